From an optimization exercise on the open Yosys and OpenROAD flow, aimed at a short achievable clock period and few clock cycles; shortcuts taken in it are not production practice.
RTL that was checked went through simulation tests only; none was proved equivalent to the original.
Runs are listed by start time; runs that overlapped did not see each other's results, and the first one shown may already differ from the original design.
The series may have gaps, and a smaller design here may also do less where the tests do not look.
For runs 5 to 9, 13, 14, 17, 18, 20 and 25, only the layout was checked, not whether the RTL still works.
No activity file was given, so power comes from the tool's default toggle rates.

==> flow/design.v <==
module a362m (
    input  wire        clk,
    input  wire        rst_n,
    input  wire        cmd_valid,
    input  wire [39:0] cmd_word,
    output wire        cmd_ready,
    output reg         done_valid,
    output reg  [2:0]  done_status,
    output reg  [15:0] rd,
    output reg  [15:0] fx,
    output reg  [15:0] fy,
    output reg  [15:0] fz,
    output reg  [15:0] ft,
    output reg  [63:0] burst_buf,
    output reg  [3:0]  bufn,
    output reg  [7:0]  want,
    output reg  [7:0]  echo,
    output reg  [2:0]  status,
    output reg  [3:0]  err,
    output wire        busy,
    output reg         cs_open,
    output wire        tx_valid,
    output wire [7:0]  tx_byte,
    input  wire        rx_valid,
    input  wire [7:0]  rx_byte,
    input  wire        bus_fail
);
    localparam [7:0] OPC_WRITE = 8'h0A;
    localparam [7:0] OPC_READ  = 8'h0B;
    localparam [4:0] OP_RD1    = 5'h01, OP_WR1   = 5'h02, OP_RD2    = 5'h03,
                     OP_WR2    = 5'h04, OP_RDB   = 5'h05, OP_DEC    = 5'h08,
                     OP_RDS8   = 5'h09, OP_RDS12 = 5'h0A, OP_RDXYZT = 5'h0B,
                     OP_WRC    = 5'h10, OP_SETB  = 5'h11, OP_SETF   = 5'h12,
                     OP_RDF    = 5'h13, OP_MEASON= 5'h14, OP_SRESET = 5'h15,
                     OP_CFGACT = 5'h18, OP_CFGINACT = 5'h19;
    localparam [7:0] A_X8 = 8'h08, A_Y8 = 8'h09, A_Z8 = 8'h0A, A_X12 = 8'h0E,
                     A_SOFT_RESET = 8'h1F, A_THRESH_ACT = 8'h20,
                     A_TIME_ACT = 8'h22, A_THRESH_INACT = 8'h23,
                     A_TIME_INACT = 8'h25, A_ACT_INACT_CTL = 8'h27,
                     A_POWER_CTL = 8'h2D;
    localparam [2:0] ST_OK = 3'd0, ST_TF = 3'd1, ST_VM = 3'd2, ST_IF = 3'd3,
                     ST_IC = 3'd4;
    localparam [1:0] RX_NONE = 2'd0, RX_RESULT = 2'd1, RX_T = 2'd2,
                     RX_VERIFY = 2'd3;
    localparam [2:0] S_IDLE = 3'd0, S_CHECK = 3'd1, S_XFER = 3'd2,
                     S_NEXT = 3'd3;
    function [3:0] ctz8(input [7:0] m);
        integer i;
        begin
            ctz8 = 4'd8;
            for (i = 7; i >= 0; i = i - 1)
                if (m[i]) ctz8 = i[3:0];
        end
    endfunction
    function [3:0] popcount8(input [7:0] m);
        integer i;
        begin
            popcount8 = 4'd0;
            for (i = 0; i < 8; i = i + 1)
                popcount8 = popcount8 + {3'd0, m[i]};
        end
    endfunction
    function contiguous8(input [7:0] m);
        reg [7:0] sh;
        begin
            sh = m >> ctz8(m);
            contiguous8 = (m != 8'd0) && (((sh + 8'd1) & sh) == 8'd0);
        end
    endfunction
    function [7:0] ins_field(input [7:0] t, input [7:0] m, input [7:0] v);
        ins_field = (t & ~m) | ((v << ctz8(m)) & m);
    endfunction
    function [7:0] ext_field(input [7:0] t, input [7:0] m);
        ext_field = (t & m) >> ctz8(m);
    endfunction
    function [15:0] decode(input [7:0] lo, input [7:0] hi, input s);
        decode = s ? {hi, lo} : {4'h0, hi[3:0], lo};
    endfunction
    reg [2:0]  state;
    reg [39:0] cw;           
    reg [2:0]  step;         
    reg [3:0]  bidx;         
    reg [63:0] rxbuf;        
    reg [7:0]  t_reg;        
    reg [7:0]  wval;         
    wire [4:0]  op    = cw[39:35];
    wire        s_bit = cw[34];
    wire        m_bit = cw[33];
    wire [7:0]  addr  = cw[31:24];
    wire [7:0]  mask  = cw[23:16];
    wire [7:0]  val8  = cw[7:0];
    wire [15:0] val16 = cw[15:0];
    wire [15:0] thr   = cw[31:16];
    wire [15:0] tim   = cw[15:0];
    wire [1:0]  ch    = cw[1:0];
    wire [7:0]  nburst= cw[7:0];
    reg [39:0] dec_mask, dec_match;
    reg        dec_known;
    always @(*) begin
        dec_known = 1'b1;
        dec_mask  = 40'h0;
        dec_match = 40'h0;
        case (op)
            OP_RD1:      begin dec_match = 40'h0800000000; dec_mask = 40'hFF00FFFFFF; end
            OP_WR1:      begin dec_match = 40'h1000000000; dec_mask = 40'hFF00FFFF00; end
            OP_RD2:      begin dec_match = 40'h1800000000; dec_mask = 40'hFF00FFFFFF; end
            OP_WR2:      begin dec_match = 40'h2000000000; dec_mask = 40'hFF00FF0000; end
            OP_RDB:      begin dec_match = 40'h2800000000; dec_mask = 40'hFF00FFFF00; end
            OP_DEC:      begin dec_match = 40'h4000000000; dec_mask = 40'hFBFFFF0000; end
            OP_RDS8:     begin dec_match = 40'h4800000000; dec_mask = 40'hFFFFFFFFFC; end
            OP_RDS12:    begin dec_match = 40'h5000000000; dec_mask = 40'hFBFFFFFFFC; end
            OP_RDXYZT:   begin dec_match = 40'h5800000000; dec_mask = 40'hFBFFFFFFFF; end
            OP_WRC:      begin dec_match = 40'h8000000000; dec_mask = 40'hFF00FFFF00; end
            OP_SETB:     begin dec_match = 40'h8800000000; dec_mask = 40'hFF0000FFFF; end
            OP_SETF:     begin dec_match = 40'h9000000000; dec_mask = 40'hFF0000FF00; end
            OP_RDF:      begin dec_match = 40'h9800000000; dec_mask = 40'hFF0000FFFF; end
            OP_MEASON:   begin dec_match = 40'hA000000000; dec_mask = 40'hFFFFFFFFFF; end
            OP_SRESET:   begin dec_match = 40'hA800000000; dec_mask = 40'hFFFFFFFFFF; end
            OP_CFGACT:   begin dec_match = 40'hC000000000; dec_mask = 40'hFD00000000; end
            OP_CFGINACT: begin dec_match = 40'hC800000000; dec_mask = 40'hFD00000000; end
            default:     dec_known = 1'b0;
        endcase
    end
    wire legal    = dec_known && ((cw & dec_mask) == dec_match);
    wire ctrl_ok  = (addr >= 8'h20) && (addr <= 8'h2E);
    wire aic      = (addr == A_ACT_INACT_CTL);
    reg invalid;
    always @(*) begin
        case (op)
            OP_RDB:      invalid = (nburst == 8'd0) || (nburst > 8'd8);
            OP_RDS8:     invalid = (ch == 2'd3);
            OP_WRC,
            OP_SETB:     invalid = !ctrl_ok;
            OP_SETF:     invalid = !ctrl_ok || !contiguous8(mask) ||
                                   ({1'b0, val8} >= (9'd1 << popcount8(mask)));
            OP_RDF:      invalid = !ctrl_ok || !contiguous8(mask);
            OP_CFGACT:   invalid = (thr > 16'h07FF) || (tim > 16'h00FF);
            OP_CFGINACT: invalid = (thr > 16'h07FF);
            default:     invalid = 1'b0;
        endcase
    end
    reg        tr_write;     
    reg [7:0]  tr_addr;
    reg [3:0]  tr_len;       
    reg [7:0]  tr_p0, tr_p1; 
    reg [1:0]  tr_rx;        
    reg        tr_last;      
    wire [7:0] setb_w = t_reg | mask;
    wire [7:0] setf_w = ins_field(t_reg, mask, val8);
    wire [7:0] act_w  = t_reg | (m_bit ? 8'h03 : 8'h01);
    wire [7:0] inact_w= t_reg | (m_bit ? 8'h0C : 8'h04);
    always @(*) begin
        tr_write = 1'b0;
        tr_addr  = addr;
        tr_len   = 4'd1;
        tr_p0    = 8'h00;
        tr_p1    = 8'h00;
        tr_rx    = RX_NONE;
        tr_last  = 1'b1;
        case (op)
            OP_RD1: tr_rx = RX_RESULT;
            OP_WR1: begin tr_write = 1'b1; tr_p0 = val8; end
            OP_RD2: begin tr_len = 4'd2; tr_rx = RX_RESULT; end
            OP_WR2: begin tr_write = 1'b1; tr_len = 4'd2;
                          tr_p0 = val16[7:0]; tr_p1 = val16[15:8]; end
            OP_RDB: begin tr_len = nburst[3:0]; tr_rx = RX_RESULT; end
            OP_RDS8: begin
                tr_addr = (ch == 2'd0) ? A_X8 : (ch == 2'd1) ? A_Y8 : A_Z8;
                tr_rx   = RX_RESULT;
            end
            OP_RDS12: begin
                tr_addr = A_X12 + {5'd0, ch, 1'b0};
                tr_len  = 4'd2;
                tr_rx   = RX_RESULT;
            end
            OP_RDXYZT: begin tr_addr = A_X12; tr_len = 4'd8; tr_rx = RX_RESULT; end
            OP_WRC: begin
                if (step == 3'd0) begin
                    tr_write = 1'b1; tr_p0 = val8; tr_last = !aic;
                end else begin
                    tr_rx = RX_VERIFY;
                end
            end
            OP_SETB, OP_SETF: begin
                case (step)
                    3'd0: begin tr_rx = RX_T; tr_last = 1'b0; end
                    3'd1: begin tr_write = 1'b1; tr_last = !aic;
                                tr_p0 = (op == OP_SETB) ? setb_w : setf_w; end
                    default: tr_rx = RX_VERIFY;
                endcase
            end
            OP_RDF: tr_rx = RX_RESULT;
            OP_MEASON: begin
                tr_addr = A_POWER_CTL;
                if (step == 3'd0) begin
                    tr_rx = RX_T; tr_last = 1'b0;
                end else begin
                    tr_write = 1'b1; tr_p0 = t_reg | 8'h02;
                end
            end
            OP_SRESET: begin tr_write = 1'b1; tr_addr = A_SOFT_RESET; tr_p0 = 8'h52; end
            OP_CFGACT, OP_CFGINACT: begin
                tr_last = 1'b0;
                case (step)
                    3'd0: begin
                        tr_write = 1'b1; tr_len = 4'd2;
                        tr_addr = (op == OP_CFGACT) ? A_THRESH_ACT : A_THRESH_INACT;
                        tr_p0 = thr[7:0]; tr_p1 = thr[15:8];
                    end
                    3'd1: begin
                        tr_write = 1'b1;
                        tr_addr = (op == OP_CFGACT) ? A_TIME_ACT : A_TIME_INACT;
                        tr_len  = (op == OP_CFGACT) ? 4'd1 : 4'd2;
                        tr_p0 = tim[7:0]; tr_p1 = tim[15:8];
                    end
                    3'd2: begin tr_addr = A_ACT_INACT_CTL; tr_rx = RX_T; end
                    3'd3: begin
                        tr_write = 1'b1; tr_addr = A_ACT_INACT_CTL;
                        tr_p0 = (op == OP_CFGACT) ? act_w : inact_w;
                    end
                    default: begin
                        tr_addr = A_ACT_INACT_CTL; tr_rx = RX_VERIFY; tr_last = 1'b1;
                    end
                endcase
            end
            default: ;
        endcase
    end
    wire [7:0] frame_byte = (bidx == 4'd0) ? (tr_write ? OPC_WRITE : OPC_READ) :
                            (bidx == 4'd1) ? tr_addr :
                            !tr_write      ? 8'h00 :
                            (bidx == 4'd2) ? tr_p0 : tr_p1;
    wire last_byte = (bidx == tr_len + 4'd1);
    assign tx_valid  = (state == S_XFER);
    assign tx_byte   = tx_valid ? frame_byte : 8'h00;
    assign cmd_ready = (state == S_IDLE);
    assign busy      = !cmd_ready;
    integer i;
    always @(posedge clk) begin
        if (!rst_n) begin
            state       <= S_IDLE;
            cw          <= 40'h0;
            step        <= 3'd0;
            bidx        <= 4'd0;
            rxbuf       <= 64'h0;
            t_reg       <= 8'h00;
            wval        <= 8'h00;
            cs_open     <= 1'b0;
            done_valid  <= 1'b0;
            done_status <= 3'd0;
            rd          <= 16'h0;
            fx          <= 16'h0;
            fy          <= 16'h0;
            fz          <= 16'h0;
            ft          <= 16'h0;
            burst_buf   <= 64'h0;
            bufn        <= 4'h0;
            want        <= 8'h00;
            echo        <= 8'h00;
            status      <= ST_OK;
            err         <= 4'h0;
        end else begin
            done_valid <= 1'b0;
            case (state)
                S_IDLE: begin
                    if (cmd_valid) begin
                        cw    <= cmd_word;
                        state <= S_CHECK;
                    end
                end
                S_CHECK: begin
                    if (!legal) begin
                        finish(ST_IC);
                    end else if (invalid) begin
                        finish(ST_IF);
                    end else if (op == OP_DEC) begin
                        rd <= decode(cw[7:0], cw[15:8], s_bit);
                        finish(ST_OK);
                    end else begin
                        step    <= 3'd0;
                        bidx    <= 4'd0;
                        cs_open <= 1'b1;
                        state   <= S_XFER;
                    end
                end
                S_XFER: begin
                    if (bus_fail) begin
                        cs_open <= 1'b0;
                        finish(ST_TF);
                    end else if (rx_valid) begin
                        if (bidx >= 4'd2)
                            rxbuf[8*(bidx-4'd2) +: 8] <= rx_byte;
                        if (tr_write && tr_addr == A_ACT_INACT_CTL)
                            wval <= tr_p0;
                        if (last_byte) begin
                            cs_open <= 1'b0;
                            state   <= S_NEXT;
                        end else begin
                            bidx <= bidx + 4'd1;
                        end
                    end
                end
                S_NEXT: begin
                    if (tr_rx == RX_T)
                        t_reg <= rxbuf[7:0];
                    if (tr_last) begin
                        if (tr_rx == RX_VERIFY) begin
                            want <= wval;
                            echo <= rxbuf[7:0];
                            finish((rxbuf[7:0] == wval) ? ST_OK : ST_VM);
                        end else begin
                            commit_result();
                            finish(ST_OK);
                        end
                    end else begin
                        step    <= step + 3'd1;
                        bidx    <= 4'd0;
                        cs_open <= 1'b1;
                        state   <= S_XFER;
                    end
                end
                default: state <= S_IDLE;
            endcase
        end
    end
    task finish(input [2:0] code);
        begin
            status      <= code;
            done_status <= code;
            done_valid  <= 1'b1;
            case (code)
                ST_TF:   err[0] <= 1'b1;
                ST_VM:   err[1] <= 1'b1;
                ST_IF:   err[2] <= 1'b1;
                ST_IC:   err[3] <= 1'b1;
                default: ;
            endcase
            state <= S_IDLE;
        end
    endtask
    task commit_result;
        begin
            case (op)
                OP_RD1, OP_RDS8: rd <= {8'h00, rxbuf[7:0]};
                OP_RD2:          rd <= rxbuf[15:0];
                OP_RDS12:        rd <= decode(rxbuf[7:0], rxbuf[15:8], s_bit);
                OP_RDF:          rd <= {8'h00, ext_field(rxbuf[7:0], mask)};
                OP_RDB: begin
                    for (i = 0; i < 8; i = i + 1)
                        if (i < nburst)
                            burst_buf[8*i +: 8] <= rxbuf[8*i +: 8];
                    bufn <= nburst[3:0];
                end
                OP_RDXYZT: begin
                    fx <= decode(rxbuf[7:0],   rxbuf[15:8],  s_bit);
                    fy <= decode(rxbuf[23:16], rxbuf[31:24], s_bit);
                    fz <= decode(rxbuf[39:32], rxbuf[47:40], s_bit);
                    ft <= decode(rxbuf[55:48], rxbuf[63:56], s_bit);
                end
                default: ;
            endcase
        end
    endtask
endmodule
==> flow/run.sh <==
#!/bin/bash
# synth_recipe.tcl (not shown) runs the flow's synth.tcl, then flattens the netlist and writes it again
# the make line also repeats each setting of config.mk as NAME=value (left out here)
make -C /OpenROAD-flow-scripts/flow DESIGN_CONFIG=/design/flow/config.mk WORK_HOME=/design/flow/orfs CLKGATE_MAP_FILE= SYNTH_SCRIPT=/design/flow/synth_recipe.tcl finish
==> flow/config.mk <==
export PLATFORM = sky130hd
export DESIGN_NAME = a362m
export DESIGN_NICKNAME = a362m
export VERILOG_FILES = /design/flow/design.v
export SDC_FILE = /design/flow/constraint.sdc
export NUM_CORES = 4
export LEC_CHECK = 0
export CAP_MARGIN = 20
export CORE_MARGIN = 2
export CORE_UTILIZATION = 40
export PLACE_DENSITY = 0.6
export SLEW_MARGIN = 20
==> flow/constraint.sdc <==
create_clock -name core_clock -period 7.0 [get_ports {clk}]
set_input_delay 1.4000 -clock core_clock [delete_from_list [all_inputs] [get_ports {clk}]]
set_output_delay 1.4000 -clock core_clock [all_outputs]
set_load 0.01 [all_outputs]
==> impl_table.tex, run 1 <==
\begin{tabular}{lr}
\hline
Metric & Value \\
\hline
\multicolumn{2}{l}{\textbf{Routing}} \\
\quad Detail-routed via count per cell & 5.623 \\
\quad Via count of the routed design & 14.28k \\
\quad Iteration-0 DRC count of the detailed router & 992 \\
\quad DRT antenna net count & 0 \\
\quad Iteration count of the initial detailed-routing pass & 6 \\
\quad Final wirelength & 53730 um \\
\quad Drt drc & 0 \\
\quad Routed length per placed instance & 21.16 um \\
\multicolumn{2}{l}{\textbf{CTS}} \\
\quad Root buffer cell & sky130\_fd\_sc\_hd\_\_clkbuf\_16 \\
\quad Number of clock sinks seen by CTS & 315 \\
\quad Clock Tree Buf Depth & 3 \\
\quad Number of hold buffers added after CTS & 0 \\
\quad Insertion delay of the later-clocked pin in the worst-skew pair & 0.52 ns \\
\quad Number of buffers inserted by post-CTS setup repair & 0 \\
\quad Number of clock buffers inserted by TritonCTS & 36 \\
\quad Clock tree from TritonCTS & built \\
\quad Number of gates resized after CTS & 0 \\
\quad CTS HTree Levels & 2 \\
\quad Clk slew on worst S/H paths & 0.05 ns \\
\multicolumn{2}{l}{\textbf{Setup path}} \\
\quad Critical path start-end classification & flip-flop to primary output \\
\quad Master of the slowest instance on the critical path & sky130\_fd\_sc\_hd\_\_a211oi\_1 \\
\quad Cell-by-cell listing of the critical path & or3b\_1, a211oi\_1, o21ai\_0, o31ai\_1, nor2\_1, o31ai\_1, clkdlybuf4s50\_1 \\
\quad CP dominant cell by count & sky130\_fd\_sc\_hd\_\_o31ai\_1 \\
\quad Highest fanout seen on the critical path & 24 \\
\quad Sort of element at the end of the critical path & primary output \\
\quad Maximum single-stage delay on the critical path & 0.89 ns \\
\quad Startpoint kind of the worst setup timing path & flip-flop \\
\quad Worst endpoint data arrival time & 4.34 ns \\
\quad Critical Path RT & 5.60 ns \\
\multicolumn{2}{l}{\textbf{STA}} \\
\quad Period Utilization, post-route & 81.94\% \\
\quad Final count of pins violating max slew & 0 \\
\quad Slew at the pin with the worst max-slew slack & 1.197 ns \\
\quad Sum of negative setup slack & 0 ns \\
\quad Final clock skew & 0.01298 ns \\
\quad Max Fclk & 0.1743 GHz \\
\quad Relative max-transition margin & 19.49\% \\
\quad Time the worst path needs with I/O delays and setup & 5.736 ns \\
\quad Final Hold Viols & 0 \\
\quad Final number of setup-violating endpoints & 0 \\
\quad Tightest hold margin & 0.4523 ns \\
\quad RSZ-0062 raised after global routing & no \\
\multicolumn{2}{l}{\textbf{Synth}} \\
\quad Count of distinct cell types in the synthesized netlist & 90 \\
\quad Net count after synthesis & 1934 \\
\quad Leading register cell type out of synthesis & sky130\_fd\_sc\_hd\_\_dfxtp\_1 \\
\quad Register bit total from synthesis & 315 \\
\quad Cell area after technology mapping & 15330 um2 \\
\quad Average cell area after synthesis & 8.334 um2 \\
\quad Proportion of register bits with asynchronous set or reset after synthesis & 0\% \\
\quad Dominant cell type by area after synthesis & sky130\_fd\_sc\_hd\_\_dfxtp\_1 \\
\quad Sequential-to-total area share from yosys stat & 41.15\% \\
\quad Number of flops mapped to enable cells by yosys & 0 \\
\quad Portion of synthesized cell area occupied by the leading cell type & 41.15\% \\
\quad Synth Instances & 1839 \\
\quad Yosys warns & 1 \\
\quad Leading post-synthesis cells by cell area & sky130\_fd\_sc\_hd\_\_dfxtp\_1, sky130\_fd\_sc\_hd\_\_mux2i\_1, sky130\_fd\_sc\_hd\_\_nand2\_1, sky130\_fd\_sc\_hd\_\_a21oi\_1, sky130\_fd\_sc\_hd\_\_nor2\_1 \\
\multicolumn{2}{l}{\textbf{Floorplan}} \\
\quad Die Span Y & 199.7 um \\
\quad Floorplan die width & 199.7 um \\
\quad Placement Rows & 71 \\
\quad Number of ports placed on the die boundary & 240 \\
\quad Starting utilization of the core area & 40.69\% \\
\quad Core region area & 37670 um2 \\
\quad Full die area & 39900 um2 \\
\multicolumn{2}{l}{\textbf{Layout}} \\
\quad Top Registers & burst\_buf: 64 flops, rxbuf: 64 flops, cw: 40 flops \\
\quad Share of cells above drive strength 1 & 6.164\% \\
\quad P\&R area growth vs syn & 24.89\% \\
\quad Share of the core filled with cells in the final layout & 50.82\% \\
\quad NumNets Final & 2098 \\
\quad Number of antenna repair diodes & 0 \\
\quad Fill count & 3637 \\
\multicolumn{2}{l}{\textbf{Power}} \\
\quad Power density relative to cell area & 218.8 nW/um2 \\
\quad Switching part of the total power & 26.40\% \\
\quad Design Power & 4.188 mW \\
\quad Switching Power & 1.106 mW \\
\quad Relative contribution of the clock network to total power & 43.6\% \\
\quad Relative contribution of combinational cells to total power & 11.7\% \\
\quad Largest vdd supply drop & 0.0001731 V \\
\quad Sequential fraction of design power & 44.7\% \\
\quad Static power due to leakage & 6.954 nW \\
\quad Internal power summed over all cells & 3.082 mW \\
\multicolumn{2}{l}{\textbf{Worst hold path}} \\
\quad Hold/Removal Path Class & flip-flop to flip-flop \\
\multicolumn{2}{l}{\textbf{Global routing}} \\
\quad Global route overflow & 0 \\
\quad Number of antenna violations at the first check in global routing & 0 \\
\quad Overall track demand over capacity in global routing & 26.58\% \\
\quad Pin count of the biggest net entering global routing & 174 \\
\quad First-pass GRT wire length & 81920 um \\
\quad Vias in the first global route & 13.78k \\
\multicolumn{2}{l}{\textbf{Placement}} \\
\quad Gp weighted congestion & 0.9218 \\
\quad Post-DP HPWL & 38250 um \\
\quad Count of buffers inserted at the top-level ports & 239 \\
\multicolumn{2}{l}{\textbf{Run}} \\
\quad Max\_cap viols & 0 \\
\multicolumn{2}{l}{\textbf{Outcome}} \\
\quad Outcome & timing/DRC/antenna clean \\
\hline
\end{tabular}
==> stage by stage <==
stage	cell area (um2)	worst slack, ns	instances
after CTS	19130	1.208	2539
after global routing	19140	1.142	2539
after global placement	17980	1.632	2476
final	19140	1.264	2539
after detailed placement	17980	1.556	2476
after floorplan	15330	2.114	1839
==> power groups by stage <==
stage / Sequential [mW] / Combinational, mW / Clock [mW]
global route: 1.87 / 0.541 / 1.93
finish: 1.87 / 0.490 / 1.83
detailed placement: 1.91 / 0.482 / 0
global placement: 1.91 / 0.476 / 0
floorplan: 1.88 / 0.341 / 0
CTS: 1.87 / 0.484 / 1.87
==> Yosys cell counts, drive strengths merged (24+ instances only) <==
master	instances
nand2	298
clkbuf	84
dfxtp	315
inv	41
a21oi	172
buf	52
nor2	228
ha	38
mux2i	144
a22oi	24
o21ai	45
nand2b	26
nand3	50
==> cell usage in the layout (no fill, tap or decap), types with 13 or more instances in the layout <==
| master | n |
|---|---|
| sky130_fd_sc_hd__ha_1 | 38 |
| sky130_fd_sc_hd__mux2i_1 | 144 |
| sky130_fd_sc_hd__a21o_1 | 13 |
| sky130_fd_sc_hd__a221oi_1 | 16 |
| sky130_fd_sc_hd__nand2b_1 | 26 |
| sky130_fd_sc_hd__nand3_1 | 49 |
| sky130_fd_sc_hd__clkbuf_16 | 37 |
| sky130_fd_sc_hd__a21oi_1 | 169 |
| sky130_fd_sc_hd__xor2_1 | 13 |
| sky130_fd_sc_hd__clkdlybuf4s50_1 | 239 |
| sky130_fd_sc_hd__a211oi_1 | 15 |
| sky130_fd_sc_hd__a22oi_1 | 24 |
| sky130_fd_sc_hd__nor3_1 | 19 |
| sky130_fd_sc_hd__o21ai_0 | 43 |
| sky130_fd_sc_hd__nor2_1 | 224 |
| sky130_fd_sc_hd__nor4_1 | 13 |
| sky130_fd_sc_hd__dfxtp_1 | 315 |
| sky130_fd_sc_hd__and3_1 | 14 |
| sky130_fd_sc_hd__inv_1 | 38 |
| sky130_fd_sc_hd__buf_4 | 22 |
| sky130_fd_sc_hd__nand2_1 | 297 |
| sky130_fd_sc_hd__xnor2_1 | 13 |
==> layout make-up <==
cell class | count | area [um2] | area share (%)
Clock inverter | 8 | 53.80 | 0.2811
Multi-Input combinational cell | 1345 | 8302 | 43.37
Inverter | 43 | 168.9 | 0.8825
Clock buffer | 55 | 1094 | 5.713
Sequential cell | 315 | 6306 | 32.95
Tap cell | 511 | 639.4 | 3.340
Timing Repair Buffer | 262 | 2577 | 13.47
==> cells by family (layout without fill, tap and decap cells) <==
family / Yosys count / in the layout / share of synthesized area (%)
adders and majority gates: 43 / 43 / 3.690
buffers and inverters: 179 / 368 / 4.833
muxes: 149 / 149 / 9.919
and+or+nand+nor: 717 / 717 / 21.06
AOI/OAI and AO/OA: 410 / 410 / 17.86
xor gates and xnor gates: 26 / 26 / 1.486
DFF: 315 / 315 / 41.15
==> critical path, delay by kind of cell (launching register included) <==
family / cells / cell delay [ns]
AOI/OAI and AO/OA: 4 / 1.93
buffers and inverters: 1 / 0.58
DFF: 1 / 0.56
and+or+nand+nor: 2 / 0.74
==> worst paths after layout <==
kind / start / to / slack, ns / cells after the start
setup reg to reg: cw[17]$_SDFFE_PN0P_ / bidx[1]$_SDFFE_PN0P_ / 1.48 / 20
setup / recovery: cw[37]$_SDFFE_PN0P_ / tx_byte[5] / 1.26 / 7
hold / removal: fy[4]$_SDFFE_PN0P_ / fy[4]$_SDFFE_PN0P_ / 0.45 / 2
hold reg to reg: fy[4]$_SDFFE_PN0P_ / fy[4]$_SDFFE_PN0P_ / 0.45 / 2
==> per-layer routing <==
layer	up-vias	part of all wire, %	GRT usage (%)
li1	6771	-	-
met1	6847	45	36.38
met2	546	45	42.71
met3	112	6.0	3.411
met5	-	0	0
met4	0	3.9	10.32
Testbench counts, summed over its fixed seeds: cycles 120,278.
==> run 2, diff against run 1 <==
==> flow/design.v (replaced) <==
module a362m (
    input  wire        clk,
    input  wire        rst_n,
    input  wire        cmd_valid,
    input  wire [39:0] cmd_word,
    output reg         cmd_ready,
    output reg         done_valid,
    output reg  [2:0]  done_status,
    output reg  [15:0] rd,
    output reg  [15:0] fx,
    output reg  [15:0] fy,
    output reg  [15:0] fz,
    output reg  [15:0] ft,
    output reg  [63:0] burst_buf,
    output reg  [3:0]  bufn,
    output reg  [7:0]  want,
    output reg  [7:0]  echo,
    output reg  [2:0]  status,
    output reg  [3:0]  err,
    output reg         busy,
    output reg         cs_open,
    output reg         tx_valid,
    output reg  [7:0]  tx_byte,
    input  wire        rx_valid,
    input  wire [7:0]  rx_byte,
    input  wire        bus_fail
);
    localparam [4:0] OP_RD1    = 5'h01, OP_WR1   = 5'h02, OP_RD2    = 5'h03,
                     OP_WR2    = 5'h04, OP_RDB   = 5'h05, OP_DEC    = 5'h08,
                     OP_RDS8   = 5'h09, OP_RDS12 = 5'h0A, OP_RDXYZT = 5'h0B,
                     OP_WRC    = 5'h10, OP_SETB  = 5'h11, OP_SETF   = 5'h12,
                     OP_RDF    = 5'h13, OP_MEASON= 5'h14, OP_SRESET = 5'h15,
                     OP_CFGACT = 5'h18, OP_CFGINACT = 5'h19;
    localparam [2:0] ST_OK = 3'd0, ST_TF = 3'd1, ST_VM = 3'd2, ST_IF = 3'd3,
                     ST_IC = 3'd4;
    function [15:0] decode(input [7:0] lo, input [7:0] hi, input s);
        decode = s ? {hi, lo} : {4'h0, hi[3:0], lo};
    endfunction
    wire [4:0] c_op   = cmd_word[39:35];
    wire [7:0] c_addr = cmd_word[31:24];
    wire [7:0] c_m    = cmd_word[23:16];
    wire [7:0] c_v    = cmd_word[7:0];
    reg c_known, c_match;
    always @(*) begin
        c_known = 1'b1;
        c_match = 1'b0;
        case (c_op)
            OP_RD1, OP_RD2:  c_match = (cmd_word[34:32] == 3'b0) && (cmd_word[23:0] == 24'h0);
            OP_WR1, OP_RDB, OP_WRC:
                             c_match = (cmd_word[34:32] == 3'b0) && (cmd_word[23:8] == 16'h0);
            OP_WR2:          c_match = (cmd_word[34:32] == 3'b0) && (cmd_word[23:16] == 8'h0);
            OP_DEC:          c_match = (cmd_word[33:16] == 18'h0);
            OP_RDS8:         c_match = (cmd_word[34:2] == 33'h0);
            OP_RDS12:        c_match = (cmd_word[33:2] == 32'h0);
            OP_RDXYZT:       c_match = (cmd_word[33:0] == 34'h0);
            OP_SETB, OP_RDF: c_match = (cmd_word[34:32] == 3'b0) && (cmd_word[15:0] == 16'h0);
            OP_SETF:         c_match = (cmd_word[34:32] == 3'b0) && (cmd_word[15:8] == 8'h0);
            OP_MEASON, OP_SRESET:
                             c_match = (cmd_word[34:0] == 35'h0);
            OP_CFGACT, OP_CFGINACT:
                             c_match = (cmd_word[34] == 1'b0) && (cmd_word[32] == 1'b0);
            default:         c_known = 1'b0;
        endcase
    end
    wire c_legal = c_known && c_match;
    wire [7:0] c_lo_or, c_hi_or;    
    genvar gj;
    generate
        for (gj = 0; gj < 8; gj = gj + 1) begin : g_or
            assign c_lo_or[gj] = |c_m[gj:0];
            assign c_hi_or[gj] = |c_m[7:gj];
        end
    endgenerate
    reg c_gap;
    integer ci;
    always @(*) begin
        c_gap = 1'b0;
        for (ci = 1; ci < 7; ci = ci + 1)
            if (!c_m[ci] && c_lo_or[ci-1] && c_hi_or[ci+1]) c_gap = 1'b1;
    end
    wire c_contig = (c_m != 8'h00) && !c_gap;
    reg [7:0] c_pgt;
    reg       c_acc;
    integer pk, pj;
    always @(*) begin
        for (pk = 0; pk < 8; pk = pk + 1) begin
            c_pgt[pk] = 1'b0;
            for (pj = 0; pj + pk < 8; pj = pj + 1) begin
                c_acc = 1'b1;
                for (ci = 0; ci <= pk; ci = ci + 1)
                    c_acc = c_acc & c_m[pj + ci];
                c_pgt[pk] = c_pgt[pk] | c_acc;
            end
        end
    end
    wire c_fits  = ((c_v & ~c_pgt) == 8'h00);
    wire c_ctrl  = (c_addr[7:4] == 4'h2) && (c_addr[3:0] != 4'hF);
    reg c_invalid;
    always @(*) begin
        case (c_op)
            OP_RDB:      c_invalid = (c_v[7:4] != 4'h0) || (c_v[3] ? (c_v[2:0] != 3'd0) : (c_v[2:0] == 3'd0));
            OP_RDS8:     c_invalid = (cmd_word[1:0] == 2'd3);
            OP_WRC,
            OP_SETB:     c_invalid = !c_ctrl;
            OP_SETF:     c_invalid = !c_ctrl || !c_contig || !c_fits;
            OP_RDF:      c_invalid = !c_ctrl || !c_contig;
            OP_CFGACT:   c_invalid = (cmd_word[31:27] != 5'h0) || (cmd_word[15:8] != 8'h0);
            OP_CFGINACT: c_invalid = (cmd_word[31:27] != 5'h0);
            default:     c_invalid = 1'b0;
        endcase
    end
    wire c_isdec   = (c_op == OP_DEC);
    wire c_go      = c_legal && !c_invalid && !c_isdec;
    wire c_decok   = c_isdec && (cmd_word[33:16] == 18'h0);
    wire c_rdfirst = (c_op == OP_RD1) || (c_op == OP_RD2) || (c_op == OP_RDB) ||
                     (c_op == OP_RDS8) || (c_op == OP_RDS12) || (c_op == OP_RDXYZT) ||
                     (c_op == OP_SETB) || (c_op == OP_SETF) || (c_op == OP_RDF) ||
                     (c_op == OP_MEASON);
    reg        idle;         
    reg        gap;          
    reg [39:0] cw;           
    reg [2:0]  step;         
    reg [3:0]  pos;          
    reg        last;         
    reg        endc;         
    reg        rdfr;         
    reg        vfy;          
    reg [7:0]  capsel;       
    reg [63:0] rxbuf;        
    reg [7:0]  w_q;          
    reg [7:0]  vsh;          
    reg [63:0] rdfm;         
    reg [7:0]  bsel;         
    wire [4:0]  op    = cw[39:35];
    wire        s_bit = cw[34];
    wire        m_bit = cw[33];
    wire [7:0]  addr  = cw[31:24];
    wire [7:0]  mask  = cw[23:16];
    wire [7:0]  val8  = cw[7:0];
    wire [1:0]  ch    = cw[1:0];
    wire [7:0]  t     = rxbuf[7:0];
    wire        aic   = (addr == 8'h27);
    wire o_rd1  = (op == OP_RD1),   o_wr1  = (op == OP_WR1),  o_rd2 = (op == OP_RD2);
    wire o_wr2  = (op == OP_WR2),   o_rdb  = (op == OP_RDB),  o_rds8 = (op == OP_RDS8);
    wire o_rds12= (op == OP_RDS12), o_xyzt = (op == OP_RDXYZT);
    wire o_wrc  = (op == OP_WRC),   o_setb = (op == OP_SETB), o_setf = (op == OP_SETF);
    wire o_rdf  = (op == OP_RDF),   o_meas = (op == OP_MEASON), o_srst = (op == OP_SRESET);
    wire o_cact = (op == OP_CFGACT), o_cin = (op == OP_CFGINACT);
    wire o_cfg  = o_cact || o_cin;
    reg        d_wr, d_fin, d_vfy;
    reg [7:0]  d_addr, d_p0, d_p1;
    reg [3:0]  d_len;
    always @(*) begin
        d_wr   = 1'b0;
        d_fin  = 1'b1;
        d_vfy  = 1'b0;
        d_addr = addr;
        d_len  = 4'd1;
        d_p0   = val8;
        d_p1   = cw[15:8];
        if (o_wr1) d_wr = 1'b1;
        if (o_rd2 || o_wr2 || o_rds12) d_len = 4'd2;
        if (o_wr2) d_wr = 1'b1;
        if (o_rdb) d_len = cw[3:0];
        if (o_rds8) d_addr = {6'b000010, ch};
        if (o_rds12) d_addr = 8'h0E + {5'd0, ch, 1'b0};
        if (o_xyzt) begin d_addr = 8'h0E; d_len = 4'd8; end
        if (o_wrc) begin
            if (step == 3'd0) begin d_wr = 1'b1; d_fin = !aic; end
            else d_vfy = 1'b1;
        end
        if (o_setb || o_setf) begin
            case (step)
                3'd0:    d_fin = 1'b0;
                3'd1:    begin d_wr = 1'b1; d_fin = !aic; d_p0 = w_q; end
                default: d_vfy = 1'b1;
            endcase
        end
        if (o_meas) begin
            d_addr = 8'h2D;
            if (step == 3'd0) d_fin = 1'b0;
            else begin d_wr = 1'b1; d_p0 = w_q; end
        end
        if (o_srst) begin d_wr = 1'b1; d_addr = 8'h1F; d_p0 = 8'h52; end
        if (o_cfg) begin
            d_fin = 1'b0;
            case (step)
                3'd0: begin
                    d_wr = 1'b1; d_len = 4'd2;
                    d_addr = o_cact ? 8'h20 : 8'h23;
                    d_p0 = cw[23:16]; d_p1 = cw[31:24];
                end
                3'd1: begin
                    d_wr = 1'b1;
                    d_addr = o_cact ? 8'h22 : 8'h25;
                    d_len  = o_cact ? 4'd1 : 4'd2;
                end
                3'd2: d_addr = 8'h27;
                3'd3: begin d_wr = 1'b1; d_addr = 8'h27; d_p0 = w_q; end
                default: begin d_addr = 8'h27; d_vfy = 1'b1; d_fin = 1'b1; end
            endcase
        end
    end
    wire [7:0] nxt = (pos == 4'd0) ? d_addr :
                     !d_wr         ? 8'h00  :
                     (pos == 4'd1) ? d_p0   :
                     (pos == 4'd2) ? d_p1   : 8'h00;
    wire nlast = (pos == d_len);
    reg [7:0] wcalc;
    always @(*) begin
        if (o_setb)      wcalc = t | mask;
        else if (o_setf) wcalc = (t & ~mask) | vsh;
        else if (o_meas) wcalc = t | 8'h02;
        else if (o_cact) wcalc = t | (m_bit ? 8'h03 : 8'h01);
        else if (o_cin)  wcalc = t | (m_bit ? 8'h0C : 8'h04);
        else             wcalc = val8;
    end
    reg [7:0] ctz1h;
    integer zi;
    always @(*) begin
        ctz1h = 8'h00;
        for (zi = 7; zi >= 0; zi = zi - 1)
            if (mask[zi]) ctz1h = 8'h01 << zi;
    end
    reg [7:0] vsh_c;
    reg [63:0] rdfm_c;
    integer zc, zj;
    always @(*) begin
        vsh_c  = 8'h00;
        rdfm_c = 64'h0;
        for (zc = 0; zc < 8; zc = zc + 1) begin
            if (ctz1h[zc]) vsh_c = (val8 << zc) & mask;
            for (zj = 0; zj + zc < 8; zj = zj + 1)
                rdfm_c[8*zc + zj] = ctz1h[zc] & mask[zj + zc];
        end
    end
    reg [7:0] rdf_v;
    integer fc, fj;
    always @(*) begin
        rdf_v = 8'h00;
        for (fj = 0; fj < 8; fj = fj + 1)
            for (fc = 0; fj + fc < 8; fc = fc + 1)
                rdf_v[fj] = rdf_v[fj] | (rdfm[8*fc + fj] & rx_byte[fj + fc]);
    end
    wire [7:0]  b0 = rxbuf[7:0];
    reg  [15:0] rd_new;
    always @(*) begin
        if (o_rd2)        rd_new = {rx_byte, b0};
        else if (o_rds12) rd_new = decode(b0, rx_byte, s_bit);
        else if (o_rdf)   rd_new = {8'h00, rdf_v};
        else              rd_new = {8'h00, rx_byte};
    end
    wire rd_op = o_rd1 || o_rd2 || o_rds8 || o_rds12 || o_rdf;
    integer i;
    wire fin_ok = rx_valid && endc;
    always @(posedge clk) begin
        vsh  <= vsh_c;
        rdfm <= rdfm_c;
        for (i = 0; i < 8; i = i + 1)
            bsel[i] <= (i < cw[3:0]);
        if (idle)
            cw <= cmd_word;
        if (!idle && !gap)
            for (i = 0; i < 8; i = i + 1)
                if (capsel[i]) rxbuf[8*i +: 8] <= rx_byte;
        if (gap)
            w_q <= wcalc;
        if (!rst_n) begin
            idle        <= 1'b1;
            cmd_ready   <= 1'b1;
            busy        <= 1'b0;
            gap         <= 1'b0;
            cs_open     <= 1'b0;
            tx_valid    <= 1'b0;
            done_valid  <= 1'b0;
            done_status <= 3'd0;
            rd          <= 16'h0;
            fx          <= 16'h0;
            fy          <= 16'h0;
            fz          <= 16'h0;
            ft          <= 16'h0;
            burst_buf   <= 64'h0;
            bufn        <= 4'h0;
            want        <= 8'h00;
            echo        <= 8'h00;
            status      <= ST_OK;
            err         <= 4'h0;
        end else begin
            done_valid <= 1'b0;
            if (idle) begin
                if (cmd_valid) begin
                    if (c_go) begin
                        idle      <= 1'b0;
                        cmd_ready <= 1'b0;
                        busy      <= 1'b1;
                        cs_open   <= 1'b1;
                        tx_valid  <= 1'b1;
                        tx_byte   <= {7'b0000101, c_rdfirst};
                        rdfr      <= c_rdfirst;
                        vfy       <= 1'b0;
                        step      <= 3'd0;
                        pos       <= 4'd0;
                        last      <= 1'b0;
                        endc      <= 1'b0;
                        capsel    <= 8'h00;
                    end else begin
                        done_valid  <= 1'b1;
                        done_status <= !c_legal ? ST_IC : c_invalid ? ST_IF : ST_OK;
                        status      <= !c_legal ? ST_IC : c_invalid ? ST_IF : ST_OK;
                        if (!c_legal)      err[3] <= 1'b1;
                        else if (c_invalid) err[2] <= 1'b1;
                        if (c_decok)
                            rd <= decode(cmd_word[7:0], cmd_word[15:8], cmd_word[34]);
                    end
                end
            end else if (gap) begin
                gap      <= 1'b0;
                cs_open  <= 1'b1;
                tx_valid <= 1'b1;
                tx_byte  <= {7'b0000101, !d_wr};
                rdfr     <= !d_wr;
                vfy      <= d_vfy;
                pos      <= 4'd0;
                last     <= 1'b0;
                endc     <= 1'b0;
                capsel   <= 8'h00;
            end else if (bus_fail) begin
                idle        <= 1'b1;
                cmd_ready   <= 1'b1;
                busy        <= 1'b0;
                cs_open     <= 1'b0;
                tx_valid    <= 1'b0;
                done_valid  <= 1'b1;
                done_status <= ST_TF;
                status      <= ST_TF;
                err[0]      <= 1'b1;
            end else if (rx_valid) begin
                if (last) begin
                    cs_open  <= 1'b0;
                    tx_valid <= 1'b0;
                    if (!endc) begin
                        gap  <= 1'b1;
                        step <= step + 3'd1;
                    end
                end else begin
                    tx_byte <= nxt;
                    pos     <= pos + 4'd1;
                    last    <= nlast;
                    endc    <= nlast && d_fin;
                    if (rdfr)
                        capsel <= (pos == 4'd1) ? 8'h01 : {capsel[6:0], 1'b0};
                end
                if (endc) begin
                    idle      <= 1'b1;
                    cmd_ready <= 1'b1;
                    busy      <= 1'b0;
                    done_valid <= 1'b1;
                    if (vfy) begin
                        want <= w_q;
                        echo <= rx_byte;
                        if (rx_byte == w_q) begin
                            done_status <= ST_OK;
                            status      <= ST_OK;
                        end else begin
                            done_status <= ST_VM;
                            status      <= ST_VM;
                            err[1]      <= 1'b1;
                        end
                    end else begin
                        done_status <= ST_OK;
                        status      <= ST_OK;
                    end
                    if (rd_op) rd <= rd_new;
                    if (o_xyzt) begin
                        fx <= decode(rxbuf[7:0],   rxbuf[15:8],  s_bit);
                        fy <= decode(rxbuf[23:16], rxbuf[31:24], s_bit);
                        fz <= decode(rxbuf[39:32], rxbuf[47:40], s_bit);
                        ft <= decode(rxbuf[55:48], rx_byte,      s_bit);
                    end
                    if (o_rdb) begin
                        for (i = 0; i < 8; i = i + 1)
                            if (bsel[i])
                                burst_buf[8*i +: 8] <= capsel[i] ? rx_byte : rxbuf[8*i +: 8];
                        bufn <= cw[3:0];
                    end
                end
            end
        end
    end
endmodule
==> impl_table.tex, run 2 <==
\begin{tabular}{lr}
\hline
Metric & Value \\
\hline
\multicolumn{2}{l}{\textbf{Setup path}} \\
\quad Sort of element at the end of the critical path & flip-flop \\
\quad Critical Path RT & 7.20 ns (+1.60 ns) \\
\quad Count of cells along the worst register-to-register path & 8 (-60\%) \\
\quad Critical path start-end classification & input pin to flip-flop \\
\quad Highest fanout seen on the critical path & 14 (-42\%) \\
\quad Worst endpoint data arrival time & 4.70 ns (+0.36 ns) \\
\quad Startpoint kind of the worst setup timing path & input pin \\
\multicolumn{2}{l}{\textbf{Synth}} \\
\quad Sequential-to-total area share from yosys stat & 53.79\% (+13 points) \\
\quad Number of flops mapped to enable cells by yosys & 138 (+138) \\
\quad Leading post-synthesis cells by cell area & sky130\_fd\_sc\_hd\_\_dfxtp\_1, sky130\_fd\_sc\_hd\_\_edfxtp\_1, sky130\_fd\_sc\_hd\_\_nand2\_1, sky130\_fd\_sc\_hd\_\_mux2i\_1, sky130\_fd\_sc\_hd\_\_mux2\_2 \\
\quad Count of distinct cell types in the synthesized netlist & 85 (-5.6\%) \\
\quad Leading register cell type out of synthesis & sky130\_fd\_sc\_hd\_\_dfxtp\_1 \\
\quad Most used standard cell by instance count after synthesis & sky130\_fd\_sc\_hd\_\_dfxtp\_1 \\
\quad Synth Instances & 1627 (-12\%) \\
\quad Yosys warns & 1 (unchanged) \\
\quad Portion of synthesized cell area occupied by the leading cell type & 28.25\% (-13 points) \\
\quad Register bit total from synthesis & 367 (+17\%) \\
\quad Cell area after technology mapping & 16230 um2 (+5.9\%) \\
\quad Dominant cell type by area after synthesis & sky130\_fd\_sc\_hd\_\_dfxtp\_1 \\
\quad Average cell area after synthesis & 9.973 um2 (+20\%) \\
\quad Proportion of register bits with asynchronous set or reset after synthesis & 0\% (unchanged) \\
\quad Leading post-synthesis cells by instance count & sky130\_fd\_sc\_hd\_\_dfxtp\_1, sky130\_fd\_sc\_hd\_\_nand2\_1, sky130\_fd\_sc\_hd\_\_nor2\_1, sky130\_fd\_sc\_hd\_\_edfxtp\_1, sky130\_fd\_sc\_hd\_\_a21oi\_1 \\
\quad Net count after synthesis & 1691 (-13\%) \\
\multicolumn{2}{l}{\textbf{Layout}} \\
\quad Commonest non-fill, non-tap cells in the layout & sky130\_fd\_sc\_hd\_\_clkdlybuf4s50\_1, sky130\_fd\_sc\_hd\_\_dfxtp\_1, sky130\_fd\_sc\_hd\_\_nand2\_1 \\
\quad Commonest non-fill, non-tap cell in the layout & sky130\_fd\_sc\_hd\_\_clkdlybuf4s50\_1 \\
\quad NumNets Final & 1876 (-11\%) \\
\quad Number of antenna repair diodes & 0 (unchanged) \\
\quad Final cell area excluding filler cells & 20360 um2 (+6.3\%) \\
\quad Top Registers & burst\_buf: 64 flops, rxbuf: 64 flops, cw: 39 flops \\
\quad Share of cells above drive strength 1 & 9.702\% (+3.5 points) \\
\quad P\&R area growth vs syn & 25.46\% \\
\multicolumn{2}{l}{\textbf{Global routing}} \\
\quad Overall track demand over capacity in global routing & 24.78\% (-1.8 points) \\
\quad Global route overflow & 0 (unchanged) \\
\quad Number of antenna violations at the first check in global routing & 0 (unchanged) \\
\quad Vias in the first global route & 12.70k (-7.9\%) \\
\quad First-pass GRT wire length & 78890 um (-3.7\%) \\
\quad Pin count of the biggest net entering global routing & 87 (-50\%) \\
\multicolumn{2}{l}{\textbf{STA}} \\
\quad Final clock skew & 0.01683 ns (+0.003858 ns) \\
\quad Final Hold Viols & 0 (unchanged) \\
\quad Tightest hold margin & 0.4509 ns (-0.001396 ns) \\
\quad Final number of setup-violating endpoints & 0 (unchanged) \\
\quad Period Utilization, post-route & 64.37\% (-18 points) \\
\quad Relative max-transition margin & 24.40\% (+4.9 points) \\
\quad RSZ-0062 raised after global routing & no \\
\quad Time the worst path needs with I/O delays and setup & 4.506 ns (-1.230 ns) \\
\quad Slew at the pin with the worst max-slew slack & 1.130 ns (-0.06647 ns) \\
\quad Max Fclk & 0.2219 GHz (+27\%) \\
\quad Final count of pins violating max slew & 0 (unchanged) \\
\quad Sum of negative setup slack & 0 ns (unchanged) \\
\quad Smallest setup slack after layout & 2.494 ns (+1.230 ns) \\
\multicolumn{2}{l}{\textbf{Floorplan}} \\
\quad Number of ports placed on the die boundary & 240 (unchanged) \\
\quad Core region area & 39910 um2 (+6.0\%) \\
\quad Floorplan die width & 205.4 um (+2.8\%) \\
\quad Starting utilization of the core area & 40.65\% (about the same) \\
\quad Placement Rows & 73 (+2.8\%) \\
\quad Full die area & 42190 um2 (+5.8\%) \\
\quad Die Span Y & 205.4 um (+2.8\%) \\
\multicolumn{2}{l}{\textbf{CTS}} \\
\quad CTS HTree Levels & 2 (unchanged) \\
\quad Number of gates resized after CTS & 0 (unchanged) \\
\quad Clk slew on worst S/H paths & 0.06 ns (about the same) \\
\quad Number of clock buffers inserted by TritonCTS & 41 (+14\%) \\
\quad Clock tree from TritonCTS & built \\
\quad Root buffer cell & sky130\_fd\_sc\_hd\_\_clkbuf\_16 \\
\quad Number of hold buffers added after CTS & 0 (unchanged) \\
\quad Number of clock sinks seen by CTS & 367 (+17\%) \\
\quad Clock Tree Buf Depth & 3 (unchanged) \\
\quad Insertion delay of the later-clocked pin in the worst-skew pair & 0.57 ns (+0.05 ns) \\
\quad Number of buffers inserted by post-CTS setup repair & 0 (unchanged) \\
\multicolumn{2}{l}{\textbf{Run}} \\
\quad Max\_cap viols & 0 (unchanged) \\
\multicolumn{2}{l}{\textbf{Power}} \\
\quad Power density relative to cell area & 232.7 nW/um2 (+6.4\%) \\
\quad Design Power & 4.737 mW (+13\%) \\
\quad Largest vdd supply drop & 0.0001653 V (-4.5\%) \\
\quad Static power due to leakage & 6.956 nW (about the same) \\
\multicolumn{2}{l}{\textbf{Routing}} \\
\quad Via count of the routed design & 13.31k (-6.8\%) \\
\quad DRT antenna net count & 0 (unchanged) \\
\quad Routed length per placed instance & 22.25 um (+5.2\%) \\
\quad Final wirelength & 52740 um (-1.8\%) \\
\quad Detail-routed via count per cell & 5.616 (-0.11\%) \\
\quad Iteration-0 DRC count of the detailed router & 1159 (+17\%) \\
\quad Drt drc & 0 (unchanged) \\
\quad Iteration count of the initial detailed-routing pass & 6 (unchanged) \\
\multicolumn{2}{l}{\textbf{Worst hold path}} \\
\quad Hold Path Cell Cnt & 2 (unchanged) \\
\quad Hold/Removal Path Class & flip-flop to flip-flop \\
\multicolumn{2}{l}{\textbf{Placement}} \\
\quad Worst-case setup slack after placement & 1.740 ns (+0.1833 ns) \\
\quad Count of buffers inserted at the top-level ports & 239 (unchanged) \\
\quad Gp weighted congestion & 0.9110 (-1.2\%) \\
\quad Post-DP HPWL & 36270 um (-5.2\%) \\
\quad Placement Cell Area & 18970 um2 (+5.5\%) \\
\multicolumn{2}{l}{\textbf{Outcome}} \\
\quad Outcome & timing/DRC/antenna clean \\
\hline
\end{tabular}
-- run 2: cell types whose count changed in the layout (fill, tap and decap cells not counted), moves of 37 or more --
cell	delta
sky130_fd_sc_hd__edfxtp_1	+138
sky130_fd_sc_hd__dfxtp_1	-87
sky130_fd_sc_hd__mux2_2	+61
sky130_fd_sc_hd__nor2_1	-69
sky130_fd_sc_hd__a21oi_1	-37
sky130_fd_sc_hd__nand2_1	-73
sky130_fd_sc_hd__mux2i_1	-63
-- run 2: through the flow --
step | utilization [%] | instances
3_3_place_gp | 47.52 | 2293
6_report | 51.00 | 2370
2_1_floorplan | - | 1627
5_1_grt | 51.00 | 2370
4_1_cts | 50.96 | 2369
3_5_place_dp | 47.52 | 2293
-- run 2: where the power goes --
group / switching (mW) / total [mW] / leakage, nW / internal [mW]
logic: 0.169 / 0.270 / 3.08 / 0.100
clock network: 0.891 / 2.19 / 0.681 / 1.30
registers: 0.0407 / 2.28 / 3.20 / 2.24
total: 1.10 / 4.74 / 6.96 / 3.64
-- run 2: metal layers --
layer	routed length [um]	global-route usage [%]	up-vias
li1	-	-	6209
met1	23750	34.78	6492
met5	0	0	-
met2	23790	38.75	523
met3	3462	3.595	87
met4	1740	9.301	0
-- run 2: final cells by class --
cell class | count | area [um2]
Clock buffer | 61 | 1229
Clock inverter | 15 | 147.6
Fill cell | 3703 | 19560
Inverter | 32 | 123.9
Multi-Input combinational cell | 1108 | 6900
Sequential cell | 367 | 8730
Tap cell | 525 | 656.9
Timing Repair Buffer | 262 | 2569
-- run 2: path summary, 6_finish.rpt --
kind	end	slack, ns	from
worst max register to register	burst_buf[23]$_SDFFE_PN0P_	3.38	gap$_SDFFE_PN0N_
worst max-delay path	capsel[4]$_SDFFCE_PP0P_	2.49	cmd_word[37]
worst min register to register	fx[13]$_SDFFE_PN0P_	0.45	fx[13]$_SDFFE_PN0P_
worst min-delay path	fx[13]$_SDFFE_PN0P_	0.45	fx[13]$_SDFFE_PN0P_
-- run 2: worst max-delay path, stage by stage --
cell and delay [ns]:
sky130_fd_sc_hd__clkdlybuf4s50_1 0.69, sky130_fd_sc_hd__nor2_1 0.28, sky130_fd_sc_hd__nand4_1 0.19, sky130_fd_sc_hd__a221oi_1 0.32, sky130_fd_sc_hd__o221ai_1 0.20, sky130_fd_sc_hd__a311oi_1 0.28, sky130_fd_sc_hd__or3_1 0.50, sky130_fd_sc_hd__a31oi_4 0.18
sky130_fd_sc_hd__nor3_2 0.64
-- run 2: cell families (layout without fill, tap and decap cells) --
group                      Yosys count  in the layout  synth area share [%]
AOI/OAI and AO/OA                  356            356                 14.40
xor gates and xnor gates            14             14                0.7557
adders and majority gates           11             11                0.8482
buffers and inverters              152            370                 3.871
DFF                                367            367                 53.79
muxes                              146            146                 9.508
and+or+nand+nor                    581            581                 16.83
Testbench counts for the RTL of run 2, summed over its fixed seeds: cycles 99,125.
==> run 3, diff against run 2 <==
--- a/flow/config.mk
+++ b/flow/config.mk
@@ -9,4 +9,5 @@
 export CORE_MARGIN = 2
 export CORE_UTILIZATION = 40
 export PLACE_DENSITY = 0.6
+export SETUP_SLACK_MARGIN = 4.5
 export SLEW_MARGIN = 20
==> impl_table.tex, run 3 <==
\begin{tabular}{lr}
\hline
Metric & Value \\
\hline
\multicolumn{2}{l}{\textbf{Placement}} \\
\quad Count of buffers inserted at the top-level ports & 239 (unchanged) \\
\quad Post-DP HPWL & 35750 um (-1.4\%) \\
\quad Gp weighted congestion & 0.9185 (+0.82\%) \\
\quad Placement Cell Area & 19090 um2 (+0.67\%) \\
\quad Worst-case setup slack after placement & 2.195 ns (+0.4558 ns) \\
\multicolumn{2}{l}{\textbf{CTS}} \\
\quad Number of hold buffers added after CTS & 0 (unchanged) \\
\quad CTS HTree Levels & 2 (unchanged) \\
\quad Root buffer cell & sky130\_fd\_sc\_hd\_\_clkbuf\_16 \\
\quad Clock tree from TritonCTS & built \\
\quad Clock Tree Buf Depth & 3 (unchanged) \\
\quad Clk slew on worst S/H paths & 0.06 ns (about the same) \\
\quad Number of clock sinks seen by CTS & 367 (unchanged) \\
\quad Insertion delay of the later-clocked pin in the worst-skew pair & 0.58 ns (about the same) \\
\quad Number of clock buffers inserted by TritonCTS & 40 (-2.4\%) \\
\multicolumn{2}{l}{\textbf{Synth}} \\
\quad Compound-gate portion of the synthesized area & 14.40\% (unchanged) \\
\quad Leading register cell type out of synthesis & sky130\_fd\_sc\_hd\_\_dfxtp\_1 \\
\quad Count of distinct cell types in the synthesized netlist & 85 (unchanged) \\
\quad Proportion of register bits with asynchronous set or reset after synthesis & 0\% (unchanged) \\
\quad Simple-gate portion of the synthesized area & 16.83\% (unchanged) \\
\quad Register bit total from synthesis & 367 (unchanged) \\
\quad Leading post-synthesis cells by cell area & sky130\_fd\_sc\_hd\_\_dfxtp\_1, sky130\_fd\_sc\_hd\_\_edfxtp\_1, sky130\_fd\_sc\_hd\_\_nand2\_1, sky130\_fd\_sc\_hd\_\_mux2i\_1, sky130\_fd\_sc\_hd\_\_mux2\_2 \\
\quad Leading post-synthesis cells by instance count & sky130\_fd\_sc\_hd\_\_dfxtp\_1, sky130\_fd\_sc\_hd\_\_nand2\_1, sky130\_fd\_sc\_hd\_\_nor2\_1, sky130\_fd\_sc\_hd\_\_edfxtp\_1, sky130\_fd\_sc\_hd\_\_a21oi\_1 \\
\quad Fraction of the mapped netlist area in adder cells & 0.8482\% (unchanged) \\
\quad Average cell area after synthesis & 9.973 um2 (unchanged) \\
\quad Dominant cell type by area after synthesis & sky130\_fd\_sc\_hd\_\_dfxtp\_1 \\
\quad Fraction of synthesized cell area in xor and xnor cells & 0.7557\% (unchanged) \\
\quad Sequential-to-total area share from yosys stat & 53.79\% (unchanged) \\
\quad Cell area after technology mapping & 16230 um2 (unchanged) \\
\quad Most used standard cell by instance count after synthesis & sky130\_fd\_sc\_hd\_\_dfxtp\_1 \\
\quad Yosys warns & 1 (unchanged) \\
\quad Portion of synthesized cell area occupied by the leading cell type & 28.25\% (unchanged) \\
\quad Number of flops mapped to enable cells by yosys & 138 (unchanged) \\
\quad Largest family of logic cells by synthesized area & simple AND/OR/NAND/NOR gates \\
\quad Multiplexer share of the synthesized area & 9.508\% (unchanged) \\
\quad Net count after synthesis & 1691 (unchanged) \\
\quad Synth Instances & 1627 (unchanged) \\
\multicolumn{2}{l}{\textbf{Floorplan}} \\
\quad Die Span Y & 205.4 um (unchanged) \\
\quad Placement Rows & 73 (unchanged) \\
\quad Starting utilization of the core area & 40.65\% (unchanged) \\
\quad Core region area & 39910 um2 (unchanged) \\
\quad Full die area & 42190 um2 (unchanged) \\
\quad Number of ports placed on the die boundary & 240 (unchanged) \\
\quad Floorplan die width & 205.4 um (unchanged) \\
\multicolumn{2}{l}{\textbf{Global routing}} \\
\quad Global route overflow & 0 (unchanged) \\
\quad Vias in the first global route & 13.53k (+6.5\%) \\
\quad Number of antenna violations at the first check in global routing & 0 (unchanged) \\
\quad Overall track demand over capacity in global routing & 26.62\% (+1.8 points) \\
\quad Pin count of the biggest net entering global routing & 73 (-16\%) \\
\quad First-pass GRT wire length & 84530 um (+7.1\%) \\
\multicolumn{2}{l}{\textbf{STA}} \\
\quad Max Fclk & 0.3087 GHz (+39\%) \\
\quad Sum of negative setup slack & 0 ns (unchanged) \\
\quad RSZ-0062 raised after global routing & yes \\
\quad Slew at the pin with the worst max-slew slack & 1.026 ns (-0.1048 ns) \\
\quad Period Utilization, post-route & 46.28\% (-18 points) \\
\quad Smallest setup slack after layout & 3.761 ns (+1.266 ns) \\
\quad Final clock skew & 0.02527 ns (+0.008438 ns) \\
\quad Final count of pins violating max slew & 0 (unchanged) \\
\quad Relative max-transition margin & 31.62\% (+7.2 points) \\
\quad Final Hold Viols & 0 (unchanged) \\
\quad Final number of setup-violating endpoints & 0 (unchanged) \\
\quad Time the worst path needs with I/O delays and setup & 3.239 ns (-1.266 ns) \\
\multicolumn{2}{l}{\textbf{Layout}} \\
\quad Share of cells above drive strength 1 & 35.32\% (+26 points) \\
\quad Top Registers & burst\_buf: 64 flops, rxbuf: 64 flops, cw: 39 flops \\
\quad Number of antenna repair diodes & 0 (unchanged) \\
\quad Commonest non-fill, non-tap cell in the layout & sky130\_fd\_sc\_hd\_\_nand2\_1 \\
\quad P\&R area growth vs syn & 33.37\% \\
\quad Commonest non-fill, non-tap cells in the layout & sky130\_fd\_sc\_hd\_\_nand2\_1, sky130\_fd\_sc\_hd\_\_buf\_2, sky130\_fd\_sc\_hd\_\_dfxtp\_1 \\
\quad NumNets Final & 2008 (+7.0\%) \\
\quad Final cell area excluding filler cells & 21640 um2 (+6.3\%) \\
\multicolumn{2}{l}{\textbf{Routing}} \\
\quad Iteration count of the initial detailed-routing pass & 5 (-1) \\
\quad Final wirelength & 57310 um (+8.7\%) \\
\quad Iteration-0 DRC count of the detailed router & 1298 (+12\%) \\
\quad Detail-routed via count per cell & 5.683 (+1.2\%) \\
\quad DRT met1 WL & 24700 um (+4.0\%) \\
\quad Met3 wire length & 4057 um (+17\%) \\
\quad DRT antenna net count & 0 (unchanged) \\
\quad Top layer used by detailed routing & met4 \\
\quad Routed length per placed instance & 22.91 um (+3.0\%) \\
\quad Via count of the routed design & 14.21k (+6.8\%) \\
\quad Drt drc & 0 (unchanged) \\
\quad Metal2 WL & 26740 um (+12\%) \\
\multicolumn{2}{l}{\textbf{Setup path}} \\
\quad Startpoint kind of the worst setup timing path & input pin \\
\quad Launching instance or port of the critical path & cmd\_word[11] \\
\quad Critical path start-end classification & input pin to flip-flop \\
\quad Highest fanout seen on the critical path & 6 (-8) \\
\quad Maximum single-stage delay on the critical path & 0.34 ns (-0.35 ns) \\
\quad Critical Path RT & 7.28 ns (+0.08 ns) \\
\quad Worst endpoint data arrival time & 3.52 ns (-1.18 ns) \\
\quad Cell class contributing the biggest share of worst-path delay & simple AND/OR/NAND/NOR gates \\
\quad Buffering stage count on the worst path with inverters included & 3 (+2) \\
\quad R2r startpoint & cw[38]\$\_DFFE\_PP\_ \\
\quad Cell-by-cell listing of the critical path & buf\_2, nor4\_4, nand2\_1, buf\_6, a221oi\_2, o221ai\_2, a311oi\_2, or3\_4, a31oi\_4, nor2\_4, clkbuf\_16 \\
\quad Sort of element at the end of the critical path & flip-flop \\
\quad Master of the slowest instance on the critical path & sky130\_fd\_sc\_hd\_\_nor4\_4 \\
\multicolumn{2}{l}{\textbf{Power}} \\
\quad Largest vdd supply drop & 0.0001585 V (-4.1\%) \\
\quad Power density relative to cell area & 223.1 nW/um2 (-4.1\%) \\
\quad Relative contribution of combinational cells to total power & 7.5\% (+1.8 points) \\
\quad Switching part of the total power & 23.85\% (+0.60 points) \\
\quad Static power due to leakage & 8.339 nW (+20\%) \\
\quad Switching Power & 1.152 mW (+4.5\%) \\
\quad Relative contribution of the clock network to total power & 45.4\% (-0.8 points) \\
\quad Sequential fraction of design power & 47.0\% (-1.1 points) \\
\quad Internal power summed over all cells & 3.676 mW (+1.1\%) \\
\multicolumn{2}{l}{\textbf{Worst hold path}} \\
\quad Hold/Removal Path Class & flip-flop to flip-flop \\
\quad Hold path start & fz[7]\$\_SDFFE\_PN0P\_ \\
\multicolumn{2}{l}{\textbf{Run}} \\
\quad Max\_cap viols & 0 (unchanged) \\
\multicolumn{2}{l}{\textbf{Outcome}} \\
\quad Outcome & timing/DRC/antenna clean \\
\hline
\end{tabular}
-- run 3: per-stage QoR --
step / total power, mW / std cells / hold slack (ns) / utilization [%]
after floorplan: 2.462 / 1627 / 0.3462 / -
after global placement: 2.592 / 2291 / 0.4410 / 47.84
after detailed placement: 2.593 / 2291 / 0.4404 / 47.84
after CTS: 4.822 / 2458 / 0.4475 / 52.34
after global routing: 4.970 / 2501 / 0.4648 / 54.22
final: 4.828 / 2501 / 0.4466 / 54.22
-- run 3: tightest hold or removal path, cell delays in order, from the launching register on --
cell                      delay (ns)
sky130_fd_sc_hd__dfxtp_1        0.31
sky130_fd_sc_hd__nand2_1        0.05
sky130_fd_sc_hd__a21oi_1        0.05
-- run 3: worst paths after layout --
kind / to / slack (ns) / cells past startpoint
worst max-delay path: pos[1]$_SDFFCE_PN0P_ / 3.76 / 11
worst min-delay path: fz[7]$_SDFFE_PN0P_ / 0.45 / 2
worst max register to register: rd[3]$_SDFFE_PN0P_ / 4.31 / 9
worst min register to register: fz[7]$_SDFFE_PN0P_ / 0.45 / 2
-- run 3: power groups by stage --
stage	Sequential [mW]	Combinational [mW]	Clock, mW
2_1_floorplan	2.30	0.167	0
3_3_place_gp	2.32	0.269	0
3_5_place_dp	2.32	0.270	0
4_1_cts	2.27	0.325	2.23
5_1_grt	2.27	0.384	2.31
6_report	2.27	0.364	2.19
-- run 3: cell type report --
type                    instances  area, um2
repair inverters                2      17.52
multi-input cells            1109       7565
flip-flops and latches        367       8817
clock inverters                 9      98.84
well taps                     525      656.9
fillers                      3583      18270
repair buffers                392       3063
clock buffers                  65       1270
inverters                      32      152.6
-- run 3: layer usage --
metal / vias to the layer above / global-route usage, %
met4: 0 / 8.582
li1: 6498 / -
met5: - / 0
met2: 602 / 42.82
met3: 120 / 4.150
met1: 6992 / 36.72
-- run 3: cell families after synthesis --
family | after synthesis
buffers and inverters | 152
adders and majority gates | 11
and+or+nand+nor | 581
xor gates and xnor gates | 14
AOI/OAI and AO/OA | 356
muxes | 146
DFF | 367
-- run 3: what timing repair did --
| item | CTS | global route |
|---|---|---|
| setup endpoints to repair | 482 | 149 |
| setup buffers | 86 | 41 |
| resized for setup | 1119 | 108 |
| pin swaps | 40 | 51 |
| gates cloned | 7 | 2 |
==> run 4, diff against run 3 <==
--- a/flow/design.v
+++ b/flow/design.v
@@ -40,82 +40,68 @@
     wire [7:0] c_addr = cmd_word[31:24];
     wire [7:0] c_m    = cmd_word[23:16];
     wire [7:0] c_v    = cmd_word[7:0];
-    reg c_known, c_match;
+    wire z34  = !cmd_word[34];
+    wire z33  = !cmd_word[33];
+    wire z32  = !cmd_word[32];
+    wire zA   = (cmd_word[31:24] == 8'h00);
+    wire zM   = (cmd_word[23:16] == 8'h00);
+    wire zH   = (cmd_word[15:8]  == 8'h00);
+    wire zL72 = (cmd_word[7:2]   == 6'h00);
+    wire zL10 = (cmd_word[1:0]   == 2'h0);
+    wire zT   = (cmd_word[31:27] == 5'h00);
+    wire k_rd1  = (c_op == OP_RD1),    k_wr1  = (c_op == OP_WR1);
+    wire k_rd2  = (c_op == OP_RD2),    k_wr2  = (c_op == OP_WR2);
+    wire k_rdb  = (c_op == OP_RDB),    k_dec  = (c_op == OP_DEC);
+    wire k_rds8 = (c_op == OP_RDS8),   k_rds12= (c_op == OP_RDS12);
+    wire k_xyzt = (c_op == OP_RDXYZT), k_wrc  = (c_op == OP_WRC);
+    wire k_setb = (c_op == OP_SETB),   k_setf = (c_op == OP_SETF);
+    wire k_rdf  = (c_op == OP_RDF),    k_meas = (c_op == OP_MEASON);
+    wire k_srst = (c_op == OP_SRESET), k_cact = (c_op == OP_CFGACT);
+    wire k_cin  = (c_op == OP_CFGINACT);
+    wire l_rd1  = k_rd1  & z34 & z33 & z32 & zM & zH & zL72 & zL10;
+    wire l_rd2  = k_rd2  & z34 & z33 & z32 & zM & zH & zL72 & zL10;
+    wire l_wr1  = k_wr1  & z34 & z33 & z32 & zM & zH;
+    wire l_rdb  = k_rdb  & z34 & z33 & z32 & zM & zH;
+    wire l_wrc  = k_wrc  & z34 & z33 & z32 & zM & zH;
+    wire l_wr2  = k_wr2  & z34 & z33 & z32 & zM;
+    wire l_dec  = k_dec  & z33 & z32 & zA & zM;
+    wire l_rds8 = k_rds8 & z34 & z33 & z32 & zA & zM & zH & zL72;
+    wire l_rds12= k_rds12& z33 & z32 & zA & zM & zH & zL72;
+    wire l_xyzt = k_xyzt & z33 & z32 & zA & zM & zH & zL72 & zL10;
+    wire l_setb = k_setb & z34 & z33 & z32 & zH & zL72 & zL10;
+    wire l_rdf  = k_rdf  & z34 & z33 & z32 & zH & zL72 & zL10;
+    wire l_setf = k_setf & z34 & z33 & z32 & zH;
+    wire l_meas = k_meas & z34 & z33 & z32 & zA & zM & zH & zL72 & zL10;
+    wire l_srst = k_srst & z34 & z33 & z32 & zA & zM & zH & zL72 & zL10;
+    wire l_cact = k_cact & z34 & z32;
+    wire l_cin  = k_cin  & z34 & z32;
+    wire c_legal = l_rd1 | l_rd2 | l_wr1 | l_rdb | l_wrc | l_wr2 | l_dec |
+                   l_rds8 | l_rds12 | l_xyzt | l_setb | l_rdf | l_setf |
+                   l_meas | l_srst | l_cact | l_cin;
+    wire v_n    = (c_v[7:4] == 4'h0) & (c_v[3] ? (c_v[2:0] == 3'd0) : (c_v[2:0] != 3'd0));
+    wire v_ch   = !(cmd_word[1] & cmd_word[0]);
+    wire v_ctrl = (c_addr[7:4] == 4'h2) & (c_addr[3:0] != 4'hF);
+    reg c_run, c_fit;
+    integer rc, rp;
     always @(*) begin
-        c_known = 1'b1;
-        c_match = 1'b0;
-        case (c_op)
-            OP_RD1, OP_RD2:  c_match = (cmd_word[34:32] == 3'b0) && (cmd_word[23:0] == 24'h0);
-            OP_WR1, OP_RDB, OP_WRC:
-                             c_match = (cmd_word[34:32] == 3'b0) && (cmd_word[23:8] == 16'h0);
-            OP_WR2:          c_match = (cmd_word[34:32] == 3'b0) && (cmd_word[23:16] == 8'h0);
-            OP_DEC:          c_match = (cmd_word[33:16] == 18'h0);
-            OP_RDS8:         c_match = (cmd_word[34:2] == 33'h0);
-            OP_RDS12:        c_match = (cmd_word[33:2] == 32'h0);
-            OP_RDXYZT:       c_match = (cmd_word[33:0] == 34'h0);
-            OP_SETB, OP_RDF: c_match = (cmd_word[34:32] == 3'b0) && (cmd_word[15:0] == 16'h0);
-            OP_SETF:         c_match = (cmd_word[34:32] == 3'b0) && (cmd_word[15:8] == 8'h0);
-            OP_MEASON, OP_SRESET:
-                             c_match = (cmd_word[34:0] == 35'h0);
-            OP_CFGACT, OP_CFGINACT:
-                             c_match = (cmd_word[34] == 1'b0) && (cmd_word[32] == 1'b0);
-            default:         c_known = 1'b0;
-        endcase
-    end
-    wire c_legal = c_known && c_match;
-    wire [7:0] c_lo_or, c_hi_or;    
-    genvar gj;
-    generate
-        for (gj = 0; gj < 8; gj = gj + 1) begin : g_or
-            assign c_lo_or[gj] = |c_m[gj:0];
-            assign c_hi_or[gj] = |c_m[7:gj];
-        end
-    endgenerate
-    reg c_gap;
-    integer ci;
-    always @(*) begin
-        c_gap = 1'b0;
-        for (ci = 1; ci < 7; ci = ci + 1)
-            if (!c_m[ci] && c_lo_or[ci-1] && c_hi_or[ci+1]) c_gap = 1'b1;
-    end
-    wire c_contig = (c_m != 8'h00) && !c_gap;
-    reg [7:0] c_pgt;
-    reg       c_acc;
-    integer pk, pj;
-    always @(*) begin
-        for (pk = 0; pk < 8; pk = pk + 1) begin
-            c_pgt[pk] = 1'b0;
-            for (pj = 0; pj + pk < 8; pj = pj + 1) begin
-                c_acc = 1'b1;
-                for (ci = 0; ci <= pk; ci = ci + 1)
-                    c_acc = c_acc & c_m[pj + ci];
-                c_pgt[pk] = c_pgt[pk] | c_acc;
-            end
-        end
-    end
-    wire c_fits  = ((c_v & ~c_pgt) == 8'h00);
-    wire c_ctrl  = (c_addr[7:4] == 4'h2) && (c_addr[3:0] != 4'hF);
-    reg c_invalid;
-    always @(*) begin
-        case (c_op)
-            OP_RDB:      c_invalid = (c_v[7:4] != 4'h0) || (c_v[3] ? (c_v[2:0] != 3'd0) : (c_v[2:0] == 3'd0));
-            OP_RDS8:     c_invalid = (cmd_word[1:0] == 2'd3);
-            OP_WRC,
-            OP_SETB:     c_invalid = !c_ctrl;
-            OP_SETF:     c_invalid = !c_ctrl || !c_contig || !c_fits;
-            OP_RDF:      c_invalid = !c_ctrl || !c_contig;
-            OP_CFGACT:   c_invalid = (cmd_word[31:27] != 5'h0) || (cmd_word[15:8] != 8'h0);
-            OP_CFGINACT: c_invalid = (cmd_word[31:27] != 5'h0);
-            default:     c_invalid = 1'b0;
-        endcase
+        c_run = 1'b0;
+        c_fit = 1'b0;
+        for (rc = 0; rc < 8; rc = rc + 1)
+            for (rp = 1; rc + rp <= 8; rp = rp + 1)
+                if (c_m == ((8'hFF >> (8 - rp)) << rc)) begin
+                    c_run = 1'b1;
+                    if ((c_v >> rp) == 8'h00) c_fit = 1'b1;
+                end
     end
-    wire c_isdec   = (c_op == OP_DEC);
-    wire c_go      = c_legal && !c_invalid && !c_isdec;
-    wire c_decok   = c_isdec && (cmd_word[33:16] == 18'h0);
-    wire c_rdfirst = (c_op == OP_RD1) || (c_op == OP_RD2) || (c_op == OP_RDB) ||
-                     (c_op == OP_RDS8) || (c_op == OP_RDS12) || (c_op == OP_RDXYZT) ||
-                     (c_op == OP_SETB) || (c_op == OP_SETF) || (c_op == OP_RDF) ||
-                     (c_op == OP_MEASON);
+    wire c_go = l_rd1 | l_rd2 | l_wr1 | (l_rdb & v_n) | (l_wrc & v_ctrl) |
+                l_wr2 | (l_rds8 & v_ch) | l_rds12 | l_xyzt |
+                (l_setb & v_ctrl) | (l_rdf & v_ctrl & c_run) |
+                (l_setf & v_ctrl & c_fit) | l_meas | l_srst |
+                (l_cact & zT & zH) | (l_cin & zT);
+    wire c_invalid = !c_go & !l_dec;       
+    wire c_decok   = l_dec;
+    wire c_rdfirst = k_rd1 | k_rd2 | k_rdb | k_rds8 | k_rds12 | k_xyzt |
+                     k_setb | k_setf | k_rdf | k_meas;
     reg        idle;         
     reg        gap;          
     reg [39:0] cw;           
@@ -265,6 +251,36 @@
                 if (capsel[i]) rxbuf[8*i +: 8] <= rx_byte;
         if (gap)
             w_q <= wcalc;
+        if (idle) begin
+            tx_byte <= {7'b0000101, c_rdfirst};
+            rdfr    <= c_rdfirst;
+            vfy     <= 1'b0;
+            step    <= 3'd0;
+            pos     <= 4'd0;
+            last    <= 1'b0;
+            endc    <= 1'b0;
+            capsel  <= 8'h00;
+        end else if (gap) begin
+            tx_byte <= {7'b0000101, !d_wr};
+            rdfr    <= !d_wr;
+            vfy     <= d_vfy;
+            pos     <= 4'd0;
+            last    <= 1'b0;
+            endc    <= 1'b0;
+            capsel  <= 8'h00;
+        end else if (rx_valid) begin
+            if (last) begin
+                if (!endc)
+                    step <= step + 3'd1;
+            end else begin
+                tx_byte <= nxt;
+                pos     <= pos + 4'd1;
+                last    <= nlast;
+                endc    <= nlast && d_fin;
+                if (rdfr)
+                    capsel <= (pos == 4'd1) ? 8'h01 : {capsel[6:0], 1'b0};
+            end
+        end
         if (!rst_n) begin
             idle        <= 1'b1;
             cmd_ready   <= 1'b1;
@@ -295,14 +311,6 @@
                         busy      <= 1'b1;
                         cs_open   <= 1'b1;
                         tx_valid  <= 1'b1;
-                        tx_byte   <= {7'b0000101, c_rdfirst};
-                        rdfr      <= c_rdfirst;
-                        vfy       <= 1'b0;
-                        step      <= 3'd0;
-                        pos       <= 4'd0;
-                        last      <= 1'b0;
-                        endc      <= 1'b0;
-                        capsel    <= 8'h00;
                     end else begin
                         done_valid  <= 1'b1;
                         done_status <= !c_legal ? ST_IC : c_invalid ? ST_IF : ST_OK;
@@ -317,13 +325,6 @@
                 gap      <= 1'b0;
                 cs_open  <= 1'b1;
                 tx_valid <= 1'b1;
-                tx_byte  <= {7'b0000101, !d_wr};
-                rdfr     <= !d_wr;
-                vfy      <= d_vfy;
-                pos      <= 4'd0;
-                last     <= 1'b0;
-                endc     <= 1'b0;
-                capsel   <= 8'h00;
             end else if (bus_fail) begin
                 idle        <= 1'b1;
                 cmd_ready   <= 1'b1;
@@ -338,17 +339,8 @@
                 if (last) begin
                     cs_open  <= 1'b0;
                     tx_valid <= 1'b0;
-                    if (!endc) begin
+                    if (!endc)
                         gap  <= 1'b1;
-                        step <= step + 3'd1;
-                    end
-                end else begin
-                    tx_byte <= nxt;
-                    pos     <= pos + 4'd1;
-                    last    <= nlast;
-                    endc    <= nlast && d_fin;
-                    if (rdfr)
-                        capsel <= (pos == 4'd1) ? 8'h01 : {capsel[6:0], 1'b0};
                 end
                 if (endc) begin
                     idle      <= 1'b1;
==> impl_table.tex, run 4 <==
\begin{tabular}{lr}
\hline
Metric & Value \\
\hline
\multicolumn{2}{l}{\textbf{Global routing}} \\
\quad Global route overflow & 0 (unchanged) \\
\quad First-pass GRT wire length & 84750 um (+0.26\%) \\
\quad Pin count of the biggest net entering global routing & 80 (+9.6\%) \\
\quad Vias in the first global route & 13.69k (+1.2\%) \\
\quad Number of antenna violations at the first check in global routing & 0 (unchanged) \\
\quad Overall track demand over capacity in global routing & 25.20\% (-1.4 points) \\
\multicolumn{2}{l}{\textbf{Synth}} \\
\quad Most used standard cell by instance count after synthesis & sky130\_fd\_sc\_hd\_\_nand2\_1 \\
\quad Cell area after technology mapping & 16610 um2 (+2.4\%) \\
\quad Net count after synthesis & 1780 (+5.3\%) \\
\quad Leading post-synthesis cells by cell area & sky130\_fd\_sc\_hd\_\_dfxtp\_1, sky130\_fd\_sc\_hd\_\_edfxtp\_1, sky130\_fd\_sc\_hd\_\_mux2i\_1, sky130\_fd\_sc\_hd\_\_nand2\_1, sky130\_fd\_sc\_hd\_\_a21oi\_1 \\
\quad Sequential-to-total area share from yosys stat & 51.04\% (-2.8 points) \\
\quad Fraction of the mapped netlist area in adder cells & 0.8889\% (+0.041 points) \\
\quad Number of flops mapped to enable cells by yosys & 113 (-18\%) \\
\quad Multiplexer share of the synthesized area & 10.67\% (+1.2 points) \\
\quad Fraction of synthesized cell area in xor and xnor cells & 1.213\% (+0.46 points) \\
\quad Compound-gate portion of the synthesized area & 13.79\% (-0.61 points) \\
\quad Portion of synthesized cell area occupied by the leading cell type & 30.61\% (+2.4 points) \\
\quad Leading post-synthesis cells by instance count & sky130\_fd\_sc\_hd\_\_nand2\_1, sky130\_fd\_sc\_hd\_\_dfxtp\_1, sky130\_fd\_sc\_hd\_\_a21oi\_1, sky130\_fd\_sc\_hd\_\_nor2\_1, sky130\_fd\_sc\_hd\_\_edfxtp\_1 \\
\quad Average cell area after synthesis & 9.679 um2 (-2.9\%) \\
\quad Count of distinct cell types in the synthesized netlist & 93 (+9.4\%) \\
\quad Synth Instances & 1716 (+5.5\%) \\
\quad Leading register cell type out of synthesis & sky130\_fd\_sc\_hd\_\_dfxtp\_1 \\
\quad Proportion of register bits with asynchronous set or reset after synthesis & 0\% (unchanged) \\
\quad Dominant cell type by area after synthesis & sky130\_fd\_sc\_hd\_\_dfxtp\_1 \\
\quad Yosys warns & 1 (unchanged) \\
\quad Simple-gate portion of the synthesized area & 17.77\% (+0.94 points) \\
\quad Largest family of logic cells by synthesized area & simple AND/OR/NAND/NOR gates \\
\quad Register bit total from synthesis & 367 (unchanged) \\
\multicolumn{2}{l}{\textbf{STA}} \\
\quad Final count of pins violating max slew & 0 (unchanged) \\
\quad Relative max-transition margin & 34.29\% (+2.7 points) \\
\quad Time the worst path needs with I/O delays and setup & 3.091 ns (-0.1483 ns) \\
\quad Sum of negative setup slack & 0 ns (unchanged) \\
\quad Period Utilization, post-route & 44.16\% (-2.1 points) \\
\quad Final Hold Viols & 0 (unchanged) \\
\quad Final clock skew & 0.01858 ns (-0.006695 ns) \\
\quad Final number of setup-violating endpoints & 0 (unchanged) \\
\quad Slew at the pin with the worst max-slew slack & 0.9782 ns (-0.04755 ns) \\
\quad Smallest setup slack after layout & 3.909 ns (+0.1483 ns) \\
\quad RSZ-0062 raised after global routing & yes \\
\quad Max Fclk & 0.3235 GHz (+4.8\%) \\
\multicolumn{2}{l}{\textbf{Placement}} \\
\quad Gp weighted congestion & 0.9601 (+4.5\%) \\
\quad Post-DP HPWL & 36550 um (+2.2\%) \\
\quad Count of buffers inserted at the top-level ports & 239 (unchanged) \\
\quad Worst-case setup slack after placement & 2.141 ns (-0.05429 ns) \\
\quad Placement Cell Area & 19230 um2 (+0.73\%) \\
\multicolumn{2}{l}{\textbf{Worst hold path}} \\
\quad Hold/Removal Path Class & flip-flop to flip-flop \\
\multicolumn{2}{l}{\textbf{Routing}} \\
\quad Detail-routed via count per cell & 5.607 (-1.3\%) \\
\quad Final wirelength & 56890 um (-0.72\%) \\
\quad Via count of the routed design & 14.30k (+0.61\%) \\
\quad Iteration-0 DRC count of the detailed router & 1094 (-16\%) \\
\quad Drt drc & 0 (unchanged) \\
\quad DRT antenna net count & 0 (unchanged) \\
\quad Iteration count of the initial detailed-routing pass & 5 (unchanged) \\
\quad Routed length per placed instance & 22.31 um (-2.6\%) \\
\multicolumn{2}{l}{\textbf{Layout}} \\
\quad Area taken by multi-input logic gates & 8120 um2 (+7.3\%) \\
\quad Share of the core filled with cells in the final layout & 52.64\% (-1.6 points) \\
\quad P\&R area growth vs syn & 29.69\% \\
\quad Storage cell area & 8579 um2 (-2.7\%) \\
\quad Final cell area excluding filler cells & 21540 um2 (-0.46\%) \\
\quad Number of antenna repair diodes & 0 (unchanged) \\
\quad Top Registers & burst\_buf: 64 flops, rxbuf: 64 flops, cw: 39 flops \\
\quad Share of cells above drive strength 1 & 33.60\% (-1.7 points) \\
\quad NumNets Final & 2049 (+2.0\%) \\
\quad Commonest non-fill, non-tap cells in the layout & sky130\_fd\_sc\_hd\_\_nand2\_1, sky130\_fd\_sc\_hd\_\_buf\_2, sky130\_fd\_sc\_hd\_\_dfxtp\_1 \\
\quad Commonest non-fill, non-tap cell in the layout & sky130\_fd\_sc\_hd\_\_nand2\_1 \\
\quad Fill count & 3770 (+5.2\%) \\
\multicolumn{2}{l}{\textbf{Power}} \\
\quad Static power due to leakage & 8.090 nW (-3.0\%) \\
\quad Switching part of the total power & 23.51\% (-0.34 points) \\
\quad Relative contribution of combinational cells to total power & 6.9\% (-0.6 points) \\
\quad Internal power summed over all cells & 3.667 mW (-0.24\%) \\
\quad Relative contribution of the clock network to total power & 46.3\% (+0.9 points) \\
\quad Design Power & 4.795 mW (-0.68\%) \\
\quad Switching Power & 1.127 mW (-2.1\%) \\
\quad Power density relative to cell area & 222.6 nW/um2 (-0.22\%) \\
\quad Sequential fraction of design power & 46.8\% (-0.2 points) \\
\quad Largest vdd supply drop & 0.0001674 V (+5.6\%) \\
\multicolumn{2}{l}{\textbf{Setup path}} \\
\quad Critical Path RT & 7.46 ns (+0.18 ns) \\
\quad Worst endpoint data arrival time & 3.55 ns (+0.03 ns) \\
\quad Highest fanout seen on the critical path & 5 (-1) \\
\quad Sort of element at the end of the critical path & flip-flop \\
\quad Startpoint kind of the worst setup timing path & input pin \\
\quad Critical path start-end classification & input pin to flip-flop \\
\multicolumn{2}{l}{\textbf{Run}} \\
\quad Max\_cap viols & 0 (unchanged) \\
\multicolumn{2}{l}{\textbf{Outcome}} \\
\quad Outcome & timing/DRC/antenna clean \\
\multicolumn{2}{l}{\textbf{Floorplan}} \\
\quad Placement Rows & 74 (+1.4\%) \\
\quad Number of ports placed on the die boundary & 240 (unchanged) \\
\quad Full die area & 43170 um2 (+2.3\%) \\
\quad Floorplan die width & 207.8 um (+1.2\%) \\
\quad Die Span Y & 207.8 um (+1.2\%) \\
\quad Core region area & 40920 um2 (+2.5\%) \\
\quad Starting utilization of the core area & 40.59\% (-0.064 points) \\
\multicolumn{2}{l}{\textbf{CTS}} \\
\quad CTS HTree Levels & 2 (unchanged) \\
\quad Clock Tree Buf Depth & 3 (unchanged) \\
\quad Number of hold buffers added after CTS & 0 (unchanged) \\
\quad Number of clock sinks seen by CTS & 367 (unchanged) \\
\quad Insertion delay of the later-clocked pin in the worst-skew pair & 0.57 ns (about the same) \\
\quad Clock tree from TritonCTS & built \\
\quad Root buffer cell & sky130\_fd\_sc\_hd\_\_clkbuf\_16 \\
\quad Clk slew on worst S/H paths & 0.06 ns (about the same) \\
\quad Number of clock buffers inserted by TritonCTS & 41 (+2.5\%) \\
\hline
\end{tabular}
[run 4: path summary, 6_finish.rpt]
path | start | to | slack (ns) | cells after the start
worst min register to register | fy[14]$_SDFFE_PN0P_ | fy[14]$_SDFFE_PN0P_ | 0.45 | 2
worst max-delay path | cmd_word[33] | done_status[0]$_SDFFE_PN0P_ | 3.91 | 10
worst min-delay path | fy[14]$_SDFFE_PN0P_ | fy[14]$_SDFFE_PN0P_ | 0.45 | 2
worst max register to register | cw[38]$_DFFE_PP_ | rd[4]$_SDFFE_PN0P_ | 4.21 | 9
[run 4: cell families (layout without fill, tap and decap cells)]
| family | after synthesis | after routing |
|---|---|---|
| simple gates | 626 | 626 |
| buf+inv | 160 | 462 |
| xor+xnor | 23 | 23 |
| mux | 169 | 169 |
| fa+ha+maj | 12 | 12 |
| compound gates | 359 | 359 |
| flops | 367 | 367 |
[run 4: repair_timing]
item	CTS	global route
pin swaps	53	53
gates cloned	3	1
endpoints found under the setup margin	396	185
setup buffers	63	29
gates resized for setup	1089	122
[run 4: cell type report]
type                    count  share of cell area, %
flip-flops and latches    367                  39.83
clock buffers              60                  5.663
multi-input cells        1189                  37.70
well taps                 532                  3.090
repair buffers            356                  12.34
clock inverters            16                 0.8248
inverters                  30                 0.5518
[run 4: stage by stage]
stage | hold WS, ns | cells
after floorplan | 0.3907 | 1716
after global placement | 0.4398 | 2378
after detailed placement | 0.4447 | 2378
after CTS | 0.4487 | 2520
after global routing | 0.4664 | 2550
final | 0.4474 | 2550
[run 4: power by group through the flow]
stage / clock network [mW] / logic [mW] / registers [mW]
floorplan: 0 / 0.158 / 2.27
global placement: 0 / 0.259 / 2.29
detailed placement: 0 / 0.259 / 2.29
CTS: 2.27 / 0.296 / 2.24
global route: 2.34 / 0.350 / 2.24
finish: 2.22 / 0.330 / 2.24
[run 4: critical path: stages]
cell and delay [ns]:
sky130_fd_sc_hd__clkdlybuf4s15_2 0.27, sky130_fd_sc_hd__nor4_2 0.33, sky130_fd_sc_hd__nand2_2 0.15, sky130_fd_sc_hd__nor3_4 0.22
sky130_fd_sc_hd__nand2_2 0.12, sky130_fd_sc_hd__o311ai_4 0.31, sky130_fd_sc_hd__nor4_2 0.09, sky130_fd_sc_hd__buf_4 0.16
sky130_fd_sc_hd__or2_4 0.24, sky130_fd_sc_hd__o221a_1 0.26
[run 4: per-layer routing]
layer  GRT usage, %  share of wire [%]  up-vias
li1               -                  -     6669
met1          35.82                 45     6936
met2          38.89                 45      601
met3          5.129                8.1       92
met4          6.945                2.5        0
met5              0                  0        -
Testbench counts for the RTL of run 4, summed over its fixed seeds: cycles 99,125.
==> run 5, diff against run 4 <==
==> flow/design.v (replaced) <==
module a362m (
    input  wire        clk,
    input  wire        rst_n,
    input  wire        cmd_valid,
    input  wire [39:0] cmd_word,
    output reg         cmd_ready,
    output reg         done_valid,
    output reg  [2:0]  done_status,
    output reg  [15:0] rd,
    output reg  [15:0] fx,
    output reg  [15:0] fy,
    output reg  [15:0] fz,
    output reg  [15:0] ft,
    output reg  [63:0] burst_buf,
    output reg  [3:0]  bufn,
    output reg  [7:0]  want,
    output reg  [7:0]  echo,
    output reg  [2:0]  status,
    output reg  [3:0]  err,
    output reg         busy,
    output reg         cs_open,
    output reg         tx_valid,
    output reg  [7:0]  tx_byte,
    input  wire        rx_valid,
    input  wire [7:0]  rx_byte,
    input  wire        bus_fail
);
    localparam [4:0] OP_RD1    = 5'h01, OP_WR1   = 5'h02, OP_RD2    = 5'h03,
                     OP_WR2    = 5'h04, OP_RDB   = 5'h05, OP_DEC    = 5'h08,
                     OP_RDS8   = 5'h09, OP_RDS12 = 5'h0A, OP_RDXYZT = 5'h0B,
                     OP_WRC    = 5'h10, OP_SETB  = 5'h11, OP_SETF   = 5'h12,
                     OP_RDF    = 5'h13, OP_MEASON= 5'h14, OP_SRESET = 5'h15,
                     OP_CFGACT = 5'h18, OP_CFGINACT = 5'h19;
    localparam [2:0] ST_OK = 3'd0, ST_TF = 3'd1, ST_VM = 3'd2, ST_IF = 3'd3,
                     ST_IC = 3'd4;
    function [15:0] decode(input [7:0] lo, input [7:0] hi, input s);
        decode = s ? {hi, lo} : {4'h0, hi[3:0], lo};
    endfunction
    wire        acc = !busy && cmd_valid && rst_n;    
    wire [16:0] c_d;         
    wire [16:0] c_dl;        
    wire [16:0] c_z;         
    wire [13:0] c_t;         
    wire        c_zs, c_zr;  
    wire        c_run, c_fit;
    wire        hold_cs;     
    wire        go_main, cs_next, c_legal;
    a362m_opdec  u_opd (.op(cmd_word[39:35]), .en(acc), .d(c_d));
    a362m_opdec1 u_opl (.op(cmd_word[39:35]), .d(c_dl));
    a362m_chk    u_chk (.w(cmd_word[34:0]), .z(c_z), .t(c_t), .zs(c_zs), .zr(c_zr));
    a362m_runchk u_run (.m(cmd_word[23:16]), .v(cmd_word[7:0]), .run(c_run), .fit(c_fit));
    a362m_ao14   u_go  (.d(c_d[13:0]), .t(c_t), .hold(hold_cs), .y(go_main));
    a362m_late   u_late(.a(go_main), .ds(c_d[14]), .zs(c_zs), .fit(c_fit),
                        .dr(c_d[15]), .zr(c_zr), .run(c_run), .y(cs_next));
    a362m_ao17   u_lg  (.d(c_dl), .t(c_z), .y(c_legal));
    wire [4:0] c_op = cmd_word[39:35];
    wire c_rdfirst = (c_op == OP_RD1) | (c_op == OP_RD2) | (c_op == OP_RDB) |
                     (c_op == OP_RDS8) | (c_op == OP_RDS12) | (c_op == OP_RDXYZT) |
                     (c_op == OP_SETB) | (c_op == OP_SETF) | (c_op == OP_RDF) |
                     (c_op == OP_MEASON);
    reg        gap;          
    reg        first;        
    reg        lg_q;         
    reg        dec_q;        
    reg [39:0] cw;           
    reg [2:0]  step;         
    reg [3:0]  pos;          
    reg        last;         
    reg        endc;         
    reg        e_rd, e_xyzt; 
    reg [7:0]  e_rdb;        
    reg        rdfr;         
    reg        vfy;          
    reg [7:0]  capsel;       
    reg [63:0] rxbuf;        
    reg [7:0]  w_q;          
    reg [7:0]  vsh;          
    reg [63:0] rdfm;         
    reg [7:0]  bsel;         
    wire [4:0]  op    = cw[39:35];
    wire        s_bit = cw[34];
    wire        m_bit = cw[33];
    wire [7:0]  addr  = cw[31:24];
    wire [7:0]  mask  = cw[23:16];
    wire [7:0]  val8  = cw[7:0];
    wire [1:0]  ch    = cw[1:0];
    wire [7:0]  t     = rxbuf[7:0];
    wire        aic   = (addr == 8'h27);
    wire o_rd1  = (op == OP_RD1),   o_wr1  = (op == OP_WR1),  o_rd2 = (op == OP_RD2);
    wire o_wr2  = (op == OP_WR2),   o_rdb  = (op == OP_RDB),  o_rds8 = (op == OP_RDS8);
    wire o_rds12= (op == OP_RDS12), o_xyzt = (op == OP_RDXYZT);
    wire o_wrc  = (op == OP_WRC),   o_setb = (op == OP_SETB), o_setf = (op == OP_SETF);
    wire o_rdf  = (op == OP_RDF),   o_meas = (op == OP_MEASON), o_srst = (op == OP_SRESET);
    wire o_cact = (op == OP_CFGACT), o_cin = (op == OP_CFGINACT);
    wire o_cfg  = o_cact || o_cin;
    reg        d_wr, d_fin, d_vfy;
    reg [7:0]  d_addr, d_p0, d_p1;
    reg [3:0]  d_len;
    always @(*) begin
        d_wr   = 1'b0;
        d_fin  = 1'b1;
        d_vfy  = 1'b0;
        d_addr = addr;
        d_len  = 4'd1;
        d_p0   = val8;
        d_p1   = cw[15:8];
        if (o_wr1) d_wr = 1'b1;
        if (o_rd2 || o_wr2 || o_rds12) d_len = 4'd2;
        if (o_wr2) d_wr = 1'b1;
        if (o_rdb) d_len = cw[3:0];
        if (o_rds8) d_addr = {6'b000010, ch};
        if (o_rds12) d_addr = 8'h0E + {5'd0, ch, 1'b0};
        if (o_xyzt) begin d_addr = 8'h0E; d_len = 4'd8; end
        if (o_wrc) begin
            if (step == 3'd0) begin d_wr = 1'b1; d_fin = !aic; end
            else d_vfy = 1'b1;
        end
        if (o_setb || o_setf) begin
            case (step)
                3'd0:    d_fin = 1'b0;
                3'd1:    begin d_wr = 1'b1; d_fin = !aic; d_p0 = w_q; end
                default: d_vfy = 1'b1;
            endcase
        end
        if (o_meas) begin
            d_addr = 8'h2D;
            if (step == 3'd0) d_fin = 1'b0;
            else begin d_wr = 1'b1; d_p0 = w_q; end
        end
        if (o_srst) begin d_wr = 1'b1; d_addr = 8'h1F; d_p0 = 8'h52; end
        if (o_cfg) begin
            d_fin = 1'b0;
            case (step)
                3'd0: begin
                    d_wr = 1'b1; d_len = 4'd2;
                    d_addr = o_cact ? 8'h20 : 8'h23;
                    d_p0 = cw[23:16]; d_p1 = cw[31:24];
                end
                3'd1: begin
                    d_wr = 1'b1;
                    d_addr = o_cact ? 8'h22 : 8'h25;
                    d_len  = o_cact ? 4'd1 : 4'd2;
                end
                3'd2: d_addr = 8'h27;
                3'd3: begin d_wr = 1'b1; d_addr = 8'h27; d_p0 = w_q; end
                default: begin d_addr = 8'h27; d_vfy = 1'b1; d_fin = 1'b1; end
            endcase
        end
    end
    wire [7:0] nxt = (pos == 4'd0) ? d_addr :
                     !d_wr         ? 8'h00  :
                     (pos == 4'd1) ? d_p0   :
                     (pos == 4'd2) ? d_p1   : 8'h00;
    wire nlast = (pos == d_len);
    wire nendc = nlast && d_fin;
    reg [7:0] wcalc;
    always @(*) begin
        if (o_setb)      wcalc = t | mask;
        else if (o_setf) wcalc = (t & ~mask) | vsh;
        else if (o_meas) wcalc = t | 8'h02;
        else if (o_cact) wcalc = t | (m_bit ? 8'h03 : 8'h01);
        else if (o_cin)  wcalc = t | (m_bit ? 8'h0C : 8'h04);
        else             wcalc = val8;
    end
    reg [7:0] ctz1h;
    integer zi;
    always @(*) begin
        ctz1h = 8'h00;
        for (zi = 7; zi >= 0; zi = zi - 1)
            if (mask[zi]) ctz1h = 8'h01 << zi;
    end
    reg [7:0] vsh_c;
    reg [63:0] rdfm_c;
    integer zc, zj;
    always @(*) begin
        vsh_c  = 8'h00;
        rdfm_c = 64'h0;
        for (zc = 0; zc < 8; zc = zc + 1) begin
            if (ctz1h[zc]) vsh_c = (val8 << zc) & mask;
            for (zj = 0; zj + zc < 8; zj = zj + 1)
                rdfm_c[8*zc + zj] = ctz1h[zc] & mask[zj + zc];
        end
    end
    reg [7:0] rdf_v;
    integer fc, fj;
    always @(*) begin
        rdf_v = 8'h00;
        for (fj = 0; fj < 8; fj = fj + 1)
            for (fc = 0; fj + fc < 8; fc = fc + 1)
                rdf_v[fj] = rdf_v[fj] | (rdfm[8*fc + fj] & rx_byte[fj + fc]);
    end
    wire [7:0]  b0 = rxbuf[7:0];
    reg  [15:0] rd_new;
    always @(*) begin
        if (o_rd2)        rd_new = {rx_byte, b0};
        else if (o_rds12) rd_new = decode(b0, rx_byte, s_bit);
        else if (o_rdf)   rd_new = {8'h00, rdf_v};
        else              rd_new = {8'h00, rx_byte};
    end
    wire rd_op = o_rd1 || o_rd2 || o_rds8 || o_rds12 || o_rdf;
    wire ans    = cs_open && rx_valid && !bus_fail;    
    wire fail   = cs_open && bus_fail;                 
    wire fin_ok = ans && endc;                         
    wire zdone  = first && !cs_open;                   
    wire done_evt = fin_ok || fail || zdone;
    wire eq     = (rx_byte == w_q);
    assign hold_cs = rst_n && busy && (gap || (cs_open && !bus_fail && !(rx_valid && last)));
    integer i;
    always @(posedge clk) begin
        vsh   <= vsh_c;
        rdfm  <= rdfm_c;
        for (i = 0; i < 8; i = i + 1)
            bsel[i] <= (i < cw[3:0]);
        lg_q  <= c_legal;
        dec_q <= (c_op == OP_DEC);
        if (!busy)
            cw <= cmd_word;
        if (cs_open)
            for (i = 0; i < 8; i = i + 1)
                if (capsel[i]) rxbuf[8*i +: 8] <= rx_byte;
        if (gap)
            w_q <= wcalc;
        if (!busy) begin
            tx_byte <= {7'b0000101, c_rdfirst};
            rdfr    <= c_rdfirst;
            vfy     <= 1'b0;
            step    <= 3'd0;
            pos     <= 4'd0;
            last    <= 1'b0;
            endc    <= 1'b0;
            e_rd    <= 1'b0;
            e_xyzt  <= 1'b0;
            e_rdb   <= 8'h00;
            capsel  <= 8'h00;
        end else if (gap) begin
            tx_byte <= {7'b0000101, !d_wr};
            rdfr    <= !d_wr;
            vfy     <= d_vfy;
            pos     <= 4'd0;
            last    <= 1'b0;
            endc    <= 1'b0;
            e_rd    <= 1'b0;
            e_xyzt  <= 1'b0;
            e_rdb   <= 8'h00;
            capsel  <= 8'h00;
        end else if (ans) begin
            if (last) begin
                if (!endc)
                    step <= step + 3'd1;
            end else begin
                tx_byte <= nxt;
                pos     <= pos + 4'd1;
                last    <= nlast;
                endc    <= nendc;
                e_rd    <= nendc && rd_op;
                e_xyzt  <= nendc && o_xyzt;
                e_rdb   <= (nendc && o_rdb) ? bsel : 8'h00;
                if (rdfr)
                    capsel <= (pos == 4'd1) ? 8'h01 : {capsel[6:0], 1'b0};
            end
        end
    end
    always @(posedge clk) begin
        cs_open  <= cs_next;
        tx_valid <= cs_next;
        if (!rst_n) begin
            busy        <= 1'b0;
            cmd_ready   <= 1'b1;
            first       <= 1'b0;
            gap         <= 1'b0;
            done_valid  <= 1'b0;
            done_status <= 3'd0;
            rd          <= 16'h0;
            fx          <= 16'h0;
            fy          <= 16'h0;
            fz          <= 16'h0;
            ft          <= 16'h0;
            burst_buf   <= 64'h0;
            bufn        <= 4'h0;
            want        <= 8'h00;
            echo        <= 8'h00;
            status      <= ST_OK;
            err         <= 4'h0;
        end else begin
            first      <= acc;
            gap        <= ans && last && !endc;
            done_valid <= done_evt;
            if (acc) begin
                busy      <= 1'b1;
                cmd_ready <= 1'b0;
            end else if (done_evt) begin
                busy      <= 1'b0;
                cmd_ready <= 1'b1;
            end
            if (fail) begin
                done_status <= ST_TF;
                status      <= ST_TF;
                err[0]      <= 1'b1;
            end else if (fin_ok) begin
                if (vfy && !eq) begin
                    done_status <= ST_VM;
                    status      <= ST_VM;
                    err[1]      <= 1'b1;
                end else begin
                    done_status <= ST_OK;
                    status      <= ST_OK;
                end
            end else if (zdone) begin
                if (!lg_q) begin
                    done_status <= ST_IC;
                    status      <= ST_IC;
                    err[3]      <= 1'b1;
                end else if (!dec_q) begin
                    done_status <= ST_IF;
                    status      <= ST_IF;
                    err[2]      <= 1'b1;
                end else begin
                    done_status <= ST_OK;
                    status      <= ST_OK;
                end
            end
            if (zdone && lg_q && dec_q)
                rd <= decode(cw[7:0], cw[15:8], cw[34]);
            else if (ans && e_rd)
                rd <= rd_new;
            if (ans && e_xyzt) begin
                fx <= decode(rxbuf[7:0],   rxbuf[15:8],  s_bit);
                fy <= decode(rxbuf[23:16], rxbuf[31:24], s_bit);
                fz <= decode(rxbuf[39:32], rxbuf[47:40], s_bit);
                ft <= decode(rxbuf[55:48], rx_byte,      s_bit);
            end
            for (i = 0; i < 8; i = i + 1)
                if (ans && e_rdb[i])
                    burst_buf[8*i +: 8] <= capsel[i] ? rx_byte : rxbuf[8*i +: 8];
            if (ans && e_rdb[0])
                bufn <= cw[3:0];
            if (fin_ok && vfy) begin
                want <= w_q;
                echo <= rx_byte;
            end
        end
    end
endmodule
module a362m_opdec (
    input  wire [4:0]  op,
    input  wire        en,
    output wire [16:0] d
);
    assign d[0]  = en && (op == 5'h01);
    assign d[1]  = en && (op == 5'h02);
    assign d[2]  = en && (op == 5'h03);
    assign d[3]  = en && (op == 5'h04);
    assign d[4]  = en && (op == 5'h05);
    assign d[5]  = en && (op == 5'h09);
    assign d[6]  = en && (op == 5'h0A);
    assign d[7]  = en && (op == 5'h0B);
    assign d[8]  = en && (op == 5'h10);
    assign d[9]  = en && (op == 5'h11);
    assign d[10] = en && (op == 5'h14);
    assign d[11] = en && (op == 5'h15);
    assign d[12] = en && (op == 5'h18);
    assign d[13] = en && (op == 5'h19);
    assign d[14] = en && (op == 5'h12);
    assign d[15] = en && (op == 5'h13);
    assign d[16] = en && (op == 5'h08);
endmodule
module a362m_opdec1 (
    input  wire [4:0]  op,
    output wire [16:0] d
);
    assign d[0]  = (op == 5'h01);
    assign d[1]  = (op == 5'h02);
    assign d[2]  = (op == 5'h03);
    assign d[3]  = (op == 5'h04);
    assign d[4]  = (op == 5'h05);
    assign d[5]  = (op == 5'h09);
    assign d[6]  = (op == 5'h0A);
    assign d[7]  = (op == 5'h0B);
    assign d[8]  = (op == 5'h10);
    assign d[9]  = (op == 5'h11);
    assign d[10] = (op == 5'h14);
    assign d[11] = (op == 5'h15);
    assign d[12] = (op == 5'h18);
    assign d[13] = (op == 5'h19);
    assign d[14] = (op == 5'h12);
    assign d[15] = (op == 5'h13);
    assign d[16] = (op == 5'h08);
endmodule
module a362m_chk (
    input  wire [34:0] w,
    output wire [16:0] z,
    output wire [13:0] t,
    output wire        zs,
    output wire        zr
);
    assign z[0]  = ((w & 35'h700FFFFFF) == 35'h0);    
    assign z[1]  = ((w & 35'h700FFFF00) == 35'h0);    
    assign z[2]  = ((w & 35'h700FFFFFF) == 35'h0);    
    assign z[3]  = ((w & 35'h700FF0000) == 35'h0);    
    assign z[4]  = ((w & 35'h700FFFF00) == 35'h0);    
    assign z[5]  = ((w & 35'h7FFFFFFFC) == 35'h0);    
    assign z[6]  = ((w & 35'h3FFFFFFFC) == 35'h0);    
    assign z[7]  = ((w & 35'h3FFFFFFFF) == 35'h0);    
    assign z[8]  = ((w & 35'h700FFFF00) == 35'h0);    
    assign z[9]  = ((w & 35'h70000FFFF) == 35'h0);    
    assign z[10] = ((w & 35'h7FFFFFFFF) == 35'h0);    
    assign z[11] = ((w & 35'h7FFFFFFFF) == 35'h0);    
    assign z[12] = ((w & 35'h500000000) == 35'h0);    
    assign z[13] = ((w & 35'h500000000) == 35'h0);    
    assign z[14] = ((w & 35'h70000FF00) == 35'h0);    
    assign z[15] = ((w & 35'h70000FFFF) == 35'h0);    
    assign z[16] = ((w & 35'h3FFFF0000) == 35'h0);    
    wire [7:0] a = w[31:24];
    wire [7:0] n = w[7:0];
    wire ctrl = (a[7:4] == 4'h2) && (a[3:0] != 4'hF);
    wire v_n  = (n[7:4] == 4'h0) && (n[3] ? (n[2:0] == 3'd0) : (n[2:0] != 3'd0));
    wire v_ch = !(n[1] && n[0]);
    wire v_th = (w[31:27] == 5'h00);
    assign t[0]  = z[0];
    assign t[1]  = z[1];
    assign t[2]  = z[2];
    assign t[3]  = z[3];
    assign t[4]  = z[4] && v_n;
    assign t[5]  = z[5] && v_ch;
    assign t[6]  = z[6];
    assign t[7]  = z[7];
    assign t[8]  = z[8] && ctrl;
    assign t[9]  = z[9] && ctrl;
    assign t[10] = z[10];
    assign t[11] = z[11];
    assign t[12] = z[12] && v_th && (w[15:8] == 8'h00);
    assign t[13] = z[13] && v_th;
    assign zs    = z[14] && ctrl;
    assign zr    = z[15] && ctrl;
endmodule
module a362m_runchk (
    input  wire [7:0] m,
    input  wire [7:0] v,
    output reg        run,
    output reg        fit
);
    integer rc, rp;
    always @(*) begin
        run = 1'b0;
        fit = 1'b0;
        for (rc = 0; rc < 8; rc = rc + 1)
            for (rp = 1; rc + rp <= 8; rp = rp + 1)
                if (m == ((8'hFF >> (8 - rp)) << rc)) begin
                    run = 1'b1;
                    if ((v >> rp) == 8'h00) fit = 1'b1;
                end
    end
endmodule
module a362m_ao14 (
    input  wire [13:0] d,
    input  wire [13:0] t,
    input  wire        hold,
    output wire        y
);
    assign y = hold || ((d & t) != 14'h0);
endmodule
module a362m_ao17 (
    input  wire [16:0] d,
    input  wire [16:0] t,
    output wire        y
);
    assign y = ((d & t) != 17'h0);
endmodule
module a362m_late (
    input  wire a,
    input  wire ds,
    input  wire zs,
    input  wire fit,
    input  wire dr,
    input  wire zr,
    input  wire run,
    output wire y
);
    assign y = a || (ds && zs && fit) || (dr && zr && run);
endmodule
==> impl_table.tex, run 5 <==
\begin{tabular}{lr}
\hline
Metric & Value \\
\hline
\multicolumn{2}{l}{\textbf{Routing}} \\
\quad Detail-routed via count per cell & 5.716 (+1.9\%) \\
\quad Iteration-0 DRC count of the detailed router & 1274 (+16\%) \\
\quad Via count of the routed design & 14.51k (+1.5\%) \\
\quad Routed length per placed instance & 23.16 um (+3.8\%) \\
\quad Iteration count of the initial detailed-routing pass & 5 (unchanged) \\
\quad Final wirelength & 58810 um (+3.4\%) \\
\quad Drt drc & 0 (unchanged) \\
\quad DRT antenna net count & 0 (unchanged) \\
\multicolumn{2}{l}{\textbf{Global routing}} \\
\quad Pin count of the biggest net entering global routing & 75 (-6.3\%) \\
\quad Vias in the first global route & 13.77k (+0.61\%) \\
\quad Global route overflow & 0 (unchanged) \\
\quad First-pass GRT wire length & 87060 um (+2.7\%) \\
\quad Overall track demand over capacity in global routing & 26.14\% (+0.94 points) \\
\quad Number of antenna violations at the first check in global routing & 0 (unchanged) \\
\multicolumn{2}{l}{\textbf{CTS}} \\
\quad Insertion delay of the later-clocked pin in the worst-skew pair & 0.57 ns (about the same) \\
\quad Number of clock sinks seen by CTS & 379 (+3.3\%) \\
\quad Clk slew on worst S/H paths & 0.06 ns (about the same) \\
\quad Clock Tree Buf Depth & 3 (unchanged) \\
\quad CTS HTree Levels & 2 (unchanged) \\
\quad Clock tree from TritonCTS & built \\
\quad Number of hold buffers added after CTS & 0 (unchanged) \\
\quad Number of clock buffers inserted by TritonCTS & 41 (unchanged) \\
\quad Root buffer cell & sky130\_fd\_sc\_hd\_\_clkbuf\_16 \\
\multicolumn{2}{l}{\textbf{Synth}} \\
\quad Cell area after technology mapping & 16550 um2 (-0.37\%) \\
\quad Yosys warns & 2 (+1) \\
\quad Portion of synthesized cell area occupied by the leading cell type & 32.18\% (+1.6 points) \\
\quad Number of flops mapped to enable cells by yosys & 113 (unchanged) \\
\quad Most used standard cell by instance count after synthesis & sky130\_fd\_sc\_hd\_\_nand2\_1 \\
\quad Synth Instances & 1713 (-0.17\%) \\
\quad Leading register cell type out of synthesis & sky130\_fd\_sc\_hd\_\_dfxtp\_1 \\
\quad Average cell area after synthesis & 9.660 um2 (-0.19\%) \\
\quad Leading post-synthesis cells by cell area & sky130\_fd\_sc\_hd\_\_dfxtp\_1, sky130\_fd\_sc\_hd\_\_edfxtp\_1, sky130\_fd\_sc\_hd\_\_nand2\_1, sky130\_fd\_sc\_hd\_\_a21oi\_1, sky130\_fd\_sc\_hd\_\_mux2i\_1 \\
\quad Net count after synthesis & 1777 (-0.17\%) \\
\quad Count of distinct cell types in the synthesized netlist & 84 (-9.7\%) \\
\quad Register bit total from synthesis & 379 (+3.3\%) \\
\quad Sequential-to-total area share from yosys stat & 52.68\% (+1.6 points) \\
\quad Dominant cell type by area after synthesis & sky130\_fd\_sc\_hd\_\_dfxtp\_1 \\
\quad Proportion of register bits with asynchronous set or reset after synthesis & 0\% (unchanged) \\
\quad Leading post-synthesis cells by instance count & sky130\_fd\_sc\_hd\_\_nand2\_1, sky130\_fd\_sc\_hd\_\_dfxtp\_1, sky130\_fd\_sc\_hd\_\_a21oi\_1, sky130\_fd\_sc\_hd\_\_nor2\_1, sky130\_fd\_sc\_hd\_\_edfxtp\_1 \\
\multicolumn{2}{l}{\textbf{Layout}} \\
\quad NumNets Final & 2037 (-0.59\%) \\
\quad Share of the core filled with cells in the final layout & 51.42\% (-1.2 points) \\
\quad Top Registers & burst\_buf: 64 flops, rxbuf: 64 flops, cw: 39 flops \\
\quad Commonest non-fill, non-tap cells in the layout & sky130\_fd\_sc\_hd\_\_nand2\_1, sky130\_fd\_sc\_hd\_\_dfxtp\_1, sky130\_fd\_sc\_hd\_\_buf\_2 \\
\quad Fill count & 3877 (+2.8\%) \\
\quad Share of cells above drive strength 1 & 30.06\% (-3.5 points) \\
\quad P\&R area growth vs syn & 26.87\% \\
\quad Final cell area excluding filler cells & 21000 um2 (-2.5\%) \\
\quad Commonest non-fill, non-tap cell in the layout & sky130\_fd\_sc\_hd\_\_nand2\_1 \\
\multicolumn{2}{l}{\textbf{Setup path}} \\
\quad Sort of element at the end of the critical path & flip-flop \\
\quad Critical path start-end classification & input pin to flip-flop \\
\quad Startpoint kind of the worst setup timing path & input pin \\
\quad Worst endpoint data arrival time & 3.23 ns (-0.32 ns) \\
\quad Master of the slowest instance on the critical path & sky130\_fd\_sc\_hd\_\_or4\_4 \\
\quad Maximum single-stage delay on the critical path & 0.55 ns (+0.22 ns) \\
\quad Highest fanout seen on the critical path & 2 (-3) \\
\quad CP dominant cell by count & sky130\_fd\_sc\_hd\_\_or4\_4 \\
\quad Critical Path RT & 7.50 ns (+0.04 ns) \\
\quad Cell-by-cell listing of the critical path & buf\_8, or4\_4, or3\_4, or4\_4, a21oi\_2, o32ai\_2, nand3\_1 \\
\multicolumn{2}{l}{\textbf{Worst hold path}} \\
\quad Hold/Removal Path Class & flip-flop to flip-flop \\
\multicolumn{2}{l}{\textbf{Floorplan}} \\
\quad Core region area & 40830 um2 (-0.23\%) \\
\quad Starting utilization of the core area & 40.53\% (-0.058 points) \\
\quad Number of ports placed on the die boundary & 240 (unchanged) \\
\quad Die Span Y & 207.4 um (-0.18\%) \\
\quad Floorplan die width & 207.4 um (-0.18\%) \\
\quad Placement Rows & 74 (unchanged) \\
\quad Full die area & 43010 um2 (-0.36\%) \\
\multicolumn{2}{l}{\textbf{STA}} \\
\quad Final Hold Viols & 0 (unchanged) \\
\quad Slew at the pin with the worst max-slew slack & 1.035 ns (+0.05666 ns) \\
\quad Final count of pins violating max slew & 0 (unchanged) \\
\quad Time the worst path needs with I/O delays and setup & 2.734 ns (-0.3568 ns) \\
\quad Sum of negative setup slack & 0 ns (unchanged) \\
\quad Smallest setup slack after layout & 4.266 ns (+0.3568 ns) \\
\quad Final clock skew & 0.01818 ns (-0.0003988 ns) \\
\quad Relative max-transition margin & 31.01\% (-3.3 points) \\
\quad Max Fclk & 0.3657 GHz (+13\%) \\
\quad Period Utilization, post-route & 39.06\% (-5.1 points) \\
\quad Final number of setup-violating endpoints & 0 (unchanged) \\
\quad RSZ-0062 raised after global routing & yes \\
\multicolumn{2}{l}{\textbf{Power}} \\
\quad Switching Power & 1.203 mW (+6.7\%) \\
\quad Internal power summed over all cells & 3.633 mW (-0.93\%) \\
\quad Switching part of the total power & 24.88\% (+1.4 points) \\
\quad Relative contribution of combinational cells to total power & 8.6\% (+1.7 points) \\
\quad Power density relative to cell area & 230.4 nW/um2 (+3.5\%) \\
\quad Relative contribution of the clock network to total power & 42.3\% (-4.0 points) \\
\quad Largest vdd supply drop & 0.0001450 V (-13\%) \\
\quad Static power due to leakage & 7.682 nW (-5.1\%) \\
\quad Sequential fraction of design power & 49.1\% (+2.3 points) \\
\multicolumn{2}{l}{\textbf{Placement}} \\
\quad Count of buffers inserted at the top-level ports & 239 (unchanged) \\
\quad Placement Cell Area & 19260 um2 (+0.15\%) \\
\quad Gp weighted congestion & 0.9761 (+1.7\%) \\
\quad Post-DP HPWL & 37920 um (+3.8\%) \\
\quad Worst-case setup slack after placement & 2.569 ns (+0.4276 ns) \\
\multicolumn{2}{l}{\textbf{Outcome}} \\
\quad Outcome & timing/DRC/antenna clean \\
\multicolumn{2}{l}{\textbf{Run}} \\
\quad Max\_cap viols & 0 (unchanged) \\
\hline
\end{tabular}
[run 5: changes by cell type in the layout (fill, tap and decap cells not counted), moves of 9 or more]
| cell | change |
|---|---|
| sky130_fd_sc_hd__clkbuf_1 | +12 |
| sky130_fd_sc_hd__nand3_1 | +20 |
| sky130_fd_sc_hd__o32a_1 | -9 |
| sky130_fd_sc_hd__dfxtp_2 | -14 |
| sky130_fd_sc_hd__a32oi_1 | +11 |
| sky130_fd_sc_hd__nor2_1 | -24 |
| sky130_fd_sc_hd__mux2i_1 | -28 |
| sky130_fd_sc_hd__a21oi_1 | +12 |
| sky130_fd_sc_hd__nand4_1 | -9 |
| sky130_fd_sc_hd__dfxtp_1 | +24 |
| sky130_fd_sc_hd__a22o_1 | +10 |
[run 5: critical path, delay by kind of cell]
family | cells | cell delay, ns
compound gates | 2 | 0.22
buf+inv | 1 | 0.10
simple gates | 4 | 1.52
[run 5: area by class of cell]
cell class | instances | area, um2 | share of cell area (%)
antenna | 1 | 2.502 | 0.01192
clock buffer | 67 | 1185 | 5.644
clock inverter | 9 | 68.82 | 0.3278
inverter | 25 | 120.1 | 0.5721
multi-input combinational | 1181 | 7704 | 36.69
sequential | 379 | 8810 | 41.96
tap | 532 | 665.6 | 3.170
timing repair buffer | 343 | 2422 | 11.54
timing repair inverter | 2 | 17.52 | 0.08343
[run 5: power by group through the flow]
stage               Clock (mW)  Sequential [mW]  Combinational (mW)
finish                    2.04             2.38               0.416
detailed placement           0             2.44               0.313
CTS                       2.08             2.37               0.362
global placement             0             2.44               0.312
global route              2.17             2.38               0.441
floorplan                    0             2.38               0.215
[run 5: final timing paths]
path | startpoint | endpoint | slack [ns] | depth (start not counted)
worst max-delay path | cmd_word[5] | tx_valid$_DFF_P_ | 4.27 | 7
worst min-delay path | bsel[7]$_DFF_P_ | e_rdb[7]$_SDFFE_PP0P_ | 0.44 | 1
worst max register to register | cw[38]$_DFFE_PN_ | w_q[5]$_DFFE_PP_ | 4.51 | 6
worst min register to register | bsel[7]$_DFF_P_ | e_rdb[7]$_SDFFE_PP0P_ | 0.44 | 1
[run 5: repair_timing]
action                                  CTS  global route
pin swaps                                18            29
resized for setup                       992           116
cloned                                    3             1
endpoints found under the setup margin  401            85
setup buffers                            46            40
[run 5: logic make-up (layout without fill, tap and decap cells)]
group	after synthesis	in the layout	synth area share, %
xor gates and xnor gates	17	17	0.8997
AOI/OAI and AO/OA	391	391	15.05
DFF	379	379	52.68
adders and majority gates	11	11	0.8317
and+or+nand+nor	622	623	17.87
muxes	139	139	8.884
other	0	1	0
buffers and inverters	154	446	3.788
[run 5: through the flow]
stage | power (mW) | hold WS [ns] | std cells
after CTS | 4.813 | 0.4376 | 2497
after floorplan | 2.594 | 0.3692 | 1713
after global routing | 4.988 | 0.4590 | 2538
after global placement | 2.752 | 0.4233 | 2372
final | 4.836 | 0.4397 | 2539
after detailed placement | 2.752 | 0.4275 | 2372
[run 5: metal layers]
metal	GRT usage, %	wire length, um	up-vias
li1	-	-	6700
met1	35.21	25260	7072
met2	42.36	27560	633
met3	5.098	4322	107
met4	8.350	1669	0
met5	0	0	-
==> run 6, diff against run 5 <==
--- a/flow/config.mk
+++ b/flow/config.mk
@@ -11,3 +11,4 @@
 export PLACE_DENSITY = 0.6
 export SETUP_SLACK_MARGIN = 4.5
 export SLEW_MARGIN = 20
+export SYNTH_HIERARCHICAL = 1
==> impl_table.tex, run 6 <==
\begin{tabular}{lr}
\hline
Metric & Value \\
\hline
\multicolumn{2}{l}{\textbf{Outcome}} \\
\quad Outcome & timing/DRC/antenna clean \\
\multicolumn{2}{l}{\textbf{Floorplan}} \\
\quad Full die area & 46500 um2 (+8.1\%) \\
\quad Floorplan die width & 215.6 um (+4.0\%) \\
\quad Starting utilization of the core area & 40.52\% (about the same) \\
\quad Placement Rows & 77 (+4.1\%) \\
\quad Number of ports placed on the die boundary & 240 (unchanged) \\
\quad Die Span Y & 215.6 um (+4.0\%) \\
\quad Core region area & 44220 um2 (+8.3\%) \\
\multicolumn{2}{l}{\textbf{CTS}} \\
\quad Insertion delay of the later-clocked pin in the worst-skew pair & 0.57 ns (about the same) \\
\quad Clock tree from TritonCTS & built \\
\quad Root buffer cell & sky130\_fd\_sc\_hd\_\_clkbuf\_16 \\
\quad Number of clock sinks seen by CTS & 379 (unchanged) \\
\quad CTS HTree Levels & 2 (unchanged) \\
\quad Clock Tree Buf Depth & 3 (unchanged) \\
\quad Clk slew on worst S/H paths & 0.05 ns (about the same) \\
\quad Number of clock buffers inserted by TritonCTS & 42 (+2.4\%) \\
\multicolumn{2}{l}{\textbf{Global routing}} \\
\quad Pin count of the biggest net entering global routing & 97 (+29\%) \\
\quad Vias in the first global route & 14.74k (+7.1\%) \\
\quad Number of antenna violations at the first check in global routing & 0 (unchanged) \\
\quad Global route overflow & 0 (unchanged) \\
\quad First-pass GRT wire length & 91130 um (+4.7\%) \\
\quad Overall track demand over capacity in global routing & 25.34\% (-0.80 points) \\
\multicolumn{2}{l}{\textbf{Setup path}} \\
\quad Maximum single-stage delay on the critical path & 0.37 ns (-0.18 ns) \\
\quad R2r startpoint & cw[35]\$\_DFFE\_PN\_ \\
\quad Master of the slowest instance on the critical path & sky130\_fd\_sc\_hd\_\_dfxtp\_4 \\
\quad Critical Path RT & 5.60 ns (-1.90 ns) \\
\quad Startpoint kind of the worst setup timing path & flip-flop \\
\quad Slack of the worst reg-to-reg path & 4.56 ns (+0.05 ns) \\
\quad Launching instance or port of the critical path & cs\_open\$\_DFF\_P\_ \\
\quad Cell-by-cell listing of the critical path & buf\_12, buf\_6 \\
\quad Worst endpoint data arrival time & 1.19 ns (-2.04 ns) \\
\quad Cell class contributing the biggest share of worst-path delay & flip-flops \\
\quad Sort of element at the end of the critical path & primary output \\
\quad Highest fanout seen on the critical path & 3 (+1) \\
\quad Buffering stage count on the worst path with inverters included & 2 (+1) \\
\quad Critical path start-end classification & flip-flop to primary output \\
\multicolumn{2}{l}{\textbf{Routing}} \\
\quad Final wirelength & 60580 um (+3.0\%) \\
\quad DRT antenna net count & 0 (unchanged) \\
\quad Via count of the routed design & 15.12k (+4.2\%) \\
\quad Iteration-0 DRC count of the detailed router & 1452 (+14\%) \\
\quad Iteration count of the initial detailed-routing pass & 6 (+1) \\
\quad Routed length per placed instance & 22.39 um (-3.3\%) \\
\quad Detail-routed via count per cell & 5.588 (-2.2\%) \\
\quad Drt drc & 0 (unchanged) \\
\multicolumn{2}{l}{\textbf{Power}} \\
\quad Static power due to leakage & 8.159 nW (+6.2\%) \\
\quad Power density relative to cell area & 220.2 nW/um2 (-4.4\%) \\
\quad Largest vdd supply drop & 0.0001551 V (+7.0\%) \\
\multicolumn{2}{l}{\textbf{Placement}} \\
\quad Gp weighted congestion & 0.9515 (-2.5\%) \\
\quad Count of buffers inserted at the top-level ports & 239 (unchanged) \\
\quad Post-DP HPWL & 39690 um (+4.7\%) \\
\quad Worst-case setup slack after placement & 2.928 ns (+0.3590 ns) \\
\quad Placement Cell Area & 20570 um2 (+6.8\%) \\
\multicolumn{2}{l}{\textbf{Worst hold path}} \\
\quad Hold/Removal Path Class & flip-flop to flip-flop \\
\quad Hold path start & e\_rdb[4]\$\_SDFFE\_PP0P\_ \\
\multicolumn{2}{l}{\textbf{Layout}} \\
\quad P\&R area growth vs syn & 25.17\% \\
\quad Commonest non-fill, non-tap cells in the layout & sky130\_fd\_sc\_hd\_\_nand2\_1, sky130\_fd\_sc\_hd\_\_buf\_2, sky130\_fd\_sc\_hd\_\_dfxtp\_1 \\
\quad Final cell area excluding filler cells & 22430 um2 (+6.8\%) \\
\quad Storage cell area & 8853 um2 (+0.50\%) \\
\quad Fill count & 4128 (+6.5\%) \\
\quad Top Registers & burst\_buf: 64 flops, rxbuf: 64 flops, cw: 39 flops \\
\quad Share of cells above drive strength 1 & 31.13\% (+1.1 points) \\
\quad NumNets Final & 2145 (+5.3\%) \\
\quad Number of antenna repair diodes & 0 (-1) \\
\quad Commonest non-fill, non-tap cell in the layout & sky130\_fd\_sc\_hd\_\_nand2\_1 \\
\quad Area taken by multi-input logic gates & 8892 um2 (+15\%) \\
\multicolumn{2}{l}{\textbf{STA}} \\
\quad Final number of setup-violating endpoints & 0 (unchanged) \\
\quad Final Hold Viols & 0 (unchanged) \\
\quad RSZ-0062 raised after global routing & yes \\
\quad Time the worst path needs with I/O delays and setup & 2.593 ns (-0.1407 ns) \\
\quad Relative max-transition margin & 30.35\% (-0.66 points) \\
\quad Period Utilization, post-route & 37.05\% (-2.0 points) \\
\quad Slew at the pin with the worst max-slew slack & 1.037 ns (+0.001906 ns) \\
\quad Final count of pins violating max slew & 0 (unchanged) \\
\quad Final clock skew & 0.01905 ns (+0.0008733 ns) \\
\quad Smallest setup slack after layout & 4.407 ns (+0.1407 ns) \\
\quad Max Fclk & 0.3856 GHz (+5.4\%) \\
\quad Sum of negative setup slack & 0 ns (unchanged) \\
\multicolumn{2}{l}{\textbf{Synth}} \\
\quad Net count after synthesis & 1920 (+8.0\%) \\
\quad Yosys warns & 8 (+6) \\
\quad Average cell area after synthesis & 9.654 um2 (about the same) \\
\quad Synth Instances & 1856 (+8.3\%) \\
\quad Cell area after technology mapping & 17920 um2 (+8.3\%) \\
\multicolumn{2}{l}{\textbf{Run}} \\
\quad Max\_cap viols & 0 (unchanged) \\
\hline
\end{tabular}
## run 6: changes by cell type in the layout (fill, tap and decap cells not counted), sizes merged, moves of 12 or more
| cell | delta |
|---|---|
| a22o | -12 |
| a21boi | +99 |
| nor2b | +74 |
| nor3 | +14 |
| o21ai | +18 |
| a21oi | -100 |
| nor2 | -40 |
## run 6: final timing paths
path / endpoint / depth (start not counted)
setup reg to reg: w_q[5]$_DFFE_PP_ / 8
hold reg to reg: e_rdb[4]$_SDFFE_PP0P_ / 2
hold / removal: e_rdb[4]$_SDFFE_PP0P_ / 2
setup / recovery: cs_open / 2
## run 6: power by group
group / internal [mW] / switching, mW / leakage, nW
clock: 1.27 / 0.894 / 0.673
combinational: 0.162 / 0.249 / 4.44
sequential: 2.30 / 0.0602 / 3.05
## run 6: tightest hold or removal path: cells and delay by family, from the launching register on
| family | cells | cell delay, ns |
|---|---|---|
| flip-flops | 1 | 0.30 |
| AO/OA/AOI/OAI | 1 | 0.05 |
| AND/OR/NAND/NOR | 1 | 0.05 |
## run 6: what timing repair did
item / CTS / global route
cloned: 5 / 1
endpoints found under the setup margin: 405 / 119
hold buffers: 0 / 0
resized for setup: 1091 / 83
setup buffers: 50 / 18
pin swaps: 34 / 24
## run 6: routing by layer
metal | part of all wire, % | vias to the layer above | GRT usage [%]
met2 | 49 | 558 | 42.97
li1 | - | 7100 | -
met1 | 42 | 7355 | 32.70
met3 | 5.8 | 108 | 4.101
met5 | 0 | - | 0
met4 | 3.3 | 0 | 8.851
## run 6: cell type report
| type | count | area share (%) |
|---|---|---|
| clock inverter | 9 | 0.2343 |
| clock buffer | 68 | 5.802 |
| sequential | 379 | 39.48 |
| multi-input combinational | 1297 | 39.65 |
| timing repair buffer | 333 | 11.05 |
| inverter | 28 | 0.4909 |
| tap | 592 | 3.303 |
## run 6: stage by stage
stage	hold WS [ns]	power, mW	std cells	utilization (%)
after detailed placement	0.4360	2.763	2555	46.51
after global placement	0.4303	2.760	2555	46.51
after floorplan	0.4214	2.602	1856	-
after CTS	0.4442	4.950	2687	49.98
after global routing	0.4645	5.100	2706	50.72
final	0.4423	4.938	2706	50.72
==> run 7, diff against run 6 <==
--- a/flow/design.v
+++ b/flow/design.v
@@ -36,7 +36,9 @@
     function [15:0] decode(input [7:0] lo, input [7:0] hi, input s);
         decode = s ? {hi, lo} : {4'h0, hi[3:0], lo};
     endfunction
-    wire        acc = !busy && cmd_valid && rst_n;    
+    reg         bsy;         
+    reg         frm;         
+    wire        acc = !bsy && cmd_valid && rst_n;     
     wire [16:0] c_d;         
     wire [16:0] c_dl;        
     wire [16:0] c_z;         
@@ -44,15 +46,19 @@
     wire        c_zs, c_zr;  
     wire        c_run, c_fit;
     wire        hold_cs;     
-    wire        go_main, cs_next, c_legal;
+    wire        cs_next, tv_next, frm_next, lg_a, lg_b;
     a362m_opdec  u_opd (.op(cmd_word[39:35]), .en(acc), .d(c_d));
     a362m_opdec1 u_opl (.op(cmd_word[39:35]), .d(c_dl));
     a362m_chk    u_chk (.w(cmd_word[34:0]), .z(c_z), .t(c_t), .zs(c_zs), .zr(c_zr));
     a362m_runchk u_run (.m(cmd_word[23:16]), .v(cmd_word[7:0]), .run(c_run), .fit(c_fit));
-    a362m_ao14   u_go  (.d(c_d[13:0]), .t(c_t), .hold(hold_cs), .y(go_main));
-    a362m_late   u_late(.a(go_main), .ds(c_d[14]), .zs(c_zs), .fit(c_fit),
-                        .dr(c_d[15]), .zr(c_zr), .run(c_run), .y(cs_next));
-    a362m_ao17   u_lg  (.d(c_dl), .t(c_z), .y(c_legal));
+    a362m_go     u_gcs (.d(c_d[15:0]), .t(c_t), .zs(c_zs), .fit(c_fit), .zr(c_zr),
+                        .run(c_run), .hold(hold_cs), .y(cs_next));
+    a362m_go     u_gtv (.d(c_d[15:0]), .t(c_t), .zs(c_zs), .fit(c_fit), .zr(c_zr),
+                        .run(c_run), .hold(hold_cs), .y(tv_next));
+    a362m_go     u_gfr (.d(c_d[15:0]), .t(c_t), .zs(c_zs), .fit(c_fit), .zr(c_zr),
+                        .run(c_run), .hold(hold_cs), .y(frm_next));
+    a362m_ao9    u_lga (.d(c_dl[8:0]), .t(c_z[8:0]), .y(lg_a));
+    a362m_ao8    u_lgb (.d(c_dl[16:9]), .t(c_z[16:9]), .y(lg_b));
     wire [4:0] c_op = cmd_word[39:35];
     wire c_rdfirst = (c_op == OP_RD1) | (c_op == OP_RD2) | (c_op == OP_RDB) |
                      (c_op == OP_RDS8) | (c_op == OP_RDS12) | (c_op == OP_RDXYZT) |
@@ -60,7 +66,8 @@
                      (c_op == OP_MEASON);
     reg        gap;          
     reg        first;        
-    reg        lg_q;         
+    reg [1:0]  lg_q;         
+    reg [16:0] opq;          
     reg        dec_q;        
     reg [39:0] cw;           
     reg [2:0]  step;         
@@ -86,12 +93,10 @@
     wire [1:0]  ch    = cw[1:0];
     wire [7:0]  t     = rxbuf[7:0];
     wire        aic   = (addr == 8'h27);
-    wire o_rd1  = (op == OP_RD1),   o_wr1  = (op == OP_WR1),  o_rd2 = (op == OP_RD2);
-    wire o_wr2  = (op == OP_WR2),   o_rdb  = (op == OP_RDB),  o_rds8 = (op == OP_RDS8);
-    wire o_rds12= (op == OP_RDS12), o_xyzt = (op == OP_RDXYZT);
-    wire o_wrc  = (op == OP_WRC),   o_setb = (op == OP_SETB), o_setf = (op == OP_SETF);
-    wire o_rdf  = (op == OP_RDF),   o_meas = (op == OP_MEASON), o_srst = (op == OP_SRESET);
-    wire o_cact = (op == OP_CFGACT), o_cin = (op == OP_CFGINACT);
+    wire o_rd1  = opq[0],  o_wr1  = opq[1],  o_rd2  = opq[2],  o_wr2  = opq[3];
+    wire o_rdb  = opq[4],  o_rds8 = opq[5],  o_rds12= opq[6],  o_xyzt = opq[7];
+    wire o_wrc  = opq[8],  o_setb = opq[9],  o_meas = opq[10], o_srst = opq[11];
+    wire o_cact = opq[12], o_cin  = opq[13], o_setf = opq[14], o_rdf  = opq[15];
     wire o_cfg  = o_cact || o_cin;
     reg        d_wr, d_fin, d_vfy;
     reg [7:0]  d_addr, d_p0, d_p1;
@@ -198,30 +203,35 @@
         else              rd_new = {8'h00, rx_byte};
     end
     wire rd_op = o_rd1 || o_rd2 || o_rds8 || o_rds12 || o_rdf;
-    wire ans    = cs_open && rx_valid && !bus_fail;    
-    wire fail   = cs_open && bus_fail;                 
+    wire ans    = frm && rx_valid && !bus_fail;        
+    wire fail   = frm && bus_fail;                     
     wire fin_ok = ans && endc;                         
-    wire zdone  = first && !cs_open;                   
+    wire zdone  = first && !frm;                       
     wire done_evt = fin_ok || fail || zdone;
     wire eq     = (rx_byte == w_q);
-    assign hold_cs = rst_n && busy && (gap || (cs_open && !bus_fail && !(rx_valid && last)));
+    assign hold_cs = rst_n && bsy && (gap || (frm && !bus_fail && !(rx_valid && last)));
+    wire lg = lg_q[0] || lg_q[1];
+    wire busy_next, bsy_next;
+    a362m_bsy u_bo (.rst_n(rst_n), .acc(acc), .bsy(bsy), .done(done_evt), .y(busy_next));
+    a362m_bsy u_bi (.rst_n(rst_n), .acc(acc), .bsy(bsy), .done(done_evt), .y(bsy_next));
     integer i;
     always @(posedge clk) begin
         vsh   <= vsh_c;
         rdfm  <= rdfm_c;
         for (i = 0; i < 8; i = i + 1)
             bsel[i] <= (i < cw[3:0]);
-        lg_q  <= c_legal;
+        lg_q  <= {lg_b, lg_a};
         dec_q <= (c_op == OP_DEC);
-        if (!busy)
-            cw <= cmd_word;
-        if (cs_open)
+        if (!bsy) begin
+            cw  <= cmd_word;
+            opq <= c_dl;
+        end
+        if (frm)
             for (i = 0; i < 8; i = i + 1)
                 if (capsel[i]) rxbuf[8*i +: 8] <= rx_byte;
         if (gap)
             w_q <= wcalc;
-        if (!busy) begin
-            tx_byte <= {7'b0000101, c_rdfirst};
+        if (!bsy) begin
             rdfr    <= c_rdfirst;
             vfy     <= 1'b0;
             step    <= 3'd0;
@@ -233,7 +243,6 @@
             e_rdb   <= 8'h00;
             capsel  <= 8'h00;
         end else if (gap) begin
-            tx_byte <= {7'b0000101, !d_wr};
             rdfr    <= !d_wr;
             vfy     <= d_vfy;
             pos     <= 4'd0;
@@ -248,7 +257,6 @@
                 if (!endc)
                     step <= step + 3'd1;
             end else begin
-                tx_byte <= nxt;
                 pos     <= pos + 4'd1;
                 last    <= nlast;
                 endc    <= nendc;
@@ -262,9 +270,12 @@
     end
     always @(posedge clk) begin
         cs_open  <= cs_next;
-        tx_valid <= cs_next;
+        tx_valid <= tv_next;
+        frm      <= frm_next;
+        busy     <= busy_next;
+        bsy      <= bsy_next;
         if (!rst_n) begin
-            busy        <= 1'b0;
+            tx_byte     <= 8'h00;
             cmd_ready   <= 1'b1;
             first       <= 1'b0;
             gap         <= 1'b0;
@@ -285,13 +296,16 @@
             first      <= acc;
             gap        <= ans && last && !endc;
             done_valid <= done_evt;
-            if (acc) begin
-                busy      <= 1'b1;
+            if (acc)
                 cmd_ready <= 1'b0;
-            end else if (done_evt) begin
-                busy      <= 1'b0;
+            else if (done_evt)
                 cmd_ready <= 1'b1;
-            end
+            if (!bsy)
+                tx_byte <= {7'b0000101, c_rdfirst};
+            else if (gap)
+                tx_byte <= {7'b0000101, !d_wr};
+            else if (ans && !last)
+                tx_byte <= nxt;
             if (fail) begin
                 done_status <= ST_TF;
                 status      <= ST_TF;
@@ -306,7 +320,7 @@
                     status      <= ST_OK;
                 end
             end else if (zdone) begin
-                if (!lg_q) begin
+                if (!lg) begin
                     done_status <= ST_IC;
                     status      <= ST_IC;
                     err[3]      <= 1'b1;
@@ -319,7 +333,7 @@
                     status      <= ST_OK;
                 end
             end
-            if (zdone && lg_q && dec_q)
+            if (zdone && lg && dec_q)
                 rd <= decode(cw[7:0], cw[15:8], cw[34]);
             else if (ans && e_rd)
                 rd <= rd_new;
@@ -451,30 +465,39 @@
                 end
     end
 endmodule
-module a362m_ao14 (
-    input  wire [13:0] d,
+module a362m_go (
+    input  wire [15:0] d,
     input  wire [13:0] t,
+    input  wire        zs,
+    input  wire        fit,
+    input  wire        zr,
+    input  wire        run,
     input  wire        hold,
     output wire        y
 );
-    assign y = hold || ((d & t) != 14'h0);
+    assign y = hold || ((d[13:0] & t) != 14'h0) || (d[14] && zs && fit) ||
+               (d[15] && zr && run);
 endmodule
-module a362m_ao17 (
-    input  wire [16:0] d,
-    input  wire [16:0] t,
-    output wire        y
+module a362m_ao9 (
+    input  wire [8:0] d,
+    input  wire [8:0] t,
+    output wire       y
+);
+    assign y = ((d & t) != 9'h0);
+endmodule
+module a362m_ao8 (
+    input  wire [7:0] d,
+    input  wire [7:0] t,
+    output wire       y
 );
-    assign y = ((d & t) != 17'h0);
+    assign y = ((d & t) != 8'h0);
 endmodule
-module a362m_late (
-    input  wire a,
-    input  wire ds,
-    input  wire zs,
-    input  wire fit,
-    input  wire dr,
-    input  wire zr,
-    input  wire run,
+module a362m_bsy (
+    input  wire rst_n,
+    input  wire acc,
+    input  wire bsy,
+    input  wire done,
     output wire y
 );
-    assign y = a || (ds && zs && fit) || (dr && zr && run);
+    assign y = rst_n && (acc || (bsy && !done));
 endmodule
--- a/flow/config.mk
+++ b/flow/config.mk
@@ -7,8 +7,8 @@
 export LEC_CHECK = 0
 export CAP_MARGIN = 20
 export CORE_MARGIN = 2
-export CORE_UTILIZATION = 40
-export PLACE_DENSITY = 0.6
-export SETUP_SLACK_MARGIN = 4.5
+export CORE_UTILIZATION = 55
+export PLACE_DENSITY = 0.7
+export SETUP_SLACK_MARGIN = 5
 export SLEW_MARGIN = 20
 export SYNTH_HIERARCHICAL = 1
==> impl_table.tex, run 7 <==
\begin{tabular}{lr}
\hline
Metric & Value \\
\hline
\multicolumn{2}{l}{\textbf{Floorplan}} \\
\quad Number of ports placed on the die boundary & 240 (unchanged) \\
\quad Die Span Y & 183.1 um (-15\%) \\
\quad Full die area & 33530 um2 (-28\%) \\
\quad Starting utilization of the core area & 55.92\% (+15 points) \\
\quad Core region area & 31560 um2 (-29\%) \\
\quad Floorplan die width & 183.1 um (-15\%) \\
\quad Placement Rows & 65 (-16\%) \\
\multicolumn{2}{l}{\textbf{STA}} \\
\quad Max Fclk & 0.3799 GHz (-1.5\%) \\
\quad Final clock skew & 0.02490 ns (+0.005846 ns) \\
\quad Final count of pins violating max slew & 0 (unchanged) \\
\quad Slew at the pin with the worst max-slew slack & 1.050 ns (+0.01306 ns) \\
\quad Time the worst path needs with I/O delays and setup & 2.632 ns (+0.03887 ns) \\
\quad Final Hold Viols & 0 (unchanged) \\
\quad Period Utilization, post-route & 37.60\% (+0.56 points) \\
\quad Sum of negative setup slack & 0 ns (unchanged) \\
\quad Relative max-transition margin & 29.92\% (-0.43 points) \\
\quad RSZ-0062 raised after global routing & yes \\
\quad Final number of setup-violating endpoints & 0 (unchanged) \\
\quad Tightest hold margin & 0.4554 ns (+0.01313 ns) \\
\multicolumn{2}{l}{\textbf{Worst hold path}} \\
\quad Hold Path Cell Cnt & 1 (-1) \\
\quad Hold/Removal Path Class & flip-flop to flip-flop \\
\quad Hold path start & bsel[3]\$\_DFF\_P\_ \\
\quad Endpoint of the worst hold path & e\_rdb[3]\$\_SDFFE\_PP0P\_ \\
\multicolumn{2}{l}{\textbf{Routing}} \\
\quad DRT antenna net count & 0 (unchanged) \\
\quad Detail-routed via count per cell & 7.036 (+26\%) \\
\quad Routed length per placed instance & 30.72 um (+37\%) \\
\quad Final wirelength & 81460 um (+34\%) \\
\quad Drt drc & 0 (unchanged) \\
\quad Via count of the routed design & 18.66k (+23\%) \\
\quad Iteration count of the initial detailed-routing pass & 10 (+4) \\
\quad Iteration-0 DRC count of the detailed router & 2840 (+96\%) \\
\multicolumn{2}{l}{\textbf{Setup path}} \\
\quad Highest fanout seen on the critical path & 4 (+1) \\
\quad Worst endpoint data arrival time & 3.12 ns (+1.93 ns) \\
\quad Count of cells along the worst register-to-register path & 9 (+1) \\
\quad Startpoint kind of the worst setup timing path & input pin \\
\quad Critical Path RT & 7.49 ns (+1.89 ns) \\
\quad Sort of element at the end of the critical path & flip-flop \\
\quad Slack of the worst reg-to-reg path & 4.49 ns (-0.07 ns) \\
\quad Cell-by-cell listing of the critical path & buf\_12, or3\_4, a2111oi\_4, o21a\_1, nor3\_2, o311ai\_2, buf\_4, nand3\_1, nand2\_1, nor3\_2, nand2\_1 \\
\quad R2r startpoint & bsy\$\_DFF\_P\_ \\
\quad Master of the slowest instance on the critical path & sky130\_fd\_sc\_hd\_\_or3\_4 \\
\quad Capture point of the worst reg-to-reg path & tx\_valid\$\_DFF\_P\_ \\
\quad Critical path start-end classification & input pin to flip-flop \\
\quad Maximum single-stage delay on the critical path & 0.41 ns (+0.04 ns) \\
\multicolumn{2}{l}{\textbf{Synth}} \\
\quad Average cell area after synthesis & 9.739 um2 (+0.88\%) \\
\quad Cell area after technology mapping & 17650 um2 (-1.5\%) \\
\quad Yosys warns & 8 (unchanged) \\
\quad Synth Instances & 1812 (-2.4\%) \\
\quad Net count after synthesis & 1876 (-2.3\%) \\
\multicolumn{2}{l}{\textbf{CTS}} \\
\quad Number of hold buffers added after CTS & 0 (unchanged) \\
\quad Clock tree from TritonCTS & built \\
\quad Clk slew on worst S/H paths & 0.07 ns (+0.02 ns) \\
\quad Insertion delay of the later-clocked pin in the worst-skew pair & 0.55 ns (-0.02 ns) \\
\quad Clock Tree Buf Depth & 3 (unchanged) \\
\quad Number of clock buffers inserted by TritonCTS & 41 (-2.4\%) \\
\quad CTS HTree Levels & 2 (unchanged) \\
\quad Number of clock sinks seen by CTS & 394 (+4.0\%) \\
\quad Root buffer cell & sky130\_fd\_sc\_hd\_\_clkbuf\_16 \\
\multicolumn{2}{l}{\textbf{Global routing}} \\
\quad Vias in the first global route & 16.81k (+14\%) \\
\quad Overall track demand over capacity in global routing & 38.58\% (+13 points) \\
\quad Number of antenna violations at the first check in global routing & 1 (+1) \\
\quad Global route overflow & 0 (unchanged) \\
\quad Pin count of the biggest net entering global routing & 60 (-38\%) \\
\quad First-pass GRT wire length & 99350 um (+9.0\%) \\
\multicolumn{2}{l}{\textbf{Layout}} \\
\quad Fill count & 1217 (-71\%) \\
\quad Area taken by multi-input logic gates & 10530 um2 (+18\%) \\
\quad Final cell area excluding filler cells & 27130 um2 (+21\%) \\
\quad NumNets Final & 2282 (+6.4\%) \\
\quad Commonest non-fill, non-tap cell in the layout & sky130\_fd\_sc\_hd\_\_buf\_6 \\
\quad Number of antenna repair diodes & 0 (unchanged) \\
\quad Storage cell area & 9379 um2 (+5.9\%) \\
\quad P\&R area growth vs syn & 53.73\% \\
\quad Share of cells above drive strength 1 & 54.62\% (+23 points) \\
\quad Top Registers & burst\_buf: 64 flops, rxbuf: 64 flops, rdfm: 36 flops \\
\quad Commonest non-fill, non-tap cells in the layout & sky130\_fd\_sc\_hd\_\_buf\_6, sky130\_fd\_sc\_hd\_\_dfxtp\_2, sky130\_fd\_sc\_hd\_\_buf\_4 \\
\multicolumn{2}{l}{\textbf{Power}} \\
\quad Static power due to leakage & 9.920 nW (+22\%) \\
\quad Power density relative to cell area & 191.2 nW/um2 (-13\%) \\
\quad Largest vdd supply drop & 0.0001471 V (-5.1\%) \\
\quad Design Power & 5.187 mW (+5.0\%) \\
\multicolumn{2}{l}{\textbf{Placement}} \\
\quad Placement Cell Area & 20690 um2 (+0.60\%) \\
\quad Post-DP HPWL & 35380 um (-11\%) \\
\quad Count of buffers inserted at the top-level ports & 239 (unchanged) \\
\quad Gp weighted congestion & 0.9493 (-0.23\%) \\
\multicolumn{2}{l}{\textbf{Outcome}} \\
\quad Outcome & timing/DRC/antenna clean \\
\multicolumn{2}{l}{\textbf{Run}} \\
\quad Max\_cap viols & 0 (unchanged) \\
\hline
\end{tabular}
-- run 7: how the worst max path moves through the flow --
stage                             from               to  slack (ns)  cells after the start
after global routing      cmd_word[16]      frm$_DFF_P_        4.32                     11
after detailed placement  cmd_word[17]  cs_open$_DFF_P_        2.74                     10
after floorplan           cmd_word[17]      frm$_DFF_P_        4.03                      9
final                     cmd_word[16]      frm$_DFF_P_        4.37                     11
after global placement    cmd_word[17]  cs_open$_DFF_P_        2.77                     10
after CTS                 cmd_word[16]  cs_open$_DFF_P_        4.38                     11
-- run 7: stage by stage --
step | worst slack (ns) | util [%] | cells
final | 4.368 | 85.97 | 2652
after floorplan | 4.027 | - | 1812
after global placement | 2.768 | 65.57 | 2328
after global routing | 4.319 | 85.97 | 2652
after CTS | 4.376 | 80.00 | 2580
after detailed placement | 2.744 | 65.57 | 2328
-- run 7: timing repair --
action,4_1_cts,5_1_grt
pin swaps,121,135
endpoints found under the setup margin,507,418
gates cloned,23,4
resized for setup,1588,316
setup buffers,154,67
-- run 7: final cells by class --
cell class,count,area share [%]
clock inverter,9,0.2813
inverter,31,0.5212
timing repair inverter,2,0.06457
timing repair buffer,487,19.32
sequential,394,34.57
clock buffer,66,4.580
tap,402,1.854
multi-input combinational,1261,38.80
-- run 7: power by group --
| part | switching [mW] | internal, mW | leakage [nW] |
|---|---|---|---|
| Clock | 0.991 | 1.23 | 0.649 |
| Combinational | 0.318 | 0.197 | 6.01 |
| Sequential | 0.0594 | 2.39 | 3.26 |
| Total | 1.37 | 3.82 | 9.92 |
-- run 7: worst max-delay path: cells and delay by family --
| family | cells | cell delay [ns] |
|---|---|---|
| AND/OR/NAND/NOR | 6 | 0.71 |
| AO/OA/AOI/OAI | 3 | 0.70 |
| buffers and inverters | 2 | 0.30 |
-- run 7: layer usage --
layer	vias up	share of wire, %	GRT usage (%)
li1	7356	-	-
met1	8830	33	46.02
met2	1799	44	64.83
met3	673	13	6.871
met4	2	10	24.10
met5	-	0.0098	0
==> run 8, diff against run 7 <==
--- a/flow/config.mk
+++ b/flow/config.mk
@@ -7,8 +7,8 @@
 export LEC_CHECK = 0
 export CAP_MARGIN = 20
 export CORE_MARGIN = 2
-export CORE_UTILIZATION = 55
-export PLACE_DENSITY = 0.7
-export SETUP_SLACK_MARGIN = 5
+export CORE_UTILIZATION = 40
+export PLACE_DENSITY = 0.6
+export SETUP_SLACK_MARGIN = 4.5
 export SLEW_MARGIN = 20
 export SYNTH_HIERARCHICAL = 1
==> impl_table.tex, run 8 <==
\begin{tabular}{lr}
\hline
Metric & Value \\
\hline
\multicolumn{2}{l}{\textbf{Setup path}} \\
\quad Capture point of the worst reg-to-reg path & e\_rdb[7]\$\_SDFFE\_PP0P\_ \\
\quad Buffering stage count on the worst path with inverters included & 3 (+1) \\
\quad Cell-by-cell listing of the critical path & buf\_12, buf\_8, xor2\_1, o211ai\_1, a2111oi\_2, nor3\_2, o311ai\_2, buf\_4, nand3\_2, nand2\_1, nor3\_2, nand2\_1 \\
\quad Slack of the worst reg-to-reg path & 4.63 ns (+0.14 ns) \\
\quad Sort of element at the end of the critical path & flip-flop \\
\quad Highest fanout seen on the critical path & 5 (+1) \\
\quad R2r startpoint & opq[6]\$\_DFFE\_PN\_ \\
\quad Critical Path RT & 7.50 ns (about the same) \\
\quad Startpoint kind of the worst setup timing path & input pin \\
\quad Maximum single-stage delay on the critical path & 0.42 ns (about the same) \\
\quad Master of the slowest instance on the critical path & sky130\_fd\_sc\_hd\_\_a2111oi\_2 \\
\quad Count of cells along the worst register-to-register path & 7 (-2) \\
\quad Cell class contributing the biggest share of worst-path delay & compound AO/OA/AOI/OAI gates \\
\quad Critical path start-end classification & input pin to flip-flop \\
\quad Worst endpoint data arrival time & 3.13 ns (about the same) \\
\multicolumn{2}{l}{\textbf{CTS}} \\
\quad CTS HTree Levels & 2 (unchanged) \\
\quad Root buffer cell & sky130\_fd\_sc\_hd\_\_clkbuf\_16 \\
\quad Insertion delay of the later-clocked pin in the worst-skew pair & 0.58 ns (+0.03 ns) \\
\quad Clock tree from TritonCTS & built \\
\quad Clk slew on worst S/H paths & 0.06 ns (about the same) \\
\quad Clock Tree Buf Depth & 3 (unchanged) \\
\quad Number of hold buffers added after CTS & 0 (unchanged) \\
\quad Number of clock sinks seen by CTS & 394 (unchanged) \\
\quad Number of clock buffers inserted by TritonCTS & 43 (+4.9\%) \\
\multicolumn{2}{l}{\textbf{STA}} \\
\quad Time the worst path needs with I/O delays and setup & 2.629 ns (-0.003590 ns) \\
\quad Period Utilization, post-route & 37.55\% (-0.051 points) \\
\quad Smallest setup slack after layout & 4.371 ns (+0.003590 ns) \\
\quad Final Hold Viols & 0 (unchanged) \\
\quad Max Fclk & 0.3804 GHz (+0.14\%) \\
\quad Final count of pins violating max slew & 0 (unchanged) \\
\quad Final number of setup-violating endpoints & 0 (unchanged) \\
\quad Slew at the pin with the worst max-slew slack & 1.065 ns (+0.01499 ns) \\
\quad Relative max-transition margin & 29.01\% (-0.90 points) \\
\quad Sum of negative setup slack & 0 ns (unchanged) \\
\quad Final clock skew & 0.02350 ns (-0.001400 ns) \\
\quad RSZ-0062 raised after global routing & yes \\
\multicolumn{2}{l}{\textbf{Routing}} \\
\quad Iteration-0 DRC count of the detailed router & 1362 (-52\%) \\
\quad Via count of the routed design & 15.11k (-19\%) \\
\quad Drt drc & 0 (unchanged) \\
\quad Iteration count of the initial detailed-routing pass & 8 (-2) \\
\quad Routed length per placed instance & 22.19 um (-28\%) \\
\quad DRT antenna net count & 0 (unchanged) \\
\quad Final wirelength & 59770 um (-27\%) \\
\quad Detail-routed via count per cell & 5.610 (-20\%) \\
\multicolumn{2}{l}{\textbf{Power}} \\
\quad Switching Power & 1.263 mW (-7.7\%) \\
\quad Largest vdd supply drop & 0.0001552 V (+5.5\%) \\
\quad Sequential fraction of design power & 47.1\% (-0.2 points) \\
\quad Static power due to leakage & 8.509 nW (-14\%) \\
\quad Relative contribution of combinational cells to total power & 7.7\% (-2.2 points) \\
\quad Switching part of the total power & 24.13\% (-2.2 points) \\
\quad Internal power summed over all cells & 3.971 mW (+4.0\%) \\
\quad Power density relative to cell area & 227.8 nW/um2 (+19\%) \\
\quad Relative contribution of the clock network to total power & 45.2\% (+2.4 points) \\
\quad Design Power & 5.234 mW (+0.89\%) \\
\multicolumn{2}{l}{\textbf{Layout}} \\
\quad NumNets Final & 2139 (-6.3\%) \\
\quad Fill count & 3968 (+230\%) \\
\quad Top Registers & burst\_buf: 64 flops, rxbuf: 64 flops, rdfm: 36 flops \\
\quad P\&R area growth vs syn & 30.21\% \\
\quad Commonest non-fill, non-tap cell in the layout & sky130\_fd\_sc\_hd\_\_nand2\_1 \\
\quad Commonest non-fill, non-tap cells in the layout & sky130\_fd\_sc\_hd\_\_nand2\_1, sky130\_fd\_sc\_hd\_\_dfxtp\_1, sky130\_fd\_sc\_hd\_\_nor2\_1 \\
\quad Number of antenna repair diodes & 0 (unchanged) \\
\quad Share of cells above drive strength 1 & 33.76\% (-21 points) \\
\multicolumn{2}{l}{\textbf{Floorplan}} \\
\quad Full die area & 45810 um2 (+37\%) \\
\quad Floorplan die width & 214.0 um (+17\%) \\
\quad Placement Rows & 76 (+17\%) \\
\quad Core region area & 43270 um2 (+37\%) \\
\quad Starting utilization of the core area & 40.79\% (-15 points) \\
\quad Number of ports placed on the die boundary & 240 (unchanged) \\
\quad Die Span Y & 214.0 um (+17\%) \\
\multicolumn{2}{l}{\textbf{Global routing}} \\
\quad First-pass GRT wire length & 89690 um (-9.7\%) \\
\quad Global route overflow & 0 (unchanged) \\
\quad Pin count of the biggest net entering global routing & 96 (+60\%) \\
\quad Number of antenna violations at the first check in global routing & 0 (-1) \\
\quad Vias in the first global route & 14.32k (-15\%) \\
\quad Overall track demand over capacity in global routing & 25.20\% (-13 points) \\
\multicolumn{2}{l}{\textbf{Synth}} \\
\quad Yosys warns & 8 (unchanged) \\
\quad Average cell area after synthesis & 9.739 um2 (unchanged) \\
\quad Cell area after technology mapping & 17650 um2 (unchanged) \\
\quad Synth Instances & 1812 (unchanged) \\
\quad Net count after synthesis & 1876 (unchanged) \\
\multicolumn{2}{l}{\textbf{Worst hold path}} \\
\quad Endpoint of the worst hold path & e\_rdb[1]\$\_SDFFE\_PP0P\_ \\
\quad Hold path start & bsel[1]\$\_DFF\_P\_ \\
\quad Hold/Removal Path Class & flip-flop to flip-flop \\
\quad Hold Path Cell Cnt & 1 (unchanged) \\
\multicolumn{2}{l}{\textbf{Placement}} \\
\quad Count of buffers inserted at the top-level ports & 239 (unchanged) \\
\quad Worst-case setup slack after placement & 2.578 ns (-0.1662 ns) \\
\quad Post-DP HPWL & 38370 um (+8.5\%) \\
\quad Gp weighted congestion & 0.8754 (-7.8\%) \\
\multicolumn{2}{l}{\textbf{Run}} \\
\quad Max\_cap viols & 0 (unchanged) \\
\multicolumn{2}{l}{\textbf{Outcome}} \\
\quad Outcome & timing/DRC/antenna clean \\
\hline
\end{tabular}
-- run 8: cell types whose count changed in the layout (fill, tap and decap cells not counted), moves of 78 or more --
| cell | delta |
|---|---|
| sky130_fd_sc_hd__dfxtp_1 | +78 |
| sky130_fd_sc_hd__buf_2 | +149 |
| sky130_fd_sc_hd__a21oi_2 | -95 |
| sky130_fd_sc_hd__buf_6 | -196 |
| sky130_fd_sc_hd__nand2_1 | +107 |
| sky130_fd_sc_hd__a21oi_1 | +97 |
-- run 8: through the flow --
stage,utilization [%],hold WS (ns),instance area (um2),std cells
finish,53.11,0.4321,22980,2694
CTS,51.66,0.4351,22350,2655
global placement,47.36,0.4203,20490,2517
floorplan,-,0.3462,17950,1812
global route,53.11,0.4518,22980,2694
detailed placement,47.36,0.4210,20490,2517
-- run 8: power by group through the flow --
stage	registers [mW]	clock network, mW	logic, mW
final	2.46	2.37	0.404
after global routing	2.47	2.50	0.433
after CTS	2.46	2.40	0.368
after detailed placement	2.52	0	0.336
after global placement	2.52	0	0.335
after floorplan	2.47	0	0.227
-- run 8: worst max path at each step --
stage	start	to	slack, ns	cells after the start
floorplan	cmd_word[17]	frm$_DFF_P_	4.03	9
global placement	cmd_word[19]	frm$_DFF_P_	2.60	8
detailed placement	cmd_word[19]	frm$_DFF_P_	2.58	8
CTS	cmd_word[23]	frm$_DFF_P_	4.36	12
global route	cmd_word[22]	frm$_DFF_P_	4.30	11
finish	cmd_word[23]	frm$_DFF_P_	4.37	12
-- run 8: repair_timing --
item | 4_1_cts | 5_1_grt
setup buffers | 48 | 37
pin swaps | 39 | 30
endpoints found under the setup margin | 417 | 130
gates cloned | 11 | 1
resized for setup | 1065 | 123
-- run 8: final cells by class --
cell class / count / area (um2) / share of cell area (%)
clock buffer: 54 / 1200 / 5.222
clock inverter: 25 / 284.0 / 1.236
inverter: 31 / 133.9 / 0.5826
multi-input combinational: 1248 / 8398 / 36.55
sequential: 394 / 9266 / 40.33
tap: 585 / 732.0 / 3.185
timing repair buffer: 357 / 2964 / 12.90
-- run 8: per-layer routing --
| metal | track usage [%] | wire, um |
|---|---|---|
| met1 | 33.83 | 25780 |
| met2 | 41.18 | 28500 |
| met3 | 4.894 | 3870 |
| met4 | 7.599 | 1620 |
| met5 | 0 | 0 |
==> run 9, diff against run 8 <==
--- a/flow/design.v
+++ b/flow/design.v
@@ -51,12 +51,16 @@
     a362m_opdec1 u_opl (.op(cmd_word[39:35]), .d(c_dl));
     a362m_chk    u_chk (.w(cmd_word[34:0]), .z(c_z), .t(c_t), .zs(c_zs), .zr(c_zr));
     a362m_runchk u_run (.m(cmd_word[23:16]), .v(cmd_word[7:0]), .run(c_run), .fit(c_fit));
-    a362m_go     u_gcs (.d(c_d[15:0]), .t(c_t), .zs(c_zs), .fit(c_fit), .zr(c_zr),
-                        .run(c_run), .hold(hold_cs), .y(cs_next));
-    a362m_go     u_gtv (.d(c_d[15:0]), .t(c_t), .zs(c_zs), .fit(c_fit), .zr(c_zr),
-                        .run(c_run), .hold(hold_cs), .y(tv_next));
-    a362m_go     u_gfr (.d(c_d[15:0]), .t(c_t), .zs(c_zs), .fit(c_fit), .zr(c_zr),
-                        .run(c_run), .hold(hold_cs), .y(frm_next));
+    wire go_cs, go_tv, go_fr;
+    a362m_ao14   u_gcs (.d(c_d[13:0]), .t(c_t), .hold(hold_cs), .y(go_cs));
+    a362m_ao14   u_gtv (.d(c_d[13:0]), .t(c_t), .hold(hold_cs), .y(go_tv));
+    a362m_ao14   u_gfr (.d(c_d[13:0]), .t(c_t), .hold(hold_cs), .y(go_fr));
+    a362m_late   u_lcs (.a(go_cs), .ds(c_d[14]), .zs(c_zs), .fit(c_fit),
+                        .dr(c_d[15]), .zr(c_zr), .run(c_run), .y(cs_next));
+    a362m_late   u_ltv (.a(go_tv), .ds(c_d[14]), .zs(c_zs), .fit(c_fit),
+                        .dr(c_d[15]), .zr(c_zr), .run(c_run), .y(tv_next));
+    a362m_late   u_lfr (.a(go_fr), .ds(c_d[14]), .zs(c_zs), .fit(c_fit),
+                        .dr(c_d[15]), .zr(c_zr), .run(c_run), .y(frm_next));
     a362m_ao9    u_lga (.d(c_dl[8:0]), .t(c_z[8:0]), .y(lg_a));
     a362m_ao8    u_lgb (.d(c_dl[16:9]), .t(c_z[16:9]), .y(lg_b));
     wire [4:0] c_op = cmd_word[39:35];
@@ -465,18 +469,25 @@
                 end
     end
 endmodule
-module a362m_go (
-    input  wire [15:0] d,
+module a362m_ao14 (
+    input  wire [13:0] d,
     input  wire [13:0] t,
-    input  wire        zs,
-    input  wire        fit,
-    input  wire        zr,
-    input  wire        run,
     input  wire        hold,
     output wire        y
 );
-    assign y = hold || ((d[13:0] & t) != 14'h0) || (d[14] && zs && fit) ||
-               (d[15] && zr && run);
+    assign y = hold || ((d & t) != 14'h0);
+endmodule
+module a362m_late (
+    input  wire a,
+    input  wire ds,
+    input  wire zs,
+    input  wire fit,
+    input  wire dr,
+    input  wire zr,
+    input  wire run,
+    output wire y
+);
+    assign y = a || (ds && zs && fit) || (dr && zr && run);
 endmodule
 module a362m_ao9 (
     input  wire [8:0] d,
==> impl_table.tex, run 9 <==
\begin{tabular}{lr}
\hline
Metric & Value \\
\hline
\multicolumn{2}{l}{\textbf{Worst hold path}} \\
\quad Hold/Removal Path Class & flip-flop to flip-flop \\
\quad Hold Path Cell Cnt & 1 (unchanged) \\
\multicolumn{2}{l}{\textbf{Power}} \\
\quad Design Power & 5.235 mW (about the same) \\
\quad Relative contribution of the clock network to total power & 45.4\% (+0.2 points) \\
\quad Internal power summed over all cells & 3.972 mW (about the same) \\
\quad Sequential fraction of design power & 47.0\% (about the same) \\
\quad Switching part of the total power & 24.14\% (about the same) \\
\quad Static power due to leakage & 8.174 nW (-3.9\%) \\
\quad Power density relative to cell area & 232.5 nW/um2 (+2.1\%) \\
\quad Relative contribution of combinational cells to total power & 7.6\% (about the same) \\
\quad Switching Power & 1.264 mW (about the same) \\
\quad Largest vdd supply drop & 0.0001601 V (+3.2\%) \\
\multicolumn{2}{l}{\textbf{Floorplan}} \\
\quad Core region area & 43270 um2 (unchanged) \\
\quad Starting utilization of the core area & 40.70\% (-0.087 points) \\
\quad Placement Rows & 76 (unchanged) \\
\quad Full die area & 45720 um2 (-0.21\%) \\
\quad Floorplan die width & 213.8 um (-0.11\%) \\
\quad Die Span Y & 213.8 um (-0.11\%) \\
\quad Number of ports placed on the die boundary & 240 (unchanged) \\
\multicolumn{2}{l}{\textbf{STA}} \\
\quad Sum of negative setup slack & 0 ns (unchanged) \\
\quad Smallest setup slack after layout & 4.350 ns (-0.02079 ns) \\
\quad Final Hold Viols & 0 (unchanged) \\
\quad Tightest hold margin & 0.4305 ns (-0.001554 ns) \\
\quad Time the worst path needs with I/O delays and setup & 2.650 ns (+0.02079 ns) \\
\quad Slew at the pin with the worst max-slew slack & 0.9882 ns (-0.07662 ns) \\
\quad Period Utilization, post-route & 37.85\% (+0.30 points) \\
\quad Final count of pins violating max slew & 0 (unchanged) \\
\quad Final clock skew & 0.03361 ns (+0.01011 ns) \\
\quad Relative max-transition margin & 34.12\% (+5.1 points) \\
\quad Final number of setup-violating endpoints & 0 (unchanged) \\
\quad RSZ-0062 raised after global routing & yes \\
\quad Max Fclk & 0.3774 GHz (-0.78\%) \\
\multicolumn{2}{l}{\textbf{Routing}} \\
\quad Drt drc & 0 (unchanged) \\
\quad Final wirelength & 58480 um (-2.2\%) \\
\quad Detail-routed via count per cell & 5.572 (-0.67\%) \\
\quad Routed length per placed instance & 21.93 um (-1.2\%) \\
\quad DRT antenna net count & 0 (unchanged) \\
\quad Via count of the routed design & 14.86k (-1.7\%) \\
\quad Iteration-0 DRC count of the detailed router & 1470 (+7.9\%) \\
\quad Iteration count of the initial detailed-routing pass & 7 (-1) \\
\multicolumn{2}{l}{\textbf{Setup path}} \\
\quad Startpoint kind of the worst setup timing path & input pin \\
\quad Critical path start-end classification & input pin to flip-flop \\
\quad Critical Path RT & 7.50 ns (about the same) \\
\quad Sort of element at the end of the critical path & flip-flop \\
\quad Highest fanout seen on the critical path & 6 (+1) \\
\quad Worst endpoint data arrival time & 3.14 ns (about the same) \\
\quad Count of cells along the worst register-to-register path & 6 (-1) \\
\multicolumn{2}{l}{\textbf{Global routing}} \\
\quad Global route overflow & 0 (unchanged) \\
\quad Number of antenna violations at the first check in global routing & 0 (unchanged) \\
\quad Overall track demand over capacity in global routing & 25.18\% (-0.027 points) \\
\quad First-pass GRT wire length & 87500 um (-2.4\%) \\
\quad Vias in the first global route & 14.24k (-0.59\%) \\
\quad Pin count of the biggest net entering global routing & 97 (+1.0\%) \\
\multicolumn{2}{l}{\textbf{Layout}} \\
\quad Commonest non-fill, non-tap cell in the layout & sky130\_fd\_sc\_hd\_\_nand2\_1 \\
\quad Share of the core filled with cells in the final layout & 52.03\% (-1.1 points) \\
\quad Area taken by multi-input logic gates & 8386 um2 (-0.15\%) \\
\quad P\&R area growth vs syn & 27.85\% \\
\quad Top Registers & burst\_buf: 64 flops, rxbuf: 64 flops, rdfm: 36 flops \\
\quad Share of cells above drive strength 1 & 31.89\% (-1.9 points) \\
\quad Number of antenna repair diodes & 0 (unchanged) \\
\quad Fill count & 3969 (+0.025\%) \\
\quad Commonest non-fill, non-tap cells in the layout & sky130\_fd\_sc\_hd\_\_nand2\_1, sky130\_fd\_sc\_hd\_\_dfxtp\_1, sky130\_fd\_sc\_hd\_\_buf\_2 \\
\quad Storage cell area & 9249 um2 (-0.19\%) \\
\quad NumNets Final & 2111 (-1.3\%) \\
\quad Final cell area excluding filler cells & 22510 um2 (-2.0\%) \\
\quad Non-filler instance count after layout & 2667 (-1.0\%) \\
\multicolumn{2}{l}{\textbf{Placement}} \\
\quad Worst-case setup slack after placement & 2.704 ns (+0.1256 ns) \\
\quad Post-Place Cells & 2512 (-0.20\%) \\
\quad Gp weighted congestion & 0.8701 (-0.61\%) \\
\quad Count of buffers inserted at the top-level ports & 239 (unchanged) \\
\quad Placement Cell Area & 20460 um2 (-0.16\%) \\
\quad Post-DP HPWL & 38460 um (+0.24\%) \\
\multicolumn{2}{l}{\textbf{Synth}} \\
\quad Net count after synthesis & 1870 (-0.32\%) \\
\quad Yosys warns & 8 (unchanged) \\
\quad Synth Instances & 1806 (-0.33\%) \\
\quad Cell area after technology mapping & 17610 um2 (-0.21\%) \\
\quad Average cell area after synthesis & 9.750 um2 (+0.12\%) \\
\multicolumn{2}{l}{\textbf{CTS}} \\
\quad Number of clock sinks seen by CTS & 394 (unchanged) \\
\quad CTS HTree Levels & 2 (unchanged) \\
\quad Number of clock buffers inserted by TritonCTS & 43 (unchanged) \\
\quad Number of hold buffers added after CTS & 0 (unchanged) \\
\quad Insertion delay of the later-clocked pin in the worst-skew pair & 0.58 ns (about the same) \\
\quad Clk slew on worst S/H paths & 0.06 ns (about the same) \\
\quad Clock tree from TritonCTS & built \\
\quad Root buffer cell & sky130\_fd\_sc\_hd\_\_clkbuf\_16 \\
\quad Clock Tree Buf Depth & 3 (unchanged) \\
\multicolumn{2}{l}{\textbf{Outcome}} \\
\quad Outcome & timing/DRC/antenna clean \\
\multicolumn{2}{l}{\textbf{Run}} \\
\quad Max\_cap viols & 0 (unchanged) \\
\hline
\end{tabular}
run 9: metal layers:
layer / vias to the layer above / track usage [%] / share of wire, %
li1: 6992 / - / -
met5: - / 0 / 0
met3: 83 / 4.833 / 6.3
met4: 0 / 7.615 / 2.4
met1: 7276 / 33.34 / 44
met2: 510 / 41.76 / 47
run 9: worst max-delay path, cell delays in order:
cell                        delay (ns)
sky130_fd_sc_hd__buf_2            0.10
sky130_fd_sc_hd__buf_6            0.13
sky130_fd_sc_hd__or3_4            0.35
sky130_fd_sc_hd__a2111oi_4        0.30
sky130_fd_sc_hd__o21a_1           0.19
sky130_fd_sc_hd__nor3_2           0.05
sky130_fd_sc_hd__o311ai_2         0.25
sky130_fd_sc_hd__buf_4            0.19
sky130_fd_sc_hd__a31oi_1          0.09
sky130_fd_sc_hd__nand2_1          0.09
run 9: what timing repair did:
action | 4_1_cts | 5_1_grt
cloned | 5 | 0
setup buffers | 49 | 21
setup endpoints to repair | 418 | 75
pin swaps | 41 | 27
resized for setup | 1099 | 56
run 9: power by group through the flow:
stage | sequential [mW] | combinational (mW) | clock (mW)
2_1_floorplan | 2.47 | 0.227 | 0
3_3_place_gp | 2.51 | 0.336 | 0
3_5_place_dp | 2.51 | 0.339 | 0
4_1_cts | 2.46 | 0.376 | 2.41
5_1_grt | 2.46 | 0.430 | 2.51
6_report | 2.46 | 0.400 | 2.38
run 9: final cells by class:
cell class | instances | area share, %
clock buffers | 65 | 5.991
clock inverters | 15 | 0.6780
inverters | 31 | 0.5891
multi-input cells | 1243 | 37.25
flip-flops and latches | 394 | 41.08
well taps | 585 | 3.251
repair buffers | 334 | 11.16
run 9: worst paths after layout:
| path | slack, ns | endpoint | startpoint |
|---|---|---|---|
| worst min-delay path | 0.43 | e_rdb[6]$_SDFFE_PP0P_ | bsel[6]$_DFF_P_ |
| worst min register to register | 0.43 | e_rdb[6]$_SDFFE_PP0P_ | bsel[6]$_DFF_P_ |
| worst max register to register | 4.62 | tx_byte[4]$_SDFFE_PP0P_ | opq[12]$_DFFE_PN_ |
| worst max-delay path | 4.35 | cs_open$_DFF_P_ | cmd_word[17] |
==> run 10, diff against run 9 <==
--- a/flow/design.v
+++ b/flow/design.v
@@ -51,16 +51,9 @@
     a362m_opdec1 u_opl (.op(cmd_word[39:35]), .d(c_dl));
     a362m_chk    u_chk (.w(cmd_word[34:0]), .z(c_z), .t(c_t), .zs(c_zs), .zr(c_zr));
     a362m_runchk u_run (.m(cmd_word[23:16]), .v(cmd_word[7:0]), .run(c_run), .fit(c_fit));
-    wire go_cs, go_tv, go_fr;
-    a362m_ao14   u_gcs (.d(c_d[13:0]), .t(c_t), .hold(hold_cs), .y(go_cs));
-    a362m_ao14   u_gtv (.d(c_d[13:0]), .t(c_t), .hold(hold_cs), .y(go_tv));
-    a362m_ao14   u_gfr (.d(c_d[13:0]), .t(c_t), .hold(hold_cs), .y(go_fr));
-    a362m_late   u_lcs (.a(go_cs), .ds(c_d[14]), .zs(c_zs), .fit(c_fit),
-                        .dr(c_d[15]), .zr(c_zr), .run(c_run), .y(cs_next));
-    a362m_late   u_ltv (.a(go_tv), .ds(c_d[14]), .zs(c_zs), .fit(c_fit),
-                        .dr(c_d[15]), .zr(c_zr), .run(c_run), .y(tv_next));
-    a362m_late   u_lfr (.a(go_fr), .ds(c_d[14]), .zs(c_zs), .fit(c_fit),
-                        .dr(c_d[15]), .zr(c_zr), .run(c_run), .y(frm_next));
+    a362m_ao14   u_gcs (.d(c_d[13:0]), .t(c_t), .hold(hold_cs), .y(cs_next));
+    a362m_ao14   u_gtv (.d(c_d[13:0]), .t(c_t), .hold(hold_cs), .y(tv_next));
+    a362m_ao14   u_gfr (.d(c_d[13:0]), .t(c_t), .hold(hold_cs), .y(frm_next));
     a362m_ao9    u_lga (.d(c_dl[8:0]), .t(c_z[8:0]), .y(lg_a));
     a362m_ao8    u_lgb (.d(c_dl[16:9]), .t(c_z[16:9]), .y(lg_b));
     wire [4:0] c_op = cmd_word[39:35];
@@ -73,6 +66,7 @@
     reg [1:0]  lg_q;         
     reg [16:0] opq;          
     reg        dec_q;        
+    reg        fit_q, run_q, zs_q, zr_q;    
     reg [39:0] cw;           
     reg [2:0]  step;         
     reg [3:0]  pos;          
@@ -210,10 +204,11 @@
     wire ans    = frm && rx_valid && !bus_fail;        
     wire fail   = frm && bus_fail;                     
     wire fin_ok = ans && endc;                         
-    wire zdone  = first && !frm;                       
+    wire lgo    = first && ((o_setf && zs_q && fit_q) || (o_rdf && zr_q && run_q));
+    wire zdone  = first && !frm && !lgo;               
     wire done_evt = fin_ok || fail || zdone;
     wire eq     = (rx_byte == w_q);
-    assign hold_cs = rst_n && bsy && (gap || (frm && !bus_fail && !(rx_valid && last)));
+    assign hold_cs = rst_n && bsy && (gap || lgo || (frm && !bus_fail && !(rx_valid && last)));
     wire lg = lg_q[0] || lg_q[1];
     wire busy_next, bsy_next;
     a362m_bsy u_bo (.rst_n(rst_n), .acc(acc), .bsy(bsy), .done(done_evt), .y(busy_next));
@@ -226,6 +221,10 @@
             bsel[i] <= (i < cw[3:0]);
         lg_q  <= {lg_b, lg_a};
         dec_q <= (c_op == OP_DEC);
+        fit_q <= c_fit;
+        run_q <= c_run;
+        zs_q  <= c_zs;
+        zr_q  <= c_zr;
         if (!bsy) begin
             cw  <= cmd_word;
             opq <= c_dl;
@@ -477,18 +476,6 @@
 );
     assign y = hold || ((d & t) != 14'h0);
 endmodule
-module a362m_late (
-    input  wire a,
-    input  wire ds,
-    input  wire zs,
-    input  wire fit,
-    input  wire dr,
-    input  wire zr,
-    input  wire run,
-    output wire y
-);
-    assign y = a || (ds && zs && fit) || (dr && zr && run);
-endmodule
 module a362m_ao9 (
     input  wire [8:0] d,
     input  wire [8:0] t,
--- a/flow/config.mk
+++ b/flow/config.mk
@@ -7,8 +7,8 @@
 export LEC_CHECK = 0
 export CAP_MARGIN = 20
 export CORE_MARGIN = 2
-export CORE_UTILIZATION = 40
-export PLACE_DENSITY = 0.6
+export CORE_UTILIZATION = 55
+export PLACE_DENSITY = 0.7
 export SETUP_SLACK_MARGIN = 4.5
 export SLEW_MARGIN = 20
 export SYNTH_HIERARCHICAL = 1
==> impl_table.tex, run 10 <==
\begin{tabular}{lr}
\hline
Metric & Value \\
\hline
\multicolumn{2}{l}{\textbf{Outcome}} \\
\quad Outcome & timing/DRC/antenna clean \\
\multicolumn{2}{l}{\textbf{CTS}} \\
\quad Root buffer cell & sky130\_fd\_sc\_hd\_\_clkbuf\_16 \\
\quad Number of clock buffers inserted by TritonCTS & 41 (-4.7\%) \\
\quad CTS HTree Levels & 2 (unchanged) \\
\quad Number of hold buffers added after CTS & 0 (unchanged) \\
\quad Clk slew on worst S/H paths & 0.06 ns (about the same) \\
\quad Insertion delay of the later-clocked pin in the worst-skew pair & 0.54 ns (-0.04 ns) \\
\quad Clock Tree Buf Depth & 3 (unchanged) \\
\quad Clock tree from TritonCTS & built \\
\quad Number of clock sinks seen by CTS & 398 (+1.0\%) \\
\multicolumn{2}{l}{\textbf{Setup path}} \\
\quad Sort of element at the end of the critical path & flip-flop \\
\quad Slack of the worst reg-to-reg path & 4.59 ns (-0.03 ns) \\
\quad Launching instance or port of the critical path & rst\_n \\
\quad Critical path start-end classification & input pin to flip-flop \\
\quad Worst endpoint data arrival time & 2.97 ns (-0.17 ns) \\
\quad Startpoint kind of the worst setup timing path & input pin \\
\quad Critical Path RT & 7.48 ns (-0.02 ns) \\
\quad Highest fanout seen on the critical path & 9 (+3) \\
\quad Count of cells along the worst register-to-register path & 8 (+2) \\
\quad R2r startpoint & step[0]\$\_SDFFE\_PN0P\_ \\
\quad Capture point of the worst reg-to-reg path & tx\_byte[4]\$\_SDFFE\_PP0P\_ \\
\multicolumn{2}{l}{\textbf{STA}} \\
\quad Time the worst path needs with I/O delays and setup & 2.490 ns (-0.1591 ns) \\
\quad Final number of setup-violating endpoints & 0 (unchanged) \\
\quad Final Hold Viols & 0 (unchanged) \\
\quad Slew at the pin with the worst max-slew slack & 1.074 ns (+0.08608 ns) \\
\quad RSZ-0062 raised after global routing & yes \\
\quad Final clock skew & 0.01432 ns (-0.01929 ns) \\
\quad Max Fclk & 0.4015 GHz (+6.4\%) \\
\quad Final count of pins violating max slew & 0 (unchanged) \\
\quad Sum of negative setup slack & 0 ns (unchanged) \\
\quad Relative max-transition margin & 27.79\% (-6.3 points) \\
\quad Period Utilization, post-route & 35.58\% (-2.3 points) \\
\multicolumn{2}{l}{\textbf{Power}} \\
\quad Internal power summed over all cells & 3.804 mW (-4.2\%) \\
\quad Relative contribution of the clock network to total power & 42.8\% (-2.6 points) \\
\quad Sequential fraction of design power & 49.9\% (+2.9 points) \\
\quad Relative contribution of combinational cells to total power & 7.4\% (-0.2 points) \\
\quad Switching Power & 1.190 mW (-5.9\%) \\
\quad Largest vdd supply drop & 0.0001284 V (-20\%) \\
\quad Switching part of the total power & 23.82\% (-0.31 points) \\
\quad Power density relative to cell area & 230.9 nW/um2 (-0.69\%) \\
\quad Static power due to leakage & 7.863 nW (-3.8\%) \\
\multicolumn{2}{l}{\textbf{Routing}} \\
\quad Via count of the routed design & 15.05k (+1.2\%) \\
\quad Routed length per placed instance & 21.72 um (-0.95\%) \\
\quad Drt drc & 0 (unchanged) \\
\quad DRT antenna net count & 0 (unchanged) \\
\quad Iteration count of the initial detailed-routing pass & 6 (-1) \\
\quad Final wirelength & 53600 um (-8.3\%) \\
\quad Iteration-0 DRC count of the detailed router & 1381 (-6.1\%) \\
\quad Detail-routed via count per cell & 6.096 (+9.4\%) \\
\multicolumn{2}{l}{\textbf{Layout}} \\
\quad Number of antenna repair diodes & 0 (unchanged) \\
\quad NumNets Final & 2100 (-0.52\%) \\
\quad Top Registers & burst\_buf: 64 flops, rxbuf: 64 flops, rdfm: 36 flops \\
\quad Commonest non-fill, non-tap cells in the layout & sky130\_fd\_sc\_hd\_\_nand2\_1, sky130\_fd\_sc\_hd\_\_dfxtp\_1, sky130\_fd\_sc\_hd\_\_buf\_2 \\
\quad P\&R area growth vs syn & 21.84\% \\
\quad Share of the core filled with cells in the final layout & 68.34\% (+16 points) \\
\quad Commonest non-fill, non-tap cell in the layout & sky130\_fd\_sc\_hd\_\_nand2\_1 \\
\quad Share of cells above drive strength 1 & 28.90\% (-3.0 points) \\
\quad Final cell area excluding filler cells & 21620 um2 (-4.0\%) \\
\multicolumn{2}{l}{\textbf{Floorplan}} \\
\quad Full die area & 33720 um2 (-26\%) \\
\quad Placement Rows & 65 (-14\%) \\
\quad Floorplan die width & 183.6 um (-14\%) \\
\quad Starting utilization of the core area & 56.09\% (+15 points) \\
\quad Die Span Y & 183.6 um (-14\%) \\
\quad Core region area & 31640 um2 (-27\%) \\
\quad Number of ports placed on the die boundary & 240 (unchanged) \\
\multicolumn{2}{l}{\textbf{Synth}} \\
\quad Cell area after technology mapping & 17750 um2 (+0.77\%) \\
\quad Average cell area after synthesis & 9.671 um2 (-0.82\%) \\
\quad Yosys warns & 8 (unchanged) \\
\quad Net count after synthesis & 1899 (+1.6\%) \\
\quad Synth Instances & 1835 (+1.6\%) \\
\multicolumn{2}{l}{\textbf{Worst hold path}} \\
\quad Endpoint of the worst hold path & e\_rdb[0]\$\_SDFFE\_PP0P\_ \\
\quad Hold/Removal Path Class & flip-flop to flip-flop \\
\quad Hold path start & bsel[0]\$\_DFF\_P\_ \\
\quad Hold Path Cell Cnt & 2 (+1) \\
\multicolumn{2}{l}{\textbf{Global routing}} \\
\quad Number of antenna violations at the first check in global routing & 0 (unchanged) \\
\quad Global route overflow & 0 (unchanged) \\
\quad Pin count of the biggest net entering global routing & 91 (-6.2\%) \\
\quad Overall track demand over capacity in global routing & 31.02\% (+5.8 points) \\
\quad Vias in the first global route & 14.11k (-0.89\%) \\
\quad First-pass GRT wire length & 81520 um (-6.8\%) \\
\multicolumn{2}{l}{\textbf{Placement}} \\
\quad Count of buffers inserted at the top-level ports & 239 (unchanged) \\
\quad Post-DP HPWL & 35610 um (-7.4\%) \\
\quad Gp weighted congestion & 0.9452 (+8.6\%) \\
\quad Placement Cell Area & 20150 um2 (-1.5\%) \\
\multicolumn{2}{l}{\textbf{Run}} \\
\quad Max\_cap viols & 0 (unchanged) \\
\hline
\end{tabular}
## run 10: changes by cell type in the layout (fill, tap and decap cells not counted), sizes merged, moves of 12 or more
cell,delta
buf,-45
nand2,+18
nand3,+16
a21oi,+15
a221oi,-12
## run 10: worst max-delay path: stages
cell                              delay (ns)
sky130_fd_sc_hd__clkdlybuf4s18_2        0.37
sky130_fd_sc_hd__and3_4                 0.29
sky130_fd_sc_hd__nand2_1                0.14
sky130_fd_sc_hd__nor4_1                 0.51
sky130_fd_sc_hd__a22oi_1                0.14
sky130_fd_sc_hd__nand4_1                0.13
## run 10: worst max-delay path by stage
stage	end	depth (start not counted)
after floorplan	frm$_DFF_P_	7
after global placement	frm$_DFF_P_	7
after detailed placement	lg_q[0]$_DFF_P_	6
after CTS	tx_byte[0]$_SDFFE_PN0P_	7
after global routing	frm$_DFF_P_	6
final	cs_open$_DFF_P_	6
## run 10: power groups by stage
stage                     Clock, mW  Combinational (mW)  Sequential (mW)
after detailed placement          0               0.328             2.54
after CTS                      2.15               0.349             2.49
final                          2.14               0.368             2.49
after global placement            0               0.323             2.54
after global routing           2.24               0.395             2.49
after floorplan                   0               0.229             2.49
## run 10: area by class of cell
class | count | area (um2)
Sequential cell | 398 | 9304
Tap cell | 402 | 503.0
Fill cell | 2490 | 10020
Multi-Input combinational cell | 1264 | 8313
Timing Repair Buffer | 302 | 2073
Inverter | 29 | 120.1
Clock inverter | 14 | 131.4
Clock buffer | 59 | 1176
## run 10: what timing repair did
item                       4_1_cts  5_1_grt
setup endpoints to repair      430      226
resized for setup              974      130
pin swaps                       26       22
setup buffers                   33       17
hold endpoints to repair         0        0
gates cloned                     2        0
## run 10: per-layer routing
layer	up-vias	routed length [um]	track usage (%)	share of wire, %
met5	-	0	0	0
met2	665	25810	52.23	48
met4	0	1700	11.14	3.2
met1	7289	22010	40.86	41
li1	6980	-	-	-
met3	112	4075	4.477	7.6
## run 10: per-stage QoR
step	power, mW	instances	hold slack [ns]	setup slack, ns
finish	4.993	2468	0.4463	4.510
detailed placement	2.870	2343	0.4308	2.818
global route	5.130	2468	0.4608	4.452
floorplan	2.722	1835	0.3883	4.218
global placement	2.864	2343	0.4297	2.953
CTS	4.990	2451	0.4449	4.499
Testbench counts for the RTL of run 10, summed over its fixed seeds: cycles 102,253.
==> run 11, diff against run 10 <==
--- a/flow/config.mk
+++ b/flow/config.mk
@@ -7,8 +7,8 @@
 export LEC_CHECK = 0
 export CAP_MARGIN = 20
 export CORE_MARGIN = 2
-export CORE_UTILIZATION = 55
-export PLACE_DENSITY = 0.7
+export CORE_UTILIZATION = 40
+export PLACE_DENSITY = 0.6
 export SETUP_SLACK_MARGIN = 4.5
 export SLEW_MARGIN = 20
 export SYNTH_HIERARCHICAL = 1
==> impl_table.tex, run 11 <==
\begin{tabular}{lr}
\hline
Metric & Value \\
\hline
\multicolumn{2}{l}{\textbf{Floorplan}} \\
\quad Floorplan die width & 214.6 um (+17\%) \\
\quad Number of ports placed on the die boundary & 240 (unchanged) \\
\quad Core region area & 44030 um2 (+39\%) \\
\quad Placement Rows & 77 (+18\%) \\
\quad Die Span Y & 214.6 um (+17\%) \\
\quad Full die area & 46070 um2 (+37\%) \\
\quad Starting utilization of the core area & 40.31\% (-16 points) \\
\multicolumn{2}{l}{\textbf{STA}} \\
\quad Sum of negative setup slack & 0 ns (unchanged) \\
\quad Final clock skew & 0.01668 ns (+0.002361 ns) \\
\quad Slew at the pin with the worst max-slew slack & 1.079 ns (+0.005076 ns) \\
\quad Final count of pins violating max slew & 0 (unchanged) \\
\quad Max Fclk & 0.4030 GHz (+0.37\%) \\
\quad Relative max-transition margin & 28.04\% (+0.26 points) \\
\quad Time the worst path needs with I/O delays and setup & 2.481 ns (-0.009100 ns) \\
\quad RSZ-0062 raised after global routing & yes \\
\quad Final number of setup-violating endpoints & 0 (unchanged) \\
\quad Period Utilization, post-route & 35.45\% (-0.13 points) \\
\quad Final Hold Viols & 0 (unchanged) \\
\multicolumn{2}{l}{\textbf{Layout}} \\
\quad Commonest non-fill, non-tap cell in the layout & sky130\_fd\_sc\_hd\_\_nand2\_1 \\
\quad NumNets Final & 2110 (+0.48\%) \\
\quad P\&R area growth vs syn & 25.35\% \\
\quad Share of cells above drive strength 1 & 30.75\% (+1.9 points) \\
\quad Commonest non-fill, non-tap cells in the layout & sky130\_fd\_sc\_hd\_\_nand2\_1, sky130\_fd\_sc\_hd\_\_a21oi\_1, sky130\_fd\_sc\_hd\_\_dfxtp\_1 \\
\quad Number of antenna repair diodes & 0 (unchanged) \\
\quad Non-filler instance count after layout & 2673 (+8.3\%) \\
\quad Top Registers & burst\_buf: 64 flops, rxbuf: 64 flops, rdfm: 36 flops \\
\multicolumn{2}{l}{\textbf{Worst hold path}} \\
\quad Endpoint of the worst hold path & e\_rdb[0]\$\_SDFFE\_PP0P\_ \\
\quad Hold/Removal Path Class & flip-flop to flip-flop \\
\quad Hold path start & bsel[0]\$\_DFF\_P\_ \\
\quad Hold Path Cell Cnt & 2 (unchanged) \\
\multicolumn{2}{l}{\textbf{Power}} \\
\quad Relative contribution of the clock network to total power & 44.8\% (+2.0 points) \\
\quad Switching part of the total power & 24.93\% (+1.1 points) \\
\quad Relative contribution of combinational cells to total power & 7.5\% (about the same) \\
\quad Static power due to leakage & 8.071 nW (+2.6\%) \\
\quad Internal power summed over all cells & 3.908 mW (+2.7\%) \\
\quad Sequential fraction of design power & 47.8\% (-2.1 points) \\
\quad Switching Power & 1.298 mW (+9.1\%) \\
\quad Largest vdd supply drop & 0.0001568 V (+22\%) \\
\quad Power density relative to cell area & 234.0 nW/um2 (+1.3\%) \\
\multicolumn{2}{l}{\textbf{Global routing}} \\
\quad Pin count of the biggest net entering global routing & 79 (-13\%) \\
\quad Global route overflow & 0 (unchanged) \\
\quad Vias in the first global route & 13.89k (-1.6\%) \\
\quad Overall track demand over capacity in global routing & 24.42\% (-6.6 points) \\
\quad Number of antenna violations at the first check in global routing & 1 (+1) \\
\quad First-pass GRT wire length & 87260 um (+7.0\%) \\
\multicolumn{2}{l}{\textbf{CTS}} \\
\quad CTS HTree Levels & 2 (unchanged) \\
\quad Root buffer cell & sky130\_fd\_sc\_hd\_\_clkbuf\_16 \\
\quad Insertion delay of the later-clocked pin in the worst-skew pair & 0.59 ns (+0.05 ns) \\
\quad Number of clock buffers inserted by TritonCTS & 44 (+7.3\%) \\
\quad Number of clock sinks seen by CTS & 398 (unchanged) \\
\quad Clk slew on worst S/H paths & 0.06 ns (about the same) \\
\quad Clock Tree Buf Depth & 3 (unchanged) \\
\quad Clock tree from TritonCTS & built \\
\multicolumn{2}{l}{\textbf{Setup path}} \\
\quad Critical path start-end classification & input pin to flip-flop \\
\quad Sort of element at the end of the critical path & flip-flop \\
\quad Worst endpoint data arrival time & 2.99 ns (+0.02 ns) \\
\quad Cell-by-cell listing of the critical path & clkbuf\_4, nor4\_4, buf\_6, nand3\_4, nor4\_4, buf\_4, a22oi\_2, and4\_1, nand4\_1 \\
\quad CP dominant cell by count & sky130\_fd\_sc\_hd\_\_nor4\_4 \\
\quad Maximum single-stage delay on the critical path & 0.30 ns (-0.21 ns) \\
\quad Critical Path RT & 7.51 ns (+0.03 ns) \\
\quad Cell class contributing the biggest share of worst-path delay & simple AND/OR/NAND/NOR gates \\
\quad Master of the slowest instance on the critical path & sky130\_fd\_sc\_hd\_\_nor4\_4 \\
\quad Capture point of the worst reg-to-reg path & w\_q[4]\$\_DFFE\_PP\_ \\
\quad Highest fanout seen on the critical path & 5 (-4) \\
\quad Count of cells along the worst register-to-register path & 5 (-3) \\
\quad Slack of the worst reg-to-reg path & 4.61 ns (+0.02 ns) \\
\quad Buffering stage count on the worst path with inverters included & 3 (+2) \\
\quad Startpoint kind of the worst setup timing path & input pin \\
\quad R2r startpoint & opq[12]\$\_DFFE\_PN\_ \\
\multicolumn{2}{l}{\textbf{Routing}} \\
\quad Routed length per placed instance & 21.97 um (+1.1\%) \\
\quad Final wirelength & 58720 um (+9.5\%) \\
\quad Iteration count of the initial detailed-routing pass & 5 (-1) \\
\quad Via count of the routed design & 15.04k (-0.033\%) \\
\quad Iteration-0 DRC count of the detailed router & 1466 (+6.2\%) \\
\quad Drt drc & 0 (unchanged) \\
\quad DRT antenna net count & 0 (unchanged) \\
\quad Detail-routed via count per cell & 5.627 (-7.7\%) \\
\multicolumn{2}{l}{\textbf{Placement}} \\
\quad Post-DP HPWL & 39030 um (+9.6\%) \\
\quad Gp weighted congestion & 0.9171 (-3.0\%) \\
\quad Post-Place Cells & 2537 (+8.3\%) \\
\quad Count of buffers inserted at the top-level ports & 239 (unchanged) \\
\multicolumn{2}{l}{\textbf{Outcome}} \\
\quad Outcome & timing/DRC/antenna clean \\
\multicolumn{2}{l}{\textbf{Synth}} \\
\quad Synth Instances & 1835 (unchanged) \\
\quad Yosys warns & 8 (unchanged) \\
\quad Cell area after technology mapping & 17750 um2 (unchanged) \\
\quad Average cell area after synthesis & 9.671 um2 (unchanged) \\
\quad Net count after synthesis & 1899 (unchanged) \\
\multicolumn{2}{l}{\textbf{Run}} \\
\quad Max\_cap viols & 0 (unchanged) \\
\hline
\end{tabular}
==> run 11: changes by cell type in the layout (fill, tap and decap cells not counted), sizes merged <==
cell,change
buf,+19
clkdlybuf4s15,-17
clkbuf,+9
dlygate4sd2,-6
dlymetal6s2s,+5
clkinv,-3
clkinvlp,+3
clkdlybuf4s50,+2
inv,+2
and2,+1
bufbuf,+1
clkdlybuf4s18,-1
==> run 11: stage by stage <==
stage / hold slack, ns / util (%) / setup slack (ns) / power (mW) / area, um2
after global routing: 0.4646 / 50.52 / 4.448 / 5.382 / 22240
after detailed placement: 0.4342 / 46.39 / 2.841 / 2.882 / 20420
final: 0.4413 / 50.52 / 4.519 / 5.206 / 22240
after global placement: 0.4258 / 46.37 / 2.930 / 2.878 / 20420
after floorplan: 0.3883 / - / 4.218 / 2.722 / 17890
after CTS: 0.4323 / 49.25 / 4.477 / 5.220 / 21690
==> run 11: repair_timing <==
action	in CTS	in global routing
pin swaps	19	30
hold buffers	0	0
cloned	3	1
setup endpoints to repair	421	97
setup buffers	22	29
resized for setup	1049	134
==> run 11: area by class of cell <==
cell class | instances | area, um2
clock buffer | 65 | 1261
timing repair buffer | 308 | 2236
fill | 4134 | 21780
multi-input combinational | 1265 | 8364
sequential | 398 | 9343
inverter | 29 | 115.1
clock inverter | 16 | 183.9
tap | 592 | 740.7
==> run 11: worst min-delay path, cell delays in order (launching register included) <==
cell and delay [ns]:
sky130_fd_sc_hd__dfxtp_1 0.30, sky130_fd_sc_hd__nand2_1 0.06, sky130_fd_sc_hd__o31ai_1 0.05
==> run 11: worst max path at each step <==
stage                 start                     endpoint  slack [ns]  depth (start not counted)
6_report        cmd_word[4]                  frm$_DFF_P_        4.52                          9
5_1_grt         cmd_word[9]              cs_open$_DFF_P_        4.45                          9
4_1_cts           cmd_valid              cs_open$_DFF_P_        4.48                          6
3_5_place_dp   cmd_word[23]                  frm$_DFF_P_        2.84                          7
3_3_place_gp     rx_byte[0]  done_status[1]$_SDFFE_PP0P_        2.93                          6
2_1_floorplan   cmd_word[9]                  frm$_DFF_P_        4.22                          7
==> run 11: power groups by stage <==
stage | Clock [mW] | Combinational [mW] | Sequential, mW
6_report | 2.33 | 0.389 | 2.49
5_1_grt | 2.48 | 0.417 | 2.49
4_1_cts | 2.37 | 0.360 | 2.49
3_5_place_dp | 0 | 0.342 | 2.54
3_3_place_gp | 0 | 0.339 | 2.54
2_1_floorplan | 0 | 0.229 | 2.49
==> run 11: metal layers <==
metal,wire [um],GRT usage [%],vias to the layer above
met5,10,0,-
met4,1330,6.343,2
met3,4204,4.128,82
met2,26740,38.28,618
met1,26430,34.95,7326
li1,-,-,7013
==> run 12, diff against run 11 <==
==> flow/flow/run.sh (new file) <==
#!/bin/bash
# Own flow: the standard layout (standard synthesis unchanged), with the
# port buffers made from plain buffers (buf_4) instead of the delay cells
# buffer_ports picks by default, and cell resizing not held to footprints.
set -euo pipefail
bash standard.sh \
  "BUFFER_PORTS_ARGS=-buffer_cell sky130_fd_sc_hd__buf_4" \
  MATCH_CELL_FOOTPRINT=0 \
  finish > flow_make.log 2>&1
==> flow/standard.sh (new file) <==
#!/bin/bash
# synth_recipe.tcl (not shown) runs the flow's synth.tcl, then flattens the netlist and writes it again
# the make line also repeats each setting of config.mk as NAME=value (left out here)
make -C /OpenROAD-flow-scripts/flow DESIGN_CONFIG=/design/flow/config.mk WORK_HOME=/design/flow/orfs CLKGATE_MAP_FILE= SYNTH_SCRIPT=/design/flow/synth_recipe.tcl "${@:-finish}"
removed: flow/run.sh
==> impl_table.tex, run 12 <==
\begin{tabular}{lr}
\hline
Metric & Value \\
\hline
\multicolumn{2}{l}{\textbf{Layout}} \\
\quad Share of cells above drive strength 1 & 26.32\% (-4.4 points) \\
\quad Commonest non-fill, non-tap cell in the layout & sky130\_fd\_sc\_hd\_\_nand2\_1 \\
\quad Commonest non-fill, non-tap cells in the layout & sky130\_fd\_sc\_hd\_\_nand2\_1, sky130\_fd\_sc\_hd\_\_buf\_4, sky130\_fd\_sc\_hd\_\_dfxtp\_1 \\
\quad Top Registers & burst\_buf: 64 flops, rxbuf: 64 flops, rdfm: 36 flops \\
\quad P\&R area growth vs syn & 22.74\% \\
\quad Fill count & 4083 (-1.2\%) \\
\quad Number of antenna repair diodes & 0 (unchanged) \\
\quad NumNets Final & 2074 (-1.7\%) \\
\multicolumn{2}{l}{\textbf{STA}} \\
\quad Tightest hold margin & 0.4258 ns (-0.01555 ns) \\
\quad Final Hold Viols & 0 (unchanged) \\
\quad Final number of setup-violating endpoints & 0 (unchanged) \\
\quad Slew at the pin with the worst max-slew slack & 1.074 ns (-0.004916 ns) \\
\quad Final clock skew & 0.03077 ns (+0.01409 ns) \\
\quad Max Fclk & 0.4013 GHz (-0.41\%) \\
\quad Sum of negative setup slack & 0 ns (unchanged) \\
\quad RSZ-0062 raised after global routing & yes \\
\quad Final count of pins violating max slew & 0 (unchanged) \\
\quad Relative max-transition margin & 27.78\% (-0.27 points) \\
\quad Time the worst path needs with I/O delays and setup & 2.492 ns (+0.01034 ns) \\
\quad Period Utilization, post-route & 35.60\% (+0.15 points) \\
\multicolumn{2}{l}{\textbf{Global routing}} \\
\quad Number of antenna violations at the first check in global routing & 0 (-1) \\
\quad Global route overflow & 0 (unchanged) \\
\quad Global routing met2 resource utilization & 37.68\% (-0.60 points) \\
\quad Met3 Track Usage GR & 3.986\% (-0.14 points) \\
\quad First-pass GRT wire length & 85100 um (-2.5\%) \\
\quad M1 GR Usage & 33.82\% (-1.1 points) \\
\quad Busiest grt layer & met2 \\
\quad Pin count of the biggest net entering global routing & 97 (+23\%) \\
\quad Overall track demand over capacity in global routing & 23.79\% (-0.63 points) \\
\quad Vias in the first global route & 13.75k (-0.97\%) \\
\multicolumn{2}{l}{\textbf{Setup path}} \\
\quad Cell-by-cell listing of the critical path & buf\_4 \\
\quad Critical Path RT & 5.60 ns (-1.91 ns) \\
\quad Startpoint kind of the worst setup timing path & flip-flop \\
\quad Critical path start-end classification & flip-flop to primary output \\
\quad Highest fanout seen on the critical path & 2 (-3) \\
\quad Buffering stage count on the worst path with inverters included & 1 (-2) \\
\quad Worst endpoint data arrival time & 1.09 ns (-1.90 ns) \\
\quad Sort of element at the end of the critical path & primary output \\
\quad Master of the slowest instance on the critical path & sky130\_fd\_sc\_hd\_\_dfxtp\_1 \\
\quad Cell class contributing the biggest share of worst-path delay & flip-flops \\
\quad Maximum single-stage delay on the critical path & 0.38 ns (+0.08 ns) \\
\multicolumn{2}{l}{\textbf{Synth}} \\
\quad Net count after synthesis & 1899 (unchanged) \\
\quad Yosys warns & 8 (unchanged) \\
\quad Synth Instances & 1835 (unchanged) \\
\quad Cell area after technology mapping & 17750 um2 (unchanged) \\
\quad Average cell area after synthesis & 9.671 um2 (unchanged) \\
\multicolumn{2}{l}{\textbf{CTS}} \\
\quad Clock tree from TritonCTS & built \\
\quad Number of hold buffers added after CTS & 0 (unchanged) \\
\quad Clock Tree Buf Depth & 3 (unchanged) \\
\quad CTS HTree Levels & 2 (unchanged) \\
\quad Clk slew on worst S/H paths & 0.06 ns (about the same) \\
\quad Root buffer cell & sky130\_fd\_sc\_hd\_\_clkbuf\_16 \\
\quad Number of clock buffers inserted by TritonCTS & 42 (-4.5\%) \\
\quad Number of clock sinks seen by CTS & 398 (unchanged) \\
\quad Insertion delay of the later-clocked pin in the worst-skew pair & 0.58 ns (about the same) \\
\multicolumn{2}{l}{\textbf{Floorplan}} \\
\quad Floorplan die width & 214.6 um (unchanged) \\
\quad Placement Rows & 77 (unchanged) \\
\quad Starting utilization of the core area & 40.31\% (unchanged) \\
\quad Die Span Y & 214.6 um (unchanged) \\
\quad Number of ports placed on the die boundary & 240 (unchanged) \\
\quad Core region area & 44030 um2 (unchanged) \\
\quad Full die area & 46070 um2 (unchanged) \\
\multicolumn{2}{l}{\textbf{Routing}} \\
\quad Detail-routed via count per cell & 5.592 (-0.63\%) \\
\quad Routed length per placed instance & 21.44 um (-2.4\%) \\
\quad Iteration-0 DRC count of the detailed router & 1469 (+0.20\%) \\
\quad Via count of the routed design & 14.74k (-2.0\%) \\
\quad Final wirelength & 56520 um (-3.7\%) \\
\quad Drt drc & 0 (unchanged) \\
\quad DRT antenna net count & 0 (unchanged) \\
\quad Iteration count of the initial detailed-routing pass & 6 (+1) \\
\multicolumn{2}{l}{\textbf{Power}} \\
\quad Largest vdd supply drop & 0.0001635 V (+4.2\%) \\
\quad Power density relative to cell area & 233.0 nW/um2 (-0.44\%) \\
\quad Static power due to leakage & 7.626 nW (-5.5\%) \\
\multicolumn{2}{l}{\textbf{Worst hold path}} \\
\quad Hold/Removal Path Class & flip-flop to flip-flop \\
\multicolumn{2}{l}{\textbf{Placement}} \\
\quad Count of buffers inserted at the top-level ports & 239 (unchanged) \\
\quad Gp weighted congestion & 0.9398 (+2.5\%) \\
\quad Post-DP HPWL & 38280 um (-1.9\%) \\
\multicolumn{2}{l}{\textbf{Run}} \\
\quad Max\_cap viols & 0 (unchanged) \\
\multicolumn{2}{l}{\textbf{Outcome}} \\
\quad Outcome & timing/DRC/antenna clean \\
\hline
\end{tabular}
-- run 12: power breakdown --
group	internal (mW)	total [mW]	switching, mW	leakage, nW
clock network	1.28	2.23	0.943	0.671
registers	2.42	2.48	0.0643	3.23
logic	0.134	0.365	0.231	3.73
-- run 12: cell type report --
| cell class | instances | area (um2) | area share (%) |
|---|---|---|---|
| sequential | 398 | 9280 | 42.61 |
| multi-input combinational | 1264 | 8102 | 37.20 |
| timing repair buffer | 275 | 2163 | 9.932 |
| clock buffer | 66 | 1259 | 5.779 |
| tap | 592 | 740.7 | 3.401 |
| inverter | 29 | 120.1 | 0.5515 |
| clock inverter | 12 | 116.4 | 0.5342 |
-- run 12: final timing paths --
kind	startpoint	endpoint	slack [ns]	depth (start not counted)
max	fy[8]$_SDFFE_PN0P_	fy[8]	4.51	1
min	bsel[1]$_DFF_P_	e_rdb[1]$_SDFFE_PP0P_	0.43	2
max reg2reg	opq[12]$_DFFE_PN_	w_q[5]$_DFFE_PP_	4.65	5
min reg2reg	bsel[1]$_DFF_P_	e_rdb[1]$_SDFFE_PP0P_	0.43	2
-- run 12: tightest hold or removal path, delay by kind of cell, from the launching register on --
family / cells / cell delay (ns)
AOI/OAI and AO/OA: 1 / 0.05
DFF: 1 / 0.30
and+or+nand+nor: 1 / 0.06
-- run 12: timing repair --
item | in CTS | in global routing
resized for setup | 79 | 58
endpoints found under the setup margin | 234 | 167
gates cloned | 1 | 1
pin swaps | 11 | 14
setup buffers | 13 | 13
-- run 12: stage by stage --
| step | utilization [%] | instance area, um2 | worst slack (ns) | total power [mW] | instances |
|---|---|---|---|---|---|
| floorplan | - | 17890 | 4.218 | 2.722 | 1835 |
| global placement | 44.89 | 19760 | 3.374 | 2.864 | 2530 |
| detailed placement | 44.89 | 19760 | 3.338 | 2.868 | 2530 |
| CTS | 48.86 | 21510 | 4.457 | 5.089 | 2622 |
| global route | 49.47 | 21780 | 4.462 | 5.244 | 2636 |
| finish | 49.47 | 21780 | 4.508 | 5.075 | 2636 |
-- run 12: per-layer routing --
layer / part of all wire, % / vias up / wire length [um]
met5: 0 / - / 0
met4: 2.3 / 0 / 1313
met3: 6.9 / 98 / 3874
met2: 45 / 587 / 25540
met1: 46 / 7132 / 25790
li1: - / 6923 / -
==> run 13, diff against run 12 <==
--- a/flow/design.v
+++ b/flow/design.v
@@ -39,21 +39,33 @@
     reg         bsy;         
     reg         frm;         
     wire        acc = !bsy && cmd_valid && rst_n;     
-    wire [16:0] c_d;         
     wire [16:0] c_dl;        
     wire [16:0] c_z;         
-    wire [13:0] c_t;         
     wire        c_zs, c_zr;  
     wire        c_run, c_fit;
     wire        hold_cs;     
     wire        cs_next, tv_next, frm_next, lg_a, lg_b;
-    a362m_opdec  u_opd (.op(cmd_word[39:35]), .en(acc), .d(c_d));
     a362m_opdec1 u_opl (.op(cmd_word[39:35]), .d(c_dl));
-    a362m_chk    u_chk (.w(cmd_word[34:0]), .z(c_z), .t(c_t), .zs(c_zs), .zr(c_zr));
+    a362m_chk    u_chk (.w(cmd_word[34:0]), .z(c_z), .zs(c_zs), .zr(c_zr));
     a362m_runchk u_run (.m(cmd_word[23:16]), .v(cmd_word[7:0]), .run(c_run), .fit(c_fit));
-    a362m_ao14   u_gcs (.d(c_d[13:0]), .t(c_t), .hold(hold_cs), .y(cs_next));
-    a362m_ao14   u_gtv (.d(c_d[13:0]), .t(c_t), .hold(hold_cs), .y(tv_next));
-    a362m_ao14   u_gfr (.d(c_d[13:0]), .t(c_t), .hold(hold_cs), .y(frm_next));
+    wire [13:0] c_term;
+    a362m_t_rd1   u_t_rd1   (.w(cmd_word[34:0]), .op(cmd_word[39:35]), .acc(acc), .y(c_term[0]));
+    a362m_t_wr1   u_t_wr1   (.w(cmd_word[34:0]), .op(cmd_word[39:35]), .acc(acc), .y(c_term[1]));
+    a362m_t_rd2   u_t_rd2   (.w(cmd_word[34:0]), .op(cmd_word[39:35]), .acc(acc), .y(c_term[2]));
+    a362m_t_wr2   u_t_wr2   (.w(cmd_word[34:0]), .op(cmd_word[39:35]), .acc(acc), .y(c_term[3]));
+    a362m_t_rdb   u_t_rdb   (.w(cmd_word[34:0]), .op(cmd_word[39:35]), .acc(acc), .y(c_term[4]));
+    a362m_t_rds8  u_t_rds8  (.w(cmd_word[34:0]), .op(cmd_word[39:35]), .acc(acc), .y(c_term[5]));
+    a362m_t_rds12 u_t_rds12 (.w(cmd_word[34:0]), .op(cmd_word[39:35]), .acc(acc), .y(c_term[6]));
+    a362m_t_xyzt  u_t_xyzt  (.w(cmd_word[34:0]), .op(cmd_word[39:35]), .acc(acc), .y(c_term[7]));
+    a362m_t_wrc   u_t_wrc   (.w(cmd_word[34:0]), .op(cmd_word[39:35]), .acc(acc), .y(c_term[8]));
+    a362m_t_setb  u_t_setb  (.w(cmd_word[34:0]), .op(cmd_word[39:35]), .acc(acc), .y(c_term[9]));
+    a362m_t_meas  u_t_meas  (.w(cmd_word[34:0]), .op(cmd_word[39:35]), .acc(acc), .y(c_term[10]));
+    a362m_t_srst  u_t_srst  (.w(cmd_word[34:0]), .op(cmd_word[39:35]), .acc(acc), .y(c_term[11]));
+    a362m_t_cact  u_t_cact  (.w(cmd_word[34:0]), .op(cmd_word[39:35]), .acc(acc), .y(c_term[12]));
+    a362m_t_cin   u_t_cin   (.w(cmd_word[34:0]), .op(cmd_word[39:35]), .acc(acc), .y(c_term[13]));
+    a362m_or15h  u_gcs (.x(c_term), .hold(hold_cs), .y(cs_next));
+    a362m_or15h  u_gtv (.x(c_term), .hold(hold_cs), .y(tv_next));
+    a362m_or15h  u_gfr (.x(c_term), .hold(hold_cs), .y(frm_next));
     a362m_ao9    u_lga (.d(c_dl[8:0]), .t(c_z[8:0]), .y(lg_a));
     a362m_ao8    u_lgb (.d(c_dl[16:9]), .t(c_z[16:9]), .y(lg_b));
     wire [4:0] c_op = cmd_word[39:35];
@@ -358,29 +370,6 @@
         end
     end
 endmodule
-module a362m_opdec (
-    input  wire [4:0]  op,
-    input  wire        en,
-    output wire [16:0] d
-);
-    assign d[0]  = en && (op == 5'h01);
-    assign d[1]  = en && (op == 5'h02);
-    assign d[2]  = en && (op == 5'h03);
-    assign d[3]  = en && (op == 5'h04);
-    assign d[4]  = en && (op == 5'h05);
-    assign d[5]  = en && (op == 5'h09);
-    assign d[6]  = en && (op == 5'h0A);
-    assign d[7]  = en && (op == 5'h0B);
-    assign d[8]  = en && (op == 5'h10);
-    assign d[9]  = en && (op == 5'h11);
-    assign d[10] = en && (op == 5'h14);
-    assign d[11] = en && (op == 5'h15);
-    assign d[12] = en && (op == 5'h18);
-    assign d[13] = en && (op == 5'h19);
-    assign d[14] = en && (op == 5'h12);
-    assign d[15] = en && (op == 5'h13);
-    assign d[16] = en && (op == 5'h08);
-endmodule
 module a362m_opdec1 (
     input  wire [4:0]  op,
     output wire [16:0] d
@@ -406,7 +395,6 @@
 module a362m_chk (
     input  wire [34:0] w,
     output wire [16:0] z,
-    output wire [13:0] t,
     output wire        zs,
     output wire        zr
 );
@@ -430,23 +418,6 @@
     wire [7:0] a = w[31:24];
     wire [7:0] n = w[7:0];
     wire ctrl = (a[7:4] == 4'h2) && (a[3:0] != 4'hF);
-    wire v_n  = (n[7:4] == 4'h0) && (n[3] ? (n[2:0] == 3'd0) : (n[2:0] != 3'd0));
-    wire v_ch = !(n[1] && n[0]);
-    wire v_th = (w[31:27] == 5'h00);
-    assign t[0]  = z[0];
-    assign t[1]  = z[1];
-    assign t[2]  = z[2];
-    assign t[3]  = z[3];
-    assign t[4]  = z[4] && v_n;
-    assign t[5]  = z[5] && v_ch;
-    assign t[6]  = z[6];
-    assign t[7]  = z[7];
-    assign t[8]  = z[8] && ctrl;
-    assign t[9]  = z[9] && ctrl;
-    assign t[10] = z[10];
-    assign t[11] = z[11];
-    assign t[12] = z[12] && v_th && (w[15:8] == 8'h00);
-    assign t[13] = z[13] && v_th;
     assign zs    = z[14] && ctrl;
     assign zr    = z[15] && ctrl;
 endmodule
@@ -468,14 +439,6 @@
                 end
     end
 endmodule
-module a362m_ao14 (
-    input  wire [13:0] d,
-    input  wire [13:0] t,
-    input  wire        hold,
-    output wire        y
-);
-    assign y = hold || ((d & t) != 14'h0);
-endmodule
 module a362m_ao9 (
     input  wire [8:0] d,
     input  wire [8:0] t,
@@ -499,3 +462,136 @@
 );
     assign y = rst_n && (acc || (bsy && !done));
 endmodule
+module a362m_t_rd1 (
+    input  wire [34:0] w,
+    input  wire [4:0]  op,
+    input  wire        acc,
+    output wire        y
+);
+    assign y = acc && (op == 5'h01) && ((w & 35'h700FFFFFF) == 35'h0) &&
+               (1'b1);
+endmodule
+module a362m_t_wr1 (
+    input  wire [34:0] w,
+    input  wire [4:0]  op,
+    input  wire        acc,
+    output wire        y
+);
+    assign y = acc && (op == 5'h02) && ((w & 35'h700FFFF00) == 35'h0) &&
+               (1'b1);
+endmodule
+module a362m_t_rd2 (
+    input  wire [34:0] w,
+    input  wire [4:0]  op,
+    input  wire        acc,
+    output wire        y
+);
+    assign y = acc && (op == 5'h03) && ((w & 35'h700FFFFFF) == 35'h0) &&
+               (1'b1);
+endmodule
+module a362m_t_wr2 (
+    input  wire [34:0] w,
+    input  wire [4:0]  op,
+    input  wire        acc,
+    output wire        y
+);
+    assign y = acc && (op == 5'h04) && ((w & 35'h700FF0000) == 35'h0) &&
+               (1'b1);
+endmodule
+module a362m_t_rdb (
+    input  wire [34:0] w,
+    input  wire [4:0]  op,
+    input  wire        acc,
+    output wire        y
+);
+    assign y = acc && (op == 5'h05) && ((w & 35'h700FFFF00) == 35'h0) &&
+               ((w[7:4] == 4'h0) && (w[3] ? (w[2:0] == 3'd0) : (w[2:0] != 3'd0)));
+endmodule
+module a362m_t_rds8 (
+    input  wire [34:0] w,
+    input  wire [4:0]  op,
+    input  wire        acc,
+    output wire        y
+);
+    assign y = acc && (op == 5'h09) && ((w & 35'h7FFFFFFFC) == 35'h0) &&
+               (!(w[1] && w[0]));
+endmodule
+module a362m_t_rds12 (
+    input  wire [34:0] w,
+    input  wire [4:0]  op,
+    input  wire        acc,
+    output wire        y
+);
+    assign y = acc && (op == 5'h0A) && ((w & 35'h3FFFFFFFC) == 35'h0) &&
+               (1'b1);
+endmodule
+module a362m_t_xyzt (
+    input  wire [34:0] w,
+    input  wire [4:0]  op,
+    input  wire        acc,
+    output wire        y
+);
+    assign y = acc && (op == 5'h0B) && ((w & 35'h3FFFFFFFF) == 35'h0) &&
+               (1'b1);
+endmodule
+module a362m_t_wrc (
+    input  wire [34:0] w,
+    input  wire [4:0]  op,
+    input  wire        acc,
+    output wire        y
+);
+    assign y = acc && (op == 5'h10) && ((w & 35'h700FFFF00) == 35'h0) &&
+               ((w[31:28] == 4'h2) && (w[27:24] != 4'hF));
+endmodule
+module a362m_t_setb (
+    input  wire [34:0] w,
+    input  wire [4:0]  op,
+    input  wire        acc,
+    output wire        y
+);
+    assign y = acc && (op == 5'h11) && ((w & 35'h70000FFFF) == 35'h0) &&
+               ((w[31:28] == 4'h2) && (w[27:24] != 4'hF));
+endmodule
+module a362m_t_meas (
+    input  wire [34:0] w,
+    input  wire [4:0]  op,
+    input  wire        acc,
+    output wire        y
+);
+    assign y = acc && (op == 5'h14) && ((w & 35'h7FFFFFFFF) == 35'h0) &&
+               (1'b1);
+endmodule
+module a362m_t_srst (
+    input  wire [34:0] w,
+    input  wire [4:0]  op,
+    input  wire        acc,
+    output wire        y
+);
+    assign y = acc && (op == 5'h15) && ((w & 35'h7FFFFFFFF) == 35'h0) &&
+               (1'b1);
+endmodule
+module a362m_t_cact (
+    input  wire [34:0] w,
+    input  wire [4:0]  op,
+    input  wire        acc,
+    output wire        y
+);
+    assign y = acc && (op == 5'h18) && ((w & 35'h500000000) == 35'h0) &&
+               ((w[31:27] == 5'h00) && (w[15:8] == 8'h00));
+endmodule
+module a362m_t_cin (
+    input  wire [34:0] w,
+    input  wire [4:0]  op,
+    input  wire        acc,
+    output wire        y
+);
+    assign y = acc && (op == 5'h19) && ((w & 35'h500000000) == 35'h0) &&
+               ((w[31:27] == 5'h00));
+endmodule
+module a362m_or15h (
+    input  wire [13:0] x,
+    input  wire        hold,
+    output wire        y
+);
+    assign y = hold || (x != 14'h0);
+endmodule
==> impl_table.tex, run 13 <==
\begin{tabular}{lr}
\hline
Metric & Value \\
\hline
\multicolumn{2}{l}{\textbf{Outcome}} \\
\quad Outcome & timing/DRC/antenna clean \\
\multicolumn{2}{l}{\textbf{STA}} \\
\quad Final number of setup-violating endpoints & 0 (unchanged) \\
\quad Final count of pins violating max slew & 0 (unchanged) \\
\quad Final clock skew & 0.02284 ns (-0.007931 ns) \\
\quad Relative max-transition margin & 44.20\% (+16 points) \\
\quad Max Fclk & 0.3998 GHz (-0.39\%) \\
\quad Tightest hold margin & 0.4452 ns (+0.01947 ns) \\
\quad Sum of negative setup slack & 0 ns (unchanged) \\
\quad Time the worst path needs with I/O delays and setup & 2.501 ns (+0.009670 ns) \\
\quad Smallest setup slack after layout & 4.499 ns (-0.009670 ns) \\
\quad Slew at the pin with the worst max-slew slack & 0.8339 ns (-0.2405 ns) \\
\quad Period Utilization, post-route & 35.73\% (+0.14 points) \\
\quad RSZ-0062 raised after global routing & yes \\
\quad Final Hold Viols & 0 (unchanged) \\
\multicolumn{2}{l}{\textbf{Layout}} \\
\quad Number of antenna repair diodes & 0 (unchanged) \\
\quad Top Registers & burst\_buf: 64 flops, rxbuf: 64 flops, rdfm: 36 flops \\
\quad NumNets Final & 2187 (+5.4\%) \\
\quad Area taken by multi-input logic gates & 9019 um2 (+11\%) \\
\quad Storage cell area & 9281 um2 (about the same) \\
\quad Commonest non-fill, non-tap cells in the layout & sky130\_fd\_sc\_hd\_\_nand2\_1, sky130\_fd\_sc\_hd\_\_buf\_4, sky130\_fd\_sc\_hd\_\_dfxtp\_1 \\
\quad P\&R area growth vs syn & 20.90\% \\
\quad Commonest non-fill, non-tap cell in the layout & sky130\_fd\_sc\_hd\_\_nand2\_1 \\
\quad Share of cells above drive strength 1 & 26.43\% (+0.10 points) \\
\quad Non-filler instance count after layout & 2764 (+4.9\%) \\
\quad Fill count & 4340 (+6.3\%) \\
\multicolumn{2}{l}{\textbf{Global routing}} \\
\quad Global route overflow & 0 (unchanged) \\
\quad Overall track demand over capacity in global routing & 25.74\% (+2.0 points) \\
\quad Number of antenna violations at the first check in global routing & 0 (unchanged) \\
\quad Pin count of the biggest net entering global routing & 95 (-2.1\%) \\
\quad First-pass GRT wire length & 95210 um (+12\%) \\
\quad Vias in the first global route & 15.07k (+9.5\%) \\
\multicolumn{2}{l}{\textbf{Power}} \\
\quad Sequential fraction of design power & 48.2\% (-0.7 points) \\
\quad Largest vdd supply drop & 0.0001657 V (+1.3\%) \\
\quad Power density relative to cell area & 227.9 nW/um2 (-2.2\%) \\
\quad Relative contribution of the clock network to total power & 43.3\% (-0.6 points) \\
\quad Static power due to leakage & 7.567 nW (-0.78\%) \\
\quad Switching part of the total power & 25.12\% (+0.72 points) \\
\quad Design Power & 5.152 mW (+1.5\%) \\
\quad Switching Power & 1.294 mW (+4.5\%) \\
\quad Relative contribution of combinational cells to total power & 8.5\% (+1.3 points) \\
\quad Internal power summed over all cells & 3.858 mW (+0.55\%) \\
\multicolumn{2}{l}{\textbf{Floorplan}} \\
\quad Core region area & 46360 um2 (+5.3\%) \\
\quad Die Span Y & 220.2 um (+2.6\%) \\
\quad Number of ports placed on the die boundary & 240 (unchanged) \\
\quad Starting utilization of the core area & 40.33\% (about the same) \\
\quad Floorplan die width & 220.2 um (+2.6\%) \\
\quad Placement Rows & 79 (+2.6\%) \\
\quad Full die area & 48490 um2 (+5.3\%) \\
\multicolumn{2}{l}{\textbf{Synth}} \\
\quad Leading post-synthesis cells by cell area & sky130\_fd\_sc\_hd\_\_dfxtp\_1, sky130\_fd\_sc\_hd\_\_edfxtp\_1, sky130\_fd\_sc\_hd\_\_nand2\_1, sky130\_fd\_sc\_hd\_\_a21oi\_1, sky130\_fd\_sc\_hd\_\_mux2\_2 \\
\quad Leading post-synthesis cells by instance count & sky130\_fd\_sc\_hd\_\_dfxtp\_1, sky130\_fd\_sc\_hd\_\_nand2\_1, sky130\_fd\_sc\_hd\_\_nor2\_1, sky130\_fd\_sc\_hd\_\_a21oi\_1, sky130\_fd\_sc\_hd\_\_edfxtp\_1 \\
\quad Dominant cell type by area after synthesis & sky130\_fd\_sc\_hd\_\_dfxtp\_1 \\
\quad Number of flops mapped to enable cells by yosys & 123 \\
\quad Sequential-to-total area share from yosys stat & 49.20\% \\
\quad Leading register cell type out of synthesis & sky130\_fd\_sc\_hd\_\_dfxtp\_1 \\
\quad Register bit total from synthesis & 398 \\
\quad Synth Instances & 1947 (+6.1\%) \\
\quad Proportion of register bits with asynchronous set or reset after synthesis & 0\% \\
\quad Most used standard cell by instance count after synthesis & sky130\_fd\_sc\_hd\_\_dfxtp\_1 \\
\quad Net count after synthesis & 2011 (+5.9\%) \\
\quad Count of distinct cell types in the synthesized netlist & 95 \\
\quad Portion of synthesized cell area occupied by the leading cell type & 29.44\% \\
\quad Cell area after technology mapping & 18700 um2 (+5.4\%) \\
\quad Yosys warns & 8 (unchanged) \\
\quad Average cell area after synthesis & 9.603 um2 (-0.70\%) \\
\multicolumn{2}{l}{\textbf{Setup path}} \\
\quad Startpoint kind of the worst setup timing path & input pin \\
\quad Critical path start-end classification & input pin to flip-flop \\
\quad Sort of element at the end of the critical path & flip-flop \\
\quad Worst endpoint data arrival time & 2.95 ns (+1.86 ns) \\
\quad Highest fanout seen on the critical path & 19 (+17) \\
\quad Critical Path RT & 7.45 ns (+1.85 ns) \\
\multicolumn{2}{l}{\textbf{Routing}} \\
\quad Routed length per placed instance & 23.36 um (+8.9\%) \\
\quad Iteration count of the initial detailed-routing pass & 5 (-1) \\
\quad Detail-routed via count per cell & 5.915 (+5.8\%) \\
\quad Drt drc & 0 (unchanged) \\
\quad DRT antenna net count & 0 (unchanged) \\
\quad Via count of the routed design & 16.35k (+11\%) \\
\quad Final wirelength & 64560 um (+14\%) \\
\quad Iteration-0 DRC count of the detailed router & 1655 (+13\%) \\
\multicolumn{2}{l}{\textbf{Placement}} \\
\quad Post-Place Cells & 2668 (+5.5\%) \\
\quad Post-DP HPWL & 42150 um (+10\%) \\
\quad Gp weighted congestion & 0.9488 (+0.96\%) \\
\quad Worst-case setup slack after placement & 2.717 ns (-0.6207 ns) \\
\quad Count of buffers inserted at the top-level ports & 239 (unchanged) \\
\multicolumn{2}{l}{\textbf{CTS}} \\
\quad CTS HTree Levels & 2 (unchanged) \\
\quad Insertion delay of the later-clocked pin in the worst-skew pair & 0.58 ns (about the same) \\
\quad Root buffer cell & sky130\_fd\_sc\_hd\_\_clkbuf\_16 \\
\quad Clock tree from TritonCTS & built \\
\quad Number of clock buffers inserted by TritonCTS & 43 (+2.4\%) \\
\quad Number of hold buffers added after CTS & 0 (unchanged) \\
\quad Number of clock sinks seen by CTS & 398 (unchanged) \\
\quad Clk slew on worst S/H paths & 0.06 ns (about the same) \\
\quad Clock Tree Buf Depth & 3 (unchanged) \\
\multicolumn{2}{l}{\textbf{Run}} \\
\quad Max\_cap viols & 0 (unchanged) \\
\multicolumn{2}{l}{\textbf{Worst hold path}} \\
\quad Hold/Removal Path Class & flip-flop to flip-flop \\
\hline
\end{tabular}
run 13: worst max-delay path, stage by stage:
cell                       delay [ns]
sky130_fd_sc_hd__buf_4           0.32
sky130_fd_sc_hd__xor2_1          0.12
sky130_fd_sc_hd__nor4_1          0.60
sky130_fd_sc_hd__a21oi_2         0.20
sky130_fd_sc_hd__a211oi_1        0.24
sky130_fd_sc_hd__nor2_1          0.06
run 13: cell families (layout without fill, tap and decap cells):
family	Yosys count	after routing	synth area share (%)
AND/OR/NAND/NOR	840	841	24.49
flip-flops	398	398	49.20
AO/OA/AOI/OAI	372	372	12.78
buffers and inverters	162	371	3.694
multiplexers	143	143	8.117
XOR/XNOR	21	21	0.9837
adder cells (fa/ha/maj)	11	11	0.7361
run 13: cell type report:
class	instances	area share (%)
timing repair buffer	265	9.038
clock inverter	12	0.5092
clock buffer	67	5.645
sequential	398	41.06
tap	607	3.360
inverter	27	0.4981
multi-input combinational	1388	39.89
run 13: worst paths after layout:
| path | start | to | slack (ns) | cells after the start |
|---|---|---|---|---|
| worst max-delay path | rx_byte[6] | done_status[1]$_SDFFE_PP0P_ | 4.50 | 6 |
| worst min-delay path | bsel[5]$_DFF_P_ | e_rdb[5]$_SDFFE_PP0P_ | 0.45 | 2 |
| worst max register to register | opq[14]$_DFFE_PN_ | tx_byte[0]$_SDFFE_PN0P_ | 4.57 | 6 |
| worst min register to register | bsel[5]$_DFF_P_ | e_rdb[5]$_SDFFE_PP0P_ | 0.45 | 2 |
run 13: power by group through the flow:
| stage | Sequential (mW) | Combinational (mW) | Clock, mW |
|---|---|---|---|
| finish | 2.48 | 0.438 | 2.23 |
| global route | 2.49 | 0.466 | 2.36 |
| CTS | 2.48 | 0.413 | 2.27 |
| detailed placement | 2.54 | 0.401 | 0 |
| global placement | 2.53 | 0.397 | 0 |
| floorplan | 2.49 | 0.243 | 0 |
run 13: metal layers:
metal / share of wire, % / routed length [um] / GRT usage, %
met1: 44 / 28190 / 36.78
met2: 45 / 29210 / 40.37
met3: 8.6 / 5547 / 3.753
met4: 2.5 / 1610 / 7.673
met5: 0 / 0 / 0
run 13: repair_timing:
action                                 4_1_cts  5_1_grt
gates resized for setup                     60       53
gates cloned                                 0        1
setup buffers                                6       10
pin swaps                                    1        4
endpoints found under the hold margin        0        0
setup endpoints to repair                  243      129
run 13: Yosys stat by module (local to each module, per instance), excerpt:
module,flops+latches,cell area (um2),cells inside,copies in the design
a362m_t_wrc,0,96.34,13,1
a362m_t_xyzt,0,126.4,14,1
a362m,398,16020,1577,1
a362m_ao9,0,46.29,5,1
a362m_t_rdb,0,105.1,13,1
a362m_bsy,0,21.27,2,2
a362m_t_cact,0,70.07,10,1
a362m_t_rds12,0,117.6,14,1
a362m_or15h,0,30.03,5,3
a362m_opdec1,0,156.4,27,1
a362m_t_rds8,0,120.1,15,1
a362m_t_cin,0,42.54,5,1
a362m_ao8,0,36.28,5,1
a362m_t_wr2,0,58.81,6,1
run 13: stage by stage:
stage               instance area [um2]  utilization (%)
CTS                               22360            48.22
global route                      22610            48.77
global placement                  20790            44.84
finish                            22610            48.77
floorplan                         18810                -
detailed placement                20790            44.84
==> run 14, diff against run 13 <==
==> flow/run.sh (new file) <==
#!/bin/bash
# synth_recipe.tcl (not shown) runs the flow's synth.tcl, then flattens the netlist and writes it again
# the make line also repeats each setting of config.mk as NAME=value (left out here)
make -C /OpenROAD-flow-scripts/flow DESIGN_CONFIG=/design/flow/config.mk WORK_HOME=/design/flow/orfs CLKGATE_MAP_FILE= SYNTH_SCRIPT=/design/flow/synth_recipe.tcl finish
removed: flow/flow/run.sh
removed: flow/standard.sh
==> impl_table.tex, run 14 <==
\begin{tabular}{lr}
\hline
Metric & Value \\
\hline
\multicolumn{2}{l}{\textbf{Floorplan}} \\
\quad Full die area & 48490 um2 (unchanged) \\
\quad Core region area & 46360 um2 (unchanged) \\
\quad Floorplan die width & 220.2 um (unchanged) \\
\quad Starting utilization of the core area & 40.33\% (unchanged) \\
\quad Number of ports placed on the die boundary & 240 (unchanged) \\
\quad Placement Rows & 79 (unchanged) \\
\quad Die Span Y & 220.2 um (unchanged) \\
\multicolumn{2}{l}{\textbf{Global routing}} \\
\quad Overall track demand over capacity in global routing & 27.08\% (+1.3 points) \\
\quad Pin count of the biggest net entering global routing & 126 (+33\%) \\
\quad Global route overflow & 0 (unchanged) \\
\quad Number of antenna violations at the first check in global routing & 0 (unchanged) \\
\quad First-pass GRT wire length & 99770 um (+4.8\%) \\
\quad Vias in the first global route & 15.68k (+4.1\%) \\
\multicolumn{2}{l}{\textbf{Synth}} \\
\quad Yosys warns & 8 (unchanged) \\
\quad Dominant cell type by area after synthesis & sky130\_fd\_sc\_hd\_\_dfxtp\_1 \\
\quad Largest family of logic cells by synthesized area & simple AND/OR/NAND/NOR gates \\
\quad Count of distinct cell types in the synthesized netlist & 95 (unchanged) \\
\quad Compound-gate portion of the synthesized area & 12.78\% (unchanged) \\
\quad Average cell area after synthesis & 9.603 um2 (unchanged) \\
\quad Register bit total from synthesis & 398 (unchanged) \\
\quad Cell area after technology mapping & 18700 um2 (unchanged) \\
\quad Net count after synthesis & 2011 (unchanged) \\
\quad Leading post-synthesis cells by instance count & sky130\_fd\_sc\_hd\_\_dfxtp\_1, sky130\_fd\_sc\_hd\_\_nand2\_1, sky130\_fd\_sc\_hd\_\_nor2\_1, sky130\_fd\_sc\_hd\_\_a21oi\_1, sky130\_fd\_sc\_hd\_\_edfxtp\_1 \\
\quad Most used standard cell by instance count after synthesis & sky130\_fd\_sc\_hd\_\_dfxtp\_1 \\
\quad Simple-gate portion of the synthesized area & 24.49\% (unchanged) \\
\quad Sequential-to-total area share from yosys stat & 49.20\% (unchanged) \\
\quad Leading post-synthesis cells by cell area & sky130\_fd\_sc\_hd\_\_dfxtp\_1, sky130\_fd\_sc\_hd\_\_edfxtp\_1, sky130\_fd\_sc\_hd\_\_nand2\_1, sky130\_fd\_sc\_hd\_\_a21oi\_1, sky130\_fd\_sc\_hd\_\_mux2\_2 \\
\quad Multiplexer share of the synthesized area & 8.117\% (unchanged) \\
\quad Proportion of register bits with asynchronous set or reset after synthesis & 0\% (unchanged) \\
\quad Number of flops mapped to enable cells by yosys & 123 (unchanged) \\
\quad Portion of synthesized cell area occupied by the leading cell type & 29.44\% (unchanged) \\
\quad Fraction of synthesized cell area in xor and xnor cells & 0.9837\% (unchanged) \\
\quad Fraction of the mapped netlist area in adder cells & 0.7361\% (unchanged) \\
\quad Leading register cell type out of synthesis & sky130\_fd\_sc\_hd\_\_dfxtp\_1 \\
\quad Synth Instances & 1947 (unchanged) \\
\multicolumn{2}{l}{\textbf{Routing}} \\
\quad DRT antenna net count & 0 (unchanged) \\
\quad Iteration-0 DRC count of the detailed router & 1681 (+1.6\%) \\
\quad Drt drc & 0 (unchanged) \\
\quad Iteration count of the initial detailed-routing pass & 6 (+1) \\
\quad Routed length per placed instance & 23.73 um (+1.6\%) \\
\quad Final wirelength & 67020 um (+3.8\%) \\
\quad Via count of the routed design & 16.66k (+1.9\%) \\
\quad Detail-routed via count per cell & 5.900 (-0.24\%) \\
\multicolumn{2}{l}{\textbf{STA}} \\
\quad Period Utilization, post-route & 35.56\% (-0.17 points) \\
\quad Relative max-transition margin & 30.55\% (-14 points) \\
\quad RSZ-0062 raised after global routing & yes \\
\quad Tightest hold margin & 0.4442 ns (-0.0009980 ns) \\
\quad Sum of negative setup slack & 0 ns (unchanged) \\
\quad Final Hold Viols & 0 (unchanged) \\
\quad Final clock skew & 0.01401 ns (-0.008823 ns) \\
\quad Smallest setup slack after layout & 4.511 ns (+0.01222 ns) \\
\quad Max Fclk & 0.4018 GHz (+0.49\%) \\
\quad Final number of setup-violating endpoints & 0 (unchanged) \\
\quad Time the worst path needs with I/O delays and setup & 2.489 ns (-0.01222 ns) \\
\quad Final count of pins violating max slew & 0 (unchanged) \\
\quad Slew at the pin with the worst max-slew slack & 1.042 ns (+0.2079 ns) \\
\multicolumn{2}{l}{\textbf{Worst hold path}} \\
\quad Hold/Removal Path Class & flip-flop to flip-flop \\
\quad Endpoint of the worst hold path & e\_rdb[5]\$\_SDFFE\_PP0P\_ \\
\quad Hold path start & bsel[5]\$\_DFF\_P\_ \\
\quad Hold Path Cell Cnt & 2 (unchanged) \\
\multicolumn{2}{l}{\textbf{Setup path}} \\
\quad Count of cells along the worst register-to-register path & 4 (-2) \\
\quad R2r startpoint & cw[16]\$\_DFFE\_PN\_ \\
\quad Sort of element at the end of the critical path & flip-flop \\
\quad Highest fanout seen on the critical path & 13 (-6) \\
\quad Startpoint kind of the worst setup timing path & input pin \\
\quad Worst endpoint data arrival time & 2.96 ns (about the same) \\
\quad Cell-by-cell listing of the critical path & clkdlybuf4s50\_1, buf\_8, xor2\_1, nor4\_2, a21oi\_2, a211oi\_2, nor2\_1 \\
\quad Slack of the worst reg-to-reg path & 4.63 ns (+0.06 ns) \\
\quad Cell class contributing the biggest share of worst-path delay & buffers and inverters \\
\quad Master of the slowest instance on the critical path & sky130\_fd\_sc\_hd\_\_clkdlybuf4s50\_1 \\
\quad Critical Path RT & 7.47 ns (+0.02 ns) \\
\quad Capture point of the worst reg-to-reg path & vsh[6]\$\_SDFF\_PP0\_ \\
\quad Critical path start-end classification & input pin to flip-flop \\
\quad Maximum single-stage delay on the critical path & 0.49 ns (-0.11 ns) \\
\quad Buffering stage count on the worst path with inverters included & 2 (+1) \\
\multicolumn{2}{l}{\textbf{CTS}} \\
\quad Number of hold buffers added after CTS & 0 (unchanged) \\
\quad Number of clock sinks seen by CTS & 398 (unchanged) \\
\quad Root buffer cell & sky130\_fd\_sc\_hd\_\_clkbuf\_16 \\
\quad Clk slew on worst S/H paths & 0.06 ns (about the same) \\
\quad Insertion delay of the later-clocked pin in the worst-skew pair & 0.59 ns (about the same) \\
\quad CTS HTree Levels & 2 (unchanged) \\
\quad Clock Tree Buf Depth & 3 (unchanged) \\
\quad Clock tree from TritonCTS & built \\
\quad Number of clock buffers inserted by TritonCTS & 44 (+2.3\%) \\
\multicolumn{2}{l}{\textbf{Layout}} \\
\quad Final cell area excluding filler cells & 23660 um2 (+4.6\%) \\
\quad Number of antenna repair diodes & 0 (unchanged) \\
\quad P\&R area growth vs syn & 26.51\% \\
\quad Top Registers & burst\_buf: 64 flops, rxbuf: 64 flops, rdfm: 36 flops \\
\quad Non-filler instance count after layout & 2824 (+2.2\%) \\
\quad Commonest non-fill, non-tap cell in the layout & sky130\_fd\_sc\_hd\_\_nand2\_1 \\
\quad Commonest non-fill, non-tap cells in the layout & sky130\_fd\_sc\_hd\_\_nand2\_1, sky130\_fd\_sc\_hd\_\_dfxtp\_1, sky130\_fd\_sc\_hd\_\_nor2\_1 \\
\quad Share of cells above drive strength 1 & 30.45\% (+4.0 points) \\
\quad Share of the core filled with cells in the final layout & 51.03\% (+2.3 points) \\
\quad NumNets Final & 2245 (+2.7\%) \\
\multicolumn{2}{l}{\textbf{Placement}} \\
\quad Post-DP HPWL & 41960 um (-0.46\%) \\
\quad Post-Place Cells & 2687 (+0.71\%) \\
\quad Count of buffers inserted at the top-level ports & 239 (unchanged) \\
\quad Placement Cell Area & 21530 um2 (+3.6\%) \\
\quad Worst-case setup slack after placement & 2.998 ns (+0.2808 ns) \\
\quad Gp weighted congestion & 0.9082 (-4.3\%) \\
\multicolumn{2}{l}{\textbf{Power}} \\
\quad Largest vdd supply drop & 0.0001690 V (+2.0\%) \\
\quad Power density relative to cell area & 228.3 nW/um2 (+0.16\%) \\
\quad Static power due to leakage & 8.336 nW (+10\%) \\
\quad Design Power & 5.400 mW (+4.8\%) \\
\multicolumn{2}{l}{\textbf{Outcome}} \\
\quad Outcome & timing/DRC/antenna clean \\
\multicolumn{2}{l}{\textbf{Run}} \\
\quad Max\_cap viols & 0 (unchanged) \\
\hline
\end{tabular}
-- run 14: cell count changes in the layout (fill, tap and decap cells not counted), moves of 17 or more --
| cell | delta |
|---|---|
| sky130_fd_sc_hd__dfxtp_2 | +49 |
| sky130_fd_sc_hd__dfxtp_1 | -49 |
| sky130_fd_sc_hd__buf_6 | +21 |
| sky130_fd_sc_hd__buf_12 | +17 |
| sky130_fd_sc_hd__buf_4 | -177 |
| sky130_fd_sc_hd__buf_2 | +142 |
-- run 14: worst max path at each step --
stage	from	end	cells past startpoint	slack [ns]
after CTS	rx_byte[2]	done_status[1]$_SDFFE_PP0P_	7	4.45
after global routing	cmd_word[32]	frm$_DFF_P_	6	4.42
after detailed placement	rst_n	rd[9]$_SDFFE_PN0P_	4	3.00
after floorplan	cmd_word[17]	fit_q$_DFF_P_	5	4.34
final	rx_byte[0]	done_status[1]$_SDFFE_PP0P_	7	4.51
after global placement	bus_fail	tx_byte[0]$_SDFFE_PN0P_	8	3.01
-- run 14: Yosys stat by module, one instance, submodules excluded, excerpt --
module	cells	flops+latches	times used
a362m_t_xyzt	14	0	1
a362m_t_rd1	12	0	1
a362m_t_setb	13	0	1
a362m_t_wr1	10	0	1
a362m_bsy	2	0	2
a362m_t_rds8	15	0	1
a362m_t_cin	5	0	1
a362m_t_meas	16	0	1
a362m_t_cact	10	0	1
a362m_ao8	5	0	1
a362m_opdec1	27	0	1
-- run 14: report_power, final --
group | internal (mW) | switching (mW) | total, mW
sequential | 2.42 | 0.0629 | 2.48
clock | 1.45 | 0.968 | 2.42
combinational | 0.187 | 0.308 | 0.495
-- run 14: kinds of logic after synthesis --
logic type / Yosys count
XOR/XNOR: 21
adder cells (fa/ha/maj): 11
AND/OR/NAND/NOR: 840
flip-flops: 398
multiplexers: 143
buffers and inverters: 162
AO/OA/AOI/OAI: 372
-- run 14: per-layer routing --
metal | global-route usage [%] | vias up | routed length, um
met5 | 0 | - | 0
met4 | 7.159 | 0 | 1604
met3 | 3.436 | 112 | 5437
met2 | 43.53 | 834 | 30740
met1 | 38.46 | 8095 | 29240
li1 | - | 7622 | -
-- run 14: what timing repair did --
item / CTS / global route
gates resized for setup: 1071 / 133
cloned: 12 / 1
pin swaps: 13 / 20
setup endpoints to repair: 423 / 177
setup buffers: 19 / 23
-- run 14: final cells by class --
class                           count  area (um2)
Inverter                           27       113.9
Clock inverter                     18       245.2
Clock buffer                       64        1269
Multi-Input combinational cell   1389        9208
Timing Repair Buffer              321        2718
Sequential cell                   398        9343
Tap cell                          607       759.5
Fill cell                        4360       22700
-- run 14: worst register-to-register path, delay by kind of cell, from the launching register on --
kind | cells | cell delay, ns
and+or+nand+nor | 1 | 1.02
DFF | 1 | 0.80
AOI/OAI and AO/OA | 3 | 0.49
==> run 15, diff against run 14 <==
--- a/flow/design.v
+++ b/flow/design.v
@@ -49,23 +49,23 @@
     a362m_chk    u_chk (.w(cmd_word[34:0]), .z(c_z), .zs(c_zs), .zr(c_zr));
     a362m_runchk u_run (.m(cmd_word[23:16]), .v(cmd_word[7:0]), .run(c_run), .fit(c_fit));
     wire [13:0] c_term;
-    a362m_t_rd1   u_t_rd1   (.w(cmd_word[34:0]), .op(cmd_word[39:35]), .acc(acc), .y(c_term[0]));
-    a362m_t_wr1   u_t_wr1   (.w(cmd_word[34:0]), .op(cmd_word[39:35]), .acc(acc), .y(c_term[1]));
-    a362m_t_rd2   u_t_rd2   (.w(cmd_word[34:0]), .op(cmd_word[39:35]), .acc(acc), .y(c_term[2]));
-    a362m_t_wr2   u_t_wr2   (.w(cmd_word[34:0]), .op(cmd_word[39:35]), .acc(acc), .y(c_term[3]));
-    a362m_t_rdb   u_t_rdb   (.w(cmd_word[34:0]), .op(cmd_word[39:35]), .acc(acc), .y(c_term[4]));
-    a362m_t_rds8  u_t_rds8  (.w(cmd_word[34:0]), .op(cmd_word[39:35]), .acc(acc), .y(c_term[5]));
-    a362m_t_rds12 u_t_rds12 (.w(cmd_word[34:0]), .op(cmd_word[39:35]), .acc(acc), .y(c_term[6]));
-    a362m_t_xyzt  u_t_xyzt  (.w(cmd_word[34:0]), .op(cmd_word[39:35]), .acc(acc), .y(c_term[7]));
-    a362m_t_wrc   u_t_wrc   (.w(cmd_word[34:0]), .op(cmd_word[39:35]), .acc(acc), .y(c_term[8]));
-    a362m_t_setb  u_t_setb  (.w(cmd_word[34:0]), .op(cmd_word[39:35]), .acc(acc), .y(c_term[9]));
-    a362m_t_meas  u_t_meas  (.w(cmd_word[34:0]), .op(cmd_word[39:35]), .acc(acc), .y(c_term[10]));
-    a362m_t_srst  u_t_srst  (.w(cmd_word[34:0]), .op(cmd_word[39:35]), .acc(acc), .y(c_term[11]));
-    a362m_t_cact  u_t_cact  (.w(cmd_word[34:0]), .op(cmd_word[39:35]), .acc(acc), .y(c_term[12]));
-    a362m_t_cin   u_t_cin   (.w(cmd_word[34:0]), .op(cmd_word[39:35]), .acc(acc), .y(c_term[13]));
-    a362m_or15h  u_gcs (.x(c_term), .hold(hold_cs), .y(cs_next));
-    a362m_or15h  u_gtv (.x(c_term), .hold(hold_cs), .y(tv_next));
-    a362m_or15h  u_gfr (.x(c_term), .hold(hold_cs), .y(frm_next));
+    a362m_t_rd1   u_t_rd1   (.w(cmd_word[34:0]), .op(cmd_word[39:35]), .cv(cmd_valid), .bsy(bsy), .y(c_term[0]));
+    a362m_t_wr1   u_t_wr1   (.w(cmd_word[34:0]), .op(cmd_word[39:35]), .cv(cmd_valid), .bsy(bsy), .y(c_term[1]));
+    a362m_t_rd2   u_t_rd2   (.w(cmd_word[34:0]), .op(cmd_word[39:35]), .cv(cmd_valid), .bsy(bsy), .y(c_term[2]));
+    a362m_t_wr2   u_t_wr2   (.w(cmd_word[34:0]), .op(cmd_word[39:35]), .cv(cmd_valid), .bsy(bsy), .y(c_term[3]));
+    a362m_t_rdb   u_t_rdb   (.w(cmd_word[34:0]), .op(cmd_word[39:35]), .cv(cmd_valid), .bsy(bsy), .y(c_term[4]));
+    a362m_t_rds8  u_t_rds8  (.w(cmd_word[34:0]), .op(cmd_word[39:35]), .cv(cmd_valid), .bsy(bsy), .y(c_term[5]));
+    a362m_t_rds12 u_t_rds12 (.w(cmd_word[34:0]), .op(cmd_word[39:35]), .cv(cmd_valid), .bsy(bsy), .y(c_term[6]));
+    a362m_t_xyzt  u_t_xyzt  (.w(cmd_word[34:0]), .op(cmd_word[39:35]), .cv(cmd_valid), .bsy(bsy), .y(c_term[7]));
+    a362m_t_wrc   u_t_wrc   (.w(cmd_word[34:0]), .op(cmd_word[39:35]), .cv(cmd_valid), .bsy(bsy), .y(c_term[8]));
+    a362m_t_setb  u_t_setb  (.w(cmd_word[34:0]), .op(cmd_word[39:35]), .cv(cmd_valid), .bsy(bsy), .y(c_term[9]));
+    a362m_t_meas  u_t_meas  (.w(cmd_word[34:0]), .op(cmd_word[39:35]), .cv(cmd_valid), .bsy(bsy), .y(c_term[10]));
+    a362m_t_srst  u_t_srst  (.w(cmd_word[34:0]), .op(cmd_word[39:35]), .cv(cmd_valid), .bsy(bsy), .y(c_term[11]));
+    a362m_t_cact  u_t_cact  (.w(cmd_word[34:0]), .op(cmd_word[39:35]), .cv(cmd_valid), .bsy(bsy), .y(c_term[12]));
+    a362m_t_cin   u_t_cin   (.w(cmd_word[34:0]), .op(cmd_word[39:35]), .cv(cmd_valid), .bsy(bsy), .y(c_term[13]));
+    a362m_or15h  u_gcs (.x(c_term), .hold(hold_cs), .r(rst_n), .y(cs_next));
+    a362m_or15h  u_gtv (.x(c_term), .hold(hold_cs), .r(rst_n), .y(tv_next));
+    a362m_or15h  u_gfr (.x(c_term), .hold(hold_cs), .r(rst_n), .y(frm_next));
     a362m_ao9    u_lga (.d(c_dl[8:0]), .t(c_z[8:0]), .y(lg_a));
     a362m_ao8    u_lgb (.d(c_dl[16:9]), .t(c_z[16:9]), .y(lg_b));
     wire [4:0] c_op = cmd_word[39:35];
@@ -220,7 +220,7 @@
     wire zdone  = first && !frm && !lgo;               
     wire done_evt = fin_ok || fail || zdone;
     wire eq     = (rx_byte == w_q);
-    assign hold_cs = rst_n && bsy && (gap || lgo || (frm && !bus_fail && !(rx_valid && last)));
+    assign hold_cs = bsy && (gap || lgo || (frm && !bus_fail && !(rx_valid && last)));
     wire lg = lg_q[0] || lg_q[1];
     wire busy_next, bsy_next;
     a362m_bsy u_bo (.rst_n(rst_n), .acc(acc), .bsy(bsy), .done(done_evt), .y(busy_next));
@@ -237,17 +237,14 @@
         run_q <= c_run;
         zs_q  <= c_zs;
         zr_q  <= c_zr;
-        if (!bsy) begin
-            cw  <= cmd_word;
-            opq <= c_dl;
-        end
+        if (!bsy)
+            cw <= cmd_word;
         if (frm)
             for (i = 0; i < 8; i = i + 1)
                 if (capsel[i]) rxbuf[8*i +: 8] <= rx_byte;
         if (gap)
             w_q <= wcalc;
         if (!bsy) begin
-            rdfr    <= c_rdfirst;
             vfy     <= 1'b0;
             step    <= 3'd0;
             pos     <= 4'd0;
@@ -258,7 +255,6 @@
             e_rdb   <= 8'h00;
             capsel  <= 8'h00;
         end else if (gap) begin
-            rdfr    <= !d_wr;
             vfy     <= d_vfy;
             pos     <= 4'd0;
             last    <= 1'b0;
@@ -291,6 +287,8 @@
         bsy      <= bsy_next;
         if (!rst_n) begin
             tx_byte     <= 8'h00;
+            opq         <= 17'h0;
+            rdfr        <= 1'b0;
             cmd_ready   <= 1'b1;
             first       <= 1'b0;
             gap         <= 1'b0;
@@ -315,6 +313,12 @@
                 cmd_ready <= 1'b0;
             else if (done_evt)
                 cmd_ready <= 1'b1;
+            if (!bsy) begin
+                opq  <= c_dl;
+                rdfr <= c_rdfirst;
+            end else if (gap) begin
+                rdfr <= !d_wr;
+            end
             if (!bsy)
                 tx_byte <= {7'b0000101, c_rdfirst};
             else if (gap)
@@ -465,133 +469,148 @@
 module a362m_t_rd1 (
     input  wire [34:0] w,
     input  wire [4:0]  op,
-    input  wire        acc,
+    input  wire        cv,
+    input  wire        bsy,
     output wire        y
 );
-    assign y = acc && (op == 5'h01) && ((w & 35'h700FFFFFF) == 35'h0) &&
+    assign y = cv && !bsy && (op == 5'h01) && ((w & 35'h700FFFFFF) == 35'h0) &&
                (1'b1);
 endmodule
 module a362m_t_wr1 (
     input  wire [34:0] w,
     input  wire [4:0]  op,
-    input  wire        acc,
+    input  wire        cv,
+    input  wire        bsy,
     output wire        y
 );
-    assign y = acc && (op == 5'h02) && ((w & 35'h700FFFF00) == 35'h0) &&
+    assign y = cv && !bsy && (op == 5'h02) && ((w & 35'h700FFFF00) == 35'h0) &&
                (1'b1);
 endmodule
 module a362m_t_rd2 (
     input  wire [34:0] w,
     input  wire [4:0]  op,
-    input  wire        acc,
+    input  wire        cv,
+    input  wire        bsy,
     output wire        y
 );
-    assign y = acc && (op == 5'h03) && ((w & 35'h700FFFFFF) == 35'h0) &&
+    assign y = cv && !bsy && (op == 5'h03) && ((w & 35'h700FFFFFF) == 35'h0) &&
                (1'b1);
 endmodule
 module a362m_t_wr2 (
     input  wire [34:0] w,
     input  wire [4:0]  op,
-    input  wire        acc,
+    input  wire        cv,
+    input  wire        bsy,
     output wire        y
 );
-    assign y = acc && (op == 5'h04) && ((w & 35'h700FF0000) == 35'h0) &&
+    assign y = cv && !bsy && (op == 5'h04) && ((w & 35'h700FF0000) == 35'h0) &&
                (1'b1);
 endmodule
 module a362m_t_rdb (
     input  wire [34:0] w,
     input  wire [4:0]  op,
-    input  wire        acc,
+    input  wire        cv,
+    input  wire        bsy,
     output wire        y
 );
-    assign y = acc && (op == 5'h05) && ((w & 35'h700FFFF00) == 35'h0) &&
+    assign y = cv && !bsy && (op == 5'h05) && ((w & 35'h700FFFF00) == 35'h0) &&
                ((w[7:4] == 4'h0) && (w[3] ? (w[2:0] == 3'd0) : (w[2:0] != 3'd0)));
 endmodule
 module a362m_t_rds8 (
     input  wire [34:0] w,
     input  wire [4:0]  op,
-    input  wire        acc,
+    input  wire        cv,
+    input  wire        bsy,
     output wire        y
 );
-    assign y = acc && (op == 5'h09) && ((w & 35'h7FFFFFFFC) == 35'h0) &&
+    assign y = cv && !bsy && (op == 5'h09) && ((w & 35'h7FFFFFFFC) == 35'h0) &&
                (!(w[1] && w[0]));
 endmodule
 module a362m_t_rds12 (
     input  wire [34:0] w,
     input  wire [4:0]  op,
-    input  wire        acc,
+    input  wire        cv,
+    input  wire        bsy,
     output wire        y
 );
-    assign y = acc && (op == 5'h0A) && ((w & 35'h3FFFFFFFC) == 35'h0) &&
+    assign y = cv && !bsy && (op == 5'h0A) && ((w & 35'h3FFFFFFFC) == 35'h0) &&
                (1'b1);
 endmodule
 module a362m_t_xyzt (
     input  wire [34:0] w,
     input  wire [4:0]  op,
-    input  wire        acc,
+    input  wire        cv,
+    input  wire        bsy,
     output wire        y
 );
-    assign y = acc && (op == 5'h0B) && ((w & 35'h3FFFFFFFF) == 35'h0) &&
+    assign y = cv && !bsy && (op == 5'h0B) && ((w & 35'h3FFFFFFFF) == 35'h0) &&
                (1'b1);
 endmodule
 module a362m_t_wrc (
     input  wire [34:0] w,
     input  wire [4:0]  op,
-    input  wire        acc,
+    input  wire        cv,
+    input  wire        bsy,
     output wire        y
 );
-    assign y = acc && (op == 5'h10) && ((w & 35'h700FFFF00) == 35'h0) &&
+    assign y = cv && !bsy && (op == 5'h10) && ((w & 35'h700FFFF00) == 35'h0) &&
                ((w[31:28] == 4'h2) && (w[27:24] != 4'hF));
 endmodule
 module a362m_t_setb (
     input  wire [34:0] w,
     input  wire [4:0]  op,
-    input  wire        acc,
+    input  wire        cv,
+    input  wire        bsy,
     output wire        y
 );
-    assign y = acc && (op == 5'h11) && ((w & 35'h70000FFFF) == 35'h0) &&
+    assign y = cv && !bsy && (op == 5'h11) && ((w & 35'h70000FFFF) == 35'h0) &&
                ((w[31:28] == 4'h2) && (w[27:24] != 4'hF));
 endmodule
 module a362m_t_meas (
     input  wire [34:0] w,
     input  wire [4:0]  op,
-    input  wire        acc,
+    input  wire        cv,
+    input  wire        bsy,
     output wire        y
 );
-    assign y = acc && (op == 5'h14) && ((w & 35'h7FFFFFFFF) == 35'h0) &&
+    assign y = cv && !bsy && (op == 5'h14) && ((w & 35'h7FFFFFFFF) == 35'h0) &&
                (1'b1);
 endmodule
 module a362m_t_srst (
     input  wire [34:0] w,
     input  wire [4:0]  op,
-    input  wire        acc,
+    input  wire        cv,
+    input  wire        bsy,
     output wire        y
 );
-    assign y = acc && (op == 5'h15) && ((w & 35'h7FFFFFFFF) == 35'h0) &&
+    assign y = cv && !bsy && (op == 5'h15) && ((w & 35'h7FFFFFFFF) == 35'h0) &&
                (1'b1);
 endmodule
 module a362m_t_cact (
     input  wire [34:0] w,
     input  wire [4:0]  op,
-    input  wire        acc,
+    input  wire        cv,
+    input  wire        bsy,
     output wire        y
 );
-    assign y = acc && (op == 5'h18) && ((w & 35'h500000000) == 35'h0) &&
+    assign y = cv && !bsy && (op == 5'h18) && ((w & 35'h500000000) == 35'h0) &&
                ((w[31:27] == 5'h00) && (w[15:8] == 8'h00));
 endmodule
 module a362m_t_cin (
     input  wire [34:0] w,
     input  wire [4:0]  op,
-    input  wire        acc,
+    input  wire        cv,
+    input  wire        bsy,
     output wire        y
 );
-    assign y = acc && (op == 5'h19) && ((w & 35'h500000000) == 35'h0) &&
+    assign y = cv && !bsy && (op == 5'h19) && ((w & 35'h500000000) == 35'h0) &&
                ((w[31:27] == 5'h00));
 endmodule
 module a362m_or15h (
     input  wire [13:0] x,
     input  wire        hold,
+    input  wire        r,
     output wire        y
 );
-    assign y = hold || (x != 14'h0);
+    assign y = r && (hold || (x != 14'h0));
 endmodule
==> impl_table.tex, run 15 <==
\begin{tabular}{lr}
\hline
Metric & Value \\
\hline
\multicolumn{2}{l}{\textbf{Placement}} \\
\quad Post-Place Cells & 2752 (+2.4\%) \\
\quad Post-DP HPWL & 42250 um (+0.68\%) \\
\quad Count of buffers inserted at the top-level ports & 239 (unchanged) \\
\quad Placement Cell Area & 22240 um2 (+3.3\%) \\
\quad Worst-case setup slack after placement & 2.587 ns (-0.4108 ns) \\
\quad Gp weighted congestion & 0.9078 (about the same) \\
\multicolumn{2}{l}{\textbf{Power}} \\
\quad Relative contribution of combinational cells to total power & 8.6\% (-0.6 points) \\
\quad Relative contribution of the clock network to total power & 44.7\% (-0.2 points) \\
\quad Power density relative to cell area & 213.8 nW/um2 (-6.4\%) \\
\quad Switching part of the total power & 24.27\% (-0.53 points) \\
\quad Switching Power & 1.271 mW (-5.1\%) \\
\quad Static power due to leakage & 8.674 nW (+4.1\%) \\
\quad Sequential fraction of design power & 46.7\% (+0.7 points) \\
\quad Largest vdd supply drop & 0.0001395 V (-17\%) \\
\quad Internal power summed over all cells & 3.966 mW (-2.3\%) \\
\multicolumn{2}{l}{\textbf{CTS}} \\
\quad Root buffer cell & sky130\_fd\_sc\_hd\_\_clkbuf\_16 \\
\quad Number of clock buffers inserted by TritonCTS & 43 (-2.3\%) \\
\quad Clk slew on worst S/H paths & 0.06 ns (about the same) \\
\quad Clock Tree Buf Depth & 3 (unchanged) \\
\quad Number of hold buffers added after CTS & 0 (unchanged) \\
\quad Number of clock sinks seen by CTS & 398 (unchanged) \\
\quad Insertion delay of the later-clocked pin in the worst-skew pair & 0.58 ns (about the same) \\
\quad CTS HTree Levels & 2 (unchanged) \\
\quad Clock tree from TritonCTS & built \\
\multicolumn{2}{l}{\textbf{Worst hold path}} \\
\quad Hold/Removal Path Class & flip-flop to flip-flop \\
\quad Hold path start & bsel[3]\$\_DFF\_P\_ \\
\quad Endpoint of the worst hold path & e\_rdb[3]\$\_SDFFE\_PP0P\_ \\
\quad Hold Path Cell Cnt & 2 (unchanged) \\
\multicolumn{2}{l}{\textbf{Layout}} \\
\quad Final cell area excluding filler cells & 24500 um2 (+3.6\%) \\
\quad P\&R area growth vs syn & 26.47\% (about the same) \\
\quad Commonest non-fill, non-tap cells in the layout & sky130\_fd\_sc\_hd\_\_nand2\_1, sky130\_fd\_sc\_hd\_\_dfxtp\_1, sky130\_fd\_sc\_hd\_\_buf\_2 \\
\quad NumNets Final & 2319 (+3.3\%) \\
\quad Non-filler instance count after layout & 2905 (+2.9\%) \\
\quad Top Registers & burst\_buf: 64 flops, rxbuf: 64 flops, rdfm: 36 flops \\
\quad Share of the core filled with cells in the final layout & 51.32\% (+0.29 points) \\
\quad Share of cells above drive strength 1 & 31.85\% (+1.4 points) \\
\quad Commonest non-fill, non-tap cell in the layout & sky130\_fd\_sc\_hd\_\_nand2\_1 \\
\multicolumn{2}{l}{\textbf{Setup path}} \\
\quad R2r startpoint & gap\$\_SDFF\_PN0\_ \\
\quad Startpoint kind of the worst setup timing path & input pin \\
\quad Critical path start-end classification & input pin to flip-flop \\
\quad Critical Path RT & 7.45 ns (-0.02 ns) \\
\quad Highest fanout seen on the critical path & 12 (-1) \\
\quad Count of cells along the worst register-to-register path & 5 (+1) \\
\quad Slack of the worst reg-to-reg path & 4.51 ns (-0.12 ns) \\
\quad Worst endpoint data arrival time & 3.03 ns (+0.07 ns) \\
\quad Capture point of the worst reg-to-reg path & tx\_byte[0]\$\_SDFFE\_PN0P\_ \\
\quad Sort of element at the end of the critical path & flip-flop \\
\multicolumn{2}{l}{\textbf{Synth}} \\
\quad Leading register cell type out of synthesis & sky130\_fd\_sc\_hd\_\_dfxtp\_1 \\
\quad Register bit total from synthesis & 398 (unchanged) \\
\quad Leading post-synthesis cells by instance count & sky130\_fd\_sc\_hd\_\_dfxtp\_1, sky130\_fd\_sc\_hd\_\_nand2\_1, sky130\_fd\_sc\_hd\_\_clkbuf\_1, sky130\_fd\_sc\_hd\_\_edfxtp\_1, sky130\_fd\_sc\_hd\_\_nor2b\_1 \\
\quad Proportion of register bits with asynchronous set or reset after synthesis & 0\% (unchanged) \\
\quad Most used standard cell by instance count after synthesis & sky130\_fd\_sc\_hd\_\_dfxtp\_1 \\
\quad Dominant cell type by area after synthesis & sky130\_fd\_sc\_hd\_\_dfxtp\_1 \\
\quad Leading post-synthesis cells by cell area & sky130\_fd\_sc\_hd\_\_dfxtp\_1, sky130\_fd\_sc\_hd\_\_edfxtp\_1, sky130\_fd\_sc\_hd\_\_nand2\_1, sky130\_fd\_sc\_hd\_\_mux2i\_1, sky130\_fd\_sc\_hd\_\_mux2\_2 \\
\quad Net count after synthesis & 2076 (+3.2\%) \\
\quad Cell area after technology mapping & 19370 um2 (+3.6\%) \\
\quad Average cell area after synthesis & 9.630 um2 (+0.27\%) \\
\quad Number of flops mapped to enable cells by yosys & 106 (-14\%) \\
\quad Synth Instances & 2012 (+3.3\%) \\
\quad Yosys warns & 8 (unchanged) \\
\quad Portion of synthesized cell area occupied by the leading cell type & 30.17\% (+0.73 points) \\
\quad Sequential-to-total area share from yosys stat & 46.60\% (-2.6 points) \\
\quad Count of distinct cell types in the synthesized netlist & 89 (-6.3\%) \\
\multicolumn{2}{l}{\textbf{Routing}} \\
\quad Final wirelength & 68400 um (+2.1\%) \\
\quad Iteration count of the initial detailed-routing pass & 6 (unchanged) \\
\quad Routed length per placed instance & 23.55 um (-0.79\%) \\
\quad DRT antenna net count & 0 (unchanged) \\
\quad Iteration-0 DRC count of the detailed router & 1985 (+18\%) \\
\quad Detail-routed via count per cell & 5.919 (+0.32\%) \\
\quad Via count of the routed design & 17.20k (+3.2\%) \\
\quad Drt drc & 0 (unchanged) \\
\multicolumn{2}{l}{\textbf{STA}} \\
\quad Slew at the pin with the worst max-slew slack & 1.012 ns (-0.02981 ns) \\
\quad Max Fclk & 0.3883 GHz (-3.4\%) \\
\quad Final clock skew & 0.02974 ns (+0.01573 ns) \\
\quad Time the worst path needs with I/O delays and setup & 2.576 ns (+0.08643 ns) \\
\quad Smallest setup slack after layout & 4.424 ns (-0.08643 ns) \\
\quad Final number of setup-violating endpoints & 0 (unchanged) \\
\quad RSZ-0062 raised after global routing & yes \\
\quad Period Utilization, post-route & 36.79\% (+1.2 points) \\
\quad Final count of pins violating max slew & 0 (unchanged) \\
\quad Final Hold Viols & 0 (unchanged) \\
\quad Relative max-transition margin & 32.36\% (+1.8 points) \\
\quad Sum of negative setup slack & 0 ns (unchanged) \\
\multicolumn{2}{l}{\textbf{Floorplan}} \\
\quad Die Span Y & 224.1 um (+1.8\%) \\
\quad Number of ports placed on the die boundary & 240 (unchanged) \\
\quad Core region area & 47750 um2 (+3.0\%) \\
\quad Placement Rows & 80 (+1.3\%) \\
\quad Floorplan die width & 224.1 um (+1.8\%) \\
\quad Full die area & 50210 um2 (+3.6\%) \\
\quad Starting utilization of the core area & 40.58\% (+0.25 points) \\
\multicolumn{2}{l}{\textbf{Global routing}} \\
\quad Overall track demand over capacity in global routing & 26.18\% (-0.91 points) \\
\quad Global route overflow & 0 (unchanged) \\
\quad Vias in the first global route & 15.82k (+0.92\%) \\
\quad First-pass GRT wire length & 101100 um (+1.3\%) \\
\quad Number of antenna violations at the first check in global routing & 0 (unchanged) \\
\quad Pin count of the biggest net entering global routing & 117 (-7.1\%) \\
\multicolumn{2}{l}{\textbf{Run}} \\
\quad Max\_cap viols & 0 (unchanged) \\
\multicolumn{2}{l}{\textbf{Outcome}} \\
\quad Outcome & timing/DRC/antenna clean \\
\hline
\end{tabular}
-- run 15: how the worst max path moves through the flow --
stage | start | to | slack, ns | cells past startpoint
finish | bus_fail | tx_byte[0]$_SDFFE_PN0P_ | 4.42 | 7
global route | rx_byte[4] | rd[0]$_SDFFE_PN0P_ | 4.45 | 8
CTS | cmd_word[36] | tx_byte[0]$_SDFFE_PN0P_ | 4.42 | 7
detailed placement | bus_fail | e_rdb[4]$_SDFFE_PP0P_ | 2.59 | 8
global placement | bus_fail | e_rdb[4]$_SDFFE_PP0P_ | 2.74 | 8
floorplan | cmd_word[17] | fit_q$_DFF_P_ | 4.34 | 5
-- run 15: worst max-delay path: stages --
cell and delay, ns:
sky130_fd_sc_hd__buf_4 0.15, sky130_fd_sc_hd__and3b_4 0.37, sky130_fd_sc_hd__nor2b_4 0.21, sky130_fd_sc_hd__nor2_4 0.09, sky130_fd_sc_hd__a311o_1 0.38, sky130_fd_sc_hd__a311oi_1 0.35, sky130_fd_sc_hd__nor2_1 0.07
-- run 15: cells by family after synthesis --
kind of cell               synth area share [%]
muxes                                     8.976
and+or+nand+nor                           25.28
DFF                                       46.60
buffers and inverters                     3.920
AOI/OAI and AO/OA                         13.70
xor gates and xnor gates                 0.8137
adders and majority gates                0.7104
-- run 15: metal layers --
| layer | routed length [um] | GRT usage (%) |
|---|---|---|
| met1 | 30510 | 37.67 |
| met2 | 30380 | 40.55 |
| met3 | 5886 | 4.696 |
| met4 | 1626 | 6.495 |
| met5 | 0 | 0 |
-- run 15: modules after synthesis (local to each module, per instance), excerpt --
module        area [um2]  flops+latches  cells
a362m_t_cin        46.29              0      5
a362m_t_wr2        43.79              0      7
a362m_ao9          46.29              0      5
a362m_t_meas       118.9              0     16
a362m_t_wrc        111.4              0     13
a362m_t_srst       120.1              0     16
a362m_t_rd2        103.8              0     14
a362m_t_cact       57.56              0      7
a362m_opdec1       156.4              0     27
a362m              16630            398   1635
a362m_or15h        36.28              0      6
-- run 15: final cells by class --
cell class / count / area (um2)
inverter: 42 / 158.9
multi-input combinational: 1431 / 10080
tap: 615 / 769.5
clock inverter: 20 / 220.2
antenna: 1 / 2.502
clock buffer: 59 / 1236
sequential: 398 / 9183
timing repair buffer: 339 / 2853
fill: 4404 / 23240
-- run 15: what timing repair did --
action / in CTS / in global routing
endpoints found under the setup margin: 421 / 179
pin swaps: 21 / 27
cloned: 13 / 3
resized for setup: 1116 / 143
setup buffers: 34 / 23
-- run 15: power by group through the flow --
stage	sequential (mW)	clock, mW	combinational, mW
floorplan	2.47	0	0.198
global placement	2.50	0	0.357
detailed placement	2.50	0	0.359
CTS	2.45	2.37	0.413
global route	2.45	2.47	0.473
finish	2.44	2.34	0.450
-- run 15: per-stage QoR --
| stage | hold slack, ns | power (mW) |
|---|---|---|
| after floorplan | 0.3462 | 2.665 |
| after global placement | 0.4133 | 2.857 |
| after detailed placement | 0.4244 | 2.859 |
| after CTS | 0.4350 | 5.236 |
| after global routing | 0.4490 | 5.393 |
| final | 0.4307 | 5.238 |
Testbench counts for the RTL of run 15, summed over its fixed seeds: cycles 102,253.
==> run 16, diff against run 15 <==
==> flow/flow/run.sh (new file) <==
#!/bin/bash
# Own flow: the standard layout (standard synthesis unchanged), with the
# port buffers made from plain buffers (buf_4) instead of the delay cells
# buffer_ports picks by default, and cell resizing not held to footprints.
set -euo pipefail
bash standard.sh \
  "BUFFER_PORTS_ARGS=-buffer_cell sky130_fd_sc_hd__buf_4" \
  MATCH_CELL_FOOTPRINT=0 \
  finish > flow_make.log 2>&1
==> flow/standard.sh (new file) <==
#!/bin/bash
# synth_recipe.tcl (not shown) runs the flow's synth.tcl, then flattens the netlist and writes it again
# the make line also repeats each setting of config.mk as NAME=value (left out here)
make -C /OpenROAD-flow-scripts/flow DESIGN_CONFIG=/design/flow/config.mk WORK_HOME=/design/flow/orfs CLKGATE_MAP_FILE= SYNTH_SCRIPT=/design/flow/synth_recipe.tcl "${@:-finish}"
removed: flow/run.sh
==> impl_table.tex, run 16 <==
\begin{tabular}{lr}
\hline
Metric & Value \\
\hline
\multicolumn{2}{l}{\textbf{Synth}} \\
\quad Dominant cell type by area after synthesis & sky130\_fd\_sc\_hd\_\_dfxtp\_1 \\
\quad Yosys warns & 8 (unchanged) \\
\quad Proportion of register bits with asynchronous set or reset after synthesis & 0\% (unchanged) \\
\quad Cell area after technology mapping & 19370 um2 (unchanged) \\
\quad Leading post-synthesis cells by instance count & sky130\_fd\_sc\_hd\_\_dfxtp\_1, sky130\_fd\_sc\_hd\_\_nand2\_1, sky130\_fd\_sc\_hd\_\_clkbuf\_1, sky130\_fd\_sc\_hd\_\_edfxtp\_1, sky130\_fd\_sc\_hd\_\_nor2b\_1 \\
\quad Sequential-to-total area share from yosys stat & 46.60\% (unchanged) \\
\quad Leading post-synthesis cells by cell area & sky130\_fd\_sc\_hd\_\_dfxtp\_1, sky130\_fd\_sc\_hd\_\_edfxtp\_1, sky130\_fd\_sc\_hd\_\_nand2\_1, sky130\_fd\_sc\_hd\_\_mux2i\_1, sky130\_fd\_sc\_hd\_\_mux2\_2 \\
\quad Count of distinct cell types in the synthesized netlist & 89 (unchanged) \\
\quad Most used standard cell by instance count after synthesis & sky130\_fd\_sc\_hd\_\_dfxtp\_1 \\
\quad Net count after synthesis & 2076 (unchanged) \\
\quad Number of flops mapped to enable cells by yosys & 106 (unchanged) \\
\quad Portion of synthesized cell area occupied by the leading cell type & 30.17\% (unchanged) \\
\quad Leading register cell type out of synthesis & sky130\_fd\_sc\_hd\_\_dfxtp\_1 \\
\quad Register bit total from synthesis & 398 (unchanged) \\
\quad Synth Instances & 2012 (unchanged) \\
\quad Average cell area after synthesis & 9.630 um2 (unchanged) \\
\multicolumn{2}{l}{\textbf{STA}} \\
\quad Max Fclk & 0.4020 GHz (+3.5\%) \\
\quad Final number of setup-violating endpoints & 0 (unchanged) \\
\quad Final Hold Viols & 0 (unchanged) \\
\quad Slew at the pin with the worst max-slew slack & 0.9773 ns (-0.03462 ns) \\
\quad Final count of pins violating max slew & 0 (unchanged) \\
\quad Tightest hold margin & 0.4270 ns (-0.003761 ns) \\
\quad Period Utilization, post-route & 35.54\% (-1.3 points) \\
\quad Sum of negative setup slack & 0 ns (unchanged) \\
\quad Final clock skew & 0.01724 ns (-0.01251 ns) \\
\quad RSZ-0062 raised after global routing & no \\
\quad Time the worst path needs with I/O delays and setup & 2.488 ns (-0.08768 ns) \\
\quad Relative max-transition margin & 34.85\% (+2.5 points) \\
\quad Smallest setup slack after layout & 4.512 ns (+0.08768 ns) \\
\multicolumn{2}{l}{\textbf{Layout}} \\
\quad Commonest non-fill, non-tap cells in the layout & sky130\_fd\_sc\_hd\_\_nand2\_1, sky130\_fd\_sc\_hd\_\_buf\_4, sky130\_fd\_sc\_hd\_\_dfxtp\_1 \\
\quad Fill count & 4470 (+1.5\%) \\
\quad Number of antenna repair diodes & 0 (-1) \\
\quad NumNets Final & 2245 (-3.2\%) \\
\quad Commonest non-fill, non-tap cell in the layout & sky130\_fd\_sc\_hd\_\_nand2\_1 \\
\quad Storage cell area & 9119 um2 (-0.69\%) \\
\quad P\&R area growth vs syn & 21.19\% \\
\quad Top Registers & burst\_buf: 64 flops, rxbuf: 64 flops, rdfm: 36 flops \\
\quad Area taken by multi-input logic gates & 9784 um2 (-2.9\%) \\
\quad Share of the core filled with cells in the final layout & 49.18\% (-2.1 points) \\
\quad Share of cells above drive strength 1 & 26.50\% (-5.3 points) \\
\multicolumn{2}{l}{\textbf{CTS}} \\
\quad Root buffer cell & sky130\_fd\_sc\_hd\_\_clkbuf\_16 \\
\quad Number of clock buffers inserted by TritonCTS & 43 (unchanged) \\
\quad Insertion delay of the later-clocked pin in the worst-skew pair & 0.57 ns (about the same) \\
\quad Clock tree from TritonCTS & built \\
\quad CTS HTree Levels & 2 (unchanged) \\
\quad Number of clock sinks seen by CTS & 398 (unchanged) \\
\quad Clock Tree Buf Depth & 3 (unchanged) \\
\quad Clk slew on worst S/H paths & 0.06 ns (about the same) \\
\multicolumn{2}{l}{\textbf{Floorplan}} \\
\quad Die Span Y & 224.1 um (unchanged) \\
\quad Placement Rows & 80 (unchanged) \\
\quad Floorplan die width & 224.1 um (unchanged) \\
\quad Number of ports placed on the die boundary & 240 (unchanged) \\
\quad Starting utilization of the core area & 40.58\% (unchanged) \\
\quad Full die area & 50210 um2 (unchanged) \\
\quad Core region area & 47750 um2 (unchanged) \\
\multicolumn{2}{l}{\textbf{Routing}} \\
\quad Iteration-0 DRC count of the detailed router & 1395 (-30\%) \\
\quad DRT antenna net count & 0 (unchanged) \\
\quad Routed length per placed instance & 22.93 um (-2.6\%) \\
\quad Final wirelength & 64900 um (-5.1\%) \\
\quad Drt drc & 0 (unchanged) \\
\quad Detail-routed via count per cell & 5.845 (-1.2\%) \\
\quad Via count of the routed design & 16.54k (-3.8\%) \\
\quad Iteration count of the initial detailed-routing pass & 5 (-1) \\
\multicolumn{2}{l}{\textbf{Setup path}} \\
\quad Cell-by-cell listing of the critical path & buf\_4 \\
\quad Startpoint kind of the worst setup timing path & flip-flop \\
\quad Highest fanout seen on the critical path & 2 (-10) \\
\quad Sort of element at the end of the critical path & primary output \\
\quad Critical path start-end classification & flip-flop to primary output \\
\quad Master of the slowest instance on the critical path & sky130\_fd\_sc\_hd\_\_dfxtp\_2 \\
\quad Buffering stage count on the worst path with inverters included & 1 (unchanged) \\
\quad Maximum single-stage delay on the critical path & 0.39 ns (about the same) \\
\quad Critical Path RT & 5.60 ns (-1.85 ns) \\
\quad Worst endpoint data arrival time & 1.09 ns (-1.94 ns) \\
\quad Cell class contributing the biggest share of worst-path delay & flip-flops \\
\multicolumn{2}{l}{\textbf{Placement}} \\
\quad Gp weighted congestion & 0.9185 (+1.2\%) \\
\quad Worst-case setup slack after placement & 3.108 ns (+0.5205 ns) \\
\quad Count of buffers inserted at the top-level ports & 239 (unchanged) \\
\quad Post-DP HPWL & 42130 um (-0.27\%) \\
\multicolumn{2}{l}{\textbf{Global routing}} \\
\quad Overall track demand over capacity in global routing & 25.07\% (-1.1 points) \\
\quad First-pass GRT wire length & 97080 um (-4.0\%) \\
\quad Number of antenna violations at the first check in global routing & 0 (unchanged) \\
\quad Global route overflow & 0 (unchanged) \\
\quad Vias in the first global route & 15.52k (-1.9\%) \\
\quad Pin count of the biggest net entering global routing & 119 (+1.7\%) \\
\multicolumn{2}{l}{\textbf{Power}} \\
\quad Relative contribution of the clock network to total power & 46.7\% (+2.0 points) \\
\quad Switching part of the total power & 23.70\% (-0.57 points) \\
\quad Relative contribution of combinational cells to total power & 7.0\% (-1.6 points) \\
\quad Static power due to leakage & 7.884 nW (-9.1\%) \\
\quad Internal power summed over all cells & 4.031 mW (+1.6\%) \\
\quad Largest vdd supply drop & 0.0001463 V (+4.8\%) \\
\quad Design Power & 5.284 mW (+0.88\%) \\
\quad Sequential fraction of design power & 46.3\% (-0.4 points) \\
\quad Power density relative to cell area & 225.0 nW/um2 (+5.3\%) \\
\quad Switching Power & 1.252 mW (-1.5\%) \\
\multicolumn{2}{l}{\textbf{Run}} \\
\quad Max\_cap viols & 0 (unchanged) \\
\multicolumn{2}{l}{\textbf{Worst hold path}} \\
\quad Hold/Removal Path Class & flip-flop to flip-flop \\
\multicolumn{2}{l}{\textbf{Outcome}} \\
\quad Outcome & timing/DRC/antenna clean \\
\hline
\end{tabular}
[run 16: cell counts after synthesis]
Identical to the previous run, type by type.
[run 16: through the flow]
stage               instances  instance area (um2)
floorplan                2012                19500
CTS                      2818                23210
global route             2830                23480
finish                   2830                23480
global placement         2734                21490
detailed placement       2734                21490
[run 16: path summary, 6_finish.rpt]
| path | slack [ns] | start | cells after the start | to |
|---|---|---|---|---|
| setup / recovery | 4.51 | tx_byte[0]$_SDFFE_PN0P_ | 1 | tx_byte[0] |
| hold / removal | 0.43 | bsel[4]$_DFF_P_ | 2 | e_rdb[4]$_SDFFE_PP0P_ |
| setup reg to reg | 4.63 | step[0]$_SDFFE_PN0P_ | 8 | tx_byte[7]$_SDFFE_PP0P_ |
| hold reg to reg | 0.43 | bsel[4]$_DFF_P_ | 2 | e_rdb[4]$_SDFFE_PP0P_ |
[run 16: repair_timing]
action,4_1_cts,5_1_grt
hold buffers,0,0
gates resized for setup,56,61
endpoints found under the setup margin,232,81
setup buffers,3,10
pin swaps,1,1
cloned,2,1
[run 16: area by class of cell]
type | instances | share of cell area, %
timing repair buffer | 264 | 8.862
clock inverter | 18 | 1.204
sequential | 398 | 38.84
tap | 615 | 3.277
multi-input combinational | 1431 | 41.67
inverter | 42 | 0.6874
timing repair inverter | 1 | 0.02132
clock buffer | 61 | 5.441
[run 16: logic make-up after synthesis]
family / count (synthesis) / synth area share [%]
compound gates: 386 / 13.70
xor+xnor: 18 / 0.8137
fa+ha+maj: 11 / 0.7104
buf+inv: 185 / 3.920
flops: 398 / 46.60
mux: 165 / 8.976
simple gates: 849 / 25.28
[run 16: layer usage]
| layer | share of wire, % | up-vias | GRT usage, % |
|---|---|---|---|
| li1 | - | 7660 | - |
| met5 | 0 | - | 0 |
| met1 | 45 | 7989 | 35.77 |
| met4 | 2.3 | 0 | 6.946 |
| met3 | 7.7 | 102 | 4.119 |
| met2 | 45 | 791 | 39.15 |
[run 16: Yosys stat by module (local to each module, per instance), a selection]
module / cell area [um2] / flops+latches
a362m_t_meas: 118.9 / 0
a362m_t_setb: 112.6 / 0
a362m_t_wrc: 111.4 / 0
a362m_t_rdb: 110.1 / 0
a362m_t_rd1: 88.84 / 0
a362m_ao9: 46.29 / 0
a362m_t_cin: 46.29 / 0
a362m_ao8: 36.28 / 0
a362m_or15h: 36.28 / 0
[run 16: worst min-delay path: cells and delay by family (launching register included)]
family / cells / cell delay [ns]
compound gates: 1 / 0.06
buf+inv: 1 / 0.04
flops: 1 / 0.29
[run 16: power by group through the flow]
stage	logic, mW	registers, mW	clock network, mW
after floorplan	0.198	2.47	0
after global placement	0.346	2.50	0
after detailed placement	0.350	2.50	0
after CTS	0.353	2.45	2.51
after global routing	0.395	2.45	2.61
final	0.372	2.44	2.47
==> run 17, diff against run 16 <==
--- a/flow/design.v
+++ b/flow/design.v
@@ -63,6 +63,9 @@
     a362m_t_srst  u_t_srst  (.w(cmd_word[34:0]), .op(cmd_word[39:35]), .cv(cmd_valid), .bsy(bsy), .y(c_term[11]));
     a362m_t_cact  u_t_cact  (.w(cmd_word[34:0]), .op(cmd_word[39:35]), .cv(cmd_valid), .bsy(bsy), .y(c_term[12]));
     a362m_t_cin   u_t_cin   (.w(cmd_word[34:0]), .op(cmd_word[39:35]), .cv(cmd_valid), .bsy(bsy), .y(c_term[13]));
+    wire c_decl;
+    a362m_t_dec  u_t_dec (.w(cmd_word[34:0]), .op(cmd_word[39:35]), .cv(cmd_valid), .bsy(bsy), .y(c_decl));
+    wire acc_dec = rst_n && c_decl;
     a362m_or15h  u_gcs (.x(c_term), .hold(hold_cs), .r(rst_n), .y(cs_next));
     a362m_or15h  u_gtv (.x(c_term), .hold(hold_cs), .r(rst_n), .y(tv_next));
     a362m_or15h  u_gfr (.x(c_term), .hold(hold_cs), .r(rst_n), .y(frm_next));
@@ -77,7 +80,6 @@
     reg        first;        
     reg [1:0]  lg_q;         
     reg [16:0] opq;          
-    reg        dec_q;        
     reg        fit_q, run_q, zs_q, zr_q;    
     reg [39:0] cw;           
     reg [2:0]  step;         
@@ -219,12 +221,13 @@
     wire lgo    = first && ((o_setf && zs_q && fit_q) || (o_rdf && zr_q && run_q));
     wire zdone  = first && !frm && !lgo;               
     wire done_evt = fin_ok || fail || zdone;
+    wire ans_t  = frm && rx_valid;                     
     wire eq     = (rx_byte == w_q);
     assign hold_cs = bsy && (gap || lgo || (frm && !bus_fail && !(rx_valid && last)));
     wire lg = lg_q[0] || lg_q[1];
     wire busy_next, bsy_next;
-    a362m_bsy u_bo (.rst_n(rst_n), .acc(acc), .bsy(bsy), .done(done_evt), .y(busy_next));
-    a362m_bsy u_bi (.rst_n(rst_n), .acc(acc), .bsy(bsy), .done(done_evt), .y(bsy_next));
+    a362m_bsy u_bo (.rst_n(rst_n), .acc(acc), .dec(c_decl), .bsy(bsy), .done(done_evt), .y(busy_next));
+    a362m_bsy u_bi (.rst_n(rst_n), .acc(acc), .dec(c_decl), .bsy(bsy), .done(done_evt), .y(bsy_next));
     integer i;
     always @(posedge clk) begin
         vsh   <= vsh_c;
@@ -232,7 +235,6 @@
         for (i = 0; i < 8; i = i + 1)
             bsel[i] <= (i < cw[3:0]);
         lg_q  <= {lg_b, lg_a};
-        dec_q <= (c_op == OP_DEC);
         fit_q <= c_fit;
         run_q <= c_run;
         zs_q  <= c_zs;
@@ -263,7 +265,7 @@
             e_xyzt  <= 1'b0;
             e_rdb   <= 8'h00;
             capsel  <= 8'h00;
-        end else if (ans) begin
+        end else if (ans_t) begin
             if (last) begin
                 if (!endc)
                     step <= step + 3'd1;
@@ -306,10 +308,10 @@
             status      <= ST_OK;
             err         <= 4'h0;
         end else begin
-            first      <= acc;
+            first      <= acc && !c_decl;
             gap        <= ans && last && !endc;
-            done_valid <= done_evt;
-            if (acc)
+            done_valid <= done_evt || acc_dec;
+            if (acc && !c_decl)
                 cmd_ready <= 1'b0;
             else if (done_evt)
                 cmd_ready <= 1'b1;
@@ -323,7 +325,7 @@
                 tx_byte <= {7'b0000101, c_rdfirst};
             else if (gap)
                 tx_byte <= {7'b0000101, !d_wr};
-            else if (ans && !last)
+            else if (ans_t && !last)
                 tx_byte <= nxt;
             if (fail) begin
                 done_status <= ST_TF;
@@ -343,17 +345,17 @@
                     done_status <= ST_IC;
                     status      <= ST_IC;
                     err[3]      <= 1'b1;
-                end else if (!dec_q) begin
+                end else begin
                     done_status <= ST_IF;
                     status      <= ST_IF;
                     err[2]      <= 1'b1;
-                end else begin
-                    done_status <= ST_OK;
-                    status      <= ST_OK;
                 end
+            end else if (acc_dec) begin
+                done_status <= ST_OK;
+                status      <= ST_OK;
             end
-            if (zdone && lg && dec_q)
-                rd <= decode(cw[7:0], cw[15:8], cw[34]);
+            if (acc_dec)
+                rd <= decode(cmd_word[7:0], cmd_word[15:8], cmd_word[34]);
             else if (ans && e_rd)
                 rd <= rd_new;
             if (ans && e_xyzt) begin
@@ -460,11 +462,12 @@
 module a362m_bsy (
     input  wire rst_n,
     input  wire acc,
+    input  wire dec,
     input  wire bsy,
     input  wire done,
     output wire y
 );
-    assign y = rst_n && (acc || (bsy && !done));
+    assign y = rst_n && ((acc && !dec) || (bsy && !done));
 endmodule
 module a362m_t_rd1 (
     input  wire [34:0] w,
@@ -606,6 +609,15 @@
     assign y = cv && !bsy && (op == 5'h19) && ((w & 35'h500000000) == 35'h0) &&
                ((w[31:27] == 5'h00));
 endmodule
+module a362m_t_dec (
+    input  wire [34:0] w,
+    input  wire [4:0]  op,
+    input  wire        cv,
+    input  wire        bsy,
+    output wire        y
+);
+    assign y = cv && !bsy && (op == 5'h08) && ((w & 35'h3FFFF0000) == 35'h0);
+endmodule
 module a362m_or15h (
     input  wire [13:0] x,
     input  wire        hold,
==> impl_table.tex, run 17 <==
\begin{tabular}{lr}
\hline
Metric & Value \\
\hline
\multicolumn{2}{l}{\textbf{Layout}} \\
\quad Commonest non-fill, non-tap cells in the layout & sky130\_fd\_sc\_hd\_\_nand2\_1, sky130\_fd\_sc\_hd\_\_buf\_4, sky130\_fd\_sc\_hd\_\_dfxtp\_1 \\
\quad Fill count & 4443 (-0.60\%) \\
\quad NumNets Final & 2253 (+0.36\%) \\
\quad Commonest non-fill, non-tap cell in the layout & sky130\_fd\_sc\_hd\_\_nand2\_1 \\
\quad Share of cells above drive strength 1 & 28.18\% (+1.7 points) \\
\quad Number of antenna repair diodes & 0 (unchanged) \\
\quad Top Registers & burst\_buf: 64 flops, rxbuf: 64 flops, rdfm: 36 flops \\
\quad P\&R area growth vs syn & 21.55\% \\
\multicolumn{2}{l}{\textbf{Floorplan}} \\
\quad Number of ports placed on the die boundary & 240 (unchanged) \\
\quad Floorplan die width & 224.3 um (about the same) \\
\quad Starting utilization of the core area & 40.56\% (about the same) \\
\quad Core region area & 47850 um2 (+0.21\%) \\
\quad Full die area & 50300 um2 (+0.17\%) \\
\quad Die Span Y & 224.3 um (about the same) \\
\quad Placement Rows & 80 (unchanged) \\
\multicolumn{2}{l}{\textbf{Placement}} \\
\quad Gp weighted congestion & 0.9052 (-1.4\%) \\
\quad Post-DP HPWL & 44930 um (+6.6\%) \\
\quad Count of buffers inserted at the top-level ports & 239 (unchanged) \\
\multicolumn{2}{l}{\textbf{Synth}} \\
\quad Cell area after technology mapping & 19410 um2 (+0.17\%) \\
\quad Most used standard cell by instance count after synthesis & sky130\_fd\_sc\_hd\_\_dfxtp\_1 \\
\quad Average cell area after synthesis & 9.622 um2 (about the same) \\
\quad Multiplexer share of the synthesized area & 8.529\% (-0.45 points) \\
\quad Fraction of the mapped netlist area in adder cells & 0.7092\% (-0.0012 points) \\
\quad Yosys warns & 8 (unchanged) \\
\quad Proportion of register bits with asynchronous set or reset after synthesis & 0\% (unchanged) \\
\quad Net count after synthesis & 2081 (+0.24\%) \\
\quad Leading post-synthesis cells by instance count & sky130\_fd\_sc\_hd\_\_dfxtp\_1, sky130\_fd\_sc\_hd\_\_nand2\_1, sky130\_fd\_sc\_hd\_\_nor2\_1, sky130\_fd\_sc\_hd\_\_edfxtp\_1, sky130\_fd\_sc\_hd\_\_nor2b\_1 \\
\quad Number of flops mapped to enable cells by yosys & 106 (unchanged) \\
\quad Compound-gate portion of the synthesized area & 14.06\% (+0.36 points) \\
\quad Register bit total from synthesis & 397 (-0.25\%) \\
\quad Fraction of synthesized cell area in xor and xnor cells & 0.9864\% (+0.17 points) \\
\quad Dominant cell type by area after synthesis & sky130\_fd\_sc\_hd\_\_dfxtp\_1 \\
\quad Portion of synthesized cell area occupied by the leading cell type & 30.02\% (-0.15 points) \\
\quad Largest family of logic cells by synthesized area & simple AND/OR/NAND/NOR gates \\
\quad Synth Instances & 2017 (+0.25\%) \\
\quad Leading register cell type out of synthesis & sky130\_fd\_sc\_hd\_\_dfxtp\_1 \\
\quad Leading post-synthesis cells by cell area & sky130\_fd\_sc\_hd\_\_dfxtp\_1, sky130\_fd\_sc\_hd\_\_edfxtp\_1, sky130\_fd\_sc\_hd\_\_nand2\_1, sky130\_fd\_sc\_hd\_\_mux2i\_1, sky130\_fd\_sc\_hd\_\_mux2\_2 \\
\quad Count of distinct cell types in the synthesized netlist & 93 (+4.5\%) \\
\quad Simple-gate portion of the synthesized area & 25.52\% (+0.23 points) \\
\quad Sequential-to-total area share from yosys stat & 46.42\% (-0.18 points) \\
\multicolumn{2}{l}{\textbf{STA}} \\
\quad Relative max-transition margin & 28.12\% (-6.7 points) \\
\quad Tightest hold margin & 0.4449 ns (+0.01794 ns) \\
\quad Max Fclk & 0.3978 GHz (-1.0\%) \\
\quad Time the worst path needs with I/O delays and setup & 2.514 ns (+0.02609 ns) \\
\quad Final count of pins violating max slew & 0 (unchanged) \\
\quad RSZ-0062 raised after global routing & yes \\
\quad Sum of negative setup slack & 0 ns (unchanged) \\
\quad Final Hold Viols & 0 (unchanged) \\
\quad Period Utilization, post-route & 35.91\% (+0.37 points) \\
\quad Slew at the pin with the worst max-slew slack & 1.070 ns (+0.09265 ns) \\
\quad Final number of setup-violating endpoints & 0 (unchanged) \\
\quad Final clock skew & 0.02267 ns (+0.005437 ns) \\
\multicolumn{2}{l}{\textbf{CTS}} \\
\quad Clock tree from TritonCTS & built \\
\quad Root buffer cell & sky130\_fd\_sc\_hd\_\_clkbuf\_16 \\
\quad Clk slew on worst S/H paths & 0.07 ns (about the same) \\
\quad Number of hold buffers added after CTS & 0 (unchanged) \\
\quad Number of clock buffers inserted by TritonCTS & 44 (+2.3\%) \\
\quad Clock Tree Buf Depth & 3 (unchanged) \\
\quad Insertion delay of the later-clocked pin in the worst-skew pair & 0.59 ns (+0.02 ns) \\
\quad Number of clock sinks seen by CTS & 397 (-0.25\%) \\
\quad CTS HTree Levels & 2 (unchanged) \\
\multicolumn{2}{l}{\textbf{Power}} \\
\quad Largest vdd supply drop & 0.0001740 V (+19\%) \\
\quad Power density relative to cell area & 216.3 nW/um2 (-3.9\%) \\
\quad Static power due to leakage & 7.843 nW (-0.53\%) \\
\multicolumn{2}{l}{\textbf{Run}} \\
\quad Max\_cap viols & 0 (unchanged) \\
\multicolumn{2}{l}{\textbf{Worst hold path}} \\
\quad Hold/Removal Path Class & flip-flop to flip-flop \\
\multicolumn{2}{l}{\textbf{Routing}} \\
\quad Routed length per placed instance & 24.01 um (+4.7\%) \\
\quad Iteration-0 DRC count of the detailed router & 1388 (-0.50\%) \\
\quad Iteration count of the initial detailed-routing pass & 5 (unchanged) \\
\quad DRT antenna net count & 0 (unchanged) \\
\quad Drt drc & 0 (unchanged) \\
\quad Final wirelength & 68180 um (+5.1\%) \\
\quad Via count of the routed design & 16.64k (+0.56\%) \\
\quad Detail-routed via count per cell & 5.857 (+0.21\%) \\
\multicolumn{2}{l}{\textbf{Setup path}} \\
\quad Critical Path RT & 7.50 ns (+1.90 ns) \\
\quad Master of the slowest instance on the critical path & sky130\_fd\_sc\_hd\_\_a21boi\_1 \\
\quad Critical path start-end classification & input pin to flip-flop \\
\quad Sort of element at the end of the critical path & flip-flop \\
\quad Cell-by-cell listing of the critical path & buf\_4, and3b\_4, buf\_4, a21boi\_1, a21boi\_1, a21oi\_1, o21ai\_0 \\
\quad Highest fanout seen on the critical path & 16 (+14) \\
\quad Startpoint kind of the worst setup timing path & input pin \\
\quad Worst endpoint data arrival time & 3.01 ns (+1.92 ns) \\
\quad Maximum single-stage delay on the critical path & 0.37 ns (-0.02 ns) \\
\multicolumn{2}{l}{\textbf{Outcome}} \\
\quad Outcome & timing/DRC/antenna clean \\
\multicolumn{2}{l}{\textbf{Global routing}} \\
\quad Vias in the first global route & 15.74k (+1.4\%) \\
\quad Overall track demand over capacity in global routing & 25.98\% (+0.92 points) \\
\quad Pin count of the biggest net entering global routing & 125 (+5.0\%) \\
\quad First-pass GRT wire length & 99990 um (+3.0\%) \\
\quad Number of antenna violations at the first check in global routing & 1 (+1) \\
\quad Global route overflow & 0 (unchanged) \\
\hline
\end{tabular}
[run 17: power breakdown]
part / total [mW] / switching, mW / internal, mW
Clock: 2.28 / 0.972 / 1.31
Sequential: 2.43 / 0.0408 / 2.39
Combinational: 0.390 / 0.261 / 0.129
[run 17: per-module statistics from Yosys, one instance, submodules excluded, a selection]
module / cells / area, um2 / copies in the design
a362m_t_meas: 16 / 118.9 / 1
a362m_t_xyzt: 15 / 122.6 / 1
a362m_t_rd2: 14 / 103.8 / 1
a362m_t_setb: 13 / 112.6 / 1
a362m_t_srst: 16 / 120.1 / 1
a362m_t_dec: 10 / 72.57 / 1
a362m_t_wr2: 7 / 43.79 / 1
a362m_t_cin: 5 / 46.29 / 1
a362m_t_rds8: 15 / 140.1 / 1
a362m_t_rds12: 15 / 100.1 / 1
a362m_t_rd1: 14 / 88.84 / 1
a362m_t_rdb: 13 / 110.1 / 1
[run 17: cells by family (layout without fill, tap and decap cells)]
kind of cell    after synthesis  in the layout
flops                       397            397
fa+ha+maj                    11             11
mux                         157            157
xor+xnor                     21             21
simple gates                877            878
buf+inv                     174            381
compound gates              380            380
[run 17: timing repair]
| action | 4_1_cts | 5_1_grt |
|---|---|---|
| setup buffers | 6 | 9 |
| gates resized for setup | 82 | 86 |
| pin swaps | 3 | 13 |
| endpoints found under the hold margin | 0 | 0 |
| gates cloned | 1 | 1 |
| endpoints found under the setup margin | 250 | 198 |
[run 17: per-layer routing]
layer / global-route usage, % / wire, um / up-vias
met5: 0 / 0 / -
met4: 8.417 / 2249 / 0
met3: 4.389 / 4398 / 136
met2: 42.83 / 32090 / 682
met1: 34.77 / 29450 / 8160
li1: - / - / 7657
[run 17: through the flow]
| stage | setup slack [ns] | utilization (%) | total power [mW] | std cells | cell area, um2 |
|---|---|---|---|---|---|
| 2_1_floorplan | 4.336 | - | 2.656 | 2017 | 19550 |
| 3_3_place_gp | 3.311 | 44.99 | 2.849 | 2741 | 21530 |
| 4_1_cts | 4.493 | 48.59 | 5.133 | 2830 | 23250 |
| 5_1_grt | 4.402 | 49.30 | 5.255 | 2840 | 23590 |
| 6_report | 4.486 | 49.30 | 5.103 | 2840 | 23590 |
| 3_5_place_dp | 3.232 | 45.00 | 2.853 | 2741 | 21530 |
[run 17: area by class of cell]
type	count	area, um2	area share [%]
well taps	615	769.5	3.262
clock buffers	65	1313	5.564
repair buffers	267	2133	9.043
multi-input cells	1447	9983	42.32
clock inverters	17	132.6	0.5622
flip-flops and latches	397	9139	38.74
inverters	32	120.1	0.5092
[run 17: critical path: cells and delay by family]
kind	cells	cell delay [ns]
buffers and inverters	2	0.32
AO/OA/AOI/OAI	4	0.98
AND/OR/NAND/NOR	1	0.30
[run 17: path summary, 6_finish.rpt]
kind                                 endpoint  slack, ns                 start  cells after the start
setup / recovery  done_status[1]$_SDFFE_PP0P_       4.49              bus_fail                      7
hold / removal          e_rdb[4]$_SDFFE_PP0P_       0.44       bsel[4]$_DFF_P_                      2
setup reg to reg      tx_byte[4]$_SDFFE_PP0P_       4.59  step[1]$_SDFFE_PN0P_                      8
hold reg to reg         e_rdb[4]$_SDFFE_PP0P_       0.44       bsel[4]$_DFF_P_                      2
==> run 18, diff against run 17 <==
--- a/flow/design.v
+++ b/flow/design.v
@@ -223,6 +223,11 @@
     wire done_evt = fin_ok || fail || zdone;
     wire ans_t  = frm && rx_valid;                     
     wire eq     = (rx_byte == w_q);
+    wire st_vm  = fin_ok && vfy && !eq;
+    wire st_upd = fail || fin_ok || zdone || acc_dec;   
+    wire [2:0] st_new = {zdone && !lg,
+                         st_vm || (zdone && lg),
+                         fail || (zdone && lg)};
     assign hold_cs = bsy && (gap || lgo || (frm && !bus_fail && !(rx_valid && last)));
     wire lg = lg_q[0] || lg_q[1];
     wire busy_next, bsy_next;
@@ -327,33 +332,9 @@
                 tx_byte <= {7'b0000101, !d_wr};
             else if (ans_t && !last)
                 tx_byte <= nxt;
-            if (fail) begin
-                done_status <= ST_TF;
-                status      <= ST_TF;
-                err[0]      <= 1'b1;
-            end else if (fin_ok) begin
-                if (vfy && !eq) begin
-                    done_status <= ST_VM;
-                    status      <= ST_VM;
-                    err[1]      <= 1'b1;
-                end else begin
-                    done_status <= ST_OK;
-                    status      <= ST_OK;
-                end
-            end else if (zdone) begin
-                if (!lg) begin
-                    done_status <= ST_IC;
-                    status      <= ST_IC;
-                    err[3]      <= 1'b1;
-                end else begin
-                    done_status <= ST_IF;
-                    status      <= ST_IF;
-                    err[2]      <= 1'b1;
-                end
-            end else if (acc_dec) begin
-                done_status <= ST_OK;
-                status      <= ST_OK;
-            end
+            status      <= st_new | (status & {3{!st_upd}});
+            done_status <= st_new | (done_status & {3{!st_upd}});
+            err         <= err | {zdone && !lg, zdone && lg, st_vm, fail};
             if (acc_dec)
                 rd <= decode(cmd_word[7:0], cmd_word[15:8], cmd_word[34]);
             else if (ans && e_rd)
==> impl_table.tex, run 18 <==
\begin{tabular}{lr}
\hline
Metric & Value \\
\hline
\multicolumn{2}{l}{\textbf{Layout}} \\
\quad NumNets Final & 2244 (-0.40\%) \\
\quad Non-filler instance count after layout & 2831 (-0.32\%) \\
\quad Fill count & 4408 (-0.79\%) \\
\quad P\&R area growth vs syn & 21.67\% (about the same) \\
\quad Top Registers & burst\_buf: 64 flops, rxbuf: 64 flops, rdfm: 36 flops \\
\quad Share of cells above drive strength 1 & 28.25\% (+0.069 points) \\
\quad Commonest non-fill, non-tap cells in the layout & sky130\_fd\_sc\_hd\_\_nand2\_1, sky130\_fd\_sc\_hd\_\_buf\_4, sky130\_fd\_sc\_hd\_\_dfxtp\_1 \\
\quad Share of the core filled with cells in the final layout & 49.40\% (+0.096 points) \\
\quad Number of antenna repair diodes & 0 (unchanged) \\
\quad Final cell area excluding filler cells & 23590 um2 (about the same) \\
\quad Commonest non-fill, non-tap cell in the layout & sky130\_fd\_sc\_hd\_\_nand2\_1 \\
\multicolumn{2}{l}{\textbf{Setup path}} \\
\quad Slack of the worst reg-to-reg path & 4.59 ns (about the same) \\
\quad Buffering stage count on the worst path with inverters included & 1 (-1) \\
\quad Launching instance or port of the critical path & rd[7]\$\_SDFFE\_PN0P\_ \\
\quad Number of cells on the critical path & 1 (-6) \\
\quad Startpoint kind of the worst setup timing path & flip-flop \\
\quad Highest fanout seen on the critical path & 2 (-14) \\
\quad CP Capture Point & rd[7] \\
\quad Cell-by-cell listing of the critical path & buf\_6 \\
\quad Critical path start-end classification & flip-flop to primary output \\
\quad Critical Path RT & 5.60 ns (-1.90 ns) \\
\quad Sort of element at the end of the critical path & primary output \\
\quad Worst endpoint data arrival time & 1.09 ns (-1.92 ns) \\
\quad Maximum single-stage delay on the critical path & 0.39 ns (+0.02 ns) \\
\quad Capture point of the worst reg-to-reg path & e\_rdb[2]\$\_SDFFE\_PP0P\_ \\
\quad Cell class contributing the biggest share of worst-path delay & flip-flops \\
\quad Master of the slowest instance on the critical path & sky130\_fd\_sc\_hd\_\_dfxtp\_4 \\
\quad R2r startpoint & step[0]\$\_SDFFE\_PN0P\_ \\
\quad Count of cells along the worst register-to-register path & 9 (+1) \\
\multicolumn{2}{l}{\textbf{STA}} \\
\quad Smallest setup slack after layout & 4.511 ns (+0.02516 ns) \\
\quad Max Fclk & 0.4018 GHz (+1.0\%) \\
\quad Final number of setup-violating endpoints & 0 (unchanged) \\
\quad Final count of pins violating max slew & 0 (unchanged) \\
\quad Period Utilization, post-route & 35.55\% (-0.36 points) \\
\quad Relative max-transition margin & 22.35\% (-5.8 points) \\
\quad Sum of negative setup slack & 0 ns (unchanged) \\
\quad Final clock skew & 0.02241 ns (-0.0002610 ns) \\
\quad Slew at the pin with the worst max-slew slack & 1.154 ns (+0.08416 ns) \\
\quad RSZ-0062 raised after global routing & yes \\
\quad Tightest hold margin & 0.4439 ns (-0.001001 ns) \\
\quad Time the worst path needs with I/O delays and setup & 2.489 ns (-0.02516 ns) \\
\quad Final Hold Viols & 0 (unchanged) \\
\multicolumn{2}{l}{\textbf{Synth}} \\
\quad Most used standard cell by instance count after synthesis & sky130\_fd\_sc\_hd\_\_dfxtp\_1 \\
\quad Proportion of register bits with asynchronous set or reset after synthesis & 0\% (unchanged) \\
\quad Leading register cell type out of synthesis & sky130\_fd\_sc\_hd\_\_dfxtp\_1 \\
\quad Synth Instances & 2006 (-0.55\%) \\
\quad Portion of synthesized cell area occupied by the leading cell type & 30.36\% (+0.34 points) \\
\quad Average cell area after synthesis & 9.664 um2 (+0.44\%) \\
\quad Register bit total from synthesis & 400 (+0.76\%) \\
\quad Leading post-synthesis cells by cell area & sky130\_fd\_sc\_hd\_\_dfxtp\_1, sky130\_fd\_sc\_hd\_\_edfxtp\_1, sky130\_fd\_sc\_hd\_\_mux2i\_1, sky130\_fd\_sc\_hd\_\_nand2\_1, sky130\_fd\_sc\_hd\_\_nor2b\_1 \\
\quad Sequential-to-total area share from yosys stat & 46.78\% (+0.36 points) \\
\quad Dominant cell type by area after synthesis & sky130\_fd\_sc\_hd\_\_dfxtp\_1 \\
\quad Leading post-synthesis cells by instance count & sky130\_fd\_sc\_hd\_\_dfxtp\_1, sky130\_fd\_sc\_hd\_\_nand2\_1, sky130\_fd\_sc\_hd\_\_nor2b\_1, sky130\_fd\_sc\_hd\_\_mux2i\_1, sky130\_fd\_sc\_hd\_\_edfxtp\_1 \\
\quad Cell area after technology mapping & 19390 um2 (-0.11\%) \\
\quad Number of flops mapped to enable cells by yosys & 106 (unchanged) \\
\quad Net count after synthesis & 2070 (-0.53\%) \\
\quad Yosys warns & 8 (unchanged) \\
\quad Count of distinct cell types in the synthesized netlist & 88 (-5.4\%) \\
\multicolumn{2}{l}{\textbf{Floorplan}} \\
\quad Placement Rows & 80 (unchanged) \\
\quad Core region area & 47750 um2 (-0.21\%) \\
\quad Starting utilization of the core area & 40.60\% (about the same) \\
\quad Floorplan die width & 224.2 um (about the same) \\
\quad Full die area & 50240 um2 (-0.11\%) \\
\quad Number of ports placed on the die boundary & 240 (unchanged) \\
\quad Die Span Y & 224.2 um (about the same) \\
\multicolumn{2}{l}{\textbf{Outcome}} \\
\quad Outcome & timing/DRC/antenna clean \\
\multicolumn{2}{l}{\textbf{Placement}} \\
\quad Post-DP HPWL & 43570 um (-3.0\%) \\
\quad Placement Cell Area & 21580 um2 (+0.22\%) \\
\quad Count of buffers inserted at the top-level ports & 239 (unchanged) \\
\quad Worst-case setup slack after placement & 3.474 ns (+0.2414 ns) \\
\quad Gp weighted congestion & 0.8912 (-1.5\%) \\
\quad Post-Place Cells & 2738 (-0.11\%) \\
\multicolumn{2}{l}{\textbf{Routing}} \\
\quad DRT met1 WL & 29660 um (+0.73\%) \\
\quad Met3 wire length & 5393 um (+23\%) \\
\quad Iteration-0 DRC count of the detailed router & 1768 (+27\%) \\
\quad Drt drc & 0 (unchanged) \\
\quad DRT antenna net count & 0 (unchanged) \\
\quad Detail-routed via count per cell & 5.915 (+0.98\%) \\
\quad Metal2 WL & 30080 um (-6.2\%) \\
\quad Top layer used by detailed routing & met4 \\
\quad Routed length per placed instance & 23.74 um (-1.1\%) \\
\quad Via count of the routed design & 16.75k (+0.66\%) \\
\quad Final wirelength & 67210 um (-1.4\%) \\
\quad Iteration count of the initial detailed-routing pass & 6 (+1) \\
\multicolumn{2}{l}{\textbf{Global routing}} \\
\quad Vias in the first global route & 15.66k (-0.46\%) \\
\quad Pin count of the biggest net entering global routing & 82 (-34\%) \\
\quad First-pass GRT wire length & 99960 um (about the same) \\
\quad Number of antenna violations at the first check in global routing & 0 (-1) \\
\quad Global route overflow & 0 (unchanged) \\
\quad Overall track demand over capacity in global routing & 25.88\% (-0.11 points) \\
\multicolumn{2}{l}{\textbf{Power}} \\
\quad Largest vdd supply drop & 0.0001632 V (-6.2\%) \\
\quad Design Power & 5.197 mW (+1.8\%) \\
\quad Power density relative to cell area & 220.3 nW/um2 (+1.8\%) \\
\quad Static power due to leakage & 7.957 nW (+1.5\%) \\
\multicolumn{2}{l}{\textbf{CTS}} \\
\quad Clk slew on worst S/H paths & 0.06 ns (about the same) \\
\quad Number of clock buffers inserted by TritonCTS & 44 (unchanged) \\
\quad Clock tree from TritonCTS & built \\
\quad Number of clock sinks seen by CTS & 400 (+0.76\%) \\
\quad Insertion delay of the later-clocked pin in the worst-skew pair & 0.60 ns (about the same) \\
\quad Clock Tree Buf Depth & 3 (unchanged) \\
\quad Root buffer cell & sky130\_fd\_sc\_hd\_\_clkbuf\_16 \\
\quad CTS HTree Levels & 2 (unchanged) \\
\multicolumn{2}{l}{\textbf{Run}} \\
\quad Max\_cap viols & 0 (unchanged) \\
\multicolumn{2}{l}{\textbf{Worst hold path}} \\
\quad Hold/Removal Path Class & flip-flop to flip-flop \\
\hline
\end{tabular}
[run 18: cell count changes after synthesis, sizes merged, moves of 6 or more]
cell	delta
a21boi	-10
o211ai	+6
nand2	-33
nor3	+10
nor2b	+15
nor2	-8
xnor2	-10
o221ai	-6
xor2	+8
mux2i	+18
o21ai	+18
o31ai	-12
buf	-8
[run 18: worst min path at each step]
stage	depth (start not counted)	startpoint	end
2_1_floorplan	0	cw[16]$_DFFE_PN_	rdfm[0]$_DFF_P_
3_3_place_gp	2	e_rdb[1]$_SDFFE_PP0P_	e_rdb[1]$_SDFFE_PP0P_
3_5_place_dp	2	e_rdb[3]$_SDFFE_PP0P_	e_rdb[3]$_SDFFE_PP0P_
4_1_cts	2	e_rdb[3]$_SDFFE_PP0P_	e_rdb[3]$_SDFFE_PP0P_
5_1_grt	2	e_rdb[1]$_SDFFE_PP0P_	e_rdb[1]$_SDFFE_PP0P_
6_report	2	e_rdb[3]$_SDFFE_PP0P_	e_rdb[3]$_SDFFE_PP0P_
[run 18: report_power, final]
| group | switching, mW | internal (mW) | leakage (nW) |
|---|---|---|---|
| Combinational | 0.259 | 0.125 | 4.00 |
| Clock | 1.00 | 1.36 | 0.714 |
| Sequential | 0.0442 | 2.41 | 3.24 |
| Total | 1.31 | 3.89 | 7.96 |
[run 18: what timing repair did]
action,4_1_cts,5_1_grt
setup endpoints to repair,217,211
hold buffers,0,0
resized for setup,81,103
setup buffers,2,8
gates cloned,1,0
pin swaps,2,8
[run 18: kinds of logic after synthesis]
| family | share of synthesized area, % |
|---|---|
| buffers and inverters | 3.634 |
| AOI/OAI and AO/OA | 13.16 |
| muxes | 9.294 |
| DFF | 46.78 |
| and+or+nand+nor | 25.56 |
| adders and majority gates | 0.7099 |
| xor gates and xnor gates | 0.8584 |
[run 18: cell type report]
type                            count  area, um2  share of cell area [%]
Sequential cell                   400       9208                   39.04
Inverter                           33      126.4                  0.5358
Clock buffer                       65       1240                   5.257
Tap cell                          615      769.5                   3.262
Timing Repair Buffer              266       2125                   9.007
Multi-Input combinational cell   1435       9894                   41.95
Clock inverter                     17      224.0                  0.9496
[run 18: modules after synthesis, one instance, submodules excluded, a selection]
module	area (um2)	flip-flops and latches	times used
a362m_t_srst	120.1	0	1
a362m_t_wr2	43.79	0	1
a362m_t_cact	57.56	0	1
a362m_t_rdb	110.1	0	1
a362m_t_wr1	63.81	0	1
a362m_t_meas	118.9	0	1
a362m_opdec1	156.4	0	1
a362m_t_rd2	103.8	0	1
a362m_t_setb	112.6	0	1
a362m_t_wrc	111.4	0	1
[run 18: routing by layer]
layer  GRT usage (%)  vias to the layer above
met5               0                        -
met4           8.215                        0
met3           4.669                      141
met2           40.58                      788
met1           36.12                     8158
li1                -                     7658
==> run 19, diff against run 18 <==
--- a/flow/design.v
+++ b/flow/design.v
@@ -63,9 +63,6 @@
     a362m_t_srst  u_t_srst  (.w(cmd_word[34:0]), .op(cmd_word[39:35]), .cv(cmd_valid), .bsy(bsy), .y(c_term[11]));
     a362m_t_cact  u_t_cact  (.w(cmd_word[34:0]), .op(cmd_word[39:35]), .cv(cmd_valid), .bsy(bsy), .y(c_term[12]));
     a362m_t_cin   u_t_cin   (.w(cmd_word[34:0]), .op(cmd_word[39:35]), .cv(cmd_valid), .bsy(bsy), .y(c_term[13]));
-    wire c_decl;
-    a362m_t_dec  u_t_dec (.w(cmd_word[34:0]), .op(cmd_word[39:35]), .cv(cmd_valid), .bsy(bsy), .y(c_decl));
-    wire acc_dec = rst_n && c_decl;
     a362m_or15h  u_gcs (.x(c_term), .hold(hold_cs), .r(rst_n), .y(cs_next));
     a362m_or15h  u_gtv (.x(c_term), .hold(hold_cs), .r(rst_n), .y(tv_next));
     a362m_or15h  u_gfr (.x(c_term), .hold(hold_cs), .r(rst_n), .y(frm_next));
@@ -80,6 +77,7 @@
     reg        first;        
     reg [1:0]  lg_q;         
     reg [16:0] opq;          
+    reg        dec_q;        
     reg        fit_q, run_q, zs_q, zr_q;    
     reg [39:0] cw;           
     reg [2:0]  step;         
@@ -221,18 +219,16 @@
     wire lgo    = first && ((o_setf && zs_q && fit_q) || (o_rdf && zr_q && run_q));
     wire zdone  = first && !frm && !lgo;               
     wire done_evt = fin_ok || fail || zdone;
-    wire ans_t  = frm && rx_valid;                     
     wire eq     = (rx_byte == w_q);
     wire st_vm  = fin_ok && vfy && !eq;
-    wire st_upd = fail || fin_ok || zdone || acc_dec;   
-    wire [2:0] st_new = {zdone && !lg,
-                         st_vm || (zdone && lg),
-                         fail || (zdone && lg)};
+    wire st_if  = zdone && lg && !dec_q;
+    wire st_upd = fail || fin_ok || zdone;             
+    wire [2:0] st_new = {zdone && !lg, st_vm || st_if, fail || st_if};
     assign hold_cs = bsy && (gap || lgo || (frm && !bus_fail && !(rx_valid && last)));
     wire lg = lg_q[0] || lg_q[1];
     wire busy_next, bsy_next;
-    a362m_bsy u_bo (.rst_n(rst_n), .acc(acc), .dec(c_decl), .bsy(bsy), .done(done_evt), .y(busy_next));
-    a362m_bsy u_bi (.rst_n(rst_n), .acc(acc), .dec(c_decl), .bsy(bsy), .done(done_evt), .y(bsy_next));
+    a362m_bsy u_bo (.rst_n(rst_n), .acc(acc), .bsy(bsy), .done(done_evt), .y(busy_next));
+    a362m_bsy u_bi (.rst_n(rst_n), .acc(acc), .bsy(bsy), .done(done_evt), .y(bsy_next));
     integer i;
     always @(posedge clk) begin
         vsh   <= vsh_c;
@@ -240,6 +236,7 @@
         for (i = 0; i < 8; i = i + 1)
             bsel[i] <= (i < cw[3:0]);
         lg_q  <= {lg_b, lg_a};
+        dec_q <= (c_op == OP_DEC);
         fit_q <= c_fit;
         run_q <= c_run;
         zs_q  <= c_zs;
@@ -270,7 +267,7 @@
             e_xyzt  <= 1'b0;
             e_rdb   <= 8'h00;
             capsel  <= 8'h00;
-        end else if (ans_t) begin
+        end else if (ans) begin
             if (last) begin
                 if (!endc)
                     step <= step + 3'd1;
@@ -313,10 +310,10 @@
             status      <= ST_OK;
             err         <= 4'h0;
         end else begin
-            first      <= acc && !c_decl;
+            first      <= acc;
             gap        <= ans && last && !endc;
-            done_valid <= done_evt || acc_dec;
-            if (acc && !c_decl)
+            done_valid <= done_evt;
+            if (acc)
                 cmd_ready <= 1'b0;
             else if (done_evt)
                 cmd_ready <= 1'b1;
@@ -330,13 +327,13 @@
                 tx_byte <= {7'b0000101, c_rdfirst};
             else if (gap)
                 tx_byte <= {7'b0000101, !d_wr};
-            else if (ans_t && !last)
+            else if (ans && !last)
                 tx_byte <= nxt;
             status      <= st_new | (status & {3{!st_upd}});
             done_status <= st_new | (done_status & {3{!st_upd}});
-            err         <= err | {zdone && !lg, zdone && lg, st_vm, fail};
-            if (acc_dec)
-                rd <= decode(cmd_word[7:0], cmd_word[15:8], cmd_word[34]);
+            err         <= err | {zdone && !lg, st_if, st_vm, fail};
+            if (zdone && lg && dec_q)
+                rd <= decode(cw[7:0], cw[15:8], cw[34]);
             else if (ans && e_rd)
                 rd <= rd_new;
             if (ans && e_xyzt) begin
@@ -443,12 +440,11 @@
 module a362m_bsy (
     input  wire rst_n,
     input  wire acc,
-    input  wire dec,
     input  wire bsy,
     input  wire done,
     output wire y
 );
-    assign y = rst_n && ((acc && !dec) || (bsy && !done));
+    assign y = rst_n && (acc || (bsy && !done));
 endmodule
 module a362m_t_rd1 (
     input  wire [34:0] w,
@@ -590,15 +586,6 @@
     assign y = cv && !bsy && (op == 5'h19) && ((w & 35'h500000000) == 35'h0) &&
                ((w[31:27] == 5'h00));
 endmodule
-module a362m_t_dec (
-    input  wire [34:0] w,
-    input  wire [4:0]  op,
-    input  wire        cv,
-    input  wire        bsy,
-    output wire        y
-);
-    assign y = cv && !bsy && (op == 5'h08) && ((w & 35'h3FFFF0000) == 35'h0);
-endmodule
 module a362m_or15h (
     input  wire [13:0] x,
     input  wire        hold,
==> impl_table.tex, run 19 <==
\begin{tabular}{lr}
\hline
Metric & Value \\
\hline
\multicolumn{2}{l}{\textbf{Outcome}} \\
\quad Outcome & timing/DRC/antenna clean \\
\multicolumn{2}{l}{\textbf{Worst hold path}} \\
\quad Hold/Removal Path Class & flip-flop to flip-flop \\
\multicolumn{2}{l}{\textbf{Floorplan}} \\
\quad Placement Rows & 80 (unchanged) \\
\quad Full die area & 50020 um2 (-0.45\%) \\
\quad Starting utilization of the core area & 40.50\% (-0.099 points) \\
\quad Number of ports placed on the die boundary & 240 (unchanged) \\
\quad Core region area & 47650 um2 (-0.21\%) \\
\quad Floorplan die width & 223.7 um (-0.22\%) \\
\quad Die Span Y & 223.7 um (-0.22\%) \\
\multicolumn{2}{l}{\textbf{Layout}} \\
\quad Commonest non-fill, non-tap cell in the layout & sky130\_fd\_sc\_hd\_\_dfxtp\_1 \\
\quad Top Registers & burst\_buf: 64 flops, rxbuf: 64 flops, rdfm: 36 flops \\
\quad P\&R area growth vs syn & 19.17\% \\
\quad Share of cells above drive strength 1 & 23.56\% (-4.7 points) \\
\quad Commonest non-fill, non-tap cells in the layout & sky130\_fd\_sc\_hd\_\_dfxtp\_1, sky130\_fd\_sc\_hd\_\_nand2\_1, sky130\_fd\_sc\_hd\_\_buf\_4 \\
\quad NumNets Final & 2223 (-0.94\%) \\
\multicolumn{2}{l}{\textbf{Synth}} \\
\quad Average cell area after synthesis & 9.693 um2 (+0.30\%) \\
\quad Leading register cell type out of synthesis & sky130\_fd\_sc\_hd\_\_dfxtp\_1 \\
\quad Synth Instances & 1991 (-0.75\%) \\
\quad Dominant cell type by area after synthesis & sky130\_fd\_sc\_hd\_\_dfxtp\_1 \\
\quad Proportion of register bits with asynchronous set or reset after synthesis & 0\% (unchanged) \\
\quad Net count after synthesis & 2055 (-0.72\%) \\
\quad Leading post-synthesis cells by instance count & sky130\_fd\_sc\_hd\_\_dfxtp\_1, sky130\_fd\_sc\_hd\_\_nand2\_1, sky130\_fd\_sc\_hd\_\_edfxtp\_1, sky130\_fd\_sc\_hd\_\_a21boi\_0 \\
\quad Count of distinct cell types in the synthesized netlist & 90 (+2.3\%) \\
\quad Portion of synthesized cell area occupied by the leading cell type & 30.60\% (+0.24 points) \\
\quad Register bit total from synthesis & 401 (+0.25\%) \\
\quad Sequential-to-total area share from yosys stat & 47.10\% (+0.32 points) \\
\quad Number of flops mapped to enable cells by yosys & 106 (unchanged) \\
\quad Most used standard cell by instance count after synthesis & sky130\_fd\_sc\_hd\_\_dfxtp\_1 \\
\quad Leading post-synthesis cells by cell area & sky130\_fd\_sc\_hd\_\_dfxtp\_1, sky130\_fd\_sc\_hd\_\_edfxtp\_1, sky130\_fd\_sc\_hd\_\_nand2\_1, sky130\_fd\_sc\_hd\_\_mux2i\_1, sky130\_fd\_sc\_hd\_\_a21boi\_0 \\
\quad Yosys warns & 8 (unchanged) \\
\quad Cell area after technology mapping & 19300 um2 (-0.45\%) \\
\multicolumn{2}{l}{\textbf{Placement}} \\
\quad Gp weighted congestion & 0.8795 (-1.3\%) \\
\quad Count of buffers inserted at the top-level ports & 239 (unchanged) \\
\quad Post-DP HPWL & 41730 um (-4.2\%) \\
\multicolumn{2}{l}{\textbf{Setup path}} \\
\quad Buffering stage count on the worst path with inverters included & 1 (unchanged) \\
\quad Cell-by-cell listing of the critical path & buf\_4 \\
\quad Highest fanout seen on the critical path & 2 (unchanged) \\
\quad Sort of element at the end of the critical path & primary output \\
\quad Startpoint kind of the worst setup timing path & flip-flop \\
\quad Critical Path RT & 5.60 ns (about the same) \\
\quad Master of the slowest instance on the critical path & sky130\_fd\_sc\_hd\_\_dfxtp\_1 \\
\quad Cell class contributing the biggest share of worst-path delay & flip-flops \\
\quad Maximum single-stage delay on the critical path & 0.39 ns (about the same) \\
\quad Critical path start-end classification & flip-flop to primary output \\
\quad Worst endpoint data arrival time & 1.08 ns (about the same) \\
\multicolumn{2}{l}{\textbf{Routing}} \\
\quad DRT antenna net count & 0 (unchanged) \\
\quad Detail-routed via count per cell & 5.768 (-2.5\%) \\
\quad Final wirelength & 62140 um (-7.5\%) \\
\quad Iteration-0 DRC count of the detailed router & 1329 (-25\%) \\
\quad Via count of the routed design & 16.19k (-3.3\%) \\
\quad DRT met1 WL & 26570 um (-10\%) \\
\quad Routed length per placed instance & 22.15 um (-6.7\%) \\
\quad Top layer used by detailed routing & met4 \\
\quad Met3 wire length & 3780 um (-30\%) \\
\quad Iteration count of the initial detailed-routing pass & 5 (-1) \\
\quad Metal2 WL & 29570 um (-1.7\%) \\
\quad Drt drc & 0 (unchanged) \\
\multicolumn{2}{l}{\textbf{Global routing}} \\
\quad Global route overflow & 0 (unchanged) \\
\quad Vias in the first global route & 15.56k (-0.66\%) \\
\quad Number of antenna violations at the first check in global routing & 1 (+1) \\
\quad First-pass GRT wire length & 94500 um (-5.5\%) \\
\quad Overall track demand over capacity in global routing & 24.16\% (-1.7 points) \\
\quad Pin count of the biggest net entering global routing & 101 (+23\%) \\
\multicolumn{2}{l}{\textbf{STA}} \\
\quad Max Fclk & 0.4026 GHz (+0.21\%) \\
\quad Final count of pins violating max slew & 0 (unchanged) \\
\quad Relative max-transition margin & 33.50\% (+11 points) \\
\quad Final number of setup-violating endpoints & 0 (unchanged) \\
\quad Time the worst path needs with I/O delays and setup & 2.484 ns (-0.005190 ns) \\
\quad RSZ-0062 raised after global routing & yes \\
\quad Tightest hold margin & 0.4457 ns (+0.001790 ns) \\
\quad Period Utilization, post-route & 35.48\% (-0.074 points) \\
\quad Slew at the pin with the worst max-slew slack & 0.9950 ns (-0.1592 ns) \\
\quad Final Hold Viols & 0 (unchanged) \\
\quad Final clock skew & 0.01411 ns (-0.008303 ns) \\
\quad Sum of negative setup slack & 0 ns (unchanged) \\
\multicolumn{2}{l}{\textbf{CTS}} \\
\quad Root buffer cell & sky130\_fd\_sc\_hd\_\_clkbuf\_16 \\
\quad Clk slew on worst S/H paths & 0.06 ns (about the same) \\
\quad Number of hold buffers added after CTS & 0 (unchanged) \\
\quad Insertion delay of the later-clocked pin in the worst-skew pair & 0.55 ns (-0.05 ns) \\
\quad CTS HTree Levels & 2 (unchanged) \\
\quad Clock Tree Buf Depth & 3 (unchanged) \\
\quad Number of clock sinks seen by CTS & 401 (+0.25\%) \\
\quad Number of clock buffers inserted by TritonCTS & 42 (-4.5\%) \\
\quad Clock tree from TritonCTS & built \\
\multicolumn{2}{l}{\textbf{Power}} \\
\quad Power density relative to cell area & 214.5 nW/um2 (-2.6\%) \\
\quad Static power due to leakage & 7.565 nW (-4.9\%) \\
\quad Design Power & 4.934 mW (-5.1\%) \\
\quad Largest vdd supply drop & 0.0001320 V (-19\%) \\
\multicolumn{2}{l}{\textbf{Run}} \\
\quad Max\_cap viols & 0 (unchanged) \\
\hline
\end{tabular}
run 19: cell count changes after synthesis, sizes merged, moves of 4 or more:
cell	change
clkbuf	-5
nor3	-10
o221ai	+9
a21boi	+19
a31oi	+6
a21oi	-18
a211oi	-4
and2	+4
nand2	+23
nor2b	-16
mux2i	-16
a221oi	+5
run 19: kinds of logic (layout without fill, tap and decap cells):
logic type / count (synthesis) / after routing / share of synthesized area [%]
buffers and inverters: 169 / 368 / 3.631
flip-flops: 401 / 401 / 47.10
AO/OA/AOI/OAI: 374 / 374 / 13.63
AND/OR/NAND/NOR: 858 / 858 / 25.37
multiplexers: 157 / 157 / 8.565
other: 0 / 1 / 0
adder cells (fa/ha/maj): 11 / 11 / 0.7132
XOR/XNOR: 21 / 21 / 0.9919
run 19: metrics by stage:
stage | worst slack [ns] | utilization [%] | instances | area [um2]
3_5_place_dp | 3.272 | 45.08 | 2724 | 21480
2_1_floorplan | 4.336 | - | 1991 | 19430
4_1_cts | 4.449 | 47.94 | 2803 | 22840
6_report | 4.516 | 48.27 | 2806 | 23000
3_3_place_gp | 3.359 | 45.07 | 2723 | 21470
5_1_grt | 4.486 | 48.26 | 2805 | 23000
run 19: layout make-up:
cell class / instances / area, um2
fill: 4394 / 24650
clock buffer: 65 / 1209
clock inverter: 10 / 78.83
tap: 615 / 769.5
timing repair buffer: 260 / 2014
sequential: 401 / 9107
multi-input combinational: 1421 / 9689
inverter: 33 / 127.6
antenna: 1 / 2.502
run 19: worst paths after layout:
| check | startpoint | to | slack [ns] | cells past startpoint |
|---|---|---|---|---|
| worst max-delay path | want[2]$_SDFFE_PN0P_ | want[2] | 4.52 | 1 |
| worst max register to register | step[1]$_SDFFE_PN0P_ | tx_byte[4]$_SDFFE_PP0P_ | 4.55 | 8 |
| worst min register to register | e_rdb[5]$_SDFFE_PP0P_ | e_rdb[5]$_SDFFE_PP0P_ | 0.45 | 2 |
| worst min-delay path | e_rdb[5]$_SDFFE_PP0P_ | e_rdb[5]$_SDFFE_PP0P_ | 0.45 | 2 |
run 19: modules after synthesis, one instance, submodules excluded, a selection:
module / cells / cell area, um2 / flip-flops and latches
a362m: 1614 / 16560 / 401
a362m_ao8: 5 / 36.28 / 0
a362m_bsy: 2 / 21.27 / 0
a362m_opdec1: 27 / 156.4 / 0
a362m_or15h: 6 / 36.28 / 0
a362m_runchk: 106 / 685.7 / 0
a362m_t_cact: 7 / 57.56 / 0
a362m_t_cin: 5 / 46.29 / 0
a362m_t_meas: 16 / 118.9 / 0
a362m_t_rd1: 14 / 88.84 / 0
a362m_t_rdb: 13 / 110.1 / 0
a362m_t_rds12: 15 / 100.1 / 0
a362m_t_rds8: 15 / 140.1 / 0
a362m_t_setb: 13 / 112.6 / 0
a362m_t_srst: 16 / 120.1 / 0
a362m_t_wr1: 11 / 63.81 / 0
run 19: routing by layer:
layer	track usage [%]	vias to the layer above
li1	-	7572
met5	0	-
met2	40.21	628
met3	3.856	132
met1	31.47	7853
met4	9.548	0
run 19: where the power goes:
part           internal [mW]  total, mW  switching (mW)
logic                  0.121      0.353           0.232
clock network           1.22       2.12           0.894
registers               2.42       2.46          0.0480
total                   3.76       4.93            1.17
run 19: what timing repair did:
action	CTS	global route
pin swaps	1	2
hold endpoints to repair	0	0
resized for setup	18	35
endpoints found under the setup margin	118	130
gates cloned	0	0
setup buffers	4	2
Testbench counts for the RTL of run 19, summed over its fixed seeds: cycles 102,253.
==> run 20, diff against run 19 <==
--- a/flow/design.v
+++ b/flow/design.v
@@ -219,6 +219,7 @@
     wire lgo    = first && ((o_setf && zs_q && fit_q) || (o_rdf && zr_q && run_q));
     wire zdone  = first && !frm && !lgo;               
     wire done_evt = fin_ok || fail || zdone;
+    wire ans_t  = frm && rx_valid;                     
     wire eq     = (rx_byte == w_q);
     wire st_vm  = fin_ok && vfy && !eq;
     wire st_if  = zdone && lg && !dec_q;
@@ -267,7 +268,7 @@
             e_xyzt  <= 1'b0;
             e_rdb   <= 8'h00;
             capsel  <= 8'h00;
-        end else if (ans) begin
+        end else if (ans_t) begin
             if (last) begin
                 if (!endc)
                     step <= step + 3'd1;
@@ -327,7 +328,7 @@
                 tx_byte <= {7'b0000101, c_rdfirst};
             else if (gap)
                 tx_byte <= {7'b0000101, !d_wr};
-            else if (ans && !last)
+            else if (ans_t && !last)
                 tx_byte <= nxt;
             status      <= st_new | (status & {3{!st_upd}});
             done_status <= st_new | (done_status & {3{!st_upd}});
==> impl_table.tex, run 20 <==
\begin{tabular}{lr}
\hline
Metric & Value \\
\hline
\multicolumn{2}{l}{\textbf{Synth}} \\
\quad Portion of synthesized cell area occupied by the leading cell type & 30.56\% (-0.038 points) \\
\quad Leading post-synthesis cells by cell area & sky130\_fd\_sc\_hd\_\_dfxtp\_1, sky130\_fd\_sc\_hd\_\_edfxtp\_1, sky130\_fd\_sc\_hd\_\_mux2i\_1, sky130\_fd\_sc\_hd\_\_nand2\_1, sky130\_fd\_sc\_hd\_\_mux2\_2 \\
\quad Number of flops mapped to enable cells by yosys & 106 (unchanged) \\
\quad Register bit total from synthesis & 401 (unchanged) \\
\quad Count of distinct cell types in the synthesized netlist & 87 (-3.3\%) \\
\quad Yosys warns & 8 (unchanged) \\
\quad Proportion of register bits with asynchronous set or reset after synthesis & 0\% (unchanged) \\
\quad Synth Instances & 1973 (-0.90\%) \\
\quad Dominant cell type by area after synthesis & sky130\_fd\_sc\_hd\_\_dfxtp\_1 \\
\quad Leading post-synthesis cells by instance count & sky130\_fd\_sc\_hd\_\_dfxtp\_1, sky130\_fd\_sc\_hd\_\_nand2\_1, sky130\_fd\_sc\_hd\_\_nor2b\_1, sky130\_fd\_sc\_hd\_\_mux2i\_1, sky130\_fd\_sc\_hd\_\_edfxtp\_1 \\
\quad Sequential-to-total area share from yosys stat & 47.04\% (-0.058 points) \\
\quad Leading register cell type out of synthesis & sky130\_fd\_sc\_hd\_\_dfxtp\_1 \\
\quad Cell area after technology mapping & 19320 um2 (+0.12\%) \\
\quad Net count after synthesis & 2037 (-0.88\%) \\
\quad Most used standard cell by instance count after synthesis & sky130\_fd\_sc\_hd\_\_dfxtp\_1 \\
\quad Average cell area after synthesis & 9.793 um2 (+1.0\%) \\
\multicolumn{2}{l}{\textbf{CTS}} \\
\quad Clk slew on worst S/H paths & 0.06 ns (about the same) \\
\quad Insertion delay of the later-clocked pin in the worst-skew pair & 0.55 ns (about the same) \\
\quad Number of hold buffers added after CTS & 0 (unchanged) \\
\quad CTS HTree Levels & 2 (unchanged) \\
\quad Number of clock buffers inserted by TritonCTS & 43 (+2.4\%) \\
\quad Number of clock sinks seen by CTS & 401 (unchanged) \\
\quad Root buffer cell & sky130\_fd\_sc\_hd\_\_clkbuf\_16 \\
\quad Clock Tree Buf Depth & 3 (unchanged) \\
\quad Clock tree from TritonCTS & built \\
\multicolumn{2}{l}{\textbf{Global routing}} \\
\quad Global route overflow & 0 (unchanged) \\
\quad Pin count of the biggest net entering global routing & 117 (+16\%) \\
\quad Number of antenna violations at the first check in global routing & 1 (unchanged) \\
\quad Vias in the first global route & 15.55k (-0.096\%) \\
\quad Overall track demand over capacity in global routing & 24.59\% (+0.43 points) \\
\quad First-pass GRT wire length & 96120 um (+1.7\%) \\
\multicolumn{2}{l}{\textbf{Setup path}} \\
\quad Worst endpoint data arrival time & 1.08 ns (about the same) \\
\quad Cell-by-cell listing of the critical path & buf\_4 \\
\quad Sort of element at the end of the critical path & primary output \\
\quad Startpoint kind of the worst setup timing path & flip-flop \\
\quad Buffering stage count on the worst path with inverters included & 1 (unchanged) \\
\quad Cell class contributing the biggest share of worst-path delay & flip-flops \\
\quad Highest fanout seen on the critical path & 2 (unchanged) \\
\quad Launching instance or port of the critical path & rd[2]\$\_SDFFE\_PN0P\_ \\
\quad Master of the slowest instance on the critical path & sky130\_fd\_sc\_hd\_\_dfxtp\_1 \\
\quad Critical path start-end classification & flip-flop to primary output \\
\quad Maximum single-stage delay on the critical path & 0.37 ns (-0.02 ns) \\
\quad R2r startpoint & opq[4]\$\_SDFFE\_PN0N\_ \\
\quad Critical Path RT & 5.60 ns (about the same) \\
\multicolumn{2}{l}{\textbf{Power}} \\
\quad Static power due to leakage & 7.792 nW (+3.0\%) \\
\quad Largest vdd supply drop & 0.0001298 V (-1.6\%) \\
\quad Power density relative to cell area & 217.9 nW/um2 (+1.6\%) \\
\multicolumn{2}{l}{\textbf{Routing}} \\
\quad DRT antenna net count & 0 (unchanged) \\
\quad Top layer used by detailed routing & met5 \\
\quad Met3 wire length & 4116 um (+8.9\%) \\
\quad Detail-routed via count per cell & 5.795 (+0.47\%) \\
\quad Via count of the routed design & 16.22k (+0.19\%) \\
\quad Drt drc & 0 (unchanged) \\
\quad Metal2 WL & 29470 um (-0.34\%) \\
\quad DRT met1 WL & 28740 um (+8.2\%) \\
\quad Routed length per placed instance & 22.79 um (+2.9\%) \\
\quad Iteration count of the initial detailed-routing pass & 7 (+2) \\
\quad Iteration-0 DRC count of the detailed router & 1504 (+13\%) \\
\quad Final wirelength & 63780 um (+2.6\%) \\
\multicolumn{2}{l}{\textbf{Run}} \\
\quad Max\_cap viols & 0 (unchanged) \\
\multicolumn{2}{l}{\textbf{STA}} \\
\quad Final count of pins violating max slew & 0 (unchanged) \\
\quad Smallest setup slack after layout & 4.519 ns (+0.002990 ns) \\
\quad Tightest hold margin & 0.4452 ns (-0.0004850 ns) \\
\quad Time the worst path needs with I/O delays and setup & 2.481 ns (-0.002990 ns) \\
\quad Max Fclk & 0.4031 GHz (+0.12\%) \\
\quad Sum of negative setup slack & 0 ns (unchanged) \\
\quad Final clock skew & 0.008458 ns (-0.005651 ns) \\
\quad Final Hold Viols & 0 (unchanged) \\
\quad RSZ-0062 raised after global routing & yes \\
\quad Final number of setup-violating endpoints & 0 (unchanged) \\
\quad Slew at the pin with the worst max-slew slack & 1.020 ns (+0.02543 ns) \\
\quad Relative max-transition margin & 31.97\% (-1.5 points) \\
\quad Period Utilization, post-route & 35.44\% (-0.043 points) \\
\multicolumn{2}{l}{\textbf{Floorplan}} \\
\quad Full die area & 50080 um2 (+0.12\%) \\
\quad Die Span Y & 223.8 um (about the same) \\
\quad Floorplan die width & 223.8 um (about the same) \\
\quad Placement Rows & 80 (unchanged) \\
\quad Number of ports placed on the die boundary & 240 (unchanged) \\
\quad Core region area & 47750 um2 (+0.21\%) \\
\quad Starting utilization of the core area & 40.47\% (about the same) \\
\multicolumn{2}{l}{\textbf{Layout}} \\
\quad Number of antenna repair diodes & 0 (-1) \\
\quad NumNets Final & 2213 (-0.45\%) \\
\quad Fill count & 4413 (+0.43\%) \\
\quad Share of the core filled with cells in the final layout & 48.72\% (+0.45 points) \\
\quad Area taken by multi-input logic gates & 9783 um2 (+0.97\%) \\
\quad Storage cell area & 9112 um2 (about the same) \\
\quad Share of cells above drive strength 1 & 24.46\% (+0.90 points) \\
\quad Top Registers & burst\_buf: 64 flops, rxbuf: 64 flops, rdfm: 36 flops \\
\quad Commonest non-fill, non-tap cell in the layout & sky130\_fd\_sc\_hd\_\_dfxtp\_1 \\
\quad P\&R area growth vs syn & 20.38\% \\
\quad Commonest non-fill, non-tap cells in the layout & sky130\_fd\_sc\_hd\_\_dfxtp\_1, sky130\_fd\_sc\_hd\_\_buf\_4, sky130\_fd\_sc\_hd\_\_nand2\_1 \\
\multicolumn{2}{l}{\textbf{Worst hold path}} \\
\quad Hold/Removal Path Class & flip-flop to flip-flop \\
\quad Hold path start & e\_rdb[3]\$\_SDFFE\_PP0P\_ \\
\multicolumn{2}{l}{\textbf{Placement}} \\
\quad Count of buffers inserted at the top-level ports & 239 (unchanged) \\
\quad Worst-case setup slack after placement & 3.073 ns (-0.1990 ns) \\
\quad Post-DP HPWL & 42980 um (+3.0\%) \\
\quad Gp weighted congestion & 0.9166 (+4.2\%) \\
\multicolumn{2}{l}{\textbf{Outcome}} \\
\quad Outcome & timing/DRC/antenna clean \\
\hline
\end{tabular}
==> run 20: changes by cell type in the layout (fill, tap and decap cells not counted), moves of 5 or more <==
cell | previous run | this run
sky130_fd_sc_hd__a31oi_1 | 16 | 11
sky130_fd_sc_hd__nor4_4 | 7 | 12
sky130_fd_sc_hd__nor2b_1 | 96 | 115
sky130_fd_sc_hd__nor4_2 | 33 | 26
sky130_fd_sc_hd__nand2_1 | 277 | 235
sky130_fd_sc_hd__o22ai_1 | 9 | 14
sky130_fd_sc_hd__a21oi_1 | 55 | 64
sky130_fd_sc_hd__mux2i_1 | 92 | 109
sky130_fd_sc_hd__a21boi_0 | 103 | 85
==> run 20: power by group <==
part           leakage [nW]  internal (mW)  total, mW  switching, mW
Sequential             3.17           2.42       2.47         0.0572
Combinational          3.93          0.125      0.353          0.228
Clock                 0.684           1.32       2.24          0.923
==> run 20: layout make-up <==
class | count | share of cell area [%]
clock buffers | 65 | 5.417
clock inverters | 14 | 0.5702
inverters | 34 | 0.5648
multi-input cells | 1405 | 42.06
flip-flops and latches | 401 | 39.17
well taps | 615 | 3.308
repair buffers | 262 | 8.864
repair inverters | 2 | 0.04303
==> run 20: per-layer routing <==
layer | global-route usage [%] | vias to the layer above
met5 | 0 | -
met4 | 6.817 | 2
met3 | 3.607 | 108
met2 | 40.18 | 680
met1 | 33.97 | 7877
li1 | - | 7548
==> run 20: worst paths after layout <==
kind / to / slack [ns] / cells past startpoint
hold reg to reg: e_rdb[3]$_SDFFE_PP0P_ / 0.45 / 2
setup / recovery: rd[2] / 4.52 / 1
setup reg to reg: e_rdb[2]$_SDFFE_PP0P_ / 4.62 / 7
hold / removal: e_rdb[3]$_SDFFE_PP0P_ / 0.45 / 2
==> run 20: logic make-up (layout without fill, tap and decap cells) <==
kind of cell	after synthesis	count (layout)	share of synthesized area, %
XOR/XNOR	19	19	0.8612
flip-flops	401	401	47.04
multiplexers	178	178	9.668
AO/OA/AOI/OAI	369	369	13.34
AND/OR/NAND/NOR	826	828	24.81
buffers and inverters	169	377	3.568
adder cells (fa/ha/maj)	11	11	0.7123
==> run 20: Yosys stat by module, one instance, submodules excluded, excerpt <==
module | flip-flops and latches | cells inside | times used
a362m_bsy | 0 | 2 | 2
a362m_ao9 | 0 | 5 | 1
a362m_chk | 0 | 38 | 1
a362m_opdec1 | 0 | 27 | 1
a362m_t_rd2 | 0 | 14 | 1
a362m | 401 | 1596 | 1
a362m_t_wr2 | 0 | 7 | 1
==> run 20: through the flow <==
| stage | instances | power, mW | cell area, um2 |
|---|---|---|---|
| 2_1_floorplan | 1973 | 2.674 | 19420 |
| 3_3_place_gp | 2705 | 2.852 | 21500 |
| 3_5_place_dp | 2705 | 2.855 | 21500 |
| 4_1_cts | 2794 | 5.093 | 23060 |
| 5_1_grt | 2798 | 5.228 | 23260 |
| 6_report | 2798 | 5.069 | 23260 |
==> run 20: timing repair <==
action	CTS	global route
setup buffers	7	3
endpoints found under the setup margin	230	90
cloned	3	1
pin swaps	2	3
resized for setup	27	42
==> run 21, diff against run 20 <==
--- a/flow/design.v
+++ b/flow/design.v
@@ -219,7 +219,6 @@
     wire lgo    = first && ((o_setf && zs_q && fit_q) || (o_rdf && zr_q && run_q));
     wire zdone  = first && !frm && !lgo;               
     wire done_evt = fin_ok || fail || zdone;
-    wire ans_t  = frm && rx_valid;                     
     wire eq     = (rx_byte == w_q);
     wire st_vm  = fin_ok && vfy && !eq;
     wire st_if  = zdone && lg && !dec_q;
@@ -268,7 +267,7 @@
             e_xyzt  <= 1'b0;
             e_rdb   <= 8'h00;
             capsel  <= 8'h00;
-        end else if (ans_t) begin
+        end else if (ans) begin
             if (last) begin
                 if (!endc)
                     step <= step + 3'd1;
@@ -328,7 +327,7 @@
                 tx_byte <= {7'b0000101, c_rdfirst};
             else if (gap)
                 tx_byte <= {7'b0000101, !d_wr};
-            else if (ans_t && !last)
+            else if (ans && !last)
                 tx_byte <= nxt;
             status      <= st_new | (status & {3{!st_upd}});
             done_status <= st_new | (done_status & {3{!st_upd}});
--- a/flow/config.mk
+++ b/flow/config.mk
@@ -8,7 +8,7 @@
 export CAP_MARGIN = 20
 export CORE_MARGIN = 2
 export CORE_UTILIZATION = 40
-export PLACE_DENSITY = 0.6
+export PLACE_DENSITY = 0.75
 export SETUP_SLACK_MARGIN = 4.5
 export SLEW_MARGIN = 20
 export SYNTH_HIERARCHICAL = 1
==> impl_table.tex, run 21 <==
\begin{tabular}{lr}
\hline
Metric & Value \\
\hline
\multicolumn{2}{l}{\textbf{Outcome}} \\
\quad Outcome & timing/DRC/antenna clean \\
\multicolumn{2}{l}{\textbf{Floorplan}} \\
\quad Full die area & 50020 um2 (-0.12\%) \\
\quad Die Span Y & 223.7 um (about the same) \\
\quad Starting utilization of the core area & 40.50\% (about the same) \\
\quad Placement Rows & 80 (unchanged) \\
\quad Floorplan die width & 223.7 um (about the same) \\
\quad Core region area & 47650 um2 (-0.21\%) \\
\quad Number of ports placed on the die boundary & 240 (unchanged) \\
\multicolumn{2}{l}{\textbf{Layout}} \\
\quad Commonest non-fill, non-tap cells in the layout & sky130\_fd\_sc\_hd\_\_dfxtp\_1, sky130\_fd\_sc\_hd\_\_nand2\_1, sky130\_fd\_sc\_hd\_\_buf\_4 \\
\quad NumNets Final & 2223 (+0.45\%) \\
\quad Share of cells above drive strength 1 & 24.02\% (-0.44 points) \\
\quad P\&R area growth vs syn & 19.59\% \\
\quad Share of the core filled with cells in the final layout & 48.44\% (-0.28 points) \\
\quad Top Registers & burst\_buf: 64 flops, rxbuf: 64 flops, rdfm: 36 flops \\
\quad Fill count & 4387 (-0.59\%) \\
\quad Commonest non-fill, non-tap cell in the layout & sky130\_fd\_sc\_hd\_\_dfxtp\_1 \\
\multicolumn{2}{l}{\textbf{Setup path}} \\
\quad Count of cells along the worst register-to-register path & 9 (+2) \\
\quad Cell class contributing the biggest share of worst-path delay & flip-flops \\
\quad Maximum single-stage delay on the critical path & 0.40 ns (+0.03 ns) \\
\quad Cell-by-cell listing of the critical path & buf\_4 \\
\quad Critical path start-end classification & flip-flop to primary output \\
\quad Worst endpoint data arrival time & 1.08 ns (about the same) \\
\quad Capture point of the worst reg-to-reg path & tx\_byte[7]\$\_SDFFE\_PP0P\_ \\
\quad Buffering stage count on the worst path with inverters included & 1 (unchanged) \\
\quad Number of cells on the critical path & 1 (unchanged) \\
\quad Master of the slowest instance on the critical path & sky130\_fd\_sc\_hd\_\_dfxtp\_4 \\
\quad R2r startpoint & step[1]\$\_SDFFE\_PN0P\_ \\
\quad Slack of the worst reg-to-reg path & 4.60 ns (-0.02 ns) \\
\quad Sort of element at the end of the critical path & primary output \\
\quad Highest fanout seen on the critical path & 3 (+1) \\
\quad Startpoint kind of the worst setup timing path & flip-flop \\
\quad Critical Path RT & 5.60 ns (about the same) \\
\multicolumn{2}{l}{\textbf{Power}} \\
\quad Switching part of the total power & 23.93\% (+0.090 points) \\
\quad Static power due to leakage & 7.651 nW (-1.8\%) \\
\quad Relative contribution of combinational cells to total power & 7.0\% (about the same) \\
\quad Design Power & 5.029 mW (-0.78\%) \\
\quad Sequential fraction of design power & 49.1\% (+0.3 points) \\
\quad Relative contribution of the clock network to total power & 43.9\% (-0.4 points) \\
\quad Switching Power & 1.203 mW (-0.41\%) \\
\quad Power density relative to cell area & 217.9 nW/um2 (about the same) \\
\quad Internal power summed over all cells & 3.826 mW (-0.90\%) \\
\quad Largest vdd supply drop & 0.0001351 V (+4.1\%) \\
\multicolumn{2}{l}{\textbf{Routing}} \\
\quad Iteration count of the initial detailed-routing pass & 8 (+1) \\
\quad Routed length per placed instance & 22.23 um (-2.5\%) \\
\quad Drt drc & 0 (unchanged) \\
\quad Top layer used by detailed routing & met5 \\
\quad Met3 wire length & 5007 um (+22\%) \\
\quad Iteration-0 DRC count of the detailed router & 1568 (+4.3\%) \\
\quad Detail-routed via count per cell & 5.957 (+2.8\%) \\
\quad DRT antenna net count & 0 (unchanged) \\
\quad Metal2 WL & 29300 um (-0.55\%) \\
\quad Via count of the routed design & 16.72k (+3.1\%) \\
\quad DRT met1 WL & 25590 um (-11\%) \\
\quad Final wirelength & 62390 um (-2.2\%) \\
\multicolumn{2}{l}{\textbf{CTS}} \\
\quad Clock tree from TritonCTS & built \\
\quad Insertion delay of the later-clocked pin in the worst-skew pair & 0.55 ns (about the same) \\
\quad Root buffer cell & sky130\_fd\_sc\_hd\_\_clkbuf\_16 \\
\quad Number of clock buffers inserted by TritonCTS & 41 (-4.7\%) \\
\quad CTS HTree Levels & 2 (unchanged) \\
\quad Clk slew on worst S/H paths & 0.06 ns (about the same) \\
\quad Clock Tree Buf Depth & 3 (unchanged) \\
\quad Number of clock sinks seen by CTS & 401 (unchanged) \\
\multicolumn{2}{l}{\textbf{STA}} \\
\quad Final clock skew & 0.01535 ns (+0.006896 ns) \\
\quad Tightest hold margin & 0.4491 ns (+0.003910 ns) \\
\quad RSZ-0062 raised after global routing & yes \\
\quad Sum of negative setup slack & 0 ns (unchanged) \\
\quad Time the worst path needs with I/O delays and setup & 2.483 ns (+0.002140 ns) \\
\quad Final Hold Viols & 0 (unchanged) \\
\quad Max Fclk & 0.4028 GHz (about the same) \\
\quad Slew at the pin with the worst max-slew slack & 1.025 ns (+0.005034 ns) \\
\quad Final number of setup-violating endpoints & 0 (unchanged) \\
\quad Period Utilization, post-route & 35.47\% (about the same) \\
\quad Relative max-transition margin & 31.26\% (-0.71 points) \\
\quad Final count of pins violating max slew & 0 (unchanged) \\
\multicolumn{2}{l}{\textbf{Synth}} \\
\quad Count of distinct cell types in the synthesized netlist & 90 (+3.4\%) \\
\quad Leading post-synthesis cells by cell area & sky130\_fd\_sc\_hd\_\_dfxtp\_1, sky130\_fd\_sc\_hd\_\_edfxtp\_1, sky130\_fd\_sc\_hd\_\_nand2\_1, sky130\_fd\_sc\_hd\_\_mux2i\_1, sky130\_fd\_sc\_hd\_\_a21boi\_0 \\
\quad Sequential-to-total area share from yosys stat & 47.10\% (+0.058 points) \\
\quad Average cell area after synthesis & 9.693 um2 (-1.0\%) \\
\quad Leading post-synthesis cells by instance count & sky130\_fd\_sc\_hd\_\_dfxtp\_1, sky130\_fd\_sc\_hd\_\_nand2\_1, sky130\_fd\_sc\_hd\_\_edfxtp\_1, sky130\_fd\_sc\_hd\_\_a21boi\_0 \\
\quad Cell area after technology mapping & 19300 um2 (-0.12\%) \\
\quad Most used standard cell by instance count after synthesis & sky130\_fd\_sc\_hd\_\_dfxtp\_1 \\
\quad Net count after synthesis & 2055 (+0.88\%) \\
\quad Number of flops mapped to enable cells by yosys & 106 (unchanged) \\
\quad Yosys warns & 8 (unchanged) \\
\quad Dominant cell type by area after synthesis & sky130\_fd\_sc\_hd\_\_dfxtp\_1 \\
\quad Portion of synthesized cell area occupied by the leading cell type & 30.60\% (+0.038 points) \\
\quad Leading register cell type out of synthesis & sky130\_fd\_sc\_hd\_\_dfxtp\_1 \\
\quad Synth Instances & 1991 (+0.91\%) \\
\quad Register bit total from synthesis & 401 (unchanged) \\
\quad Proportion of register bits with asynchronous set or reset after synthesis & 0\% (unchanged) \\
\multicolumn{2}{l}{\textbf{Placement}} \\
\quad Gp weighted congestion & 0.9299 (+1.5\%) \\
\quad Count of buffers inserted at the top-level ports & 239 (unchanged) \\
\quad Post-DP HPWL & 40960 um (-4.7\%) \\
\multicolumn{2}{l}{\textbf{Worst hold path}} \\
\quad Hold/Removal Path Class & flip-flop to flip-flop \\
\quad Hold path start & bsel[0]\$\_DFF\_P\_ \\
\quad Hold Path Cell Cnt & 2 (unchanged) \\
\quad Endpoint of the worst hold path & e\_rdb[0]\$\_SDFFE\_PP0P\_ \\
\multicolumn{2}{l}{\textbf{Global routing}} \\
\quad Vias in the first global route & 15.74k (+1.2\%) \\
\quad Pin count of the biggest net entering global routing & 100 (-15\%) \\
\quad Global route overflow & 0 (unchanged) \\
\quad Overall track demand over capacity in global routing & 23.75\% (-0.84 points) \\
\quad First-pass GRT wire length & 93580 um (-2.6\%) \\
\quad Number of antenna violations at the first check in global routing & 2 (+1) \\
\multicolumn{2}{l}{\textbf{Run}} \\
\quad Max\_cap viols & 0 (unchanged) \\
\hline
\end{tabular}
-- run 21: timing repair --
item / in CTS / in global routing
setup buffers: 5 / 5
hold buffers: 0 / 0
setup endpoints to repair: 211 / 76
pin swaps: 1 / 2
gates resized for setup: 18 / 31
gates cloned: 1 / 2
-- run 21: logic make-up after synthesis --
logic type	Yosys count	share of synthesized area (%)
fa+ha+maj	11	0.7132
mux	157	8.565
simple gates	858	25.37
xor+xnor	21	0.9919
flops	401	47.10
compound gates	374	13.63
buf+inv	169	3.631
-- run 21: modules after synthesis, one instance, submodules excluded, excerpt --
module        flops+latches  times used  cells
a362m_t_meas              0           1     16
a362m_t_wr2               0           1      7
a362m_chk                 0           1     38
a362m                   401           1   1614
a362m_t_setb              0           1     13
a362m_runchk              0           1    106
a362m_t_xyzt              0           1     15
a362m_t_rdb               0           1     13
a362m_t_wrc               0           1     13
-- run 21: power by group through the flow --
stage               clock, mW  combinational [mW]  sequential (mW)
floorplan                   0               0.189             2.48
global placement            0               0.322             2.52
detailed placement          0               0.330             2.52
CTS                      2.24               0.332             2.47
global route             2.33               0.371             2.47
finish                   2.21               0.352             2.47
-- run 21: area by class of cell --
class / instances / area [um2] / share of cell area [%]
inverter: 33 / 127.6 / 0.5530
tap: 615 / 769.5 / 3.334
antenna: 1 / 2.502 / 0.01084
timing repair inverter: 1 / 5.005 / 0.02168
clock inverter: 19 / 183.9 / 0.7969
sequential: 401 / 9104 / 39.44
timing repair buffer: 258 / 1983 / 8.593
multi-input combinational: 1423 / 9734 / 42.18
clock buffer: 55 / 1170 / 5.069
-- run 21: how the worst max path moves through the flow --
stage,from,endpoint,slack (ns)
after floorplan,cmd_word[17],fit_q$_DFF_P_,4.34
after global placement,bus_fail,e_rdb[2]$_SDFFE_PP0P_,2.94
after global routing,bus_fail,rd[13]$_SDFFE_PN0P_,4.47
after CTS,cmd_word[17],fit_q$_DFF_P_,4.50
final,tx_byte[3]$_SDFFE_PN0P_,tx_byte[3],4.52
after detailed placement,bus_fail,e_rdb[2]$_SDFFE_PP0P_,2.91
-- run 21: metal layers --
layer  vias up  GRT usage, %
li1       7567             -
met1      8084         30.71
met2       896         39.48
met3       166         3.948
met4         2         9.806
met5         -             0
-- run 21: stage by stage --
stage / std cells / instance area [um2] / setup slack (ns)
after floorplan: 1991 / 19430 / 4.336
after global placement: 2718 / 21430 / 2.944
after detailed placement: 2718 / 21430 / 2.913
after CTS: 2798 / 22890 / 4.504
after global routing: 2805 / 23080 / 4.467
final: 2806 / 23080 / 4.517
Testbench counts for the RTL of run 21, summed over its fixed seeds: cycles 102,253.
==> run 22, diff against run 21 <==
--- a/flow/config.mk
+++ b/flow/config.mk
@@ -7,8 +7,8 @@
 export LEC_CHECK = 0
 export CAP_MARGIN = 20
 export CORE_MARGIN = 2
-export CORE_UTILIZATION = 40
-export PLACE_DENSITY = 0.75
+export CORE_UTILIZATION = 30
+export PLACE_DENSITY = 0.6
 export SETUP_SLACK_MARGIN = 4.5
 export SLEW_MARGIN = 20
 export SYNTH_HIERARCHICAL = 1
==> impl_table.tex, run 22 <==
\begin{tabular}{lr}
\hline
Metric & Value \\
\hline
\multicolumn{2}{l}{\textbf{Synth}} \\
\quad Leading post-synthesis cells by instance count & sky130\_fd\_sc\_hd\_\_dfxtp\_1, sky130\_fd\_sc\_hd\_\_nand2\_1, sky130\_fd\_sc\_hd\_\_edfxtp\_1, sky130\_fd\_sc\_hd\_\_a21boi\_0 \\
\quad Cell area after technology mapping & 19300 um2 (unchanged) \\
\quad Leading register cell type out of synthesis & sky130\_fd\_sc\_hd\_\_dfxtp\_1 \\
\quad Net count after synthesis & 2055 (unchanged) \\
\quad Average cell area after synthesis & 9.693 um2 (unchanged) \\
\quad Count of distinct cell types in the synthesized netlist & 90 (unchanged) \\
\quad Yosys warns & 8 (unchanged) \\
\quad Leading post-synthesis cells by cell area & sky130\_fd\_sc\_hd\_\_dfxtp\_1, sky130\_fd\_sc\_hd\_\_edfxtp\_1, sky130\_fd\_sc\_hd\_\_nand2\_1, sky130\_fd\_sc\_hd\_\_mux2i\_1, sky130\_fd\_sc\_hd\_\_a21boi\_0 \\
\quad Synth Instances & 1991 (unchanged) \\
\quad Portion of synthesized cell area occupied by the leading cell type & 30.60\% (unchanged) \\
\quad Number of flops mapped to enable cells by yosys & 106 (unchanged) \\
\quad Dominant cell type by area after synthesis & sky130\_fd\_sc\_hd\_\_dfxtp\_1 \\
\quad Sequential-to-total area share from yosys stat & 47.10\% (unchanged) \\
\quad Proportion of register bits with asynchronous set or reset after synthesis & 0\% (unchanged) \\
\quad Register bit total from synthesis & 401 (unchanged) \\
\quad Most used standard cell by instance count after synthesis & sky130\_fd\_sc\_hd\_\_dfxtp\_1 \\
\multicolumn{2}{l}{\textbf{Floorplan}} \\
\quad Starting utilization of the core area & 30.48\% (-10 points) \\
\quad Die Span Y & 257.6 um (+15\%) \\
\quad Core region area & 63310 um2 (+33\%) \\
\quad Full die area & 66370 um2 (+33\%) \\
\quad Floorplan die width & 257.6 um (+15\%) \\
\quad Number of ports placed on the die boundary & 240 (unchanged) \\
\quad Placement Rows & 92 (+15\%) \\
\multicolumn{2}{l}{\textbf{Setup path}} \\
\quad Cell-by-cell listing of the critical path & buf\_6 \\
\quad Maximum single-stage delay on the critical path & 0.41 ns (about the same) \\
\quad Startpoint kind of the worst setup timing path & flip-flop \\
\quad Worst endpoint data arrival time & 1.11 ns (+0.03 ns) \\
\quad Sort of element at the end of the critical path & primary output \\
\quad Critical path start-end classification & flip-flop to primary output \\
\quad Cell class contributing the biggest share of worst-path delay & flip-flops \\
\quad Critical Path RT & 5.60 ns (about the same) \\
\quad Buffering stage count on the worst path with inverters included & 1 (unchanged) \\
\quad Master of the slowest instance on the critical path & sky130\_fd\_sc\_hd\_\_dfxtp\_4 \\
\quad Highest fanout seen on the critical path & 2 (-1) \\
\quad Slack of the worst reg-to-reg path & 4.54 ns (-0.06 ns) \\
\multicolumn{2}{l}{\textbf{Routing}} \\
\quad Iteration-0 DRC count of the detailed router & 1510 (-3.7\%) \\
\quad DRT antenna net count & 0 (unchanged) \\
\quad Routed length per placed instance & 21.39 um (-3.8\%) \\
\quad Detail-routed via count per cell & 5.411 (-9.2\%) \\
\quad Iteration count of the initial detailed-routing pass & 6 (-2) \\
\quad Via count of the routed design & 16.43k (-1.7\%) \\
\quad Final wirelength & 64970 um (+4.1\%) \\
\quad Drt drc & 0 (unchanged) \\
\multicolumn{2}{l}{\textbf{CTS}} \\
\quad Root buffer cell & sky130\_fd\_sc\_hd\_\_clkbuf\_16 \\
\quad Insertion delay of the later-clocked pin in the worst-skew pair & 0.57 ns (+0.02 ns) \\
\quad CTS HTree Levels & 2 (unchanged) \\
\quad Number of clock sinks seen by CTS & 401 (unchanged) \\
\quad Clock Tree Buf Depth & 3 (unchanged) \\
\quad Number of hold buffers added after CTS & 0 (unchanged) \\
\quad Clk slew on worst S/H paths & 0.06 ns (about the same) \\
\quad Clock tree from TritonCTS & built \\
\quad Number of clock buffers inserted by TritonCTS & 43 (+4.9\%) \\
\multicolumn{2}{l}{\textbf{Layout}} \\
\quad Number of antenna repair diodes & 0 (-1) \\
\quad P\&R area growth vs syn & 21.41\% \\
\quad NumNets Final & 2220 (-0.13\%) \\
\quad Commonest non-fill, non-tap cell in the layout & sky130\_fd\_sc\_hd\_\_nand2\_1 \\
\quad Final cell area excluding filler cells & 23430 um2 (+1.5\%) \\
\quad Share of cells above drive strength 1 & 26.11\% (+2.1 points) \\
\quad Top Registers & burst\_buf: 64 flops, rxbuf: 64 flops, rdfm: 36 flops \\
\quad Fill count & 6364 (+45\%) \\
\quad Commonest non-fill, non-tap cells in the layout & sky130\_fd\_sc\_hd\_\_nand2\_1, sky130\_fd\_sc\_hd\_\_buf\_4, sky130\_fd\_sc\_hd\_\_dfxtp\_1 \\
\multicolumn{2}{l}{\textbf{Placement}} \\
\quad Gp weighted congestion & 0.8875 (-4.6\%) \\
\quad Post-DP HPWL & 43690 um (+6.7\%) \\
\quad Count of buffers inserted at the top-level ports & 239 (unchanged) \\
\quad Placement Cell Area & 21750 um2 (+1.5\%) \\
\multicolumn{2}{l}{\textbf{Power}} \\
\quad Sequential fraction of design power & 48.8\% (-0.3 points) \\
\quad Switching part of the total power & 24.02\% (+0.094 points) \\
\quad Relative contribution of combinational cells to total power & 6.8\% (-0.2 points) \\
\quad Relative contribution of the clock network to total power & 44.4\% (+0.5 points) \\
\quad Largest vdd supply drop & 0.0001450 V (+7.3\%) \\
\quad Design Power & 5.063 mW (+0.67\%) \\
\quad Switching Power & 1.216 mW (+1.1\%) \\
\quad Power density relative to cell area & 216.1 nW/um2 (-0.84\%) \\
\quad Internal power summed over all cells & 3.846 mW (+0.55\%) \\
\quad Static power due to leakage & 7.631 nW (-0.26\%) \\
\multicolumn{2}{l}{\textbf{STA}} \\
\quad Final number of setup-violating endpoints & 0 (unchanged) \\
\quad RSZ-0062 raised after global routing & yes \\
\quad Sum of negative setup slack & 0 ns (unchanged) \\
\quad Relative max-transition margin & 29.87\% (-1.4 points) \\
\quad Time the worst path needs with I/O delays and setup & 2.506 ns (+0.02344 ns) \\
\quad Period Utilization, post-route & 35.80\% (+0.33 points) \\
\quad Final clock skew & 0.01556 ns (+0.0002030 ns) \\
\quad Final Hold Viols & 0 (unchanged) \\
\quad Max Fclk & 0.3990 GHz (-0.94\%) \\
\quad Tightest hold margin & 0.4509 ns (+0.001783 ns) \\
\quad Final count of pins violating max slew & 0 (unchanged) \\
\quad Slew at the pin with the worst max-slew slack & 1.049 ns (+0.02386 ns) \\
\multicolumn{2}{l}{\textbf{Global routing}} \\
\quad Number of antenna violations at the first check in global routing & 1 (-1) \\
\quad Global route overflow & 0 (unchanged) \\
\quad Overall track demand over capacity in global routing & 18.72\% (-5.0 points) \\
\quad Vias in the first global route & 15.63k (-0.65\%) \\
\quad First-pass GRT wire length & 97680 um (+4.4\%) \\
\quad Pin count of the biggest net entering global routing & 107 (+7.0\%) \\
\multicolumn{2}{l}{\textbf{Outcome}} \\
\quad Outcome & timing/DRC/antenna clean \\
\multicolumn{2}{l}{\textbf{Worst hold path}} \\
\quad Hold/Removal Path Class & flip-flop to flip-flop \\
\multicolumn{2}{l}{\textbf{Run}} \\
\quad Max\_cap viols & 0 (unchanged) \\
\hline
\end{tabular}
## run 22: cell counts after synthesis
No cell type changed its count.
## run 22: cell families (layout without fill, tap and decap cells)
group	after synthesis	after routing	share of synthesized area, %
buffers and inverters	169	369	3.631
multiplexers	157	157	8.565
AND/OR/NAND/NOR	858	858	25.37
flip-flops	401	401	47.10
adder cells (fa/ha/maj)	11	11	0.7132
AO/OA/AOI/OAI	374	374	13.63
XOR/XNOR	21	21	0.9919
## run 22: per-module statistics from Yosys, one instance, submodules excluded, excerpt
module | cell area, um2 | flip-flops and latches | cells
a362m_t_wr1 | 63.81 | 0 | 11
a362m_t_rds8 | 140.1 | 0 | 15
a362m_t_wrc | 111.4 | 0 | 13
a362m_t_cact | 57.56 | 0 | 7
a362m_t_xyzt | 122.6 | 0 | 15
a362m_opdec1 | 156.4 | 0 | 27
a362m_t_cin | 46.29 | 0 | 5
a362m_or15h | 36.28 | 0 | 6
a362m_t_rd1 | 88.84 | 0 | 14
a362m_t_meas | 118.9 | 0 | 16
a362m_t_wr2 | 43.79 | 0 | 7
a362m_t_rdb | 110.1 | 0 | 13
a362m | 16560 | 401 | 1614
## run 22: timing repair
action,4_1_cts,5_1_grt
pin swaps,0,2
setup endpoints to repair,192,142
gates resized for setup,52,57
setup buffers,4,1
## run 22: final timing paths
path,from,endpoint,cells after the start
hold / removal,bsel[3]$_DFF_P_,e_rdb[3]$_SDFFE_PP0P_,2
setup reg to reg,cw[1]$_DFFE_PN_,tx_byte[4]$_SDFFE_PP0P_,7
hold reg to reg,bsel[3]$_DFF_P_,e_rdb[3]$_SDFFE_PP0P_,2
setup / recovery,tx_byte[0]$_SDFFE_PN0P_,tx_byte[0],1
## run 22: cell type report
| type | instances | area, um2 | share of cell area [%] |
|---|---|---|---|
| clock buffer | 68 | 1296 | 5.532 |
| clock inverter | 12 | 102.6 | 0.4379 |
| inverter | 33 | 127.6 | 0.5447 |
| multi-input combinational | 1421 | 9672 | 41.28 |
| sequential | 401 | 9179 | 39.17 |
| tap | 846 | 1059 | 4.518 |
| timing repair buffer | 256 | 1996 | 8.517 |
## run 22: stage by stage
step                      instances  util [%]  setup WS (ns)
after floorplan                1991         -          4.336
after global placement         2952     34.35          3.301
after detailed placement       2952     34.35          3.267
after CTS                      3036     36.78          4.478
after global routing           3037     37.01          4.474
final                          3037     37.01          4.494
## run 22: layer usage
metal	up-vias	wire length [um]	global-route usage (%)
li1	7563	-	-
met1	8015	27930	25.26
met2	745	30920	31.30
met3	110	4508	2.739
met4	0	1603	4.881
met5	-	0	0
## run 22: power groups by stage
| stage | logic (mW) | clock network (mW) | registers [mW] |
|---|---|---|---|
| finish | 0.346 | 2.25 | 2.47 |
| global route | 0.370 | 2.39 | 2.47 |
| CTS | 0.340 | 2.29 | 2.47 |
| detailed placement | 0.338 | 0 | 2.52 |
| global placement | 0.332 | 0 | 2.52 |
| floorplan | 0.189 | 0 | 2.48 |
==> run 23, diff against run 22 <==
--- a/flow/config.mk
+++ b/flow/config.mk
@@ -7,8 +7,8 @@
 export LEC_CHECK = 0
 export CAP_MARGIN = 20
 export CORE_MARGIN = 2
-export CORE_UTILIZATION = 30
+export CORE_UTILIZATION = 40
 export PLACE_DENSITY = 0.6
-export SETUP_SLACK_MARGIN = 4.5
+export SETUP_SLACK_MARGIN = 4.8
 export SLEW_MARGIN = 20
 export SYNTH_HIERARCHICAL = 1
==> impl_table.tex, run 23 <==
\begin{tabular}{lr}
\hline
Metric & Value \\
\hline
\multicolumn{2}{l}{\textbf{Routing}} \\
\quad Drt drc & 0 (unchanged) \\
\quad Routed length per placed instance & 23.72 um (+11\%) \\
\quad DRT antenna net count & 0 (unchanged) \\
\quad Iteration-0 DRC count of the detailed router & 1547 (+2.5\%) \\
\quad Via count of the routed design & 17.50k (+6.5\%) \\
\quad Iteration count of the initial detailed-routing pass & 6 (unchanged) \\
\quad Detail-routed via count per cell & 5.867 (+8.4\%) \\
\quad Final wirelength & 70730 um (+8.9\%) \\
\multicolumn{2}{l}{\textbf{Placement}} \\
\quad Count of buffers inserted at the top-level ports & 239 (unchanged) \\
\quad Gp weighted congestion & 0.9063 (+2.1\%) \\
\quad Worst-case setup slack after placement & 3.211 ns (-0.05619 ns) \\
\quad Post-DP HPWL & 40860 um (-6.5\%) \\
\multicolumn{2}{l}{\textbf{CTS}} \\
\quad Clock Tree Buf Depth & 3 (unchanged) \\
\quad Number of clock sinks seen by CTS & 401 (unchanged) \\
\quad Clk slew on worst S/H paths & 0.07 ns (about the same) \\
\quad Insertion delay of the later-clocked pin in the worst-skew pair & 0.55 ns (-0.02 ns) \\
\quad Clock tree from TritonCTS & built \\
\quad Root buffer cell & sky130\_fd\_sc\_hd\_\_clkbuf\_16 \\
\quad Number of clock buffers inserted by TritonCTS & 44 (+2.3\%) \\
\quad CTS HTree Levels & 2 (unchanged) \\
\multicolumn{2}{l}{\textbf{Floorplan}} \\
\quad Starting utilization of the core area & 40.50\% (+10 points) \\
\quad Number of ports placed on the die boundary & 240 (unchanged) \\
\quad Full die area & 50020 um2 (-25\%) \\
\quad Floorplan die width & 223.7 um (-13\%) \\
\quad Die Span Y & 223.7 um (-13\%) \\
\quad Placement Rows & 80 (-13\%) \\
\quad Core region area & 47650 um2 (-25\%) \\
\multicolumn{2}{l}{\textbf{Setup path}} \\
\quad Startpoint kind of the worst setup timing path & flip-flop \\
\quad Slack of the worst reg-to-reg path & 4.76 ns (+0.22 ns) \\
\quad Critical path start-end classification & flip-flop to primary output \\
\quad Worst endpoint data arrival time & 1.04 ns (-0.07 ns) \\
\quad Number of cells on the critical path & 1 (unchanged) \\
\quad Highest fanout seen on the critical path & 2 (unchanged) \\
\quad Buffering stage count on the worst path with inverters included & 1 (unchanged) \\
\quad Count of cells along the worst register-to-register path & 9 (+2) \\
\quad Maximum single-stage delay on the critical path & 0.36 ns (-0.05 ns) \\
\quad Sort of element at the end of the critical path & primary output \\
\quad Cell class contributing the biggest share of worst-path delay & flip-flops \\
\quad Cell-by-cell listing of the critical path & buf\_6 \\
\quad Master of the slowest instance on the critical path & sky130\_fd\_sc\_hd\_\_dfxtp\_4 \\
\quad Critical Path RT & 5.60 ns (about the same) \\
\multicolumn{2}{l}{\textbf{Synth}} \\
\quad Register bit total from synthesis & 401 (unchanged) \\
\quad Dominant cell type by area after synthesis & sky130\_fd\_sc\_hd\_\_dfxtp\_1 \\
\quad Yosys warns & 8 (unchanged) \\
\quad Cell area after technology mapping & 19300 um2 (unchanged) \\
\quad Number of flops mapped to enable cells by yosys & 106 (unchanged) \\
\quad Most used standard cell by instance count after synthesis & sky130\_fd\_sc\_hd\_\_dfxtp\_1 \\
\quad Synth Instances & 1991 (unchanged) \\
\quad Leading post-synthesis cells by instance count & sky130\_fd\_sc\_hd\_\_dfxtp\_1, sky130\_fd\_sc\_hd\_\_nand2\_1, sky130\_fd\_sc\_hd\_\_edfxtp\_1, sky130\_fd\_sc\_hd\_\_a21boi\_0 \\
\quad Leading register cell type out of synthesis & sky130\_fd\_sc\_hd\_\_dfxtp\_1 \\
\quad Sequential-to-total area share from yosys stat & 47.10\% (unchanged) \\
\quad Count of distinct cell types in the synthesized netlist & 90 (unchanged) \\
\quad Leading post-synthesis cells by cell area & sky130\_fd\_sc\_hd\_\_dfxtp\_1, sky130\_fd\_sc\_hd\_\_edfxtp\_1, sky130\_fd\_sc\_hd\_\_nand2\_1, sky130\_fd\_sc\_hd\_\_mux2i\_1, sky130\_fd\_sc\_hd\_\_a21boi\_0 \\
\quad Net count after synthesis & 2055 (unchanged) \\
\quad Portion of synthesized cell area occupied by the leading cell type & 30.60\% (unchanged) \\
\quad Proportion of register bits with asynchronous set or reset after synthesis & 0\% (unchanged) \\
\quad Average cell area after synthesis & 9.693 um2 (unchanged) \\
\multicolumn{2}{l}{\textbf{Worst hold path}} \\
\quad Hold/Removal Path Class & flip-flop to flip-flop \\
\quad Hold Path Cell Cnt & 2 (unchanged) \\
\multicolumn{2}{l}{\textbf{Layout}} \\
\quad NumNets Final & 2397 (+8.0\%) \\
\quad Share of the core filled with cells in the final layout & 57.91\% (+21 points) \\
\quad Share of cells above drive strength 1 & 44.99\% (+19 points) \\
\quad Commonest non-fill, non-tap cells in the layout & sky130\_fd\_sc\_hd\_\_buf\_6, sky130\_fd\_sc\_hd\_\_nand2\_1, sky130\_fd\_sc\_hd\_\_dfxtp\_2 \\
\quad Number of antenna repair diodes & 0 (unchanged) \\
\quad Top Registers & burst\_buf: 64 flops, rxbuf: 64 flops, rdfm: 36 flops \\
\quad Fill count & 3973 (-38\%) \\
\quad Commonest non-fill, non-tap cell in the layout & sky130\_fd\_sc\_hd\_\_buf\_6 \\
\quad P\&R area growth vs syn & 42.97\% \\
\multicolumn{2}{l}{\textbf{STA}} \\
\quad Relative max-transition margin & 3.523\% (-26 points) \\
\quad Smallest setup slack after layout & 4.559 ns (+0.06470 ns) \\
\quad RSZ-0062 raised after global routing & yes \\
\quad Slew at the pin with the worst max-slew slack & 1.445 ns (+0.3959 ns) \\
\quad Final count of pins violating max slew & 0 (unchanged) \\
\quad Max Fclk & 0.4096 GHz (+2.7\%) \\
\quad Time the worst path needs with I/O delays and setup & 2.441 ns (-0.06470 ns) \\
\quad Final Hold Viols & 0 (unchanged) \\
\quad Period Utilization, post-route & 34.88\% (-0.92 points) \\
\quad Final clock skew & 0.01042 ns (-0.005138 ns) \\
\quad Final number of setup-violating endpoints & 0 (unchanged) \\
\quad Sum of negative setup slack & 0 ns (unchanged) \\
\multicolumn{2}{l}{\textbf{Global routing}} \\
\quad Global routing met2 resource utilization & 43.72\% (+12 points) \\
\quad M1 GR Usage & 34.46\% (+9.2 points) \\
\quad Vias in the first global route & 16.62k (+6.3\%) \\
\quad Pin count of the biggest net entering global routing & 206 (+93\%) \\
\quad Overall track demand over capacity in global routing & 26.11\% (+7.4 points) \\
\quad Global route overflow & 0 (unchanged) \\
\quad Number of antenna violations at the first check in global routing & 0 (-1) \\
\quad Busiest grt layer & met2 \\
\quad Met3 Track Usage GR & 3.266\% (+0.53 points) \\
\quad First-pass GRT wire length & 102000 um (+4.4\%) \\
\multicolumn{2}{l}{\textbf{Power}} \\
\quad Power density relative to cell area & 187.2 nW/um2 (-13\%) \\
\quad Static power due to leakage & 9.461 nW (+24\%) \\
\quad Largest vdd supply drop & 0.0001387 V (-4.3\%) \\
\multicolumn{2}{l}{\textbf{Run}} \\
\quad Max\_cap viols & 0 (unchanged) \\
\multicolumn{2}{l}{\textbf{Outcome}} \\
\quad Outcome & timing/DRC/antenna clean \\
\hline
\end{tabular}
## run 23: final timing paths
kind                                start                 endpoint
setup reg to reg     step[1]$_SDFFE_PN0P_  tx_byte[7]$_SDFFE_PP0P_
setup / recovery  tx_byte[0]$_SDFFE_PN0P_               tx_byte[0]
hold reg to reg        fz[0]$_SDFFE_PN0P_       fz[0]$_SDFFE_PN0P_
hold / removal         fz[0]$_SDFFE_PN0P_       fz[0]$_SDFFE_PN0P_
## run 23: layer usage
layer / part of all wire, % / routed length (um)
met5: 0 / 0
met2: 49 / 34550
met4: 4.0 / 2852
met1: 41 / 28740
met3: 6.5 / 4577
## run 23: what timing repair did
action | CTS | global route
setup buffers | 74 | 77
pin swaps | 47 | 104
endpoints found under the setup margin | 400 | 341
resized for setup | 538 | 218
cloned | 15 | 15
hold buffers | 0 | 0
## run 23: cells by family (layout without fill, tap and decap cells)
| group | Yosys count | after routing | share of synthesized area, % |
|---|---|---|---|
| flip-flops | 401 | 401 | 47.10 |
| multiplexers | 157 | 157 | 8.565 |
| AO/OA/AOI/OAI | 374 | 374 | 13.63 |
| adder cells (fa/ha/maj) | 11 | 11 | 0.7132 |
| AND/OR/NAND/NOR | 858 | 870 | 25.37 |
| XOR/XNOR | 21 | 21 | 0.9919 |
| buffers and inverters | 169 | 533 | 3.631 |
## run 23: per-module statistics from Yosys, one instance, submodules excluded, excerpt
module / cells / copies in the design / flip-flops and latches / cell area (um2)
a362m_t_cin: 5 / 1 / 0 / 46.29
a362m_t_meas: 16 / 1 / 0 / 118.9
a362m_bsy: 2 / 2 / 0 / 21.27
a362m_t_setb: 13 / 1 / 0 / 112.6
a362m: 1614 / 1 / 401 / 16560
a362m_t_wr1: 11 / 1 / 0 / 63.81
a362m_t_rds12: 15 / 1 / 0 / 100.1
a362m_opdec1: 27 / 1 / 0 / 156.4
a362m_ao9: 5 / 1 / 0 / 46.29
a362m_t_wrc: 13 / 1 / 0 / 111.4
a362m_t_srst: 16 / 1 / 0 / 120.1
## run 23: per-stage QoR
| step | instance area, um2 | hold slack, ns | power, mW | std cells |
|---|---|---|---|---|
| 2_1_floorplan | 19980 | 0.3462 | 2.683 | 1991 |
| 3_3_place_gp | 21780 | 0.4402 | 2.856 | 2721 |
| 3_5_place_dp | 21780 | 0.4447 | 2.859 | 2721 |
| 4_1_cts | 25780 | 0.4555 | 5.134 | 2890 |
| 5_1_grt | 27590 | 0.4631 | 5.319 | 2982 |
| 6_report | 27590 | 0.4546 | 5.164 | 2982 |
## run 23: power by group
| part | internal (mW) | switching (mW) | total, mW |
|---|---|---|---|
| Combinational | 0.193 | 0.274 | 0.467 |
| Clock | 1.29 | 0.943 | 2.24 |
| Sequential | 2.41 | 0.0457 | 2.46 |
| Total | 3.90 | 1.26 | 5.16 |
## run 23: worst register-to-register path: stages, from the launching register on
cell and delay (ns):
sky130_fd_sc_hd__dfxtp_4 0.38, sky130_fd_sc_hd__clkinvlp_4 0.16, sky130_fd_sc_hd__ha_4 0.21, sky130_fd_sc_hd__and2b_2 0.20, sky130_fd_sc_hd__a22oi_2 0.18, sky130_fd_sc_hd__buf_6 0.17, sky130_fd_sc_hd__mux2i_4 0.26, sky130_fd_sc_hd__o221ai_4 0.16
sky130_fd_sc_hd__a32oi_2 0.27, sky130_fd_sc_hd__a21oi_1 0.10
## run 23: final cells by class
type	instances	area [um2]	area share (%)
clock buffers	67	1269	4.598
clock inverters	13	117.6	0.4263
inverters	33	131.4	0.4761
well taps	615	769.5	2.789
multi-input cells	1433	11130	40.34
flip-flops and latches	401	9348	33.88
repair buffers	420	4826	17.49
==> run 24, diff against run 23 <==
--- a/flow/config.mk
+++ b/flow/config.mk
@@ -9,6 +9,6 @@
 export CORE_MARGIN = 2
 export CORE_UTILIZATION = 40
 export PLACE_DENSITY = 0.6
-export SETUP_SLACK_MARGIN = 4.8
+export SETUP_SLACK_MARGIN = 4.65
 export SLEW_MARGIN = 20
 export SYNTH_HIERARCHICAL = 1
==> impl_table.tex, run 24 <==
\begin{tabular}{lr}
\hline
Metric & Value \\
\hline
\multicolumn{2}{l}{\textbf{Outcome}} \\
\quad Outcome & timing/DRC/antenna clean \\
\multicolumn{2}{l}{\textbf{Synth}} \\
\quad Register bit total from synthesis & 401 (unchanged) \\
\quad Most used standard cell by instance count after synthesis & sky130\_fd\_sc\_hd\_\_dfxtp\_1 \\
\quad Average cell area after synthesis & 9.693 um2 (unchanged) \\
\quad Sequential-to-total area share from yosys stat & 47.10\% (unchanged) \\
\quad Synth Instances & 1991 (unchanged) \\
\quad Cell area after technology mapping & 19300 um2 (unchanged) \\
\quad Number of flops mapped to enable cells by yosys & 106 (unchanged) \\
\quad Dominant cell type by area after synthesis & sky130\_fd\_sc\_hd\_\_dfxtp\_1 \\
\quad Portion of synthesized cell area occupied by the leading cell type & 30.60\% (unchanged) \\
\quad Proportion of register bits with asynchronous set or reset after synthesis & 0\% (unchanged) \\
\quad Net count after synthesis & 2055 (unchanged) \\
\quad Leading post-synthesis cells by instance count & sky130\_fd\_sc\_hd\_\_dfxtp\_1, sky130\_fd\_sc\_hd\_\_nand2\_1, sky130\_fd\_sc\_hd\_\_edfxtp\_1, sky130\_fd\_sc\_hd\_\_a21boi\_0 \\
\quad Leading register cell type out of synthesis & sky130\_fd\_sc\_hd\_\_dfxtp\_1 \\
\quad Yosys warns & 8 (unchanged) \\
\quad Leading post-synthesis cells by cell area & sky130\_fd\_sc\_hd\_\_dfxtp\_1, sky130\_fd\_sc\_hd\_\_edfxtp\_1, sky130\_fd\_sc\_hd\_\_nand2\_1, sky130\_fd\_sc\_hd\_\_mux2i\_1, sky130\_fd\_sc\_hd\_\_a21boi\_0 \\
\quad Count of distinct cell types in the synthesized netlist & 90 (unchanged) \\
\multicolumn{2}{l}{\textbf{Setup path}} \\
\quad Launching instance or port of the critical path & tx\_byte[1]\$\_SDFFE\_PN0P\_ \\
\quad Slack of the worst reg-to-reg path & 4.72 ns (-0.04 ns) \\
\quad Buffering stage count on the worst path with inverters included & 1 (unchanged) \\
\quad Sort of element at the end of the critical path & primary output \\
\quad Count of cells along the worst register-to-register path & 9 (unchanged) \\
\quad Cell class contributing the biggest share of worst-path delay & flip-flops \\
\quad Number of cells on the critical path & 1 (unchanged) \\
\quad Capture point of the worst reg-to-reg path & tx\_byte[7]\$\_SDFFE\_PP0P\_ \\
\quad Master of the slowest instance on the critical path & sky130\_fd\_sc\_hd\_\_dfxtp\_4 \\
\quad Cell-by-cell listing of the critical path & buf\_6 \\
\quad Critical path start-end classification & flip-flop to primary output \\
\quad Critical Path RT & 5.60 ns (about the same) \\
\quad Worst endpoint data arrival time & 1.05 ns (about the same) \\
\quad Maximum single-stage delay on the critical path & 0.38 ns (+0.02 ns) \\
\quad CP Capture Point & tx\_byte[1] \\
\quad Startpoint kind of the worst setup timing path & flip-flop \\
\quad Highest fanout seen on the critical path & 2 (unchanged) \\
\quad R2r startpoint & step[1]\$\_SDFFE\_PN0P\_ \\
\multicolumn{2}{l}{\textbf{Power}} \\
\quad Design Power & 5.041 mW (-2.4\%) \\
\quad Largest vdd supply drop & 0.0001553 V (+12\%) \\
\quad Static power due to leakage & 8.576 nW (-9.4\%) \\
\quad Power density relative to cell area & 197.8 nW/um2 (+5.7\%) \\
\multicolumn{2}{l}{\textbf{Routing}} \\
\quad Iteration-0 DRC count of the detailed router & 1244 (-20\%) \\
\quad Met3 wire length & 3428 um (-25\%) \\
\quad Metal2 WL & 32080 um (-7.2\%) \\
\quad Iteration count of the initial detailed-routing pass & 5 (-1) \\
\quad Final wirelength & 65860 um (-6.9\%) \\
\quad Top layer used by detailed routing & met4 \\
\quad DRT met1 WL & 27990 um (-2.6\%) \\
\quad Routed length per placed instance & 22.79 um (-3.9\%) \\
\quad Drt drc & 0 (unchanged) \\
\quad Detail-routed via count per cell & 5.748 (-2.0\%) \\
\quad Via count of the routed design & 16.61k (-5.0\%) \\
\quad DRT antenna net count & 0 (unchanged) \\
\multicolumn{2}{l}{\textbf{Floorplan}} \\
\quad Full die area & 50020 um2 (unchanged) \\
\quad Number of ports placed on the die boundary & 240 (unchanged) \\
\quad Die Span Y & 223.7 um (unchanged) \\
\quad Floorplan die width & 223.7 um (unchanged) \\
\quad Placement Rows & 80 (unchanged) \\
\quad Core region area & 47650 um2 (unchanged) \\
\quad Starting utilization of the core area & 40.50\% (unchanged) \\
\multicolumn{2}{l}{\textbf{STA}} \\
\quad Final clock skew & 0.01789 ns (+0.007466 ns) \\
\quad Final count of pins violating max slew & 0 (unchanged) \\
\quad RSZ-0062 raised after global routing & yes \\
\quad Tightest hold margin & 0.4547 ns (+0.00007400 ns) \\
\quad Time the worst path needs with I/O delays and setup & 2.448 ns (+0.006920 ns) \\
\quad Slew at the pin with the worst max-slew slack & 1.145 ns (-0.3002 ns) \\
\quad Max Fclk & 0.4084 GHz (-0.28\%) \\
\quad Relative max-transition margin & 23.67\% (+20 points) \\
\quad Smallest setup slack after layout & 4.552 ns (-0.006920 ns) \\
\quad Final number of setup-violating endpoints & 0 (unchanged) \\
\quad Period Utilization, post-route & 34.98\% (+0.099 points) \\
\quad Final Hold Viols & 0 (unchanged) \\
\quad Sum of negative setup slack & 0 ns (unchanged) \\
\multicolumn{2}{l}{\textbf{Layout}} \\
\quad Commonest non-fill, non-tap cell in the layout & sky130\_fd\_sc\_hd\_\_nand2\_1 \\
\quad Share of cells above drive strength 1 & 37.71\% (-7.3 points) \\
\quad Fill count & 4200 (+5.7\%) \\
\quad Commonest non-fill, non-tap cells in the layout & sky130\_fd\_sc\_hd\_\_nand2\_1, sky130\_fd\_sc\_hd\_\_buf\_6, sky130\_fd\_sc\_hd\_\_dfxtp\_2 \\
\quad Number of antenna repair diodes & 0 (unchanged) \\
\quad P\&R area growth vs syn & 32.07\% \\
\quad Top Registers & burst\_buf: 64 flops, rxbuf: 64 flops, rdfm: 36 flops \\
\quad NumNets Final & 2305 (-3.8\%) \\
\multicolumn{2}{l}{\textbf{Global routing}} \\
\quad Pin count of the biggest net entering global routing & 82 (-60\%) \\
\quad Overall track demand over capacity in global routing & 25.07\% (-1.0 points) \\
\quad Vias in the first global route & 15.96k (-3.9\%) \\
\quad First-pass GRT wire length & 97970 um (-4.0\%) \\
\quad Number of antenna violations at the first check in global routing & 0 (unchanged) \\
\quad Global route overflow & 0 (unchanged) \\
\multicolumn{2}{l}{\textbf{Worst hold path}} \\
\quad Hold path start & e\_rdb[6]\$\_SDFFE\_PP0P\_ \\
\quad Hold/Removal Path Class & flip-flop to flip-flop \\
\multicolumn{2}{l}{\textbf{CTS}} \\
\quad Number of clock buffers inserted by TritonCTS & 43 (-2.3\%) \\
\quad Root buffer cell & sky130\_fd\_sc\_hd\_\_clkbuf\_16 \\
\quad CTS HTree Levels & 2 (unchanged) \\
\quad Insertion delay of the later-clocked pin in the worst-skew pair & 0.56 ns (about the same) \\
\quad Clock Tree Buf Depth & 3 (unchanged) \\
\quad Number of clock sinks seen by CTS & 401 (unchanged) \\
\quad Clock tree from TritonCTS & built \\
\quad Clk slew on worst S/H paths & 0.06 ns (about the same) \\
\multicolumn{2}{l}{\textbf{Placement}} \\
\quad Gp weighted congestion & 0.9367 (+3.4\%) \\
\quad Post-DP HPWL & 41930 um (+2.6\%) \\
\quad Worst-case setup slack after placement & 3.263 ns (+0.05160 ns) \\
\quad Count of buffers inserted at the top-level ports & 239 (unchanged) \\
\multicolumn{2}{l}{\textbf{Run}} \\
\quad Max\_cap viols & 0 (unchanged) \\
\hline
\end{tabular}
[run 24: what timing repair did]
action	CTS	global route
gates resized for setup	415	94
setup endpoints to repair	357	245
setup buffers	34	46
hold buffers	0	0
endpoints found under the hold margin	0	0
pin swaps	7	23
gates cloned	2	8
[run 24: per-layer routing]
layer,track usage (%),up-vias
met3,2.820,129
met5,0,-
met1,32.98,8089
met2,42.55,647
li1,-,7748
met4,9.183,0
[run 24: final cells by class]
cell class	count	area, um2	area share [%]
Inverter	33	127.6	0.5007
Clock inverter	12	102.6	0.4025
Clock buffer	67	1247	4.894
Timing Repair Buffer	338	3588	14.08
Tap cell	615	769.5	3.019
Sequential cell	401	9348	36.67
Multi-Input combinational cell	1424	10300	40.43
[run 24: per-module statistics from Yosys, one instance, submodules excluded, a selection]
module | copies in the design | flops+latches
a362m_t_srst | 1 | 0
a362m | 1 | 401
a362m_t_xyzt | 1 | 0
a362m_bsy | 2 | 0
a362m_t_cact | 1 | 0
a362m_opdec1 | 1 | 0
a362m_chk | 1 | 0
a362m_ao9 | 1 | 0
a362m_t_wrc | 1 | 0
a362m_t_meas | 1 | 0
a362m_t_rd1 | 1 | 0
a362m_t_cin | 1 | 0
a362m_t_wr2 | 1 | 0
a362m_ao8 | 1 | 0
a362m_t_rds8 | 1 | 0
a362m_or15h | 3 | 0
[run 24: where the power goes]
group	leakage, nW	total [mW]	switching [mW]	internal (mW)
clock	0.656	2.18	0.917	1.26
combinational	4.65	0.392	0.244	0.149
sequential	3.27	2.47	0.0531	2.41
total	8.58	5.04	1.21	3.83
[run 24: kinds of logic after synthesis]
group	share of synthesized area (%)
buffers and inverters	3.631
DFF	47.10
and+or+nand+nor	25.37
adders and majority gates	0.7132
AOI/OAI and AO/OA	13.63
muxes	8.565
xor gates and xnor gates	0.9919
[run 24: how the worst min path moves through the flow]
stage | end | cells past startpoint
floorplan | rdfm[0]$_DFF_P_ | 0
global placement | fy[11]$_SDFFE_PN0P_ | 2
detailed placement | fz[2]$_SDFFE_PN0P_ | 2
CTS | echo[3]$_SDFFE_PN0P_ | 2
global route | fz[3]$_SDFFE_PN0P_ | 2
finish | e_rdb[6]$_SDFFE_PP0P_ | 2
[run 24: per-stage QoR]
step | cell area, um2 | util (%) | cells
detailed placement | 21730 | 45.61 | 2721
global route | 25490 | 53.50 | 2890
global placement | 21730 | 45.61 | 2721
finish | 25490 | 53.50 | 2890
CTS | 24480 | 51.38 | 2836
floorplan | 19900 | - | 1991
==> run 25, diff against run 24 <==
==> flow/design.v: back to that of run 18 <==
==> impl_table.tex, run 25 <==
\begin{tabular}{lr}
\hline
Metric & Value \\
\hline
\multicolumn{2}{l}{\textbf{Synth}} \\
\quad Leading post-synthesis cells by instance count & sky130\_fd\_sc\_hd\_\_dfxtp\_1, sky130\_fd\_sc\_hd\_\_nand2\_1, sky130\_fd\_sc\_hd\_\_nor2b\_1, sky130\_fd\_sc\_hd\_\_mux2i\_1, sky130\_fd\_sc\_hd\_\_edfxtp\_1 \\
\quad Proportion of register bits with asynchronous set or reset after synthesis & 0\% (unchanged) \\
\quad Cell area after technology mapping & 19390 um2 (+0.45\%) \\
\quad Net count after synthesis & 2070 (+0.73\%) \\
\quad Synth Instances & 2006 (+0.75\%) \\
\quad Sequential-to-total area share from yosys stat & 46.78\% (-0.32 points) \\
\quad Dominant cell type by area after synthesis & sky130\_fd\_sc\_hd\_\_dfxtp\_1 \\
\quad Count of distinct cell types in the synthesized netlist & 88 (-2.2\%) \\
\quad Portion of synthesized cell area occupied by the leading cell type & 30.36\% (-0.24 points) \\
\quad Leading register cell type out of synthesis & sky130\_fd\_sc\_hd\_\_dfxtp\_1 \\
\quad Leading post-synthesis cells by cell area & sky130\_fd\_sc\_hd\_\_dfxtp\_1, sky130\_fd\_sc\_hd\_\_edfxtp\_1, sky130\_fd\_sc\_hd\_\_mux2i\_1, sky130\_fd\_sc\_hd\_\_nand2\_1, sky130\_fd\_sc\_hd\_\_nor2b\_1 \\
\quad Register bit total from synthesis & 400 (-0.25\%) \\
\quad Most used standard cell by instance count after synthesis & sky130\_fd\_sc\_hd\_\_dfxtp\_1 \\
\quad Yosys warns & 8 (unchanged) \\
\quad Average cell area after synthesis & 9.664 um2 (-0.30\%) \\
\quad Number of flops mapped to enable cells by yosys & 106 (unchanged) \\
\multicolumn{2}{l}{\textbf{Global routing}} \\
\quad Busiest grt layer & met2 \\
\quad First-pass GRT wire length & 102800 um (+4.9\%) \\
\quad Global routing met2 resource utilization & 42.90\% (+0.35 points) \\
\quad Global route overflow & 0 (unchanged) \\
\quad M1 GR Usage & 37.40\% (+4.4 points) \\
\quad Pin count of the biggest net entering global routing & 106 (+29\%) \\
\quad Number of antenna violations at the first check in global routing & 1 (+1) \\
\quad Overall track demand over capacity in global routing & 26.75\% (+1.7 points) \\
\quad Vias in the first global route & 16.00k (+0.23\%) \\
\quad Met3 Track Usage GR & 4.302\% (+1.5 points) \\
\multicolumn{2}{l}{\textbf{CTS}} \\
\quad Number of clock buffers inserted by TritonCTS & 43 (unchanged) \\
\quad Number of hold buffers added after CTS & 0 (unchanged) \\
\quad Clk slew on worst S/H paths & 0.06 ns (about the same) \\
\quad Insertion delay of the later-clocked pin in the worst-skew pair & 0.58 ns (+0.02 ns) \\
\quad Clock tree from TritonCTS & built \\
\quad Root buffer cell & sky130\_fd\_sc\_hd\_\_clkbuf\_16 \\
\quad Clock Tree Buf Depth & 3 (unchanged) \\
\quad CTS HTree Levels & 2 (unchanged) \\
\quad Number of clock sinks seen by CTS & 400 (-0.25\%) \\
\multicolumn{2}{l}{\textbf{Setup path}} \\
\quad Cell-by-cell listing of the critical path & buf\_6 \\
\quad Buffering stage count on the worst path with inverters included & 1 (unchanged) \\
\quad Worst endpoint data arrival time & 1.10 ns (+0.05 ns) \\
\quad Master of the slowest instance on the critical path & sky130\_fd\_sc\_hd\_\_dfxtp\_4 \\
\quad Maximum single-stage delay on the critical path & 0.41 ns (+0.03 ns) \\
\quad Startpoint kind of the worst setup timing path & flip-flop \\
\quad Number of cells on the critical path & 1 (unchanged) \\
\quad Cell class contributing the biggest share of worst-path delay & flip-flops \\
\quad Launching instance or port of the critical path & status[1]\$\_SDFF\_PN0\_ \\
\quad Slack of the worst reg-to-reg path & 4.72 ns (about the same) \\
\quad Critical path start-end classification & flip-flop to primary output \\
\quad Highest fanout seen on the critical path & 2 (unchanged) \\
\quad Capture point of the worst reg-to-reg path & e\_rdb[0]\$\_SDFFE\_PP0P\_ \\
\quad R2r startpoint & step[1]\$\_SDFFE\_PN0P\_ \\
\quad Count of cells along the worst register-to-register path & 9 (unchanged) \\
\quad CP Capture Point & status[1] \\
\quad Critical Path RT & 5.60 ns (about the same) \\
\quad Sort of element at the end of the critical path & primary output \\
\multicolumn{2}{l}{\textbf{Placement}} \\
\quad Post-DP HPWL & 44570 um (+6.3\%) \\
\quad Gp weighted congestion & 0.9071 (-3.2\%) \\
\quad Placement Cell Area & 21720 um2 (about the same) \\
\quad Count of buffers inserted at the top-level ports & 239 (unchanged) \\
\multicolumn{2}{l}{\textbf{Routing}} \\
\quad Detail-routed via count per cell & 5.930 (+3.2\%) \\
\quad DRT antenna net count & 0 (unchanged) \\
\quad Final wirelength & 71100 um (+8.0\%) \\
\quad Iteration-0 DRC count of the detailed router & 1673 (+34\%) \\
\quad Iteration count of the initial detailed-routing pass & 8 (+3) \\
\quad Drt drc & 0 (unchanged) \\
\quad Routed length per placed instance & 24.54 um (+7.7\%) \\
\quad Via count of the routed design & 17.18k (+3.4\%) \\
\multicolumn{2}{l}{\textbf{Worst hold path}} \\
\quad Hold path start & bsel[2]\$\_DFF\_P\_ \\
\quad Hold/Removal Path Class & flip-flop to flip-flop \\
\multicolumn{2}{l}{\textbf{STA}} \\
\quad Max Fclk & 0.4004 GHz (-2.0\%) \\
\quad Final clock skew & 0.01836 ns (+0.0004739 ns) \\
\quad Final Hold Viols & 0 (unchanged) \\
\quad Time the worst path needs with I/O delays and setup & 2.497 ns (+0.04892 ns) \\
\quad Period Utilization, post-route & 35.68\% (+0.70 points) \\
\quad Sum of negative setup slack & 0 ns (unchanged) \\
\quad Final count of pins violating max slew & 0 (unchanged) \\
\quad Slew at the pin with the worst max-slew slack & 1.060 ns (-0.08501 ns) \\
\quad RSZ-0062 raised after global routing & yes \\
\quad Relative max-transition margin & 29.34\% (+5.7 points) \\
\quad Final number of setup-violating endpoints & 0 (unchanged) \\
\multicolumn{2}{l}{\textbf{Power}} \\
\quad Largest vdd supply drop & 0.0001526 V (-1.7\%) \\
\quad Power density relative to cell area & 203.7 nW/um2 (+3.0\%) \\
\quad Static power due to leakage & 8.825 nW (+2.9\%) \\
\multicolumn{2}{l}{\textbf{Layout}} \\
\quad Fill count & 4219 (+0.45\%) \\
\quad Final cell area excluding filler cells & 25750 um2 (+1.0\%) \\
\quad NumNets Final & 2312 (+0.30\%) \\
\quad Number of antenna repair diodes & 0 (unchanged) \\
\quad Top Registers & burst\_buf: 64 flops, rxbuf: 64 flops, rdfm: 36 flops \\
\quad Commonest non-fill, non-tap cells in the layout & sky130\_fd\_sc\_hd\_\_nand2\_1, sky130\_fd\_sc\_hd\_\_buf\_6, sky130\_fd\_sc\_hd\_\_dfxtp\_2 \\
\quad P\&R area growth vs syn & 32.83\% \\
\quad Share of cells above drive strength 1 & 37.64\% (-0.072 points) \\
\quad Commonest non-fill, non-tap cell in the layout & sky130\_fd\_sc\_hd\_\_nand2\_1 \\
\multicolumn{2}{l}{\textbf{Floorplan}} \\
\quad Full die area & 50240 um2 (+0.45\%) \\
\quad Starting utilization of the core area & 40.60\% (+0.099 points) \\
\quad Floorplan die width & 224.2 um (+0.22\%) \\
\quad Core region area & 47750 um2 (+0.21\%) \\
\quad Number of ports placed on the die boundary & 240 (unchanged) \\
\quad Die Span Y & 224.2 um (+0.22\%) \\
\quad Placement Rows & 80 (unchanged) \\
\multicolumn{2}{l}{\textbf{Outcome}} \\
\quad Outcome & timing/DRC/antenna clean \\
\multicolumn{2}{l}{\textbf{Run}} \\
\quad Max\_cap viols & 0 (unchanged) \\
\hline
\end{tabular}
-- run 25: cell types whose count changed after synthesis, sizes merged, moves of 6 or more --
cell	change
nor3	+10
nand2	-23
a21oi	+18
o221ai	-9
a31oi	-6
a21boi	-19
mux2i	+16
nor2b	+16
-- run 25: modules after synthesis (local to each module, per instance), a selection --
module | flops+latches | cell area, um2
a362m | 400 | 16570
a362m_t_wrc | 0 | 111.4
a362m_ao9 | 0 | 46.29
a362m_bsy | 0 | 23.77
a362m_t_xyzt | 0 | 122.6
a362m_t_cin | 0 | 46.29
a362m_t_wr2 | 0 | 43.79
a362m_t_srst | 0 | 120.1
a362m_t_meas | 0 | 118.9
a362m_opdec1 | 0 | 156.4
a362m_t_wr1 | 0 | 63.81
a362m_t_rd1 | 0 | 88.84
a362m_t_rds12 | 0 | 100.1
-- run 25: worst min path at each step --
stage                            end  slack [ns]  cells past startpoint
5_1_grt        e_rdb[0]$_SDFFE_PP0P_        0.46                      2
4_1_cts        e_rdb[2]$_SDFFE_PP0P_        0.44                      2
3_5_place_dp   e_rdb[0]$_SDFFE_PP0P_        0.44                      2
2_1_floorplan        rdfm[0]$_DFF_P_        0.35                      0
3_3_place_gp   e_rdb[7]$_SDFFE_PP0P_        0.43                      2
6_report       e_rdb[2]$_SDFFE_PP0P_        0.44                      2
-- run 25: power breakdown --
part	switching [mW]	internal (mW)	leakage, nW
logic	0.268	0.154	4.81
registers	0.0511	2.40	3.29
clock network	0.967	1.40	0.726
-- run 25: cells by family (layout without fill, tap and decap cells) --
family,Yosys count,in the layout,share of synthesized area (%)
mux,172,172,9.294
fa+ha+maj,11,11,0.7099
xor+xnor,19,19,0.8584
flops,400,400,46.78
compound gates,370,370,13.16
buf+inv,171,441,3.634
simple gates,863,869,25.56
-- run 25: cell type report --
class,count,area [um2],share of cell area [%]
multi-input combinational,1441,10510,40.83
clock buffer,57,1209,4.694
tap,615,769.5,2.988
sequential,400,9370,36.39
timing repair buffer,329,3503,13.60
clock inverter,22,261.5,1.016
inverter,33,123.9,0.4810
-- run 25: repair_timing --
item / CTS / global route
setup endpoints to repair: 396 / 308
pin swaps: 11 / 38
gates resized for setup: 460 / 102
setup buffers: 27 / 49
endpoints found under the hold margin: 0 / 0
cloned: 4 / 7
-- run 25: metrics by stage --
| stage | cells | hold WS (ns) | setup WS, ns | power, mW | utilization, % |
|---|---|---|---|---|---|
| after global placement | 2731 | 0.4347 | 3.359 | 2.863 | 45.48 |
| after floorplan | 2006 | 0.3462 | 4.337 | 2.673 | - |
| final | 2897 | 0.4418 | 4.503 | 5.245 | 53.93 |
| after global routing | 2897 | 0.4640 | 4.481 | 5.394 | 53.93 |
| after CTS | 2841 | 0.4367 | 4.483 | 5.242 | 51.78 |
| after detailed placement | 2731 | 0.4398 | 3.325 | 2.867 | 45.48 |
-- run 25: layer usage --
| metal | share of wire [%] | up-vias | routed length [um] |
|---|---|---|---|
| met4 | 2.5 | 0 | 1785 |
| li1 | - | 7783 | - |
| met5 | 0 | - | 0 |
| met3 | 7.9 | 122 | 5596 |
| met2 | 46 | 792 | 32800 |
| met1 | 43 | 8481 | 30920 |
==> run 26, diff against run 25 <==
==> flow/design.v: back to that of run 19 <==
--- a/flow/config.mk
+++ b/flow/config.mk
@@ -9,6 +9,6 @@
 export CORE_MARGIN = 2
 export CORE_UTILIZATION = 40
 export PLACE_DENSITY = 0.6
-export SETUP_SLACK_MARGIN = 4.65
+export SETUP_SLACK_MARGIN = 4.7
 export SLEW_MARGIN = 20
 export SYNTH_HIERARCHICAL = 1
==> impl_table.tex, run 26 <==
\begin{tabular}{lr}
\hline
Metric & Value \\
\hline
\multicolumn{2}{l}{\textbf{CTS}} \\
\quad Clock Tree Buf Depth & 3 (unchanged) \\
\quad Number of hold buffers added after CTS & 0 (unchanged) \\
\quad Insertion delay of the later-clocked pin in the worst-skew pair & 0.58 ns (about the same) \\
\quad Root buffer cell & sky130\_fd\_sc\_hd\_\_clkbuf\_16 \\
\quad Number of clock sinks seen by CTS & 401 (+0.25\%) \\
\quad Clk slew on worst S/H paths & 0.06 ns (about the same) \\
\quad Clock tree from TritonCTS & built \\
\quad CTS HTree Levels & 2 (unchanged) \\
\quad Number of clock buffers inserted by TritonCTS & 44 (+2.3\%) \\
\multicolumn{2}{l}{\textbf{Synth}} \\
\quad Most used standard cell by instance count after synthesis & sky130\_fd\_sc\_hd\_\_dfxtp\_1 \\
\quad Cell area after technology mapping & 19300 um2 (-0.45\%) \\
\quad Number of flops mapped to enable cells by yosys & 106 (unchanged) \\
\quad Proportion of register bits with asynchronous set or reset after synthesis & 0\% (unchanged) \\
\quad Sequential-to-total area share from yosys stat & 47.10\% (+0.32 points) \\
\quad Leading register cell type out of synthesis & sky130\_fd\_sc\_hd\_\_dfxtp\_1 \\
\quad Count of distinct cell types in the synthesized netlist & 90 (+2.3\%) \\
\quad Dominant cell type by area after synthesis & sky130\_fd\_sc\_hd\_\_dfxtp\_1 \\
\quad Portion of synthesized cell area occupied by the leading cell type & 30.60\% (+0.24 points) \\
\quad Synth Instances & 1991 (-0.75\%) \\
\quad Average cell area after synthesis & 9.693 um2 (+0.30\%) \\
\quad Leading post-synthesis cells by instance count & sky130\_fd\_sc\_hd\_\_dfxtp\_1, sky130\_fd\_sc\_hd\_\_nand2\_1, sky130\_fd\_sc\_hd\_\_edfxtp\_1, sky130\_fd\_sc\_hd\_\_a21boi\_0 \\
\quad Yosys warns & 8 (unchanged) \\
\quad Register bit total from synthesis & 401 (+0.25\%) \\
\quad Leading post-synthesis cells by cell area & sky130\_fd\_sc\_hd\_\_dfxtp\_1, sky130\_fd\_sc\_hd\_\_edfxtp\_1, sky130\_fd\_sc\_hd\_\_nand2\_1, sky130\_fd\_sc\_hd\_\_mux2i\_1, sky130\_fd\_sc\_hd\_\_a21boi\_0 \\
\quad Net count after synthesis & 2055 (-0.72\%) \\
\multicolumn{2}{l}{\textbf{Setup path}} \\
\quad Slack of the worst reg-to-reg path & 4.79 ns (+0.07 ns) \\
\quad Master of the slowest instance on the critical path & sky130\_fd\_sc\_hd\_\_dfxtp\_2 \\
\quad Cell-by-cell listing of the critical path & buf\_6 \\
\quad Count of cells along the worst register-to-register path & 7 (-2) \\
\quad Critical Path RT & 5.60 ns (about the same) \\
\quad Sort of element at the end of the critical path & primary output \\
\quad Critical path start-end classification & flip-flop to primary output \\
\quad Launching instance or port of the critical path & tx\_byte[3]\$\_SDFFE\_PN0P\_ \\
\quad Capture point of the worst reg-to-reg path & rd[15]\$\_SDFFE\_PN0P\_ \\
\quad Buffering stage count on the worst path with inverters included & 1 (unchanged) \\
\quad Worst endpoint data arrival time & 1.07 ns (-0.03 ns) \\
\quad Cell class contributing the biggest share of worst-path delay & flip-flops \\
\quad Highest fanout seen on the critical path & 2 (unchanged) \\
\quad Maximum single-stage delay on the critical path & 0.36 ns (-0.05 ns) \\
\quad Startpoint kind of the worst setup timing path & flip-flop \\
\quad R2r startpoint & opq[15]\$\_SDFFE\_PN0N\_ \\
\multicolumn{2}{l}{\textbf{Floorplan}} \\
\quad Core region area & 47650 um2 (-0.21\%) \\
\quad Floorplan die width & 223.7 um (-0.22\%) \\
\quad Number of ports placed on the die boundary & 240 (unchanged) \\
\quad Starting utilization of the core area & 40.50\% (-0.099 points) \\
\quad Placement Rows & 80 (unchanged) \\
\quad Full die area & 50020 um2 (-0.45\%) \\
\quad Die Span Y & 223.7 um (-0.22\%) \\
\multicolumn{2}{l}{\textbf{Power}} \\
\quad Design Power & 5.238 mW (-0.13\%) \\
\quad Power density relative to cell area & 200.9 nW/um2 (-1.3\%) \\
\quad Static power due to leakage & 8.902 nW (+0.87\%) \\
\quad Largest vdd supply drop & 0.0001804 V (+18\%) \\
\multicolumn{2}{l}{\textbf{Layout}} \\
\quad Commonest non-fill, non-tap cell in the layout & sky130\_fd\_sc\_hd\_\_nand2\_1 \\
\quad NumNets Final & 2317 (+0.22\%) \\
\quad Share of cells above drive strength 1 & 39.03\% (+1.4 points) \\
\quad Number of antenna repair diodes & 0 (unchanged) \\
\quad Final cell area excluding filler cells & 26070 um2 (+1.2\%) \\
\quad P\&R area growth vs syn & 35.08\% \\
\quad Top Registers & burst\_buf: 64 flops, rxbuf: 64 flops, rdfm: 36 flops \\
\quad Commonest non-fill, non-tap cells in the layout & sky130\_fd\_sc\_hd\_\_nand2\_1, sky130\_fd\_sc\_hd\_\_buf\_6, sky130\_fd\_sc\_hd\_\_dfxtp\_2 \\
\multicolumn{2}{l}{\textbf{Routing}} \\
\quad Final wirelength & 67700 um (-4.8\%) \\
\quad DRT antenna net count & 0 (unchanged) \\
\quad Routed length per placed instance & 23.32 um (-5.0\%) \\
\quad Via count of the routed design & 16.91k (-1.6\%) \\
\quad Drt drc & 0 (unchanged) \\
\quad Detail-routed via count per cell & 5.823 (-1.8\%) \\
\quad Iteration count of the initial detailed-routing pass & 8 (unchanged) \\
\quad Iteration-0 DRC count of the detailed router & 1437 (-14\%) \\
\multicolumn{2}{l}{\textbf{Worst hold path}} \\
\quad Hold Path Cell Cnt & 2 (unchanged) \\
\quad Hold path start & ft[3]\$\_SDFFE\_PN0P\_ \\
\quad Endpoint of the worst hold path & ft[3]\$\_SDFFE\_PN0P\_ \\
\quad Hold/Removal Path Class & flip-flop to flip-flop \\
\multicolumn{2}{l}{\textbf{STA}} \\
\quad Final number of setup-violating endpoints & 0 (unchanged) \\
\quad RSZ-0062 raised after global routing & yes \\
\quad Time the worst path needs with I/O delays and setup & 2.471 ns (-0.02608 ns) \\
\quad Final clock skew & 0.02254 ns (+0.004184 ns) \\
\quad Final Hold Viols & 0 (unchanged) \\
\quad Max Fclk & 0.4047 GHz (+1.1\%) \\
\quad Slew at the pin with the worst max-slew slack & 1.172 ns (+0.1120 ns) \\
\quad Tightest hold margin & 0.4551 ns (+0.01331 ns) \\
\quad Smallest setup slack after layout & 4.529 ns (+0.02608 ns) \\
\quad Period Utilization, post-route & 35.30\% (-0.37 points) \\
\quad Final count of pins violating max slew & 0 (unchanged) \\
\quad Relative max-transition margin & 21.87\% (-7.5 points) \\
\quad Sum of negative setup slack & 0 ns (unchanged) \\
\multicolumn{2}{l}{\textbf{Global routing}} \\
\quad First-pass GRT wire length & 98270 um (-4.4\%) \\
\quad Pin count of the biggest net entering global routing & 114 (+7.5\%) \\
\quad Global route overflow & 0 (unchanged) \\
\quad Vias in the first global route & 16.21k (+1.3\%) \\
\quad Overall track demand over capacity in global routing & 25.17\% (-1.6 points) \\
\quad Number of antenna violations at the first check in global routing & 0 (-1) \\
\multicolumn{2}{l}{\textbf{Placement}} \\
\quad Worst-case setup slack after placement & 3.266 ns (-0.05834 ns) \\
\quad Gp weighted congestion & 0.9275 (+2.2\%) \\
\quad Placement Cell Area & 21740 um2 (about the same) \\
\quad Post-DP HPWL & 41720 um (-6.4\%) \\
\quad Count of buffers inserted at the top-level ports & 239 (unchanged) \\
\multicolumn{2}{l}{\textbf{Outcome}} \\
\quad Outcome & timing/DRC/antenna clean \\
\multicolumn{2}{l}{\textbf{Run}} \\
\quad Max\_cap viols & 0 (unchanged) \\
\hline
\end{tabular}
run 26: cell count changes after synthesis, sizes merged, moves of 4 or more:
| cell | before | now |
|---|---|---|
| a21boi | 86 | 105 |
| a221oi | 10 | 15 |
| a211oi | 8 | 4 |
| mux2i | 108 | 92 |
| and2 | 47 | 51 |
| a31oi | 10 | 16 |
| clkbuf | 102 | 97 |
| a21oi | 74 | 56 |
| o221ai | 1 | 10 |
| nand2 | 257 | 280 |
| nor2b | 116 | 100 |
| nor3 | 50 | 40 |
run 26: worst max-delay path by stage:
stage	cells past startpoint	endpoint	slack, ns
2_1_floorplan	5	fit_q$_DFF_P_	4.34
3_3_place_gp	8	e_rdb[2]$_SDFFE_PP0P_	3.32
3_5_place_dp	8	e_rdb[2]$_SDFFE_PP0P_	3.27
4_1_cts	1	tx_byte[3]	4.50
5_1_grt	1	tx_byte[3]	4.50
6_report	1	tx_byte[3]	4.53
run 26: power by group:
| part | switching [mW] | leakage [nW] | total (mW) | internal (mW) |
|---|---|---|---|---|
| Sequential | 0.0519 | 3.27 | 2.47 | 2.41 |
| Combinational | 0.252 | 4.89 | 0.420 | 0.168 |
| Clock | 0.954 | 0.742 | 2.35 | 1.40 |
| Total | 1.26 | 8.90 | 5.24 | 3.98 |
run 26: final cells by class:
type                            count  area [um2]
Fill cell                        4129       21580
Sequential cell                   401        9350
Clock buffer                       70        1381
Timing Repair Buffer              348        3891
Tap cell                          615       769.5
Inverter                           33       127.6
Multi-Input combinational cell   1425       10440
Clock inverter                     11       112.6
run 26: routing by layer:
layer  wire length [um]  GRT usage [%]  vias to the layer above  part of all wire (%)
met3               3772          2.873                      159                   5.6
met1              28180          32.13                     8272                    42
met5                  0              0                        -                     0
met4               2565          10.37                        0                   3.8
li1                   -              -                     7772                     -
met2              33180          43.33                      702                    49
run 26: stage by stage:
stage	cells	util [%]
after detailed placement	2719	45.62
after CTS	2839	51.86
final	2903	54.71
after global placement	2719	45.62
after floorplan	1991	-
after global routing	2903	54.71
run 26: logic make-up (layout without fill, tap and decap cells):
family | Yosys count | after routing | share of synthesized area (%)
xor+xnor | 21 | 21 | 0.9919
fa+ha+maj | 11 | 11 | 0.7132
buf+inv | 169 | 462 | 3.631
compound gates | 374 | 374 | 13.63
flops | 401 | 401 | 47.10
mux | 157 | 157 | 8.565
simple gates | 858 | 862 | 25.37
run 26: timing repair:
item	4_1_cts	5_1_grt
pin swaps	9	30
gates resized for setup	430	130
setup buffers	37	51
cloned	2	13
setup endpoints to repair	374	294
run 26: modules after synthesis, one instance, submodules excluded, a selection:
module | area [um2] | cells inside
a362m | 16560 | 1614
a362m_t_setb | 112.6 | 13
a362m_t_cact | 57.56 | 7
a362m_t_rds12 | 100.1 | 15
a362m_t_rd2 | 103.8 | 14
a362m_ao8 | 36.28 | 5
a362m_t_xyzt | 122.6 | 15
a362m_t_rd1 | 88.84 | 14
Testbench counts for the RTL of run 26, summed over its fixed seeds: cycles 102,253.
==> run 27, diff against run 26 <==
--- a/flow/config.mk
+++ b/flow/config.mk
@@ -9,6 +9,6 @@
 export CORE_MARGIN = 2
 export CORE_UTILIZATION = 40
 export PLACE_DENSITY = 0.6
-export SETUP_SLACK_MARGIN = 4.7
+export SETUP_SLACK_MARGIN = 4.6
 export SLEW_MARGIN = 20
 export SYNTH_HIERARCHICAL = 1
==> impl_table.tex, run 27 <==
\begin{tabular}{lr}
\hline
Metric & Value \\
\hline
\multicolumn{2}{l}{\textbf{Power}} \\
\quad Switching Power & 1.217 mW (-3.2\%) \\
\quad Relative contribution of combinational cells to total power & 7.3\% (-0.7 points) \\
\quad Internal power summed over all cells & 3.811 mW (-4.3\%) \\
\quad Largest vdd supply drop & 0.0001541 V (-15\%) \\
\quad Relative contribution of the clock network to total power & 43.7\% (-1.2 points) \\
\quad Sequential fraction of design power & 49.0\% (+1.9 points) \\
\quad Switching part of the total power & 24.20\% (+0.20 points) \\
\quad Static power due to leakage & 8.423 nW (-5.4\%) \\
\quad Power density relative to cell area & 202.3 nW/um2 (+0.68\%) \\
\multicolumn{2}{l}{\textbf{STA}} \\
\quad Time the worst path needs with I/O delays and setup & 2.442 ns (-0.02915 ns) \\
\quad Max Fclk & 0.4095 GHz (+1.2\%) \\
\quad Final Hold Viols & 0 (unchanged) \\
\quad Sum of negative setup slack & 0 ns (unchanged) \\
\quad Final number of setup-violating endpoints & 0 (unchanged) \\
\quad Period Utilization, post-route & 34.89\% (-0.42 points) \\
\quad RSZ-0062 raised after global routing & yes \\
\quad Relative max-transition margin & 31.23\% (+9.4 points) \\
\quad Final count of pins violating max slew & 0 (unchanged) \\
\quad Final clock skew & 0.01425 ns (-0.008294 ns) \\
\quad Slew at the pin with the worst max-slew slack & 1.024 ns (-0.1482 ns) \\
\multicolumn{2}{l}{\textbf{Worst hold path}} \\
\quad Hold/Removal Path Class & flip-flop to flip-flop \\
\multicolumn{2}{l}{\textbf{CTS}} \\
\quad Insertion delay of the later-clocked pin in the worst-skew pair & 0.55 ns (-0.03 ns) \\
\quad Clk slew on worst S/H paths & 0.06 ns (about the same) \\
\quad Clock tree from TritonCTS & built \\
\quad CTS HTree Levels & 2 (unchanged) \\
\quad Number of hold buffers added after CTS & 0 (unchanged) \\
\quad Number of clock sinks seen by CTS & 401 (unchanged) \\
\quad Number of clock buffers inserted by TritonCTS & 42 (-4.5\%) \\
\quad Clock Tree Buf Depth & 3 (unchanged) \\
\quad Root buffer cell & sky130\_fd\_sc\_hd\_\_clkbuf\_16 \\
\multicolumn{2}{l}{\textbf{Layout}} \\
\quad Share of cells above drive strength 1 & 35.31\% (-3.7 points) \\
\quad P\&R area growth vs syn & 28.79\% \\
\quad Commonest non-fill, non-tap cell in the layout & sky130\_fd\_sc\_hd\_\_nand2\_1 \\
\quad Number of antenna repair diodes & 0 (unchanged) \\
\quad Final cell area excluding filler cells & 24850 um2 (-4.7\%) \\
\quad Non-filler instance count after layout & 2869 (-1.2\%) \\
\quad Commonest non-fill, non-tap cells in the layout & sky130\_fd\_sc\_hd\_\_nand2\_1, sky130\_fd\_sc\_hd\_\_buf\_6, sky130\_fd\_sc\_hd\_\_dfxtp\_2 \\
\quad Top Registers & burst\_buf: 64 flops, rxbuf: 64 flops, rdfm: 36 flops \\
\quad NumNets Final & 2285 (-1.4\%) \\
\multicolumn{2}{l}{\textbf{Synth}} \\
\quad Count of distinct cell types in the synthesized netlist & 90 (unchanged) \\
\quad Leading register cell type out of synthesis & sky130\_fd\_sc\_hd\_\_dfxtp\_1 \\
\quad Average cell area after synthesis & 9.693 um2 (unchanged) \\
\quad Leading post-synthesis cells by instance count & sky130\_fd\_sc\_hd\_\_dfxtp\_1, sky130\_fd\_sc\_hd\_\_nand2\_1, sky130\_fd\_sc\_hd\_\_edfxtp\_1, sky130\_fd\_sc\_hd\_\_a21boi\_0 \\
\quad Number of flops mapped to enable cells by yosys & 106 (unchanged) \\
\quad Fraction of synthesized cell area in xor and xnor cells & 0.9920\% (unchanged) \\
\quad Register bit total from synthesis & 401 (unchanged) \\
\quad Sequential-to-total area share from yosys stat & 47.10\% (unchanged) \\
\quad Most used standard cell by instance count after synthesis & sky130\_fd\_sc\_hd\_\_dfxtp\_1 \\
\quad Yosys warns & 8 (unchanged) \\
\quad Proportion of register bits with asynchronous set or reset after synthesis & 0\% (unchanged) \\
\quad Cell area after technology mapping & 19300 um2 (unchanged) \\
\quad Leading post-synthesis cells by cell area & sky130\_fd\_sc\_hd\_\_dfxtp\_1, sky130\_fd\_sc\_hd\_\_edfxtp\_1, sky130\_fd\_sc\_hd\_\_nand2\_1, sky130\_fd\_sc\_hd\_\_mux2i\_1, sky130\_fd\_sc\_hd\_\_a21boi\_0 \\
\quad Dominant cell type by area after synthesis & sky130\_fd\_sc\_hd\_\_dfxtp\_1 \\
\quad Fraction of the mapped netlist area in adder cells & 0.7132\% (unchanged) \\
\quad Synth Instances & 1991 (unchanged) \\
\quad Compound-gate portion of the synthesized area & 13.63\% (unchanged) \\
\quad Net count after synthesis & 2055 (unchanged) \\
\quad Multiplexer share of the synthesized area & 8.565\% (unchanged) \\
\quad Largest family of logic cells by synthesized area & simple AND/OR/NAND/NOR gates \\
\quad Simple-gate portion of the synthesized area & 25.37\% (unchanged) \\
\quad Portion of synthesized cell area occupied by the leading cell type & 30.60\% (unchanged) \\
\multicolumn{2}{l}{\textbf{Routing}} \\
\quad Via count of the routed design & 16.59k (-1.9\%) \\
\quad Iteration-0 DRC count of the detailed router & 1321 (-8.1\%) \\
\quad Routed length per placed instance & 22.30 um (-4.4\%) \\
\quad Detail-routed via count per cell & 5.783 (-0.69\%) \\
\quad Iteration count of the initial detailed-routing pass & 5 (-3) \\
\quad Drt drc & 0 (unchanged) \\
\quad DRT antenna net count & 0 (unchanged) \\
\quad Final wirelength & 63970 um (-5.5\%) \\
\multicolumn{2}{l}{\textbf{Global routing}} \\
\quad First-pass GRT wire length & 96330 um (-2.0\%) \\
\quad Global route overflow & 0 (unchanged) \\
\quad Number of antenna violations at the first check in global routing & 0 (unchanged) \\
\quad Overall track demand over capacity in global routing & 24.48\% (-0.68 points) \\
\quad Vias in the first global route & 15.95k (-1.6\%) \\
\quad Pin count of the biggest net entering global routing & 93 (-18\%) \\
\multicolumn{2}{l}{\textbf{Setup path}} \\
\quad Buffering stage count on the worst path with inverters included & 1 (unchanged) \\
\quad Worst endpoint data arrival time & 1.04 ns (-0.03 ns) \\
\quad Cell class contributing the biggest share of worst-path delay & flip-flops \\
\quad Critical path start-end classification & flip-flop to primary output \\
\quad Master of the slowest instance on the critical path & sky130\_fd\_sc\_hd\_\_dfxtp\_4 \\
\quad Maximum single-stage delay on the critical path & 0.37 ns (about the same) \\
\quad Cell-by-cell listing of the critical path & buf\_6 \\
\quad Critical Path RT & 5.60 ns (about the same) \\
\quad Startpoint kind of the worst setup timing path & flip-flop \\
\quad Highest fanout seen on the critical path & 2 (unchanged) \\
\quad Sort of element at the end of the critical path & primary output \\
\multicolumn{2}{l}{\textbf{Placement}} \\
\quad Placement Cell Area & 21580 um2 (-0.73\%) \\
\quad Post-Place Cells & 2722 (+0.11\%) \\
\quad Count of buffers inserted at the top-level ports & 239 (unchanged) \\
\quad Gp weighted congestion & 0.9041 (-2.5\%) \\
\quad Post-DP HPWL & 41640 um (-0.20\%) \\
\multicolumn{2}{l}{\textbf{Floorplan}} \\
\quad Floorplan die width & 223.7 um (unchanged) \\
\quad Starting utilization of the core area & 40.50\% (unchanged) \\
\quad Core region area & 47650 um2 (unchanged) \\
\quad Placement Rows & 80 (unchanged) \\
\quad Full die area & 50020 um2 (unchanged) \\
\quad Die Span Y & 223.7 um (unchanged) \\
\quad Number of ports placed on the die boundary & 240 (unchanged) \\
\multicolumn{2}{l}{\textbf{Run}} \\
\quad Max\_cap viols & 0 (unchanged) \\
\multicolumn{2}{l}{\textbf{Outcome}} \\
\quad Outcome & timing/DRC/antenna clean \\
\hline
\end{tabular}
-- run 27: cell counts after synthesis --
No cell type changed its count.
-- run 27: area by class of cell --
| type | instances | area [um2] |
|---|---|---|
| inverter | 33 | 127.6 |
| tap | 615 | 769.5 |
| multi-input combinational | 1422 | 9956 |
| fill | 4210 | 22790 |
| clock buffer | 67 | 1287 |
| clock inverter | 10 | 77.57 |
| timing repair buffer | 321 | 3297 |
| sequential | 401 | 9339 |
-- run 27: worst paths after layout --
check	slack, ns	from	depth (start not counted)	endpoint
worst max register to register	4.68	step[1]$_SDFFE_PN0P_	10	e_rdb[2]$_SDFFE_PP0P_
worst min register to register	0.45	e_rdb[5]$_SDFFE_PP0P_	2	e_rdb[5]$_SDFFE_PP0P_
worst min-delay path	0.45	e_rdb[5]$_SDFFE_PP0P_	2	e_rdb[5]$_SDFFE_PP0P_
worst max-delay path	4.56	tx_byte[1]$_SDFFE_PN0P_	1	tx_byte[1]
-- run 27: per-stage QoR --
step	power [mW]	util (%)	setup slack, ns	hold slack [ns]
6_report	5.028	52.16	4.558	0.4475
5_1_grt	5.173	52.16	4.544	0.4660
2_1_floorplan	2.675	-	4.336	0.3462
3_3_place_gp	2.852	45.29	3.294	0.4300
3_5_place_dp	2.857	45.29	3.245	0.4393
4_1_cts	5.043	50.87	4.544	0.4535
-- run 27: per-layer routing --
| metal | wire length, um | share of wire (%) | GRT usage (%) | vias up |
|---|---|---|---|---|
| met5 | 0 | 0 | 0 | - |
| met4 | 1849 | 2.9 | 8.065 | 0 |
| met1 | 27450 | 43 | 32.51 | 8165 |
| met3 | 3506 | 5.5 | 2.977 | 111 |
| li1 | - | - | - | 7694 |
| met2 | 31170 | 49 | 41.44 | 622 |
-- run 27: power by group through the flow --
stage                     sequential [mW]  clock [mW]  combinational [mW]
after floorplan                      2.48           0               0.190
after global placement               2.51           0               0.338
after detailed placement             2.51           0               0.342
after CTS                            2.46        2.23               0.347
after global routing                 2.47        2.32               0.390
final                                2.46        2.20               0.366
-- run 27: logic make-up after synthesis --
kind of cell | Yosys count
AO/OA/AOI/OAI | 374
XOR/XNOR | 21
adder cells (fa/ha/maj) | 11
buffers and inverters | 169
flip-flops | 401
multiplexers | 157
AND/OR/NAND/NOR | 858
-- run 27: what timing repair did --
action,4_1_cts,5_1_grt
resized for setup,408,55
setup endpoints to repair,377,308
gates cloned,0,3
setup buffers,31,36
pin swaps,2,9
-- run 27: modules after synthesis, one instance, submodules excluded, a selection --
module        flops+latches  area [um2]
a362m_ao9                 0       46.29
a362m_t_rd1               0       88.84
a362m_t_meas              0       118.9
a362m_t_cin               0       46.29
a362m_or15h               0       36.28
a362m_t_rd2               0       103.8
a362m_t_rdb               0       110.1
a362m_t_xyzt              0       122.6
a362m_t_srst              0       120.1
a362m_chk                 0       326.6
a362m_bsy                 0       21.27
a362m                   401       16560
a362m_ao8                 0       36.28
a362m_runchk              0       685.7
a362m_t_wr1               0       63.81

afterwards: timing with drivers on the ports:
The flow's constraints put no driver on any port. The routed layouts listed below were extracted and timed again, unchanged, in two steps.
Step 1 assumes that a clkbuf_16 drives the clock port and a buf_2 every other input.
Step 2 adds t to the input delays and takes it off the output delays; t is the mean of the earliest and latest rising clock arrival at the registers after step 1. Input paths then give back, and output paths get back, about the clock's delay inside the block.
Slacks: ideal ports / drivers / drivers and shift; pairs: ideal ports / drivers.
run	t (ns)	slack for setup (ns)	latest minus earliest clock arrival (ns)
run 1	0.571	1.264 / 1.212 / 1.485	0.013 / 0.013
run 2	0.617	2.494 / 2.527 / 1.910	0.018 / 0.018
run 3	0.629	3.761 / 3.767 / 3.138	0.028 / 0.028
run 4	0.621	3.909 / 3.892 / 3.271	0.020 / 0.020
run 5	0.608	4.266 / 4.245 / 3.667	0.021 / 0.022
run 6	0.611	4.407 / 4.353 / 3.865	0.021 / 0.021
run 7	0.599	4.368 / 4.377 / 3.778	0.030 / 0.030
run 8	0.617	4.371 / 4.350 / 3.733	0.024 / 0.024
run 9	0.623	4.350 / 4.369 / 3.746	0.034 / 0.033
run 10	0.591	4.510 / 4.461 / 3.943	0.014 / 0.015
run 11	0.633	4.519 / 4.465 / 3.924	0.022 / 0.022
run 12	0.619	4.508 / 4.455 / 3.921	0.031 / 0.031
run 13	0.623	4.499 / 4.461 / 3.894	0.024 / 0.025
run 14	0.637	4.511 / 4.462 / 3.906	0.015 / 0.015
run 15	0.623	4.424 / 4.447 / 3.835	0.030 / 0.030
run 16	0.615	4.512 / 4.458 / 3.962	0.018 / 0.017
run 17	0.627	4.486 / 4.478 / 3.879	0.025 / 0.025
run 18	0.641	4.511 / 4.459 / 3.927	0.024 / 0.023
run 19	0.592	4.516 / 4.463 / 3.991	0.014 / 0.014
run 20	0.597	4.519 / 4.468 / 3.944	0.009 / 0.009
run 21	0.597	4.517 / 4.461 / 3.933	0.016 / 0.017
run 22	0.617	4.494 / 4.439 / 3.977	0.019 / 0.019
run 23	0.599	4.559 / 4.504 / 3.937	0.014 / 0.015
run 24	0.601	4.552 / 4.499 / 4.017	0.018 / 0.018
run 25	0.615	4.503 / 4.452 / 3.951	0.021 / 0.022
run 26	0.625	4.529 / 4.473 / 4.026	0.023 / 0.023
run 27	0.599	4.558 / 4.504 / 4.041	0.014 / 0.015
After both steps setup and hold are still met in every run listed.
